This design comes from an exercise in tuning for small area, a short achievable clock period and few clock cycles on the open sky130 flow, not from production work.
At most, simulation tests tie the RTL to the original design; equivalence was not proved.
The runs stand in the order in which they began. Some may have run side by side, so a run need not build on the results above it, and the first need not be the original design.
Not every run is shown, and edits may drop behaviour that the tests do not exercise.
The RTL of runs 5 to 9, 12 to 17, 19, 20, 24 and 33 to 37 was laid out without a check of its function.
Power and IR drop assume default switching activity.

$ cat design/flow/run.sh
#!/bin/bash
# synth_recipe.tcl (not shown) runs the flow's synth.tcl, then flattens the netlist and writes it again
# the make line also repeats each setting of config.mk as NAME=value (left out here)
make -C /OpenROAD-flow-scripts/flow DESIGN_CONFIG=/design/flow/config.mk WORK_HOME=/design/flow/orfs CLKGATE_MAP_FILE= SYNTH_SCRIPT=/design/flow/synth_recipe.tcl finish
$ cat design/flow/config.mk
export PLATFORM = sky130hd
export DESIGN_NAME = pcwlc_core
export DESIGN_NICKNAME = pcwlc_core
export VERILOG_FILES = /design/flow/design.v
export SDC_FILE = /design/flow/constraint.sdc
export NUM_CORES = 4
export LEC_CHECK = 0
export CAP_MARGIN = 20
export CORE_MARGIN = 2
export CORE_UTILIZATION = 40
export SLEW_MARGIN = 20
$ cat design/flow/constraint.sdc
create_clock -name core_clock -period 8.0 [get_ports {clk}]
set_input_delay 1.6000 -clock core_clock [delete_from_list [all_inputs] [get_ports {clk}]]
set_output_delay 1.6000 -clock core_clock [all_outputs]
set_load 0.01 [all_outputs]
$ cat design/flow/design.v
module pcwlc_core (
    input  wire        clk,
    input  wire        rst,
    input  wire        host_we,
    input  wire [2:0]  host_addr,
    input  wire [63:0] host_wdata,
    output wire [31:0] status,
    output reg  [63:0] res,
    output reg  [63:0] res2,
    output wire [31:0] erraddr,
    output reg         port_req,
    output reg         port_we,
    output reg  [1:0]  port_size,     
    output reg  [16:0] port_addr,
    output reg  [31:0] port_wdata,
    input  wire        port_ack,
    input  wire [1:0]  port_fail,     
    input  wire [31:0] port_rdata,
    input  wire [63:0] now
);
    localparam [3:0] C_OK      = 4'd0;
    localparam [3:0] C_NOTFND  = 4'd1;
    localparam [3:0] C_ALIGN   = 4'd2;
    localparam [3:0] C_RANGE   = 4'd3;
    localparam [3:0] C_UNSUP   = 4'd4;
    localparam [3:0] C_IOFAIL  = 4'd5;
    localparam [3:0] C_ILLEGAL = 4'd6;
    localparam [4:0] OP_CFG_READ   = 5'h01;
    localparam [4:0] OP_CFG_WRITE  = 5'h02;
    localparam [4:0] OP_FIND_STD   = 5'h03;
    localparam [4:0] OP_FIND_EXT   = 5'h04;
    localparam [4:0] OP_ENABLE     = 5'h05;
    localparam [4:0] OP_DISABLE    = 5'h06;
    localparam [4:0] OP_RETRAIN    = 5'h07;
    localparam [4:0] OP_SET_SPEED  = 5'h08;
    localparam [4:0] OP_READ_STAT  = 5'h09;
    localparam [4:0] OP_WAIT_TRAIN = 5'h0A;
    localparam [4:0] OP_HOT_RESET  = 5'h0B;
    localparam [4:0] OP_SET_BITS   = 5'h0C;
    localparam [4:0] S_IDLE     = 5'd0;
    localparam [4:0] S_DECODE   = 5'd1;
    localparam [4:0] S_WAIT     = 5'd2;
    localparam [4:0] S_CFGR     = 5'd3;
    localparam [4:0] S_CFGW     = 5'd4;
    localparam [4:0] S_STD_ST   = 5'd5;
    localparam [4:0] S_STD_HT   = 5'd6;
    localparam [4:0] S_STD_PTR  = 5'd7;
    localparam [4:0] S_STD_LOOP = 5'd8;
    localparam [4:0] S_STD_ENT  = 5'd9;
    localparam [4:0] S_EXT_LOOP = 5'd10;
    localparam [4:0] S_EXT_HDR  = 5'd11;
    localparam [4:0] S_LINK     = 5'd12;
    localparam [4:0] S_RMW_RD   = 5'd13;
    localparam [4:0] S_RMW_WR   = 5'd14;
    localparam [4:0] S_CAP      = 5'd15;
    localparam [4:0] S_LC2_RD   = 5'd16;
    localparam [4:0] S_LC2_WR   = 5'd17;
    localparam [4:0] S_LS       = 5'd18;
    localparam [4:0] S_POLL_CHK = 5'd19;
    localparam [4:0] S_SLEEP    = 5'd20;
    localparam [4:0] S_HR_HT    = 5'd21;
    localparam [8:0] STD_TRIP_LIMIT = 9'd48;
    localparam [7:0] PCIE_CAP_ID    = 8'h10;
    reg [63:0] opa, opb;
    reg        busy, done, pf;
    reg [3:0]  code;
    reg [1:0]  iokind;
    reg [16:0] erraddr_q;
    assign status  = {22'd0, iokind, code, 1'b0, pf, done, busy};
    assign erraddr = {15'd0, erraddr_q};
    reg [31:0] l_cmd;
    reg [63:0] l_opa, l_opb;
    reg [4:0]  state, ret_state;
    reg [31:0] rd_q;        
    reg [31:0] lo_q;        
    reg [11:0] cur;         
    reg [8:0]  trip;        
    reg [7:0]  base;        
    reg [64:0] deadline;    
    reg [64:0] wake;        
    reg        again;       
    wire [4:0]  op    = l_cmd[4:0];
    wire [1:0]  wcode = l_cmd[6:5];
    wire        f     = l_cmd[7];
    wire        k     = l_cmd[8];
    wire [15:0] imm   = l_cmd[31:16];
    reg legal;
    always @(*) begin
        case (op)
            OP_CFG_READ, OP_CFG_WRITE: legal = (l_cmd[15:7] == 9'd0);
            OP_FIND_STD:               legal = (l_cmd[31:24] == 8'd0) && (l_cmd[15:5] == 11'd0);
            OP_FIND_EXT:               legal = (l_cmd[15:5] == 11'd0);
            OP_ENABLE, OP_DISABLE, OP_READ_STAT, OP_WAIT_TRAIN, OP_HOT_RESET:
                                       legal = (l_cmd[31:5] == 27'd0);
            OP_RETRAIN:                legal = (l_cmd[31:8] == 24'd0) && (wcode == 2'd0);
            OP_SET_SPEED:              legal = (l_cmd[31:9] == 23'd0) && (wcode == 2'd0);
            OP_SET_BITS:               legal = (l_cmd[15:8] == 8'd0) && (wcode == 2'd0);
            default:                   legal = 1'b0;
        endcase
    end
    wire misaligned = (wcode == 2'd1) ? imm[0] :
                      (wcode[1])      ? (imm[1:0] != 2'd0) : 1'b0;
    reg  out_of_range;
    always @(*) begin
        case (wcode)
            2'd0:    out_of_range = (l_opa[63:8]  != 56'd0);
            2'd1:    out_of_range = (l_opa[63:16] != 48'd0);
            2'd2:    out_of_range = (l_opa[63:32] != 32'd0);
            default: out_of_range = 1'b0;
        endcase
    end
    wire [1:0] cfg_size = (wcode == 2'd3) ? 2'd2 : wcode;
    wire [16:0] imm_plus4 = {1'b0, imm} + 17'd4;
    reg        speed_ok;
    reg [3:0]  speed_code;
    always @(*) begin
        speed_ok   = 1'b1;
        speed_code = 4'd0;
        if (!k) begin
            if (l_opa >= 64'd1 && l_opa <= 64'd6)
                speed_code = l_opa[3:0];
            else
                speed_ok = 1'b0;
        end else begin
            case (l_opa)
                64'h4004000000000000: speed_code = 4'd1;
                64'h4014000000000000: speed_code = 4'd2;
                64'h4020000000000000: speed_code = 4'd3;
                64'h4030000000000000: speed_code = 4'd4;
                64'h4040000000000000: speed_code = 4'd5;
                64'h4050000000000000: speed_code = 4'd6;
                default:              speed_ok   = 1'b0;
            endcase
        end
    end
    wire [15:0] ls       = rd_q[15:0];
    wire [3:0]  ls_sc    = ls[3:0];
    wire        ls_known = (ls_sc >= 4'd1) && (ls_sc <= 4'd6);
    wire [63:0] ls_res   = {32'd0, ls, 3'd0, ls[13], ls[11], ls[9:4], ls_known, ls_sc};
    reg  [63:0] ls_gts;
    always @(*) begin
        case (ls_sc)
            4'd1:    ls_gts = 64'h4004000000000000;
            4'd2:    ls_gts = 64'h4014000000000000;
            4'd3:    ls_gts = 64'h4020000000000000;
            4'd4:    ls_gts = 64'h4030000000000000;
            4'd5:    ls_gts = 64'h4040000000000000;
            4'd6:    ls_gts = 64'h4050000000000000;
            default: ls_gts = 64'd0;
        endcase
    end
    wire [12:0] cs_clamped = (l_opa > 64'd4096) ? 13'd4096 : l_opa[12:0];
    wire [12:0] cs_above   = cs_clamped - 13'd256;
    wire [8:0]  ext_trip   = (cs_above[12:3] == 10'd0) ? 9'd1 : cs_above[11:3];
    wire [7:0] walk_id = (op == OP_FIND_STD) ? imm[7:0] : PCIE_CAP_ID;
    reg [15:0] rmw_set, rmw_clr;
    always @(*) begin
        rmw_set = 16'd0;
        rmw_clr = 16'd0;
        case (op)
            OP_ENABLE:    rmw_clr = 16'h0010;
            OP_DISABLE:   rmw_set = 16'h0010;
            OP_RETRAIN:   if (again) rmw_clr = 16'h0020; else rmw_set = 16'h0020;
            OP_SET_SPEED: rmw_set = 16'h0020;
            OP_HOT_RESET: if (again) rmw_clr = 16'h0040; else rmw_set = 16'h0040;
            OP_SET_BITS:  if (f) rmw_set = imm; else rmw_clr = imm;
            default:      ;
        endcase
    end
    wire [15:0] rmw_value = (rd_q[15:0] | rmw_set) & ~rmw_clr;
    wire [31:0] rdata_masked = (port_size == 2'd0) ? {24'd0, port_rdata[7:0]}  :
                               (port_size == 2'd1) ? {16'd0, port_rdata[15:0]} :
                                                     port_rdata;
    wire [16:0] base_ext = {9'd0, base};
    task issue(input we, input [1:0] size, input [16:0] addr,
               input [31:0] wdata, input [4:0] ret);
        begin
            port_req   <= 1'b1;
            port_we    <= we;
            port_size  <= size;
            port_addr  <= addr;
            port_wdata <= wdata;
            ret_state  <= ret;
            state      <= S_WAIT;
        end
    endtask
    task finish(input [3:0] c, input [63:0] r, input [63:0] r2);
        begin
            res       <= r;
            res2      <= r2;
            code      <= c;
            iokind    <= 2'd0;
            erraddr_q <= 17'd0;
            busy      <= 1'b0;
            done      <= 1'b1;
            state     <= S_IDLE;
        end
    endtask
    task raise(input [3:0] c, input [1:0] kind, input [16:0] addr);
        begin
            res       <= 64'd0;
            res2      <= 64'd0;
            code      <= c;
            iokind    <= kind;
            erraddr_q <= addr;
            busy      <= 1'b0;
            done      <= 1'b1;
            state     <= S_IDLE;
        end
    endtask
    task walk_start;
        begin
            issue(1'b0, 2'd1, 17'h006, 32'd0, S_STD_ST);
        end
    endtask
    always @(posedge clk) begin
        if (rst) begin
            opa       <= 64'd0;
            opb       <= 64'd0;
            res       <= 64'd0;
            res2      <= 64'd0;
            busy      <= 1'b0;
            done      <= 1'b0;
            pf        <= 1'b0;
            code      <= 4'd0;
            iokind    <= 2'd0;
            erraddr_q <= 17'd0;
            state     <= S_IDLE;
            port_req  <= 1'b0;
        end else begin
            if (host_we) begin
                case (host_addr)
                    3'd0: begin
                        if (busy) begin
                            pf <= 1'b1;
                        end else begin
                            l_cmd     <= host_wdata[31:0];
                            l_opa     <= opa;
                            l_opb     <= opb;
                            res       <= 64'd0;
                            res2      <= 64'd0;
                            erraddr_q <= 17'd0;
                            code      <= 4'd0;
                            iokind    <= 2'd0;
                            done      <= 1'b0;
                            busy      <= 1'b1;
                            again     <= 1'b0;
                            state     <= S_DECODE;
                        end
                    end
                    3'd2:    opa <= host_wdata;
                    3'd3:    opb <= host_wdata;
                    default: ;
                endcase
            end
            case (state)
                S_IDLE: ;
                S_DECODE: begin
                    if (!legal) begin
                        raise(C_ILLEGAL, 2'd0, 17'd0);
                    end else begin
                        case (op)
                            OP_CFG_READ: begin
                                if (misaligned)
                                    raise(C_ALIGN, 2'd0, {1'b0, imm});
                                else
                                    issue(1'b0, cfg_size, {1'b0, imm}, 32'd0, S_CFGR);
                            end
                            OP_CFG_WRITE: begin
                                if (misaligned)
                                    raise(C_ALIGN, 2'd0, {1'b0, imm});
                                else if (out_of_range)
                                    raise(C_RANGE, 2'd0, 17'd0);
                                else
                                    issue(1'b1, cfg_size, {1'b0, imm}, l_opa[31:0], S_CFGW);
                            end
                            OP_FIND_EXT: begin
                                if (l_opa <= 64'd256) begin
                                    finish(C_NOTFND, 64'd0, 64'd0);
                                end else begin
                                    cur   <= 12'h100;
                                    trip  <= ext_trip;
                                    state <= S_EXT_LOOP;
                                end
                            end
                            OP_SET_SPEED: begin
                                if (!speed_ok)
                                    raise(C_RANGE, 2'd0, 17'd0);
                                else
                                    walk_start;
                            end
                            OP_WAIT_TRAIN: begin
                                deadline <= {1'b0, now} + {1'b0, l_opa};
                                walk_start;
                            end
                            OP_HOT_RESET: begin
                                issue(1'b0, 2'd0, 17'h00E, 32'd0, S_HR_HT);
                            end
                            default: begin    
                                walk_start;
                            end
                        endcase
                    end
                end
                S_WAIT: begin
                    if (port_ack) begin
                        port_req <= 1'b0;
                        if (port_fail != 2'd0) begin
                            raise(C_IOFAIL, port_fail, port_addr);
                        end else begin
                            rd_q  <= rdata_masked;
                            state <= ret_state;
                        end
                    end
                end
                S_CFGR: begin
                    if (wcode == 2'd3 && !again) begin
                        lo_q  <= rd_q;
                        again <= 1'b1;
                        issue(1'b0, 2'd2, imm_plus4, 32'd0, S_CFGR);
                    end else if (wcode == 2'd3) begin
                        finish(C_OK, {rd_q, lo_q}, 64'd0);
                    end else begin
                        finish(C_OK, {32'd0, rd_q}, 64'd0);
                    end
                end
                S_CFGW: begin
                    if (wcode == 2'd3 && !again) begin
                        again <= 1'b1;
                        issue(1'b1, 2'd2, imm_plus4, l_opa[63:32], S_CFGW);
                    end else begin
                        finish(C_OK, 64'd0, 64'd0);
                    end
                end
                S_STD_ST: begin
                    if (!rd_q[4])
                        finish(C_NOTFND, 64'd0, 64'd0);
                    else
                        issue(1'b0, 2'd0, 17'h00E, 32'd0, S_STD_HT);
                end
                S_STD_HT: begin
                    if (rd_q[6:0] == 7'd0 || rd_q[6:0] == 7'd1)
                        issue(1'b0, 2'd0, 17'h034, 32'd0, S_STD_PTR);
                    else if (rd_q[6:0] == 7'd2)
                        issue(1'b0, 2'd0, 17'h014, 32'd0, S_STD_PTR);
                    else
                        finish(C_NOTFND, 64'd0, 64'd0);
                end
                S_STD_PTR: begin
                    cur  <= {4'd0, rd_q[7:0]};
                    trip <= STD_TRIP_LIMIT;
                    if (rd_q[7:0] == 8'd0)
                        finish(C_NOTFND, 64'd0, 64'd0);
                    else
                        state <= S_STD_LOOP;
                end
                S_STD_LOOP: begin
                    if (trip == 9'd0) begin
                        finish(C_NOTFND, 64'd0, 64'd0);
                    end else begin
                        trip <= trip - 9'd1;
                        if (cur[7:0] < 8'h40)
                            finish(C_NOTFND, 64'd0, 64'd0);
                        else
                            issue(1'b0, 2'd1, {9'd0, cur[7:2], 2'b00}, 32'd0, S_STD_ENT);
                    end
                end
                S_STD_ENT: begin
                    if (rd_q[7:0] == 8'hFF) begin
                        finish(C_NOTFND, 64'd0, 64'd0);
                    end else if (rd_q[7:0] == walk_id) begin
                        if (op == OP_FIND_STD) begin
                            finish(C_OK, {56'd0, cur[7:0]}, 64'd0);
                        end else begin
                            base  <= cur[7:0];
                            state <= S_LINK;
                        end
                    end else begin
                        cur   <= {4'd0, rd_q[15:8]};
                        state <= S_STD_LOOP;
                    end
                end
                S_EXT_LOOP: begin
                    if (trip == 9'd0) begin
                        finish(C_NOTFND, 64'd0, 64'd0);
                    end else begin
                        trip <= trip - 9'd1;
                        if ({52'd0, cur} + 64'd4 > l_opa)
                            finish(C_NOTFND, 64'd0, 64'd0);
                        else if (cur[1:0] != 2'd0)
                            raise(C_ALIGN, 2'd0, {5'd0, cur});
                        else
                            issue(1'b0, 2'd2, {5'd0, cur}, 32'd0, S_EXT_HDR);
                    end
                end
                S_EXT_HDR: begin
                    if (rd_q == 32'h00000000 || rd_q == 32'hFFFFFFFF)
                        finish(C_NOTFND, 64'd0, 64'd0);
                    else if (rd_q[15:0] == imm)
                        finish(C_OK, {52'd0, cur}, 64'd0);
                    else if (rd_q[31:20] == 12'd0 || rd_q[31:20] == cur || rd_q[31:20] < 12'h100)
                        finish(C_NOTFND, 64'd0, 64'd0);
                    else begin
                        cur   <= rd_q[31:20];
                        state <= S_EXT_LOOP;
                    end
                end
                S_LINK: begin
                    if (op == OP_READ_STAT || op == OP_WAIT_TRAIN) begin
                        if (base[0])
                            raise(C_ALIGN, 2'd0, base_ext + 17'h12);
                        else
                            issue(1'b0, 2'd1, base_ext + 17'h12, 32'd0, S_LS);
                    end else if (op == OP_SET_SPEED && !again) begin
                        if (base[0])
                            raise(C_ALIGN, 2'd0, base_ext + 17'h02);
                        else
                            issue(1'b0, 2'd1, base_ext + 17'h02, 32'd0, S_CAP);
                    end else begin
                        if (base[0])
                            raise(C_ALIGN, 2'd0, base_ext + 17'h10);
                        else
                            issue(1'b0, 2'd1, base_ext + 17'h10, 32'd0, S_RMW_RD);
                    end
                end
                S_RMW_RD: begin
                    issue(1'b1, 2'd1, port_addr, {16'd0, rmw_value}, S_RMW_WR);
                end
                S_RMW_WR: begin
                    if (op == OP_RETRAIN && f && !again) begin
                        again <= 1'b1;
                        issue(1'b0, 2'd1, port_addr, 32'd0, S_RMW_RD);
                    end else if (op == OP_HOT_RESET && !again) begin
                        again <= 1'b1;
                        if (l_opa == 64'd0) begin
                            issue(1'b0, 2'd1, 17'h03E, 32'd0, S_RMW_RD);
                        end else begin
                            wake  <= {1'b0, now} + {1'b0, l_opa};
                            state <= S_SLEEP;
                        end
                    end else begin
                        finish(C_OK, 64'd0, 64'd0);
                    end
                end
                S_CAP: begin
                    if (rd_q[3:0] < 4'd2)
                        raise(C_UNSUP, 2'd0, 17'd0);
                    else
                        issue(1'b0, 2'd1, base_ext + 17'h30, 32'd0, S_LC2_RD);
                end
                S_LC2_RD: begin
                    issue(1'b1, 2'd1, port_addr, {16'd0, rd_q[15:4], speed_code}, S_LC2_WR);
                end
                S_LC2_WR: begin
                    if (f) begin
                        again <= 1'b1;
                        walk_start;
                    end else begin
                        finish(C_OK, 64'd0, 64'd0);
                    end
                end
                S_LS: begin
                    if (op == OP_READ_STAT)
                        finish(C_OK, ls_res, ls_gts);
                    else if (!ls[11])
                        finish(C_OK, 64'd1, 64'd0);
                    else
                        state <= S_POLL_CHK;
                end
                S_POLL_CHK: begin
                    if ({1'b0, now} >= deadline) begin
                        finish(C_OK, 64'd0, 64'd0);
                    end else if (l_opb == 64'd0) begin
                        walk_start;
                    end else begin
                        wake  <= {1'b0, now} + {1'b0, l_opb};
                        state <= S_SLEEP;
                    end
                end
                S_SLEEP: begin
                    if ({1'b0, now} >= wake) begin
                        if (op == OP_HOT_RESET)
                            issue(1'b0, 2'd1, 17'h03E, 32'd0, S_RMW_RD);
                        else
                            walk_start;
                    end
                end
                S_HR_HT: begin
                    if (rd_q[6:0] != 7'd1)
                        raise(C_UNSUP, 2'd0, 17'd0);
                    else
                        issue(1'b0, 2'd1, 17'h03E, 32'd0, S_RMW_RD);
                end
                default: state <= S_IDLE;
            endcase
        end
    end
endmodule
==> impl_metrics.env, run 1 <==
export IMPL_power_leakage_nw=18.9
export IMPL_clockBufferDepth=3
export IMPL_final_util_pct=48.1
export IMPL_numCtsBuffers=84
export IMPL_slew_viol_final=0
export IMPL_setup_ws_ns=1.81
export IMPL_hold_class="register to register"
export IMPL_skew_ns=0.0274
export IMPL_die_area_um2=107000
export IMPL_pre_cts_ws_ns=1.26
export IMPL_wl_um=166000
export IMPL_multiInputGateArea_um2=21000
export IMPL_yosys_area_top_type="edfxtp_1"
export IMPL_hpwlAfterDp_um=124000
export IMPL_drc=0
export IMPL_tightest_slew_ns=1.24
export IMPL_relSlewSlack_pct=16.9
export IMPL_place_gp_congestion=1.01
export IMPL_grt_usage_pct=30.0
export IMPL_ir_drop_v=0.000137
export IMPL_die_w_um=327
export IMPL_grt_max_degree=155
export IMPL_yosysMostFrequentCell="nand2_1"
export IMPL_cp_max_fo=26
export IMPL_fin_area_um2=49900
export IMPL_async_flop_share_pct=0
export IMPL_antenna_found_initial=12
export IMPL_power_density_nw_per_um2=181
export IMPL_start_util_pct=40.3
export IMPL_ys_seq_elements=729
export IMPL_fmax_mhz=162
export IMPL_io_pins=414
export IMPL_ff_latch_area_um2=19000
export IMPL_coreArea_um2=104000
export IMPL_drive_above_1_share_pct=5.97
export IMPL_fin_nets=5239
export IMPL_root_buffer="clkbuf_16"
export IMPL_holdBufCountCts=0
export IMPL_postPlaceCellArea_um2=47000
export IMPL_port_buffers=375
export IMPL_hold_start="opa[39]$_SDFFE_PP0P_"
export IMPL_cts_repair_resized=0
export IMPL_grt_ovfl_total=0
export IMPL_grt_pass1_vias=35300
export IMPL_holdWs_ns=0.421
export IMPL_area_delta_synth_final_pct=19.4
export IMPL_fin_crit_ns=6.19
export IMPL_cpMostUsedCell="nand4_1"
export IMPL_arrival_ns=6.56
export IMPL_synth_top_area_share_pct=31.7
export IMPL_n_fill_cell=9826
export IMPL_synthFlopType="edfxtp_1"
export IMPL_insertion_delay_ns=0.68
export IMPL_synth_commonest_cells="nand2_1, edfxtp_1, a21oi_1"
export IMPL_endpoint_kind="register"
export IMPL_cap_violations=0
export IMPL_dr_first_iter_drc_count=4403
export IMPL_ys_top_cells_by_area="edfxtp_1, dfxtp_1, ha_1"
export IMPL_finalHoldViolations=0
export IMPL_required_ns=8.37
export IMPL_syn_inst=4493
export IMPL_wl_per_cell_um=26.5
export IMPL_antenna_left=0
export IMPL_cts_tree="built"
export IMPL_clkTransAtPathRegs_ns=0.06
export IMPL_critPathSlowestCell="nor4_2"
export IMPL_syn_area_per_cell_um2=9.31
export IMPL_avgViaCountPerCell=5.98
export IMPL_ys_types=91
export IMPL_fp_dieH_um=327
export IMPL_cts_setup_buffers=0
export IMPL_worst_path_largest_cell_delay_ns=0.82
export IMPL_htree_levels=3
export IMPL_synth_area_um2=41800
export IMPL_num_rows=118
export IMPL_synth_edf_count=441
export IMPL_status="no timing/DRC/antenna violations"
export IMPL_crit_chain="clkdlybuf4s50_1 -> ha_1 -> nand4_1 -> or4_1 -> nor4_2 -> a2111oi_0 -> o22a_1 -> nand3_1 -> nand4_1 -> nor2_4 -> buf_12"
export IMPL_period_share_pct=77.4
export IMPL_tns_ns=0
export IMPL_drt_pass1_iter_count=6
export IMPL_critPathLaunch="now[56]"
export IMPL_grt_pass1_wl_um=239000
export IMPL_setup_viol=0
export IMPL_cts_sinks=729
export IMPL_synth_warnings=1
export IMPL_worstReg2RegStart="l_cmd[2]$_DFFE_PP_"
export IMPL_rsz0062_at_grt="no"
export IMPL_seq_area_frac_synth_pct=45.5
export IMPL_critPathKind="primary input to register"
export IMPL_vias=37400
export IMPL_startpoint_type="primary input"
==> cell type report <==
class / instances / area share, %
antenna: 8 / 0.0401
multi-input combinational: 3294 / 42.0
sequential: 729 / 38.1
tap: 1380 / 3.46
inverter: 223 / 1.68
clock buffer: 116 / 4.95
clock inverter: 41 / 0.865
timing repair buffer: 458 / 8.88
==> sequential cells by signal (all words and copies together), names as in the netlist, 5 cells and up <==
signal      flops
base            8
cur            12
deadline       65
erraddr_q      17
l_cmd          32
l_opa          64
l_opb          64
lo_q           32
opa            64
opb            64
port_addr      17
port_wdata     32
rd_q           32
res            64
res2           64
ret_state       5
state           5
trip            9
wake           65
==> stage by stage <==
stage          cells  power (mW)
6_report        6249        9.02
3_3_place_gp    6081        5.04
2_1_floorplan   4530        4.70
3_5_place_dp    6082        5.04
5_1_grt         6243        9.31
4_1_cts         6239        9.06
==> layout by cell type (no fill, tap or decap), types with 13 or more instances in the layout <==
cell type | Yosys | routed
nor3_1 | 54 | 53
a22oi_1 | 38 | 38
o21a_1 | 27 | 27
o31ai_1 | 21 | 20
a221oi_1 | 21 | 20
and2_1 | 96 | 95
clkdlybuf4s50_1 | 0 | 374
a221o_1 | 13 | 13
xnor2_1 | 104 | 104
o22ai_1 | 49 | 49
edfxtp_1 | 441 | 441
nand4_1 | 84 | 84
clkbuf_16 | 0 | 90
buf_4 | 42 | 78
nand3_1 | 73 | 71
o2111ai_1 | 15 | 15
o21ai_0 | 247 | 247
nand2b_1 | 30 | 30
nor2b_1 | 38 | 38
conb_1 | 1 | 38
nand2_1 | 672 | 671
inv_1 | 222 | 222
ha_1 | 278 | 278
nor4_1 | 64 | 58
clkinv_2 | 0 | 19
o211ai_1 | 36 | 36
a21o_1 | 147 | 147
a21oi_1 | 420 | 420
a211oi_1 | 29 | 29
and3_1 | 37 | 36
mux2i_1 | 25 | 25
o21bai_1 | 28 | 28
a22o_1 | 64 | 64
clkbuf_1 | 214 | 14
a31oi_1 | 34 | 34
nor2_1 | 226 | 220
xor2_1 | 70 | 70
dfxtp_1 | 288 | 288
==> power by group <==
group	leakage, nW	total (mW)	switching [mW]	internal (mW)
logic	11.3	0.925	0.562	0.363
registers	6.23	4.06	0.0445	4.02
clock network	1.44	4.04	1.69	2.35
==> cells by family (layout without fill, tap and decap cells) <==
kind of cell,Yosys count,after routing,synth area share (%)
other cells,1,46,0.00897
mux,37,37,0.922
simple gates,1441,1441,16.0
fa+ha+maj,280,280,8.42
compound gates,1324,1324,20.5
buf+inv,507,838,5.02
flops,729,729,45.5
xor+xnor,174,174,3.64
==> per-layer routing <==
| layer | up-vias | part of all wire (%) | global-route usage, % |
|---|---|---|---|
| li1 | 17000 | - | - |
| met1 | 17900 | 42 | 40.7 |
| met2 | 2086 | 43 | 45.3 |
| met3 | 396 | 11 | 7.61 |
| met4 | 8 | 4.6 | 12.9 |
| met5 | - | 0.030 | 0 |
==> path summary, 6_finish.rpt <==
kind / end / slack (ns) / depth (start not counted)
hold reg to reg: l_opa[39]$_DFFE_PP_ / 0.42 / 0
setup reg to reg: deadline[53]$_DFFE_PP_ / 2.58 / 10
hold / removal: l_opa[39]$_DFFE_PP_ / 0.42 / 0
setup / recovery: port_wdata[4]$_DFFE_PP_ / 1.81 / 11
==> worst max-delay path, delay by kind of cell <==
kind / cells / cell delay [ns]
adder cells (fa/ha/maj): 1 / 0.46
buffers and inverters: 2 / 0.76
AO/OA/AOI/OAI: 2 / 0.48
AND/OR/NAND/NOR: 6 / 3.22
Testbench counts, summed over its fixed seeds: cycles 139,533.
==> inputs of run 2 (changes only) <==
==> design/flow/design.v (replaced) <==
module pcwlc_core (
    input  wire        clk,
    input  wire        rst,
    input  wire        host_we,
    input  wire [2:0]  host_addr,
    input  wire [63:0] host_wdata,
    output wire [31:0] status,
    output wire [63:0] res,
    output wire [63:0] res2,
    output wire [31:0] erraddr,
    output reg         port_req,
    output reg         port_we,
    output reg  [1:0]  port_size,     
    output reg  [16:0] port_addr,
    output reg  [31:0] port_wdata,
    input  wire        port_ack,
    input  wire [1:0]  port_fail,     
    input  wire [31:0] port_rdata,
    input  wire [63:0] now
);
    localparam [2:0] C_OK      = 3'd0;
    localparam [2:0] C_NOTFND  = 3'd1;
    localparam [2:0] C_ALIGN   = 3'd2;
    localparam [2:0] C_RANGE   = 3'd3;
    localparam [2:0] C_UNSUP   = 3'd4;
    localparam [2:0] C_IOFAIL  = 3'd5;
    localparam [2:0] C_ILLEGAL = 3'd6;
    localparam [4:0] OP_CFG_READ   = 5'h01;
    localparam [4:0] OP_CFG_WRITE  = 5'h02;
    localparam [4:0] OP_FIND_STD   = 5'h03;
    localparam [4:0] OP_FIND_EXT   = 5'h04;
    localparam [4:0] OP_ENABLE     = 5'h05;
    localparam [4:0] OP_DISABLE    = 5'h06;
    localparam [4:0] OP_RETRAIN    = 5'h07;
    localparam [4:0] OP_SET_SPEED  = 5'h08;
    localparam [4:0] OP_READ_STAT  = 5'h09;
    localparam [4:0] OP_WAIT_TRAIN = 5'h0A;
    localparam [4:0] OP_HOT_RESET  = 5'h0B;
    localparam [4:0] OP_SET_BITS   = 5'h0C;
    localparam [4:0] S_IDLE  = 5'd0;
    localparam [4:0] S_FIN   = 5'd1;    
    localparam [4:0] S_CFGR  = 5'd2;
    localparam [4:0] S_CFGW  = 5'd3;
    localparam [4:0] S_ST    = 5'd4;    
    localparam [4:0] S_HT    = 5'd5;    
    localparam [4:0] S_PTR   = 5'd6;    
    localparam [4:0] S_ENT   = 5'd7;    
    localparam [4:0] S_EXT   = 5'd8;    
    localparam [4:0] S_RMWR  = 5'd9;    
    localparam [4:0] S_RMWW  = 5'd10;   
    localparam [4:0] S_CAP   = 5'd11;
    localparam [4:0] S_LC2R  = 5'd12;
    localparam [4:0] S_LC2W  = 5'd13;
    localparam [4:0] S_LS    = 5'd14;
    localparam [4:0] S_HRHT  = 5'd15;   
    localparam [4:0] S_POLL  = 5'd16;   
    localparam [4:0] S_SLEEP = 5'd17;
    localparam [8:0] STD_TRIPS = 9'd48;
    localparam [7:0] PCIE_CAP_ID = 8'h10;
    reg [63:0] opa, opb;
    reg        busy, done, pf;
    reg [2:0]  code;
    reg [1:0]  iokind;
    reg        errv;        
    reg        resv;        
    reg [63:0] res_q;       
    reg        dl_hi;       
    reg [2:0]  rs2c;        
    reg [4:0]  state;
    reg [4:0]  op;
    reg [1:0]  wc;
    reg        f;
    reg [15:0] imm;         
    reg        again;
    reg [11:0] cur;
    reg [8:0]  trip;        
    reg [63:0] lop;         
    reg [64:0] wake;
    assign status  = {22'd0, iokind & {2{done}}, 1'b0, code & {3{done}}, 1'b0, pf, done, busy};
    assign erraddr = {15'd0, port_addr & {17{errv & done}}};
    assign res     = res_q & {64{resv}};
    reg [15:0] res2_hi;
    always @(*) begin
        case (rs2c)
            3'd1:    res2_hi = 16'h4004;
            3'd2:    res2_hi = 16'h4014;
            3'd3:    res2_hi = 16'h4020;
            3'd4:    res2_hi = 16'h4030;
            3'd5:    res2_hi = 16'h4040;
            3'd6:    res2_hi = 16'h4050;
            default: res2_hi = 16'h0000;
        endcase
    end
    assign res2 = {res2_hi, 48'd0};
    wire [31:0] cw    = host_wdata[31:0];
    wire [4:0]  c_op  = cw[4:0];
    wire [1:0]  c_w   = cw[6:5];
    wire        c_f   = cw[7];
    wire        c_k   = cw[8];
    wire [15:0] c_imm = cw[31:16];
    wire        cmd_go = host_we && host_addr == 3'd0 && !busy;
    reg c_legal;
    always @(*) begin
        case (c_op)
            OP_CFG_READ, OP_CFG_WRITE: c_legal = (cw[15:7] == 9'd0);
            OP_FIND_STD:               c_legal = (cw[31:24] == 8'd0) && (cw[15:5] == 11'd0);
            OP_FIND_EXT:               c_legal = (cw[15:5] == 11'd0);
            OP_ENABLE, OP_DISABLE, OP_READ_STAT, OP_WAIT_TRAIN, OP_HOT_RESET:
                                       c_legal = (cw[31:5] == 27'd0);
            OP_RETRAIN:                c_legal = (cw[31:8] == 24'd0) && (c_w == 2'd0);
            OP_SET_SPEED:              c_legal = (cw[31:9] == 23'd0) && (c_w == 2'd0);
            OP_SET_BITS:               c_legal = (cw[15:8] == 8'd0) && (c_w == 2'd0);
            default:                   c_legal = 1'b0;
        endcase
    end
    wire c_misaligned = (c_w == 2'd1) ? c_imm[0] :
                        (c_w[1])      ? (c_imm[1:0] != 2'd0) : 1'b0;
    reg  c_out_of_range;
    always @(*) begin
        case (c_w)
            2'd0:    c_out_of_range = (opa[63:8]  != 56'd0);
            2'd1:    c_out_of_range = (opa[63:16] != 48'd0);
            2'd2:    c_out_of_range = (opa[63:32] != 32'd0);
            default: c_out_of_range = 1'b0;
        endcase
    end
    reg       speed_ok;
    reg [2:0] speed_code;
    always @(*) begin
        speed_ok   = 1'b1;
        speed_code = 3'd0;
        if (!c_k) begin
            if (opa[63:3] == 61'd0 && opa[2:0] != 3'd0 && opa[2:0] != 3'd7)
                speed_code = opa[2:0];
            else
                speed_ok = 1'b0;
        end else begin
            case (opa)
                64'h4004000000000000: speed_code = 3'd1;
                64'h4014000000000000: speed_code = 3'd2;
                64'h4020000000000000: speed_code = 3'd3;
                64'h4030000000000000: speed_code = 3'd4;
                64'h4040000000000000: speed_code = 3'd5;
                64'h4050000000000000: speed_code = 3'd6;
                default:              speed_ok   = 1'b0;
            endcase
        end
    end
    wire        ext_none  = (opa[63:9] == 55'd0) && (opa[8:0] < 9'h104);
    wire [12:0] cs_clamp  = (opa[63:12] != 52'd0) ? 13'd4096 : {1'b0, opa[11:0]};
    wire [12:0] cs_above  = cs_clamp - 13'd256;
    wire [8:0]  ext_trip1 = (cs_above[12:3] == 10'd0) ? 9'd0 : cs_above[11:3] - 9'd1;
    wire [63:0] add_b = busy ? lop : opa;
    wire [64:0] nsum  = {1'b0, now} + {1'b0, add_b};
    wire        past_wake = ({1'b0, now} >= wake);
    wire        past_dl   = ({1'b0, now} >= {dl_hi, res_q});
    wire        lop_zero  = (lop == 64'd0);
    wire        ack  = port_req && port_ack;
    wire [31:0] rd   = port_rdata;
    wire [7:0]  walk_id = (op == OP_FIND_STD) ? imm[7:0] : PCIE_CAP_ID;
    reg [15:0] rmw_set, rmw_clr;
    always @(*) begin
        rmw_set = 16'd0;
        rmw_clr = 16'd0;
        case (op)
            OP_ENABLE:    rmw_clr = 16'h0010;
            OP_DISABLE:   rmw_set = 16'h0010;
            OP_RETRAIN:   if (again) rmw_clr = 16'h0020; else rmw_set = 16'h0020;
            OP_SET_SPEED: rmw_set = 16'h0020;
            OP_HOT_RESET: if (again) rmw_clr = 16'h0040; else rmw_set = 16'h0040;
            OP_SET_BITS:  if (f) rmw_set = imm; else rmw_clr = imm;
            default:      ;
        endcase
    end
    wire [8:0] base_lc  = {1'b0, cur[7:0]} + 9'h10;
    wire [8:0] base_ls  = {1'b0, cur[7:0]} + 9'h12;
    wire [8:0] base_cap = {1'b0, cur[7:0]} + 9'h02;
    wire [8:0] base_lc2 = {1'b0, cur[7:0]} + 9'h30;
    wire [15:0] ls       = rd[15:0];
    wire [3:0]  ls_sc    = ls[3:0];
    wire        ls_known = (ls_sc >= 4'd1) && (ls_sc <= 4'd6);
    wire [63:0] ls_res   = {32'd0, ls, 3'd0, ls[13], ls[11], ls[9:4], ls_known, ls_sc};
    wire [11:0] nx       = rd[31:20];
    wire        cs_over  = (lop[63:13] == 51'd0) && ({1'b0, nx} + 13'd4 > lop[12:0]);
    wire [16:0] addr_p4  = port_addr + 17'd4;
    always @(posedge clk) begin
        if (rst) begin
            opa      <= 64'd0;
            opb      <= 64'd0;
            busy     <= 1'b0;
            done     <= 1'b0;
            pf       <= 1'b0;
            resv     <= 1'b0;
            rs2c     <= 3'd0;
            errv     <= 1'b0;
            state    <= S_IDLE;
            port_req <= 1'b0;
        end else begin
            if (host_we) begin
                case (host_addr)
                    3'd0:    if (busy) pf <= 1'b1;
                    3'd2:    opa <= host_wdata;
                    3'd3:    opb <= host_wdata;
                    default: ;
                endcase
            end
            if (cmd_go) begin
                op    <= c_op;
                wc    <= c_w;
                f     <= c_f;
                imm   <= (c_op == OP_SET_SPEED) ? {13'd0, speed_code} : c_imm;
                lop   <= (c_op == OP_WAIT_TRAIN) ? opb : opa;
                again <= 1'b0;
                busy  <= 1'b1;
                done  <= 1'b0;
                resv  <= 1'b0;
                rs2c  <= 3'd0;
                errv  <= 1'b0;
                code  <= C_OK;
                iokind <= 2'd0;
                res_q <= nsum[63:0];
                dl_hi <= nsum[64];
                port_we    <= 1'b0;
                port_wdata <= opa[31:0];
                state      <= S_FIN;
                if (!c_legal) begin
                    code <= C_ILLEGAL;
                end else begin
                    case (c_op)
                        OP_CFG_READ, OP_CFG_WRITE: begin
                            port_addr <= {1'b0, c_imm};
                            port_size <= c_w[1] ? 2'd2 : c_w;
                            port_we   <= c_op[1];
                            if (c_misaligned) begin
                                code <= C_ALIGN;
                                errv <= 1'b1;
                            end else if (c_op[1] && c_out_of_range) begin
                                code <= C_RANGE;
                            end else begin
                                port_req <= 1'b1;
                                state    <= c_op[1] ? S_CFGW : S_CFGR;
                            end
                        end
                        OP_FIND_EXT: begin
                            cur       <= 12'h100;
                            trip      <= ext_trip1;
                            port_addr <= 17'h100;
                            port_size <= 2'd2;
                            if (ext_none) begin
                                code <= C_NOTFND;
                            end else begin
                                port_req <= 1'b1;
                                state    <= S_EXT;
                            end
                        end
                        OP_HOT_RESET: begin
                            port_addr <= 17'h00E;
                            port_size <= 2'd0;
                            port_req  <= 1'b1;
                            state     <= S_HRHT;
                        end
                        default: begin    
                            port_addr <= 17'h006;
                            port_size <= 2'd1;
                            if (c_op == OP_SET_SPEED && !speed_ok) begin
                                code <= C_RANGE;
                            end else begin
                                port_req <= 1'b1;
                                state    <= S_ST;
                            end
                        end
                    endcase
                end
            end
            case (state)
                S_IDLE: ;
                S_FIN: begin
                    busy  <= 1'b0;
                    done  <= 1'b1;
                    state <= S_IDLE;
                end
                S_POLL: begin
                    if (past_dl) begin
                        res_q <= 64'd0;
                        resv  <= 1'b0;
                        busy  <= 1'b0;
                        done  <= 1'b1;
                        state <= S_IDLE;
                    end else if (past_wake) begin
                        port_req  <= 1'b1;
                        port_we   <= 1'b0;
                        port_size <= 2'd1;
                        port_addr <= 17'h006;
                        state     <= S_ST;
                    end else begin
                        state <= S_SLEEP;
                    end
                end
                S_SLEEP: begin
                    if (past_wake) begin
                        port_req  <= 1'b1;
                        port_we   <= 1'b0;
                        port_size <= 2'd1;
                        if (op == OP_HOT_RESET) begin
                            port_addr <= 17'h03E;
                            state     <= S_RMWR;
                        end else begin
                            port_addr <= 17'h006;
                            state     <= S_ST;
                        end
                    end
                end
                default: if (ack) begin
                    if (port_fail != 2'd0) begin
                        port_req <= 1'b0;
                        code     <= C_IOFAIL;
                        iokind   <= port_fail;
                        errv     <= 1'b1;
                        busy     <= 1'b0;
                        done     <= 1'b1;
                        state    <= S_IDLE;
                    end else begin
                        port_req <= 1'b0;
                        busy     <= 1'b0;
                        done     <= 1'b1;
                        state    <= S_IDLE;
                        case (state)
                            S_CFGR: begin
                                if (wc == 2'd3 && !again) begin
                                    res_q[31:0] <= rd;
                                    again     <= 1'b1;
                                    port_addr <= addr_p4;
                                    port_req  <= 1'b1;
                                    busy      <= 1'b1;
                                    done      <= 1'b0;
                                    state     <= S_CFGR;
                                end else begin
                                    resv <= 1'b1;
                                    if (wc == 2'd3)
                                        res_q[63:32] <= rd;
                                    else begin
                                        res_q[63:32] <= 32'd0;
                                        res_q[31:0]  <= (wc == 2'd0) ? {24'd0, rd[7:0]} :
                                                        (wc == 2'd1) ? {16'd0, rd[15:0]} : rd;
                                    end
                                end
                            end
                            S_CFGW: begin
                                if (wc == 2'd3 && !again) begin
                                    again      <= 1'b1;
                                    port_addr  <= addr_p4;
                                    port_wdata <= lop[63:32];
                                    port_req   <= 1'b1;
                                    busy       <= 1'b1;
                                    done       <= 1'b0;
                                    state      <= S_CFGW;
                                end
                            end
                            S_ST: begin
                                if (!rd[4]) begin
                                    code <= C_NOTFND;
                                end else begin
                                    port_addr <= 17'h00E;
                                    port_size <= 2'd0;
                                    port_req  <= 1'b1;
                                    busy      <= 1'b1;
                                    done      <= 1'b0;
                                    state     <= S_HT;
                                end
                            end
                            S_HT: begin
                                if (rd[6:1] == 6'd0 || rd[6:0] == 7'd2) begin
                                    port_addr <= rd[1] ? 17'h014 : 17'h034;
                                    port_req  <= 1'b1;
                                    busy      <= 1'b1;
                                    done      <= 1'b0;
                                    state     <= S_PTR;
                                end else begin
                                    code <= C_NOTFND;
                                end
                            end
                            S_PTR: begin
                                cur  <= {4'd0, rd[7:0]};
                                trip <= STD_TRIPS - 9'd1;
                                if (rd[7:6] == 2'd0) begin
                                    code <= C_NOTFND;
                                end else begin
                                    port_addr <= {9'd0, rd[7:2], 2'b00};
                                    port_size <= 2'd1;
                                    port_req  <= 1'b1;
                                    busy      <= 1'b1;
                                    done      <= 1'b0;
                                    state     <= S_ENT;
                                end
                            end
                            S_ENT: begin
                                if (rd[7:0] == 8'hFF) begin
                                    code <= C_NOTFND;
                                end else if (rd[7:0] == walk_id) begin
                                    if (op == OP_FIND_STD) begin
                                        res_q <= {56'd0, cur[7:0]};
                                        resv  <= 1'b1;
                                    end else begin
                                        port_req <= !cur[0];
                                        busy     <= !cur[0];
                                        done     <= cur[0];
                                        if (cur[0]) begin
                                            code <= C_ALIGN;
                                            errv <= 1'b1;
                                        end
                                        if (op == OP_READ_STAT || op == OP_WAIT_TRAIN) begin
                                            port_addr <= {8'd0, base_ls};
                                            if (!cur[0]) state <= S_LS;
                                        end else if (op == OP_SET_SPEED && !again) begin
                                            port_addr <= {8'd0, base_cap};
                                            if (!cur[0]) state <= S_CAP;
                                        end else begin
                                            port_addr <= {8'd0, base_lc};
                                            if (!cur[0]) state <= S_RMWR;
                                        end
                                    end
                                end else if (trip == 9'd0 || rd[15:14] == 2'd0) begin
                                    code <= C_NOTFND;
                                end else begin
                                    cur       <= {4'd0, rd[15:8]};
                                    trip      <= trip - 9'd1;
                                    port_addr <= {9'd0, rd[15:10], 2'b00};
                                    port_req  <= 1'b1;
                                    busy      <= 1'b1;
                                    done      <= 1'b0;
                                    state     <= S_ENT;
                                end
                            end
                            S_EXT: begin
                                if (rd == 32'h00000000 || rd == 32'hFFFFFFFF) begin
                                    code <= C_NOTFND;
                                end else if (rd[15:0] == imm) begin
                                    res_q <= {52'd0, cur};
                                    resv  <= 1'b1;
                                end else if (nx[11:8] == 4'd0 || nx == cur ||
                                             trip == 9'd0 || cs_over) begin
                                    code <= C_NOTFND;
                                end else begin
                                    cur       <= nx;
                                    trip      <= trip - 9'd1;
                                    port_addr <= {5'd0, nx};
                                    if (nx[1:0] != 2'd0) begin
                                        code <= C_ALIGN;
                                        errv <= 1'b1;
                                    end else begin
                                        port_req <= 1'b1;
                                        busy     <= 1'b1;
                                        done     <= 1'b0;
                                        state    <= S_EXT;
                                    end
                                end
                            end
                            S_RMWR: begin
                                port_we    <= 1'b1;
                                port_wdata <= {16'd0, (rd[15:0] | rmw_set) & ~rmw_clr};
                                port_req   <= 1'b1;
                                busy       <= 1'b1;
                                done       <= 1'b0;
                                state      <= S_RMWW;
                            end
                            S_RMWW: begin
                                if ((op == OP_RETRAIN && f) || op == OP_HOT_RESET) begin
                                    if (!again) begin
                                        again    <= 1'b1;
                                        port_we  <= 1'b0;
                                        busy     <= 1'b1;
                                        done     <= 1'b0;
                                        wake     <= nsum;
                                        if (op == OP_RETRAIN || lop_zero) begin
                                            port_req <= 1'b1;
                                            state    <= S_RMWR;
                                        end else begin
                                            state    <= S_SLEEP;
                                        end
                                    end
                                end
                            end
                            S_CAP: begin
                                if (rd[3:1] == 3'd0) begin
                                    code <= C_UNSUP;
                                end else begin
                                    port_addr <= {8'd0, base_lc2};
                                    port_req  <= 1'b1;
                                    busy      <= 1'b1;
                                    done      <= 1'b0;
                                    state     <= S_LC2R;
                                end
                            end
                            S_LC2R: begin
                                port_we    <= 1'b1;
                                port_wdata <= {16'd0, rd[15:4], 1'b0, imm[2:0]};
                                port_req   <= 1'b1;
                                busy       <= 1'b1;
                                done       <= 1'b0;
                                state      <= S_LC2W;
                            end
                            S_LC2W: begin
                                if (f) begin
                                    again     <= 1'b1;
                                    port_we   <= 1'b0;
                                    port_addr <= 17'h006;
                                    port_req  <= 1'b1;
                                    busy      <= 1'b1;
                                    done      <= 1'b0;
                                    state     <= S_ST;
                                end
                            end
                            S_LS: begin
                                if (op == OP_READ_STAT) begin
                                    res_q <= ls_res;
                                    resv  <= 1'b1;
                                    rs2c  <= ls_known ? ls_sc[2:0] : 3'd0;
                                end else if (!ls[11]) begin
                                    res_q <= 64'd1;
                                    resv  <= 1'b1;
                                end else begin
                                    wake  <= nsum;
                                    busy  <= 1'b1;
                                    done  <= 1'b0;
                                    state <= S_POLL;
                                end
                            end
                            S_HRHT: begin
                                if (rd[6:0] != 7'd1) begin
                                    code <= C_UNSUP;
                                end else begin
                                    port_addr <= 17'h03E;
                                    port_size <= 2'd1;
                                    port_req  <= 1'b1;
                                    busy      <= 1'b1;
                                    done      <= 1'b0;
                                    state     <= S_RMWR;
                                end
                            end
                            default: ;
                        endcase
                    end
                end
            endcase
        end
    end
endmodule
==> run 2 against run 1 <==
Sequential power fell by 36%. Maximum frequency rose by 3.6%. Non-clock buffer count fell by 79. Worst setup slack improved by 0.21 ns. Critical path depth rose by 6. Sequential share of layout area fell by 8.0 points. Combinational power rose by 14%. Cell count fell by 16%. Routed wire length fell by 12%. Via count fell by 13%. Critical endpoint is now trip[6]$_DFFE_PN_. Largest cell class unchanged.
==> impl_metrics.env, run 2 <==
export IMPL_crit_chain="clkdlybuf4s50_1 -> ha_1 -> nand2_1 -> nor2_1 -> nand3_1 -> xnor2_1 -> ha_1 -> or4_4 -> a211oi_2 -> o21ai_1 -> o2111ai_2 -> nand4_2 -> and2_1 -> nor3_4 -> nor2_1 -> o21ai_1 -> o311ai_1"
export IMPL_worstReg2RegStart="busy$_SDFF_PP0_"
export IMPL_cts_setup_buffers=0
export IMPL_multiInputGateArea_um2=19800
export IMPL_fp_dieH_um=294
export IMPL_setup_ws_ns=2.02
export IMPL_cts_repair_resized=0
export IMPL_r2r_end="res_q[61]$_DFFE_PN_"
export IMPL_ir_drop_v=0.000184
export IMPL_async_flop_share_pct=0
export IMPL_period_share_pct=74.7
export IMPL_insertion_delay_ns=0.68
export IMPL_grt_ovfl_total=0
export IMPL_synth_commonest_cells="nand2_1, a21oi_1, edfxtp_1"
export IMPL_hold_start="opb[30]$_SDFFE_PP0P_"
export IMPL_ys_seq_elements=439
export IMPL_synth_warnings=1
export IMPL_cts_sinks=439
export IMPL_fin_nets=4490
export IMPL_grt_usage_pct=32.7
export IMPL_synthFlopType="edfxtp_1"
export IMPL_numCtsBuffers=51
export IMPL_reg2reg_slack_ns=2.57
export IMPL_arrival_ns=6.31
export IMPL_yosysMostFrequentCell="nand2_1"
export IMPL_holdBufCountCts=0
export IMPL_drt_pass1_iter_count=8
export IMPL_final_common_cell="nand2_1"
export IMPL_finalHoldViolations=0
export IMPL_seq_area_frac_synth_pct=35.0
export IMPL_setup_viol=0
export IMPL_port_buffers=315
export IMPL_synth_top_area_share_pct=26.6
export IMPL_hpwlAfterDp_um=111000
export IMPL_endpoint_kind="register"
export IMPL_io_pins=414
export IMPL_clockBufferDepth=3
export IMPL_fmax_mhz=167
export IMPL_pre_cts_ws_ns=1.59
export IMPL_critPathKind="primary input to register"
export IMPL_synth_area_um2=33600
export IMPL_cp_max_fo=12
export IMPL_hold_class="register to register"
export IMPL_required_ns=8.34
export IMPL_status="no timing/DRC/antenna violations"
export IMPL_power_density_nw_per_um2=159
export IMPL_grt_pass1_vias=29800
export IMPL_min_to="opb[30]$_SDFFE_PP0P_"
export IMPL_antenna_found_initial=15
export IMPL_root_buffer="clkbuf_16"
export IMPL_vias=32500
export IMPL_die_w_um=294
export IMPL_start_util_pct=40.2
export IMPL_relSlewSlack_pct=15.9
export IMPL_regMostFlops="wake"
export IMPL_antenna_left=0
export IMPL_coreArea_um2=83400
export IMPL_ys_types=113
export IMPL_ff_latch_area_um2=11800
export IMPL_power_leakage_nw=15.0
export IMPL_syn_inst=3922
export IMPL_ys_top_cells_by_area="edfxtp_1, dfxtp_1, ha_1"
export IMPL_syn_area_per_cell_um2=8.56
export IMPL_largest_reg_flops=65
export IMPL_drive_above_1_share_pct=9.09
export IMPL_startpoint_type="primary input"
export IMPL_final_cell_mix="nand2_1, a21oi_1, clkdlybuf4s50_1"
export IMPL_hold_depth=2
export IMPL_fin_crit_ns=5.98
export IMPL_cap_violations=0
export IMPL_die_area_um2=86300
export IMPL_avgViaCountPerCell=6.21
export IMPL_htree_levels=2
export IMPL_slew_viol_final=0
export IMPL_wl_per_cell_um=27.9
export IMPL_tns_ns=0
export IMPL_place_gp_congestion=1.07
export IMPL_grt_pass1_wl_um=208000
export IMPL_num_rows=106
export IMPL_cts_tree="built"
export IMPL_area_delta_synth_final_pct=16.5
export IMPL_critPathLaunch="port_rdata[23]"
export IMPL_dr_first_iter_drc_count=4232
export IMPL_clkTransAtPathRegs_ns=0.06
export IMPL_wl_um=146000
export IMPL_n_fill_cell=8043
export IMPL_critPathSlowestCell="clkdlybuf4s50_1"
export IMPL_skew_ns=0.0634
export IMPL_synth_edf_count=297
export IMPL_tightest_slew_ns=1.25
export IMPL_drc=0
export IMPL_grt_max_degree=78
export IMPL_r2r_cells=13
export IMPL_rsz0062_at_grt="no"
export IMPL_yosys_area_top_type="edfxtp_1"
export IMPL_worst_path_largest_cell_delay_ns=0.74
## run 2: worst max-delay path by stage
stage	to	cells past startpoint
2_1_floorplan	dl_hi$_DFFE_PP_	6
3_3_place_gp	trip[6]$_DFFE_PN_	18
4_1_cts	trip[6]$_DFFE_PN_	17
3_5_place_dp	trip[6]$_DFFE_PN_	17
6_report	trip[6]$_DFFE_PN_	17
5_1_grt	trip[6]$_DFFE_PN_	17
## run 2: worst max-delay path: cells and delay by family
family	cells	cell delay [ns]
simple gates	8	2.43
compound gates	5	0.81
buf+inv	1	0.74
fa+ha+maj	2	0.52
xor+xnor	1	0.18
## run 2: final cells by class
type | instances | area share, %
multi-input cells | 3047 | 50.6
flip-flops and latches | 439 | 30.1
repair buffers | 379 | 9.32
clock buffers | 68 | 3.74
well taps | 1080 | 3.46
inverters | 186 | 1.80
clock inverters | 28 | 0.934
diodes | 5 | 0.0320
## run 2: through the flow
step                power [mW]  hold WS, ns  area [µm²]  util [%]  std cells
floorplan                 3.25        0.434       33900         -       4019
global placement          3.67        0.440       37200      44.6       5130
detailed placement        3.67        0.444       37200      44.6       5130
CTS                       6.20        0.453       39100      46.8       5226
global route              6.40        0.465       39100      46.9       5227
finish                    6.23        0.452       39100      46.9       5232
## run 2: logic make-up after synthesis
group                    after synthesis  synth area share [%]
buffers and inverters                533                  7.34
XOR/XNOR                             122                  3.18
multiplexers                         220                  7.09
AND/OR/NAND/NOR                     1345                  19.3
flip-flops                           439                  35.0
other                                  1                0.0112
AO/OA/AOI/OAI                       1045                  20.0
adder cells (fa/ha/maj)              217                  8.11
## run 2: per-layer routing
metal / track usage [%] / part of all wire, % / vias to the layer above
li1: - / - / 14500
met1: 44.0 / 40 / 15500
met2: 48.9 / 43 / 2070
met3: 9.40 / 12 / 385
met4: 13.4 / 4.6 / 18
met5: 0 / 0.088 / -
## run 2: power by group
group / total (mW) / internal, mW / switching, mW
logic: 1.05 / 0.395 / 0.654
clock network: 2.57 / 1.49 / 1.08
registers: 2.61 / 2.51 / 0.100
total: 6.23 / 4.40 / 1.83
Testbench counts for the RTL of run 2, summed over its fixed seeds: cycles 66,953.
==> inputs of run 3 (changes only) <==
--- a/design/flow/config.mk
+++ b/design/flow/config.mk
@@ -8,4 +8,5 @@
 export CAP_MARGIN = 20
 export CORE_MARGIN = 2
 export CORE_UTILIZATION = 40
+export SETUP_SLACK_MARGIN = 3.5
 export SLEW_MARGIN = 20
==> run 3 against run 2 <==
Clock power hardly changed. Sequential share of layout area down 1.2 points. Global-route usage increased by 1.3 points. Critical path type unchanged. Cell area increased by 4.0%. Critical endpoint is now port_addr[15]$_DFFE_PN_. Largest power group unchanged.
==> impl_metrics.env, run 3 <==
export IMPL_final_util_pct=48.7
export IMPL_die_area_um2=86300
export IMPL_power_frac_comb_pct=17.9
export IMPL_hold_depth=2
export IMPL_tightest_slew_ns=1.18
export IMPL_hpwlAfterDp_um=114000
export IMPL_skew_ns=0.0396
export IMPL_root_buffer="clkbuf_16"
export IMPL_ir_drop_v=0.000169
export IMPL_holdWs_ns=0.452
export IMPL_fin_crit_ns=4.60
export IMPL_synth_commonest_cells="nand2_1, a21oi_1, edfxtp_1"
export IMPL_clockBufferDepth=3
export IMPL_regMostFlops="wake"
export IMPL_endpoint_kind="register"
export IMPL_port_buffers=315
export IMPL_p_seq_share_pct=41.7
export IMPL_syn_inst=3922
export IMPL_async_flop_share_pct=0
export IMPL_grt_usage_pct=33.9
export IMPL_required_ns=8.39
export IMPL_drc=0
export IMPL_hold_class="register to register"
export IMPL_ys_types=113
export IMPL_grt_ovfl_total=0
export IMPL_finalHoldViolations=0
export IMPL_ff_latch_area_um2=11800
export IMPL_synth_warnings=1
export IMPL_seq_area_frac_synth_pct=35.0
export IMPL_status="no timing/DRC/antenna violations"
export IMPL_vias=33000
export IMPL_synthFlopType="edfxtp_1"
export IMPL_grt_max_degree=66
export IMPL_arrival_ns=4.99
export IMPL_insertion_delay_ns=0.65
export IMPL_fin_nets=4544
export IMPL_cp_max_fo=8
export IMPL_r2r_cells=14
export IMPL_total_power_mw=6.27
export IMPL_io_pins=414
export IMPL_ys_seq_elements=439
export IMPL_final_cell_mix="nand2_1, a21oi_1, edfxtp_1"
export IMPL_drt_pass1_iter_count=6
export IMPL_antenna_found_initial=9
export IMPL_p_clk_share_pct=40.5
export IMPL_num_rows=106
export IMPL_coreArea_um2=83400
export IMPL_syn_area_per_cell_um2=8.56
export IMPL_n_fill_cell=7987
export IMPL_critPathKind="primary input to register"
export IMPL_period_share_pct=57.5
export IMPL_final_common_cell="nand2_1"
export IMPL_fp_dieH_um=294
export IMPL_wl_per_cell_um=28.8
export IMPL_relSlewSlack_pct=20.4
export IMPL_startpoint_type="primary input"
export IMPL_ys_top_cells_by_area="edfxtp_1, dfxtp_1, ha_1"
export IMPL_synth_top_area_share_pct=26.6
export IMPL_yosysMostFrequentCell="nand2_1"
export IMPL_grt_pass1_vias=30600
export IMPL_wl_um=152000
export IMPL_die_w_um=294
export IMPL_area_delta_synth_final_pct=21.1
export IMPL_avgViaCountPerCell=6.23
export IMPL_cap_violations=0
export IMPL_grt_pass1_wl_um=215000
export IMPL_largest_reg_flops=65
export IMPL_drive_above_1_share_pct=14.1
export IMPL_yosys_area_top_type="edfxtp_1"
export IMPL_htree_levels=2
export IMPL_fmax_mhz=217
export IMPL_place_gp_congestion=1.03
export IMPL_slew_viol_final=0
export IMPL_swShare_pct=30.0
export IMPL_clkTransAtPathRegs_ns=0.06
export IMPL_tns_ns=0
export IMPL_power_internal_mw=4.39
export IMPL_antenna_left=0
export IMPL_synth_area_um2=33600
export IMPL_dr_first_iter_drc_count=3973
export IMPL_numCtsBuffers=53
export IMPL_start_util_pct=40.2
export IMPL_power_switching_mw=1.88
export IMPL_multiInputGateArea_um2=20800
export IMPL_setup_viol=0
export IMPL_rsz0062_at_grt="yes"
export IMPL_cts_tree="built"
export IMPL_synth_edf_count=297
export IMPL_cts_sinks=439
export IMPL_power_density_nw_per_um2=154
export IMPL_power_leakage_nw=15.8
run 3: cell counts after synthesis:
Identical to the previous run, type by type.
run 3: final timing paths:
path                                           from                      end  slack (ns)
worst max-delay path                  port_rdata[2]  port_addr[15]$_DFFE_PN_        3.40
worst min-delay path            opb[3]$_SDFFE_PP0P_      opb[3]$_SDFFE_PP0P_        0.45
worst max register to register      busy$_SDFF_PP0_      res_q[57]$_DFFE_PN_        3.63
worst min register to register  opb[3]$_SDFFE_PP0P_      opb[3]$_SDFFE_PP0P_        0.45
run 3: kinds of logic (layout without fill, tap and decap cells):
group | count (synthesis) | in the layout | share of synthesized area (%)
other cells | 1 | 102 | 0.0112
mux | 220 | 220 | 7.09
compound gates | 1045 | 1046 | 20.0
simple gates | 1345 | 1347 | 19.3
fa+ha+maj | 217 | 217 | 8.11
flops | 439 | 439 | 35.0
xor+xnor | 122 | 122 | 3.18
buf+inv | 533 | 713 | 7.34
run 3: what timing repair did:
action	4_1_cts	5_1_grt
pin swaps	45	33
setup buffers	36	13
endpoints found under the setup margin	137	107
hold buffers	0	0
gates resized for setup	190	135
cloned	3	2
run 3: power by group through the flow:
stage,clock [mW],sequential [mW],combinational [mW]
floorplan,0,2.61,0.646
global placement,0,2.66,1.03
detailed placement,0,2.66,1.03
CTS,2.54,2.61,1.06
global route,2.63,2.62,1.19
finish,2.54,2.61,1.12
run 3: worst max-delay path: stages:
cell and delay (ns):
dlygate4sd2_1 0.50, buf_4 0.31, a211oi_1 0.37, a21boi_0 0.31, a211oi_1 0.53, nor2b_1 0.42, nand2_1 0.17, a211oi_4 0.26
and2_4 0.21, o32ai_2 0.06, a22o_1 0.24
run 3: through the flow:
stage	worst slack (ns)	instance area, µm²	std cells
detailed placement	1.65	37300	5129
floorplan	3.23	34100	4019
global placement	1.69	37300	5129
global route	3.31	40600	5282
CTS	3.50	40000	5267
finish	3.40	40700	5286
run 3: per-layer routing:
metal  track usage (%)  wire [µm]
met5                 0         78
met4              15.9       8190
met3              7.95      16300
met2              50.8      65200
met1              46.2      62700
run 3: area by class of cell:
class	count	area share [%]
Clock buffer	83	3.94
Antenna cell	4	0.0246
Inverter	186	1.73
Tap cell	1080	3.32
Sequential cell	439	28.9
Clock inverter	16	0.499
Timing Repair Buffer	428	10.4
Multi-Input combinational cell	3050	51.2
==> inputs of run 4 (changes only) <==
--- a/design/flow/config.mk
+++ b/design/flow/config.mk
@@ -5,6 +5,7 @@
 export SDC_FILE = /design/flow/constraint.sdc
 export NUM_CORES = 4
 export LEC_CHECK = 0
+export ABC_CLOCK_PERIOD_IN_PS = 4000
 export CAP_MARGIN = 20
 export CORE_MARGIN = 2
 export CORE_UTILIZATION = 40
==> run 4 against run 3 <==
Critical path depth did not move. Power unchanged. Register-to-register slack is essentially flat. Clock power barely moved. Synthesized area stayed put. Worst setup slack stayed put. Synthesized cell count is the same. First-iteration DRC count unchanged. Sequential share of layout area is the same. Critical path type unchanged. Largest power group unchanged.
==> impl_metrics.env, run 4 <==
export IMPL_numCtsBuffers=53
export IMPL_drive_above_1_share_pct=14.1
export IMPL_tightest_slew_ns=1.18
export IMPL_pre_cts_ws_ns=1.65
export IMPL_ys_types=113
export IMPL_slew_viol_final=0
export IMPL_dr_first_iter_drc_count=3973
export IMPL_critPathSlowestCell="a211oi_1"
export IMPL_hpwlAfterDp_um=114000
export IMPL_wl_um=152000
export IMPL_clockBufferDepth=3
export IMPL_syn_inst=3922
export IMPL_relSlewSlack_pct=20.4
export IMPL_worstReg2RegStart="busy$_SDFF_PP0_"
export IMPL_cap_violations=0
export IMPL_regMostFlops="wake"
export IMPL_setup_ws_ns=3.40
export IMPL_io_pins=414
export IMPL_htree_levels=2
export IMPL_place_gp_congestion=1.03
export IMPL_crit_chain="dlygate4sd2_1 -> buf_4 -> a211oi_1 -> a21boi_0 -> a211oi_1 -> nor2b_1 -> nand2_1 -> a211oi_4 -> and2_4 -> o32ai_2 -> a22o_1"
export IMPL_drt_pass1_iter_count=6
export IMPL_arrival_ns=4.99
export IMPL_hold_start="opb[3]$_SDFFE_PP0P_"
export IMPL_synth_top_area_share_pct=26.6
export IMPL_largest_reg_flops=65
export IMPL_clkTransAtPathRegs_ns=0.06
export IMPL_synth_warnings=1
export IMPL_synth_edf_count=297
export IMPL_power_density_nw_per_um2=154
export IMPL_critPathLaunch="port_rdata[2]"
export IMPL_yosysMostFrequentCell="nand2_1"
export IMPL_cpMostUsedCell="a211oi_1"
export IMPL_fmax_mhz=217
export IMPL_drc=0
export IMPL_grt_ovfl_total=0
export IMPL_antenna_left=0
export IMPL_period_share_pct=57.5
export IMPL_r2r_cells=14
export IMPL_endpoint_kind="register"
export IMPL_final_cell_mix="nand2_1, a21oi_1, edfxtp_1"
export IMPL_synth_commonest_cells="nand2_1, a21oi_1, edfxtp_1"
export IMPL_avgViaCountPerCell=6.23
export IMPL_die_w_um=294
export IMPL_area_delta_synth_final_pct=21.1
export IMPL_cts_sinks=439
export IMPL_fin_crit_ns=4.60
export IMPL_reg2reg_slack_ns=3.63
export IMPL_worst_path_largest_cell_delay_ns=0.53
export IMPL_power_leakage_nw=15.8
export IMPL_grt_pass1_wl_um=215000
export IMPL_fin_nets=4544
export IMPL_num_rows=106
export IMPL_grt_max_degree=66
export IMPL_startpoint_type="primary input"
export IMPL_grt_usage_pct=33.9
export IMPL_status="no timing/DRC/antenna violations"
export IMPL_tns_ns=0
export IMPL_coreArea_um2=83400
export IMPL_root_buffer="clkbuf_16"
export IMPL_holdBufCountCts=0
export IMPL_antenna_found_initial=9
export IMPL_yosys_area_top_type="edfxtp_1"
export IMPL_required_ns=8.39
export IMPL_cts_tree="built"
export IMPL_start_util_pct=40.2
export IMPL_seq_area_frac_synth_pct=35.0
export IMPL_hold_class="register to register"
export IMPL_wl_per_cell_um=28.8
export IMPL_fp_dieH_um=294
export IMPL_skew_ns=0.0396
export IMPL_vias=33000
export IMPL_ys_seq_elements=439
export IMPL_ys_top_cells_by_area="edfxtp_1, dfxtp_1, ha_1"
export IMPL_holdWs_ns=0.452
export IMPL_n_fill_cell=7987
export IMPL_ir_drop_v=0.000169
export IMPL_die_area_um2=86300
export IMPL_finalHoldViolations=0
export IMPL_syn_area_per_cell_um2=8.56
export IMPL_synthFlopType="edfxtp_1"
export IMPL_rsz0062_at_grt="yes"
export IMPL_port_buffers=315
export IMPL_hold_depth=2
export IMPL_grt_pass1_vias=30600
export IMPL_async_flop_share_pct=0
export IMPL_setup_viol=0
export IMPL_synth_area_um2=33600
export IMPL_critPathKind="primary input to register"
export IMPL_final_common_cell="nand2_1"
export IMPL_insertion_delay_ns=0.65
export IMPL_cp_max_fo=8
run 4: cell counts in the layout (fill, tap and decap cells not counted):
No cell type changed its count.
run 4: what timing repair did:
item                                    CTS  global route
endpoints found under the setup margin  137           107
gates cloned                              3             2
setup buffers                            36            13
resized for setup                       190           135
pin swaps                                45            33
run 4: cell type report:
class / count / area [µm²] / share of cell area [%]
diodes: 4 / 10.0 / 0.0246
clock buffers: 83 / 1600 / 3.94
clock inverters: 16 / 203 / 0.499
inverters: 186 / 702 / 1.73
multi-input cells: 3050 / 20800 / 51.2
flip-flops and latches: 439 / 11800 / 28.9
well taps: 1080 / 1350 / 3.32
repair buffers: 428 / 4210 / 10.4
run 4: worst paths after layout:
kind	endpoint
worst max register to register	res_q[57]$_DFFE_PN_
worst min register to register	opb[3]$_SDFFE_PP0P_
worst max-delay path	port_addr[15]$_DFFE_PN_
worst min-delay path	opb[3]$_SDFFE_PP0P_
run 4: per-layer routing:
metal  track usage [%]  vias to the layer above  share of wire (%)
met3              7.95                      386                 11
met5                 0                        -              0.051
met4              15.9                       12                5.4
li1                  -                    14600                  -
met2              50.8                     1952                 43
met1              46.2                    16000                 41
run 4: through the flow:
step	power (mW)	util (%)	area (µm²)	cells
after global routing	6.44	48.7	40600	5282
after CTS	6.22	48.0	40000	5267
after global placement	3.69	44.7	37300	5129
after floorplan	3.25	-	34100	4019
after detailed placement	3.69	44.7	37300	5129
final	6.27	48.7	40700	5286
run 4: cells by family after synthesis:
group,synth area share (%)
other,0.0112
DFF,35.0
AOI/OAI and AO/OA,20.0
buffers and inverters,7.34
xor gates and xnor gates,3.18
adders and majority gates,8.11
muxes,7.09
and+or+nand+nor,19.3
run 4: worst max-delay path: cells and delay by family:
kind,cells,cell delay [ns]
AND/OR/NAND/NOR,3,0.80
buffers and inverters,2,0.81
AO/OA/AOI/OAI,6,1.77
run 4: power breakdown:
group	leakage [nW]	switching, mW	internal [mW]	total [mW]
registers	3.87	0.0987	2.52	2.61
logic	11.0	0.698	0.422	1.12
clock network	0.883	1.09	1.45	2.54
==> inputs of run 5 (changes only) <==
==> design/flow/design.v (replaced) <==
module pcwlc_core (
    input  wire        clk,
    input  wire        rst,
    input  wire        host_we,
    input  wire [2:0]  host_addr,
    input  wire [63:0] host_wdata,
    output wire [31:0] status,
    output wire [63:0] res,
    output wire [63:0] res2,
    output wire [31:0] erraddr,
    output reg         port_req,
    output reg         port_we,
    output reg  [1:0]  port_size,     
    output reg  [16:0] port_addr,
    output reg  [31:0] port_wdata,
    input  wire        port_ack,
    input  wire [1:0]  port_fail,     
    input  wire [31:0] port_rdata,
    input  wire [63:0] now
);
    localparam [2:0] C_OK      = 3'd0;
    localparam [2:0] C_NOTFND  = 3'd1;
    localparam [2:0] C_ALIGN   = 3'd2;
    localparam [2:0] C_RANGE   = 3'd3;
    localparam [2:0] C_UNSUP   = 3'd4;
    localparam [2:0] C_IOFAIL  = 3'd5;
    localparam [2:0] C_ILLEGAL = 3'd6;
    localparam [4:0] OP_CFG_READ   = 5'h01;
    localparam [4:0] OP_CFG_WRITE  = 5'h02;
    localparam [4:0] OP_FIND_STD   = 5'h03;
    localparam [4:0] OP_FIND_EXT   = 5'h04;
    localparam [4:0] OP_ENABLE     = 5'h05;
    localparam [4:0] OP_DISABLE    = 5'h06;
    localparam [4:0] OP_RETRAIN    = 5'h07;
    localparam [4:0] OP_SET_SPEED  = 5'h08;
    localparam [4:0] OP_READ_STAT  = 5'h09;
    localparam [4:0] OP_WAIT_TRAIN = 5'h0A;
    localparam [4:0] OP_HOT_RESET  = 5'h0B;
    localparam [4:0] OP_SET_BITS   = 5'h0C;
    localparam [4:0] S_IDLE  = 5'd0;
    localparam [4:0] S_FIN   = 5'd1;    
    localparam [4:0] S_CFGR  = 5'd2;
    localparam [4:0] S_CFGW  = 5'd3;
    localparam [4:0] S_ST    = 5'd4;    
    localparam [4:0] S_HT    = 5'd5;    
    localparam [4:0] S_PTR   = 5'd6;    
    localparam [4:0] S_ENT   = 5'd7;    
    localparam [4:0] S_EXT   = 5'd8;    
    localparam [4:0] S_RMWR  = 5'd9;    
    localparam [4:0] S_RMWW  = 5'd10;   
    localparam [4:0] S_CAP   = 5'd11;
    localparam [4:0] S_LC2R  = 5'd12;
    localparam [4:0] S_LC2W  = 5'd13;
    localparam [4:0] S_LS    = 5'd14;
    localparam [4:0] S_HRHT  = 5'd15;   
    localparam [4:0] S_POLL  = 5'd16;   
    localparam [4:0] S_SLEEP = 5'd17;
    localparam [7:0] PCIE_CAP_ID = 8'h10;
    reg [63:0] opa, opb;
    reg        busy, done, pf;
    reg [2:0]  code;
    reg [1:0]  iokind;
    reg        errv;        
    reg        resv;        
    reg        res1;        
    reg [63:0] res_q;       
    reg        dl_hi;       
    reg [2:0]  rs2c;        
    reg [4:0]  state;
    reg [4:0]  op;
    reg [1:0]  wc;
    reg        f;
    reg [15:0] imm;         
    reg        again;
    reg [11:0] cur;
    reg [8:0]  trip;        
    reg [63:0] lop;         
    reg [64:0] wake;
    assign status  = {22'd0, iokind & {2{done}}, 1'b0, code & {3{done}}, 1'b0, pf, done, busy};
    assign erraddr = {15'd0, port_addr & {17{errv & done}}};
    assign res     = (res_q & {64{resv}}) | {63'd0, res1};
    reg [15:0] res2_hi;
    always @(*) begin
        case (rs2c)
            3'd1:    res2_hi = 16'h4004;
            3'd2:    res2_hi = 16'h4014;
            3'd3:    res2_hi = 16'h4020;
            3'd4:    res2_hi = 16'h4030;
            3'd5:    res2_hi = 16'h4040;
            3'd6:    res2_hi = 16'h4050;
            default: res2_hi = 16'h0000;
        endcase
    end
    assign res2 = {res2_hi, 48'd0};
    wire [31:0] cw    = host_wdata[31:0];
    wire [4:0]  c_op  = cw[4:0];
    wire [1:0]  c_w   = cw[6:5];
    wire        c_f   = cw[7];
    wire        c_k   = cw[8];
    wire [15:0] c_imm = cw[31:16];
    wire        cmd_go = host_we && host_addr == 3'd0 && !busy;
    reg c_legal;
    always @(*) begin
        case (c_op)
            OP_CFG_READ, OP_CFG_WRITE: c_legal = (cw[15:7] == 9'd0);
            OP_FIND_STD:               c_legal = (cw[31:24] == 8'd0) && (cw[15:5] == 11'd0);
            OP_FIND_EXT:               c_legal = (cw[15:5] == 11'd0);
            OP_ENABLE, OP_DISABLE, OP_READ_STAT, OP_WAIT_TRAIN, OP_HOT_RESET:
                                       c_legal = (cw[31:5] == 27'd0);
            OP_RETRAIN:                c_legal = (cw[31:8] == 24'd0) && (c_w == 2'd0);
            OP_SET_SPEED:              c_legal = (cw[31:9] == 23'd0) && (c_w == 2'd0);
            OP_SET_BITS:               c_legal = (cw[15:8] == 8'd0) && (c_w == 2'd0);
            default:                   c_legal = 1'b0;
        endcase
    end
    wire c_misaligned = (c_w == 2'd1) ? c_imm[0] :
                        (c_w[1])      ? (c_imm[1:0] != 2'd0) : 1'b0;
    reg  c_out_of_range;
    always @(*) begin
        case (c_w)
            2'd0:    c_out_of_range = (opa[63:8]  != 56'd0);
            2'd1:    c_out_of_range = (opa[63:16] != 48'd0);
            2'd2:    c_out_of_range = (opa[63:32] != 32'd0);
            default: c_out_of_range = 1'b0;
        endcase
    end
    reg       speed_ok;
    reg [2:0] speed_code;
    always @(*) begin
        speed_ok   = 1'b1;
        speed_code = 3'd0;
        if (!c_k) begin
            if (opa[63:3] == 61'd0 && opa[2:0] != 3'd0 && opa[2:0] != 3'd7)
                speed_code = opa[2:0];
            else
                speed_ok = 1'b0;
        end else begin
            case (opa)
                64'h4004000000000000: speed_code = 3'd1;
                64'h4014000000000000: speed_code = 3'd2;
                64'h4020000000000000: speed_code = 3'd3;
                64'h4030000000000000: speed_code = 3'd4;
                64'h4040000000000000: speed_code = 3'd5;
                64'h4050000000000000: speed_code = 3'd6;
                default:              speed_ok   = 1'b0;
            endcase
        end
    end
    wire        ext_none  = (opa[63:9] == 55'd0) && (opa[8:0] < 9'h104);
    wire [12:0] cs_clamp  = (opa[63:12] != 52'd0) ? 13'd4096 : {1'b0, opa[11:0]};
    wire [12:0] cs_above  = cs_clamp - 13'd256;
    wire [8:0]  ext_trip1 = (cs_above[12:3] == 10'd0) ? 9'd0 : cs_above[11:3] - 9'd1;
    reg        c_req;
    reg [2:0]  c_code;
    reg        c_errv;
    reg [4:0]  c_state;
    reg [16:0] c_addr;
    reg [1:0]  c_size;
    always @(*) begin
        c_req   = 1'b0;
        c_code  = C_OK;
        c_errv  = 1'b0;
        c_state = S_FIN;
        c_addr  = 17'h006;
        c_size  = 2'd1;
        case (c_op)
            OP_CFG_READ, OP_CFG_WRITE: begin
                c_addr = {1'b0, c_imm};
                c_size = c_w[1] ? 2'd2 : c_w;
                if (c_misaligned) begin
                    c_code = C_ALIGN;
                    c_errv = 1'b1;
                end else if (c_op[1] && c_out_of_range) begin
                    c_code = C_RANGE;
                end else begin
                    c_req   = 1'b1;
                    c_state = c_op[1] ? S_CFGW : S_CFGR;
                end
            end
            OP_FIND_EXT: begin
                c_addr = 17'h100;
                c_size = 2'd2;
                if (ext_none) begin
                    c_code = C_NOTFND;
                end else begin
                    c_req   = 1'b1;
                    c_state = S_EXT;
                end
            end
            OP_HOT_RESET: begin
                c_addr  = 17'h00E;
                c_size  = 2'd0;
                c_req   = 1'b1;
                c_state = S_HRHT;
            end
            default: begin    
                if (c_op == OP_SET_SPEED && !speed_ok) begin
                    c_code = C_RANGE;
                end else begin
                    c_req   = 1'b1;
                    c_state = S_ST;
                end
            end
        endcase
        if (!c_legal) begin
            c_req   = 1'b0;
            c_code  = C_ILLEGAL;
            c_errv  = 1'b0;
            c_state = S_FIN;
        end
    end
    wire [63:0] add_b = busy ? lop : opa;
    wire [64:0] nsum  = {1'b0, now} + {1'b0, add_b};
    wire        past_wake = ({1'b0, now} >= wake);
    wire        past_dl   = ({1'b0, now} >= {dl_hi, res_q});
    wire        lop_zero  = (lop == 64'd0);
    wire        ack  = port_req && port_ack;
    wire        okk  = (port_fail == 2'd0);
    wire [31:0] rd   = port_rdata;
    wire is_std   = (op == OP_FIND_STD);
    wire is_rs    = (op == OP_READ_STAT);
    wire is_lsop  = (op == OP_READ_STAT) || (op == OP_WAIT_TRAIN);
    wire is_cap   = (op == OP_SET_SPEED) && !again;
    wire [7:0] walk_id = is_std ? imm[7:0] : PCIE_CAP_ID;
    reg [15:0] rmw_set, rmw_clr;
    always @(*) begin
        rmw_set = 16'd0;
        rmw_clr = 16'd0;
        case (op)
            OP_ENABLE:    rmw_clr = 16'h0010;
            OP_DISABLE:   rmw_set = 16'h0010;
            OP_RETRAIN:   if (again) rmw_clr = 16'h0020; else rmw_set = 16'h0020;
            OP_SET_SPEED: rmw_set = 16'h0020;
            OP_HOT_RESET: if (again) rmw_clr = 16'h0040; else rmw_set = 16'h0040;
            OP_SET_BITS:  if (f) rmw_set = imm; else rmw_clr = imm;
            default:      ;
        endcase
    end
    wire [7:0] base_off = is_lsop ? 8'h12 : is_cap ? 8'h02 : 8'h10;
    wire [8:0] base_adr = {1'b0, cur[7:0]} + {1'b0, base_off};
    wire [4:0] base_st  = is_lsop ? S_LS : is_cap ? S_CAP : S_RMWR;
    wire [15:0] ls       = rd[15:0];
    wire [3:0]  ls_sc    = ls[3:0];
    wire        ls_known = (ls_sc >= 4'd1) && (ls_sc <= 4'd6);
    wire [31:0] ls_res   = {ls, 3'd0, ls[13], ls[11], ls[9:4], ls_known, ls_sc};
    wire [12:0] cs_m4    = lop[12:0] - 13'd4;
    wire        cs_big   = (lop[63:13] != 51'd0) || (cs_m4[12]);
    wire [11:0] nx       = rd[31:20];
    wire        cs_over  = !cs_big && (nx > cs_m4[11:0]);
    wire [16:0] addr_p4  = port_addr + 17'd4;
    wire [16:0] addr_lc2 = port_addr + 17'h2E;    
    wire ent_ff    = (rd[7:0] == 8'hFF);
    wire ent_match = (rd[7:0] == walk_id);
    wire ent_next  = (trip != 9'd0) && (rd[15:14] != 2'd0);
    wire ext_dead  = (rd == 32'h00000000) || (rd == 32'hFFFFFFFF);
    wire ext_match = (rd[15:0] == imm);
    wire ext_bad   = (nx[11:8] == 4'd0) || (nx == cur) || (trip == 9'd0) || cs_over;
    wire ext_mis   = (nx[1:0] != 2'd0);
    wire cfg_more  = (wc == 2'd3) && !again;
    reg       cont;
    reg [2:0] a_code;
    reg       a_errv;
    reg       a_resv;
    reg [4:0] a_state;
    always @(*) begin
        cont    = 1'b0;
        a_code  = C_OK;
        a_errv  = 1'b0;
        a_resv  = 1'b0;
        a_state = state;
        case (state)
            S_CFGR: begin
                cont   = cfg_more;
                a_resv = 1'b1;
            end
            S_CFGW: cont = cfg_more;
            S_ST: begin
                cont    = rd[4];
                a_code  = C_NOTFND;
                a_state = S_HT;
            end
            S_HT: begin
                cont    = (rd[6:1] == 6'd0) || (rd[6:0] == 7'd2);
                a_code  = C_NOTFND;
                a_state = S_PTR;
            end
            S_PTR: begin
                cont    = (rd[7:6] != 2'd0);
                a_code  = C_NOTFND;
                a_state = S_ENT;
            end
            S_ENT: begin
                if (!ent_ff && ent_match) begin
                    cont    = !is_std && !cur[0];
                    a_code  = is_std ? C_OK : C_ALIGN;
                    a_errv  = !is_std;
                    a_resv  = is_std;
                    a_state = base_st;
                end else begin
                    cont    = !ent_ff && ent_next;
                    a_code  = C_NOTFND;
                end
            end
            S_EXT: begin
                if (ext_dead) begin
                    a_code = C_NOTFND;
                end else if (ext_match) begin
                    a_resv = 1'b1;
                end else if (ext_bad) begin
                    a_code = C_NOTFND;
                end else begin
                    cont   = !ext_mis;
                    a_code = C_ALIGN;
                    a_errv = 1'b1;
                end
            end
            S_RMWR: begin
                cont    = 1'b1;
                a_state = S_RMWW;
            end
            S_RMWW: begin
                cont    = ((op == OP_RETRAIN && f) || op == OP_HOT_RESET) && !again;
                a_state = S_RMWR;
            end
            S_CAP: begin
                cont    = (rd[3:1] != 3'd0);
                a_code  = C_UNSUP;
                a_state = S_LC2R;
            end
            S_LC2R: begin
                cont    = 1'b1;
                a_state = S_LC2W;
            end
            S_LC2W: begin
                cont    = f;
                a_state = S_ST;
            end
            S_LS: begin
                a_resv  = is_rs;
            end
            S_HRHT: begin
                cont    = (rd[6:0] == 7'd1);
                a_code  = C_UNSUP;
                a_state = S_RMWR;
            end
            default: ;
        endcase
    end
    wire poll  = (state == S_LS) && !is_rs && ls[11];
    wire hsleep = (state == S_RMWW) && (op == OP_HOT_RESET) && !again && !lop_zero;
    always @(posedge clk) begin
        if (rst) begin
            opa      <= 64'd0;
            opb      <= 64'd0;
            busy     <= 1'b0;
            done     <= 1'b0;
            pf       <= 1'b0;
            resv     <= 1'b0;
            res1     <= 1'b0;
            rs2c     <= 3'd0;
            errv     <= 1'b0;
            state    <= S_IDLE;
            port_req <= 1'b0;
        end else begin
            if (host_we && host_addr == 3'd2) opa <= host_wdata;
            if (host_we && host_addr == 3'd3) opb <= host_wdata;
            if (host_we && host_addr == 3'd0 && busy) pf <= 1'b1;
            if (cmd_go) begin
                busy     <= 1'b1;
                done     <= 1'b0;
                resv     <= 1'b0;
                res1     <= 1'b0;
                rs2c     <= 3'd0;
                errv     <= c_errv;
                code     <= c_code;
                iokind   <= 2'd0;
                port_req <= c_req;
                state    <= c_state;
            end else if (state == S_FIN) begin
                busy  <= 1'b0;
                done  <= 1'b1;
                state <= S_IDLE;
            end else if (state == S_POLL) begin
                if (past_dl) begin
                    code  <= C_OK;
                    busy  <= 1'b0;
                    done  <= 1'b1;
                    state <= S_IDLE;
                end else if (past_wake) begin
                    port_req <= 1'b1;
                    state    <= S_ST;
                end else begin
                    state <= S_SLEEP;
                end
            end else if (state == S_SLEEP) begin
                if (past_wake) begin
                    port_req <= 1'b1;
                    state    <= (op == OP_HOT_RESET) ? S_RMWR : S_ST;
                end
            end else if (ack) begin
                if (!okk) begin
                    port_req <= 1'b0;
                    code     <= C_IOFAIL;
                    iokind   <= port_fail;
                    errv     <= 1'b1;
                    busy     <= 1'b0;
                    done     <= 1'b1;
                    state    <= S_IDLE;
                end else if (poll) begin
                    port_req <= 1'b0;
                    state    <= S_POLL;
                end else if (hsleep) begin
                    port_req <= 1'b0;
                    state    <= S_SLEEP;
                end else begin
                    port_req <= cont;
                    busy     <= cont;
                    done     <= !cont;
                    code     <= a_code;
                    errv     <= a_errv && !cont;
                    resv     <= a_resv && !cont;
                    res1     <= (state == S_LS) && !is_rs && !cont;
                    state    <= cont ? a_state : S_IDLE;
                    if (state == S_LS && is_rs)
                        rs2c <= ls_known ? ls_sc[2:0] : 3'd0;
                end
            end
        end
    end
    always @(posedge clk) begin
        if (cmd_go) begin
            op    <= c_op;
            wc    <= c_w;
            f     <= c_f;
            imm   <= (c_op == OP_SET_SPEED) ? {13'd0, speed_code} : c_imm;
            lop   <= (c_op == OP_WAIT_TRAIN) ? opb : opa;
            again <= 1'b0;
            cur   <= 12'h100;
            trip  <= ext_trip1;
            res_q <= nsum[63:0];
            dl_hi <= nsum[64];
            port_we    <= (c_op == OP_CFG_WRITE);
            port_wdata <= opa[31:0];
            port_addr  <= c_addr;
            port_size  <= c_size;
        end else if ((state == S_POLL || state == S_SLEEP) && past_wake) begin
            port_we   <= 1'b0;
            port_size <= 2'd1;
            port_addr <= (op == OP_HOT_RESET) ? 17'h03E : 17'h006;
        end else if (ack && okk) begin
            case (state)
                S_CFGR: begin
                    again     <= 1'b1;
                    port_addr <= addr_p4;
                    if (!again) res_q[31:0] <= rd;
                    if (wc == 2'd3) begin
                        if (again) res_q[63:32] <= rd;
                    end else begin
                        res_q[63:32] <= 32'd0;
                        res_q[31:0]  <= (wc == 2'd0) ? {24'd0, rd[7:0]} :
                                        (wc == 2'd1) ? {16'd0, rd[15:0]} : rd;
                    end
                end
                S_CFGW: begin
                    again      <= 1'b1;
                    port_addr  <= addr_p4;
                    port_wdata <= lop[63:32];
                end
                S_ST: begin
                    port_addr <= 17'h00E;
                    port_size <= 2'd0;
                end
                S_HT: begin
                    port_addr <= rd[1] ? 17'h014 : 17'h034;
                end
                S_PTR: begin
                    cur       <= {4'd0, rd[7:0]};
                    trip      <= 9'd47;
                    port_addr <= {9'd0, rd[7:2], 2'b00};
                    port_size <= 2'd1;
                end
                S_ENT: begin
                    cur       <= {4'd0, rd[15:8]};
                    trip      <= trip - 9'd1;
                    port_addr <= ent_match ? {8'd0, base_adr} : {9'd0, rd[15:10], 2'b00};
                    if (is_std) res_q[7:0] <= cur[7:0];
                    if (is_std) res_q[63:8] <= 56'd0;
                end
                S_EXT: begin
                    cur       <= nx;
                    trip      <= trip - 9'd1;
                    port_addr <= {5'd0, nx};
                    res_q     <= {52'd0, cur};
                end
                S_RMWR: begin
                    port_we    <= 1'b1;
                    port_wdata <= {16'd0, (rd[15:0] | rmw_set) & ~rmw_clr};
                end
                S_RMWW: begin
                    again   <= 1'b1;
                    port_we <= 1'b0;
                    wake    <= nsum;
                end
                S_CAP: begin
                    port_addr <= addr_lc2;
                end
                S_LC2R: begin
                    port_we    <= 1'b1;
                    port_wdata <= {16'd0, rd[15:4], 1'b0, imm[2:0]};
                end
                S_LC2W: begin
                    again     <= 1'b1;
                    port_we   <= 1'b0;
                    port_addr <= 17'h006;
                end
                S_LS: begin
                    wake <= nsum;
                    if (is_rs) res_q <= {32'd0, ls_res};
                end
                S_HRHT: begin
                    port_addr <= 17'h03E;
                    port_size <= 2'd1;
                end
                default: ;
            endcase
        end
    end
endmodule
==> design/flow/config.mk (replaced) <==
export PLATFORM = sky130hd
export DESIGN_NAME = pcwlc_core
export DESIGN_NICKNAME = pcwlc_core
export VERILOG_FILES = /design/flow/design.v
export SDC_FILE = /design/flow/constraint.sdc
export NUM_CORES = 4
export LEC_CHECK = 0
export CAP_MARGIN = 20
export CORE_MARGIN = 2
export CORE_UTILIZATION = 40
export SETUP_SLACK_MARGIN = 5
export SLEW_MARGIN = 20
==> run 5 against run 4 <==
Flip-flop and latch count up 1. Utilization up 11 points. Largest power group is now clock. Cell count up 0.45%. Sequential power down 3%. Critical endpoint is now wake[4]$_DFFE_PP_. Largest cell class unchanged. Combinational power up about 50%. Non-clock buffer count up 340. Via count down 1.8%. Clock-buffer cell count down 16. Highest routed layer unchanged. First-iteration DRC count down 0.68%. Critical path depth up 4. Still clean.
==> impl_metrics.env, run 5 <==
export IMPL_endpoint_kind="register"
export IMPL_power_switching_mw=2.10
export IMPL_startpoint_type="primary input"
export IMPL_skew_ns=0.0588
export IMPL_period_share_pct=50.1
export IMPL_grt_max_degree=76
export IMPL_ir_drop_v=0.000146
export IMPL_rsz0062_at_grt="yes"
export IMPL_seq_area_frac_synth_pct=37.1
export IMPL_critPathKind="primary input to register"
export IMPL_numCtsBuffers=51
export IMPL_clockBufferDepth=3
export IMPL_final_common_cell="nand2_1"
export IMPL_required_ns=8.32
export IMPL_cts_tree="built"
export IMPL_p_clk_share_pct=37.7
export IMPL_regMostFlops="wake"
export IMPL_drive_above_1_share_pct=35.2
export IMPL_synth_top_area_share_pct=27.1
export IMPL_fin_nets=4612
export IMPL_n_fill_cell=6644
export IMPL_synth_warnings=1
export IMPL_clkTransAtPathRegs_ns=0.06
export IMPL_synth_compound_area_share_pct=18.3
export IMPL_drc=0
export IMPL_cp_max_fo=8
export IMPL_fp_dieH_um=284
export IMPL_grt_pass1_wl_um=211000
export IMPL_power_internal_mw=4.66
export IMPL_synth_commonest_cells="nand2_1, a21oi_1, edfxtp_1"
export IMPL_synth_comb_area_leader="simple AND/OR/NAND/NOR gates"
export IMPL_finalNonFillerCells=5310
export IMPL_async_flop_share_pct=0
export IMPL_io_pins=414
export IMPL_arrival_ns=4.33
export IMPL_relSlewSlack_pct=7.09
export IMPL_wl_per_cell_um=28.3
export IMPL_area_delta_synth_final_pct=46.7
export IMPL_grt_usage_pct=35.2
export IMPL_drt_pass1_iter_count=8
export IMPL_synth_mux_area_share_pct=5.85
export IMPL_synth_edf_count=284
export IMPL_syn_area_per_cell_um2=8.68
export IMPL_fmax_mhz=250
export IMPL_htree_levels=2
export IMPL_hold_class="register to register"
export IMPL_antenna_left=0
export IMPL_synthFlopType="edfxtp_1"
export IMPL_tns_ns=0
export IMPL_syn_inst=3621
export IMPL_ys_seq_elements=440
export IMPL_synth_area_um2=31400
export IMPL_tightest_slew_ns=1.38
export IMPL_coreArea_um2=77600
export IMPL_vias=32400
export IMPL_antenna_found_initial=9
export IMPL_avgViaCountPerCell=6.10
export IMPL_synth_simple_gate_area_share_pct=19.7
export IMPL_largest_reg_flops=65
export IMPL_synth_fa_ha_area_share_pct=8.71
export IMPL_insertion_delay_ns=0.66
export IMPL_cap_violations=0
export IMPL_grt_ovfl_total=0
export IMPL_final_cell_mix="nand2_1, edfxtp_1, a21oi_1"
export IMPL_power_density_nw_per_um2=147
export IMPL_power_leakage_nw=18.5
export IMPL_port_buffers=315
export IMPL_status="no timing/DRC/antenna violations"
export IMPL_dr_first_iter_drc_count=3946
export IMPL_fin_crit_ns=4.01
export IMPL_die_area_um2=80800
export IMPL_total_power_mw=6.76
export IMPL_setup_viol=0
export IMPL_placed_cells=4803
export IMPL_swShare_pct=31.1
export IMPL_root_buffer="clkbuf_16"
export IMPL_synth_xor_xnor_area_share_pct=3.18
export IMPL_place_gp_congestion=1.02
export IMPL_yosysMostFrequentCell="nand2_1"
export IMPL_cts_sinks=440
export IMPL_num_rows=102
export IMPL_die_w_um=284
export IMPL_ys_types=90
export IMPL_start_util_pct=40.5
export IMPL_p_seq_share_pct=37.4
export IMPL_hpwlAfterDp_um=96200
export IMPL_yosys_area_top_type="edfxtp_1"
export IMPL_ys_top_cells_by_area="edfxtp_1, dfxtp_1, ha_1"
export IMPL_finalHoldViolations=0
export IMPL_wl_um=150000
export IMPL_slew_viol_final=0
export IMPL_power_frac_comb_pct=24.9
export IMPL_grt_pass1_vias=30300
-- run 5: changes by cell type after synthesis, sizes merged, moves of 23 or more --
cell / delta
a21oi: -27
buf: -34
mux2i: -51
nor2: -24
o21ai: -75
o22ai: -51
xnor2: -23
-- run 5: layer usage --
layer  GRT usage, %  part of all wire [%]  vias up
met4           21.7                   7.2        4
met1           45.7                    39    15500
met5              0                 0.017        -
li1               -                     -    14200
met3           9.07                    11      519
met2           52.3                    43     2095
-- run 5: timing repair --
action | CTS | global route
setup endpoints to repair | 720 | 514
pin swaps | 233 | 159
setup buffers | 276 | 93
hold buffers | 0 | 0
cloned | 35 | 5
resized for setup | 1417 | 527
-- run 5: layout make-up --
type / instances / area [µm²] / share of cell area, %
Antenna cell: 4 / 10.0 / 0.0217
Clock buffer: 67 / 1490 / 3.24
Clock inverter: 27 / 342 / 0.741
Inverter: 181 / 717 / 1.56
Multi-Input combinational cell: 2780 / 22200 / 48.2
Sequential cell: 440 / 11700 / 25.4
Tap cell: 1040 / 1300 / 2.82
Timing Repair Buffer: 768 / 8290 / 18.0
Timing Repair inverter: 3 / 25.0 / 0.0543
-- run 5: final timing paths --
check	slack, ns	endpoint	cells past startpoint	start
min	0.45	opb[4]$_SDFFE_PP0P_	2	opb[4]$_SDFFE_PP0P_
max	3.99	wake[4]$_DFFE_PP_	15	now[12]
min reg2reg	0.45	opb[4]$_SDFFE_PP0P_	2	opb[4]$_SDFFE_PP0P_
max reg2reg	4.06	res_q[34]$_DFFE_PP_	15	busy$_SDFFE_PP0P_
-- run 5: power by group through the flow --
stage	registers [mW]	clock network (mW)	logic, mW
after floorplan	2.56	0	0.811
after global placement	2.58	0	1.23
after detailed placement	2.58	0	1.23
after CTS	2.53	2.55	1.49
after global routing	2.53	2.65	1.76
final	2.53	2.55	1.68
-- run 5: kinds of logic (layout without fill, tap and decap cells) --
family / after synthesis / in the layout
flip-flops: 440 / 440
AND/OR/NAND/NOR: 1295 / 1296
adder cells (fa/ha/maj): 218 / 218
other: 1 / 102
buffers and inverters: 499 / 1046
XOR/XNOR: 114 / 114
AO/OA/AOI/OAI: 888 / 888
multiplexers: 166 / 166
-- run 5: stage by stage --
stage / util (%) / cell area (µm²) / setup slack, ns / hold slack (ns)
4_1_cts: 56.0 / 43500 / 4.08 / 0.455
6_report: 59.4 / 46100 / 3.99 / 0.452
3_3_place_gp: 46.6 / 36200 / 1.81 / 0.442
3_5_place_dp: 46.6 / 36200 / 1.75 / 0.446
5_1_grt: 59.4 / 46100 / 3.96 / 0.471
2_1_floorplan: - / 33100 / 2.08 / 0.434
-- run 5: worst max-delay path, stage by stage --
cell	delay, ns
buf_8	0.10
ha_4	0.20
nand4_1	0.19
a2111oi_4	0.10
a2111oi_4	0.37
o221ai_4	0.21
o311ai_4	0.30
nand3_4	0.12
a21oi_4	0.17
buf_12	0.15
nand2_8	0.05
nor4_4	0.25
buf_6	0.15
buf_12	0.16
buf_16	0.17
==> inputs of run 6 (changes only) <==
--- a/design/flow/config.mk
+++ b/design/flow/config.mk
@@ -8,5 +8,5 @@
 export CAP_MARGIN = 20
 export CORE_MARGIN = 2
 export CORE_UTILIZATION = 40
-export SETUP_SLACK_MARGIN = 5
+export SETUP_SLACK_MARGIN = 4.5
 export SLEW_MARGIN = 20
==> run 6 against run 5 <==
Synthesized area did not move. Cell area is 4.4% lower. Maximum frequency is 3.7% lower. Still clean. Critical path depth up 1. Largest cell class unchanged. Flip-flop and latch count unchanged. Routed wire length is 3.5% lower. Clock power fell by 2%. Synthesized cell count is the same.
==> impl_metrics.env, run 6 <==
export IMPL_wl_um=145000
export IMPL_final_common_cell="nand2_1"
export IMPL_startpoint_type="primary input"
export IMPL_insertion_delay_ns=0.65
export IMPL_synth_xor_xnor_area_share_pct=3.18
export IMPL_synth_warnings=1
export IMPL_grt_pass1_wl_um=204000
export IMPL_postPlaceCellArea_um2=36100
export IMPL_cts_tree="built"
export IMPL_die_area_um2=80800
export IMPL_synth_commonest_cells="nand2_1, a21oi_1, edfxtp_1"
export IMPL_cp_max_fo=8
export IMPL_slew_viol_final=0
export IMPL_dr_first_iter_drc_count=4005
export IMPL_numCtsBuffers=51
export IMPL_ir_drop_v=0.000166
export IMPL_period_share_pct=52.0
export IMPL_fmax_mhz=240
export IMPL_critPathKind="primary input to register"
export IMPL_largest_reg_flops=65
export IMPL_arrival_ns=4.51
export IMPL_fp_dieH_um=284
export IMPL_htree_levels=2
export IMPL_final_util_pct=56.8
export IMPL_required_ns=8.34
export IMPL_placed_cells=4814
export IMPL_hold_start="opb[31]$_SDFFE_PP0P_"
export IMPL_drive_above_1_share_pct=28.3
export IMPL_power_density_nw_per_um2=151
export IMPL_hold_class="register to register"
export IMPL_worstReg2RegStart="lop[6]$_DFFE_PP_"
export IMPL_n_fill_cell=6883
export IMPL_synth_comb_area_leader="simple AND/OR/NAND/NOR gates"
export IMPL_worst_path_largest_cell_delay_ns=0.31
export IMPL_power_frac_comb_pct=24.3
export IMPL_status="no timing/DRC/antenna violations"
export IMPL_holdBufCountCts=0
export IMPL_syn_area_per_cell_um2=8.68
export IMPL_tightest_slew_ns=1.14
export IMPL_antenna_left=0
export IMPL_yosys_area_top_type="edfxtp_1"
export IMPL_ys_top_cells_by_area="edfxtp_1, dfxtp_1, ha_1"
export IMPL_async_flop_share_pct=0
export IMPL_vias=31600
export IMPL_skew_ns=0.0412
export IMPL_fin_nets=4526
export IMPL_wl_per_cell_um=27.7
export IMPL_yosysMostFrequentCell="nand2_1"
export IMPL_clkTransAtPathRegs_ns=0.06
export IMPL_io_pins=414
export IMPL_power_leakage_nw=17.5
export IMPL_grt_max_degree=76
export IMPL_ys_types=90
export IMPL_ys_seq_elements=440
export IMPL_start_util_pct=40.5
export IMPL_p_seq_share_pct=38.1
export IMPL_p_clk_share_pct=37.6
export IMPL_final_cell_mix="nand2_1, edfxtp_1, a21oi_1"
export IMPL_port_buffers=315
export IMPL_cap_violations=0
export IMPL_cpMostUsedCell="buf_12"
export IMPL_endpoint_kind="register"
export IMPL_syn_inst=3621
export IMPL_synth_mux_area_share_pct=5.85
export IMPL_setup_viol=0
export IMPL_synth_simple_gate_area_share_pct=19.7
export IMPL_synth_compound_area_share_pct=18.3
export IMPL_swShare_pct=31.3
export IMPL_fin_crit_ns=4.16
export IMPL_crit_chain="clkdlybuf4s15_2 -> ha_1 -> nand4_1 -> nor3_1 -> a221oi_2 -> o21ai_2 -> a22oi_2 -> nand3_2 -> a21oi_4 -> buf_12 -> nand2_8 -> nor4_4 -> buf_6 -> buf_12 -> buf_12 -> buf_16"
export IMPL_relSlewSlack_pct=24.3
export IMPL_fin_area_um2=44100
export IMPL_seq_area_frac_synth_pct=37.1
export IMPL_avgViaCountPerCell=6.04
export IMPL_grt_pass1_vias=29300
export IMPL_grt_usage_pct=34.1
export IMPL_critPathLaunch="now[27]"
export IMPL_num_rows=102
export IMPL_finalHoldViolations=0
export IMPL_rsz0062_at_grt="yes"
export IMPL_drc=0
export IMPL_synth_edf_count=284
export IMPL_power_switching_mw=2.08
export IMPL_grt_ovfl_total=0
export IMPL_synthFlopType="edfxtp_1"
export IMPL_hpwlAfterDp_um=98000
export IMPL_cts_sinks=440
export IMPL_finalNonFillerCells=5223
export IMPL_synth_fa_ha_area_share_pct=8.71
export IMPL_synth_top_area_share_pct=27.1
export IMPL_drt_pass1_iter_count=7
export IMPL_tns_ns=0
export IMPL_synth_area_um2=31400
export IMPL_coreArea_um2=77600
export IMPL_area_delta_synth_final_pct=40.3
export IMPL_clockBufferDepth=3
export IMPL_regMostFlops="wake"
export IMPL_critPathSlowestCell="ha_1"
export IMPL_die_w_um=284
export IMPL_antenna_found_initial=8
export IMPL_root_buffer="clkbuf_16"
export IMPL_place_gp_congestion=0.979
export IMPL_power_internal_mw=4.56
[run 6: cell counts after synthesis]
No cell type changed its count.
[run 6: layout make-up]
| type | instances | area (µm²) | share of cell area, % |
|---|---|---|---|
| multi-input combinational | 2783 | 21800 | 49.5 |
| sequential | 440 | 11700 | 26.5 |
| timing repair inverter | 2 | 16.3 | 0.0369 |
| inverter | 181 | 709 | 1.61 |
| clock inverter | 36 | 385 | 0.875 |
| tap | 1040 | 1300 | 2.95 |
| clock buffer | 59 | 1360 | 3.08 |
| antenna | 2 | 5.00 | 0.0114 |
| timing repair buffer | 680 | 6820 | 15.5 |
[run 6: kinds of logic after synthesis]
| family | count (synthesis) |
|---|---|
| muxes | 166 |
| buffers and inverters | 499 |
| other | 1 |
| adders and majority gates | 218 |
| xor gates and xnor gates | 114 |
| and+or+nand+nor | 1295 |
| AOI/OAI and AO/OA | 888 |
| DFF | 440 |
[run 6: critical path: cells and delay by family]
| kind | cells | cell delay, ns |
|---|---|---|
| AO/OA/AOI/OAI | 4 | 0.95 |
| adder cells (fa/ha/maj) | 1 | 0.31 |
| buffers and inverters | 6 | 0.96 |
| AND/OR/NAND/NOR | 5 | 0.66 |
[run 6: per-stage QoR]
| stage | power, mW | setup WS (ns) | hold slack (ns) |
|---|---|---|---|
| after floorplan | 3.36 | 2.08 | 0.434 |
| final | 6.64 | 3.84 | 0.452 |
| after detailed placement | 3.81 | 1.45 | 0.444 |
| after global routing | 6.82 | 3.79 | 0.468 |
| after global placement | 3.81 | 1.51 | 0.440 |
| after CTS | 6.48 | 3.89 | 0.452 |
[run 6: path summary, 6_finish.rpt]
| kind | cells past startpoint | slack, ns | end |
|---|---|---|---|
| min | 2 | 0.45 | opb[31]$_SDFFE_PP0P_ |
| max reg2reg | 14 | 4.03 | state[3]$_SDFFE_PP0P_ |
| min reg2reg | 2 | 0.45 | opb[31]$_SDFFE_PP0P_ |
| max | 16 | 3.84 | wake[39]$_DFFE_PP_ |
[run 6: power groups by stage]
stage,Combinational (mW),Sequential (mW),Clock (mW)
global placement,1.23,2.58,0
global route,1.69,2.53,2.60
CTS,1.44,2.53,2.50
detailed placement,1.23,2.58,0
floorplan,0.803,2.56,0
finish,1.61,2.53,2.50
[run 6: what timing repair did]
action                     in CTS  in global routing
setup endpoints to repair     641                369
gates cloned                   26                  0
pin swaps                     206                154
resized for setup             905                330
setup buffers                 196                 90
[run 6: per-layer routing]
metal / global-route usage (%) / up-vias / share of wire (%) / routed length, µm
met5: 0 / - / 0.042 / 61
met4: 22.2 / 10 / 7.6 / 10900
met3: 7.41 / 466 / 10 / 14700
met2: 51.7 / 1897 / 43 / 62900
met1: 44.0 / 15100 / 39 / 56100
li1: - / 14100 / - / -
==> inputs of run 7 (changes only) <==
--- a/design/flow/design.v
+++ b/design/flow/design.v
@@ -12,7 +12,7 @@
     output reg         port_we,
     output reg  [1:0]  port_size,     
     output reg  [16:0] port_addr,
-    output reg  [31:0] port_wdata,
+    output wire [31:0] port_wdata,
     input  wire        port_ack,
     input  wire [1:0]  port_fail,     
     input  wire [31:0] port_rdata,
@@ -64,7 +64,7 @@
     reg        resv;        
     reg        res1;        
     reg [63:0] res_q;       
-    reg        dl_hi;       
+    reg        dl_hi_n;     
     reg [2:0]  rs2c;        
     reg [4:0]  state;
     reg [4:0]  op;
@@ -75,7 +75,8 @@
     reg [11:0] cur;
     reg [8:0]  trip;        
     reg [63:0] lop;         
-    reg [64:0] wake;
+    reg [64:0] wake_n;      
+    assign port_wdata = res_q[31:0];
     assign status  = {22'd0, iokind & {2{done}}, 1'b0, code & {3{done}}, 1'b0, pf, done, busy};
     assign erraddr = {15'd0, port_addr & {17{errv & done}}};
     assign res     = (res_q & {64{resv}}) | {63'd0, res1};
@@ -209,10 +210,61 @@
             c_state = S_FIN;
         end
     end
-    wire [63:0] add_b = busy ? lop : opa;
-    wire [64:0] nsum  = {1'b0, now} + {1'b0, add_b};
-    wire        past_wake = ({1'b0, now} >= wake);
-    wire        past_dl   = ({1'b0, now} >= {dl_hi, res_q});
+    reg  [64:0] add_b;
+    reg         add_c;
+    always @(*) begin
+        if (!busy) begin
+            add_b = {1'b0, opa};
+            add_c = 1'b0;
+        end else if (state == S_POLL) begin
+            add_b = {dl_hi_n, res_q};
+            add_c = 1'b1;
+        end else if (state == S_SLEEP) begin
+            add_b = wake_n;
+            add_c = 1'b1;
+        end else begin
+            add_b = {1'b0, lop};
+            add_c = 1'b0;
+        end
+    end
+    localparam integer AW = 66;
+    localparam integer AL = 7;                  
+    wire [AW-1:0] ad_a = {2'b0, now};
+    wire [AW-1:0] ad_b = {1'b0, add_b};
+    wire [AW-1:0] ad_p = ad_a ^ ad_b;
+    wire [AW-1:0] ad_g = (ad_a & ad_b) | {{(AW-1){1'b0}}, ad_p[0] & add_c};
+    wire [AW-1:0] bk_g [0:2*AL];
+    wire [AW-1:0] bk_p [0:2*AL];
+    assign bk_g[0] = ad_g;
+    assign bk_p[0] = ad_p;
+    genvar bl, bi;
+    generate
+        for (bl = 0; bl < AL; bl = bl + 1) begin : g_up
+            for (bi = 0; bi < AW; bi = bi + 1) begin : g_bit
+                if (((bi + 1) % (2 << bl)) == 0) begin : g_node
+                    assign bk_g[bl+1][bi] = bk_g[bl][bi] | (bk_p[bl][bi] & bk_g[bl][bi-(1<<bl)]);
+                    assign bk_p[bl+1][bi] = bk_p[bl][bi] & bk_p[bl][bi-(1<<bl)];
+                end else begin : g_copy
+                    assign bk_g[bl+1][bi] = bk_g[bl][bi];
+                    assign bk_p[bl+1][bi] = bk_p[bl][bi];
+                end
+            end
+        end
+        for (bl = AL - 1; bl >= 0; bl = bl - 1) begin : g_dn
+            for (bi = 0; bi < AW; bi = bi + 1) begin : g_bit
+                if (((bi + 1) % (2 << bl)) == (1 << bl) && (bi + 1) > (2 << bl)) begin : g_node
+                    assign bk_g[2*AL-bl][bi] = bk_g[2*AL-bl-1][bi] | (bk_p[2*AL-bl-1][bi] & bk_g[2*AL-bl-1][bi-(1<<bl)]);
+                    assign bk_p[2*AL-bl][bi] = bk_p[2*AL-bl-1][bi];
+                end else begin : g_copy
+                    assign bk_g[2*AL-bl][bi] = bk_g[2*AL-bl-1][bi];
+                    assign bk_p[2*AL-bl][bi] = bk_p[2*AL-bl-1][bi];
+                end
+            end
+        end
+    endgenerate
+    wire [AW-1:0] ad_cy = bk_g[2*AL];           
+    wire [65:0]   nsum  = ad_p ^ {ad_cy[AW-2:0], add_c};
+    wire        past      = nsum[65];
     wire        lop_zero  = (lop == 64'd0);
     wire        ack  = port_req && port_ack;
     wire        okk  = (port_fail == 2'd0);
@@ -381,19 +433,19 @@
                 done  <= 1'b1;
                 state <= S_IDLE;
             end else if (state == S_POLL) begin
-                if (past_dl) begin
+                if (past) begin
                     code  <= C_OK;
                     busy  <= 1'b0;
                     done  <= 1'b1;
                     state <= S_IDLE;
-                end else if (past_wake) begin
+                end else if (lop_zero) begin
                     port_req <= 1'b1;
                     state    <= S_ST;
                 end else begin
                     state <= S_SLEEP;
                 end
             end else if (state == S_SLEEP) begin
-                if (past_wake) begin
+                if (past) begin
                     port_req <= 1'b1;
                     state    <= (op == OP_HOT_RESET) ? S_RMWR : S_ST;
                 end
@@ -437,13 +489,13 @@
             again <= 1'b0;
             cur   <= 12'h100;
             trip  <= ext_trip1;
-            res_q <= nsum[63:0];
-            dl_hi <= nsum[64];
+            res_q[63:32] <= ~nsum[63:32];
+            res_q[31:0]  <= (c_op == OP_CFG_WRITE) ? opa[31:0] : ~nsum[31:0];
+            dl_hi_n      <= ~nsum[64];
             port_we    <= (c_op == OP_CFG_WRITE);
-            port_wdata <= opa[31:0];
             port_addr  <= c_addr;
             port_size  <= c_size;
-        end else if ((state == S_POLL || state == S_SLEEP) && past_wake) begin
+        end else if ((state == S_POLL && !past && lop_zero) || (state == S_SLEEP && past)) begin
             port_we   <= 1'b0;
             port_size <= 2'd1;
             port_addr <= (op == OP_HOT_RESET) ? 17'h03E : 17'h006;
@@ -464,7 +516,7 @@
                 S_CFGW: begin
                     again      <= 1'b1;
                     port_addr  <= addr_p4;
-                    port_wdata <= lop[63:32];
+                    res_q[31:0] <= lop[63:32];
                 end
                 S_ST: begin
                     port_addr <= 17'h00E;
@@ -494,19 +546,19 @@
                 end
                 S_RMWR: begin
                     port_we    <= 1'b1;
-                    port_wdata <= {16'd0, (rd[15:0] | rmw_set) & ~rmw_clr};
+                    res_q[31:0] <= {16'd0, (rd[15:0] | rmw_set) & ~rmw_clr};
                 end
                 S_RMWW: begin
                     again   <= 1'b1;
                     port_we <= 1'b0;
-                    wake    <= nsum;
+                    wake_n  <= ~nsum[64:0];
                 end
                 S_CAP: begin
                     port_addr <= addr_lc2;
                 end
                 S_LC2R: begin
                     port_we    <= 1'b1;
-                    port_wdata <= {16'd0, rd[15:4], 1'b0, imm[2:0]};
+                    res_q[31:0] <= {16'd0, rd[15:4], 1'b0, imm[2:0]};
                 end
                 S_LC2W: begin
                     again     <= 1'b1;
@@ -514,7 +566,7 @@
                     port_addr <= 17'h006;
                 end
                 S_LS: begin
-                    wake <= nsum;
+                    wake_n <= ~nsum[64:0];
                     if (is_rs) res_q <= {32'd0, ls_res};
                 end
                 S_HRHT: begin
--- a/design/flow/config.mk
+++ b/design/flow/config.mk
@@ -8,5 +8,5 @@
 export CAP_MARGIN = 20
 export CORE_MARGIN = 2
 export CORE_UTILIZATION = 40
-export SETUP_SLACK_MARGIN = 4.5
+export SETUP_SLACK_MARGIN = 4
 export SLEW_MARGIN = 20
==> run 7 against run 6 <==
Synthesized area is 14% lower. Sequential power fell by 5%. Routed wire length shrank 19%. Power is 2.4% lower. Die area decreased by 13%. Via count fell by 19%. Critical path type unchanged. Largest power group unchanged.
==> impl_metrics.env, run 7 <==
export IMPL_area_delta_synth_final_pct=28.8
export IMPL_tightest_slew_ns=1.16
export IMPL_clkTransAtPathRegs_ns=0.06
export IMPL_required_ns=8.34
export IMPL_final_util_pct=52.1
export IMPL_worstReg2RegStart="state[2]$_SDFFE_PP0P_"
export IMPL_slew_viol_final=0
export IMPL_finalHoldViolations=0
export IMPL_port_buffers=315
export IMPL_regMostFlops="wake_n"
export IMPL_fp_dieH_um=265
export IMPL_synthFlopType="edfxtp_1"
export IMPL_power_leakage_nw=13.0
export IMPL_drc=0
export IMPL_yosys_area_top_type="edfxtp_1"
export IMPL_fmax_mhz=170
export IMPL_final_cell_mix="nand2_1, clkdlybuf4s50_1, edfxtp_1"
export IMPL_die_area_um2=70000
export IMPL_synth_top_area_share_pct=27.9
export IMPL_relSlewSlack_pct=22.5
export IMPL_insertion_delay_ns=0.62
export IMPL_clockBufferDepth=3
export IMPL_cts_tree="built"
export IMPL_drt_pass1_iter_count=8
export IMPL_start_util_pct=40.4
export IMPL_total_power_mw=6.48
export IMPL_tns_ns=0
export IMPL_vias=25500
export IMPL_htree_levels=2
export IMPL_min_to="opb[47]$_SDFFE_PP0P_"
export IMPL_wl_per_cell_um=27.8
export IMPL_status="no timing/DRC/antenna violations"
export IMPL_ys_types=86
export IMPL_io_pins=414
export IMPL_r2r_end="res_q[48]$_DFFE_PP_"
export IMPL_hold_start="opb[47]$_SDFFE_PP0P_"
export IMPL_cp_max_fo=8
export IMPL_ys_seq_elements=408
export IMPL_yosysMostFrequentCell="nand2_1"
export IMPL_hold_class="register to register"
export IMPL_synth_area_um2=27200
export IMPL_largest_reg_flops=65
export IMPL_skew_ns=0.0467
export IMPL_hpwlAfterDp_um=80300
export IMPL_drive_above_1_share_pct=18.4
export IMPL_ir_drop_v=0.000167
export IMPL_seq_area_frac_synth_pct=39.4
export IMPL_grt_max_degree=113
export IMPL_dr_first_iter_drc_count=2781
export IMPL_grt_usage_pct=32.1
export IMPL_reg2reg_slack_ns=2.13
export IMPL_wl_um=117000
export IMPL_grt_pass1_wl_um=167000
export IMPL_avgViaCountPerCell=6.05
export IMPL_synth_edf_count=252
export IMPL_arrival_ns=6.22
export IMPL_coreArea_um2=67200
export IMPL_synth_warnings=1
export IMPL_fin_nets=3594
export IMPL_async_flop_share_pct=0
export IMPL_place_gp_congestion=0.961
export IMPL_final_common_cell="nand2_1"
export IMPL_antenna_left=0
export IMPL_holdBufCountCts=0
export IMPL_grt_pass1_vias=24800
export IMPL_cts_sinks=408
export IMPL_rsz0062_at_grt="yes"
export IMPL_hold_depth=2
export IMPL_cap_violations=0
export IMPL_die_w_um=265
export IMPL_syn_area_per_cell_um2=9.02
export IMPL_endpoint_kind="register"
export IMPL_setup_viol=0
export IMPL_syn_inst=3010
export IMPL_grt_ovfl_total=0
export IMPL_fin_crit_ns=5.88
export IMPL_ys_top_cells_by_area="edfxtp_1, dfxtp_1, nand2_1"
export IMPL_startpoint_type="primary input"
export IMPL_numCtsBuffers=48
export IMPL_antenna_found_initial=9
export IMPL_period_share_pct=73.5
export IMPL_num_rows=95
export IMPL_root_buffer="clkbuf_16"
export IMPL_synth_commonest_cells="nand2_1, edfxtp_1, a21oi_1"
export IMPL_r2r_cells=30
export IMPL_power_density_nw_per_um2=185
export IMPL_critPathKind="primary input to register"
-- run 7: cell types whose count changed after synthesis, moves of 45 or more --
cell / change
a21oi_1: -86
inv_1: -86
a21o_1: -45
ha_1: -129
nor2_1: -84
mux2i_1: +62
-- run 7: kinds of logic after synthesis --
kind of cell / count (synthesis) / share of synthesized area, %
mux: 217 / 8.59
other cells: 1 / 0.0138
compound gates: 693 / 16.2
simple gates: 1040 / 18.2
buf+inv: 432 / 8.03
fa+ha+maj: 121 / 6.49
flops: 408 / 39.4
xor+xnor: 98 / 3.16
-- run 7: worst max-delay path, cell delays in order --
cell and delay (ns):
clkdlybuf4s50_1 0.45, ha_4 0.34, nand4_1 0.16, nor2_1 0.16, o211ai_1 0.10, buf_4 0.17, a21oi_4 0.15, o211ai_1 0.09
buf_4 0.16, o31a_1 0.33, o21ai_2 0.25, a2111oi_4 0.13, o31ai_2 0.28, ha_2 0.32, buf_6 0.13, inv_4 0.03
nand4b_1 0.09, a21o_4 0.16, nand2_4 0.05, or4_4 0.46, o21ai_4 0.20, buf_12 0.15, buf_12 0.10, buf_16 0.13
-- run 7: final cells by class --
type | instances | area (µm²)
fillers | 6022 | 32200
multi-input cells | 2268 | 15900
flip-flops and latches | 408 | 10700
repair buffers | 485 | 5330
clock buffers | 59 | 1260
well taps | 873 | 1090
inverters | 93 | 367
clock inverters | 31 | 313
diodes | 1 | 2.50
-- run 7: worst max path at each step --
stage,to,cells past startpoint,startpoint
3_3_place_gp,res_q[38]$_DFFE_PP_,19,now[0]
3_5_place_dp,res_q[42]$_DFFE_PP_,19,now[0]
2_1_floorplan,res_q[0]$_DFFE_PP_,17,now[0]
5_1_grt,res_q[48]$_DFFE_PP_,30,state[2]$_SDFFE_PP0P_
6_report,res_q[48]$_DFFE_PP_,24,now[9]
4_1_cts,res_q[62]$_DFFE_PP_,27,state[3]$_SDFFE_PP0P_
-- run 7: repair_timing --
item | 4_1_cts | 5_1_grt
resized for setup | 244 | 136
setup buffers | 78 | 23
gates cloned | 22 | 4
pin swaps | 68 | 61
endpoints found under the setup margin | 432 | 361
-- run 7: report_power, final --
part	internal (mW)	switching, mW	total [mW]
Sequential	2.33	0.0767	2.41
Clock	1.26	0.967	2.23
Combinational	0.780	1.06	1.84
-- run 7: through the flow --
stage	setup WS, ns	hold slack, ns	cells	instance area (µm²)
after floorplan	1.96	0.434	3107	27700
after global placement	0.767	0.440	4000	30500
after detailed placement	0.711	0.445	4000	30500
after CTS	2.20	0.454	4190	34200
after global routing	2.04	0.470	4217	35000
final	2.12	0.452	4218	35000
-- run 7: layer usage --
layer  global-route usage (%)  part of all wire (%)  vias up
li1                         -                     -    11200
met1                     41.5                    38    12400
met2                     51.8                    46     1523
met3                     5.64                   9.8      382
met4                     16.3                   5.9        0
met5                        0                     0        -
==> inputs of run 8 (changes only) <==
--- a/design/flow/config.mk
+++ b/design/flow/config.mk
@@ -8,5 +8,5 @@
 export CAP_MARGIN = 20
 export CORE_MARGIN = 2
 export CORE_UTILIZATION = 40
-export SETUP_SLACK_MARGIN = 4
+export SETUP_SLACK_MARGIN = 3
 export SLEW_MARGIN = 20
==> run 8 against run 7 <==
Still clean on timing, DRC and antenna. Non-clock buffer count shrank 20. Highest routed layer is now met5. Combinational power is 8% lower. Synthesized area stayed put. Clock-buffer cell count grew 6. Utilization down 1.3 points. Critical endpoint is now res_q[11]$_DFFE_PP_. Flip-flop and latch count did not move. Hold slack gained 0.0013 ns. Die area unchanged.
==> impl_metrics.env, run 8 <==
export IMPL_cp_max_fo=8
export IMPL_numCtsBuffers=46
export IMPL_yosys_area_top_type="edfxtp_1"
export IMPL_power_leakage_nw=12.8
export IMPL_cap_violations=0
export IMPL_hold_class="register to register"
export IMPL_worst_path_largest_cell_delay_ns=0.47
export IMPL_hpwlAfterDp_um=81200
export IMPL_fp_dieH_um=265
export IMPL_clkTransAtPathRegs_ns=0.06
export IMPL_place_gp_congestion=0.995
export IMPL_grt_ovfl_total=0
export IMPL_critPathSlowestCell="or4_4"
export IMPL_regMostFlops="wake_n"
export IMPL_total_power_mw=6.30
export IMPL_antenna_left=0
export IMPL_coreArea_um2=67200
export IMPL_endpoint_kind="register"
export IMPL_slew_viol_final=0
export IMPL_hold_start="opb[39]$_SDFFE_PP0P_"
export IMPL_avgViaCountPerCell=6.05
export IMPL_start_util_pct=40.4
export IMPL_synth_warnings=1
export IMPL_synth_area_um2=27200
export IMPL_ys_types=86
export IMPL_syn_inst=3010
export IMPL_yosysMostFrequentCell="nand2_1"
export IMPL_async_flop_share_pct=0
export IMPL_critPathKind="primary input to register"
export IMPL_drc=0
export IMPL_final_common_cell="nand2_1"
export IMPL_tightest_slew_ns=1.22
export IMPL_io_pins=414
export IMPL_clockBufferDepth=3
export IMPL_seq_area_frac_synth_pct=39.4
export IMPL_required_ns=8.31
export IMPL_status="no timing/DRC/antenna violations"
export IMPL_tns_ns=0
export IMPL_drt_pass1_iter_count=12
export IMPL_wl_per_cell_um=27.8
export IMPL_dr_first_iter_drc_count=3106
export IMPL_antenna_cells=0
export IMPL_insertion_delay_ns=0.61
export IMPL_relSlewSlack_pct=17.8
export IMPL_power_density_nw_per_um2=185
export IMPL_skew_ns=0.0403
export IMPL_period_share_pct=75.2
export IMPL_antenna_found_initial=11
export IMPL_ff_latch_area_um2=10700
export IMPL_rsz0062_at_grt="yes"
export IMPL_die_area_um2=70000
export IMPL_ys_seq_elements=408
export IMPL_grt_max_degree=99
export IMPL_ir_drop_v=0.000147
export IMPL_finalHoldViolations=0
export IMPL_syn_area_per_cell_um2=9.02
export IMPL_root_buffer="clkbuf_16"
export IMPL_fin_crit_ns=6.01
export IMPL_vias=25400
export IMPL_worstReg2RegStart="state[3]$_SDFFE_PP0P_"
export IMPL_synthFlopType="edfxtp_1"
export IMPL_area_delta_synth_final_pct=25.7
export IMPL_r2r_cells=28
export IMPL_grt_pass1_vias=24200
export IMPL_htree_levels=2
export IMPL_multiInputGateArea_um2=15400
export IMPL_final_cell_mix="nand2_1, clkdlybuf4s50_1, edfxtp_1"
export IMPL_die_w_um=265
export IMPL_drive_above_1_share_pct=15.1
export IMPL_synth_top_area_share_pct=27.9
export IMPL_setup_ws_ns=1.99
export IMPL_grt_pass1_wl_um=166000
export IMPL_port_buffers=315
export IMPL_num_rows=95
export IMPL_synth_edf_count=252
export IMPL_crit_chain="buf_8 -> fa_2 -> fa_2 -> a211oi_2 -> o21bai_1 -> o211ai_1 -> buf_4 -> a21oi_4 -> o211ai_1 -> o31a_1 -> buf_6 -> o21ai_4 -> a2111oi_4 -> o31ai_1 -> buf_4 -> ha_4 -> nand2_2 -> a21o_1 -> nand2_2 -> or4_4 -> buf_6 -> o21ai_4 -> buf_12 -> clkbuf_16"
export IMPL_n_fill_cell=6163
export IMPL_arrival_ns=6.32
export IMPL_wl_um=117000
export IMPL_cts_tree="built"
export IMPL_holdBufCountCts=0
export IMPL_r2r_end="res_q[11]$_DFFE_PP_"
export IMPL_fin_nets=3574
export IMPL_largest_reg_flops=65
export IMPL_ys_top_cells_by_area="edfxtp_1, dfxtp_1, nand2_1"
export IMPL_grt_usage_pct=32.1
export IMPL_fmax_mhz=166
export IMPL_startpoint_type="primary input"
export IMPL_reg2reg_slack_ns=2.02
export IMPL_hold_depth=2
export IMPL_pre_cts_ws_ns=0.622
export IMPL_synth_commonest_cells="nand2_1, edfxtp_1, a21oi_1"
export IMPL_min_to="opb[39]$_SDFFE_PP0P_"
export IMPL_setup_viol=0
export IMPL_cts_sinks=408
run 8: cell count changes in the layout (fill, tap and decap cells not counted), sizes merged, moves of 5 or more:
cell	change
clkdlybuf4s50	+12
clkbuf	+5
buf	-18
clkinv	-6
clkdlybuf4s15	-12
run 8: worst max-delay path by stage:
| stage | from | end | slack, ns |
|---|---|---|---|
| CTS | state[3]$_SDFFE_PP0P_ | res_q[14]$_DFFE_PP_ | 2.19 |
| detailed placement | now[0] | port_addr[6]$_DFFE_PP_ | 0.62 |
| global route | state[3]$_SDFFE_PP0P_ | res_q[10]$_DFFE_PP_ | 1.88 |
| finish | now[0] | res_q[11]$_DFFE_PP_ | 1.99 |
| floorplan | now[0] | res_q[0]$_DFFE_PP_ | 1.94 |
| global placement | now[0] | port_addr[6]$_DFFE_PP_ | 0.72 |
run 8: metrics by stage:
step | std cells | util [%] | cell area, µm² | hold slack [ns]
6_report | 4194 | 50.8 | 34100 | 0.453
3_3_place_gp | 4005 | 45.4 | 30500 | 0.440
3_5_place_dp | 4005 | 45.4 | 30500 | 0.444
5_1_grt | 4194 | 50.8 | 34100 | 0.470
2_1_floorplan | 3107 | - | 27600 | 0.434
4_1_cts | 4170 | 50.0 | 33600 | 0.453
run 8: kinds of logic (layout without fill, tap and decap cells):
logic type / Yosys count / after routing / synth area share, %
fa+ha+maj: 121 / 121 / 6.49
compound gates: 693 / 694 / 16.2
xor+xnor: 98 / 98 / 3.16
mux: 217 / 217 / 8.59
simple gates: 1040 / 1042 / 18.2
buf+inv: 432 / 643 / 8.03
flops: 408 / 408 / 39.4
other cells: 1 / 98 / 0.0138
run 8: per-layer routing:
layer	routed length, µm	part of all wire, %	vias to the layer above	track usage, %
met5	40	0.034	-	0.347
met4	6850	5.9	6	15.9
met3	11100	9.5	333	5.87
met2	53100	46	1448	51.3
met1	45600	39	12400	41.7
li1	-	-	11200	-
run 8: area by class of cell:
type | instances | share of cell area, %
clock buffers | 65 | 4.00
clock inverters | 20 | 0.554
inverters | 93 | 1.04
multi-input cells | 2270 | 45.0
flip-flops and latches | 408 | 31.4
well taps | 873 | 3.20
repair buffers | 465 | 14.8
run 8: power breakdown:
group	leakage (nW)	switching, mW	internal, mW
combinational	8.47	1.00	0.685
sequential	3.51	0.0732	2.33
clock	0.769	0.945	1.26
total	12.8	2.02	4.28
run 8: critical path: cells and delay by family:
family / cells / cell delay, ns
AO/OA/AOI/OAI: 11 / 1.99
buffers and inverters: 7 / 1.10
adder cells (fa/ha/maj): 3 / 0.99
AND/OR/NAND/NOR: 3 / 0.61
run 8: what timing repair did:
item                                    in CTS  in global routing
hold endpoints to repair                     0                  0
cloned                                      21                  4
endpoints found under the setup margin     264                242
pin swaps                                   48                 48
setup buffers                               59                 20
gates resized for setup                    168                 62
==> inputs of run 9 (changes only) <==
--- a/design/flow/design.v
+++ b/design/flow/design.v
@@ -213,10 +213,7 @@
     reg  [64:0] add_b;
     reg         add_c;
     always @(*) begin
-        if (!busy) begin
-            add_b = {1'b0, opa};
-            add_c = 1'b0;
-        end else if (state == S_POLL) begin
+        if (state == S_POLL) begin
             add_b = {dl_hi_n, res_q};
             add_c = 1'b1;
         end else if (state == S_SLEEP) begin
@@ -479,23 +476,51 @@
             end
         end
     end
+    reg first;    
     always @(posedge clk) begin
-        if (cmd_go) begin
+        first <= !busy;
+        if (!busy) begin
             op    <= c_op;
             wc    <= c_w;
             f     <= c_f;
             imm   <= (c_op == OP_SET_SPEED) ? {13'd0, speed_code} : c_imm;
-            lop   <= (c_op == OP_WAIT_TRAIN) ? opb : opa;
+            lop   <= opa;
             again <= 1'b0;
             cur   <= 12'h100;
             trip  <= ext_trip1;
-            res_q[63:32] <= ~nsum[63:32];
-            res_q[31:0]  <= (c_op == OP_CFG_WRITE) ? opa[31:0] : ~nsum[31:0];
-            dl_hi_n      <= ~nsum[64];
-            port_we    <= (c_op == OP_CFG_WRITE);
-            port_addr  <= c_addr;
-            port_size  <= c_size;
-        end else if ((state == S_POLL && !past && lop_zero) || (state == S_SLEEP && past)) begin
+            port_we   <= (c_op == OP_CFG_WRITE);
+            port_size <= c_size;
+        end
+        if (busy && first && op == OP_WAIT_TRAIN) begin
+            res_q   <= ~nsum[63:0];
+            dl_hi_n <= ~nsum[64];
+            lop     <= opb;
+        end
+        if (cmd_go) begin
+            port_addr   <= c_addr;
+            res_q[31:0] <= opa[31:0];
+        end
+        case (state)
+            S_CFGR: begin
+                if (!again) res_q[31:0] <= rd;
+                if (wc == 2'd3) begin
+                    if (again) res_q[63:32] <= rd;
+                end else begin
+                    res_q[63:32] <= 32'd0;
+                    res_q[31:0]  <= (wc == 2'd0) ? {24'd0, rd[7:0]} :
+                                    (wc == 2'd1) ? {16'd0, rd[15:0]} : rd;
+                end
+            end
+            S_ENT: if (is_std) res_q <= {56'd0, cur[7:0]};
+            S_EXT: res_q <= {52'd0, cur};
+            S_RMWR: res_q[31:0] <= {16'd0, (rd[15:0] | rmw_set) & ~rmw_clr};
+            S_LC2R: res_q[31:0] <= {16'd0, rd[15:4], 1'b0, imm[2:0]};
+            S_LS: if (is_rs) res_q <= {32'd0, ls_res};
+            default: ;
+        endcase
+        if (state == S_LS || state == S_RMWW)
+            wake_n <= ~nsum[64:0];
+        if ((state == S_POLL && !past && lop_zero) || (state == S_SLEEP && past)) begin
             port_we   <= 1'b0;
             port_size <= 2'd1;
             port_addr <= (op == OP_HOT_RESET) ? 17'h03E : 17'h006;
@@ -504,18 +529,10 @@
                 S_CFGR: begin
                     again     <= 1'b1;
                     port_addr <= addr_p4;
-                    if (!again) res_q[31:0] <= rd;
-                    if (wc == 2'd3) begin
-                        if (again) res_q[63:32] <= rd;
-                    end else begin
-                        res_q[63:32] <= 32'd0;
-                        res_q[31:0]  <= (wc == 2'd0) ? {24'd0, rd[7:0]} :
-                                        (wc == 2'd1) ? {16'd0, rd[15:0]} : rd;
-                    end
                 end
                 S_CFGW: begin
-                    again      <= 1'b1;
-                    port_addr  <= addr_p4;
+                    again       <= 1'b1;
+                    port_addr   <= addr_p4;
                     res_q[31:0] <= lop[63:32];
                 end
                 S_ST: begin
@@ -535,40 +552,30 @@
                     cur       <= {4'd0, rd[15:8]};
                     trip      <= trip - 9'd1;
                     port_addr <= ent_match ? {8'd0, base_adr} : {9'd0, rd[15:10], 2'b00};
-                    if (is_std) res_q[7:0] <= cur[7:0];
-                    if (is_std) res_q[63:8] <= 56'd0;
                 end
                 S_EXT: begin
                     cur       <= nx;
                     trip      <= trip - 9'd1;
                     port_addr <= {5'd0, nx};
-                    res_q     <= {52'd0, cur};
                 end
                 S_RMWR: begin
-                    port_we    <= 1'b1;
-                    res_q[31:0] <= {16'd0, (rd[15:0] | rmw_set) & ~rmw_clr};
+                    port_we <= 1'b1;
                 end
                 S_RMWW: begin
                     again   <= 1'b1;
                     port_we <= 1'b0;
-                    wake_n  <= ~nsum[64:0];
                 end
                 S_CAP: begin
                     port_addr <= addr_lc2;
                 end
                 S_LC2R: begin
-                    port_we    <= 1'b1;
-                    res_q[31:0] <= {16'd0, rd[15:4], 1'b0, imm[2:0]};
+                    port_we <= 1'b1;
                 end
                 S_LC2W: begin
                     again     <= 1'b1;
                     port_we   <= 1'b0;
                     port_addr <= 17'h006;
                 end
-                S_LS: begin
-                    wake_n <= ~nsum[64:0];
-                    if (is_rs) res_q <= {32'd0, ls_res};
-                end
                 S_HRHT: begin
                     port_addr <= 17'h03E;
                     port_size <= 2'd1;
--- a/design/flow/config.mk
+++ b/design/flow/config.mk
@@ -8,5 +8,5 @@
 export CAP_MARGIN = 20
 export CORE_MARGIN = 2
 export CORE_UTILIZATION = 40
-export SETUP_SLACK_MARGIN = 3
+export SETUP_SLACK_MARGIN = 3.5
 export SLEW_MARGIN = 20
==> run 9 against run 8 <==
Utilization grew 1.1 points. Cell area shrank 0.21%. Critical endpoint is now trip[3]$_DFF_P_. Maximum frequency grew 16%. Clock-buffer cell count is the same. Clock power is essentially flat. Combinational power grew 41%. Worst setup slack gained 0.81 ns. Largest power group unchanged. Synthesized cell count grew 9.0%. Non-clock buffer count grew 7.
==> impl_metrics.env, run 9 <==
export IMPL_slew_viol_final=0
export IMPL_synth_area_um2=26500
export IMPL_antenna_found_initial=9
export IMPL_p_seq_share_pct=37.1
export IMPL_synth_edf_count=161
export IMPL_fin_crit_ns=5.20
export IMPL_insertion_delay_ns=0.65
export IMPL_root_buffer="clkbuf_16"
export IMPL_wl_um=116000
export IMPL_syn_inst=3281
export IMPL_place_gp_congestion=1.02
export IMPL_grt_pass1_wl_um=165000
export IMPL_finalHoldViolations=0
export IMPL_met2_length_um=49200
export IMPL_drt_pass1_iter_count=8
export IMPL_grt_usage_pct=32.7
export IMPL_rsz0062_at_grt="yes"
export IMPL_ys_seq_elements=409
export IMPL_power_internal_mw=4.65
export IMPL_grt_pass1_vias=24200
export IMPL_synth_warnings=1
export IMPL_power_switching_mw=2.70
export IMPL_die_w_um=261
export IMPL_grt_max_degree=76
export IMPL_endpoint="trip[3]$_DFF_P_"
export IMPL_ys_top_cells_by_area="dfxtp_1, edfxtp_1, nand2_1"
export IMPL_skew_ns=0.0549
export IMPL_pre_cts_ws_ns=1.36
export IMPL_vias=26900
export IMPL_die_area_um2=68200
export IMPL_final_common_cell="nand2_1"
export IMPL_period_share_pct=65.0
export IMPL_syn_area_per_cell_um2=8.07
export IMPL_relSlewSlack_pct=18.9
export IMPL_wl_per_cell_um=26.0
export IMPL_coreArea_um2=65600
export IMPL_final_util_pct=51.9
export IMPL_setup_viol=0
export IMPL_area_delta_synth_final_pct=28.7
export IMPL_regMostFlops="wake_n"
export IMPL_r2r_cells=30
export IMPL_holdWs_ns=0.455
export IMPL_num_rows=94
export IMPL_ys_types=93
export IMPL_fp_dieH_um=261
export IMPL_port_buffers=315
export IMPL_avgViaCountPerCell=6.04
export IMPL_endpoint_kind="register"
export IMPL_routed_wl_met3_um=14500
export IMPL_postPlaceCellArea_um2=29800
export IMPL_power_frac_comb_pct=32.5
export IMPL_fin_area_um2=34100
export IMPL_power_leakage_nw=12.9
export IMPL_cts_sinks=409
export IMPL_reg2reg_slack_ns=2.82
export IMPL_io_pins=414
export IMPL_r2r_end="trip[3]$_DFF_P_"
export IMPL_total_power_mw=7.36
export IMPL_tightest_slew_ns=1.21
export IMPL_hpwlAfterDp_um=79300
export IMPL_antenna_left=0
export IMPL_drive_above_1_share_pct=13.9
export IMPL_hold_class="register to register"
export IMPL_async_flop_share_pct=0
export IMPL_grt_ovfl_total=0
export IMPL_yosys_area_top_type="dfxtp_1"
export IMPL_start_util_pct=40.3
export IMPL_power_density_nw_per_um2=216
export IMPL_hold_depth=2
export IMPL_status="no timing/DRC/antenna violations"
export IMPL_critPathKind="primary input to register"
export IMPL_setup_ws_ns=2.80
export IMPL_synth_top_area_share_pct=18.8
export IMPL_numCtsBuffers=47
export IMPL_finalNonFillerCells=4464
export IMPL_yosysMostFrequentCell="nand2_1"
export IMPL_holdBufCountCts=0
export IMPL_fmax_mhz=192
export IMPL_p_clk_share_pct=30.4
export IMPL_cts_tree="built"
export IMPL_fin_nets=3842
export IMPL_htree_levels=2
export IMPL_largest_reg_flops=65
export IMPL_critPathLaunch="now[0]"
export IMPL_dr_max_layer_used="met5"
export IMPL_worstReg2RegStart="state[2]$_SDFFE_PP0P_"
export IMPL_required_ns=8.46
export IMPL_seq_area_frac_synth_pct=37.0
export IMPL_dr_first_iter_drc_count=3298
export IMPL_synthFlopType="dfxtp_1"
export IMPL_wl_met1_um=46100
export IMPL_final_cell_mix="nand2_1, a21oi_1, clkdlybuf4s50_1"
export IMPL_clockBufferDepth=3
export IMPL_swShare_pct=36.7
export IMPL_placed_cells=4249
export IMPL_cp_max_fo=6
export IMPL_clkTransAtPathRegs_ns=0.06
export IMPL_synth_commonest_cells="nand2_1, a21oi_1, dfxtp_1"
export IMPL_startpoint_type="primary input"
export IMPL_arrival_ns=5.66
export IMPL_drc=0
export IMPL_cap_violations=0
export IMPL_ir_drop_v=0.000148
export IMPL_tns_ns=0
[run 9: cell types whose count changed after synthesis, moves of 17 or more]
cell      change
a21oi_1      +99
clkbuf_1     +33
buf_2        -17
nor2_1      +127
nand3_1      +18
xor2_1       -26
a221oi_1     +19
a22o_1       -26
nand2_1     +150
edfxtp_1     -91
dfxtp_1      +92
mux2_2      -126
[run 9: worst min path at each step]
stage / start / end / slack, ns
after CTS: opb[5]$_SDFFE_PP0P_ / opb[5]$_SDFFE_PP0P_ / 0.46
final: opb[18]$_SDFFE_PP0P_ / opb[18]$_SDFFE_PP0P_ / 0.45
after detailed placement: opb[47]$_SDFFE_PP0P_ / opb[47]$_SDFFE_PP0P_ / 0.45
after floorplan: opb[0]$_SDFFE_PP0P_ / opb[0]$_SDFFE_PP0P_ / 0.44
after global placement: opb[2]$_SDFFE_PP0P_ / opb[2]$_SDFFE_PP0P_ / 0.44
after global routing: opb[54]$_SDFFE_PP0P_ / opb[54]$_SDFFE_PP0P_ / 0.47
[run 9: final cells by class]
| cell class | instances | area (µm²) |
|---|---|---|
| antenna | 8 | 20.0 |
| clock inverter | 23 | 284 |
| inverter | 96 | 367 |
| fill | 6321 | 31600 |
| multi-input combinational | 2527 | 16400 |
| clock buffer | 65 | 1290 |
| tap | 864 | 1080 |
| sequential | 409 | 9820 |
| timing repair buffer | 472 | 4830 |
[run 9: logic make-up after synthesis]
| group | after synthesis | synth area share [%] |
|---|---|---|
| fa+ha+maj | 120 | 6.61 |
| buf+inv | 448 | 8.34 |
| other cells | 1 | 0.0142 |
| mux | 101 | 3.83 |
| flops | 409 | 37.0 |
| xor+xnor | 84 | 2.78 |
| simple gates | 1317 | 22.5 |
| compound gates | 801 | 18.8 |
[run 9: power groups by stage]
stage	sequential [mW]	combinational (mW)	clock (mW)
2_1_floorplan	2.54	1.45	0
3_3_place_gp	2.78	1.98	0
3_5_place_dp	2.78	1.99	0
4_1_cts	2.70	2.21	2.26
5_1_grt	2.73	2.54	2.33
6_report	2.73	2.39	2.24
[run 9: per-layer routing]
layer / GRT usage (%) / up-vias
met5: 0 / -
met4: 16.1 / 4
met3: 8.59 / 353
met2: 47.7 / 1764
met1: 44.7 / 12900
li1: - / 11900
[run 9: what timing repair did]
| item | in CTS | in global routing |
|---|---|---|
| pin swaps | 68 | 66 |
| gates resized for setup | 244 | 141 |
| setup buffers | 76 | 27 |
| gates cloned | 15 | 1 |
| endpoints found under the setup margin | 177 | 147 |
[run 9: worst max-delay path, cell delays in order]
cell	delay (ns)
buf_6	0.09
fa_2	0.39
fa_2	0.40
a211oi_2	0.25
o21bai_2	0.10
or3_4	0.34
a21o_4	0.25
a41oi_2	0.20
o2111ai_2	0.13
nand2_1	0.12
o21a_1	0.20
o21ai_4	0.09
ha_4	0.21
buf_6	0.12
buf_6	0.11
nor2_4	0.11
a311oi_4	0.11
buf_6	0.18
o31a_1	0.11
buf_6	0.15
a21oi_2	0.16
a21oi_2	0.05
nor2_1	0.13
a221oi_2	0.05
==> inputs of run 10 (changes only) <==
--- a/design/flow/design.v
+++ b/design/flow/design.v
@@ -54,7 +54,9 @@
     localparam [4:0] S_LS    = 5'd14;
     localparam [4:0] S_HRHT  = 5'd15;   
     localparam [4:0] S_POLL  = 5'd16;   
-    localparam [4:0] S_SLEEP = 5'd17;
+    localparam [4:0] S_POLL2 = 5'd18;   
+    localparam [4:0] S_SLP0  = 5'd19;   
+    localparam [4:0] S_SLEEP = 5'd17;   
     localparam [7:0] PCIE_CAP_ID = 8'h10;
     reg [63:0] opa, opb;
     reg        busy, done, pf;
@@ -216,7 +218,7 @@
         if (state == S_POLL) begin
             add_b = {dl_hi_n, res_q};
             add_c = 1'b1;
-        end else if (state == S_SLEEP) begin
+        end else if (state == S_POLL2 || state == S_SLP0 || state == S_SLEEP) begin
             add_b = wake_n;
             add_c = 1'b1;
         end else begin
@@ -261,7 +263,8 @@
     endgenerate
     wire [AW-1:0] ad_cy = bk_g[2*AL];           
     wire [65:0]   nsum  = ad_p ^ {ad_cy[AW-2:0], add_c};
-    wire        past      = nsum[65];
+    reg         past;
+    always @(posedge clk) past <= nsum[65];
     wire        lop_zero  = (lop == 64'd0);
     wire        ack  = port_req && port_ack;
     wire        okk  = (port_fail == 2'd0);
@@ -430,6 +433,10 @@
                 done  <= 1'b1;
                 state <= S_IDLE;
             end else if (state == S_POLL) begin
+                state <= S_POLL2;
+            end else if (state == S_SLP0) begin
+                state <= S_SLEEP;
+            end else if (state == S_POLL2) begin
                 if (past) begin
                     code  <= C_OK;
                     busy  <= 1'b0;
@@ -460,7 +467,7 @@
                     state    <= S_POLL;
                 end else if (hsleep) begin
                     port_req <= 1'b0;
-                    state    <= S_SLEEP;
+                    state    <= S_SLP0;
                 end else begin
                     port_req <= cont;
                     busy     <= cont;
@@ -520,11 +527,7 @@
         endcase
         if (state == S_LS || state == S_RMWW)
             wake_n <= ~nsum[64:0];
-        if ((state == S_POLL && !past && lop_zero) || (state == S_SLEEP && past)) begin
-            port_we   <= 1'b0;
-            port_size <= 2'd1;
-            port_addr <= (op == OP_HOT_RESET) ? 17'h03E : 17'h006;
-        end else if (ack && okk) begin
+        if (ack && okk) begin
             case (state)
                 S_CFGR: begin
                     again     <= 1'b1;
@@ -580,6 +583,9 @@
                     port_addr <= 17'h03E;
                     port_size <= 2'd1;
                 end
+                S_LS: begin
+                    port_addr <= 17'h006;
+                end
                 default: ;
             endcase
         end
--- a/design/flow/config.mk
+++ b/design/flow/config.mk
@@ -8,5 +8,5 @@
 export CAP_MARGIN = 20
 export CORE_MARGIN = 2
 export CORE_UTILIZATION = 40
-export SETUP_SLACK_MARGIN = 3.5
+export SETUP_SLACK_MARGIN = 5
 export SLEW_MARGIN = 20
==> run 10 against run 9 <==
Cell area is 5.6% higher. Clock power grew 2%. Combinational power decreased by 16%. Flip-flop and latch count increased by 1. Sequential share of layout area is 1.2 points lower. Sequential power is 4% lower. Global-route usage increased by 1.8 points. Synthesized area down 0.40%. Utilization up 3.0 points. Critical path depth fell by 7. Synthesized cell count is 0.82% higher. Cell count up 3.0%. Critical path type unchanged.
==> impl_metrics.env, run 10 <==
export IMPL_synth_edf_count=161
export IMPL_synth_simple_gate_area_share_pct=24.7
export IMPL_cp_max_fo=4
export IMPL_grt_usage_pct=34.5
export IMPL_status="no timing/DRC/antenna violations"
export IMPL_wl_um=122000
export IMPL_critPathKind="primary input to register"
export IMPL_seq_area_frac_synth_pct=37.3
export IMPL_synth_compound_area_share_pct=18.3
export IMPL_die_w_um=261
export IMPL_dr_first_iter_drc_count=3740
export IMPL_finalHoldViolations=0
export IMPL_synth_xor_xnor_area_share_pct=2.86
export IMPL_power_density_nw_per_um2=192
export IMPL_start_util_pct=40.2
export IMPL_tns_ns=0
export IMPL_syn_inst=3308
export IMPL_use_met3_pct=9.15
export IMPL_required_ns=8.50
export IMPL_power_leakage_nw=14.6
export IMPL_cap_violations=0
export IMPL_clkTransAtPathRegs_ns=0.06
export IMPL_area_delta_synth_final_pct=36.5
export IMPL_synth_mux_area_share_pct=1.83
export IMPL_grt_pass1_vias=25100
export IMPL_ys_top_cells_by_area="dfxtp_1, edfxtp_1, nand2_1"
export IMPL_numCtsBuffers=48
export IMPL_fmax_mhz=197
export IMPL_synth_area_um2=26400
export IMPL_reg2reg_slack_ns=2.95
export IMPL_yosysMostFrequentCell="nand2_1"
export IMPL_grt_ovfl_total=0
export IMPL_grt_met1_usage_pct=46.3
export IMPL_htree_levels=2
export IMPL_slew_viol_final=0
export IMPL_synth_fa_ha_area_share_pct=6.72
export IMPL_die_area_um2=68000
export IMPL_vias=27700
export IMPL_ys_seq_elements=410
export IMPL_cts_tree="built"
export IMPL_synthFlopType="dfxtp_1"
export IMPL_fin_nets=3985
export IMPL_antenna_left=0
export IMPL_coreArea_um2=65500
export IMPL_total_power_mw=6.91
export IMPL_hpwlAfterDp_um=79500
export IMPL_grt_max_degree=93
export IMPL_period_share_pct=63.5
export IMPL_clockBufferDepth=3
export IMPL_synth_comb_area_leader="simple AND/OR/NAND/NOR gates"
export IMPL_port_buffers=315
export IMPL_final_common_cell="nand2_1"
export IMPL_rsz0062_at_grt="yes"
export IMPL_io_pins=414
export IMPL_regMostFlops="wake_n"
export IMPL_grtUsageMet2_pct=50.5
export IMPL_fin_crit_ns=5.08
export IMPL_num_rows=94
export IMPL_drive_above_1_share_pct=25.1
export IMPL_arrival_ns=5.58
export IMPL_tightest_slew_ns=1.12
export IMPL_final_cell_mix="nand2_1, a21oi_1, nor2_1"
export IMPL_setup_viol=0
export IMPL_ys_types=100
export IMPL_ir_drop_v=0.000162
export IMPL_grt_pass1_wl_um=173000
export IMPL_synth_warnings=1
export IMPL_insertion_delay_ns=0.62
export IMPL_antenna_found_initial=4
export IMPL_drt_pass1_iter_count=7
export IMPL_relSlewSlack_pct=24.6
export IMPL_syn_area_per_cell_um2=7.97
export IMPL_largest_reg_flops=65
export IMPL_drc=0
export IMPL_cts_sinks=410
export IMPL_holdWs_ns=0.454
export IMPL_startpoint_type="primary input"
export IMPL_async_flop_share_pct=0
export IMPL_synth_commonest_cells="nand2_1, a21oi_1, dfxtp_1"
export IMPL_endpoint_kind="register"
export IMPL_avgViaCountPerCell=6.02
export IMPL_busiest_layer="met2"
export IMPL_n_fill_cell=6005
export IMPL_skew_ns=0.0185
export IMPL_wl_per_cell_um=26.5
export IMPL_synth_top_area_share_pct=18.9
export IMPL_fp_dieH_um=261
export IMPL_yosys_area_top_type="dfxtp_1"
export IMPL_hold_class="register to register"
export IMPL_root_buffer="clkbuf_16"
export IMPL_place_gp_congestion=1.00
==> run 10: cell count changes in the layout (fill, tap and decap cells not counted), moves of 47 or more <==
| cell | previous run | this run |
|---|---|---|
| and2_4 | 5 | 67 |
| and2_1 | 90 | 24 |
| mux2i_1 | 98 | 47 |
| clkdlybuf4s50_1 | 279 | 93 |
| a31oi_1 | 22 | 79 |
| buf_4 | 89 | 144 |
| buf_6 | 45 | 172 |
| dlygate4sd2_1 | 26 | 76 |
| dfxtp_1 | 243 | 196 |
| nand2_1 | 649 | 749 |
==> run 10: path summary, 6_finish.rpt <==
kind	from	cells after the start	endpoint
setup / recovery	now[9]	17	res_q[22]$_DFF_P_
hold / removal	opb[40]$_SDFFE_PP0P_	2	opb[40]$_SDFFE_PP0P_
setup reg to reg	state[0]$_SDFFE_PP0P_	21	res_q[22]$_DFF_P_
hold reg to reg	opb[40]$_SDFFE_PP0P_	2	opb[40]$_SDFFE_PP0P_
==> run 10: cells by family (layout without fill, tap and decap cells) <==
group / after synthesis / count (layout)
AND/OR/NAND/NOR: 1434 / 1439
multiplexers: 48 / 48
AO/OA/AOI/OAI: 768 / 769
adder cells (fa/ha/maj): 122 / 122
flip-flops: 410 / 410
other: 1 / 99
XOR/XNOR: 86 / 86
buffers and inverters: 439 / 763
==> run 10: area by class of cell <==
type / instances / area [µm²] / share of cell area (%)
repair inverters: 3 / 26.3 / 0.0730
diodes: 1 / 2.50 / 0.00696
clock inverters: 23 / 260 / 0.723
repair buffers: 587 / 6190 / 17.2
clock buffers: 67 / 1330 / 3.71
flip-flops and latches: 410 / 9930 / 27.6
well taps: 864 / 1080 / 3.01
inverters: 83 / 347 / 0.963
multi-input cells: 2562 / 16800 / 46.7
==> run 10: routing by layer <==
layer / vias to the layer above / wire, µm
li1: 12200 / -
met1: 13200 / 47600
met2: 1856 / 51700
met3: 422 / 15100
met4: 8 / 7510
met5: - / 57
==> run 10: where the power goes <==
group	internal (mW)	leakage [nW]	switching, mW
Clock	1.30	0.783	0.977
Sequential	2.36	3.73	0.264
Combinational	0.830	10.0	1.18
==> run 10: critical path, stage by stage <==
cell and delay [ns]:
clkdlybuf4s50_1 0.46, ha_1 0.40, and4_1 0.23, a21o_1 0.18
a311o_2 0.43, and3_4 0.22, nand2b_4 0.14, a21o_1 0.19
a21oi_2 0.17, o21bai_1 0.11, a31o_2 0.28, fa_1 0.53
nor2_1 0.04, a21oi_1 0.14, o21ai_1 0.08, a222oi_1 0.30
o21ai_1 0.10
==> run 10: metrics by stage <==
| step | instances | util, % | setup slack (ns) | instance area [µm²] |
|---|---|---|---|---|
| 6_report | 4600 | 54.9 | 2.92 | 36000 |
| 5_1_grt | 4599 | 54.9 | 2.81 | 36000 |
| 4_1_cts | 4540 | 52.5 | 2.99 | 34400 |
| 3_5_place_dp | 4271 | 45.5 | 1.70 | 29800 |
| 3_3_place_gp | 4271 | 45.5 | 1.83 | 29800 |
| 2_1_floorplan | 3405 | - | 2.80 | 27200 |
==> run 10: what timing repair did <==
action,4_1_cts,5_1_grt
hold buffers,0,0
gates cloned,20,3
setup buffers,159,56
setup endpoints to repair,546,381
gates resized for setup,1052,342
pin swaps,123,101
Testbench counts for the RTL of run 10, summed over its fixed seeds: cycles 67,760.
==> inputs of run 11 (changes only) <==
--- a/design/flow/config.mk
+++ b/design/flow/config.mk
@@ -8,5 +8,5 @@
 export CAP_MARGIN = 20
 export CORE_MARGIN = 2
 export CORE_UTILIZATION = 40
-export SETUP_SLACK_MARGIN = 5
+export SETUP_SLACK_MARGIN = 4
 export SLEW_MARGIN = 20
==> run 11 against run 10 <==
Maximum frequency hardly changed. Synthesized area unchanged. Combinational power shrank 8%. Largest cell class unchanged. Cell count shrank 3.3%.
==> impl_metrics.env, run 11 <==
export IMPL_grt_ovfl_total=0
export IMPL_vias=26300
export IMPL_endpoint_kind="register"
export IMPL_synth_warnings=1
export IMPL_grt_pass1_vias=23700
export IMPL_yosys_area_top_type="dfxtp_1"
export IMPL_reg2reg_slack_ns=2.99
export IMPL_fin_crit_ns=5.07
export IMPL_fmax_mhz=197
export IMPL_cts_sinks=410
export IMPL_grt_max_degree=85
export IMPL_r2r_cells=23
export IMPL_synth_area_um2=26400
export IMPL_insertion_delay_ns=0.62
export IMPL_final_common_cell="nand2_1"
export IMPL_hold_depth=2
export IMPL_total_power_mw=6.68
export IMPL_antenna_found_initial=10
export IMPL_ir_drop_v=0.000154
export IMPL_holdBufCountCts=0
export IMPL_avgViaCountPerCell=5.91
export IMPL_synth_top_area_share_pct=18.9
export IMPL_regMostFlops="wake_n"
export IMPL_status="no timing/DRC/antenna violations"
export IMPL_place_gp_congestion=0.978
export IMPL_wl_um=114000
export IMPL_die_area_um2=68000
export IMPL_arrival_ns=5.57
export IMPL_synth_commonest_cells="nand2_1, a21oi_1, dfxtp_1"
export IMPL_async_flop_share_pct=0
export IMPL_seq_area_frac_synth_pct=37.3
export IMPL_root_buffer="clkbuf_16"
export IMPL_ys_seq_elements=410
export IMPL_required_ns=8.50
export IMPL_dr_first_iter_drc_count=3262
export IMPL_antenna_left=0
export IMPL_tightest_slew_ns=1.16
export IMPL_port_buffers=315
export IMPL_relSlewSlack_pct=22.4
export IMPL_syn_inst=3308
export IMPL_fin_nets=3830
export IMPL_cts_tree="built"
export IMPL_drive_above_1_share_pct=11.2
export IMPL_numCtsBuffers=47
export IMPL_rsz0062_at_grt="yes"
export IMPL_cap_violations=0
export IMPL_synthFlopType="dfxtp_1"
export IMPL_io_pins=414
export IMPL_yosysMostFrequentCell="nand2_1"
export IMPL_critPathKind="primary input to register"
export IMPL_skew_ns=0.0158
export IMPL_power_density_nw_per_um2=204
export IMPL_finalHoldViolations=0
export IMPL_clkTransAtPathRegs_ns=0.06
export IMPL_htree_levels=2
export IMPL_fp_dieH_um=261
export IMPL_grt_usage_pct=32.3
export IMPL_hpwlAfterDp_um=80600
export IMPL_fin_area_um2=32700
export IMPL_grt_pass1_wl_um=162000
export IMPL_postPlaceCellArea_um2=29700
export IMPL_final_cell_mix="nand2_1, clkdlybuf4s50_1, a21oi_1"
export IMPL_drt_pass1_iter_count=8
export IMPL_hold_class="register to register"
export IMPL_tns_ns=0
export IMPL_ys_types=100
export IMPL_drc=0
export IMPL_die_w_um=261
export IMPL_slew_viol_final=0
export IMPL_power_leakage_nw=12.6
export IMPL_period_share_pct=63.4
export IMPL_num_rows=94
export IMPL_syn_area_per_cell_um2=7.97
export IMPL_setup_viol=0
export IMPL_coreArea_um2=65500
export IMPL_start_util_pct=40.2
export IMPL_startpoint_type="primary input"
export IMPL_synth_edf_count=161
export IMPL_cp_max_fo=3
export IMPL_largest_reg_flops=65
export IMPL_wl_per_cell_um=25.7
export IMPL_ys_top_cells_by_area="dfxtp_1, edfxtp_1, nand2_1"
export IMPL_area_delta_synth_final_pct=24.1
export IMPL_clockBufferDepth=3
==> run 11: cell counts after synthesis <==
Identical to the previous run, type by type.
==> run 11: routing by layer <==
| layer | share of wire, % | track usage [%] | vias up |
|---|---|---|---|
| li1 | - | - | 11900 |
| met1 | 42 | 45.4 | 12600 |
| met2 | 42 | 46.7 | 1518 |
| met3 | 11 | 7.71 | 258 |
| met4 | 4.7 | 15.1 | 6 |
| met5 | 0.037 | 0 | - |
==> run 11: final timing paths <==
check / startpoint / to
worst max-delay path: now[11] / res_q[22]$_DFF_P_
worst min-delay path: opb[13]$_SDFFE_PP0P_ / opb[13]$_SDFFE_PP0P_
worst max register to register: state[0]$_SDFFE_PP0P_ / res_q[22]$_DFF_P_
worst min register to register: opb[13]$_SDFFE_PP0P_ / opb[13]$_SDFFE_PP0P_
==> run 11: critical path: stages <==
cell	delay (ns)
clkdlybuf4s50_1	0.66
ha_4	0.28
and4_1	0.20
a21o_1	0.17
a311o_1	0.38
and3_4	0.21
nand2b_4	0.14
a21o_1	0.19
a21oi_2	0.19
o21bai_2	0.09
a31o_2	0.26
fa_1	0.53
nor2_1	0.04
a21oi_1	0.15
o21ai_1	0.09
a222oi_1	0.30
o21ai_1	0.10
==> run 11: logic make-up after synthesis <==
group / after synthesis / share of synthesized area, %
DFF: 410 / 37.3
adders and majority gates: 122 / 6.72
other: 1 / 0.0142
buffers and inverters: 439 / 8.41
and+or+nand+nor: 1434 / 24.7
AOI/OAI and AO/OA: 768 / 18.3
xor gates and xnor gates: 86 / 2.86
muxes: 48 / 1.83
==> run 11: per-stage QoR <==
step | util, % | setup slack (ns) | cells | hold WS (ns)
finish | 49.9 | 2.93 | 4446 | 0.455
global route | 49.9 | 2.81 | 4443 | 0.470
CTS | 49.0 | 3.00 | 4407 | 0.455
detailed placement | 45.3 | 1.80 | 4282 | 0.447
global placement | 45.3 | 1.85 | 4282 | 0.442
floorplan | - | 2.79 | 3405 | 0.437
==> run 11: timing repair <==
action,4_1_cts,5_1_grt
gates cloned,4,1
setup buffers,34,34
resized for setup,157,85
pin swaps,76,89
endpoints found under the setup margin,207,133
==> run 11: report_power, final <==
part | total (mW) | switching [mW] | leakage, nW | internal [mW]
clock network | 2.23 | 0.960 | 0.755 | 1.27
logic | 1.84 | 1.07 | 8.18 | 0.771
registers | 2.61 | 0.267 | 3.71 | 2.34
==> run 11: cell type report <==
cell class / count / area (µm²)
sequential: 410 / 9830
fill: 6363 / 32800
timing repair inverter: 2 / 17.5
clock buffer: 67 / 1340
tap: 864 / 1080
clock inverter: 20 / 228
multi-input combinational: 2556 / 15600
antenna: 4 / 10.0
timing repair buffer: 440 / 4320
inverter: 83 / 332
==> inputs of run 12 (changes only) <==
--- a/design/flow/design.v
+++ b/design/flow/design.v
@@ -77,6 +77,7 @@
     reg [11:0] cur;
     reg [8:0]  trip;        
     reg [63:0] lop;         
+    reg        pz;          
     reg [64:0] wake_n;      
     assign port_wdata = res_q[31:0];
     assign status  = {22'd0, iokind & {2{done}}, 1'b0, code & {3{done}}, 1'b0, pf, done, busy};
@@ -212,15 +213,20 @@
             c_state = S_FIN;
         end
     end
+    reg  [63:0] now_q;
+    always @(posedge clk) now_q <= now;
     reg  [64:0] add_b;
     reg         add_c;
     always @(*) begin
-        if (state == S_POLL) begin
-            add_b = {dl_hi_n, res_q};
+        if (state == S_POLL2) begin
+            add_b = {dl_hi_n, lop};
             add_c = 1'b1;
-        end else if (state == S_POLL2 || state == S_SLP0 || state == S_SLEEP) begin
+        end else if (state == S_SLEEP) begin
             add_b = wake_n;
             add_c = 1'b1;
+        end else if (state == S_POLL) begin
+            add_b = {1'b0, res_q};
+            add_c = 1'b0;
         end else begin
             add_b = {1'b0, lop};
             add_c = 1'b0;
@@ -228,7 +234,7 @@
     end
     localparam integer AW = 66;
     localparam integer AL = 7;                  
-    wire [AW-1:0] ad_a = {2'b0, now};
+    wire [AW-1:0] ad_a = {2'b0, now_q};
     wire [AW-1:0] ad_b = {1'b0, add_b};
     wire [AW-1:0] ad_p = ad_a ^ ad_b;
     wire [AW-1:0] ad_g = (ad_a & ad_b) | {{(AW-1){1'b0}}, ad_p[0] & add_c};
@@ -263,9 +269,8 @@
     endgenerate
     wire [AW-1:0] ad_cy = bk_g[2*AL];           
     wire [65:0]   nsum  = ad_p ^ {ad_cy[AW-2:0], add_c};
-    reg         past;
-    always @(posedge clk) past <= nsum[65];
-    wire        lop_zero  = (lop == 64'd0);
+    wire        past = nsum[65];
+    wire        lop_zero  = pz;
     wire        ack  = port_req && port_ack;
     wire        okk  = (port_fail == 2'd0);
     wire [31:0] rd   = port_rdata;
@@ -492,6 +497,7 @@
             f     <= c_f;
             imm   <= (c_op == OP_SET_SPEED) ? {13'd0, speed_code} : c_imm;
             lop   <= opa;
+            pz    <= (opa == 64'd0);
             again <= 1'b0;
             cur   <= 12'h100;
             trip  <= ext_trip1;
@@ -499,9 +505,10 @@
             port_size <= c_size;
         end
         if (busy && first && op == OP_WAIT_TRAIN) begin
-            res_q   <= ~nsum[63:0];
+            lop     <= ~nsum[63:0];
             dl_hi_n <= ~nsum[64];
-            lop     <= opb;
+            res_q   <= opb;
+            pz      <= (opb == 64'd0);
         end
         if (cmd_go) begin
             port_addr   <= c_addr;
@@ -525,7 +532,7 @@
             S_LS: if (is_rs) res_q <= {32'd0, ls_res};
             default: ;
         endcase
-        if (state == S_LS || state == S_RMWW)
+        if (state == S_POLL || state == S_SLP0)
             wake_n <= ~nsum[64:0];
         if (ack && okk) begin
             case (state)
==> run 12 against run 11 <==
Highest routed layer unchanged. Cell count rose by 3.5%. Sequential power rose by 8.4%. Largest power group unchanged. Register-to-register slack improved by 0.15 ns. Combinational power fell by 45%. Critical path type is now register to register.
==> impl_metrics.env, run 12 <==
export IMPL_regMostFlops="wake_n"
export IMPL_synth_area_um2=28000
export IMPL_grt_usage_pct=31.7
export IMPL_pre_cts_ws_ns=2.22
export IMPL_ys_types=90
export IMPL_num_rows=96
export IMPL_die_w_um=269
export IMPL_placed_cells=4428
export IMPL_n_fill_cell=6632
export IMPL_fin_area_um2=34700
export IMPL_dr_first_iter_drc_count=3656
export IMPL_hpwlAfterDp_um=84000
export IMPL_avgViaCountPerCell=5.90
export IMPL_finalNonFillerCells=4603
export IMPL_clockBufferDepth=3
export IMPL_coreArea_um2=68900
export IMPL_syn_area_per_cell_um2=8.27
export IMPL_holdWs_ns=0.470
export IMPL_setup_ws_ns=3.14
export IMPL_yosys_area_top_type="dfxtp_1"
export IMPL_hold_start="pf$_SDFFE_PP0P_"
export IMPL_synth_top_area_share_pct=22.3
export IMPL_grt_pass1_wl_um=169000
export IMPL_wl_um=118000
export IMPL_rsz0062_at_grt="yes"
export IMPL_skew_ns=0.0236
export IMPL_final_common_cell="nand2_1"
export IMPL_period_share_pct=60.8
export IMPL_root_buffer="clkbuf_16"
export IMPL_seq_area_frac_synth_pct=39.7
export IMPL_reg2reg_slack_ns=3.14
export IMPL_fin_crit_ns=4.86
export IMPL_syn_inst=3385
export IMPL_io_pins=414
export IMPL_slew_viol_final=0
export IMPL_finalHoldViolations=0
export IMPL_cts_tree="built"
export IMPL_grt_ovfl_total=0
export IMPL_synth_simple_gate_area_share_pct=21.9
export IMPL_synthFlopType="dfxtp_1"
export IMPL_final_util_pct=50.3
export IMPL_vias=27200
export IMPL_synth_comb_area_leader="simple AND/OR/NAND/NOR gates"
export IMPL_antenna_found_initial=8
export IMPL_cp_max_fo=5
export IMPL_synth_warnings=1
export IMPL_tns_ns=0
export IMPL_async_flop_share_pct=0
export IMPL_total_power_mw=6.39
export IMPL_drive_above_1_share_pct=10.9
export IMPL_wl_per_cell_um=25.7
export IMPL_setup_viol=0
export IMPL_postPlaceCellArea_um2=31400
export IMPL_relSlewSlack_pct=20.3
export IMPL_status="no timing/DRC/antenna violations"
export IMPL_die_area_um2=72100
export IMPL_fp_dieH_um=269
export IMPL_ys_top_cells_by_area="dfxtp_1, edfxtp_1, nand2_1"
export IMPL_insertion_delay_ns=0.63
export IMPL_yosysMostFrequentCell="nand2_1"
export IMPL_critPathKind="register to register"
export IMPL_hold_class="register to register"
export IMPL_fmax_mhz=206
export IMPL_area_delta_synth_final_pct=23.8
export IMPL_synth_commonest_cells="nand2_1, a21oi_1, dfxtp_1"
export IMPL_antenna_left=0
export IMPL_grt_pass1_vias=24900
export IMPL_synth_mux_area_share_pct=3.83
export IMPL_synth_compound_area_share_pct=17.6
export IMPL_r2r_cells=25
export IMPL_worstReg2RegStart="state[2]$_SDFFE_PP0P_"
export IMPL_ys_seq_elements=474
export IMPL_power_density_nw_per_um2=184
export IMPL_numCtsBuffers=55
export IMPL_fin_nets=3917
export IMPL_tightest_slew_ns=1.19
export IMPL_ir_drop_v=0.000165
export IMPL_synth_xor_xnor_area_share_pct=2.75
export IMPL_startpoint_type="register"
export IMPL_r2r_end="state[4]$_SDFFE_PP0P_"
export IMPL_required_ns=8.56
export IMPL_port_buffers=315
export IMPL_place_gp_congestion=0.985
export IMPL_arrival_ns=5.42
export IMPL_synth_edf_count=162
export IMPL_cts_sinks=474
export IMPL_start_util_pct=40.6
export IMPL_power_leakage_nw=13.4
export IMPL_endpoint_kind="register"
export IMPL_hold_depth=2
export IMPL_htree_levels=2
export IMPL_drt_pass1_iter_count=9
export IMPL_drc=0
export IMPL_final_cell_mix="nand2_1, a21oi_1, dfxtp_1"
export IMPL_largest_reg_flops=65
export IMPL_synth_fa_ha_area_share_pct=6.29
export IMPL_min_to="pf$_SDFFE_PP0P_"
export IMPL_cap_violations=0
export IMPL_clkTransAtPathRegs_ns=0.06
export IMPL_grt_max_degree=87
## run 12: logic make-up after synthesis
family,after synthesis
xor gates and xnor gates,88
and+or+nand+nor,1344
adders and majority gates,121
muxes,106
other,1
buffers and inverters,458
AOI/OAI and AO/OA,793
DFF,474
## run 12: worst max-delay path by stage
stage,start,endpoint,slack [ns],cells after the start
global route,state[3]$_SDFFE_PP0P_,state[3]$_SDFFE_PP0P_,2.97,24
floorplan,state[0]$_SDFFE_PP0P_,state[0]$_SDFFE_PP0P_,3.40,25
finish,state[2]$_SDFFE_PP0P_,state[4]$_SDFFE_PP0P_,3.14,25
global placement,state[3]$_SDFFE_PP0P_,state[4]$_SDFFE_PP0P_,2.26,21
detailed placement,state[3]$_SDFFE_PP0P_,state[4]$_SDFFE_PP0P_,2.22,21
CTS,state[3]$_SDFFE_PP0P_,state[1]$_SDFFE_PP0P_,3.14,24
## run 12: critical path: stages, from the launching register on
cell	delay (ns)
dfxtp_2	0.34
nor2_4	0.18
nand2_8	0.08
nor2_4	0.10
buf_12	0.15
buf_12	0.11
a21oi_4	0.05
fa_2	0.38
fa_2	0.41
a211oi_2	0.22
nor2_2	0.08
o41ai_2	0.19
buf_4	0.17
o31a_1	0.22
o211a_4	0.25
o21ai_4	0.12
a31oi_4	0.17
a21oi_2	0.10
a31o_1	0.29
ha_4	0.21
nor2_4	0.08
nor2_2	0.05
nand2_1	0.06
a31oi_1	0.08
or4_4	0.54
a21oi_2	0.14
## run 12: cell type report
type / count / area, µm² / area share, %
repair buffers: 444 / 4450 / 12.8
flip-flops and latches: 474 / 11100 / 32.1
inverters: 103 / 387 / 1.12
clock inverters: 28 / 255 / 0.736
well taps: 931 / 1160 / 3.36
multi-input cells: 2550 / 15700 / 45.4
diodes: 1 / 2.50 / 0.00722
clock buffers: 72 / 1530 / 4.43
## run 12: metal layers
layer  vias to the layer above  track usage (%)  routed length [µm]
met3                       324             7.27               12900
met4                         4             14.3                6220
met1                     13000             42.3               47000
met2                      1612             48.9               52300
li1                      12200                -                   -
met5                         -                0                  82
## run 12: where the power goes
group / internal [mW] / switching [mW]
Combinational: 0.442 / 0.569
Clock: 1.45 / 1.10
Sequential: 2.62 / 0.206
## run 12: what timing repair did
action,CTS,global route
hold endpoints to repair,0,0
hold buffers,0,0
pin swaps,32,80
endpoints found under the setup margin,214,132
setup buffers,36,32
resized for setup,100,113
gates cloned,5,1
==> inputs of run 13 (changes only) <==
--- a/design/flow/design.v
+++ b/design/flow/design.v
@@ -287,7 +287,11 @@
             OP_ENABLE:    rmw_clr = 16'h0010;
             OP_DISABLE:   rmw_set = 16'h0010;
             OP_RETRAIN:   if (again) rmw_clr = 16'h0020; else rmw_set = 16'h0020;
-            OP_SET_SPEED: rmw_set = 16'h0020;
+            OP_SET_SPEED: if (again) rmw_set = 16'h0020;           
+                          else begin                               
+                              rmw_set = {13'd0, imm[2:0]};
+                              rmw_clr = 16'h000F;
+                          end
             OP_HOT_RESET: if (again) rmw_clr = 16'h0040; else rmw_set = 16'h0040;
             OP_SET_BITS:  if (f) rmw_set = imm; else rmw_clr = imm;
             default:      ;
@@ -527,8 +531,7 @@
             end
             S_ENT: if (is_std) res_q <= {56'd0, cur[7:0]};
             S_EXT: res_q <= {52'd0, cur};
-            S_RMWR: res_q[31:0] <= {16'd0, (rd[15:0] | rmw_set) & ~rmw_clr};
-            S_LC2R: res_q[31:0] <= {16'd0, rd[15:4], 1'b0, imm[2:0]};
+            S_RMWR, S_LC2R: res_q[31:0] <= {16'd0, (rd[15:0] & ~rmw_clr) | rmw_set};
             S_LS: if (is_rs) res_q <= {32'd0, ls_res};
             default: ;
         endcase
==> run 13 against run 12 <==
Sequential power is 5% higher. Synthesized area fell by 0.72%. Critical path type unchanged. Highest routed layer is now met4. Largest cell class unchanged. Cell count down 1.5%. Still clean.
==> impl_metrics.env, run 13 <==
export IMPL_drc=0
export IMPL_holdWs_ns=0.474
export IMPL_hold_class="register to register"
export IMPL_synth_area_um2=27800
export IMPL_htree_levels=2
export IMPL_grt_max_degree=91
export IMPL_ys_top_cells_by_area="dfxtp_1, edfxtp_1, nand2_1"
export IMPL_place_gp_congestion=0.984
export IMPL_met2_length_um=52900
export IMPL_cp_max_fo=24
export IMPL_status="no timing/DRC/antenna violations"
export IMPL_crit_family="compound AO/OA/AOI/OAI gates"
export IMPL_setup_viol=0
export IMPL_critPathSlowestCell="o41ai_4"
export IMPL_antenna_found_initial=4
export IMPL_clkTransAtPathRegs_ns=0.06
export IMPL_grt_ovfl_total=0
export IMPL_relSlewSlack_pct=23.5
export IMPL_synth_commonest_cells="nand2_1, a21oi_1, dfxtp_1"
export IMPL_synth_warnings=1
export IMPL_endpoint_kind="register"
export IMPL_tightest_slew_ns=1.15
export IMPL_synth_edf_count=162
export IMPL_drt_pass1_iter_count=6
export IMPL_regMostFlops="wake_n"
export IMPL_power_internal_mw=4.92
export IMPL_synthFlopType="dfxtp_1"
export IMPL_ff_latch_area_um2=11100
export IMPL_power_leakage_nw=13.2
export IMPL_slew_viol_final=0
export IMPL_critPathKind="register to register"
export IMPL_postPlaceCellArea_um2=31100
export IMPL_ys_types=83
export IMPL_fmax_mhz=198
export IMPL_syn_inst=3335
export IMPL_cap_violations=0
export IMPL_seq_area_frac_synth_pct=40.0
export IMPL_n_fill_cell=6678
export IMPL_skew_ns=0.0310
export IMPL_yosys_area_top_type="dfxtp_1"
export IMPL_antenna_left=0
export IMPL_io_pins=414
export IMPL_port_buffers=315
export IMPL_p_seq_share_pct=40.6
export IMPL_root_buffer="clkbuf_16"
export IMPL_die_area_um2=71600
export IMPL_power_frac_comb_pct=24.8
export IMPL_drive_above_1_share_pct=9.83
export IMPL_critPathLaunch="state[4]$_SDFFE_PP0P_"
export IMPL_num_rows=96
export IMPL_clockBufferDepth=3
export IMPL_cp_num_buf_inv=5
export IMPL_cts_sinks=474
export IMPL_synth_top_area_share_pct=22.5
export IMPL_multiInputGateArea_um2=15500
export IMPL_dr_first_iter_drc_count=3409
export IMPL_wl_per_cell_um=25.5
export IMPL_final_cell_mix="nand2_1, a21oi_1, dfxtp_1"
export IMPL_syn_area_per_cell_um2=8.33
export IMPL_grt_usage_pct=31.2
export IMPL_die_w_um=268
export IMPL_power_density_nw_per_um2=214
export IMPL_power_switching_mw=2.42
export IMPL_fin_crit_ns=5.05
export IMPL_placed_cells=4364
export IMPL_worst_path_largest_cell_delay_ns=0.41
export IMPL_wl_met1_um=44900
export IMPL_swShare_pct=33.0
export IMPL_coreArea_um2=68700
export IMPL_fp_dieH_um=268
export IMPL_insertion_delay_ns=0.64
export IMPL_hold_start="opa[36]$_SDFFE_PP0P_"
export IMPL_area_delta_synth_final_pct=23.2
export IMPL_required_ns=8.52
export IMPL_fin_area_um2=34200
export IMPL_holdBufCountCts=0
export IMPL_period_share_pct=63.1
export IMPL_ir_drop_v=0.000168
export IMPL_hpwlAfterDp_um=82000
export IMPL_ys_seq_elements=474
export IMPL_grt_pass1_vias=24800
export IMPL_startpoint_type="register"
export IMPL_total_power_mw=7.34
export IMPL_final_common_cell="nand2_1"
export IMPL_async_flop_share_pct=0
export IMPL_routed_wl_met3_um=11000
export IMPL_finalHoldViolations=0
export IMPL_avgViaCountPerCell=5.92
export IMPL_vias=26800
export IMPL_fin_nets=3847
export IMPL_wl_um=116000
export IMPL_start_util_pct=40.4
export IMPL_tns_ns=0
export IMPL_arrival_ns=5.57
export IMPL_p_clk_share_pct=34.6
export IMPL_numCtsBuffers=54
export IMPL_grt_pass1_wl_um=165000
export IMPL_rsz0062_at_grt="yes"
export IMPL_cts_tree="built"
export IMPL_worstReg2RegStart="state[4]$_SDFFE_PP0P_"
export IMPL_largest_reg_flops=65
export IMPL_yosysMostFrequentCell="nand2_1"
export IMPL_dr_max_layer_used="met4"
export IMPL_finalNonFillerCells=4536
[run 13: changes by cell type after synthesis, sizes merged, moves of 7 or more]
cell    change
o21ai      -28
nor2       -20
a22oi      -17
o211ai     +14
a21oi      +12
a221oi     -12
nor3       +11
a31oi       -9
inv         -8
a221o       -7
mux2i       +7
xnor2       +7
[run 13: repair_timing]
action | 4_1_cts | 5_1_grt
pin swaps | 45 | 28
setup buffers | 36 | 21
resized for setup | 118 | 79
endpoints found under the setup margin | 189 | 136
cloned | 9 | 2
[run 13: area by class of cell]
class                      count  area share [%]
tap                          931            3.40
clock inverter                23           0.654
multi-input combinational   2510            45.3
antenna                        3          0.0219
sequential                   474            32.5
inverter                      94            1.03
timing repair buffer         424            12.5
clock buffer                  77            4.59
[run 13: final timing paths]
check / end / slack (ns) / cells after the start
worst max register to register: state[1]$_SDFFE_PP0P_ / 2.95 / 25
worst min register to register: opa[36]$_SDFFE_PP0P_ / 0.47 / 2
worst max-delay path: state[1]$_SDFFE_PP0P_ / 2.95 / 25
worst min-delay path: opa[36]$_SDFFE_PP0P_ / 0.47 / 2
[run 13: kinds of logic (layout without fill, tap and decap cells)]
family	count (synthesis)	after routing	synth area share, %
buf+inv	449	618	7.98
fa+ha+maj	120	120	6.30
xor+xnor	89	89	2.81
compound gates	754	755	16.8
simple gates	1336	1336	22.0
mux	112	112	4.07
other cells	1	101	0.0135
flops	474	474	40.0
[run 13: power groups by stage]
stage | sequential (mW) | clock [mW] | combinational [mW]
floorplan | 2.83 | 0 | 1.19
global placement | 3.05 | 0 | 1.60
detailed placement | 3.05 | 0 | 1.60
CTS | 2.97 | 2.57 | 1.73
global route | 2.99 | 2.66 | 1.95
finish | 2.98 | 2.54 | 1.82
[run 13: stage by stage]
stage	setup slack, ns	util, %
floorplan	2.76	-
detailed placement	1.69	45.3
global placement	1.78	45.3
CTS	3.02	49.2
global route	2.77	49.8
finish	2.95	49.8
[run 13: routing by layer]
metal  up-vias  global-route usage, %
li1      12000                      -
met1     12900                   39.9
met2      1561                   49.9
met3       343                   5.88
met4         0                   16.6
met5         -                      0
[run 13: worst register-to-register path, cell delays in order, from the launching register on]
cell	delay, ns
dfxtp_1	0.31
buf_6	0.17
nand2_4	0.10
nor2_4	0.04
buf_12	0.14
buf_12	0.16
bufbuf_16	0.30
nor2_1	0.10
a21oi_1	0.07
ha_1	0.20
a21oi_2	0.17
o21ai_1	0.11
a221oi_2	0.26
buf_4	0.19
o221ai_4	0.11
a21oi_4	0.18
o22ai_4	0.13
o41ai_4	0.41
o21ai_2	0.11
a31o_4	0.28
ha_4	0.19
o31ai_4	0.17
a21oi_2	0.09
or3_4	0.39
a2bb2oi_4	0.20
a2111oi_4	0.37
==> inputs of run 14 (changes only) <==
--- a/design/flow/design.v
+++ b/design/flow/design.v
@@ -54,8 +54,10 @@
     localparam [4:0] S_LS    = 5'd14;
     localparam [4:0] S_HRHT  = 5'd15;   
     localparam [4:0] S_POLL  = 5'd16;   
+    localparam [4:0] S_PCMP  = 5'd20;   
     localparam [4:0] S_POLL2 = 5'd18;   
     localparam [4:0] S_SLP0  = 5'd19;   
+    localparam [4:0] S_SLP1  = 5'd21;   
     localparam [4:0] S_SLEEP = 5'd17;   
     localparam [7:0] PCIE_CAP_ID = 8'h10;
     reg [63:0] opa, opb;
@@ -218,10 +220,10 @@
     reg  [64:0] add_b;
     reg         add_c;
     always @(*) begin
-        if (state == S_POLL2) begin
+        if (state == S_PCMP) begin
             add_b = {dl_hi_n, lop};
             add_c = 1'b1;
-        end else if (state == S_SLEEP) begin
+        end else if (state == S_POLL2 || state == S_SLP1 || state == S_SLEEP) begin
             add_b = wake_n;
             add_c = 1'b1;
         end else if (state == S_POLL) begin
@@ -269,7 +271,8 @@
     endgenerate
     wire [AW-1:0] ad_cy = bk_g[2*AL];           
     wire [65:0]   nsum  = ad_p ^ {ad_cy[AW-2:0], add_c};
-    wire        past = nsum[65];
+    reg         past;
+    always @(posedge clk) past <= nsum[65];
     wire        lop_zero  = pz;
     wire        ack  = port_req && port_ack;
     wire        okk  = (port_fail == 2'd0);
@@ -442,8 +445,12 @@
                 done  <= 1'b1;
                 state <= S_IDLE;
             end else if (state == S_POLL) begin
+                state <= S_PCMP;
+            end else if (state == S_PCMP) begin
                 state <= S_POLL2;
             end else if (state == S_SLP0) begin
+                state <= S_SLP1;
+            end else if (state == S_SLP1) begin
                 state <= S_SLEEP;
             end else if (state == S_POLL2) begin
                 if (past) begin
==> run 14 against run 13 <==
Maximum frequency up 7.3%. Clock power up 7%. Highest routed layer is now met5. Via count decreased by 0.13%. Clock skew rose by 0.0027 ns. Synthesized cell count fell by 2.2%. Clock-buffer cell count shrank 9. Critical path depth did not move. Flip-flop and latch count grew 1. Critical path type unchanged.
==> impl_metrics.env, run 14 <==
export IMPL_insertion_delay_ns=0.66
export IMPL_yosysMostFrequentCell="nand2_1"
export IMPL_drc=0
export IMPL_fin_crit_ns=4.71
export IMPL_syn_inst=3262
export IMPL_coreArea_um2=67400
export IMPL_die_w_um=265
export IMPL_setup_ws_ns=3.29
export IMPL_avgViaCountPerCell=6.03
export IMPL_num_rows=95
export IMPL_synth_edf_count=162
export IMPL_yosys_area_top_type="dfxtp_1"
export IMPL_grt_pass1_wl_um=169000
export IMPL_place_gp_congestion=1.05
export IMPL_synthFlopType="dfxtp_1"
export IMPL_htree_levels=2
export IMPL_total_power_mw=7.31
export IMPL_synth_commonest_cells="nand2_1, dfxtp_1, a21oi_1"
export IMPL_clkTransAtPathRegs_ns=0.06
export IMPL_wl_per_cell_um=26.6
export IMPL_critPathSlowestCell="a222oi_1"
export IMPL_ys_seq_elements=475
export IMPL_fp_dieH_um=265
export IMPL_drive_above_1_share_pct=11.8
export IMPL_required_ns=8.40
export IMPL_setup_viol=0
export IMPL_power_density_nw_per_um2=214
export IMPL_final_common_cell="nand2_1"
export IMPL_cts_tree="built"
export IMPL_grt_max_degree=74
export IMPL_tns_ns=0
export IMPL_cap_violations=0
export IMPL_endpoint_kind="register"
export IMPL_fmax_mhz=213
export IMPL_grt_usage_pct=32.4
export IMPL_cp_max_fo=15
export IMPL_pre_cts_ws_ns=2.33
export IMPL_final_cell_mix="nand2_1, dfxtp_1, a21oi_1"
export IMPL_synth_top_area_share_pct=22.9
export IMPL_start_util_pct=40.5
export IMPL_worst_path_largest_cell_delay_ns=0.43
export IMPL_synth_area_um2=27300
export IMPL_holdBufCountCts=0
export IMPL_finalHoldViolations=0
export IMPL_slew_viol_final=0
export IMPL_tightest_slew_ns=1.11
export IMPL_antenna_found_initial=7
export IMPL_rsz0062_at_grt="yes"
export IMPL_cp_num_buf_inv=8
export IMPL_synth_warnings=1
export IMPL_drt_pass1_iter_count=19
export IMPL_die_area_um2=70400
export IMPL_startpoint_type="register"
export IMPL_grt_pass1_vias=24700
export IMPL_vias=26800
export IMPL_cpMostUsedCell="buf_12"
export IMPL_power_leakage_nw=14.0
export IMPL_grt_ovfl_total=0
export IMPL_clockBufferDepth=3
export IMPL_period_share_pct=58.8
export IMPL_largest_reg_flops=65
export IMPL_area_delta_synth_final_pct=25.4
export IMPL_seq_area_frac_synth_pct=40.7
export IMPL_ys_types=81
export IMPL_antenna_left=0
export IMPL_n_fill_cell=6434
export IMPL_fin_nets=3810
export IMPL_syn_area_per_cell_um2=8.38
export IMPL_hpwlAfterDp_um=84200
export IMPL_async_flop_share_pct=0
export IMPL_dr_first_iter_drc_count=3759
export IMPL_cts_sinks=475
export IMPL_relSlewSlack_pct=25.3
export IMPL_ir_drop_v=0.000177
export IMPL_root_buffer="clkbuf_16"
export IMPL_hold_class="register to register"
export IMPL_io_pins=414
export IMPL_critPathKind="register to register"
export IMPL_status="no timing/DRC/antenna violations"
export IMPL_skew_ns=0.0337
export IMPL_arrival_ns=5.10
export IMPL_ys_top_cells_by_area="dfxtp_1, edfxtp_1, nand2_1"
export IMPL_wl_um=118000
export IMPL_numCtsBuffers=54
export IMPL_crit_family="compound AO/OA/AOI/OAI gates"
export IMPL_regMostFlops="wake_n"
export IMPL_port_buffers=315
==> run 14: path summary, 6_finish.rpt <==
check	slack, ns	cells past startpoint	endpoint	start
max	3.29	25	lop[63]$_DFFE_PP_	state[1]$_SDFFE_PP0P_
min	0.47	2	opb[32]$_SDFFE_PP0P_	opb[32]$_SDFFE_PP0P_
max reg2reg	3.29	25	lop[63]$_DFFE_PP_	state[1]$_SDFFE_PP0P_
min reg2reg	0.47	2	opb[32]$_SDFFE_PP0P_	opb[32]$_SDFFE_PP0P_
==> run 14: repair_timing <==
item,in CTS,in global routing
pin swaps,65,70
setup buffers,64,27
gates resized for setup,186,91
endpoints found under the setup margin,205,126
gates cloned,7,1
==> run 14: kinds of logic after synthesis <==
kind of cell / share of synthesized area (%)
compound gates: 18.3
simple gates: 21.2
xor+xnor: 2.95
buf+inv: 8.58
fa+ha+maj: 6.40
flops: 40.7
mux: 1.80
other cells: 0.0137
==> run 14: power breakdown <==
group          internal, mW  leakage [nW]  switching, mW
clock network          1.62         0.933           1.10
logic                 0.703          8.78          0.906
registers              2.68          4.26          0.305
total                  5.00          14.0           2.32
==> run 14: per-stage QoR <==
step / cell area, µm² / cells / utilization (%) / hold slack [ns]
floorplan: 28000 / 3359 / - / 0.438
global placement: 30700 / 4238 / 45.5 / 0.452
detailed placement: 30700 / 4239 / 45.5 / 0.463
CTS: 33800 / 4412 / 50.2 / 0.472
global route: 34200 / 4440 / 50.8 / 0.503
finish: 34300 / 4446 / 50.8 / 0.475
==> run 14: area by class of cell <==
cell class | instances | area (µm²) | area share [%]
Multi-Input combinational cell | 2399 | 15000 | 43.7
Sequential cell | 475 | 11100 | 32.5
Timing Repair Buffer | 455 | 4580 | 13.4
Clock buffer | 68 | 1460 | 4.25
Tap cell | 873 | 1090 | 3.19
Inverter | 136 | 536 | 1.56
Clock inverter | 34 | 468 | 1.37
Antenna cell | 6 | 15.0 | 0.0438
==> run 14: routing by layer <==
layer | routed length [µm] | track usage [%] | vias up
met2 | 52200 | 50.3 | 1779
met3 | 13400 | 7.34 | 408
met5 | 53 | 0 | -
met4 | 8980 | 20.8 | 8
met1 | 43300 | 40.8 | 12700
li1 | - | - | 11900
==> run 14: worst reg2reg max path: cells and delay by family (launching register included) <==
family | cells | cell delay, ns
AOI/OAI and AO/OA | 9 | 1.74
xor gates and xnor gates | 1 | 0.16
adders and majority gates | 2 | 0.69
buffers and inverters | 8 | 0.95
DFF | 1 | 0.35
and+or+nand+nor | 5 | 0.57
==> inputs of run 15 (changes only) <==
==> design/flow/flow/run.sh (new file) <==
#!/bin/bash
# Layout flow: the standard flow (standard.sh: the standard synthesis,
# then ORFS to the routed layout) with two layout settings changed:
#  - the port buffers are buf_4 cells instead of the delay buffers that
#    buffer_ports picks by default;
#  - the resizer may change a cell's footprint when it sizes cells
#    (MATCH_CELL_FOOTPRINT=0), so timing repair can upsize freely.
# The output of the whole run goes to standard.log in the work folder; ORFS
# keeps each step's log under orfs/logs/.
set -euo pipefail
bash standard.sh MATCH_CELL_FOOTPRINT=0 \
    "BUFFER_PORTS_ARGS=-buffer_cell sky130_fd_sc_hd__buf_4" \
    finish > standard.log 2>&1
==> design/flow/standard.sh (new file) <==
#!/bin/bash
# synth_recipe.tcl (not shown) runs the flow's synth.tcl, then flattens the netlist and writes it again
# the make line also repeats each setting of config.mk as NAME=value (left out here)
make -C /OpenROAD-flow-scripts/flow DESIGN_CONFIG=/design/flow/config.mk WORK_HOME=/design/flow/orfs CLKGATE_MAP_FILE= SYNTH_SCRIPT=/design/flow/synth_recipe.tcl "${@:-finish}"
removed: design/flow/run.sh
==> run 15 against run 14 <==
Still clean on timing, DRC and antenna. Hold slack better by 0.0036 ns. Via count fell by 0.22%. Clock skew down 0.012 ns. First-iteration DRC count up 9.2%.
==> impl_metrics.env, run 15 <==
export IMPL_yosysMostFrequentCell="nand2_1"
export IMPL_holdBufCountCts=0
export IMPL_largest_reg_flops=65
export IMPL_power_leakage_nw=14.2
export IMPL_coreArea_um2=67400
export IMPL_dr_first_iter_drc_count=4106
export IMPL_clockBufferDepth=3
export IMPL_status="no timing/DRC/antenna violations"
export IMPL_fmax_mhz=217
export IMPL_synth_fa_ha_area_share_pct=6.40
export IMPL_grt_max_degree=107
export IMPL_regMostFlops="wake_n"
export IMPL_fp_dieH_um=265
export IMPL_tightest_slew_ns=1.18
export IMPL_grt_ovfl_total=0
export IMPL_synth_commonest_cells="nand2_1, dfxtp_1, a21oi_1"
export IMPL_met2_length_um=52500
export IMPL_hold_class="register to register"
export IMPL_io_pins=414
export IMPL_power_density_nw_per_um2=212
export IMPL_cap_violations=0
export IMPL_antenna_found_initial=7
export IMPL_wl_met1_um=44600
export IMPL_cts_tree="built"
export IMPL_seq_area_frac_synth_pct=40.7
export IMPL_hpwlAfterDp_um=83400
export IMPL_pre_cts_ws_ns=2.27
export IMPL_synth_xor_xnor_area_share_pct=2.95
export IMPL_yosys_area_top_type="dfxtp_1"
export IMPL_period_share_pct=57.7
export IMPL_skew_ns=0.0217
export IMPL_drt_pass1_iter_count=9
export IMPL_synth_top_area_share_pct=22.9
export IMPL_routed_wl_met3_um=12100
export IMPL_setup_ws_ns=3.39
export IMPL_hold_depth=2
export IMPL_ys_types=81
export IMPL_fin_crit_ns=4.61
export IMPL_vias=26700
export IMPL_total_power_mw=7.04
export IMPL_slew_viol_final=0
export IMPL_dr_max_layer_used="met5"
export IMPL_grt_usage_pct=32.1
export IMPL_area_delta_synth_final_pct=21.8
export IMPL_num_rows=95
export IMPL_htree_levels=2
export IMPL_synth_mux_area_share_pct=1.80
export IMPL_final_common_cell="nand2_1"
export IMPL_synthFlopType="dfxtp_1"
export IMPL_r2r_cells=21
export IMPL_root_buffer="clkbuf_16"
export IMPL_grt_pass1_vias=24500
export IMPL_async_flop_share_pct=0
export IMPL_synth_area_um2=27300
export IMPL_wl_um=118000
export IMPL_relSlewSlack_pct=21.2
export IMPL_synth_edf_count=162
export IMPL_antenna_left=0
export IMPL_avgViaCountPerCell=6.03
export IMPL_reg2reg_slack_ns=3.39
export IMPL_synth_comb_area_leader="simple AND/OR/NAND/NOR gates"
export IMPL_ir_drop_v=0.000187
export IMPL_ys_top_cells_by_area="dfxtp_1, edfxtp_1, nand2_1"
export IMPL_finalHoldViolations=0
export IMPL_critPathKind="register to register"
export IMPL_critPathLaunch="state[1]$_SDFFE_PP0P_"
export IMPL_wl_per_cell_um=26.6
export IMPL_drc=0
export IMPL_endpoint="lop[54]$_DFFE_PP_"
export IMPL_r2r_end="lop[54]$_DFFE_PP_"
export IMPL_rsz0062_at_grt="yes"
export IMPL_fin_nets=3802
export IMPL_cts_sinks=475
export IMPL_tns_ns=0
export IMPL_port_buffers=315
export IMPL_n_fill_cell=6546
export IMPL_final_cell_mix="nand2_1, buf_4, dfxtp_1"
export IMPL_synth_compound_area_share_pct=18.3
export IMPL_synth_simple_gate_area_share_pct=21.2
export IMPL_grt_pass1_wl_um=167000
export IMPL_insertion_delay_ns=0.65
export IMPL_numCtsBuffers=54
export IMPL_drive_above_1_share_pct=19.5
export IMPL_worstReg2RegStart="state[1]$_SDFFE_PP0P_"
export IMPL_setup_viol=0
export IMPL_ys_seq_elements=475
export IMPL_cp_max_fo=15
export IMPL_syn_area_per_cell_um2=8.38
export IMPL_endpoint_kind="register"
export IMPL_die_area_um2=70400
export IMPL_die_w_um=265
export IMPL_required_ns=8.39
export IMPL_synth_warnings=1
export IMPL_syn_inst=3262
export IMPL_startpoint_type="register"
export IMPL_place_gp_congestion=1.02
export IMPL_clkTransAtPathRegs_ns=0.06
export IMPL_arrival_ns=5.00
export IMPL_start_util_pct=40.5
## run 15: metrics by stage
step,std cells,instance area (µm²),util (%),hold slack [ns]
after floorplan,3359,28000,-,0.438
after global routing,4431,33300,49.4,0.496
after global placement,4232,29800,44.2,0.460
after CTS,4394,32700,48.5,0.478
final,4432,33300,49.4,0.478
after detailed placement,4232,29800,44.3,0.467
## run 15: layout make-up
cell class / count / area [µm²] / area share [%]
multi-input cells: 2402 / 15000 / 45.2
clock buffers: 75 / 1540 / 4.63
diodes: 1 / 2.50 / 0.00752
clock inverters: 26 / 279 / 0.839
flip-flops and latches: 475 / 11200 / 33.5
repair buffers: 444 / 3650 / 11.0
inverters: 136 / 519 / 1.56
well taps: 873 / 1090 / 3.28
## run 15: layer usage
metal	GRT usage, %	up-vias
met5	0	-
met4	19.6	4
met3	6.01	401
met2	50.3	1666
met1	41.1	12800
li1	-	11900
## run 15: how the worst min path moves through the flow
stage	from	endpoint	slack [ns]
floorplan	pf$_SDFFE_PP0P_	pf$_SDFFE_PP0P_	0.44
global placement	opb[19]$_SDFFE_PP0P_	opb[19]$_SDFFE_PP0P_	0.46
detailed placement	trip[8]$_DFF_P_	trip[8]$_DFF_P_	0.47
CTS	opa[33]$_SDFFE_PP0P_	opa[33]$_SDFFE_PP0P_	0.48
global route	opa[57]$_SDFFE_PP0P_	opa[57]$_SDFFE_PP0P_	0.50
finish	opa[57]$_SDFFE_PP0P_	opa[57]$_SDFFE_PP0P_	0.48
## run 15: worst max-delay path, cell delays in order, from the launching register on
cell	delay, ns
dfxtp_4	0.36
buf_12	0.13
inv_2	0.07
buf_4	0.23
nor2_2	0.10
a21oi_1	0.22
nor2_2	0.11
fa_2	0.37
fa_2	0.36
a211oi_2	0.28
o21ai_2	0.10
a311o_1	0.32
nand3_2	0.13
o21ai_4	0.10
a21o_4	0.27
a31oi_4	0.21
o21a_1	0.18
o21bai_1	0.09
a21oi_2	0.16
fa_1	0.44
nand2_1	0.07
nand2_1	0.05
## run 15: kinds of logic (layout without fill, tap and decap cells)
family / after synthesis / after routing
AO/OA/AOI/OAI: 771 / 771
XOR/XNOR: 92 / 92
adder cells (fa/ha/maj): 120 / 120
buffers and inverters: 486 / 681
flip-flops: 475 / 475
multiplexers: 48 / 48
other: 1 / 99
AND/OR/NAND/NOR: 1269 / 1273
## run 15: power breakdown
| group | leakage, nW | switching, mW | internal [mW] |
|---|---|---|---|
| clock | 0.890 | 1.11 | 1.48 |
| combinational | 9.01 | 0.838 | 0.628 |
| sequential | 4.26 | 0.310 | 2.68 |
| total | 14.2 | 2.26 | 4.79 |
## run 15: what timing repair did
| action | in CTS | in global routing |
|---|---|---|
| gates cloned | 7 | 3 |
| hold endpoints to repair | 0 | 0 |
| endpoints found under the setup margin | 134 | 124 |
| pin swaps | 60 | 69 |
| gates resized for setup | 95 | 51 |
| setup buffers | 54 | 33 |
==> inputs of run 16 (changes only) <==
--- a/design/flow/design.v
+++ b/design/flow/design.v
@@ -54,10 +54,8 @@
     localparam [4:0] S_LS    = 5'd14;
     localparam [4:0] S_HRHT  = 5'd15;   
     localparam [4:0] S_POLL  = 5'd16;   
-    localparam [4:0] S_PCMP  = 5'd20;   
     localparam [4:0] S_POLL2 = 5'd18;   
     localparam [4:0] S_SLP0  = 5'd19;   
-    localparam [4:0] S_SLP1  = 5'd21;   
     localparam [4:0] S_SLEEP = 5'd17;   
     localparam [7:0] PCIE_CAP_ID = 8'h10;
     reg [63:0] opa, opb;
@@ -215,18 +213,16 @@
             c_state = S_FIN;
         end
     end
-    reg  [63:0] now_q;
-    always @(posedge clk) now_q <= now;
     reg  [64:0] add_b;
     reg         add_c;
     always @(*) begin
-        if (state == S_PCMP) begin
+        if (state == S_POLL) begin
             add_b = {dl_hi_n, lop};
             add_c = 1'b1;
-        end else if (state == S_POLL2 || state == S_SLP1 || state == S_SLEEP) begin
+        end else if (state == S_POLL2 || state == S_SLP0 || state == S_SLEEP) begin
             add_b = wake_n;
             add_c = 1'b1;
-        end else if (state == S_POLL) begin
+        end else if (state == S_LS) begin
             add_b = {1'b0, res_q};
             add_c = 1'b0;
         end else begin
@@ -236,7 +232,7 @@
     end
     localparam integer AW = 66;
     localparam integer AL = 7;                  
-    wire [AW-1:0] ad_a = {2'b0, now_q};
+    wire [AW-1:0] ad_a = {2'b0, now};
     wire [AW-1:0] ad_b = {1'b0, add_b};
     wire [AW-1:0] ad_p = ad_a ^ ad_b;
     wire [AW-1:0] ad_g = (ad_a & ad_b) | {{(AW-1){1'b0}}, ad_p[0] & add_c};
@@ -445,12 +441,8 @@
                 done  <= 1'b1;
                 state <= S_IDLE;
             end else if (state == S_POLL) begin
-                state <= S_PCMP;
-            end else if (state == S_PCMP) begin
                 state <= S_POLL2;
             end else if (state == S_SLP0) begin
-                state <= S_SLP1;
-            end else if (state == S_SLP1) begin
                 state <= S_SLEEP;
             end else if (state == S_POLL2) begin
                 if (past) begin
@@ -542,7 +534,7 @@
             S_LS: if (is_rs) res_q <= {32'd0, ls_res};
             default: ;
         endcase
-        if (state == S_POLL || state == S_SLP0)
+        if (state == S_LS || state == S_RMWW)
             wake_n <= ~nsum[64:0];
         if (ack && okk) begin
             case (state)
==> run 16 against run 15 <==
Clock skew up 0.014 ns. Power down 6.2%. Critical path type unchanged. Sequential share of layout area down 2.7 points. Maximum frequency up 0.77%. First-iteration DRC count down 17%. Via count down 0.58%. Critical endpoint unchanged. Clock power down 9.3%.
==> impl_metrics.env, run 16 <==
export IMPL_status="no timing/DRC/antenna violations"
export IMPL_rsz0062_at_grt="yes"
export IMPL_synth_warnings=1
export IMPL_p_clk_share_pct=35.6
export IMPL_regMostFlops="wake_n"
export IMPL_avgViaCountPerCell=6.01
export IMPL_tns_ns=0
export IMPL_crit_chain="buf_12 -> nor2_4 -> nand2_8 -> nor3_4 -> a21oi_4 -> nor2_2 -> a21oi_2 -> fa_2 -> fa_2 -> a211oi_4 -> o21ai_2 -> a311o_1 -> nand3_2 -> o21ai_4 -> a21o_4 -> a31oi_4 -> o21a_1 -> o21bai_1 -> a21oi_2 -> fa_2 -> nand2_1 -> nand2_1"
export IMPL_numCtsBuffers=48
export IMPL_min_to="opb[49]$_SDFFE_PP0P_"
export IMPL_endpoint_kind="register"
export IMPL_worst_path_largest_cell_delay_ns=0.46
export IMPL_coreArea_um2=65400
export IMPL_die_w_um=260
export IMPL_cp_max_fo=7
export IMPL_final_cell_mix="nand2_1, buf_4, a21oi_1"
export IMPL_synthFlopType="dfxtp_1"
export IMPL_seq_area_frac_synth_pct=37.5
export IMPL_drive_above_1_share_pct=19.3
export IMPL_power_frac_comb_pct=23.9
export IMPL_reg2reg_slack_ns=3.42
export IMPL_finalHoldViolations=0
export IMPL_final_common_cell="nand2_1"
export IMPL_power_internal_mw=4.37
export IMPL_num_rows=94
export IMPL_antenna_left=0
export IMPL_critPathSlowestCell="fa_2"
export IMPL_hpwlAfterDp_um=82800
export IMPL_vias=26600
export IMPL_synth_top_area_share_pct=19.0
export IMPL_swShare_pct=33.9
export IMPL_required_ns=8.40
export IMPL_hold_start="opb[49]$_SDFFE_PP0P_"
export IMPL_ir_drop_v=0.000172
export IMPL_power_switching_mw=2.24
export IMPL_start_util_pct=40.2
export IMPL_slew_viol_final=0
export IMPL_io_pins=414
export IMPL_period_share_pct=57.2
export IMPL_cts_tree="built"
export IMPL_fp_dieH_um=260
export IMPL_relSlewSlack_pct=21.4
export IMPL_fin_crit_ns=4.58
export IMPL_worstReg2RegStart="state[3]$_SDFFE_PP0P_"
export IMPL_grt_max_degree=130
export IMPL_power_density_nw_per_um2=206
export IMPL_root_buffer="clkbuf_16"
export IMPL_die_area_um2=67800
export IMPL_clockBufferDepth=3
export IMPL_tightest_slew_ns=1.18
export IMPL_fin_nets=3813
export IMPL_synth_commonest_cells="nand2_1, a21oi_1, dfxtp_1"
export IMPL_synth_edf_count=162
export IMPL_fmax_mhz=218
export IMPL_cpMostUsedCell="fa_2"
export IMPL_critPathKind="register to register"
export IMPL_grt_ovfl_total=0
export IMPL_syn_inst=3287
export IMPL_r2r_cells=22
export IMPL_insertion_delay_ns=0.64
export IMPL_cts_sinks=411
export IMPL_ys_types=80
export IMPL_total_power_mw=6.61
export IMPL_hold_class="register to register"
export IMPL_setup_viol=0
export IMPL_ys_top_cells_by_area="dfxtp_1, edfxtp_1, nand2_1"
export IMPL_synth_area_um2=26300
export IMPL_syn_area_per_cell_um2=8.00
export IMPL_drt_pass1_iter_count=9
export IMPL_r2r_end="lop[54]$_DFFE_PP_"
export IMPL_grt_pass1_vias=24100
export IMPL_startpoint_type="register"
export IMPL_grt_pass1_wl_um=166000
export IMPL_grt_usage_pct=33.4
export IMPL_wl_per_cell_um=26.6
export IMPL_area_delta_synth_final_pct=21.8
export IMPL_clkTransAtPathRegs_ns=0.06
export IMPL_yosysMostFrequentCell="nand2_1"
export IMPL_htree_levels=2
export IMPL_port_buffers=315
export IMPL_hold_depth=2
export IMPL_arrival_ns=4.97
export IMPL_yosys_area_top_type="dfxtp_1"
export IMPL_final_util_pct=49.0
export IMPL_dr_first_iter_drc_count=3389
export IMPL_power_leakage_nw=13.2
export IMPL_async_flop_share_pct=0
export IMPL_cap_violations=0
export IMPL_wl_um=118000
export IMPL_largest_reg_flops=65
export IMPL_ys_seq_elements=411
export IMPL_skew_ns=0.0359
export IMPL_holdWs_ns=0.468
export IMPL_n_fill_cell=6466
export IMPL_p_seq_share_pct=40.4
export IMPL_place_gp_congestion=0.970
export IMPL_drc=0
export IMPL_antenna_found_initial=3
==> run 16: cell type report <==
| type | instances | area (µm²) | area share (%) |
|---|---|---|---|
| multi-input combinational | 2509 | 15300 | 47.6 |
| sequential | 411 | 9860 | 30.8 |
| timing repair buffer | 450 | 3760 | 11.7 |
| clock buffer | 67 | 1440 | 4.50 |
| tap | 864 | 1080 | 3.38 |
| inverter | 104 | 395 | 1.23 |
| clock inverter | 21 | 224 | 0.699 |
| antenna | 2 | 5.00 | 0.0156 |
==> run 16: worst max-delay path: cells and delay by family, from the launching register on <==
| family | cells | cell delay, ns |
|---|---|---|
| AOI/OAI and AO/OA | 11 | 1.79 |
| adders and majority gates | 3 | 1.21 |
| and+or+nand+nor | 7 | 0.87 |
| DFF | 1 | 0.35 |
| buffers and inverters | 1 | 0.13 |
==> run 16: how the worst max path moves through the flow <==
stage                                      from                end  cells past startpoint
after floorplan                          now[0]  lop[54]$_DFFE_PP_                     15
after CTS                 state[3]$_SDFFE_PP0P_  lop[54]$_DFFE_PP_                     22
after global routing      state[3]$_SDFFE_PP0P_  lop[54]$_DFFE_PP_                     22
after detailed placement  state[3]$_SDFFE_PP0P_  lop[47]$_DFFE_PP_                     22
after global placement    state[4]$_SDFFE_PP0P_  lop[47]$_DFFE_PP_                     22
final                     state[3]$_SDFFE_PP0P_  lop[54]$_DFFE_PP_                     22
==> run 16: power by group through the flow <==
| stage | logic, mW | registers, mW | clock network (mW) |
|---|---|---|---|
| after CTS | 1.48 | 2.66 | 2.35 |
| final | 1.58 | 2.67 | 2.35 |
| after detailed placement | 1.42 | 2.70 | 0 |
| after global routing | 1.70 | 2.68 | 2.45 |
| after global placement | 1.41 | 2.70 | 0 |
| after floorplan | 1.02 | 2.51 | 0 |
==> run 16: metal layers <==
layer	vias up	GRT usage (%)	wire [µm]
li1	11900	-	-
met3	352	7.20	12500
met1	12700	42.2	44400
met2	1617	51.9	52700
met4	2	20.8	8210
met5	-	0	13
==> run 16: kinds of logic (layout without fill, tap and decap cells) <==
kind of cell               Yosys count  count (layout)  share of synthesized area (%)
buffers and inverters              464             642                           8.58
DFF                                411             411                           37.5
adders and majority gates          120             120                           6.65
muxes                               49              49                           1.90
other                                1             100                         0.0143
AOI/OAI and AO/OA                  833             833                           19.6
and+or+nand+nor                   1323            1323                           22.9
xor gates and xnor gates            86              86                           2.86
==> run 16: what timing repair did <==
item,4_1_cts,5_1_grt
resized for setup,107,63
setup endpoints to repair,158,115
setup buffers,43,38
hold buffers,0,0
pin swaps,30,44
gates cloned,10,3
==> run 16: stage by stage <==
step | std cells | setup WS, ns | cell area (µm²)
global route | 4426 | 3.26 | 32000
CTS | 4385 | 3.44 | 31400
finish | 4428 | 3.42 | 32000
detailed placement | 4244 | 2.29 | 28700
floorplan | 3384 | 3.24 | 26800
global placement | 4244 | 2.33 | 28700
==> inputs of run 17 (changes only) <==
--- a/design/flow/design.v
+++ b/design/flow/design.v
@@ -54,8 +54,10 @@
     localparam [4:0] S_LS    = 5'd14;
     localparam [4:0] S_HRHT  = 5'd15;   
     localparam [4:0] S_POLL  = 5'd16;   
+    localparam [4:0] S_PCMP  = 5'd20;   
     localparam [4:0] S_POLL2 = 5'd18;   
     localparam [4:0] S_SLP0  = 5'd19;   
+    localparam [4:0] S_SLP1  = 5'd21;   
     localparam [4:0] S_SLEEP = 5'd17;   
     localparam [7:0] PCIE_CAP_ID = 8'h10;
     reg [63:0] opa, opb;
@@ -213,16 +215,18 @@
             c_state = S_FIN;
         end
     end
+    reg  [63:0] now_q;
+    always @(posedge clk) now_q <= now;
     reg  [64:0] add_b;
     reg         add_c;
     always @(*) begin
-        if (state == S_POLL) begin
+        if (state == S_PCMP) begin
             add_b = {dl_hi_n, lop};
             add_c = 1'b1;
-        end else if (state == S_POLL2 || state == S_SLP0 || state == S_SLEEP) begin
+        end else if (state == S_POLL2 || state == S_SLP1 || state == S_SLEEP) begin
             add_b = wake_n;
             add_c = 1'b1;
-        end else if (state == S_LS) begin
+        end else if (state == S_POLL) begin
             add_b = {1'b0, res_q};
             add_c = 1'b0;
         end else begin
@@ -232,40 +236,29 @@
     end
     localparam integer AW = 66;
     localparam integer AL = 7;                  
-    wire [AW-1:0] ad_a = {2'b0, now};
+    wire [AW-1:0] ad_a = {2'b0, now_q};
     wire [AW-1:0] ad_b = {1'b0, add_b};
     wire [AW-1:0] ad_p = ad_a ^ ad_b;
     wire [AW-1:0] ad_g = (ad_a & ad_b) | {{(AW-1){1'b0}}, ad_p[0] & add_c};
-    wire [AW-1:0] bk_g [0:2*AL];
-    wire [AW-1:0] bk_p [0:2*AL];
-    assign bk_g[0] = ad_g;
-    assign bk_p[0] = ad_p;
+    wire [AW-1:0] sk_g [0:AL];
+    wire [AW-1:0] sk_p [0:AL];
+    assign sk_g[0] = ad_g;
+    assign sk_p[0] = ad_p;
     genvar bl, bi;
     generate
-        for (bl = 0; bl < AL; bl = bl + 1) begin : g_up
+        for (bl = 0; bl < AL; bl = bl + 1) begin : g_lvl
             for (bi = 0; bi < AW; bi = bi + 1) begin : g_bit
-                if (((bi + 1) % (2 << bl)) == 0) begin : g_node
-                    assign bk_g[bl+1][bi] = bk_g[bl][bi] | (bk_p[bl][bi] & bk_g[bl][bi-(1<<bl)]);
-                    assign bk_p[bl+1][bi] = bk_p[bl][bi] & bk_p[bl][bi-(1<<bl)];
+                if ((bi >> bl) % 2 == 1) begin : g_node
+                    assign sk_g[bl+1][bi] = sk_g[bl][bi] | (sk_p[bl][bi] & sk_g[bl][((bi >> bl) << bl) - 1]);
+                    assign sk_p[bl+1][bi] = sk_p[bl][bi] & sk_p[bl][((bi >> bl) << bl) - 1];
                 end else begin : g_copy
-                    assign bk_g[bl+1][bi] = bk_g[bl][bi];
-                    assign bk_p[bl+1][bi] = bk_p[bl][bi];
-                end
-            end
-        end
-        for (bl = AL - 1; bl >= 0; bl = bl - 1) begin : g_dn
-            for (bi = 0; bi < AW; bi = bi + 1) begin : g_bit
-                if (((bi + 1) % (2 << bl)) == (1 << bl) && (bi + 1) > (2 << bl)) begin : g_node
-                    assign bk_g[2*AL-bl][bi] = bk_g[2*AL-bl-1][bi] | (bk_p[2*AL-bl-1][bi] & bk_g[2*AL-bl-1][bi-(1<<bl)]);
-                    assign bk_p[2*AL-bl][bi] = bk_p[2*AL-bl-1][bi];
-                end else begin : g_copy
-                    assign bk_g[2*AL-bl][bi] = bk_g[2*AL-bl-1][bi];
-                    assign bk_p[2*AL-bl][bi] = bk_p[2*AL-bl-1][bi];
+                    assign sk_g[bl+1][bi] = sk_g[bl][bi];
+                    assign sk_p[bl+1][bi] = sk_p[bl][bi];
                 end
             end
         end
     endgenerate
-    wire [AW-1:0] ad_cy = bk_g[2*AL];           
+    wire [AW-1:0] ad_cy = sk_g[AL];             
     wire [65:0]   nsum  = ad_p ^ {ad_cy[AW-2:0], add_c};
     reg         past;
     always @(posedge clk) past <= nsum[65];
@@ -441,8 +434,12 @@
                 done  <= 1'b1;
                 state <= S_IDLE;
             end else if (state == S_POLL) begin
+                state <= S_PCMP;
+            end else if (state == S_PCMP) begin
                 state <= S_POLL2;
             end else if (state == S_SLP0) begin
+                state <= S_SLP1;
+            end else if (state == S_SLP1) begin
                 state <= S_SLEEP;
             end else if (state == S_POLL2) begin
                 if (past) begin
@@ -534,7 +531,7 @@
             S_LS: if (is_rs) res_q <= {32'd0, ls_res};
             default: ;
         endcase
-        if (state == S_LS || state == S_RMWW)
+        if (state == S_POLL || state == S_SLP0)
             wake_n <= ~nsum[64:0];
         if (ack && okk) begin
             case (state)
==> run 17 against run 16 <==
Synthesized cell count is 1.0% higher. Combinational power decreased by 13%. Power rose by 5.2%. Flip-flop and latch count increased by 64. Via count rose by 1.2%. Clock-buffer cell count rose by 5. Clock skew hardly changed. Utilization increased by 0.48 points. Critical path type unchanged. Largest cell class unchanged.
==> impl_metrics.env, run 17 <==
export IMPL_status="no timing/DRC/antenna violations"
export IMPL_placed_cells=4358
export IMPL_slew_viol_final=0
export IMPL_drt_pass1_iter_count=8
export IMPL_drc=0
export IMPL_die_area_um2=71500
export IMPL_async_flop_share_pct=0
export IMPL_synth_warnings=1
export IMPL_antenna_left=0
export IMPL_cp_max_fo=5
export IMPL_r2r_cells=22
export IMPL_place_gp_congestion=0.999
export IMPL_wl_per_cell_um=25.8
export IMPL_fin_area_um2=33900
export IMPL_worstReg2RegStart="state[2]$_SDFFE_PP0P_"
export IMPL_relSlewSlack_pct=33.4
export IMPL_final_util_pct=49.5
export IMPL_start_util_pct=40.4
export IMPL_syn_inst=3320
export IMPL_port_buffers=315
export IMPL_ys_seq_elements=475
export IMPL_hold_depth=2
export IMPL_holdBufCountCts=0
export IMPL_num_rows=96
export IMPL_power_internal_mw=4.75
export IMPL_synth_edf_count=162
export IMPL_startpoint_type="register"
export IMPL_clkTransAtPathRegs_ns=0.06
export IMPL_cts_tree="built"
export IMPL_grt_ovfl_total=0
export IMPL_final_cell_mix="nand2_1, buf_4, a21oi_1"
export IMPL_antenna_found_initial=7
export IMPL_synth_area_um2=27700
export IMPL_dr_first_iter_drc_count=3174
export IMPL_vias=26900
export IMPL_coreArea_um2=68600
export IMPL_power_density_nw_per_um2=205
export IMPL_finalHoldViolations=0
export IMPL_ys_types=94
export IMPL_wl_um=118000
export IMPL_required_ns=8.41
export IMPL_tns_ns=0
export IMPL_drive_above_1_share_pct=20.0
export IMPL_area_delta_synth_final_pct=22.3
export IMPL_power_leakage_nw=13.8
export IMPL_yosys_area_top_type="dfxtp_1"
export IMPL_min_to="opb[48]$_SDFFE_PP0P_"
export IMPL_grt_usage_pct=31.8
export IMPL_fmax_mhz=222
export IMPL_p_seq_share_pct=42.9
export IMPL_critPathLaunch="state[2]$_SDFFE_PP0P_"
export IMPL_die_w_um=267
export IMPL_power_frac_comb_pct=19.8
export IMPL_seq_area_frac_synth_pct=40.1
export IMPL_power_switching_mw=2.20
export IMPL_finalNonFillerCells=4566
export IMPL_yosysMostFrequentCell="nand2_1"
export IMPL_grt_pass1_vias=24700
export IMPL_ys_top_cells_by_area="dfxtp_1, edfxtp_1, nand2_1"
export IMPL_largest_reg_flops=65
export IMPL_synth_top_area_share_pct=22.6
export IMPL_p_clk_share_pct=37.2
export IMPL_htree_levels=2
export IMPL_regMostFlops="wake_n"
export IMPL_hold_class="register to register"
export IMPL_tightest_slew_ns=0.999
export IMPL_avgViaCountPerCell=5.89
export IMPL_io_pins=414
export IMPL_final_common_cell="nand2_1"
export IMPL_setup_viol=0
export IMPL_swShare_pct=31.7
export IMPL_period_share_pct=56.3
export IMPL_pre_cts_ws_ns=2.11
export IMPL_skew_ns=0.0355
export IMPL_postPlaceCellArea_um2=30300
export IMPL_ir_drop_v=0.000137
export IMPL_r2r_end="lop[61]$_DFFE_PP_"
export IMPL_cpMostUsedCell="buf_6"
export IMPL_fin_crit_ns=4.50
export IMPL_fin_nets=3849
export IMPL_cts_sinks=475
export IMPL_synthFlopType="dfxtp_1"
export IMPL_fp_dieH_um=267
export IMPL_grt_max_degree=75
export IMPL_hpwlAfterDp_um=83900
export IMPL_setup_ws_ns=3.50
export IMPL_critPathKind="register to register"
export IMPL_endpoint_kind="register"
export IMPL_reg2reg_slack_ns=3.50
export IMPL_critPathSlowestCell="ha_1"
export IMPL_syn_area_per_cell_um2=8.36
export IMPL_grt_pass1_wl_um=167000
export IMPL_synth_commonest_cells="nand2_1, a21oi_1, dfxtp_1"
export IMPL_n_fill_cell=6594
export IMPL_rsz0062_at_grt="yes"
export IMPL_insertion_delay_ns=0.66
export IMPL_arrival_ns=4.91
export IMPL_hold_start="opb[48]$_SDFFE_PP0P_"
export IMPL_clockBufferDepth=3
export IMPL_crit_chain="buf_12 -> nor2_4 -> nand2_4 -> nor3_4 -> buf_6 -> clkbuf_16 -> buf_8 -> mux2i_1 -> a21oi_1 -> ha_1 -> nand4_1 -> nor4_4 -> nand3_4 -> a2111oi_4 -> buf_4 -> o21ai_2 -> a31oi_1 -> nor2_2 -> buf_6 -> o21bai_4 -> xnor2_1 -> mux2_4"
export IMPL_cap_violations=0
export IMPL_root_buffer="clkbuf_16"
export IMPL_numCtsBuffers=54
export IMPL_worst_path_largest_cell_delay_ns=0.40
## run 17: worst max-delay path, delay by kind of cell (launching register included)
kind	cells	cell delay (ns)
muxes	2	0.46
and+or+nand+nor	7	1.27
AOI/OAI and AO/OA	5	0.82
buffers and inverters	6	0.87
DFF	1	0.35
xor gates and xnor gates	1	0.10
adders and majority gates	1	0.40
## run 17: what timing repair did
action	4_1_cts	5_1_grt
resized for setup	65	105
endpoints found under the setup margin	139	120
setup buffers	55	39
gates cloned	8	1
pin swaps	38	73
## run 17: kinds of logic after synthesis
family,after synthesis,share of synthesized area [%]
and+or+nand+nor,1285,21.3
AOI/OAI and AO/OA,815,18.2
DFF,475,40.1
buffers and inverters,406,7.43
muxes,132,4.89
xor gates and xnor gates,112,3.54
adders and majority gates,94,4.43
other,1,0.0135
## run 17: area by class of cell
class / instances / area, µm² / area share, %
clock inverters: 30 / 293 / 0.863
repair buffers: 458 / 3800 / 11.2
multi-input cells: 2536 / 15700 / 46.3
clock buffers: 72 / 1550 / 4.58
flip-flops and latches: 475 / 11100 / 32.9
well taps: 931 / 1160 / 3.43
diodes: 3 / 7.51 / 0.0221
inverters: 61 / 238 / 0.701
## run 17: worst max path at each step
| stage | cells after the start | slack (ns) | endpoint |
|---|---|---|---|
| after global routing | 22 | 3.31 | lop[61]$_DFFE_PP_ |
| after detailed placement | 17 | 2.11 | lop[57]$_DFFE_PP_ |
| after floorplan | 20 | 3.86 | lop[28]$_DFFE_PP_ |
| final | 22 | 3.50 | lop[61]$_DFFE_PP_ |
| after CTS | 19 | 3.59 | lop[45]$_DFFE_PP_ |
| after global placement | 17 | 2.23 | lop[57]$_DFFE_PP_ |
## run 17: stage by stage
step                      total power [mW]  hold WS [ns]
final                                 6.95         0.469
after global routing                  7.18         0.486
after CTS                             6.87         0.469
after detailed placement              4.26         0.462
after global placement                4.26         0.459
after floorplan                       3.73         0.438
## run 17: power groups by stage
stage	clock network [mW]	logic, mW	registers, mW
after floorplan	0	0.915	2.82
after global placement	0	1.22	3.03
after detailed placement	0	1.23	3.03
after CTS	2.61	1.29	2.98
after global routing	2.71	1.48	2.99
final	2.59	1.38	2.98
## run 17: layer usage
metal	track usage [%]	part of all wire, %	up-vias
li1	-	-	12200
met1	41.0	39	12900
met3	6.80	9.9	368
met4	18.2	6.6	10
met2	49.2	44	1488
met5	0	0.054	-
==> inputs of run 18 (changes only) <==
--- a/design/flow/design.v
+++ b/design/flow/design.v
@@ -54,10 +54,8 @@
     localparam [4:0] S_LS    = 5'd14;
     localparam [4:0] S_HRHT  = 5'd15;   
     localparam [4:0] S_POLL  = 5'd16;   
-    localparam [4:0] S_PCMP  = 5'd20;   
     localparam [4:0] S_POLL2 = 5'd18;   
     localparam [4:0] S_SLP0  = 5'd19;   
-    localparam [4:0] S_SLP1  = 5'd21;   
     localparam [4:0] S_SLEEP = 5'd17;   
     localparam [7:0] PCIE_CAP_ID = 8'h10;
     reg [63:0] opa, opb;
@@ -215,28 +213,15 @@
             c_state = S_FIN;
         end
     end
-    reg  [63:0] now_q;
-    always @(posedge clk) now_q <= now;
-    reg  [64:0] add_b;
-    reg         add_c;
-    always @(*) begin
-        if (state == S_PCMP) begin
-            add_b = {dl_hi_n, lop};
-            add_c = 1'b1;
-        end else if (state == S_POLL2 || state == S_SLP1 || state == S_SLEEP) begin
-            add_b = wake_n;
-            add_c = 1'b1;
-        end else if (state == S_POLL) begin
-            add_b = {1'b0, res_q};
-            add_c = 1'b0;
-        end else begin
-            add_b = {1'b0, lop};
-            add_c = 1'b0;
-        end
-    end
+    reg  [4:0]  st_nx;      
+    reg         sel_d, sel_w, sel_p;
+    wire [64:0] add_b = sel_w ? wake_n :
+                        sel_p ? {1'b0, res_q} :
+                                {dl_hi_n & sel_d, lop};
+    wire        add_c = sel_w | sel_d;
     localparam integer AW = 66;
     localparam integer AL = 7;                  
-    wire [AW-1:0] ad_a = {2'b0, now_q};
+    wire [AW-1:0] ad_a = {2'b0, now};
     wire [AW-1:0] ad_b = {1'b0, add_b};
     wire [AW-1:0] ad_p = ad_a ^ ad_b;
     wire [AW-1:0] ad_g = (ad_a & ad_b) | {{(AW-1){1'b0}}, ad_p[0] & add_c};
@@ -402,6 +387,7 @@
     wire poll  = (state == S_LS) && !is_rs && ls[11];
     wire hsleep = (state == S_RMWW) && (op == OP_HOT_RESET) && !again && !lop_zero;
     always @(posedge clk) begin
+        st_nx = state;
         if (rst) begin
             opa      <= 64'd0;
             opb      <= 64'd0;
@@ -412,7 +398,7 @@
             res1     <= 1'b0;
             rs2c     <= 3'd0;
             errv     <= 1'b0;
-            state    <= S_IDLE;
+            st_nx    = S_IDLE;
             port_req <= 1'b0;
         end else begin
             if (host_we && host_addr == 3'd2) opa <= host_wdata;
@@ -428,35 +414,31 @@
                 code     <= c_code;
                 iokind   <= 2'd0;
                 port_req <= c_req;
-                state    <= c_state;
+                st_nx    = c_state;
             end else if (state == S_FIN) begin
                 busy  <= 1'b0;
                 done  <= 1'b1;
-                state <= S_IDLE;
+                st_nx    = S_IDLE;
             end else if (state == S_POLL) begin
-                state <= S_PCMP;
-            end else if (state == S_PCMP) begin
-                state <= S_POLL2;
+                st_nx    = S_POLL2;
             end else if (state == S_SLP0) begin
-                state <= S_SLP1;
-            end else if (state == S_SLP1) begin
-                state <= S_SLEEP;
+                st_nx    = S_SLEEP;
             end else if (state == S_POLL2) begin
                 if (past) begin
                     code  <= C_OK;
                     busy  <= 1'b0;
                     done  <= 1'b1;
-                    state <= S_IDLE;
+                    st_nx    = S_IDLE;
                 end else if (lop_zero) begin
                     port_req <= 1'b1;
-                    state    <= S_ST;
+                    st_nx    = S_ST;
                 end else begin
-                    state <= S_SLEEP;
+                    st_nx    = S_SLEEP;
                 end
             end else if (state == S_SLEEP) begin
                 if (past) begin
                     port_req <= 1'b1;
-                    state    <= (op == OP_HOT_RESET) ? S_RMWR : S_ST;
+                    st_nx    = (op == OP_HOT_RESET) ? S_RMWR : S_ST;
                 end
             end else if (ack) begin
                 if (!okk) begin
@@ -466,13 +448,13 @@
                     errv     <= 1'b1;
                     busy     <= 1'b0;
                     done     <= 1'b1;
-                    state    <= S_IDLE;
+                    st_nx    = S_IDLE;
                 end else if (poll) begin
                     port_req <= 1'b0;
-                    state    <= S_POLL;
+                    st_nx    = S_POLL;
                 end else if (hsleep) begin
                     port_req <= 1'b0;
-                    state    <= S_SLP0;
+                    st_nx    = S_SLP0;
                 end else begin
                     port_req <= cont;
                     busy     <= cont;
@@ -481,12 +463,16 @@
                     errv     <= a_errv && !cont;
                     resv     <= a_resv && !cont;
                     res1     <= (state == S_LS) && !is_rs && !cont;
-                    state    <= cont ? a_state : S_IDLE;
+                    st_nx    = cont ? a_state : S_IDLE;
                     if (state == S_LS && is_rs)
                         rs2c <= ls_known ? ls_sc[2:0] : 3'd0;
                 end
             end
         end
+        state <= st_nx;
+        sel_d <= (st_nx == S_POLL);
+        sel_w <= (st_nx == S_POLL2) || (st_nx == S_SLP0) || (st_nx == S_SLEEP);
+        sel_p <= (st_nx == S_LS);
     end
     reg first;    
     always @(posedge clk) begin
@@ -531,7 +517,7 @@
             S_LS: if (is_rs) res_q <= {32'd0, ls_res};
             default: ;
         endcase
-        if (state == S_POLL || state == S_SLP0)
+        if (state == S_LS || state == S_RMWW)
             wake_n <= ~nsum[64:0];
         if (ack && okk) begin
             case (state)
==> run 18 against run 17 <==
Critical path depth shrank 5. Clock power shrank 13%. Global-route usage shrank 0.97 points. Clock-buffer cell count grew 1. Maximum frequency grew 4.0%. Utilization shrank 1.4 points. Cell area shrank 5.1%. Hold slack lost 0.0096 ns. Sequential power shrank 11%. Synthesized area shrank 2.9%.
==> impl_metrics.env, run 18 <==
export IMPL_status="no timing/DRC/antenna violations"
export IMPL_ys_types=80
export IMPL_fin_crit_ns=4.33
export IMPL_syn_inst=3350
export IMPL_power_leakage_nw=12.8
export IMPL_setup_viol=0
export IMPL_ir_drop_v=0.000136
export IMPL_clockBufferDepth=3
export IMPL_cp_num_buf_inv=5
export IMPL_antenna_found_initial=5
export IMPL_yosysMostFrequentCell="nand2_1"
export IMPL_start_util_pct=40.2
export IMPL_grt_pass1_wl_um=162000
export IMPL_fin_nets=3812
export IMPL_synth_top_area_share_pct=18.7
export IMPL_slew_viol_final=0
export IMPL_tns_ns=0
export IMPL_startpoint_type="primary input"
export IMPL_place_gp_congestion=0.999
export IMPL_clkTransAtPathRegs_ns=0.06
export IMPL_fp_dieH_um=263
export IMPL_grt_pass1_vias=24100
export IMPL_holdWs_ns=0.459
export IMPL_final_util_pct=48.1
export IMPL_fmax_mhz=231
export IMPL_cap_violations=0
export IMPL_hold_class="register to register"
export IMPL_drive_above_1_share_pct=18.4
export IMPL_final_common_cell="nand2_1"
export IMPL_drt_pass1_iter_count=9
export IMPL_power_density_nw_per_um2=194
export IMPL_arrival_ns=4.70
export IMPL_period_share_pct=54.1
export IMPL_io_pins=414
export IMPL_numCtsBuffers=47
export IMPL_ys_top_cells_by_area="dfxtp_1, edfxtp_1, nand2_1"
export IMPL_ys_seq_elements=414
export IMPL_antenna_left=0
export IMPL_wl_um=112000
export IMPL_endpoint_kind="register"
export IMPL_skew_ns=0.0370
export IMPL_grt_ovfl_total=0
export IMPL_dr_first_iter_drc_count=3638
export IMPL_cts_sinks=414
export IMPL_largest_reg_flops=65
export IMPL_cts_tree="built"
export IMPL_synth_area_um2=26900
export IMPL_placed_cells=4304
export IMPL_async_flop_share_pct=0
export IMPL_die_area_um2=69400
export IMPL_num_rows=95
export IMPL_htree_levels=2
export IMPL_insertion_delay_ns=0.62
export IMPL_hpwlAfterDp_um=79400
export IMPL_root_buffer="clkbuf_16"
export IMPL_avgViaCountPerCell=5.99
export IMPL_n_fill_cell=6526
export IMPL_crit_chain="buf_8 -> inv_8 -> fa_2 -> fa_2 -> nor2b_4 -> o31a_1 -> o21a_1 -> o211ai_1 -> buf_4 -> a211oi_4 -> buf_6 -> o2111ai_4 -> o31ai_4 -> buf_6 -> a21oi_2 -> xor2_1 -> mux2_4"
export IMPL_holdBufCountCts=0
export IMPL_yosys_area_top_type="dfxtp_1"
export IMPL_seq_area_frac_synth_pct=36.8
export IMPL_grt_max_degree=109
export IMPL_critPathSlowestCell="fa_2"
export IMPL_finalHoldViolations=0
export IMPL_synth_edf_count=162
export IMPL_regMostFlops="wake_n"
export IMPL_rsz0062_at_grt="yes"
export IMPL_synth_commonest_cells="nand2_1, a21oi_1, dfxtp_1"
export IMPL_wl_per_cell_um=25.1
export IMPL_cp_max_fo=4
export IMPL_synth_warnings=1
export IMPL_finalNonFillerCells=4463
export IMPL_coreArea_um2=66900
export IMPL_port_buffers=315
export IMPL_crit_family="compound AO/OA/AOI/OAI gates"
export IMPL_grt_usage_pct=30.8
export IMPL_synthFlopType="dfxtp_1"
export IMPL_area_delta_synth_final_pct=19.5
export IMPL_drc=0
export IMPL_final_cell_mix="nand2_1, buf_4, a21oi_1"
export IMPL_tightest_slew_ns=1.11
export IMPL_die_w_um=263
export IMPL_worst_path_largest_cell_delay_ns=0.40
export IMPL_ff_latch_area_um2=9920
export IMPL_critPathKind="primary input to register"
export IMPL_relSlewSlack_pct=25.9
export IMPL_syn_area_per_cell_um2=8.04
export IMPL_required_ns=8.37
export IMPL_multiInputGateArea_um2=16000
export IMPL_vias=26700
[run 18: cells by family after synthesis]
logic type | synth area share (%)
multiplexers | 4.81
flip-flops | 36.8
AND/OR/NAND/NOR | 23.1
AO/OA/AOI/OAI | 19.2
other | 0.0139
adder cells (fa/ha/maj) | 4.56
buffers and inverters | 7.89
XOR/XNOR | 3.58
[run 18: final timing paths]
| path | start | to | slack [ns] | cells past startpoint |
|---|---|---|---|---|
| setup / recovery | now[0] | lop[59]$_DFFE_PP_ | 3.67 | 17 |
| hold / removal | res1$_SDFFE_PP0P_ | res1$_SDFFE_PP0P_ | 0.46 | 2 |
| setup reg to reg | sel_p$_DFF_P_ | dl_hi_n$_DFFE_PP_ | 3.77 | 16 |
| hold reg to reg | res1$_SDFFE_PP0P_ | res1$_SDFFE_PP0P_ | 0.46 | 2 |
[run 18: layer usage]
layer  vias up  GRT usage, %  wire [µm]
met5         -             0         43
met4         6          13.5       5720
met3       317          8.21      12900
met2      1639          46.0      48100
met1     12600          41.7      45400
li1      12200             -          -
[run 18: final cells by class]
cell class | instances | area share [%]
multi-input cells | 2605 | 49.7
repair buffers | 422 | 10.5
clock inverters | 15 | 0.494
inverters | 59 | 0.719
flip-flops and latches | 414 | 30.8
well taps | 873 | 3.39
diodes | 2 | 0.0156
clock buffers | 73 | 4.41
[run 18: tightest hold or removal path: stages (launching register included)]
cell and delay, ns:
dfxtp_1 0.31, nand2_1 0.05, a21oi_1 0.05
[run 18: per-stage QoR]
stage / instance area, µm² / setup WS [ns] / power (mW)
after global routing: 32200 / 3.59 / 6.46
after detailed placement: 29300 / 2.35 / 3.90
after floorplan: 27400 / 3.38 / 3.41
final: 32200 / 3.67 / 6.26
after CTS: 31500 / 3.76 / 6.15
after global placement: 29300 / 2.42 / 3.90
[run 18: where the power goes]
| part | total, mW | switching, mW | leakage, nW | internal [mW] |
|---|---|---|---|---|
| combinational | 1.35 | 0.771 | 8.34 | 0.577 |
| clock | 2.25 | 0.962 | 0.769 | 1.29 |
| sequential | 2.66 | 0.303 | 3.74 | 2.36 |
| total | 6.26 | 2.04 | 12.8 | 4.22 |
[run 18: repair_timing]
| action | in CTS | in global routing |
|---|---|---|
| endpoints found under the setup margin | 115 | 93 |
| pin swaps | 38 | 50 |
| resized for setup | 57 | 91 |
| setup buffers | 36 | 33 |
Testbench counts for the RTL of run 18, summed over its fixed seeds: cycles 67,760.
==> inputs of run 19 (changes only) <==
--- a/design/flow/design.v
+++ b/design/flow/design.v
@@ -218,13 +218,12 @@
     wire [64:0] add_b = sel_w ? wake_n :
                         sel_p ? {1'b0, res_q} :
                                 {dl_hi_n & sel_d, lop};
-    wire        add_c = sel_w | sel_d;
     localparam integer AW = 66;
     localparam integer AL = 7;                  
     wire [AW-1:0] ad_a = {2'b0, now};
     wire [AW-1:0] ad_b = {1'b0, add_b};
     wire [AW-1:0] ad_p = ad_a ^ ad_b;
-    wire [AW-1:0] ad_g = (ad_a & ad_b) | {{(AW-1){1'b0}}, ad_p[0] & add_c};
+    wire [AW-1:0] ad_g = ad_a & ad_b;
     wire [AW-1:0] sk_g [0:AL];
     wire [AW-1:0] sk_p [0:AL];
     assign sk_g[0] = ad_g;
@@ -244,9 +243,9 @@
         end
     endgenerate
     wire [AW-1:0] ad_cy = sk_g[AL];             
-    wire [65:0]   nsum  = ad_p ^ {ad_cy[AW-2:0], add_c};
+    wire [65:0]   nsum  = ad_p ^ {ad_cy[AW-2:0], 1'b0};
     reg         past;
-    always @(posedge clk) past <= nsum[65];
+    always @(posedge clk) past <= nsum[65] | (&ad_p[64:0]);
     wire        lop_zero  = pz;
     wire        ack  = port_req && port_ack;
     wire        okk  = (port_fail == 2'd0);
@@ -284,7 +283,15 @@
     wire [12:0] cs_m4    = lop[12:0] - 13'd4;
     wire        cs_big   = (lop[63:13] != 51'd0) || (cs_m4[12]);
     wire [11:0] nx       = rd[31:20];
-    wire        cs_over  = !cs_big && (nx > cs_m4[11:0]);
+    function gt12(input [11:0] a, input [11:0] b);
+        integer k;
+        begin
+            gt12 = 1'b0;
+            for (k = 0; k < 12; k = k + 1)
+                gt12 = (a[k] & ~b[k]) | (~(a[k] ^ b[k]) & gt12);
+        end
+    endfunction
+    wire        cs_over  = !cs_big && gt12(nx, cs_m4[11:0]);
     wire [16:0] addr_p4  = port_addr + 17'd4;
     wire [16:0] addr_lc2 = port_addr + 17'h2E;    
     wire ent_ff    = (rd[7:0] == 8'hFF);
==> run 19 against run 18 <==
Die area is 0.48% lower. Synthesized area is 0.49% lower. Clock skew is 0.0065 ns lower. Cell count is 1.6% lower. Routed wire length is 2.3% higher. Critical path depth is 3 lower. Power is 11% lower. Via count is 1.5% lower. Maximum frequency is 0.38% lower. Combinational power is 28% lower. Sequential power is 7% lower. Critical path type is now register to register.
==> impl_metrics.env, run 19 <==
export IMPL_die_w_um=263
export IMPL_coreArea_um2=66000
export IMPL_io_pins=414
export IMPL_fmax_mhz=230
export IMPL_synthFlopType="dfxtp_1"
export IMPL_seq_area_frac_synth_pct=37.0
export IMPL_grt_max_degree=82
export IMPL_wl_per_cell_um=26.1
export IMPL_fp_dieH_um=263
export IMPL_insertion_delay_ns=0.61
export IMPL_synth_area_um2=26800
export IMPL_relSlewSlack_pct=21.0
export IMPL_crit_family="simple AND/OR/NAND/NOR gates"
export IMPL_synth_top_area_share_pct=18.8
export IMPL_regMostFlops="wake_n"
export IMPL_cts_tree="built"
export IMPL_place_gp_congestion=0.985
export IMPL_grt_pass1_wl_um=165000
export IMPL_hpwlAfterDp_um=82300
export IMPL_synth_warnings=1
export IMPL_async_flop_share_pct=0
export IMPL_pre_cts_ws_ns=2.63
export IMPL_ir_drop_v=0.000163
export IMPL_critPathSlowestCell="or4_4"
export IMPL_die_area_um2=69100
export IMPL_avgViaCountPerCell=5.99
export IMPL_antenna_left=0
export IMPL_port_buffers=315
export IMPL_cp_max_fo=2
export IMPL_slew_viol_final=0
export IMPL_ys_top_cells_by_area="dfxtp_1, edfxtp_1, nand2_1"
export IMPL_critPathKind="register to register"
export IMPL_vias=26300
export IMPL_setup_viol=0
export IMPL_root_buffer="clkbuf_16"
export IMPL_grt_pass1_vias=23900
export IMPL_cp_num_buf_inv=0
export IMPL_final_common_cell="nand2_1"
export IMPL_largest_reg_flops=65
export IMPL_startpoint_type="register"
export IMPL_clockBufferDepth=3
export IMPL_wl_um=115000
export IMPL_setup_ws_ns=3.65
export IMPL_skew_ns=0.0305
export IMPL_fin_nets=3749
export IMPL_period_share_pct=54.3
export IMPL_antenna_found_initial=8
export IMPL_tightest_slew_ns=1.17
export IMPL_htree_levels=2
export IMPL_power_leakage_nw=12.8
export IMPL_worst_path_largest_cell_delay_ns=0.55
export IMPL_drc=0
export IMPL_final_cell_mix="nand2_1, buf_4, a21oi_1"
export IMPL_fin_crit_ns=4.35
export IMPL_dr_first_iter_drc_count=3394
export IMPL_cap_violations=0
export IMPL_ys_types=91
export IMPL_finalHoldViolations=0
export IMPL_grt_usage_pct=31.7
export IMPL_crit_chain="or4_4 -> or3_4 -> or2_4 -> xor2_1 -> ha_1 -> and2_4 -> a221oi_2 -> o21ai_1 -> o211a_1 -> nand4bb_4 -> o31ai_4 -> or4b_4 -> a21o_1 -> nor4b_2"
export IMPL_numCtsBuffers=46
export IMPL_rsz0062_at_grt="yes"
export IMPL_status="no timing/DRC/antenna violations"
export IMPL_syn_area_per_cell_um2=8.14
export IMPL_num_rows=94
export IMPL_drive_above_1_share_pct=17.7
export IMPL_grt_ovfl_total=0
export IMPL_yosysMostFrequentCell="nand2_1"
export IMPL_cts_sinks=414
export IMPL_endpoint_kind="register"
export IMPL_synth_edf_count=162
export IMPL_ys_seq_elements=414
export IMPL_area_delta_synth_final_pct=18.7
export IMPL_syn_inst=3291
export IMPL_power_density_nw_per_um2=176
export IMPL_start_util_pct=40.6
export IMPL_required_ns=8.48
export IMPL_clkTransAtPathRegs_ns=0.06
export IMPL_arrival_ns=4.83
export IMPL_drt_pass1_iter_count=8
export IMPL_hold_class="register to register"
export IMPL_synth_commonest_cells="nand2_1, a21oi_1, dfxtp_1"
export IMPL_yosys_area_top_type="dfxtp_1"
export IMPL_tns_ns=0
run 19: changes by cell type in the layout (fill, tap and decap cells not counted), moves of 10 or more:
cell      change
a211oi_1     +24
a22oi_1      -17
inv_1        -10
nand2_1      -19
nor2_1       +38
a221oi_1     -16
nor3_1       +10
mux2_2       +10
o22ai_1      -29
buf_6        -18
o21ai_0      -23
run 19: cell families (layout without fill, tap and decap cells):
group,after synthesis,count (layout),synth area share (%)
flops,414,414,37.0
mux,139,139,5.35
simple gates,1332,1332,23.1
fa+ha+maj,94,94,4.56
xor+xnor,110,110,3.60
compound gates,803,803,18.9
other cells,1,102,0.0140
buf+inv,398,533,7.46
run 19: final cells by class:
class,instances,area [µm²]
multi-input cells,2576,15900
inverters,49,191
clock buffers,58,1260
well taps,864,1080
clock inverters,27,228
flip-flops and latches,414,9920
fillers,6470,34200
diodes,4,10.0
repair buffers,399,3200
run 19: what timing repair did:
| action | in CTS | in global routing |
|---|---|---|
| hold buffers | 0 | 0 |
| pin swaps | 16 | 35 |
| endpoints found under the setup margin | 117 | 70 |
| setup buffers | 24 | 23 |
| resized for setup | 55 | 62 |
run 19: path summary, 6_finish.rpt:
kind,startpoint,endpoint,slack [ns],cells after the start
min,opa[43]$_SDFFE_PP0P_,opa[43]$_SDFFE_PP0P_,0.47,2
min reg2reg,opa[43]$_SDFFE_PP0P_,opa[43]$_SDFFE_PP0P_,0.47,2
max,lop[6]$_DFFE_PP_,sel_p$_DFF_P_,3.65,14
max reg2reg,lop[6]$_DFFE_PP_,sel_p$_DFF_P_,3.65,14
run 19: stage by stage:
stage	std cells	util, %	instance area [µm²]	hold slack (ns)	power, mW
after global placement	4254	44.3	29300	0.459	3.38
after detailed placement	4254	44.3	29300	0.466	3.38
after global routing	4390	48.2	31800	0.497	5.76
final	4391	48.2	31800	0.475	5.60
after floorplan	3388	-	27300	0.438	3.02
after CTS	4363	47.4	31300	0.474	5.54
run 19: worst min-delay path, stage by stage, from the launching register on:
cell     delay [ns]
dfxtp_1        0.32
nand2_1        0.05
a21oi_1        0.05
run 19: layer usage:
layer | up-vias | track usage (%) | part of all wire (%)
li1 | 12000 | - | -
met1 | 12500 | 43.8 | 42
met2 | 1571 | 46.9 | 42
met3 | 303 | 7.69 | 11
met4 | 4 | 14.0 | 5.0
met5 | - | 0 | 0.020
run 19: where the power goes:
part	internal (mW)	leakage [nW]	switching, mW
Sequential	2.30	3.74	0.180
Clock	1.22	0.736	0.940
Combinational	0.398	8.35	0.569
Total	3.91	12.8	1.69
==> inputs of run 20 (changes only) <==
==> design/flow/flow/run.sh (replaced) <==
#!/bin/bash
# Layout flow: the standard flow (standard.sh: the standard synthesis,
# then ORFS to the routed layout) with two layout settings changed:
#  - the port buffers are buf_1 cells instead of the delay buffers that
#    buffer_ports picks by default; timing repair upsizes the ones on
#    critical paths;
#  - the resizer may change a cell's footprint when it sizes cells
#    (MATCH_CELL_FOOTPRINT=0), so timing repair can upsize freely.
# The output of the whole run goes to standard.log in the work folder; ORFS
# keeps each step's log under orfs/logs/.
set -euo pipefail
bash standard.sh MATCH_CELL_FOOTPRINT=0 \
    "BUFFER_PORTS_ARGS=-buffer_cell sky130_fd_sc_hd__buf_1" \
    finish > standard.log 2>&1
==> run 20 against run 19 <==
Cell count increased by 0.68%. Still clean. First-iteration DRC count increased by 12%. Maximum frequency increased by 1.0%. Die area unchanged. Global-route usage increased by 0.12 points. Largest cell class unchanged. Combinational power decreased by 5.3%. Sequential share of layout area increased by 0.66 points. Synthesized cell count unchanged. Clock-buffer cell count decreased by 4. Synthesized area unchanged. Routed wire length increased by 0.71%.
==> impl_metrics.env, run 20 <==
export IMPL_status="no timing/DRC/antenna violations"
export IMPL_skew_ns=0.0668
export IMPL_drt_pass1_iter_count=9
export IMPL_finalHoldViolations=0
export IMPL_cap_violations=0
export IMPL_power_leakage_nw=11.9
export IMPL_syn_inst=3291
export IMPL_tns_ns=0
export IMPL_holdWs_ns=0.473
export IMPL_clkTransAtPathRegs_ns=0.06
export IMPL_yosysMostFrequentCell="nand2_1"
export IMPL_antenna_found_initial=8
export IMPL_htree_levels=2
export IMPL_async_flop_share_pct=0
export IMPL_critPathSlowestCell="a2111oi_4"
export IMPL_io_pins=414
export IMPL_startpoint_type="primary input"
export IMPL_holdBufCountCts=0
export IMPL_p_seq_share_pct=42.3
export IMPL_grt_usage_pct=31.8
export IMPL_drive_above_1_share_pct=10.2
export IMPL_seq_area_frac_synth_pct=37.0
export IMPL_grt_pass1_wl_um=166000
export IMPL_vias=27000
export IMPL_synth_area_um2=26800
export IMPL_cp_max_fo=6
export IMPL_synth_commonest_cells="nand2_1, a21oi_1, dfxtp_1"
export IMPL_crit_family="compound AO/OA/AOI/OAI gates"
export IMPL_setup_viol=0
export IMPL_antenna_left=0
export IMPL_grt_pass1_vias=24400
export IMPL_relSlewSlack_pct=23.6
export IMPL_area_delta_synth_final_pct=16.2
export IMPL_wl_um=115000
export IMPL_yosys_area_top_type="dfxtp_1"
export IMPL_numCtsBuffers=47
export IMPL_crit_chain="buf_8 -> ha_4 -> fa_2 -> a211oi_2 -> o21ai_2 -> a2111oi_4 -> nor2_4 -> a2111oi_4 -> clkbuf_16 -> nor2_4 -> a221o_1 -> xnor2_2 -> mux2_2"
export IMPL_cp_num_buf_inv=2
export IMPL_rsz0062_at_grt="yes"
export IMPL_period_share_pct=53.8
export IMPL_num_rows=94
export IMPL_hpwlAfterDp_um=82300
export IMPL_clockBufferDepth=3
export IMPL_wl_per_cell_um=26.1
export IMPL_reg2reg_slack_ns=3.73
export IMPL_port_buffers=315
export IMPL_insertion_delay_ns=0.65
export IMPL_power_internal_mw=4.08
export IMPL_slew_viol_final=0
export IMPL_regMostFlops="wake_n"
export IMPL_worst_path_largest_cell_delay_ns=0.47
export IMPL_power_density_nw_per_um2=188
export IMPL_grt_max_degree=87
export IMPL_critPathKind="primary input to register"
export IMPL_power_frac_comb_pct=15.7
export IMPL_cts_sinks=414
export IMPL_fmax_mhz=232
export IMPL_cts_tree="built"
export IMPL_ys_seq_elements=414
export IMPL_coreArea_um2=66000
export IMPL_synth_top_area_share_pct=18.8
export IMPL_synth_warnings=1
export IMPL_start_util_pct=40.6
export IMPL_fin_nets=3778
export IMPL_fp_dieH_um=263
export IMPL_ys_types=91
export IMPL_p_clk_share_pct=42.1
export IMPL_final_common_cell="nand2_1"
export IMPL_endpoint_kind="register"
export IMPL_largest_reg_flops=65
export IMPL_tightest_slew_ns=1.15
export IMPL_ir_drop_v=0.000151
export IMPL_swShare_pct=30.2
export IMPL_die_area_um2=69100
export IMPL_required_ns=8.39
export IMPL_final_cell_mix="nand2_1, buf_1, a21oi_1"
export IMPL_grt_ovfl_total=0
export IMPL_syn_area_per_cell_um2=8.14
export IMPL_synthFlopType="dfxtp_1"
export IMPL_power_switching_mw=1.77
export IMPL_hold_class="register to register"
export IMPL_avgViaCountPerCell=6.10
export IMPL_drc=0
export IMPL_ys_top_cells_by_area="dfxtp_1, edfxtp_1, nand2_1"
export IMPL_root_buffer="clkbuf_16"
export IMPL_fin_crit_ns=4.30
export IMPL_die_w_um=263
export IMPL_dr_first_iter_drc_count=3801
export IMPL_synth_edf_count=162
export IMPL_arrival_ns=4.69
export IMPL_place_gp_congestion=0.992
[run 20: power groups by stage]
stage,Clock (mW),Sequential [mW],Combinational [mW]
4_1_cts,2.46,2.46,0.859
3_5_place_dp,0,2.51,0.813
6_report,2.46,2.47,0.916
5_1_grt,2.53,2.48,0.981
2_1_floorplan,0,2.41,0.611
3_3_place_gp,0,2.51,0.812
[run 20: kinds of logic (layout without fill, tap and decap cells)]
logic type	count (synthesis)	in the layout	synth area share (%)
other cells	1	101	0.0140
simple gates	1332	1332	23.1
fa+ha+maj	94	94	4.56
xor+xnor	110	110	3.60
buf+inv	398	564	7.46
mux	139	139	5.35
compound gates	803	803	18.9
flops	414	414	37.0
[run 20: cell type report]
cell class              instances  area, µm²
clock inverters                34        492
repair buffers                427       2210
multi-input cells            2576      16000
well taps                     864       1080
flip-flops and latches        414       9920
clock buffers                  54       1230
diodes                          3       7.51
inverters                      49        185
fillers                      6456      34800
[run 20: worst reg2reg max path: cells and delay by family (launching register included)]
family          cells  cell delay, ns
compound gates      5            1.06
fa+ha+maj           1            0.28
simple gates        7            2.21
flops               1            0.41
xor+xnor            1            0.16
[run 20: through the flow]
stage | total power, mW | setup slack [ns] | instance area, µm² | util (%) | instances
after global routing | 5.99 | 3.62 | 31100 | 47.2 | 4420
after global placement | 3.32 | 2.70 | 28300 | 42.9 | 4284
after floorplan | 3.02 | 3.40 | 27300 | - | 3388
after CTS | 5.78 | 3.67 | 30700 | 46.5 | 4403
final | 5.85 | 3.70 | 31100 | 47.2 | 4421
after detailed placement | 3.32 | 2.65 | 28300 | 42.9 | 4284
[run 20: layer usage]
metal	wire, µm	vias up	GRT usage (%)
met5	75	-	0
met4	5430	10	14.0
met3	13800	336	7.99
met2	49200	1756	47.7
met1	46900	12800	43.3
li1	-	12000	-
[run 20: final timing paths]
kind                              from  cells past startpoint                    to
setup / recovery                now[0]                     13     lop[53]$_DFFE_PP_
hold / removal    opa[58]$_SDFFE_PP0P_                      2  opa[58]$_SDFFE_PP0P_
setup reg to reg      lop[5]$_DFFE_PP_                     14         sel_p$_DFF_P_
hold reg to reg   opa[58]$_SDFFE_PP0P_                      2  opa[58]$_SDFFE_PP0P_
[run 20: timing repair]
item | CTS | global route
gates cloned | 0 | 0
setup buffers | 31 | 15
pin swaps | 40 | 48
resized for setup | 74 | 64
setup endpoints to repair | 100 | 62
==> inputs of run 21 (changes only) <==
--- a/design/flow/design.v
+++ b/design/flow/design.v
@@ -218,12 +218,13 @@
     wire [64:0] add_b = sel_w ? wake_n :
                         sel_p ? {1'b0, res_q} :
                                 {dl_hi_n & sel_d, lop};
+    wire        add_c = sel_w | sel_d;
     localparam integer AW = 66;
     localparam integer AL = 7;                  
     wire [AW-1:0] ad_a = {2'b0, now};
     wire [AW-1:0] ad_b = {1'b0, add_b};
     wire [AW-1:0] ad_p = ad_a ^ ad_b;
-    wire [AW-1:0] ad_g = ad_a & ad_b;
+    wire [AW-1:0] ad_g = (ad_a & ad_b) | {{(AW-1){1'b0}}, ad_p[0] & add_c};
     wire [AW-1:0] sk_g [0:AL];
     wire [AW-1:0] sk_p [0:AL];
     assign sk_g[0] = ad_g;
@@ -243,9 +244,9 @@
         end
     endgenerate
     wire [AW-1:0] ad_cy = sk_g[AL];             
-    wire [65:0]   nsum  = ad_p ^ {ad_cy[AW-2:0], 1'b0};
+    wire [65:0]   nsum  = ad_p ^ {ad_cy[AW-2:0], add_c};
     reg         past;
-    always @(posedge clk) past <= nsum[65] | (&ad_p[64:0]);
+    always @(posedge clk) past <= nsum[65];
     wire        lop_zero  = pz;
     wire        ack  = port_req && port_ack;
     wire        okk  = (port_fail == 2'd0);
==> design/flow/flow/run.sh (replaced) <==
#!/bin/bash
# Layout flow: the standard flow (standard.sh: the standard synthesis,
# then ORFS to the routed layout) with two layout settings changed:
#  - the port buffers are buf_4 cells instead of the delay buffers that
#    buffer_ports picks by default;
#  - the resizer may change a cell's footprint when it sizes cells
#    (MATCH_CELL_FOOTPRINT=0), so timing repair can upsize freely.
# The output of the whole run goes to standard.log in the work folder; ORFS
# keeps each step's log under orfs/logs/.
set -euo pipefail
bash standard.sh MATCH_CELL_FOOTPRINT=0 \
    "BUFFER_PORTS_ARGS=-buffer_cell sky130_fd_sc_hd__buf_4" \
    finish > standard.log 2>&1
==> run 21 against run 20 <==
Critical endpoint is now lop[61]$_DFFE_PP_. Clock-buffer cell count grew 20. Highest routed layer unchanged. Die area grew 0.28%. Utilization up 0.62 points. Clock skew is 0.023 ns lower.
==> impl_metrics.env, run 21 <==
export IMPL_holdBufCountCts=0
export IMPL_ys_types=94
export IMPL_use_met3_pct=8.00
export IMPL_place_gp_congestion=0.991
export IMPL_coreArea_um2=66800
export IMPL_final_common_cell="nand2_1"
export IMPL_grt_max_degree=81
export IMPL_numCtsBuffers=46
export IMPL_async_flop_share_pct=0
export IMPL_synth_commonest_cells="nand2_1, a21oi_1, dfxtp_1"
export IMPL_critPathKind="primary input to register"
export IMPL_root_buffer="clkbuf_16"
export IMPL_largest_reg_flops=65
export IMPL_cap_violations=0
export IMPL_power_leakage_nw=12.9
export IMPL_power_internal_mw=3.84
export IMPL_grt_pass1_wl_um=168000
export IMPL_r2r_end="lop[61]$_DFFE_PP_"
export IMPL_relSlewSlack_pct=21.0
export IMPL_vias=26700
export IMPL_syn_area_per_cell_um2=8.15
export IMPL_start_util_pct=40.2
export IMPL_ys_top_cells_by_area="dfxtp_1, edfxtp_1, nand2_1"
export IMPL_worstReg2RegStart="sel_p$_DFF_P_"
export IMPL_tns_ns=0
export IMPL_yosys_area_top_type="dfxtp_1"
export IMPL_rsz0062_at_grt="yes"
export IMPL_p_seq_share_pct=44.8
export IMPL_grt_ovfl_total=0
export IMPL_cp_max_fo=6
export IMPL_skew_ns=0.0436
export IMPL_power_switching_mw=1.69
export IMPL_required_ns=8.36
export IMPL_drive_above_1_share_pct=18.0
export IMPL_endpoint="lop[61]$_DFFE_PP_"
export IMPL_ys_seq_elements=414
export IMPL_clockBufferDepth=3
export IMPL_insertion_delay_ns=0.62
export IMPL_wl_um=117000
export IMPL_power_density_nw_per_um2=173
export IMPL_r2r_cells=14
export IMPL_cts_tree="built"
export IMPL_port_buffers=315
export IMPL_cts_sinks=414
export IMPL_fp_dieH_um=263
export IMPL_busiest_layer="met2"
export IMPL_hold_class="register to register"
export IMPL_tightest_slew_ns=1.17
export IMPL_num_rows=95
export IMPL_reg2reg_slack_ns=3.89
export IMPL_startpoint_type="primary input"
export IMPL_total_power_mw=5.53
export IMPL_synth_warnings=1
export IMPL_area_delta_synth_final_pct=18.9
export IMPL_die_w_um=263
export IMPL_status="no timing/DRC/antenna violations"
export IMPL_fin_crit_ns=4.15
export IMPL_slew_viol_final=0
export IMPL_period_share_pct=51.9
export IMPL_final_cell_mix="nand2_1, buf_4, a21oi_1"
export IMPL_arrival_ns=4.51
export IMPL_power_frac_comb_pct=17.3
export IMPL_antenna_left=0
export IMPL_drc=0
export IMPL_swShare_pct=30.5
export IMPL_fmax_mhz=241
export IMPL_grt_pass1_vias=24000
export IMPL_avgViaCountPerCell=6.06
export IMPL_setup_viol=0
export IMPL_syn_inst=3298
export IMPL_endpoint_kind="register"
export IMPL_synthFlopType="dfxtp_1"
export IMPL_p_clk_share_pct=37.9
export IMPL_finalHoldViolations=0
export IMPL_regMostFlops="wake_n"
export IMPL_grtUsageMet2_pct=48.3
export IMPL_grt_usage_pct=32.4
export IMPL_drt_pass1_iter_count=10
export IMPL_die_area_um2=69300
export IMPL_synth_area_um2=26900
export IMPL_grt_met1_usage_pct=44.6
export IMPL_synth_edf_count=162
export IMPL_clkTransAtPathRegs_ns=0.06
export IMPL_io_pins=414
export IMPL_antenna_found_initial=7
export IMPL_dr_first_iter_drc_count=3546
export IMPL_synth_top_area_share_pct=18.8
export IMPL_htree_levels=2
export IMPL_ir_drop_v=0.000171
export IMPL_critPathLaunch="now[40]"
export IMPL_seq_area_frac_synth_pct=36.9
export IMPL_hold_depth=2
export IMPL_wl_per_cell_um=26.5
export IMPL_hpwlAfterDp_um=84300
export IMPL_fin_nets=3760
export IMPL_yosysMostFrequentCell="nand2_1"
## run 21: changes by cell type after synthesis, moves of 15 or more
cell / previous run / this run
a211oi_1: 45 / 17
xor2_1: 47 / 68
a21oi_1: 277 / 318
nor2b_1: 18 / 37
and2_1: 100 / 85
o21ai_0: 178 / 142
xnor2_1: 63 / 38
## run 21: worst min path at each step
stage	startpoint	endpoint	slack, ns
floorplan	pf$_SDFFE_PP0P_	pf$_SDFFE_PP0P_	0.44
global placement	opb[52]$_SDFFE_PP0P_	opb[52]$_SDFFE_PP0P_	0.46
detailed placement	opb[27]$_SDFFE_PP0P_	opb[27]$_SDFFE_PP0P_	0.46
CTS	opb[27]$_SDFFE_PP0P_	opb[27]$_SDFFE_PP0P_	0.47
global route	opb[23]$_SDFFE_PP0P_	opb[23]$_SDFFE_PP0P_	0.49
finish	opa[35]$_SDFFE_PP0P_	opa[35]$_SDFFE_PP0P_	0.48
## run 21: power by group through the flow
stage          clock (mW)  combinational [mW]  sequential [mW]
4_1_cts              2.11               0.894             2.46
6_report             2.10               0.956             2.48
2_1_floorplan           0               0.596             2.40
5_1_grt              2.18                1.02             2.48
3_5_place_dp            0               0.858             2.51
3_3_place_gp            0               0.856             2.51
## run 21: timing repair
| item | CTS | global route |
|---|---|---|
| setup buffers | 32 | 21 |
| pin swaps | 30 | 50 |
| gates resized for setup | 69 | 69 |
| setup endpoints to repair | 84 | 73 |
## run 21: per-stage QoR
stage          util, %  cell area [µm²]  hold slack, ns  setup slack (ns)  instances
6_report          47.8            31900           0.475              3.85       4414
5_1_grt           47.8            31900           0.489              3.80       4410
4_1_cts           47.0            31400           0.473              3.82       4388
3_5_place_dp      43.9            29300           0.464              2.55       4270
3_3_place_gp      43.9            29300           0.460              2.58       4270
2_1_floorplan        -            27400           0.438              3.61       3395
## run 21: metal layers
| metal | up-vias | routed length, µm |
|---|---|---|
| met1 | 12800 | 48500 |
| met3 | 284 | 13000 |
| met5 | - | 13 |
| met4 | 2 | 5380 |
| li1 | 12000 | - |
| met2 | 1583 | 50100 |
## run 21: cell type report
cell class | count | area [µm²]
antenna | 5 | 12.5
timing repair buffer | 405 | 3240
inverter | 60 | 234
tap | 873 | 1090
sequential | 414 | 9920
fill | 6636 | 34900
multi-input combinational | 2571 | 16000
clock buffer | 74 | 1340
clock inverter | 12 | 109
## run 21: worst max-delay path: stages
cell,delay [ns]
buf_4,0.11
ha_1,0.40
and4_1,0.35
and2_2,0.27
nand4_1,0.23
a211oi_4,0.51
nor3_4,0.14
o21ai_4,0.21
buf_6,0.16
a21oi_2,0.06
xor2_1,0.18
mux2_2,0.27
## run 21: kinds of logic after synthesis
kind of cell / count (synthesis) / share of synthesized area, %
AO/OA/AOI/OAI: 809 / 19.1
XOR/XNOR: 106 / 3.46
adder cells (fa/ha/maj): 93 / 4.53
buffers and inverters: 410 / 7.61
flip-flops: 414 / 36.9
multiplexers: 137 / 5.27
other: 1 / 0.0140
AND/OR/NAND/NOR: 1328 / 23.1
Testbench counts for the RTL of run 21, summed over its fixed seeds: cycles 67,760.
==> inputs of run 22 (changes only) <==
--- a/design/flow/design.v
+++ b/design/flow/design.v
@@ -218,13 +218,12 @@
     wire [64:0] add_b = sel_w ? wake_n :
                         sel_p ? {1'b0, res_q} :
                                 {dl_hi_n & sel_d, lop};
-    wire        add_c = sel_w | sel_d;
     localparam integer AW = 66;
     localparam integer AL = 7;                  
     wire [AW-1:0] ad_a = {2'b0, now};
     wire [AW-1:0] ad_b = {1'b0, add_b};
     wire [AW-1:0] ad_p = ad_a ^ ad_b;
-    wire [AW-1:0] ad_g = (ad_a & ad_b) | {{(AW-1){1'b0}}, ad_p[0] & add_c};
+    wire [AW-1:0] ad_g = ad_a & ad_b;
     wire [AW-1:0] sk_g [0:AL];
     wire [AW-1:0] sk_p [0:AL];
     assign sk_g[0] = ad_g;
@@ -244,9 +243,9 @@
         end
     endgenerate
     wire [AW-1:0] ad_cy = sk_g[AL];             
-    wire [65:0]   nsum  = ad_p ^ {ad_cy[AW-2:0], add_c};
+    wire [65:0]   nsum  = ad_p ^ {ad_cy[AW-2:0], 1'b0};
     reg         past;
-    always @(posedge clk) past <= nsum[65];
+    always @(posedge clk) past <= nsum[65] | (&ad_p[64:0]);
     wire        lop_zero  = pz;
     wire        ack  = port_req && port_ack;
     wire        okk  = (port_fail == 2'd0);
@@ -281,8 +280,9 @@
     wire [3:0]  ls_sc    = ls[3:0];
     wire        ls_known = (ls_sc >= 4'd1) && (ls_sc <= 4'd6);
     wire [31:0] ls_res   = {ls, 3'd0, ls[13], ls[11], ls[9:4], ls_known, ls_sc};
-    wire [12:0] cs_m4    = lop[12:0] - 13'd4;
-    wire        cs_big   = (lop[63:13] != 51'd0) || (cs_m4[12]);
+    wire [12:0] c_cs_m4  = opa[12:0] - 13'd4;
+    reg  [11:0] cs_m4;
+    reg         cs_big;
     wire [11:0] nx       = rd[31:20];
     function gt12(input [11:0] a, input [11:0] b);
         integer k;
@@ -292,7 +292,7 @@
                 gt12 = (a[k] & ~b[k]) | (~(a[k] ^ b[k]) & gt12);
         end
     endfunction
-    wire        cs_over  = !cs_big && gt12(nx, cs_m4[11:0]);
+    wire        cs_over  = !cs_big && gt12(nx, cs_m4);
     wire [16:0] addr_p4  = port_addr + 17'd4;
     wire [16:0] addr_lc2 = port_addr + 17'h2E;    
     wire ent_ff    = (rd[7:0] == 8'hFF);
@@ -478,9 +478,14 @@
             end
         end
         state <= st_nx;
-        sel_d <= (st_nx == S_POLL);
-        sel_w <= (st_nx == S_POLL2) || (st_nx == S_SLP0) || (st_nx == S_SLEEP);
-        sel_p <= (st_nx == S_LS);
+        sel_d <= !rst && ack && okk && poll;
+        sel_w <= !rst && ((state == S_POLL) || (state == S_SLP0) ||
+                          (state == S_POLL2 && !past && !lop_zero) ||
+                          (state == S_SLEEP && !past) ||
+                          (ack && okk && !poll && hsleep));
+        sel_p <= !rst && ((ack && okk && (state == S_ENT) && !ent_ff && ent_match &&
+                           is_lsop && !cur[0]) ||
+                          (state == S_LS && !ack));
     end
     reg first;    
     always @(posedge clk) begin
@@ -491,6 +496,8 @@
             f     <= c_f;
             imm   <= (c_op == OP_SET_SPEED) ? {13'd0, speed_code} : c_imm;
             lop   <= opa;
+            cs_m4  <= c_cs_m4[11:0];
+            cs_big <= (opa[63:13] != 51'd0) || c_cs_m4[12];
             pz    <= (opa == 64'd0);
             again <= 1'b0;
             cur   <= 12'h100;
==> run 22 against run 21 <==
Still clean on timing, DRC and antenna. Via count shrank 1.2%. First-iteration DRC count fell by 2.7%. Register-to-register slack better by 0.19 ns. Worst setup slack improved by 0.18 ns. Clock-buffer cell count shrank 9. Power grew 22%. Critical path type unchanged. Largest cell class unchanged.
==> impl_metrics.env, run 22 <==
export IMPL_largest_reg_flops=65
export IMPL_cap_violations=0
export IMPL_relSlewSlack_pct=31.4
export IMPL_synth_commonest_cells="nand2_1, a21oi_1, dfxtp_1"
export IMPL_synth_simple_gate_area_share_pct=22.5
export IMPL_p_seq_share_pct=43.2
export IMPL_grt_max_degree=76
export IMPL_swShare_pct=33.7
export IMPL_r2r_end="dl_hi_n$_DFFE_PP_"
export IMPL_ff_latch_area_um2=10300
export IMPL_rsz0062_at_grt="yes"
export IMPL_tns_ns=0
export IMPL_port_buffers=315
export IMPL_fin_area_um2=31700
export IMPL_grt_usage_pct=31.1
export IMPL_fmax_mhz=251
export IMPL_syn_inst=3294
export IMPL_critPathSlowestCell="ha_1"
export IMPL_endpoint_kind="register"
export IMPL_ir_drop_v=0.000159
export IMPL_root_buffer="clkbuf_16"
export IMPL_synth_edf_count=175
export IMPL_pre_cts_ws_ns=2.69
export IMPL_crit_family="simple AND/OR/NAND/NOR gates"
export IMPL_cts_sinks=427
export IMPL_grt_pass1_vias=24000
export IMPL_period_share_pct=49.7
export IMPL_status="no timing/DRC/antenna violations"
export IMPL_worstReg2RegStart="sel_w$_DFF_P_"
export IMPL_setup_viol=0
export IMPL_wl_um=114000
export IMPL_cp_max_fo=5
export IMPL_io_pins=414
export IMPL_hold_depth=2
export IMPL_clockBufferDepth=3
export IMPL_power_switching_mw=2.27
export IMPL_start_util_pct=40.6
export IMPL_synth_warnings=1
export IMPL_skew_ns=0.0181
export IMPL_p_clk_share_pct=34.6
export IMPL_synth_compound_area_share_pct=18.0
export IMPL_drc=0
export IMPL_total_power_mw=6.73
export IMPL_finalHoldViolations=0
export IMPL_clkTransAtPathRegs_ns=0.07
export IMPL_synth_xor_xnor_area_share_pct=3.62
export IMPL_synth_top_area_share_pct=19.6
export IMPL_hpwlAfterDp_um=81300
export IMPL_synthFlopType="dfxtp_1"
export IMPL_cp_num_buf_inv=2
export IMPL_drt_pass1_iter_count=9
export IMPL_startpoint_type="primary input"
export IMPL_final_common_cell="nand2_1"
export IMPL_slew_viol_final=0
export IMPL_fin_nets=3749
export IMPL_fin_crit_ns=3.98
export IMPL_synth_comb_area_leader="simple AND/OR/NAND/NOR gates"
export IMPL_place_gp_congestion=1.00
export IMPL_r2r_cells=15
export IMPL_power_internal_mw=4.46
export IMPL_tightest_slew_ns=1.03
export IMPL_final_cell_mix="nand2_1, buf_4, a21oi_1"
export IMPL_wl_per_cell_um=25.9
export IMPL_power_frac_comb_pct=22.3
export IMPL_die_area_um2=69200
export IMPL_arrival_ns=4.33
export IMPL_power_density_nw_per_um2=212
export IMPL_num_rows=94
export IMPL_vias=26400
export IMPL_hold_start="trip[8]$_DFF_P_"
export IMPL_coreArea_um2=66100
export IMPL_synth_mux_area_share_pct=5.20
export IMPL_area_delta_synth_final_pct=18.2
export IMPL_grt_ovfl_total=0
export IMPL_ys_seq_elements=427
export IMPL_yosys_area_top_type="edfxtp_1"
export IMPL_synth_fa_ha_area_share_pct=4.55
export IMPL_antenna_found_initial=9
export IMPL_numCtsBuffers=47
export IMPL_min_to="trip[8]$_DFF_P_"
export IMPL_ys_top_cells_by_area="edfxtp_1, dfxtp_1, nand2_1"
export IMPL_required_ns=8.35
export IMPL_worst_path_largest_cell_delay_ns=0.36
export IMPL_ys_types=84
export IMPL_die_w_um=263
export IMPL_critPathKind="primary input to register"
export IMPL_antenna_left=0
export IMPL_setup_ws_ns=4.02
export IMPL_regMostFlops="wake_n"
export IMPL_grt_pass1_wl_um=162000
export IMPL_yosysMostFrequentCell="nand2_1"
export IMPL_insertion_delay_ns=0.60
export IMPL_fp_dieH_um=263
export IMPL_power_leakage_nw=12.7
export IMPL_avgViaCountPerCell=6.01
export IMPL_n_fill_cell=6507
export IMPL_cts_tree="built"
export IMPL_drive_above_1_share_pct=17.3
export IMPL_final_util_pct=48.0
export IMPL_htree_levels=2
export IMPL_syn_area_per_cell_um2=8.15
export IMPL_holdBufCountCts=0
export IMPL_multiInputGateArea_um2=15300
export IMPL_crit_chain="buf_4 -> ha_1 -> and4_2 -> and3_1 -> and2_2 -> and3_2 -> and3_1 -> and2_1 -> a221oi_4 -> o21bai_1 -> ha_1 -> inv_1"
export IMPL_hold_class="register to register"
export IMPL_reg2reg_slack_ns=4.08
export IMPL_postPlaceCellArea_um2=29300
export IMPL_seq_area_frac_synth_pct=38.4
export IMPL_async_flop_share_pct=0
export IMPL_dr_first_iter_drc_count=3452
export IMPL_synth_area_um2=26900
run 22: cell count changes after synthesis, moves of 10 or more:
cell      previous run  this run
a21o_1              34        16
a222oi_1            25        14
and2_1              85        95
nor2b_1             37        26
nor4_1              67        54
o21ai_0            142       168
edfxtp_1           162       175
nand2_1            611       628
run 22: cell families after synthesis:
family,Yosys count
simple gates,1326
compound gates,784
flops,427
buf+inv,416
mux,135
xor+xnor,111
fa+ha+maj,94
other cells,1
run 22: worst min-delay path, stage by stage, from the launching register on:
cell and delay, ns:
dfxtp_1 0.33, a32oi_1 0.06, nand2_1 0.06
run 22: what timing repair did:
| item | CTS | global route |
|---|---|---|
| cloned | 2 | 4 |
| endpoints found under the setup margin | 86 | 40 |
| setup buffers | 20 | 17 |
| resized for setup | 29 | 40 |
| pin swaps | 5 | 19 |
run 22: cell type report:
class	count	share of cell area [%]
antenna	6	0.0473
clock buffer	65	4.34
clock inverter	22	0.772
inverter	66	0.788
multi-input combinational	2550	48.3
sequential	427	32.5
tap	864	3.41
timing repair buffer	394	9.83
run 22: per-layer routing:
metal  up-vias  global-route usage [%]  wire length [µm]
met4        10                    14.1              6020
met3       344                    7.72             12800
li1      11900                       -                 -
met5         -                       0                65
met1     12600                    41.5             45800
met2      1553                    47.2             49000
run 22: worst max-delay path by stage:
| stage | from | endpoint | slack, ns | depth (start not counted) |
|---|---|---|---|---|
| final | now[50] | dl_hi_n$_DFFE_PP_ | 4.02 | 12 |
| after floorplan | now[48] | dl_hi_n$_DFFE_PP_ | 3.82 | 11 |
| after detailed placement | now[0] | dl_hi_n$_DFFE_PP_ | 2.69 | 13 |
| after CTS | now[48] | dl_hi_n$_DFFE_PP_ | 4.00 | 12 |
| after global routing | now[50] | dl_hi_n$_DFFE_PP_ | 3.95 | 12 |
| after global placement | now[0] | dl_hi_n$_DFFE_PP_ | 2.77 | 13 |
run 22: power groups by stage:
stage	Sequential (mW)	Combinational [mW]	Clock (mW)
finish	2.91	1.50	2.33
global route	2.91	1.63	2.42
CTS	2.88	1.44	2.33
detailed placement	2.93	1.41	0
global placement	2.93	1.40	0
floorplan	2.68	1.07	0
run 22: through the flow:
step / cells / hold WS (ns)
finish: 4394 / 0.473
global route: 4391 / 0.484
CTS: 4367 / 0.466
detailed placement: 4258 / 0.454
global placement: 4258 / 0.447
floorplan: 3391 / 0.432
Testbench counts for the RTL of run 22, summed over its fixed seeds: cycles 67,760.
==> inputs of run 23 (changes only) <==
==> design/flow/flow/run.sh (replaced) <==
#!/bin/bash
# Layout flow: the standard flow (standard.sh: the standard synthesis,
# then ORFS to the routed layout) with two layout settings changed:
#  - the port buffers are buf_1 cells instead of the delay buffers that
#    buffer_ports picks by default; timing repair upsizes the ones on
#    critical paths;
#  - the resizer may change a cell's footprint when it sizes cells
#    (MATCH_CELL_FOOTPRINT=0), so timing repair can upsize freely.
# The output of the whole run goes to standard.log in the work folder; ORFS
# keeps each step's log under orfs/logs/.
set -euo pipefail
bash standard.sh MATCH_CELL_FOOTPRINT=0 \
    "BUFFER_PORTS_ARGS=-buffer_cell sky130_fd_sc_hd__buf_1" \
    finish > standard.log 2>&1
--- a/design/flow/config.mk
+++ b/design/flow/config.mk
@@ -8,5 +8,5 @@
 export CAP_MARGIN = 20
 export CORE_MARGIN = 2
 export CORE_UTILIZATION = 40
-export SETUP_SLACK_MARGIN = 4
+export SETUP_SLACK_MARGIN = 4.5
 export SLEW_MARGIN = 20
==> run 23 against run 22 <==
Worst setup slack gained 0.10 ns. Still clean on timing, DRC and antenna. Utilization grew 1.2 points. Synthesized cell count is the same. Synthesized area is the same. Sequential share of layout area shrank 0.81 points. Highest routed layer unchanged. Critical path type unchanged. Flip-flop and latch count is the same.
==> impl_metrics.env, run 23 <==
export IMPL_fin_crit_ns=3.87
export IMPL_ys_top_cells_by_area="edfxtp_1, dfxtp_1, nand2_1"
export IMPL_p_clk_share_pct=33.7
export IMPL_yosysMostFrequentCell="nand2_1"
export IMPL_power_internal_mw=4.40
export IMPL_antenna_found_initial=10
export IMPL_cap_violations=0
export IMPL_regMostFlops="wake_n"
export IMPL_drc=0
export IMPL_endpoint_kind="register"
export IMPL_ir_drop_v=0.000170
export IMPL_final_util_pct=49.3
export IMPL_r2r_cells=14
export IMPL_skew_ns=0.0398
export IMPL_cp_max_fo=5
export IMPL_die_area_um2=69200
export IMPL_synth_mux_area_share_pct=5.20
export IMPL_yosys_area_top_type="edfxtp_1"
export IMPL_synth_commonest_cells="nand2_1, a21oi_1, dfxtp_1"
export IMPL_avgViaCountPerCell=5.98
export IMPL_clkTransAtPathRegs_ns=0.06
export IMPL_synth_xor_xnor_area_share_pct=3.62
export IMPL_power_frac_comb_pct=23.5
export IMPL_startpoint_type="primary input"
export IMPL_total_power_mw=6.76
export IMPL_hpwlAfterDp_um=80700
export IMPL_tightest_slew_ns=1.08
export IMPL_postPlaceCellArea_um2=28400
export IMPL_finalHoldViolations=0
export IMPL_insertion_delay_ns=0.63
export IMPL_root_buffer="clkbuf_16"
export IMPL_area_delta_synth_final_pct=21.2
export IMPL_die_w_um=263
export IMPL_arrival_ns=4.25
export IMPL_cts_sinks=427
export IMPL_vias=26800
export IMPL_io_pins=414
export IMPL_crit_family="compound AO/OA/AOI/OAI gates"
export IMPL_largest_reg_flops=65
export IMPL_cts_tree="built"
export IMPL_rsz0062_at_grt="yes"
export IMPL_grt_max_degree=74
export IMPL_hold_start="opa[45]$_SDFFE_PP0P_"
export IMPL_pre_cts_ws_ns=2.68
export IMPL_p_seq_share_pct=42.8
export IMPL_wl_per_cell_um=25.8
export IMPL_cpMostUsedCell="buf_6"
export IMPL_hold_class="register to register"
export IMPL_synth_comb_area_leader="simple AND/OR/NAND/NOR gates"
export IMPL_cp_num_buf_inv=4
export IMPL_r2r_end="wake_n[64]$_DFFE_PP_"
export IMPL_grt_ovfl_total=0
export IMPL_fp_dieH_um=263
export IMPL_reg2reg_slack_ns=4.13
export IMPL_power_switching_mw=2.36
export IMPL_min_to="opa[45]$_SDFFE_PP0P_"
export IMPL_holdWs_ns=0.470
export IMPL_final_common_cell="nand2_1"
export IMPL_syn_area_per_cell_um2=8.15
export IMPL_drive_above_1_share_pct=14.6
export IMPL_worst_path_largest_cell_delay_ns=0.37
export IMPL_synth_area_um2=26900
export IMPL_finalNonFillerCells=4488
export IMPL_ys_types=84
export IMPL_antenna_left=0
export IMPL_async_flop_share_pct=0
export IMPL_setup_viol=0
export IMPL_worstReg2RegStart="sel_p$_DFF_P_"
export IMPL_tns_ns=0
export IMPL_htree_levels=2
export IMPL_synth_fa_ha_area_share_pct=4.55
export IMPL_required_ns=8.38
export IMPL_port_buffers=315
export IMPL_wl_um=116000
export IMPL_period_share_pct=48.4
export IMPL_fin_nets=3848
export IMPL_fin_area_um2=32600
export IMPL_grt_pass1_wl_um=165000
export IMPL_grt_pass1_vias=24100
export IMPL_hold_depth=2
export IMPL_coreArea_um2=66100
export IMPL_numCtsBuffers=48
export IMPL_power_leakage_nw=12.3
export IMPL_swShare_pct=34.9
export IMPL_ys_seq_elements=427
export IMPL_synth_edf_count=175
export IMPL_fmax_mhz=258
export IMPL_slew_viol_final=0
export IMPL_status="no timing/DRC/antenna violations"
export IMPL_seq_area_frac_synth_pct=38.4
export IMPL_synthFlopType="dfxtp_1"
export IMPL_place_gp_congestion=1.00
export IMPL_holdBufCountCts=0
export IMPL_setup_ws_ns=4.13
export IMPL_synth_compound_area_share_pct=18.0
export IMPL_power_density_nw_per_um2=208
export IMPL_num_rows=94
export IMPL_clockBufferDepth=3
export IMPL_placed_cells=4276
export IMPL_relSlewSlack_pct=27.9
export IMPL_start_util_pct=40.6
export IMPL_critPathSlowestCell="fa_2"
export IMPL_syn_inst=3294
export IMPL_dr_first_iter_drc_count=3373
export IMPL_synth_top_area_share_pct=19.6
export IMPL_grt_usage_pct=31.7
export IMPL_crit_chain="buf_6 -> ha_4 -> fa_2 -> a211o_1 -> a21oi_2 -> o22a_2 -> a211oi_4 -> o211ai_1 -> buf_6 -> buf_12 -> nand2_8 -> buf_6 -> a21oi_2 -> xor2_1 -> mux2_4"
export IMPL_critPathKind="primary input to register"
export IMPL_drt_pass1_iter_count=9
export IMPL_synth_simple_gate_area_share_pct=22.5
export IMPL_synth_warnings=1
export IMPL_final_cell_mix="nand2_1, buf_1, a21oi_1"
==> run 23: cell types whose count changed in the layout (fill, tap and decap cells not counted), sizes merged <==
cell,previous run,this run
o311a,1,2
clkinvlp,3,5
clkbuf,69,81
bufinv,4,3
buf,390,475
diode,6,1
inv,69,64
clkinv,12,17
==> run 23: per-layer routing <==
metal | track usage, % | vias up | routed length [µm]
met5 | 0 | - | 97
met4 | 15.2 | 14 | 6380
met3 | 6.85 | 301 | 12600
met2 | 47.2 | 1618 | 49600
met1 | 43.7 | 12800 | 47100
li1 | - | 12100 | -
==> run 23: kinds of logic (layout without fill, tap and decap cells) <==
family / after synthesis / count (layout)
AOI/OAI and AO/OA: 784 / 786
xor gates and xnor gates: 111 / 111
adders and majority gates: 94 / 94
buffers and inverters: 416 / 645
DFF: 427 / 427
muxes: 135 / 135
other: 1 / 99
and+or+nand+nor: 1326 / 1327
==> run 23: how the worst max path moves through the flow <==
stage           start                 to  slack [ns]  cells after the start
6_report       now[0]  lop[56]$_DFFE_PP_        4.13                     15
3_3_place_gp   now[0]  dl_hi_n$_DFFE_PP_        2.71                     13
2_1_floorplan  now[0]  dl_hi_n$_DFFE_PP_        3.82                     12
3_5_place_dp   now[0]  dl_hi_n$_DFFE_PP_        2.68                     13
5_1_grt        now[0]  dl_hi_n$_DFFE_PP_        4.05                     14
4_1_cts        now[0]  dl_hi_n$_DFFE_PP_        4.10                     14
==> run 23: area by class of cell <==
class                   instances  area, µm²
fillers                      6388      33500
multi-input cells            2551      16300
flip-flops and latches        427      10300
repair buffers                491       3010
clock buffers                  65       1350
well taps                     864       1080
inverters                      66        265
clock inverters                23        239
diodes                          1       2.50
==> run 23: timing repair <==
action / CTS / global route
hold endpoints to repair: 0 / 0
setup buffers: 67 / 48
endpoints found under the setup margin: 182 / 137
resized for setup: 201 / 151
cloned: 6 / 1
pin swaps: 65 / 65
==> run 23: tightest hold or removal path, delay by kind of cell, from the launching register on <==
family | cells | cell delay, ns
DFF | 1 | 0.32
and+or+nand+nor | 1 | 0.05
AOI/OAI and AO/OA | 1 | 0.05
==> run 23: power groups by stage <==
stage | Sequential (mW) | Combinational (mW) | Clock, mW
after floorplan | 2.68 | 1.07 | 0
after detailed placement | 2.92 | 1.36 | 0
after global placement | 2.92 | 1.35 | 0
after global routing | 2.90 | 1.71 | 2.37
after CTS | 2.87 | 1.46 | 2.29
final | 2.90 | 1.59 | 2.28
==> inputs of run 24 (changes only) <==
--- a/design/flow/design.v
+++ b/design/flow/design.v
@@ -54,8 +54,6 @@
     localparam [4:0] S_LS    = 5'd14;
     localparam [4:0] S_HRHT  = 5'd15;   
     localparam [4:0] S_POLL  = 5'd16;   
-    localparam [4:0] S_POLL2 = 5'd18;   
-    localparam [4:0] S_SLP0  = 5'd19;   
     localparam [4:0] S_SLEEP = 5'd17;   
     localparam [7:0] PCIE_CAP_ID = 8'h10;
     reg [63:0] opa, opb;
@@ -244,8 +242,7 @@
     endgenerate
     wire [AW-1:0] ad_cy = sk_g[AL];             
     wire [65:0]   nsum  = ad_p ^ {ad_cy[AW-2:0], 1'b0};
-    reg         past;
-    always @(posedge clk) past <= nsum[65] | (&ad_p[64:0]);
+    wire        past = nsum[65] | (&ad_p[64:0]);
     wire        lop_zero  = pz;
     wire        ack  = port_req && port_ack;
     wire        okk  = (port_fail == 2'd0);
@@ -428,10 +425,6 @@
                 done  <= 1'b1;
                 st_nx    = S_IDLE;
             end else if (state == S_POLL) begin
-                st_nx    = S_POLL2;
-            end else if (state == S_SLP0) begin
-                st_nx    = S_SLEEP;
-            end else if (state == S_POLL2) begin
                 if (past) begin
                     code  <= C_OK;
                     busy  <= 1'b0;
@@ -462,7 +455,7 @@
                     st_nx    = S_POLL;
                 end else if (hsleep) begin
                     port_req <= 1'b0;
-                    st_nx    = S_SLP0;
+                    st_nx    = S_SLEEP;
                 end else begin
                     port_req <= cont;
                     busy     <= cont;
@@ -479,8 +472,7 @@
         end
         state <= st_nx;
         sel_d <= !rst && ack && okk && poll;
-        sel_w <= !rst && ((state == S_POLL) || (state == S_SLP0) ||
-                          (state == S_POLL2 && !past && !lop_zero) ||
+        sel_w <= !rst && ((state == S_POLL && !past && !lop_zero) ||
                           (state == S_SLEEP && !past) ||
                           (ack && okk && !poll && hsleep));
         sel_p <= !rst && ((ack && okk && (state == S_ENT) && !ent_ff && ent_match &&
--- a/design/flow/config.mk
+++ b/design/flow/config.mk
@@ -8,5 +8,5 @@
 export CAP_MARGIN = 20
 export CORE_MARGIN = 2
 export CORE_UTILIZATION = 40
-export SETUP_SLACK_MARGIN = 4.5
+export SETUP_SLACK_MARGIN = 4
 export SLEW_MARGIN = 20
==> run 24 against run 23 <==
First-iteration DRC count up 12%. Critical path depth up 4. Maximum frequency down 17%. Clock-buffer cell count shrank 1. Non-clock buffer count is 17 lower. Cell area fell by 0.76%. Still clean on timing, DRC and antenna. Utilization is 1.4 points lower. Routed wire length grew 3.8%. Worst setup slack lost 0.82 ns.
==> impl_metrics.env, run 24 <==
export IMPL_arrival_ns=5.19
export IMPL_grt_usage_pct=32.5
export IMPL_hold_class="register to register"
export IMPL_synth_edf_count=175
export IMPL_p_clk_share_pct=30.9
export IMPL_grt_max_degree=66
export IMPL_setup_viol=0
export IMPL_hpwlAfterDp_um=84500
export IMPL_start_util_pct=40.5
export IMPL_coreArea_um2=67500
export IMPL_antenna_left=0
export IMPL_numCtsBuffers=48
export IMPL_hold_start="pf$_SDFFE_PP0P_"
export IMPL_power_leakage_nw=12.2
export IMPL_io_pins=414
export IMPL_ys_top_cells_by_area="edfxtp_1, dfxtp_1, nand2_1"
export IMPL_num_rows=95
export IMPL_power_frac_comb_pct=31.3
export IMPL_p_seq_share_pct=37.8
export IMPL_worstReg2RegStart="sel_p$_DFF_P_"
export IMPL_synthFlopType="dfxtp_1"
export IMPL_ys_types=95
export IMPL_die_area_um2=70500
export IMPL_drt_pass1_iter_count=8
export IMPL_cts_sinks=426
export IMPL_rsz0062_at_grt="yes"
export IMPL_n_fill_cell=6638
export IMPL_synth_commonest_cells="nand2_1, a21oi_1, dfxtp_1"
export IMPL_final_cell_mix="nand2_1, buf_1, a21oi_1"
export IMPL_wl_per_cell_um=26.8
export IMPL_tns_ns=0
export IMPL_yosys_area_top_type="edfxtp_1"
export IMPL_clkTransAtPathRegs_ns=0.06
export IMPL_swShare_pct=36.8
export IMPL_slew_viol_final=0
export IMPL_skew_ns=0.0524
export IMPL_drive_above_1_share_pct=12.3
export IMPL_ir_drop_v=0.000153
export IMPL_vias=27000
export IMPL_ys_seq_elements=426
export IMPL_power_internal_mw=4.83
export IMPL_regMostFlops="wake_n"
export IMPL_root_buffer="clkbuf_16"
export IMPL_power_density_nw_per_um2=237
export IMPL_drc=0
export IMPL_cap_violations=0
export IMPL_synth_warnings=1
export IMPL_synth_top_area_share_pct=19.2
export IMPL_syn_inst=3319
export IMPL_fin_crit_ns=4.69
export IMPL_grt_pass1_wl_um=169000
export IMPL_htree_levels=2
export IMPL_power_switching_mw=2.81
export IMPL_fmax_mhz=213
export IMPL_cts_tree="built"
export IMPL_port_buffers=315
export IMPL_finalNonFillerCells=4483
export IMPL_syn_area_per_cell_um2=8.25
export IMPL_endpoint_kind="register"
export IMPL_startpoint_type="primary input"
export IMPL_antenna_found_initial=5
export IMPL_min_to="pf$_SDFFE_PP0P_"
export IMPL_seq_area_frac_synth_pct=37.6
export IMPL_r2r_end="state[4]$_SDFFE_PP0P_"
export IMPL_avgViaCountPerCell=6.02
export IMPL_status="no timing/DRC/antenna violations"
export IMPL_r2r_cells=22
export IMPL_hold_depth=2
export IMPL_grt_ovfl_total=0
export IMPL_wl_um=120000
export IMPL_area_delta_synth_final_pct=18.0
export IMPL_die_w_um=266
export IMPL_period_share_pct=58.6
export IMPL_cp_max_fo=5
export IMPL_async_flop_share_pct=0
export IMPL_yosysMostFrequentCell="nand2_1"
export IMPL_critPathKind="primary input to register"
export IMPL_grt_pass1_vias=24400
export IMPL_final_common_cell="nand2_1"
export IMPL_fin_nets=3832
export IMPL_tightest_slew_ns=1.17
export IMPL_insertion_delay_ns=0.64
export IMPL_finalHoldViolations=0
export IMPL_fp_dieH_um=266
export IMPL_required_ns=8.50
export IMPL_reg2reg_slack_ns=3.40
export IMPL_clockBufferDepth=3
export IMPL_dr_first_iter_drc_count=3779
export IMPL_place_gp_congestion=1.02
export IMPL_relSlewSlack_pct=21.9
export IMPL_placed_cells=4306
export IMPL_largest_reg_flops=65
export IMPL_synth_area_um2=27400
==> run 24: cell types whose count changed after synthesis, sizes merged, moves of 10 or more <==
cell	previous run	this run
nor2b	26	13
o22ai	17	48
xnor2	43	76
nor2	241	151
o21ai	170	154
a21boi	6	34
buf	157	147
a21oi	311	301
clkbuf	193	225
a21o	16	28
nand2b	15	46
a31oi	52	41
xor2	68	33
==> run 24: critical path: stages <==
cell and delay, ns:
buf_6 0.10, ha_4 0.15, fa_2 0.36, a21o_1 0.20
a221oi_4 0.32, and4bb_2 0.31, or4_4 0.19, a31o_4 0.17
and3_4 0.20, o221ai_4 0.10, a21o_1 0.17, ha_2 0.16
inv_2 0.06, o41ai_4 0.19, nor2_2 0.18, a22o_1 0.16
nand2_2 0.09, and2_4 0.21, a311oi_2 0.25
==> run 24: final cells by class <==
class	count	area, µm²	share of cell area [%]
Timing Repair Buffer	474	2710	8.37
Clock inverter	26	278	0.860
Inverter	71	282	0.871
Tap cell	873	1090	3.38
Antenna cell	2	5.00	0.0155
Multi-Input combinational cell	2547	16300	50.3
Clock buffer	64	1400	4.32
Sequential cell	426	10300	31.9
==> run 24: timing repair <==
item	CTS	global route
resized for setup	102	65
endpoints found under the setup margin	114	98
hold buffers	0	0
setup buffers	48	34
cloned	1	2
pin swaps	44	48
==> run 24: logic make-up (layout without fill, tap and decap cells) <==
kind of cell,after synthesis,after routing,synth area share (%)
buffers and inverters,443,635,7.92
AND/OR/NAND/NOR,1256,1256,21.4
multiplexers,139,139,5.24
adder cells (fa/ha/maj),95,95,4.51
AO/OA/AOI/OAI,850,850,19.9
flip-flops,426,426,37.6
XOR/XNOR,109,109,3.49
other,1,100,0.0137
==> run 24: power by group through the flow <==
stage | clock network, mW | registers, mW | logic (mW)
detailed placement | 0 | 2.93 | 1.99
floorplan | 0 | 2.71 | 1.53
CTS | 2.37 | 2.87 | 2.21
finish | 2.36 | 2.89 | 2.39
global route | 2.46 | 2.90 | 2.56
global placement | 0 | 2.93 | 1.98
==> run 24: stage by stage <==
stage | hold WS, ns | setup WS, ns | utilization, % | total power, mW | area, µm²
2_1_floorplan | 0.438 | 3.22 | - | 4.24 | 28000
3_3_place_gp | 0.453 | 2.41 | 42.9 | 4.91 | 29000
3_5_place_dp | 0.459 | 2.39 | 42.9 | 4.92 | 29000
4_1_cts | 0.473 | 3.25 | 46.8 | 7.45 | 31600
5_1_grt | 0.483 | 3.23 | 47.8 | 7.92 | 32300
6_report | 0.469 | 3.31 | 47.9 | 7.64 | 32300
==> run 24: worst max-delay path by stage <==
stage	from	endpoint	slack [ns]	depth (start not counted)
after floorplan	now[0]	code[0]$_DFFE_PP_	3.22	17
after detailed placement	sel_p$_DFF_P_	state[4]$_SDFFE_PP0P_	2.39	21
after global placement	sel_p$_DFF_P_	state[4]$_SDFFE_PP0P_	2.41	21
final	now[0]	state[4]$_SDFFE_PP0P_	3.31	19
after global routing	now[0]	state[4]$_SDFFE_PP0P_	3.23	19
after CTS	now[33]	state[2]$_SDFFE_PP0P_	3.25	18
==> run 24: routing by layer <==
layer	global-route usage, %	share of wire [%]
met5	0	0.046
met4	14.8	5.3
met3	8.44	11
met2	49.9	44
met1	42.9	40
==> inputs of run 25 (changes only) <==
--- a/design/flow/design.v
+++ b/design/flow/design.v
@@ -54,6 +54,8 @@
     localparam [4:0] S_LS    = 5'd14;
     localparam [4:0] S_HRHT  = 5'd15;   
     localparam [4:0] S_POLL  = 5'd16;   
+    localparam [4:0] S_POLL2 = 5'd18;   
+    localparam [4:0] S_SLP0  = 5'd19;   
     localparam [4:0] S_SLEEP = 5'd17;   
     localparam [7:0] PCIE_CAP_ID = 8'h10;
     reg [63:0] opa, opb;
@@ -242,7 +244,8 @@
     endgenerate
     wire [AW-1:0] ad_cy = sk_g[AL];             
     wire [65:0]   nsum  = ad_p ^ {ad_cy[AW-2:0], 1'b0};
-    wire        past = nsum[65] | (&ad_p[64:0]);
+    reg         past;
+    always @(posedge clk) past <= nsum[65] | (&ad_p[64:0]);
     wire        lop_zero  = pz;
     wire        ack  = port_req && port_ack;
     wire        okk  = (port_fail == 2'd0);
@@ -425,6 +428,10 @@
                 done  <= 1'b1;
                 st_nx    = S_IDLE;
             end else if (state == S_POLL) begin
+                st_nx    = S_POLL2;
+            end else if (state == S_SLP0) begin
+                st_nx    = S_SLEEP;
+            end else if (state == S_POLL2) begin
                 if (past) begin
                     code  <= C_OK;
                     busy  <= 1'b0;
@@ -455,7 +462,7 @@
                     st_nx    = S_POLL;
                 end else if (hsleep) begin
                     port_req <= 1'b0;
-                    st_nx    = S_SLEEP;
+                    st_nx    = S_SLP0;
                 end else begin
                     port_req <= cont;
                     busy     <= cont;
@@ -472,7 +479,8 @@
         end
         state <= st_nx;
         sel_d <= !rst && ack && okk && poll;
-        sel_w <= !rst && ((state == S_POLL && !past && !lop_zero) ||
+        sel_w <= !rst && ((state == S_POLL) || (state == S_SLP0) ||
+                          (state == S_POLL2 && !past && !lop_zero) ||
                           (state == S_SLEEP && !past) ||
                           (ack && okk && !poll && hsleep));
         sel_p <= !rst && ((ack && okk && (state == S_ENT) && !ent_ff && ent_match &&
==> run 25 against run 24 <==
Clock skew rose by 0.0044 ns. Utilization fell by 1.7 points. Clock power fell by 8%. Synthesized cell count fell by 0.75%. Cell area fell by 5.5%. Routed wire length fell by 7.2%. Critical endpoint is now lop[59]$_DFFE_PP_. Largest power group unchanged.
==> impl_metrics.env, run 25 <==
export IMPL_status="no timing/DRC/antenna violations"
export IMPL_critPathSlowestCell="fa_2"
export IMPL_grt_max_degree=93
export IMPL_numCtsBuffers=47
export IMPL_fin_crit_ns=4.05
export IMPL_worstReg2RegStart="sel_p$_DFF_P_"
export IMPL_required_ns=8.38
export IMPL_die_w_um=263
export IMPL_cpMostUsedCell="buf_6"
export IMPL_clockBufferDepth=3
export IMPL_critPathKind="primary input to register"
export IMPL_insertion_delay_ns=0.63
export IMPL_fp_dieH_um=263
export IMPL_root_buffer="clkbuf_16"
export IMPL_arrival_ns=4.43
export IMPL_startpoint_type="primary input"
export IMPL_final_common_cell="nand2_1"
export IMPL_slew_viol_final=0
export IMPL_fin_nets=3762
export IMPL_wl_per_cell_um=25.3
export IMPL_synthFlopType="dfxtp_1"
export IMPL_placed_cells=4274
export IMPL_finalHoldViolations=0
export IMPL_crit_family="compound AO/OA/AOI/OAI gates"
export IMPL_n_fill_cell=6691
export IMPL_worst_path_largest_cell_delay_ns=0.40
export IMPL_seq_area_frac_synth_pct=38.4
export IMPL_antenna_found_initial=9
export IMPL_finalNonFillerCells=4405
export IMPL_start_util_pct=40.6
export IMPL_ys_types=84
export IMPL_yosys_area_top_type="edfxtp_1"
export IMPL_skew_ns=0.0568
export IMPL_synth_warnings=1
export IMPL_fmax_mhz=247
export IMPL_avgViaCountPerCell=5.90
export IMPL_num_rows=94
export IMPL_cts_sinks=427
export IMPL_cts_tree="built"
export IMPL_async_flop_share_pct=0
export IMPL_syn_area_per_cell_um2=8.15
export IMPL_largest_reg_flops=65
export IMPL_grt_pass1_vias=23300
export IMPL_setup_viol=0
export IMPL_hold_depth=1
export IMPL_ys_top_cells_by_area="edfxtp_1, dfxtp_1, nand2_1"
export IMPL_io_pins=414
export IMPL_ir_drop_v=0.000143
export IMPL_r2r_end="lop[59]$_DFFE_PP_"
export IMPL_min_to="trip[0]$_DFF_P_"
export IMPL_synth_edf_count=175
export IMPL_synth_top_area_share_pct=19.6
export IMPL_place_gp_congestion=0.991
export IMPL_synth_area_um2=26900
export IMPL_yosysMostFrequentCell="nand2_1"
export IMPL_hpwlAfterDp_um=80300
export IMPL_wl_um=111000
export IMPL_drc=0
export IMPL_vias=26000
export IMPL_drt_pass1_iter_count=9
export IMPL_dr_first_iter_drc_count=3231
export IMPL_drive_above_1_share_pct=8.59
export IMPL_cp_num_buf_inv=4
export IMPL_power_leakage_nw=11.5
export IMPL_coreArea_um2=66100
export IMPL_holdBufCountCts=0
export IMPL_syn_inst=3294
export IMPL_r2r_cells=16
export IMPL_regMostFlops="wake_n"
export IMPL_grt_usage_pct=30.4
export IMPL_final_cell_mix="nand2_1, buf_1, a21oi_1"
export IMPL_htree_levels=2
export IMPL_grt_ovfl_total=0
export IMPL_tns_ns=0
export IMPL_grt_pass1_wl_um=158000
export IMPL_die_area_um2=69200
export IMPL_hold_start="trip[0]$_DFF_P_"
export IMPL_clkTransAtPathRegs_ns=0.06
export IMPL_synth_commonest_cells="nand2_1, a21oi_1, dfxtp_1"
export IMPL_reg2reg_slack_ns=4.03
export IMPL_crit_chain="buf_6 -> ha_4 -> fa_2 -> a211o_1 -> a21oi_2 -> o22a_2 -> a211oi_4 -> buf_12 -> o211ai_1 -> buf_6 -> nand2_8 -> buf_4 -> a31oi_4 -> xor2_1 -> mux2_2"
export IMPL_rsz0062_at_grt="yes"
export IMPL_power_density_nw_per_um2=212
export IMPL_relSlewSlack_pct=24.2
export IMPL_antenna_left=0
export IMPL_cap_violations=0
export IMPL_endpoint_kind="register"
export IMPL_hold_class="register to register"
export IMPL_cp_max_fo=6
export IMPL_ys_seq_elements=427
export IMPL_period_share_pct=50.6
export IMPL_tightest_slew_ns=1.14
export IMPL_port_buffers=315
export IMPL_area_delta_synth_final_pct=13.7
run 25: power breakdown:
part	total [mW]	switching, mW	internal (mW)
logic	1.40	0.881	0.520
registers	2.91	0.403	2.51
clock network	2.17	0.983	1.19
total	6.49	2.27	4.22
run 25: stage by stage:
| step | hold slack (ns) | total power, mW | instance area, µm² | util [%] | worst slack (ns) |
|---|---|---|---|---|---|
| global route | 0.477 | 6.71 | 30500 | 46.2 | 3.87 |
| floorplan | 0.432 | 3.75 | 27400 | - | 3.82 |
| CTS | 0.463 | 6.40 | 30100 | 45.5 | 4.00 |
| finish | 0.465 | 6.49 | 30500 | 46.2 | 3.95 |
| global placement | 0.446 | 4.24 | 28300 | 42.8 | 2.88 |
| detailed placement | 0.451 | 4.25 | 28300 | 42.8 | 2.77 |
run 25: metal layers:
layer	share of wire [%]	vias to the layer above	global-route usage, %
met5	0.045	-	0
met4	5.2	8	14.0
met3	11	297	6.94
met2	43	1490	45.9
li1	-	11900	-
met1	41	12300	41.2
run 25: how the worst max path moves through the flow:
stage / start / end / slack (ns) / depth (start not counted)
after CTS: now[0] / dl_hi_n$_DFFE_PP_ / 4.00 / 14
final: now[0] / lop[59]$_DFFE_PP_ / 3.95 / 15
after detailed placement: now[0] / dl_hi_n$_DFFE_PP_ / 2.77 / 13
after floorplan: now[48] / dl_hi_n$_DFFE_PP_ / 3.82 / 11
after global placement: now[0] / dl_hi_n$_DFFE_PP_ / 2.88 / 13
after global routing: now[0] / dl_hi_n$_DFFE_PP_ / 3.87 / 15
run 25: layout make-up:
| cell class | count | area, µm² | area share (%) |
|---|---|---|---|
| diodes | 3 | 7.51 | 0.0246 |
| inverters | 66 | 250 | 0.819 |
| well taps | 864 | 1080 | 3.54 |
| multi-input cells | 2550 | 15300 | 50.2 |
| clock buffers | 59 | 1290 | 4.23 |
| repair buffers | 407 | 2050 | 6.71 |
| flip-flops and latches | 427 | 10300 | 33.8 |
| clock inverters | 29 | 223 | 0.729 |
run 25: cell families after synthesis:
| family | share of synthesized area, % |
|---|---|
| simple gates | 22.5 |
| compound gates | 18.0 |
| flops | 38.4 |
| buf+inv | 7.71 |
| mux | 5.20 |
| xor+xnor | 3.62 |
| fa+ha+maj | 4.55 |
| other cells | 0.0140 |
run 25: what timing repair did:
action / CTS / global route
gates resized for setup: 32 / 55
cloned: 1 / 3
setup buffers: 13 / 22
setup endpoints to repair: 96 / 49
pin swaps: 6 / 25
run 25: worst reg2reg max path, stage by stage (launching register included):
cell and delay (ns):
dfxtp_4 0.49, clkbuf_16 0.24, mux2i_1 0.19, o21ai_0 0.13
ha_1 0.37, a21oi_1 0.19, and2_1 0.16, nor3b_1 0.48
a211oi_4 0.14, buf_12 0.17, o211ai_1 0.19, buf_6 0.20
nand2_8 0.10, buf_4 0.17, a31oi_4 0.17, xor2_1 0.09
mux2_2 0.27
Testbench counts for the RTL of run 25, summed over its fixed seeds: cycles 67,760.
==> inputs of run 26 (changes only) <==
--- a/design/flow/config.mk
+++ b/design/flow/config.mk
@@ -7,6 +7,6 @@
 export LEC_CHECK = 0
 export CAP_MARGIN = 20
 export CORE_MARGIN = 2
-export CORE_UTILIZATION = 40
+export CORE_UTILIZATION = 50
 export SETUP_SLACK_MARGIN = 4
 export SLEW_MARGIN = 20
==> run 26 against run 25 <==
Critical path depth is 1 higher. First-iteration DRC count up 0.71%. Utilization rose by 12 points. Largest power group unchanged.
==> impl_metrics.env, run 26 <==
export IMPL_io_pins=414
export IMPL_dr_first_iter_drc_count=3254
export IMPL_ir_drop_v=0.000163
export IMPL_slew_viol_final=0
export IMPL_ff_latch_area_um2=10300
export IMPL_required_ns=8.37
export IMPL_yosysMostFrequentCell="nand2_1"
export IMPL_power_frac_comb_pct=21.6
export IMPL_clockBufferDepth=3
export IMPL_holdBufCountCts=0
export IMPL_htree_levels=2
export IMPL_hpwlAfterDp_um=80200
export IMPL_die_w_um=236
export IMPL_synth_warnings=1
export IMPL_p_clk_share_pct=35.4
export IMPL_n_fill_cell=4918
export IMPL_fp_dieH_um=236
export IMPL_wl_per_cell_um=26.2
export IMPL_power_switching_mw=2.30
export IMPL_start_util_pct=50.8
export IMPL_async_flop_share_pct=0
export IMPL_yosys_area_top_type="edfxtp_1"
export IMPL_coreArea_um2=52900
export IMPL_final_cell_mix="nand2_1, buf_1, a21oi_1"
export IMPL_crit_chain="buf_6 -> ha_4 -> fa_2 -> a211o_1 -> a21oi_2 -> o22a_2 -> a211oi_4 -> buf_6 -> o211ai_1 -> buf_6 -> buf_12 -> nand2_4 -> buf_4 -> a31oi_4 -> xor2_1 -> mux2_2"
export IMPL_drt_pass1_iter_count=8
export IMPL_synthFlopType="dfxtp_1"
export IMPL_worst_path_largest_cell_delay_ns=0.37
export IMPL_ys_types=84
export IMPL_ys_top_cells_by_area="edfxtp_1, dfxtp_1, nand2_1"
export IMPL_synth_commonest_cells="nand2_1, a21oi_1, dfxtp_1"
export IMPL_cts_sinks=427
export IMPL_endpoint_kind="register"
export IMPL_fin_crit_ns=4.05
export IMPL_critPathKind="primary input to register"
export IMPL_tns_ns=0
export IMPL_cap_violations=0
export IMPL_final_common_cell="nand2_1"
export IMPL_power_density_nw_per_um2=219
export IMPL_tightest_slew_ns=1.18
export IMPL_vias=26500
export IMPL_die_area_um2=55600
export IMPL_antenna_left=0
export IMPL_grt_max_degree=89
export IMPL_syn_inst=3294
export IMPL_power_internal_mw=4.40
export IMPL_setup_viol=0
export IMPL_wl_um=111000
export IMPL_largest_reg_flops=65
export IMPL_holdWs_ns=0.460
export IMPL_fmax_mhz=247
export IMPL_critPathSlowestCell="fa_2"
export IMPL_cpMostUsedCell="buf_6"
export IMPL_hold_start="trip[0]$_DFF_P_"
export IMPL_finalHoldViolations=0
export IMPL_synth_edf_count=175
export IMPL_cp_max_fo=4
export IMPL_p_seq_share_pct=43.0
export IMPL_clkTransAtPathRegs_ns=0.06
export IMPL_hold_class="register to register"
export IMPL_grt_usage_pct=38.1
export IMPL_swShare_pct=34.3
export IMPL_avgViaCountPerCell=6.26
export IMPL_power_leakage_nw=11.7
export IMPL_startpoint_type="primary input"
export IMPL_arrival_ns=4.42
export IMPL_numCtsBuffers=49
export IMPL_period_share_pct=50.7
export IMPL_grt_ovfl_total=0
export IMPL_multiInputGateArea_um2=15400
export IMPL_antenna_found_initial=7
export IMPL_status="no timing/DRC/antenna violations"
export IMPL_seq_area_frac_synth_pct=38.4
export IMPL_cts_tree="built"
export IMPL_insertion_delay_ns=0.62
export IMPL_fin_nets=3773
export IMPL_syn_area_per_cell_um2=8.15
export IMPL_relSlewSlack_pct=20.6
export IMPL_root_buffer="clkbuf_16"
export IMPL_grt_pass1_vias=24200
export IMPL_worstReg2RegStart="sel_p$_DFF_P_"
export IMPL_synth_top_area_share_pct=19.6
export IMPL_area_delta_synth_final_pct=14.1
export IMPL_regMostFlops="wake_n"
export IMPL_ys_seq_elements=427
export IMPL_reg2reg_slack_ns=4.02
export IMPL_skew_ns=0.0190
export IMPL_grt_pass1_wl_um=159000
export IMPL_place_gp_congestion=0.994
export IMPL_critPathLaunch="now[0]"
export IMPL_port_buffers=315
export IMPL_rsz0062_at_grt="yes"
export IMPL_drc=0
export IMPL_synth_area_um2=26900
export IMPL_num_rows=84
export IMPL_drive_above_1_share_pct=9.46
## run 26: changes by cell type in the layout (fill, tap and decap cells not counted), moves of 4 or more
cell	delta
buf_12	+4
nor4_2	+4
buf_6	+4
nor4_1	-4
bufinv_16	+4
## run 26: cell type report
class,instances,area share (%)
clock buffers,63,4.45
diodes,3,0.0245
flip-flops and latches,427,33.6
inverters,66,0.829
well taps,688,2.81
multi-input cells,2551,50.2
clock inverters,28,1.01
repair buffers,415,7.03
## run 26: routing by layer
layer  GRT usage (%)  part of all wire [%]  vias up
met5               0                 0.056        -
met4            15.1                   4.6       10
met3            8.52                    11      268
met2            58.2                    44     1601
met1            52.4                    41    12700
li1                -                     -    11900
## run 26: final timing paths
path         cells past startpoint                 to
max                             16  lop[59]$_DFFE_PP_
min                              1    trip[0]$_DFF_P_
max reg2reg                     18  lop[59]$_DFFE_PP_
min reg2reg                      1    trip[0]$_DFF_P_
## run 26: kinds of logic after synthesis
logic type	Yosys count	synth area share, %
multiplexers	135	5.20
other	1	0.0140
XOR/XNOR	111	3.62
buffers and inverters	416	7.71
AO/OA/AOI/OAI	784	18.0
adder cells (fa/ha/maj)	94	4.55
flip-flops	427	38.4
AND/OR/NAND/NOR	1326	22.5
## run 26: metrics by stage
stage                     instance area [µm²]  cells  worst slack [ns]  total power [mW]  util (%)
final                                   30700   4241              3.95              6.70      58.0
after global routing                    30600   4239              3.90              6.93      58.0
after CTS                               30000   4207              4.00              6.61      56.7
after detailed placement                28000   4097              2.54              4.26      53.0
after global placement                  28000   4097              2.56              4.23      53.0
after floorplan                         27400   3391              3.82              3.75         -
## run 26: repair_timing
action,4_1_cts,5_1_grt
setup endpoints to repair,82,70
setup buffers,18,27
resized for setup,27,82
pin swaps,7,22
gates cloned,1,4
## run 26: power by group through the flow
stage | registers [mW] | logic, mW | clock network, mW
finish | 2.88 | 1.45 | 2.37
global route | 2.89 | 1.57 | 2.46
CTS | 2.87 | 1.36 | 2.38
detailed placement | 2.91 | 1.34 | 0
global placement | 2.91 | 1.32 | 0
floorplan | 2.68 | 1.07 | 0
## run 26: worst max-delay path, delay by kind of cell
family          cells  cell delay (ns)
compound gates      6             1.12
xor+xnor            1             0.09
fa+ha+maj           2             0.52
buf+inv             5             0.73
mux                 1             0.26
simple gates        1             0.07
==> inputs of run 27 (changes only) <==
--- a/design/flow/config.mk
+++ b/design/flow/config.mk
@@ -7,6 +7,7 @@
 export LEC_CHECK = 0
 export CAP_MARGIN = 20
 export CORE_MARGIN = 2
-export CORE_UTILIZATION = 50
+export CORE_UTILIZATION = 40
+export PLACE_DENSITY = 0.75
 export SETUP_SLACK_MARGIN = 4
 export SLEW_MARGIN = 20
==> run 27 against run 26 <==
Still clean. Register-to-register slack better by 0.03 ns. First-iteration DRC count is 15% higher. Power is 4.6% lower. Largest cell class unchanged. Highest routed layer unchanged.
==> impl_metrics.env, run 27 <==
export IMPL_power_leakage_nw=11.4
export IMPL_worst_path_largest_cell_delay_ns=0.40
export IMPL_ff_latch_area_um2=10300
export IMPL_ys_seq_elements=427
export IMPL_relSlewSlack_pct=22.7
export IMPL_arrival_ns=4.40
export IMPL_async_flop_share_pct=0
export IMPL_ys_top_cells_by_area="edfxtp_1, dfxtp_1, nand2_1"
export IMPL_die_w_um=263
export IMPL_synth_top_area_share_pct=19.6
export IMPL_status="no timing/DRC/antenna violations"
export IMPL_seq_area_frac_synth_pct=38.4
export IMPL_holdWs_ns=0.469
export IMPL_synth_warnings=1
export IMPL_antenna_left=0
export IMPL_synth_edf_count=175
export IMPL_startpoint_type="primary input"
export IMPL_postPlaceCellArea_um2=28300
export IMPL_n_fill_cell=6316
export IMPL_final_cell_mix="nand2_1, a21oi_1, buf_1"
export IMPL_skew_ns=0.0303
export IMPL_vias=26500
export IMPL_start_util_pct=40.6
export IMPL_grt_pass1_vias=23800
export IMPL_numCtsBuffers=43
export IMPL_rsz0062_at_grt="yes"
export IMPL_grt_usage_pct=29.7
export IMPL_drc=0
export IMPL_period_share_pct=50.4
export IMPL_endpoint_kind="register"
export IMPL_drt_pass1_iter_count=7
export IMPL_yosysMostFrequentCell="nand2_1"
export IMPL_multiInputGateArea_um2=15300
export IMPL_crit_chain="buf_8 -> ha_4 -> fa_2 -> a211o_1 -> a21oi_2 -> o22a_2 -> a211oi_4 -> o211ai_1 -> buf_4 -> nand2_8 -> buf_8 -> buf_6 -> a21oi_2 -> xor2_1 -> mux2_4"
export IMPL_final_common_cell="nand2_1"
export IMPL_fp_dieH_um=263
export IMPL_place_gp_congestion=1.02
export IMPL_num_rows=94
export IMPL_critPathKind="primary input to register"
export IMPL_cp_num_buf_inv=4
export IMPL_finalHoldViolations=0
export IMPL_grt_ovfl_total=0
export IMPL_drive_above_1_share_pct=8.37
export IMPL_fin_area_um2=30400
export IMPL_hold_class="register to register"
export IMPL_avgViaCountPerCell=6.04
export IMPL_syn_inst=3294
export IMPL_hpwlAfterDp_um=79200
export IMPL_fmax_mhz=248
export IMPL_wl_um=110000
export IMPL_fin_nets=3754
export IMPL_required_ns=8.37
export IMPL_htree_levels=2
export IMPL_wl_per_cell_um=24.9
export IMPL_root_buffer="clkbuf_16"
export IMPL_grt_max_degree=111
export IMPL_cts_tree="built"
export IMPL_setup_viol=0
export IMPL_ir_drop_v=0.000165
export IMPL_antenna_found_initial=21
export IMPL_largest_reg_flops=65
export IMPL_area_delta_synth_final_pct=13.1
export IMPL_grt_pass1_wl_um=156000
export IMPL_power_density_nw_per_um2=210
export IMPL_slew_viol_final=0
export IMPL_insertion_delay_ns=0.62
export IMPL_tightest_slew_ns=1.15
export IMPL_critPathSlowestCell="fa_2"
export IMPL_coreArea_um2=66100
export IMPL_crit_family="compound AO/OA/AOI/OAI gates"
export IMPL_port_buffers=315
export IMPL_synthFlopType="dfxtp_1"
export IMPL_synth_commonest_cells="nand2_1, a21oi_1, dfxtp_1"
export IMPL_die_area_um2=69200
export IMPL_clkTransAtPathRegs_ns=0.06
export IMPL_synth_area_um2=26900
export IMPL_tns_ns=0
export IMPL_cts_sinks=427
export IMPL_regMostFlops="wake_n"
export IMPL_syn_area_per_cell_um2=8.15
export IMPL_io_pins=414
export IMPL_cap_violations=0
export IMPL_ys_types=84
export IMPL_clockBufferDepth=3
export IMPL_yosys_area_top_type="edfxtp_1"
export IMPL_cp_max_fo=7
export IMPL_dr_first_iter_drc_count=3729
export IMPL_fin_crit_ns=4.04
## run 27: report_power, final
| group | switching (mW) | internal, mW |
|---|---|---|
| registers | 0.384 | 2.51 |
| logic | 0.905 | 0.517 |
| clock network | 0.938 | 1.14 |
| total | 2.23 | 4.16 |
## run 27: worst paths after layout
check / slack, ns / startpoint / cells past startpoint / endpoint
setup reg to reg: 4.05 / res_q[0]$_DFF_P_ / 14 / lop[27]$_DFFE_PP_
hold / removal: 0.47 / trip[8]$_DFF_P_ / 2 / trip[8]$_DFF_P_
setup / recovery: 3.96 / now[0] / 15 / lop[49]$_DFFE_PP_
hold reg to reg: 0.47 / trip[8]$_DFF_P_ / 2 / trip[8]$_DFF_P_
## run 27: kinds of logic (layout without fill, tap and decap cells)
logic type | Yosys count | in the layout | share of synthesized area [%]
and+or+nand+nor | 1326 | 1326 | 22.5
adders and majority gates | 94 | 94 | 4.55
AOI/OAI and AO/OA | 784 | 784 | 18.0
DFF | 427 | 427 | 38.4
muxes | 135 | 135 | 5.20
other | 1 | 100 | 0.0140
xor gates and xnor gates | 111 | 111 | 3.62
buffers and inverters | 416 | 551 | 7.71
## run 27: repair_timing
item	in CTS	in global routing
hold buffers	0	0
gates resized for setup	30	76
setup buffers	13	21
endpoints found under the hold margin	0	0
pin swaps	5	26
gates cloned	0	3
setup endpoints to repair	98	55
## run 27: tightest hold or removal path, stage by stage (launching register included)
cell and delay, ns:
dfxtp_1 0.33, a32oi_1 0.06, nand2_1 0.06
## run 27: area by class of cell
class                   instances  area share, %
multi-input cells            2548           50.3
flip-flops and latches        427           33.9
repair buffers                405           6.74
clock buffers                  60           3.99
well taps                     864           3.56
inverters                      66          0.824
clock inverters                20          0.647
diodes                          2         0.0165
## run 27: metal layers
layer,share of wire [%],GRT usage [%],vias up
li1,-,-,11900
met1,38,37.9,12300
met2,42,44.4,1879
met3,13,8.90,408
met4,7.0,17.6,34
met5,0.21,0,-
## run 27: metrics by stage
step,cells,power (mW),utilization (%),setup WS [ns]
CTS,4365,6.28,45.2,4.00
global placement,4272,4.21,42.8,2.81
floorplan,3391,3.75,-,3.82
detailed placement,4272,4.24,42.8,2.71
global route,4391,6.57,46.0,3.87
finish,4392,6.39,46.0,3.96
==> inputs of run 28 (changes only) <==
--- a/design/flow/config.mk
+++ b/design/flow/config.mk
@@ -9,5 +9,5 @@
 export CORE_MARGIN = 2
 export CORE_UTILIZATION = 40
 export PLACE_DENSITY = 0.75
-export SETUP_SLACK_MARGIN = 4
+export SETUP_SLACK_MARGIN = 4.25
 export SLEW_MARGIN = 20
==> run 28 against run 27 <==
Still clean on timing, DRC and antenna. Worst setup slack improved by 0.18 ns. Global-route usage increased by 1.1 points. Register-to-register slack improved by 0.12 ns. Flip-flop and latch count unchanged. Highest routed layer unchanged.
==> impl_metrics.env, run 28 <==
export IMPL_grt_pass1_vias=24400
export IMPL_synth_area_um2=26900
export IMPL_endpoint_kind="register"
export IMPL_final_cell_mix="nand2_1, a21oi_1, buf_1"
export IMPL_wl_per_cell_um=25.6
export IMPL_wl_um=114000
export IMPL_hold_depth=2
export IMPL_port_buffers=315
export IMPL_fin_nets=3819
export IMPL_synthFlopType="dfxtp_1"
export IMPL_grt_pass1_wl_um=161000
export IMPL_ff_latch_area_um2=10300
export IMPL_power_leakage_nw=12.1
export IMPL_synth_edf_count=175
export IMPL_r2r_cells=14
export IMPL_startpoint_type="primary input"
export IMPL_placed_cells=4273
export IMPL_numCtsBuffers=47
export IMPL_fmax_mhz=260
export IMPL_clockBufferDepth=3
export IMPL_drive_above_1_share_pct=12.1
export IMPL_dr_first_iter_drc_count=4345
export IMPL_coreArea_um2=66100
export IMPL_grt_usage_pct=30.9
export IMPL_die_w_um=263
export IMPL_async_flop_share_pct=0
export IMPL_finalHoldViolations=0
export IMPL_holdBufCountCts=0
export IMPL_status="no timing/DRC/antenna violations"
export IMPL_area_delta_synth_final_pct=17.9
export IMPL_htree_levels=2
export IMPL_regMostFlops="wake_n"
export IMPL_fp_dieH_um=263
export IMPL_grt_ovfl_total=0
export IMPL_ys_top_cells_by_area="edfxtp_1, dfxtp_1, nand2_1"
export IMPL_postPlaceCellArea_um2=28400
export IMPL_finalNonFillerCells=4461
export IMPL_synth_commonest_cells="nand2_1, a21oi_1, dfxtp_1"
export IMPL_place_gp_congestion=1.03
export IMPL_critPathLaunch="now[0]"
export IMPL_worstReg2RegStart="sel_p$_DFF_P_"
export IMPL_reg2reg_slack_ns=4.17
export IMPL_r2r_end="dl_hi_n$_DFFE_PP_"
export IMPL_num_rows=94
export IMPL_arrival_ns=4.22
export IMPL_drc=0
export IMPL_final_util_pct=47.9
export IMPL_multiInputGateArea_um2=15800
export IMPL_required_ns=8.37
export IMPL_hold_class="register to register"
export IMPL_vias=27300
export IMPL_setup_ws_ns=4.15
export IMPL_hpwlAfterDp_um=79700
export IMPL_insertion_delay_ns=0.62
export IMPL_synth_warnings=1
export IMPL_yosys_area_top_type="edfxtp_1"
export IMPL_ys_types=84
export IMPL_yosysMostFrequentCell="nand2_1"
export IMPL_cts_sinks=427
export IMPL_ir_drop_v=0.000170
export IMPL_grt_max_degree=89
export IMPL_period_share_pct=48.1
export IMPL_root_buffer="clkbuf_16"
export IMPL_critPathKind="primary input to register"
export IMPL_antenna_left=0
export IMPL_cp_max_fo=6
export IMPL_fin_area_um2=31700
export IMPL_skew_ns=0.0279
export IMPL_setup_viol=0
export IMPL_syn_inst=3294
export IMPL_seq_area_frac_synth_pct=38.4
export IMPL_slew_viol_final=0
export IMPL_holdWs_ns=0.472
export IMPL_n_fill_cell=6312
export IMPL_drt_pass1_iter_count=8
export IMPL_cap_violations=0
export IMPL_tightest_slew_ns=1.29
export IMPL_tns_ns=0
export IMPL_die_area_um2=69200
export IMPL_start_util_pct=40.6
export IMPL_clkTransAtPathRegs_ns=0.06
export IMPL_min_to="opb[35]$_SDFFE_PP0P_"
export IMPL_antenna_found_initial=15
export IMPL_fin_crit_ns=3.85
export IMPL_total_power_mw=6.74
export IMPL_pre_cts_ws_ns=2.76
export IMPL_hold_start="opb[35]$_SDFFE_PP0P_"
export IMPL_relSlewSlack_pct=13.2
export IMPL_io_pins=414
export IMPL_avgViaCountPerCell=6.13
export IMPL_rsz0062_at_grt="yes"
export IMPL_cts_tree="built"
export IMPL_synth_top_area_share_pct=19.6
export IMPL_final_common_cell="nand2_1"
export IMPL_largest_reg_flops=65
export IMPL_power_density_nw_per_um2=213
export IMPL_ys_seq_elements=427
export IMPL_syn_area_per_cell_um2=8.15
-- run 28: cell count changes in the layout (fill, tap and decap cells not counted), moves of 6 or more --
cell	before	now
a21oi_1	302	292
a21oi_2	7	18
buf_1	300	290
buf_12	0	6
buf_4	76	113
buf_6	10	30
clkbuf_16	47	53
clkbuf_2	6	12
ha_1	81	68
ha_4	3	14
o21ai_0	165	153
o21ai_1	3	11
-- run 28: cells by family (layout without fill, tap and decap cells) --
| group | Yosys count | count (layout) | synth area share, % |
|---|---|---|---|
| and+or+nand+nor | 1326 | 1328 | 22.5 |
| AOI/OAI and AO/OA | 784 | 784 | 18.0 |
| DFF | 427 | 427 | 38.4 |
| buffers and inverters | 416 | 618 | 7.71 |
| muxes | 135 | 135 | 5.20 |
| xor gates and xnor gates | 111 | 111 | 3.62 |
| adders and majority gates | 94 | 94 | 4.55 |
| other | 1 | 100 | 0.0140 |
-- run 28: how the worst max path moves through the flow --
| stage | to | cells past startpoint | slack [ns] |
|---|---|---|---|
| finish | lop[46]$_DFFE_PP_ | 13 | 4.15 |
| global route | dl_hi_n$_DFFE_PP_ | 14 | 4.04 |
| global placement | dl_hi_n$_DFFE_PP_ | 13 | 2.79 |
| floorplan | dl_hi_n$_DFFE_PP_ | 12 | 3.82 |
| CTS | dl_hi_n$_DFFE_PP_ | 14 | 4.06 |
| detailed placement | wake_n[64]$_DFFE_PP_ | 13 | 2.76 |
-- run 28: critical path: stages --
cell,delay [ns]
buf_8,0.10
ha_4,0.15
fa_2,0.35
a211o_1,0.29
a21oi_2,0.16
o22a_2,0.24
a211oi_4,0.12
buf_4,0.17
o21ai_4,0.29
o211ai_1,0.16
a31oi_1,0.19
xor2_1,0.12
mux2_4,0.26
-- run 28: area by class of cell --
type	count	area share (%)
Antenna cell	2	0.0158
Sequential cell	427	32.6
Clock buffer	68	4.39
Inverter	66	0.798
Timing Repair Buffer	464	8.26
Clock inverter	20	0.684
Tap cell	864	3.42
Multi-Input combinational cell	2550	49.9
-- run 28: where the power goes --
group	internal (mW)	switching (mW)	total [mW]	leakage, nW
Combinational	0.576	0.965	1.54	7.39
Clock	1.32	0.974	2.29	0.791
Sequential	2.51	0.396	2.91	3.87
-- run 28: layer usage --
metal | wire length [µm] | GRT usage [%]
met1 | 43000 | 40.0
met2 | 48700 | 46.6
met3 | 15300 | 8.73
met4 | 7170 | 16.3
met5 | 161 | 0
-- run 28: repair_timing --
action | 4_1_cts | 5_1_grt
setup endpoints to repair | 160 | 152
cloned | 1 | 3
pin swaps | 32 | 55
setup buffers | 39 | 55
gates resized for setup | 83 | 129
==> inputs of run 29 (changes only) <==
==> design/flow/config.mk (replaced) <==
export PLATFORM = sky130hd
export DESIGN_NAME = pcwlc_core
export DESIGN_NICKNAME = pcwlc_core
export VERILOG_FILES = /design/flow/design.v
export SDC_FILE = /design/flow/constraint.sdc
export NUM_CORES = 4
export LEC_CHECK = 0
export CAP_MARGIN = 10
export CORE_MARGIN = 2
export CORE_UTILIZATION = 40
export PLACE_DENSITY = 0.75
export SETUP_SLACK_MARGIN = 4
export SLEW_MARGIN = 10
==> run 29 against run 28 <==
Die area did not move. Synthesized area is the same. Hold slack got worse by 0.0024 ns. Routed wire length shrank 3.9%. Cell count fell by 1.5%. Largest power group unchanged. Maximum frequency down 6.4%.
==> impl_metrics.env, run 29 <==
export IMPL_hold_start="trip[8]$_DFF_P_"
export IMPL_drt_pass1_iter_count=9
export IMPL_cts_sinks=427
export IMPL_ff_latch_area_um2=10300
export IMPL_finalHoldViolations=0
export IMPL_fp_dieH_um=263
export IMPL_port_buffers=315
export IMPL_cap_violations=0
export IMPL_antenna_found_initial=21
export IMPL_yosysMostFrequentCell="nand2_1"
export IMPL_wl_per_cell_um=25.0
export IMPL_fin_nets=3755
export IMPL_async_flop_share_pct=0
export IMPL_ir_drop_v=0.000165
export IMPL_cts_tree="built"
export IMPL_synth_top_area_share_pct=19.6
export IMPL_hold_class="register to register"
export IMPL_wl_um=110000
export IMPL_multiInputGateArea_um2=15300
export IMPL_antenna_left=0
export IMPL_ys_types=84
export IMPL_die_area_um2=69200
export IMPL_ys_top_cells_by_area="edfxtp_1, dfxtp_1, nand2_1"
export IMPL_start_util_pct=40.6
export IMPL_die_w_um=263
export IMPL_grt_pass1_wl_um=156000
export IMPL_relSlewSlack_pct=15.9
export IMPL_htree_levels=2
export IMPL_rsz0062_at_grt="yes"
export IMPL_final_cell_mix="nand2_1, a21oi_1, buf_1"
export IMPL_worstReg2RegStart="sel_p$_DFF_P_"
export IMPL_fin_crit_ns=4.11
export IMPL_coreArea_um2=66100
export IMPL_numCtsBuffers=43
export IMPL_clockBufferDepth=3
export IMPL_arrival_ns=4.48
export IMPL_n_fill_cell=6325
export IMPL_tns_ns=0
export IMPL_required_ns=8.37
export IMPL_seq_area_frac_synth_pct=38.4
export IMPL_grt_usage_pct=29.7
export IMPL_fmax_mhz=243
export IMPL_ys_seq_elements=427
export IMPL_reg2reg_slack_ns=4.03
export IMPL_power_density_nw_per_um2=210
export IMPL_drive_above_1_share_pct=8.42
export IMPL_synth_warnings=1
export IMPL_tightest_slew_ns=1.26
export IMPL_final_common_cell="nand2_1"
export IMPL_slew_viol_final=0
export IMPL_period_share_pct=51.4
export IMPL_synthFlopType="dfxtp_1"
export IMPL_synth_area_um2=26900
export IMPL_yosys_area_top_type="edfxtp_1"
export IMPL_vias=26600
export IMPL_synth_commonest_cells="nand2_1, a21oi_1, dfxtp_1"
export IMPL_hpwlAfterDp_um=79200
export IMPL_syn_inst=3294
export IMPL_root_buffer="clkbuf_16"
export IMPL_dr_first_iter_drc_count=3872
export IMPL_critPathKind="primary input to register"
export IMPL_setup_viol=0
export IMPL_synth_edf_count=175
export IMPL_drc=0
export IMPL_critPathLaunch="now[33]"
export IMPL_holdBufCountCts=0
export IMPL_power_leakage_nw=11.5
export IMPL_grt_max_degree=111
export IMPL_num_rows=94
export IMPL_largest_reg_flops=65
export IMPL_insertion_delay_ns=0.62
export IMPL_grt_pass1_vias=23800
export IMPL_status="no timing/DRC/antenna violations"
export IMPL_holdWs_ns=0.470
export IMPL_startpoint_type="primary input"
export IMPL_skew_ns=0.0316
export IMPL_cp_max_fo=5
export IMPL_syn_area_per_cell_um2=8.15
export IMPL_avgViaCountPerCell=6.05
export IMPL_placed_cells=4272
export IMPL_area_delta_synth_final_pct=13.3
export IMPL_grt_ovfl_total=0
export IMPL_regMostFlops="wake_n"
export IMPL_clkTransAtPathRegs_ns=0.06
export IMPL_place_gp_congestion=1.02
export IMPL_endpoint_kind="register"
export IMPL_io_pins=414
export IMPL_finalNonFillerCells=4395
==> run 29: cells by family after synthesis <==
family / Yosys count / synth area share, %
and+or+nand+nor: 1326 / 22.5
DFF: 427 / 38.4
muxes: 135 / 5.20
other: 1 / 0.0140
adders and majority gates: 94 / 4.55
AOI/OAI and AO/OA: 784 / 18.0
buffers and inverters: 416 / 7.71
xor gates and xnor gates: 111 / 3.62
==> run 29: cell type report <==
type,count,share of cell area (%)
antenna,4,0.0329
clock buffer,60,3.98
clock inverter,20,0.646
inverter,66,0.822
multi-input combinational,2548,50.3
sequential,427,33.9
tap,864,3.55
timing repair buffer,406,6.83
==> run 29: metrics by stage <==
step | util [%] | setup slack (ns) | instance area (µm²) | power (mW)
after global placement | 42.8 | 2.81 | 28300 | 4.21
after CTS | 45.2 | 4.00 | 29900 | 6.28
final | 46.0 | 3.89 | 30400 | 6.40
after detailed placement | 42.8 | 2.71 | 28300 | 4.24
after floorplan | - | 3.82 | 27400 | 3.75
after global routing | 46.0 | 3.64 | 30400 | 6.58
==> run 29: path summary, 6_finish.rpt <==
path / endpoint / depth (start not counted)
hold reg to reg: trip[8]$_DFF_P_ / 2
setup reg to reg: lop[58]$_DFFE_PP_ / 13
hold / removal: trip[8]$_DFF_P_ / 2
setup / recovery: lop[58]$_DFFE_PP_ / 11
==> run 29: timing repair <==
item                                    CTS  global route
resized for setup                        30            80
pin swaps                                 5            32
setup buffers                            13            24
cloned                                    0             2
endpoints found under the setup margin   98            70
==> run 29: power by group <==
| group | switching, mW | internal (mW) |
|---|---|---|
| Sequential | 0.385 | 2.51 |
| Combinational | 0.905 | 0.519 |
| Clock | 0.940 | 1.14 |
| Total | 2.23 | 4.16 |
==> run 29: per-layer routing <==
layer  vias to the layer above  routed length, µm  part of all wire, %  track usage [%]
li1                      11900                  -                    -                -
met4                        34               7660                  7.0             17.6
met3                       416              14400                   13             8.90
met1                     12300              41000                   37             37.9
met2                      1916              46600                   42             44.4
met5                         -                234                 0.21                0
==> run 29: worst max-delay path, stage by stage <==
cell       delay, ns
buf_1           0.09
ha_1            0.36
a21oi_1         0.24
o21ai_0         0.21
a221oi_4        0.41
nor2_1          0.12
a2111oi_0       0.59
a21oi_2         0.17
nor4b_2         0.28
nor3_1          0.13
mux2_2          0.28
==> inputs of run 30 (changes only) <==
--- a/design/flow/config.mk
+++ b/design/flow/config.mk
@@ -5,9 +5,10 @@
 export SDC_FILE = /design/flow/constraint.sdc
 export NUM_CORES = 4
 export LEC_CHECK = 0
-export CAP_MARGIN = 10
+export CAP_MARGIN = 20
 export CORE_MARGIN = 2
 export CORE_UTILIZATION = 40
+export CTS_BUF_LIST = sky130_fd_sc_hd__clkbuf_4 sky130_fd_sc_hd__clkbuf_8
 export PLACE_DENSITY = 0.75
 export SETUP_SLACK_MARGIN = 4
-export SLEW_MARGIN = 10
+export SLEW_MARGIN = 20
==> run 30 against run 29 <==
Routed wire length shrank 0.53%. Clock skew increased by 0.018 ns. Still clean on timing, DRC and antenna. Power rose by 0.17%. Largest power group unchanged. Utilization decreased by 0.19 points. Flip-flop and latch count did not move. First-iteration DRC count rose by 1.1%.
==> impl_metrics.env, run 30 <==
export IMPL_status="no timing/DRC/antenna violations"
export IMPL_grt_pass1_vias=23900
export IMPL_period_share_pct=49.7
export IMPL_largest_reg_flops=65
export IMPL_tightest_slew_ns=1.07
export IMPL_numCtsBuffers=71
export IMPL_cp_max_fo=6
export IMPL_syn_area_per_cell_um2=8.15
export IMPL_die_w_um=263
export IMPL_die_area_um2=69200
export IMPL_fin_nets=3777
export IMPL_fmax_mhz=252
export IMPL_synthFlopType="dfxtp_1"
export IMPL_grt_ovfl_total=0
export IMPL_dr_first_iter_drc_count=3913
export IMPL_num_rows=94
export IMPL_antenna_left=0
export IMPL_async_flop_share_pct=0
export IMPL_grt_max_degree=111
export IMPL_final_cell_mix="nand2_1, a21oi_1, buf_1"
export IMPL_io_pins=414
export IMPL_area_delta_synth_final_pct=12.8
export IMPL_antenna_found_initial=22
export IMPL_fin_crit_ns=3.97
export IMPL_hold_class="register to register"
export IMPL_synth_commonest_cells="nand2_1, a21oi_1, dfxtp_1"
export IMPL_insertion_delay_ns=0.70
export IMPL_regMostFlops="wake_n"
export IMPL_coreArea_um2=66100
export IMPL_hpwlAfterDp_um=79200
export IMPL_arrival_ns=4.43
export IMPL_ir_drop_v=0.0000971
export IMPL_yosysMostFrequentCell="nand2_1"
export IMPL_seq_area_frac_synth_pct=38.4
export IMPL_yosys_area_top_type="edfxtp_1"
export IMPL_synth_warnings=1
export IMPL_endpoint_kind="register"
export IMPL_required_ns=8.45
export IMPL_startpoint_type="primary input"
export IMPL_wl_um=109000
export IMPL_clockBufferDepth=3
export IMPL_tns_ns=0
export IMPL_synth_area_um2=26900
export IMPL_ys_seq_elements=427
export IMPL_synth_edf_count=175
export IMPL_drt_pass1_iter_count=12
export IMPL_grt_pass1_wl_um=156000
export IMPL_relSlewSlack_pct=28.4
export IMPL_ys_types=84
export IMPL_place_gp_congestion=1.02
export IMPL_start_util_pct=40.6
export IMPL_grt_usage_pct=29.8
export IMPL_vias=26600
export IMPL_skew_ns=0.0499
export IMPL_cts_tree="built"
export IMPL_cts_sinks=427
export IMPL_final_util_pct=45.8
export IMPL_ys_top_cells_by_area="edfxtp_1, dfxtp_1, nand2_1"
export IMPL_synth_top_area_share_pct=19.6
export IMPL_fp_dieH_um=263
export IMPL_avgViaCountPerCell=5.99
export IMPL_root_buffer="clkbuf_8"
export IMPL_wl_per_cell_um=24.7
export IMPL_total_power_mw=6.41
export IMPL_drc=0
export IMPL_final_common_cell="nand2_1"
export IMPL_port_buffers=315
export IMPL_drive_above_1_share_pct=9.25
export IMPL_syn_inst=3294
export IMPL_htree_levels=3
export IMPL_cap_violations=0
export IMPL_clkTransAtPathRegs_ns=0.06
export IMPL_power_leakage_nw=11.5
export IMPL_power_density_nw_per_um2=211
export IMPL_holdBufCountCts=0
export IMPL_rsz0062_at_grt="yes"
export IMPL_finalHoldViolations=0
export IMPL_slew_viol_final=0
export IMPL_critPathKind="primary input to register"
export IMPL_setup_viol=0
[run 30: cell counts after synthesis]
No cell type changed its count.
[run 30: cells by family (layout without fill, tap and decap cells)]
kind of cell | after synthesis | count (layout) | synth area share, %
xor+xnor | 111 | 111 | 3.62
simple gates | 1326 | 1327 | 22.5
mux | 135 | 135 | 5.20
flops | 427 | 427 | 38.4
fa+ha+maj | 94 | 94 | 4.55
other cells | 1 | 103 | 0.0140
compound gates | 784 | 784 | 18.0
buf+inv | 416 | 591 | 7.71
[run 30: layer usage]
layer	vias to the layer above	global-route usage [%]	share of wire (%)
met5	-	0.277	0.19
li1	12000	-	-
met4	32	18.2	6.7
met3	414	8.94	13
met2	1843	44.3	42
met1	12300	37.8	38
[run 30: worst max-delay path: stages]
cell and delay [ns]:
buf_1 0.09, ha_1 0.35, a21oi_1 0.23, o21ai_0 0.21, a221oi_4 0.43, nor2_1 0.16, a211oi_4 0.43, nand2_8 0.15
a221oi_4 0.33, o21bai_1 0.11, ha_1 0.28, inv_1 0.05
[run 30: path summary, 6_finish.rpt]
check,start,endpoint,slack [ns],depth (start not counted)
max,now[33],wake_n[64]$_DFFE_PP_,4.03,12
min,trip[0]$_DFF_P_,trip[0]$_DFF_P_,0.47,1
max reg2reg,sel_p$_DFF_P_,wake_n[64]$_DFFE_PP_,4.06,14
min reg2reg,trip[0]$_DFF_P_,trip[0]$_DFF_P_,0.47,1
[run 30: through the flow]
step | worst slack, ns | hold slack [ns] | instances | cell area (µm²)
finish | 4.03 | 0.471 | 4436 | 30300
global route | 3.89 | 0.494 | 4433 | 30300
CTS | 4.01 | 0.466 | 4403 | 29900
detailed placement | 2.71 | 0.452 | 4272 | 28300
global placement | 2.81 | 0.446 | 4272 | 28300
floorplan | 3.82 | 0.432 | 3391 | 27400
[run 30: final cells by class]
type | count | area, µm²
Clock inverter | 23 | 239
Inverter | 66 | 250
Antenna cell | 5 | 12.5
Fill cell | 6349 | 35800
Sequential cell | 427 | 10300
Timing Repair Buffer | 399 | 1940
Multi-Input combinational cell | 2549 | 15200
Clock buffer | 103 | 1260
Tap cell | 864 | 1080
[run 30: repair_timing]
action	CTS	global route
endpoints found under the setup margin	92	43
pin swaps	2	12
setup buffers	5	24
gates resized for setup	26	30
cloned	0	3
[run 30: power by group]
part / total, mW / internal [mW] / switching, mW / leakage (nW)
sequential: 2.89 / 2.51 / 0.382 / 3.87
clock: 2.11 / 1.15 / 0.959 / 0.797
combinational: 1.40 / 0.508 / 0.896 / 6.87
==> inputs of run 31 (changes only) <==
--- a/design/flow/config.mk
+++ b/design/flow/config.mk
@@ -8,7 +8,7 @@
 export CAP_MARGIN = 20
 export CORE_MARGIN = 2
 export CORE_UTILIZATION = 40
-export CTS_BUF_LIST = sky130_fd_sc_hd__clkbuf_4 sky130_fd_sc_hd__clkbuf_8
+export GPL_ROUTABILITY_DRIVEN = 0
 export PLACE_DENSITY = 0.75
 export SETUP_SLACK_MARGIN = 4
 export SLEW_MARGIN = 20
==> run 31 against run 30 <==
Global-route usage is 0.39 points lower. Combinational power about the same. Non-clock buffer count down 4. Sequential share of layout area decreased by 0.26 points. Worst setup slack got worse by 0.025 ns. Sequential power about the same. Die area unchanged. Routed wire length shrank 1.3%.
==> impl_metrics.env, run 31 <==
export IMPL_regMostFlops="wake_n"
export IMPL_dr_first_iter_drc_count=4459
export IMPL_tightest_slew_ns=1.10
export IMPL_clockBufferDepth=3
export IMPL_grt_ovfl_total=0
export IMPL_grt_usage_pct=29.4
export IMPL_yosysMostFrequentCell="nand2_1"
export IMPL_reg2reg_slack_ns=4.03
export IMPL_hold_start="trip[0]$_DFF_P_"
export IMPL_setup_viol=0
export IMPL_tns_ns=0
export IMPL_largest_reg_flops=65
export IMPL_synthFlopType="dfxtp_1"
export IMPL_fin_nets=3747
export IMPL_die_area_um2=69200
export IMPL_synth_top_area_share_pct=19.6
export IMPL_die_w_um=263
export IMPL_start_util_pct=40.6
export IMPL_wl_per_cell_um=24.6
export IMPL_finalNonFillerCells=4391
export IMPL_relSlewSlack_pct=26.1
export IMPL_synth_edf_count=175
export IMPL_n_fill_cell=6365
export IMPL_hpwlAfterDp_um=76900
export IMPL_fmax_mhz=250
export IMPL_synth_warnings=1
export IMPL_synth_fa_ha_area_share_pct=4.55
export IMPL_finalHoldViolations=0
export IMPL_holdBufCountCts=0
export IMPL_r2r_end="dl_hi_n$_DFFE_PP_"
export IMPL_synth_commonest_cells="nand2_1, a21oi_1, dfxtp_1"
export IMPL_ir_drop_v=0.000160
export IMPL_seq_area_frac_synth_pct=38.4
export IMPL_root_buffer="clkbuf_16"
export IMPL_synth_comb_area_leader="simple AND/OR/NAND/NOR gates"
export IMPL_cts_tree="built"
export IMPL_power_density_nw_per_um2=217
export IMPL_r2r_cells=15
export IMPL_skew_ns=0.0310
export IMPL_drive_above_1_share_pct=8.58
export IMPL_hold_class="register to register"
export IMPL_cp_max_fo=7
export IMPL_syn_inst=3294
export IMPL_placed_cells=4264
export IMPL_vias=27000
export IMPL_final_cell_mix="nand2_1, a21oi_1, buf_1"
export IMPL_critPathKind="primary input to register"
export IMPL_required_ns=8.40
export IMPL_postPlaceCellArea_um2=28200
export IMPL_slew_viol_final=0
export IMPL_endpoint_kind="register"
export IMPL_grt_pass1_vias=23900
export IMPL_grt_pass1_wl_um=155000
export IMPL_grt_max_degree=91
export IMPL_port_buffers=315
export IMPL_io_pins=414
export IMPL_antenna_left=0
export IMPL_fp_dieH_um=263
export IMPL_synth_compound_area_share_pct=18.0
export IMPL_insertion_delay_ns=0.64
export IMPL_ys_seq_elements=427
export IMPL_clkTransAtPathRegs_ns=0.06
export IMPL_fin_crit_ns=4.00
export IMPL_period_share_pct=50.0
export IMPL_ys_top_cells_by_area="edfxtp_1, dfxtp_1, nand2_1"
export IMPL_syn_area_per_cell_um2=8.15
export IMPL_area_delta_synth_final_pct=13.7
export IMPL_final_common_cell="nand2_1"
export IMPL_async_flop_share_pct=0
export IMPL_cts_sinks=427
export IMPL_startpoint_type="primary input"
export IMPL_fin_area_um2=30500
export IMPL_min_to="trip[0]$_DFF_P_"
export IMPL_cap_violations=0
export IMPL_antenna_found_initial=27
export IMPL_avgViaCountPerCell=6.15
export IMPL_wl_um=108000
export IMPL_num_rows=94
export IMPL_coreArea_um2=66100
export IMPL_drc=0
export IMPL_drt_pass1_iter_count=13
export IMPL_arrival_ns=4.40
export IMPL_hold_depth=1
export IMPL_ys_types=84
export IMPL_worstReg2RegStart="sel_p$_DFF_P_"
export IMPL_power_leakage_nw=11.5
export IMPL_yosys_area_top_type="edfxtp_1"
export IMPL_synth_mux_area_share_pct=5.20
export IMPL_rsz0062_at_grt="yes"
export IMPL_synth_xor_xnor_area_share_pct=3.62
export IMPL_synth_area_um2=26900
export IMPL_synth_simple_gate_area_share_pct=22.5
export IMPL_holdWs_ns=0.471
export IMPL_status="no timing/DRC/antenna violations"
export IMPL_numCtsBuffers=45
export IMPL_htree_levels=2
run 31: timing repair:
| item | 4_1_cts | 5_1_grt |
|---|---|---|
| pin swaps | 4 | 15 |
| setup buffers | 9 | 25 |
| setup endpoints to repair | 102 | 46 |
| gates resized for setup | 31 | 81 |
| cloned | 0 | 3 |
run 31: per-stage QoR:
step           power (mW)  setup slack [ns]  utilization [%]
2_1_floorplan        3.75              3.82                -
3_3_place_gp         4.19              2.85             42.7
3_5_place_dp         4.22              2.80             42.7
4_1_cts              6.48              4.03             45.4
5_1_grt              6.79              3.90             46.2
6_report             6.62              4.00             46.2
run 31: how the worst max path moves through the flow:
stage / startpoint / to / slack, ns / cells past startpoint
final: now[33] / dl_hi_n$_DFFE_PP_ / 4.00 / 12
after floorplan: now[48] / dl_hi_n$_DFFE_PP_ / 3.82 / 11
after detailed placement: now[0] / dl_hi_n$_DFFE_PP_ / 2.80 / 13
after CTS: now[0] / dl_hi_n$_DFFE_PP_ / 4.03 / 14
after global routing: sel_p$_DFF_P_ / dl_hi_n$_DFFE_PP_ / 3.90 / 15
after global placement: now[0] / dl_hi_n$_DFFE_PP_ / 2.85 / 13
run 31: report_power, final:
group / switching [mW] / internal [mW]
clock network: 0.967 / 1.33
registers: 0.402 / 2.51
logic: 0.895 / 0.512
run 31: logic make-up (layout without fill, tap and decap cells):
group	count (synthesis)	in the layout
simple gates	1326	1327
compound gates	784	784
flops	427	427
buf+inv	416	545
mux	135	135
xor+xnor	111	111
fa+ha+maj	94	94
other cells	1	104
run 31: area by class of cell:
cell class / instances / area [µm²] / share of cell area (%)
multi-input combinational: 2549 / 15300 / 50.1
sequential: 427 / 10300 / 33.8
timing repair buffer: 395 / 1960 / 6.43
clock buffer: 66 / 1330 / 4.35
tap: 864 / 1080 / 3.54
clock inverter: 18 / 270 / 0.885
inverter: 66 / 254 / 0.832
antenna: 6 / 15.0 / 0.0492
run 31: critical path: stages:
cell and delay [ns]:
buf_1 0.07, ha_1 0.35, a21oi_1 0.24, o21ai_0 0.21, a221oi_2 0.43, nor2_1 0.16
a211oi_4 0.39, nand2_8 0.15, a221oi_4 0.31, o21bai_1 0.12, ha_2 0.32, inv_1 0.04
run 31: per-layer routing:
layer | vias up | share of wire (%) | wire length, µm | GRT usage (%)
met5 | - | 0.30 | 326 | 0
met4 | 38 | 7.6 | 8250 | 17.9
met3 | 534 | 14 | 15600 | 10.6
met2 | 2116 | 42 | 45500 | 43.7
met1 | 12400 | 36 | 38400 | 36.2
li1 | 11900 | - | - | -
==> inputs of run 32 (changes only) <==
--- a/design/flow/config.mk
+++ b/design/flow/config.mk
@@ -8,7 +8,7 @@
 export CAP_MARGIN = 20
 export CORE_MARGIN = 2
 export CORE_UTILIZATION = 40
-export GPL_ROUTABILITY_DRIVEN = 0
+export CTS_BUF_LIST = sky130_fd_sc_hd__clkbuf_8
 export PLACE_DENSITY = 0.75
 export SETUP_SLACK_MARGIN = 4
 export SLEW_MARGIN = 20
==> run 32 against run 31 <==
Combinational power about the same. Routed wire length up 1.2%. Maximum frequency grew 0.18%. Largest cell class unchanged. Synthesized cell count unchanged. Sequential power hardly changed. Clock power shrank 13%. Largest power group unchanged. Critical path depth is 2 higher. Global-route usage rose by 0.38 points. Sequential share of layout area grew 0.38 points. Non-clock buffer count is 1 higher. Via count fell by 1.1%. Still clean.
==> impl_metrics.env, run 32 <==
export IMPL_relSlewSlack_pct=24.6
export IMPL_die_w_um=263
export IMPL_synth_commonest_cells="nand2_1, a21oi_1, dfxtp_1"
export IMPL_antenna_found_initial=20
export IMPL_placed_cells=4272
export IMPL_syn_inst=3294
export IMPL_routed_wl_met3_um=14200
export IMPL_arrival_ns=4.45
export IMPL_endpoint_kind="register"
export IMPL_synth_comb_area_leader="simple AND/OR/NAND/NOR gates"
export IMPL_coreArea_um2=66100
export IMPL_grt_pass1_vias=23900
export IMPL_final_util_pct=45.7
export IMPL_power_internal_mw=4.05
export IMPL_period_share_pct=49.9
export IMPL_crit_cells=14
export IMPL_synth_top_area_share_pct=19.6
export IMPL_hpwlAfterDp_um=79200
export IMPL_power_density_nw_per_um2=208
export IMPL_r2r_cells=16
export IMPL_cts_sinks=427
export IMPL_tightest_slew_ns=1.12
export IMPL_wl_per_cell_um=24.7
export IMPL_fp_dieH_um=263
export IMPL_power_leakage_nw=11.5
export IMPL_postPlaceCellArea_um2=28300
export IMPL_avgViaCountPerCell=6.02
export IMPL_async_flop_share_pct=0
export IMPL_clkTransAtPathRegs_ns=0.06
export IMPL_synth_fa_ha_area_share_pct=4.55
export IMPL_swShare_pct=35.6
export IMPL_grt_max_degree=111
export IMPL_yosys_area_top_type="edfxtp_1"
export IMPL_cp_num_buf_inv=3
export IMPL_slew_viol_final=0
export IMPL_hold_class="register to register"
export IMPL_numCtsBuffers=71
export IMPL_finalNonFillerCells=4432
export IMPL_dr_first_iter_drc_count=4061
export IMPL_fin_crit_ns=3.99
export IMPL_syn_area_per_cell_um2=8.15
export IMPL_yosysMostFrequentCell="nand2_1"
export IMPL_cts_tree="built"
export IMPL_power_frac_comb_pct=22.3
export IMPL_worst_path_largest_cell_delay_ns=0.40
export IMPL_htree_levels=3
export IMPL_crit_chain="buf_8 -> ha_4 -> fa_2 -> a211o_1 -> a21oi_2 -> o22a_2 -> a211oi_4 -> o211ai_1 -> buf_4 -> nand2_8 -> a221oi_4 -> o21bai_1 -> ha_1 -> inv_2"
export IMPL_cp_max_fo=6
export IMPL_skew_ns=0.0474
export IMPL_critPathKind="primary input to register"
export IMPL_dr_max_layer_used="met5"
export IMPL_holdWs_ns=0.470
export IMPL_n_fill_cell=6364
export IMPL_ir_drop_v=0.0000979
export IMPL_largest_reg_flops=65
export IMPL_met2_length_um=46200
export IMPL_num_rows=94
export IMPL_vias=26700
export IMPL_fin_area_um2=30200
export IMPL_critPathSlowestCell="fa_2"
export IMPL_place_gp_congestion=1.02
export IMPL_drc=0
export IMPL_p_clk_share_pct=31.8
export IMPL_setup_ws_ns=4.01
export IMPL_synth_xor_xnor_area_share_pct=3.62
export IMPL_synth_compound_area_share_pct=18.0
export IMPL_fin_nets=3774
export IMPL_tns_ns=0
export IMPL_wl_met1_um=41400
export IMPL_final_cell_mix="nand2_1, a21oi_1, buf_1"
export IMPL_ys_top_cells_by_area="edfxtp_1, dfxtp_1, nand2_1"
export IMPL_grt_usage_pct=29.7
export IMPL_synth_area_um2=26900
export IMPL_synth_mux_area_share_pct=5.20
export IMPL_final_common_cell="nand2_1"
export IMPL_antenna_left=0
export IMPL_io_pins=414
export IMPL_synth_simple_gate_area_share_pct=22.5
export IMPL_synth_edf_count=175
export IMPL_status="no timing/DRC/antenna violations"
export IMPL_hold_depth=2
export IMPL_drt_pass1_iter_count=14
export IMPL_wl_um=109000
export IMPL_ys_seq_elements=427
export IMPL_synthFlopType="dfxtp_1"
export IMPL_area_delta_synth_final_pct=12.4
export IMPL_p_seq_share_pct=46.0
export IMPL_rsz0062_at_grt="yes"
export IMPL_start_util_pct=40.6
export IMPL_pre_cts_ws_ns=2.71
export IMPL_total_power_mw=6.29
export IMPL_required_ns=8.46
export IMPL_regMostFlops="wake_n"
export IMPL_cap_violations=0
export IMPL_seq_area_frac_synth_pct=38.4
export IMPL_finalHoldViolations=0
export IMPL_setup_viol=0
export IMPL_port_buffers=315
export IMPL_ys_types=84
export IMPL_insertion_delay_ns=0.70
export IMPL_startpoint_type="primary input"
export IMPL_die_area_um2=69200
export IMPL_synth_warnings=1
export IMPL_grt_pass1_wl_um=156000
export IMPL_root_buffer="clkbuf_8"
export IMPL_crit_family="compound AO/OA/AOI/OAI gates"
export IMPL_drive_above_1_share_pct=8.50
export IMPL_power_switching_mw=2.24
export IMPL_clockBufferDepth=3
export IMPL_fmax_mhz=251
export IMPL_grt_ovfl_total=0
-- run 32: kinds of logic (layout without fill, tap and decap cells) --
logic type	after synthesis	count (layout)
compound gates	784	784
xor+xnor	111	111
fa+ha+maj	94	94
buf+inv	416	588
flops	427	427
mux	135	135
other cells	1	102
simple gates	1326	1327
-- run 32: layout make-up --
| type | instances | area [µm²] | share of cell area, % |
|---|---|---|---|
| inverter | 66 | 250 | 0.829 |
| timing repair buffer | 396 | 1930 | 6.40 |
| sequential | 427 | 10300 | 34.1 |
| antenna | 4 | 10.0 | 0.0331 |
| clock buffer | 78 | 1070 | 3.56 |
| tap | 864 | 1080 | 3.58 |
| clock inverter | 48 | 333 | 1.10 |
| multi-input combinational | 2549 | 15200 | 50.4 |
-- run 32: worst min-delay path, cell delays in order (launching register included) --
cell and delay [ns]:
dfxtp_1 0.32, a32oi_1 0.06, nand2_1 0.06
-- run 32: power groups by stage --
stage | clock (mW) | combinational [mW] | sequential, mW
after floorplan | 0 | 1.07 | 2.68
after global placement | 0 | 1.30 | 2.91
after detailed placement | 0 | 1.32 | 2.91
after CTS | 2.00 | 1.34 | 2.87
after global routing | 2.08 | 1.51 | 2.90
final | 2.00 | 1.40 | 2.89
-- run 32: timing repair --
item,in CTS,in global routing
resized for setup,26,33
gates cloned,0,3
setup endpoints to repair,92,40
setup buffers,5,21
hold buffers,0,0
pin swaps,2,13
-- run 32: layer usage --
| layer | GRT usage (%) | vias up |
|---|---|---|
| met5 | 0.277 | - |
| met4 | 18.1 | 32 |
| met3 | 8.34 | 410 |
| met2 | 44.4 | 1884 |
| met1 | 38.1 | 12400 |
| li1 | - | 11900 |
-- run 32: worst paths after layout --
| kind | startpoint | endpoint | slack, ns |
|---|---|---|---|
| max reg2reg | sel_p$_DFF_P_ | wake_n[64]$_DFFE_PP_ | 4.09 |
| max | now[0] | wake_n[64]$_DFFE_PP_ | 4.01 |
| min reg2reg | trip[8]$_DFF_P_ | trip[8]$_DFF_P_ | 0.47 |
| min | trip[8]$_DFF_P_ | trip[8]$_DFF_P_ | 0.47 |
==> inputs of run 33 (changes only) <==
--- a/design/flow/design.v
+++ b/design/flow/design.v
@@ -72,11 +72,11 @@
     reg [4:0]  op;
     reg [1:0]  wc;
     reg        f;
-    reg [15:0] imm;         
     reg        again;
     reg [11:0] cur;
     reg [8:0]  trip;        
     reg [63:0] lop;         
+    wire [15:0] imm = lop[63:48];
     reg        pz;          
     reg [64:0] wake_n;      
     assign port_wdata = res_q[31:0];
@@ -494,8 +494,12 @@
             op    <= c_op;
             wc    <= c_w;
             f     <= c_f;
-            imm   <= (c_op == OP_SET_SPEED) ? {13'd0, speed_code} : c_imm;
-            lop   <= opa;
+            lop[47:0] <= opa[47:0];
+            case (c_op)
+                OP_FIND_STD, OP_FIND_EXT, OP_SET_BITS: lop[63:48] <= c_imm;
+                OP_SET_SPEED:                          lop[63:48] <= {13'd0, speed_code};
+                default:                               lop[63:48] <= opa[63:48];
+            endcase
             cs_m4  <= c_cs_m4[11:0];
             cs_big <= (opa[63:13] != 51'd0) || c_cs_m4[12];
             pz    <= (opa == 64'd0);
==> run 33 against run 32 <==
Still clean on timing, DRC and antenna. Global-route usage is 2.3 points higher. Maximum frequency shrank 1.4%. Via count increased by 3.9%. Hold slack improved by 0.0027 ns. Flip-flop and latch count is 16 lower. Sequential share of layout area fell by 1.9 points. Largest cell class unchanged.
==> impl_metrics.env, run 33 <==
export IMPL_hold_depth=2
export IMPL_startpoint_type="primary input"
export IMPL_yosysMostFrequentCell="nand2_1"
export IMPL_numCtsBuffers=73
export IMPL_r2r_end="wake_n[53]$_DFFE_PP_"
export IMPL_hold_start="opb[26]$_SDFFE_PP0P_"
export IMPL_min_to="opb[26]$_SDFFE_PP0P_"
export IMPL_drive_above_1_share_pct=9.87
export IMPL_vias=27700
export IMPL_reg2reg_slack_ns=4.05
export IMPL_seq_area_frac_synth_pct=36.8
export IMPL_power_frac_comb_pct=29.6
export IMPL_synth_area_um2=26700
export IMPL_io_pins=414
export IMPL_grt_pass1_vias=24800
export IMPL_final_cell_mix="nand2_1, buf_1, a21oi_1"
export IMPL_arrival_ns=4.49
export IMPL_finalHoldViolations=0
export IMPL_cts_sinks=411
export IMPL_crit_chain="buf_6 -> ha_4 -> fa_2 -> a211oi_2 -> o211ai_1 -> a21oi_2 -> buf_4 -> a21oi_4 -> or3_4 -> buf_6 -> o21ai_4 -> a21oi_4 -> or3_1 -> and4_1"
export IMPL_synthFlopType="dfxtp_1"
export IMPL_fin_crit_ns=4.05
export IMPL_r2r_cells=15
export IMPL_power_leakage_nw=11.6
export IMPL_fmax_mhz=247
export IMPL_ys_seq_elements=411
export IMPL_die_area_um2=68800
export IMPL_total_power_mw=6.87
export IMPL_root_buffer="clkbuf_8"
export IMPL_num_rows=94
export IMPL_power_density_nw_per_um2=225
export IMPL_worst_path_largest_cell_delay_ns=0.43
export IMPL_setup_viol=0
export IMPL_skew_ns=0.0369
export IMPL_holdBufCountCts=0
export IMPL_avgViaCountPerCell=6.19
export IMPL_required_ns=8.45
export IMPL_crit_family="compound AO/OA/AOI/OAI gates"
export IMPL_regMostFlops="wake_n"
export IMPL_p_seq_share_pct=39.3
export IMPL_postPlaceCellArea_um2=28300
export IMPL_ys_top_cells_by_area="dfxtp_1, edfxtp_1, nand2_1"
export IMPL_relSlewSlack_pct=30.5
export IMPL_htree_levels=3
export IMPL_yosys_area_top_type="dfxtp_1"
export IMPL_power_switching_mw=2.58
export IMPL_swShare_pct=37.6
export IMPL_wl_per_cell_um=26.1
export IMPL_rsz0062_at_grt="yes"
export IMPL_grt_pass1_wl_um=166000
export IMPL_tightest_slew_ns=1.03
export IMPL_async_flop_share_pct=0
export IMPL_critPathKind="primary input to register"
export IMPL_cts_tree="built"
export IMPL_syn_area_per_cell_um2=8.04
export IMPL_coreArea_um2=65900
export IMPL_largest_reg_flops=65
export IMPL_critPathSlowestCell="or3_4"
export IMPL_syn_inst=3318
export IMPL_dr_first_iter_drc_count=4315
export IMPL_hold_class="register to register"
export IMPL_place_gp_congestion=1.06
export IMPL_clkTransAtPathRegs_ns=0.07
export IMPL_ir_drop_v=0.000112
export IMPL_area_delta_synth_final_pct=14.4
export IMPL_final_util_pct=46.3
export IMPL_cp_max_fo=5
export IMPL_ys_types=82
export IMPL_fp_dieH_um=262
export IMPL_fin_nets=3809
export IMPL_p_clk_share_pct=31.2
export IMPL_n_fill_cell=6508
export IMPL_hpwlAfterDp_um=83600
export IMPL_drc=0
export IMPL_status="no timing/DRC/antenna violations"
export IMPL_insertion_delay_ns=0.70
export IMPL_cp_num_buf_inv=3
export IMPL_worstReg2RegStart="sel_p$_DFF_P_"
export IMPL_grt_ovfl_total=0
export IMPL_start_util_pct=40.5
export IMPL_grt_max_degree=120
export IMPL_wl_um=117000
export IMPL_synth_commonest_cells="nand2_1, a21oi_1, dfxtp_1"
export IMPL_final_common_cell="nand2_1"
export IMPL_synth_warnings=1
export IMPL_clockBufferDepth=3
export IMPL_fin_area_um2=30500
export IMPL_grt_usage_pct=32.1
export IMPL_port_buffers=315
export IMPL_antenna_left=0
export IMPL_antenna_found_initial=11
export IMPL_synth_top_area_share_pct=18.9
export IMPL_cap_violations=0
export IMPL_tns_ns=0
export IMPL_period_share_pct=50.6
export IMPL_die_w_um=262
export IMPL_endpoint_kind="register"
export IMPL_slew_viol_final=0
export IMPL_drt_pass1_iter_count=9
export IMPL_power_internal_mw=4.28
export IMPL_synth_edf_count=159
## run 33: layer usage
metal / part of all wire [%] / GRT usage [%]
met2: 41 / 46.0
met3: 14 / 10.2
met5: 0.16 / 1.11
met1: 37 / 41.3
met4: 7.3 / 20.6
## run 33: how the worst max path moves through the flow
stage / startpoint / end / cells past startpoint
5_1_grt: now[0] / wake_n[53]$_DFFE_PP_ / 14
4_1_cts: op[2]$_DFFE_PN_ / res_q[3]$_DFF_P_ / 9
2_1_floorplan: now[0] / dl_hi_n$_DFFE_PP_ / 13
6_report: now[0] / wake_n[53]$_DFFE_PP_ / 14
3_5_place_dp: port_rdata[29] / state[4]$_SDFFE_PP0P_ / 11
3_3_place_gp: port_rdata[29] / state[4]$_SDFFE_PP0P_ / 11
## run 33: final cells by class
| class | count | area, µm² | share of cell area [%] |
|---|---|---|---|
| Inverter | 89 | 339 | 1.11 |
| Antenna cell | 6 | 15.0 | 0.0492 |
| Multi-Input combinational cell | 2561 | 15600 | 51.2 |
| Clock buffer | 91 | 1250 | 4.10 |
| Tap cell | 864 | 1080 | 3.54 |
| Timing Repair Buffer | 409 | 2070 | 6.78 |
| Clock inverter | 45 | 318 | 1.04 |
| Sequential cell | 411 | 9830 | 32.2 |
## run 33: power by group through the flow
| stage | sequential (mW) | combinational [mW] | clock (mW) |
|---|---|---|---|
| after detailed placement | 2.72 | 1.85 | 0 |
| after CTS | 2.68 | 1.90 | 2.15 |
| after global placement | 2.72 | 1.82 | 0 |
| after floorplan | 2.54 | 1.43 | 0 |
| final | 2.70 | 2.03 | 2.14 |
| after global routing | 2.70 | 2.16 | 2.23 |
## run 33: what timing repair did
item | 4_1_cts | 5_1_grt
gates cloned | 1 | 1
pin swaps | 5 | 16
gates resized for setup | 27 | 67
setup buffers | 13 | 11
endpoints found under the setup margin | 92 | 81
## run 33: per-stage QoR
stage | setup WS (ns) | hold slack [ns] | cells
floorplan | 3.63 | 0.435 | 3415
CTS | 4.01 | 0.473 | 4458
finish | 3.95 | 0.473 | 4476
global placement | 2.84 | 0.455 | 4308
global route | 3.87 | 0.494 | 4473
detailed placement | 2.81 | 0.464 | 4308
## run 33: logic make-up (layout without fill, tap and decap cells)
family | Yosys count | in the layout | share of synthesized area, %
flip-flops | 411 | 411 | 36.8
multiplexers | 122 | 122 | 4.67
XOR/XNOR | 96 | 96 | 3.15
AND/OR/NAND/NOR | 1305 | 1305 | 22.5
AO/OA/AOI/OAI | 845 | 845 | 20.0
buffers and inverters | 443 | 634 | 8.23
adder cells (fa/ha/maj) | 95 | 95 | 4.62
other | 1 | 104 | 0.0141
## run 33: worst reg2reg max path: stages, from the launching register on
cell	delay [ns]
dfxtp_4	0.44
buf_4	0.16
buf_16	0.16
mux2i_1	0.20
o21ai_0	0.12
ha_1	0.34
a21oi_1	0.15
nor2_1	0.05
o21a_1	0.17
o311a_1	0.41
or3_4	0.48
buf_6	0.15
o21ai_4	0.27
a21oi_4	0.12
or3_1	0.35
and4_1	0.15
==> inputs of run 34 (changes only) <==
--- a/design/flow/config.mk
+++ b/design/flow/config.mk
@@ -10,5 +10,5 @@
 export CORE_UTILIZATION = 40
 export CTS_BUF_LIST = sky130_fd_sc_hd__clkbuf_8
 export PLACE_DENSITY = 0.75
-export SETUP_SLACK_MARGIN = 4
+export SETUP_SLACK_MARGIN = 4.25
 export SLEW_MARGIN = 20
==> run 34 against run 33 <==
Still clean. Maximum frequency increased by 2.3%. Routed wire length increased by 3.4%. Power increased by 0.27%. Worst setup slack improved by 0.089 ns. Critical endpoint unchanged. Largest cell class unchanged. Highest routed layer unchanged.
==> impl_metrics.env, run 34 <==
export IMPL_clkTransAtPathRegs_ns=0.06
export IMPL_synth_xor_xnor_area_share_pct=3.15
export IMPL_drive_above_1_share_pct=12.4
export IMPL_yosys_area_top_type="dfxtp_1"
export IMPL_n_fill_cell=6471
export IMPL_synth_fa_ha_area_share_pct=4.62
export IMPL_worst_path_largest_cell_delay_ns=0.40
export IMPL_synth_area_um2=26700
export IMPL_clockBufferDepth=3
export IMPL_syn_area_per_cell_um2=8.04
export IMPL_finalHoldViolations=0
export IMPL_final_common_cell="nand2_1"
export IMPL_slew_viol_final=0
export IMPL_fin_crit_ns=3.96
export IMPL_grt_pass1_wl_um=170000
export IMPL_synth_compound_area_share_pct=20.0
export IMPL_hold_class="register to register"
export IMPL_endpoint_kind="register"
export IMPL_hpwlAfterDp_um=85900
export IMPL_die_area_um2=68800
export IMPL_critPathSlowestCell="or3_4"
export IMPL_rsz0062_at_grt="yes"
export IMPL_dr_first_iter_drc_count=4183
export IMPL_total_power_mw=6.88
export IMPL_crit_cells=14
export IMPL_tightest_slew_ns=1.15
export IMPL_power_frac_comb_pct=31.3
export IMPL_critPathKind="primary input to register"
export IMPL_grt_max_degree=91
export IMPL_port_buffers=315
export IMPL_avgViaCountPerCell=6.19
export IMPL_largest_reg_flops=65
export IMPL_cp_max_fo=5
export IMPL_htree_levels=3
export IMPL_synth_mux_area_share_pct=4.67
export IMPL_ir_drop_v=0.000109
export IMPL_syn_inst=3318
export IMPL_antenna_left=0
export IMPL_power_density_nw_per_um2=221
export IMPL_fp_dieH_um=262
export IMPL_startpoint_type="primary input"
export IMPL_power_switching_mw=2.64
export IMPL_hold_depth=2
export IMPL_relSlewSlack_pct=23.4
export IMPL_setup_viol=0
export IMPL_crit_chain="buf_6 -> ha_4 -> fa_2 -> a211oi_2 -> o211ai_1 -> a21oi_2 -> buf_6 -> a21oi_4 -> or3_4 -> buf_12 -> o21ai_4 -> a21oi_4 -> or3_1 -> and4_1"
export IMPL_wl_per_cell_um=26.7
export IMPL_power_leakage_nw=11.9
export IMPL_arrival_ns=4.42
export IMPL_ys_seq_elements=411
export IMPL_placed_cells=4308
export IMPL_final_cell_mix="nand2_1, buf_1, a21oi_1"
export IMPL_cp_num_buf_inv=3
export IMPL_grt_ovfl_total=0
export IMPL_drc=0
export IMPL_yosysMostFrequentCell="nand2_1"
export IMPL_crit_family="compound AO/OA/AOI/OAI gates"
export IMPL_p_seq_share_pct=39.2
export IMPL_die_w_um=262
export IMPL_ys_types=82
export IMPL_finalNonFillerCells=4515
export IMPL_fin_nets=3852
export IMPL_power_internal_mw=4.24
export IMPL_place_gp_congestion=1.06
export IMPL_coreArea_um2=65900
export IMPL_required_ns=8.46
export IMPL_drt_pass1_iter_count=8
export IMPL_status="no timing/DRC/antenna violations"
export IMPL_async_flop_share_pct=0
export IMPL_fmax_mhz=253
export IMPL_io_pins=414
export IMPL_grt_usage_pct=32.9
export IMPL_numCtsBuffers=73
export IMPL_synth_simple_gate_area_share_pct=22.5
export IMPL_final_util_pct=47.3
export IMPL_cts_tree="built"
export IMPL_p_clk_share_pct=29.5
export IMPL_synth_edf_count=159
export IMPL_area_delta_synth_final_pct=16.9
export IMPL_vias=27900
export IMPL_ys_top_cells_by_area="dfxtp_1, edfxtp_1, nand2_1"
export IMPL_swShare_pct=38.4
export IMPL_r2r_cells=16
export IMPL_cts_sinks=411
export IMPL_skew_ns=0.0534
export IMPL_insertion_delay_ns=0.71
export IMPL_num_rows=94
export IMPL_tns_ns=0
export IMPL_antenna_found_initial=9
export IMPL_synth_commonest_cells="nand2_1, a21oi_1, dfxtp_1"
export IMPL_synth_top_area_share_pct=18.9
export IMPL_holdBufCountCts=0
export IMPL_grt_pass1_vias=25400
export IMPL_cap_violations=0
export IMPL_synth_warnings=1
export IMPL_root_buffer="clkbuf_8"
export IMPL_seq_area_frac_synth_pct=36.8
export IMPL_start_util_pct=40.5
export IMPL_period_share_pct=49.5
export IMPL_regMostFlops="wake_n"
export IMPL_synthFlopType="dfxtp_1"
export IMPL_synth_comb_area_leader="simple AND/OR/NAND/NOR gates"
export IMPL_wl_um=121000
## run 34: cell counts after synthesis
No cell type changed its count.
## run 34: final timing paths
path,slack (ns),endpoint,startpoint
worst min-delay path,0.47,opb[60]$_SDFFE_PP0P_,opb[60]$_SDFFE_PP0P_
worst max-delay path,4.04,wake_n[53]$_DFFE_PP_,now[0]
worst min register to register,0.47,opb[60]$_SDFFE_PP0P_,opb[60]$_SDFFE_PP0P_
worst max register to register,4.10,wake_n[53]$_DFFE_PP_,sel_p$_DFF_P_
## run 34: final cells by class
class,instances,area (µm²),area share [%]
Clock inverter,53,337,1.08
Antenna cell,3,7.51,0.0241
Timing Repair Buffer,450,2450,7.86
Inverter,89,335,1.08
Multi-Input combinational cell,2563,16000,51.3
Tap cell,864,1080,3.47
Clock buffer,82,1130,3.62
Sequential cell,411,9830,31.5
## run 34: power groups by stage
stage / clock network, mW / logic, mW / registers (mW)
global route: 2.12 / 2.28 / 2.70
floorplan: 0 / 1.44 / 2.54
detailed placement: 0 / 1.84 / 2.75
CTS: 2.03 / 1.97 / 2.68
finish: 2.03 / 2.15 / 2.70
global placement: 0 / 1.82 / 2.74
## run 34: logic make-up after synthesis
| group | count (synthesis) |
|---|---|
| AND/OR/NAND/NOR | 1305 |
| adder cells (fa/ha/maj) | 95 |
| XOR/XNOR | 96 |
| AO/OA/AOI/OAI | 845 |
| buffers and inverters | 443 |
| flip-flops | 411 |
| multiplexers | 122 |
| other | 1 |
## run 34: repair_timing
item	4_1_cts	5_1_grt
gates cloned	3	1
pin swaps	26	49
setup endpoints to repair	158	150
resized for setup	90	96
setup buffers	29	36
## run 34: worst register-to-register path: stages (launching register included)
cell	delay (ns)
dfxtp_4	0.36
buf_4	0.15
buf_16	0.16
mux2i_1	0.13
o21ai_0	0.29
ha_1	0.34
a211oi_2	0.25
o211ai_1	0.14
a21oi_2	0.19
buf_6	0.14
a21oi_4	0.08
or3_4	0.40
buf_12	0.16
o21ai_4	0.29
a21oi_4	0.12
or3_1	0.31
and4_1	0.16
## run 34: stage by stage
stage	setup WS, ns	instance area, µm²	hold slack, ns
6_report	4.04	31200	0.475
3_5_place_dp	2.87	28300	0.464
3_3_place_gp	2.88	28300	0.458
2_1_floorplan	3.63	27400	0.435
5_1_grt	3.97	31200	0.496
4_1_cts	4.11	30500	0.473
## run 34: layer usage
layer	vias up	share of wire, %	GRT usage (%)
li1	12200	-	-
met2	2034	42	48.3
met4	10	7.0	20.4
met1	13200	38	42.5
met3	450	13	9.63
met5	-	0.11	0
==> inputs of run 35 (changes only) <==
--- a/design/flow/design.v
+++ b/design/flow/design.v
@@ -281,8 +281,8 @@
     wire        ls_known = (ls_sc >= 4'd1) && (ls_sc <= 4'd6);
     wire [31:0] ls_res   = {ls, 3'd0, ls[13], ls[11], ls[9:4], ls_known, ls_sc};
     wire [12:0] c_cs_m4  = opa[12:0] - 13'd4;
-    reg  [11:0] cs_m4;
-    reg         cs_big;
+    wire [11:0] cs_m4  = lop[11:0];
+    wire        cs_big = lop[12];
     wire [11:0] nx       = rd[31:20];
     function gt12(input [11:0] a, input [11:0] b);
         integer k;
@@ -494,14 +494,18 @@
             op    <= c_op;
             wc    <= c_w;
             f     <= c_f;
-            lop[47:0] <= opa[47:0];
+            lop[47:13] <= opa[47:13];
+            if (c_op == OP_FIND_EXT) begin
+                lop[11:0] <= c_cs_m4[11:0];
+                lop[12]   <= (opa[63:13] != 51'd0) || c_cs_m4[12];
+            end else begin
+                lop[12:0] <= opa[12:0];
+            end
             case (c_op)
                 OP_FIND_STD, OP_FIND_EXT, OP_SET_BITS: lop[63:48] <= c_imm;
                 OP_SET_SPEED:                          lop[63:48] <= {13'd0, speed_code};
                 default:                               lop[63:48] <= opa[63:48];
             endcase
-            cs_m4  <= c_cs_m4[11:0];
-            cs_big <= (opa[63:13] != 51'd0) || c_cs_m4[12];
             pz    <= (opa == 64'd0);
             again <= 1'b0;
             cur   <= 12'h100;
--- a/design/flow/config.mk
+++ b/design/flow/config.mk
@@ -10,5 +10,5 @@
 export CORE_UTILIZATION = 40
 export CTS_BUF_LIST = sky130_fd_sc_hd__clkbuf_8
 export PLACE_DENSITY = 0.75
-export SETUP_SLACK_MARGIN = 4.25
+export SETUP_SLACK_MARGIN = 4
 export SLEW_MARGIN = 20
==> run 35 against run 34 <==
Cell count down 2.3%. Still clean. Power decreased by 15%. Via count is 3.3% lower. Synthesized area fell by 1.5%. Combinational power shrank 35%. Maximum frequency decreased by 5.3%. First-iteration DRC count down 15%. Global-route usage decreased by 1.9 points. Utilization shrank 1.4 points. Sequential power fell by 5%. Die area is 1.5% lower. Flip-flop and latch count fell by 13.
==> impl_metrics.env, run 35 <==
export IMPL_status="no timing/DRC/antenna violations"
export IMPL_io_pins=414
export IMPL_ys_seq_elements=398
export IMPL_insertion_delay_ns=0.68
export IMPL_n_fill_cell=6420
export IMPL_setup_ws_ns=3.82
export IMPL_startpoint_type="primary input"
export IMPL_wl_um=111000
export IMPL_fmax_mhz=239
export IMPL_cts_sinks=398
export IMPL_dr_first_iter_drc_count=3571
export IMPL_htree_levels=3
export IMPL_cts_tree="built"
export IMPL_grt_pass1_wl_um=157000
export IMPL_cap_violations=0
export IMPL_holdBufCountCts=0
export IMPL_synthFlopType="dfxtp_1"
export IMPL_yosys_area_top_type="dfxtp_1"
export IMPL_wl_per_cell_um=25.2
export IMPL_drt_pass1_iter_count=9
export IMPL_grt_usage_pct=31.0
export IMPL_fin_nets=3754
export IMPL_area_delta_synth_final_pct=13.1
export IMPL_finalHoldViolations=0
export IMPL_antenna_found_initial=21
export IMPL_endpoint_kind="register"
export IMPL_synth_top_area_share_pct=19.2
export IMPL_fp_dieH_um=260
export IMPL_grt_ovfl_total=0
export IMPL_tightest_slew_ns=1.17
export IMPL_num_rows=93
export IMPL_drive_above_1_share_pct=8.86
export IMPL_tns_ns=0
export IMPL_synth_commonest_cells="nand2_1, a21oi_1, dfxtp_1"
export IMPL_holdWs_ns=0.474
export IMPL_avgViaCountPerCell=6.13
export IMPL_relSlewSlack_pct=21.8
export IMPL_final_util_pct=45.9
export IMPL_clockBufferDepth=3
export IMPL_seq_area_frac_synth_pct=35.9
export IMPL_async_flop_share_pct=0
export IMPL_fin_area_um2=29700
export IMPL_port_buffers=315
export IMPL_rsz0062_at_grt="yes"
export IMPL_vias=27000
export IMPL_place_gp_congestion=1.05
export IMPL_grt_pass1_vias=24400
export IMPL_skew_ns=0.0488
export IMPL_fin_crit_ns=4.18
export IMPL_final_cell_mix="nand2_1, buf_1, a21oi_1"
export IMPL_root_buffer="clkbuf_8"
export IMPL_ir_drop_v=0.0000974
export IMPL_power_leakage_nw=11.3
export IMPL_critPathKind="primary input to register"
export IMPL_setup_viol=0
export IMPL_pre_cts_ws_ns=2.54
export IMPL_hold_class="register to register"
export IMPL_die_area_um2=67800
export IMPL_ys_top_cells_by_area="dfxtp_1, edfxtp_1, nand2_1"
export IMPL_coreArea_um2=64700
export IMPL_yosysMostFrequentCell="nand2_1"
export IMPL_start_util_pct=40.6
export IMPL_regMostFlops="wake_n"
export IMPL_die_w_um=260
export IMPL_final_common_cell="nand2_1"
export IMPL_antenna_left=0
export IMPL_arrival_ns=4.62
export IMPL_postPlaceCellArea_um2=27600
export IMPL_hpwlAfterDp_um=80100
export IMPL_numCtsBuffers=67
export IMPL_slew_viol_final=0
export IMPL_syn_area_per_cell_um2=8.01
export IMPL_grt_max_degree=94
export IMPL_ys_types=94
export IMPL_synth_warnings=1
export IMPL_required_ns=8.44
export IMPL_syn_inst=3280
export IMPL_synth_edf_count=146
export IMPL_power_density_nw_per_um2=196
export IMPL_synth_area_um2=26300
export IMPL_cp_max_fo=5
export IMPL_clkTransAtPathRegs_ns=0.06
export IMPL_drc=0
export IMPL_period_share_pct=52.3
export IMPL_largest_reg_flops=65
==> run 35: final cells by class <==
type | count | area, µm² | share of cell area, %
timing repair buffer | 401 | 1990 | 6.69
sequential | 398 | 9440 | 31.8
inverter | 70 | 263 | 0.884
clock buffer | 81 | 1110 | 3.75
tap | 855 | 1070 | 3.60
clock inverter | 41 | 203 | 0.682
antenna | 11 | 27.5 | 0.0927
multi-input combinational | 2552 | 15600 | 52.5
==> run 35: metal layers <==
layer	wire, µm	global-route usage (%)	vias to the layer above
li1	-	-	12000
met1	40800	38.7	12600
met2	46100	45.0	1938
met3	14700	9.87	502
met4	9290	22.2	22
met5	212	0.997	-
==> run 35: worst max-delay path: stages <==
cell	delay, ns
buf_6	0.10
ha_4	0.15
fa_2	0.37
a211oi_2	0.27
o211ai_1	0.22
a211oi_4	0.43
a211oi_4	0.15
nor3_4	0.24
buf_12	0.15
o21ai_4	0.07
a211oi_2	0.25
o21bai_2	0.10
a21o_1	0.18
ha_1	0.27
inv_1	0.05
==> run 35: power by group <==
part           total (mW)  leakage (nW)  switching (mW)  internal (mW)
Combinational        1.40          6.93           0.898          0.502
Clock                1.86         0.785           0.905          0.953
Sequential           2.57          3.57           0.300           2.27
Total                5.82          11.3            2.10           3.72
==> run 35: cell families (layout without fill, tap and decap cells) <==
group	Yosys count	count (layout)	synth area share, %
AND/OR/NAND/NOR	1253	1253	22.1
AO/OA/AOI/OAI	870	870	20.6
buffers and inverters	427	593	8.15
flip-flops	398	398	35.9
multiplexers	123	123	4.78
XOR/XNOR	113	113	3.77
adder cells (fa/ha/maj)	95	95	4.70
other	1	109	0.0143
==> run 35: worst paths after layout <==
path,endpoint,slack (ns),cells past startpoint,start
max reg2reg,dl_hi_n$_DFFE_PP_,3.99,14,sel_w$_DFF_P_
min,opb[17]$_SDFFE_PP0P_,0.47,2,opb[17]$_SDFFE_PP0P_
max,dl_hi_n$_DFFE_PP_,3.82,15,now[0]
min reg2reg,opb[17]$_SDFFE_PP0P_,0.47,2,opb[17]$_SDFFE_PP0P_
==> run 35: what timing repair did <==
action / CTS / global route
cloned: 1 / 2
resized for setup: 29 / 71
setup buffers: 12 / 21
endpoints found under the setup margin: 80 / 57
pin swaps: 7 / 36
==> run 35: stage by stage <==
step	instances	total power, mW
global placement	4240	3.85
detailed placement	4240	3.87
global route	4402	5.99
CTS	4375	5.70
finish	4409	5.82
floorplan	3377	3.41
==> inputs of run 36 (changes only) <==
--- a/design/flow/config.mk
+++ b/design/flow/config.mk
@@ -10,5 +10,5 @@
 export CORE_UTILIZATION = 40
 export CTS_BUF_LIST = sky130_fd_sc_hd__clkbuf_8
 export PLACE_DENSITY = 0.75
-export SETUP_SLACK_MARGIN = 4
+export SETUP_SLACK_MARGIN = 4.25
 export SLEW_MARGIN = 20
==> run 36 against run 35 <==
Combinational power is 6% higher. Power is 3.3% higher. Via count is 1.2% higher. Highest routed layer unchanged.
==> impl_metrics.env, run 36 <==
export IMPL_hold_start="opa[34]$_SDFFE_PP0P_"
export IMPL_holdWs_ns=0.475
export IMPL_drt_pass1_iter_count=12
export IMPL_skew_ns=0.0304
export IMPL_status="no timing/DRC/antenna violations"
export IMPL_dr_first_iter_drc_count=3802
export IMPL_clkTransAtPathRegs_ns=0.07
export IMPL_total_power_mw=6.01
export IMPL_arrival_ns=4.47
export IMPL_period_share_pct=50.8
export IMPL_grt_ovfl_total=0
export IMPL_setup_ws_ns=3.94
export IMPL_grt_pass1_wl_um=161000
export IMPL_fmax_mhz=246
export IMPL_regMostFlops="wake_n"
export IMPL_required_ns=8.41
export IMPL_cpMostUsedCell="buf_6"
export IMPL_grt_usage_pct=31.9
export IMPL_endpoint_kind="register"
export IMPL_critPathLaunch="sel_p$_DFF_P_"
export IMPL_grt_max_degree=81
export IMPL_hpwlAfterDp_um=79800
export IMPL_ys_top_cells_by_area="dfxtp_1, edfxtp_1, nand2_1"
export IMPL_fin_area_um2=30500
export IMPL_tightest_slew_ns=1.23
export IMPL_fin_nets=3808
export IMPL_root_buffer="clkbuf_8"
export IMPL_cap_violations=0
export IMPL_drive_above_1_share_pct=12.2
export IMPL_postPlaceCellArea_um2=27600
export IMPL_power_leakage_nw=11.6
export IMPL_synth_top_area_share_pct=19.2
export IMPL_io_pins=414
export IMPL_r2r_end="lop[42]$_DFFE_PP_"
export IMPL_placed_cells=4238
export IMPL_synthFlopType="dfxtp_1"
export IMPL_hold_depth=2
export IMPL_ys_types=94
export IMPL_fin_crit_ns=4.06
export IMPL_antenna_left=0
export IMPL_die_area_um2=67800
export IMPL_insertion_delay_ns=0.66
export IMPL_final_util_pct=47.2
export IMPL_crit_chain="buf_6 -> buf_6 -> buf_4 -> mux2i_1 -> o21ai_1 -> fa_2 -> a211oi_2 -> o211ai_1 -> a211oi_4 -> buf_6 -> a211oi_4 -> nor3_4 -> buf_12 -> buf_6 -> buf_6 -> o21a_1 -> buf_6 -> nor4_2 -> nor3_2 -> mux2_4"
export IMPL_avgViaCountPerCell=6.12
export IMPL_cp_max_fo=5
export IMPL_yosys_area_top_type="dfxtp_1"
export IMPL_coreArea_um2=64700
export IMPL_cts_tree="built"
export IMPL_relSlewSlack_pct=17.0
export IMPL_synth_area_um2=26300
export IMPL_ir_drop_v=0.000110
export IMPL_final_cell_mix="nand2_1, buf_1, a21oi_1"
export IMPL_slew_viol_final=0
export IMPL_cts_sinks=398
export IMPL_worstReg2RegStart="sel_p$_DFF_P_"
export IMPL_reg2reg_slack_ns=3.94
export IMPL_final_common_cell="nand2_1"
export IMPL_synth_commonest_cells="nand2_1, a21oi_1, dfxtp_1"
export IMPL_async_flop_share_pct=0
export IMPL_worst_path_largest_cell_delay_ns=0.38
export IMPL_area_delta_synth_final_pct=16.1
export IMPL_antenna_found_initial=21
export IMPL_startpoint_type="register"
export IMPL_clockBufferDepth=3
export IMPL_seq_area_frac_synth_pct=35.9
export IMPL_critPathKind="register to register"
export IMPL_place_gp_congestion=1.04
export IMPL_r2r_cells=20
export IMPL_vias=27300
export IMPL_synth_edf_count=146
export IMPL_die_w_um=260
export IMPL_synth_warnings=1
export IMPL_wl_per_cell_um=25.5
export IMPL_fp_dieH_um=260
export IMPL_wl_um=114000
export IMPL_drc=0
export IMPL_min_to="opa[34]$_SDFFE_PP0P_"
export IMPL_rsz0062_at_grt="yes"
export IMPL_num_rows=93
export IMPL_start_util_pct=40.6
export IMPL_critPathSlowestCell="dfxtp_4"
export IMPL_syn_inst=3280
export IMPL_port_buffers=315
export IMPL_largest_reg_flops=65
export IMPL_setup_viol=0
export IMPL_syn_area_per_cell_um2=8.01
export IMPL_tns_ns=0
export IMPL_finalHoldViolations=0
export IMPL_yosysMostFrequentCell="nand2_1"
export IMPL_finalNonFillerCells=4461
export IMPL_grt_pass1_vias=24600
export IMPL_power_density_nw_per_um2=197
export IMPL_htree_levels=3
export IMPL_pre_cts_ws_ns=2.50
export IMPL_ys_seq_elements=398
export IMPL_hold_class="register to register"
export IMPL_numCtsBuffers=67
## run 36: cell counts after synthesis
No cell type changed its count.
## run 36: area by class of cell
type	count	area [µm²]
clock inverters	45	348
well taps	855	1070
repair buffers	455	2530
fillers	6258	34200
diodes	9	22.5
flip-flops and latches	398	9440
inverters	70	263
clock buffers	77	1060
multi-input cells	2552	15800
## run 36: worst max-delay path by stage
stage / endpoint / slack (ns) / depth (start not counted)
2_1_floorplan: dl_hi_n$_DFFE_PP_ / 3.36 / 14
3_3_place_gp: lop[42]$_DFFE_PP_ / 2.53 / 12
3_5_place_dp: lop[42]$_DFFE_PP_ / 2.50 / 12
4_1_cts: dl_hi_n$_DFFE_PP_ / 4.03 / 16
5_1_grt: lop[53]$_DFFE_PP_ / 3.87 / 16
6_report: lop[42]$_DFFE_PP_ / 3.94 / 20
## run 36: power breakdown
part	leakage, nW	internal (mW)	switching (mW)
sequential	3.57	2.27	0.300
clock	0.768	1.05	0.919
combinational	7.30	0.549	0.926
total	11.6	3.87	2.15
## run 36: what timing repair did
| item | 4_1_cts | 5_1_grt |
|---|---|---|
| setup buffers | 64 | 23 |
| cloned | 3 | 2 |
| setup endpoints to repair | 187 | 113 |
| gates resized for setup | 98 | 85 |
| hold buffers | 0 | 0 |
| pin swaps | 57 | 46 |
## run 36: cell families after synthesis
logic type / share of synthesized area [%]
mux: 4.78
other cells: 0.0143
buf+inv: 8.15
xor+xnor: 3.77
flops: 35.9
fa+ha+maj: 4.70
simple gates: 22.1
compound gates: 20.6
## run 36: routing by layer
layer	track usage, %	part of all wire [%]	vias to the layer above
met5	0	0.17	-
met4	23.0	8.2	32
met3	10.5	14	529
met2	46.7	42	1985
met1	39.3	35	12700
li1	-	-	12100
## run 36: critical path: cells and delay by family, from the launching register on
| family | cells | cell delay, ns |
|---|---|---|
| AO/OA/AOI/OAI | 6 | 1.36 |
| buffers and inverters | 8 | 1.03 |
| flip-flops | 1 | 0.38 |
| multiplexers | 2 | 0.38 |
| AND/OR/NAND/NOR | 3 | 0.36 |
| adder cells (fa/ha/maj) | 1 | 0.29 |
==> inputs of run 37 (changes only) <==
--- a/design/flow/config.mk
+++ b/design/flow/config.mk
@@ -10,5 +10,5 @@
 export CORE_UTILIZATION = 40
 export CTS_BUF_LIST = sky130_fd_sc_hd__clkbuf_8
 export PLACE_DENSITY = 0.75
-export SETUP_SLACK_MARGIN = 4.25
+export SETUP_SLACK_MARGIN = 4.5
 export SLEW_MARGIN = 20
==> run 37 against run 36 <==
Routed wire length increased by 2.8%. Power increased by 2.1%. Still clean. Global-route usage increased by 0.70 points. Cell area increased by 1.4%.
==> impl_metrics.env, run 37 <==
export IMPL_io_pins=414
export IMPL_antenna_found_initial=18
export IMPL_yosysMostFrequentCell="nand2_1"
export IMPL_synth_commonest_cells="nand2_1, a21oi_1, dfxtp_1"
export IMPL_hold_class="register to register"
export IMPL_holdBufCountCts=0
export IMPL_worstReg2RegStart="sel_p$_DFF_P_"
export IMPL_root_buffer="clkbuf_8"
export IMPL_seq_area_frac_synth_pct=35.9
export IMPL_synth_simple_gate_area_share_pct=22.1
export IMPL_setup_ws_ns=3.86
export IMPL_cts_tree="built"
export IMPL_critPathSlowestCell="dfxtp_4"
export IMPL_pre_cts_ws_ns=2.55
export IMPL_synth_xor_xnor_area_share_pct=3.77
export IMPL_crit_family="compound AO/OA/AOI/OAI gates"
export IMPL_regMostFlops="wake_n"
export IMPL_status="no timing/DRC/antenna violations"
export IMPL_skew_ns=0.0428
export IMPL_coreArea_um2=64700
export IMPL_cp_max_fo=13
export IMPL_largest_reg_flops=65
export IMPL_antenna_left=0
export IMPL_crit_chain="buf_12 -> buf_4 -> clkbuf_16 -> mux2i_1 -> o21ai_0 -> ha_1 -> nor3_1 -> o21ai_0 -> a41oi_2 -> o21ai_2 -> a21o_1 -> a22o_1 -> a211oi_2 -> o21bai_1 -> a21o_1 -> ha_2 -> inv_1"
export IMPL_cap_violations=0
export IMPL_place_gp_congestion=1.04
export IMPL_drc=0
export IMPL_grt_ovfl_total=0
export IMPL_port_buffers=315
export IMPL_required_ns=8.44
export IMPL_p_clk_share_pct=33.5
export IMPL_hpwlAfterDp_um=80300
export IMPL_critPathKind="register to register"
export IMPL_wl_per_cell_um=26.2
export IMPL_clkTransAtPathRegs_ns=0.07
export IMPL_setup_viol=0
export IMPL_start_util_pct=40.6
export IMPL_synth_edf_count=146
export IMPL_synthFlopType="dfxtp_1"
export IMPL_vias=27400
export IMPL_grt_max_degree=85
export IMPL_r2r_cells=17
export IMPL_insertion_delay_ns=0.68
export IMPL_n_fill_cell=6236
export IMPL_die_area_um2=67800
export IMPL_synth_mux_area_share_pct=4.78
export IMPL_rsz0062_at_grt="yes"
export IMPL_arrival_ns=4.58
export IMPL_critPathLaunch="sel_p$_DFF_P_"
export IMPL_final_common_cell="nand2_1"
export IMPL_dr_first_iter_drc_count=4251
export IMPL_ys_top_cells_by_area="dfxtp_1, edfxtp_1, nand2_1"
export IMPL_htree_levels=3
export IMPL_relSlewSlack_pct=29.1
export IMPL_p_seq_share_pct=41.7
export IMPL_fp_dieH_um=260
export IMPL_endpoint="wake_n[64]$_DFFE_PP_"
export IMPL_syn_inst=3280
export IMPL_synth_fa_ha_area_share_pct=4.70
export IMPL_slew_viol_final=0
export IMPL_period_share_pct=51.7
export IMPL_final_cell_mix="nand2_1, buf_1, a21oi_1"
export IMPL_reg2reg_slack_ns=3.86
export IMPL_wl_um=117000
export IMPL_ys_types=94
export IMPL_async_flop_share_pct=0
export IMPL_synth_compound_area_share_pct=20.6
export IMPL_ir_drop_v=0.000118
export IMPL_yosys_area_top_type="dfxtp_1"
export IMPL_r2r_end="wake_n[64]$_DFFE_PP_"
export IMPL_grt_pass1_vias=24700
export IMPL_synth_comb_area_leader="simple AND/OR/NAND/NOR gates"
export IMPL_power_leakage_nw=11.8
export IMPL_syn_area_per_cell_um2=8.01
export IMPL_startpoint_type="register"
export IMPL_endpoint_kind="register"
export IMPL_finalHoldViolations=0
export IMPL_avgViaCountPerCell=6.14
export IMPL_cp_num_buf_inv=4
export IMPL_power_switching_mw=2.20
export IMPL_worst_path_largest_cell_delay_ns=0.38
export IMPL_fmax_mhz=242
export IMPL_ys_seq_elements=398
export IMPL_numCtsBuffers=69
export IMPL_synth_warnings=1
export IMPL_cts_sinks=398
export IMPL_drt_pass1_iter_count=10
export IMPL_synth_area_um2=26300
export IMPL_die_w_um=260
export IMPL_drive_above_1_share_pct=13.2
export IMPL_swShare_pct=35.8
export IMPL_tns_ns=0
export IMPL_area_delta_synth_final_pct=17.8
export IMPL_power_internal_mw=3.94
export IMPL_grt_pass1_wl_um=164000
export IMPL_tightest_slew_ns=1.06
export IMPL_clockBufferDepth=3
export IMPL_power_frac_comb_pct=24.7
export IMPL_power_density_nw_per_um2=198
export IMPL_grt_usage_pct=32.6
export IMPL_fin_crit_ns=4.14
export IMPL_synth_top_area_share_pct=19.2
export IMPL_num_rows=93
export IMPL_crit_cells=17
export IMPL_fin_nets=3802
run 37: cells by family after synthesis:
kind of cell	Yosys count
mux	123
flops	398
compound gates	870
simple gates	1253
other cells	1
xor+xnor	113
buf+inv	427
fa+ha+maj	95
run 37: final cells by class:
| cell class | instances | area (µm²) | share of cell area (%) |
|---|---|---|---|
| well taps | 855 | 1070 | 3.46 |
| diodes | 8 | 20.0 | 0.0647 |
| clock inverters | 41 | 309 | 0.999 |
| flip-flops and latches | 398 | 9450 | 30.5 |
| multi-input cells | 2552 | 16100 | 52.1 |
| repair buffers | 447 | 2520 | 8.16 |
| clock buffers | 86 | 1180 | 3.82 |
| inverters | 70 | 265 | 0.857 |
run 37: power groups by stage:
stage / Clock (mW) / Combinational, mW / Sequential [mW]
final: 2.06 / 1.52 / 2.56
after global routing: 2.15 / 1.61 / 2.56
after CTS: 2.05 / 1.38 / 2.54
after detailed placement: 0 / 1.29 / 2.58
after global placement: 0 / 1.28 / 2.58
after floorplan: 0 / 1.01 / 2.41
run 37: per-stage QoR:
step	instances	power (mW)	hold slack, ns	area [µm²]	utilization, %
CTS	4413	5.98	0.470	30200	46.6
global route	4452	6.32	0.488	30900	47.8
global placement	4239	3.86	0.451	27600	42.7
finish	4457	6.14	0.473	30900	47.8
floorplan	3377	3.42	0.438	26800	-
detailed placement	4239	3.88	0.462	27600	42.7
run 37: routing by layer:
layer	up-vias	part of all wire (%)	GRT usage, %
met4	20	8.1	22.7
met5	-	0.13	0
met2	2062	42	47.6
li1	12000	-	-
met3	503	13	10.5
met1	12800	36	40.6
run 37: tightest hold or removal path: cells and delay by family (launching register included):
kind	cells	cell delay, ns
and+or+nand+nor	1	0.07
AOI/OAI and AO/OA	1	0.04
DFF	1	0.32
run 37: worst min-delay path by stage:
stage / depth (start not counted) / start / slack (ns) / to
floorplan: 2 / pf$_SDFFE_PP0P_ / 0.44 / pf$_SDFFE_PP0P_
global placement: 2 / pf$_SDFFE_PP0P_ / 0.45 / pf$_SDFFE_PP0P_
detailed placement: 2 / opb[6]$_SDFFE_PP0P_ / 0.46 / opb[6]$_SDFFE_PP0P_
CTS: 2 / opb[6]$_SDFFE_PP0P_ / 0.47 / opb[6]$_SDFFE_PP0P_
global route: 2 / opb[6]$_SDFFE_PP0P_ / 0.49 / opb[6]$_SDFFE_PP0P_
finish: 2 / pf$_SDFFE_PP0P_ / 0.47 / pf$_SDFFE_PP0P_
run 37: what timing repair did:
action / in CTS / in global routing
resized for setup: 131 / 104
setup buffers: 44 / 34
cloned: 3 / 2
pin swaps: 48 / 48
setup endpoints to repair: 226 / 195

## what the ideal ports hide
The flow's constraints put no driver on any port. The routed layouts listed below were extracted and timed again, unchanged, in two steps.
Step 1 assumes that a clkbuf_16 drives the clock port and a buf_2 every other input.
Step 2, shift: input delay + t, output delay - t, t = (earliest + latest rising clock arrival at the registers) / 2. This alone moves slack from input paths to output paths.
a / b / c = ideal / step 1 / step 2; a / b = the first two.
| run | t, ns | slack for setup (ns) | cell pins on the clock port's net |
|---|---|---|---|
| run 1 | 0.731 | 1.809 / 1.826 / 1.095 | 1 |
| run 2 | 0.710 | 2.024 / 1.979 / 1.269 | 1 |
| run 3 | 0.697 | 3.399 / 3.408 / 2.711 | 1 |
| run 4 | 0.697 | 3.399 / 3.408 / 2.711 | 1 |
| run 5 | 0.703 | 3.992 / 4.011 / 3.309 | 1 |
| run 6 | 0.693 | 3.838 / 3.847 / 3.154 | 1 |
| run 7 | 0.660 | 2.119 / 2.129 / 1.488 | 1 |
| run 8 | 0.655 | 1.985 / 2.006 / 1.351 | 1 |
| run 9 | 0.684 | 2.800 / 2.824 / 2.143 | 1 |
| run 10 | 0.676 | 2.922 / 2.950 / 2.280 | 1 |
| run 11 | 0.679 | 2.925 / 2.952 / 2.274 | 1 |
| run 12 | 0.686 | 3.140 / 3.140 / 2.905 | 1 |
| run 13 | 0.694 | 2.954 / 2.954 / 2.954 | 1 |
| run 14 | 0.703 | 3.295 / 3.295 / 3.295 | 1 |
| run 15 | 0.708 | 3.388 / 3.388 / 3.356 | 1 |
| run 16 | 0.685 | 3.423 / 3.423 / 2.876 | 1 |
| run 17 | 0.708 | 3.497 / 3.497 / 3.431 | 1 |
| run 18 | 0.662 | 3.670 / 3.674 / 3.012 | 1 |
| run 19 | 0.657 | 3.653 / 3.653 / 3.070 | 1 |
| run 20 | 0.685 | 3.697 / 3.724 / 3.039 | 1 |
| run 21 | 0.664 | 3.848 / 3.879 / 3.215 | 1 |
| run 22 | 0.659 | 4.023 / 4.061 / 3.402 | 1 |
| run 23 | 0.670 | 4.127 / 4.128 / 3.483 | 1 |
| run 24 | 0.676 | 3.309 / 3.344 / 2.668 | 1 |
| run 25 | 0.666 | 3.950 / 3.876 / 3.210 | 1 |
| run 26 | 0.675 | 3.946 / 3.975 / 3.300 | 1 |
| run 27 | 0.665 | 3.965 / 3.987 / 3.322 | 1 |
| run 28 | 0.669 | 4.150 / 4.170 / 3.504 | 1 |
| run 29 | 0.666 | 3.886 / 3.924 / 3.258 | 1 |
| run 30 | 0.733 | 4.026 / 4.009 / 3.276 | 1 |
| run 31 | 0.686 | 4.001 / 3.989 / 3.302 | 1 |
| run 32 | 0.729 | 4.009 / 4.026 / 3.297 | 1 |
| run 33 | 0.736 | 3.952 / 3.976 / 3.240 | 1 |
| run 34 | 0.744 | 4.041 / 4.062 / 3.318 | 1 |
| run 35 | 0.712 | 3.820 / 3.841 / 3.129 | 1 |
| run 36 | 0.706 | 3.938 / 3.938 / 3.307 | 1 |
| run 37 | 0.714 | 3.863 / 3.863 / 3.201 | 1 |
After both steps every run listed still meets setup and hold. The setup slack of run 2, which loses most, moves by -0.045 ns with the drivers and by -0.755 ns with both steps.
